What follows belongs to an exercise in optimizing a design on an open flow for small area and a short achievable clock period; a production flow would make more cautious choices. Where RTL was checked, it was by simulation tests only, not by an equivalence proof against the original. Order is by start time. A run may have started before the one above it ended, and the first run may already hold edits. Some runs may be left out. An edit can pass the tests and still lose a function that they never use. For runs 2, 3, 10, 11, 13, 16, 18, 19, 21 to 24, 26 and 28, only the layout was checked, not whether the RTL still works. In runs 6 to 32 the design's own scripts or RTL, not TritonCTS, make the clock network. The clock port is modelled as an ideal driver, which makes a skipped or thinned clock tree look cheaper than it is; a real chip needs a root buffer or a tree. Power and IR drop assume default switching activity.

$ cat flow/run.sh
#!/bin/bash
# synth_recipe.tcl (not shown) runs the flow's synth.tcl, then flattens the netlist and writes it again
# the make line also repeats each setting of config.mk as NAME=value (left out here)
make -C /OpenROAD-flow-scripts/flow DESIGN_CONFIG=/design/flow/config.mk WORK_HOME=/design/flow/orfs CLKGATE_MAP_FILE= SYNTH_SCRIPT=/design/flow/synth_recipe.tcl finish
$ cat flow/config.mk
export PLATFORM = sky130hd
export DESIGN_NAME = pte_rx
export DESIGN_NICKNAME = pte_rx
export VERILOG_FILES = /design/flow/design.v
export SDC_FILE = /design/flow/constraint.sdc
export NUM_CORES = 4
export LEC_CHECK = 0
export CAP_MARGIN = 20
export CORE_MARGIN = 2
export CORE_UTILIZATION = 40
export SLEW_MARGIN = 20
$ cat flow/constraint.sdc
create_clock -name core_clock -period 5.0 [get_ports {clk}]
set_input_delay 1.0000 -clock core_clock [delete_from_list [all_inputs] [get_ports {clk}]]
set_output_delay 1.0000 -clock core_clock [all_outputs]
set_load 0.01 [all_outputs]
$ cat flow/design.v
module pte_crc8_rom (
    input  wire [7:0] idx,
    output reg  [7:0] val
);
  always @(*) begin
    case (idx)
      8'h00: val = 8'h00;  8'h01: val = 8'h07;  8'h02: val = 8'h0E;  8'h03: val = 8'h09;
      8'h04: val = 8'h1C;  8'h05: val = 8'h1B;  8'h06: val = 8'h12;  8'h07: val = 8'h15;
      8'h08: val = 8'h38;  8'h09: val = 8'h3F;  8'h0A: val = 8'h36;  8'h0B: val = 8'h31;
      8'h0C: val = 8'h24;  8'h0D: val = 8'h23;  8'h0E: val = 8'h2A;  8'h0F: val = 8'h2D;
      8'h10: val = 8'h70;  8'h11: val = 8'h77;  8'h12: val = 8'h7E;  8'h13: val = 8'h79;
      8'h14: val = 8'h6C;  8'h15: val = 8'h6B;  8'h16: val = 8'h62;  8'h17: val = 8'h65;
      8'h18: val = 8'h48;  8'h19: val = 8'h4F;  8'h1A: val = 8'h46;  8'h1B: val = 8'h41;
      8'h1C: val = 8'h54;  8'h1D: val = 8'h53;  8'h1E: val = 8'h5A;  8'h1F: val = 8'h5D;
      8'h20: val = 8'hE0;  8'h21: val = 8'hE7;  8'h22: val = 8'hEE;  8'h23: val = 8'hE9;
      8'h24: val = 8'hFC;  8'h25: val = 8'hFB;  8'h26: val = 8'hF2;  8'h27: val = 8'hF5;
      8'h28: val = 8'hD8;  8'h29: val = 8'hDF;  8'h2A: val = 8'hD6;  8'h2B: val = 8'hD1;
      8'h2C: val = 8'hC4;  8'h2D: val = 8'hC3;  8'h2E: val = 8'hCA;  8'h2F: val = 8'hCD;
      8'h30: val = 8'h90;  8'h31: val = 8'h97;  8'h32: val = 8'h9E;  8'h33: val = 8'h99;
      8'h34: val = 8'h8C;  8'h35: val = 8'h8B;  8'h36: val = 8'h82;  8'h37: val = 8'h85;
      8'h38: val = 8'hA8;  8'h39: val = 8'hAF;  8'h3A: val = 8'hA6;  8'h3B: val = 8'hA1;
      8'h3C: val = 8'hB4;  8'h3D: val = 8'hB3;  8'h3E: val = 8'hBA;  8'h3F: val = 8'hBD;
      8'h40: val = 8'hC7;  8'h41: val = 8'hC0;  8'h42: val = 8'hC9;  8'h43: val = 8'hCE;
      8'h44: val = 8'hDB;  8'h45: val = 8'hDC;  8'h46: val = 8'hD5;  8'h47: val = 8'hD2;
      8'h48: val = 8'hFF;  8'h49: val = 8'hF8;  8'h4A: val = 8'hF1;  8'h4B: val = 8'hF6;
      8'h4C: val = 8'hE3;  8'h4D: val = 8'hE4;  8'h4E: val = 8'hED;  8'h4F: val = 8'hEA;
      8'h50: val = 8'hB7;  8'h51: val = 8'hB0;  8'h52: val = 8'hB9;  8'h53: val = 8'hBE;
      8'h54: val = 8'hAB;  8'h55: val = 8'hAC;  8'h56: val = 8'hA5;  8'h57: val = 8'hA2;
      8'h58: val = 8'h8F;  8'h59: val = 8'h88;  8'h5A: val = 8'h81;  8'h5B: val = 8'h86;
      8'h5C: val = 8'h93;  8'h5D: val = 8'h94;  8'h5E: val = 8'h9D;  8'h5F: val = 8'h9A;
      8'h60: val = 8'h27;  8'h61: val = 8'h20;  8'h62: val = 8'h29;  8'h63: val = 8'h2E;
      8'h64: val = 8'h3B;  8'h65: val = 8'h3C;  8'h66: val = 8'h35;  8'h67: val = 8'h32;
      8'h68: val = 8'h1F;  8'h69: val = 8'h18;  8'h6A: val = 8'h11;  8'h6B: val = 8'h16;
      8'h6C: val = 8'h03;  8'h6D: val = 8'h04;  8'h6E: val = 8'h0D;  8'h6F: val = 8'h0A;
      8'h70: val = 8'h57;  8'h71: val = 8'h50;  8'h72: val = 8'h59;  8'h73: val = 8'h5E;
      8'h74: val = 8'h4B;  8'h75: val = 8'h4C;  8'h76: val = 8'h45;  8'h77: val = 8'h42;
      8'h78: val = 8'h6F;  8'h79: val = 8'h68;  8'h7A: val = 8'h61;  8'h7B: val = 8'h66;
      8'h7C: val = 8'h73;  8'h7D: val = 8'h74;  8'h7E: val = 8'h7D;  8'h7F: val = 8'h7A;
      8'h80: val = 8'h89;  8'h81: val = 8'h8E;  8'h82: val = 8'h87;  8'h83: val = 8'h80;
      8'h84: val = 8'h95;  8'h85: val = 8'h92;  8'h86: val = 8'h9B;  8'h87: val = 8'h9C;
      8'h88: val = 8'hB1;  8'h89: val = 8'hB6;  8'h8A: val = 8'hBF;  8'h8B: val = 8'hB8;
      8'h8C: val = 8'hAD;  8'h8D: val = 8'hAA;  8'h8E: val = 8'hA3;  8'h8F: val = 8'hA4;
      8'h90: val = 8'hF9;  8'h91: val = 8'hFE;  8'h92: val = 8'hF7;  8'h93: val = 8'hF0;
      8'h94: val = 8'hE5;  8'h95: val = 8'hE2;  8'h96: val = 8'hEB;  8'h97: val = 8'hEC;
      8'h98: val = 8'hC1;  8'h99: val = 8'hC6;  8'h9A: val = 8'hCF;  8'h9B: val = 8'hC8;
      8'h9C: val = 8'hDD;  8'h9D: val = 8'hDA;  8'h9E: val = 8'hD3;  8'h9F: val = 8'hD4;
      8'hA0: val = 8'h69;  8'hA1: val = 8'h6E;  8'hA2: val = 8'h67;  8'hA3: val = 8'h60;
      8'hA4: val = 8'h75;  8'hA5: val = 8'h72;  8'hA6: val = 8'h7B;  8'hA7: val = 8'h7C;
      8'hA8: val = 8'h51;  8'hA9: val = 8'h56;  8'hAA: val = 8'h5F;  8'hAB: val = 8'h58;
      8'hAC: val = 8'h4D;  8'hAD: val = 8'h4A;  8'hAE: val = 8'h43;  8'hAF: val = 8'h44;
      8'hB0: val = 8'h19;  8'hB1: val = 8'h1E;  8'hB2: val = 8'h17;  8'hB3: val = 8'h10;
      8'hB4: val = 8'h05;  8'hB5: val = 8'h02;  8'hB6: val = 8'h0B;  8'hB7: val = 8'h0C;
      8'hB8: val = 8'h21;  8'hB9: val = 8'h26;  8'hBA: val = 8'h2F;  8'hBB: val = 8'h28;
      8'hBC: val = 8'h3D;  8'hBD: val = 8'h3A;  8'hBE: val = 8'h33;  8'hBF: val = 8'h34;
      8'hC0: val = 8'h4E;  8'hC1: val = 8'h49;  8'hC2: val = 8'h40;  8'hC3: val = 8'h47;
      8'hC4: val = 8'h52;  8'hC5: val = 8'h55;  8'hC6: val = 8'h5C;  8'hC7: val = 8'h5B;
      8'hC8: val = 8'h76;  8'hC9: val = 8'h71;  8'hCA: val = 8'h78;  8'hCB: val = 8'h7F;
      8'hCC: val = 8'h6A;  8'hCD: val = 8'h6D;  8'hCE: val = 8'h64;  8'hCF: val = 8'h63;
      8'hD0: val = 8'h3E;  8'hD1: val = 8'h39;  8'hD2: val = 8'h30;  8'hD3: val = 8'h37;
      8'hD4: val = 8'h22;  8'hD5: val = 8'h25;  8'hD6: val = 8'h2C;  8'hD7: val = 8'h2B;
      8'hD8: val = 8'h06;  8'hD9: val = 8'h01;  8'hDA: val = 8'h08;  8'hDB: val = 8'h0F;
      8'hDC: val = 8'h1A;  8'hDD: val = 8'h1D;  8'hDE: val = 8'h14;  8'hDF: val = 8'h13;
      8'hE0: val = 8'hAE;  8'hE1: val = 8'hA9;  8'hE2: val = 8'hA0;  8'hE3: val = 8'hA7;
      8'hE4: val = 8'hB2;  8'hE5: val = 8'hB5;  8'hE6: val = 8'hBC;  8'hE7: val = 8'hBB;
      8'hE8: val = 8'h96;  8'hE9: val = 8'h91;  8'hEA: val = 8'h98;  8'hEB: val = 8'h9F;
      8'hEC: val = 8'h8A;  8'hED: val = 8'h8D;  8'hEE: val = 8'h84;  8'hEF: val = 8'h83;
      8'hF0: val = 8'hDE;  8'hF1: val = 8'hD9;  8'hF2: val = 8'hD0;  8'hF3: val = 8'hD7;
      8'hF4: val = 8'hC2;  8'hF5: val = 8'hC5;  8'hF6: val = 8'hCC;  8'hF7: val = 8'hCB;
      8'hF8: val = 8'hE6;  8'hF9: val = 8'hE1;  8'hFA: val = 8'hE8;  8'hFB: val = 8'hEF;
      8'hFC: val = 8'hFA;  8'hFD: val = 8'hFD;  8'hFE: val = 8'hF4;  8'hFF: val = 8'hF3;
      default: val = 8'h00;
    endcase
  end
endmodule
module pte_rx (
    input  wire        clk,
    input  wire        rst,             
    input  wire        in_valid,
    input  wire [7:0]  in_byte,
    output reg         res_valid,
    output reg  [7:0]  res_code,        
    output reg  [15:0] res_data_len,    
    output reg  [7:0]  res_opt_len,     
    output reg  [2:0]  res_addr_ctl,    
    output reg         res_ext_hdr_valid,
    output reg  [7:0]  res_ext_hdr,
    output reg  [47:0] res_orig,        
    output reg         res_dest_valid,
    output reg  [31:0] res_dest,        
    output reg  [1:0]  res_kind,        
    output reg  [31:0] res_data,        
    output reg  [7:0]  res_subtel,      
    output reg  [15:0] res_rssi_dbm     
);
  localparam [7:0] C_OK         = 8'h00;
  localparam [7:0] C_HDR_CRC    = 8'h12;
  localparam [7:0] C_PKT_TYPE   = 8'h13;
  localparam [7:0] C_SHORT      = 8'h20;
  localparam [7:0] C_ADDR_CTL   = 8'h21;
  localparam [7:0] C_KIND       = 8'h22;
  localparam [7:0] C_DATA_CRC   = 8'h23;
  localparam [7:0] C_OPT_CRC    = 8'h24;
  localparam [7:0] C_TRUNCATED  = 8'h25;
  localparam [7:0] SYNC         = 8'h55;
  localparam [7:0] PT_RADIO     = 8'h0A;
  localparam [2:0] A_WAITSYNC = 3'd0;
  localparam [2:0] A_LENHI    = 3'd1;
  localparam [2:0] A_LENLO    = 3'd2;
  localparam [2:0] A_OPTLEN   = 3'd3;
  localparam [2:0] A_BODY     = 3'd4;
  reg  [2:0]  asm_st;
  reg  [15:0] asm_len;        
  reg  [16:0] total;          
  reg  [15:0] data_len;
  reg  [7:0]  opt_len;
  reg  [7:0]  pkt_type;
  reg         hdr_crc_bad;
  localparam [3:0] P_HDR  = 4'd0;
  localparam [3:0] P_EXTH = 4'd1;
  localparam [3:0] P_EXTK = 4'd2;
  localparam [3:0] P_ORIG = 4'd3;
  localparam [3:0] P_DEST = 4'd4;
  localparam [3:0] P_DATA = 4'd5;
  localparam [3:0] P_DCRC = 4'd6;
  localparam [3:0] P_SUB  = 4'd7;
  localparam [3:0] P_SIG  = 4'd8;
  localparam [3:0] P_REST = 4'd9;
  reg  [3:0]  pst;
  reg  [2:0]  fcnt;           
  reg  [2:0]  addr_ctl;
  reg         ext_flag;
  reg  [3:0]  kind_sel;
  reg  [7:0]  ext_hdr;
  reg  [47:0] orig;
  reg  [31:0] dest;
  reg  [31:0] data;
  reg  [7:0]  subtel;
  reg  [7:0]  sig_raw;
  reg         data_crc_bad;
  reg  [7:0]  hdr_crc;        
  reg  [7:0]  data_crc;       
  reg  [7:0]  opt_crc;        
  wire [7:0]  hdr_crc_next;
  wire [7:0]  data_crc_next;
  wire [7:0]  opt_crc_next;
  pte_crc8_rom u_hdr_rom  (.idx(hdr_crc  ^ in_byte), .val(hdr_crc_next));
  pte_crc8_rom u_data_rom (.idx(data_crc ^ in_byte), .val(data_crc_next));
  pte_crc8_rom u_opt_rom  (.idx(opt_crc  ^ in_byte), .val(opt_crc_next));
  wire [16:0] total_new   = 17'd7 + {1'b0, data_len} + {9'd0, in_byte};
  wire [16:0] s_len       = {1'b0, data_len} + {9'd0, opt_len};
  wire        in_body     = in_valid && (asm_st == A_BODY);
  wire        last_byte   = in_body && ({1'b0, asm_len} == total - 17'd1);
  wire        is_s_byte   = in_body && (asm_len >= 16'd6) &&
                            ({1'b0, asm_len} < 17'd6 + s_len);
  wire        ac_ok       = (addr_ctl[2] == 1'b0);
  wire [2:0]  orig_w      = (addr_ctl == 3'b000) ? 3'd3 :
                            (addr_ctl == 3'b011) ? 3'd6 : 3'd4;
  wire        has_dest    = (addr_ctl == 3'b010);
  wire        kind_ok     = (kind_sel <= 4'd2);
  wire [2:0]  data_w      = (kind_sel == 4'd2) ? 3'd4 : 3'd1;
  wire [3:0]  after_ext_st   = ac_ok ? P_ORIG : P_REST;
  wire [3:0]  after_addr_st  = kind_ok ? P_DATA : P_REST;
  wire        addr_done   = (pst == P_DATA) || (pst == P_DCRC) ||
                            (pst == P_SUB)  || (pst == P_SIG)  ||
                            (pst == P_REST);
  wire        dcrc_done   = (pst == P_SUB)  || (pst == P_SIG)  ||
                            (pst == P_REST);
  wire        sig_done    = (pst == P_REST);
  reg  [7:0]  code;
  always @(*) begin
    if (hdr_crc_bad)                    code = C_HDR_CRC;
    else if (pkt_type != PT_RADIO)      code = C_PKT_TYPE;
    else if (data_len <= 16'd6)         code = C_SHORT;
    else if (!ac_ok)                    code = C_ADDR_CTL;
    else if (!addr_done)                code = C_TRUNCATED;
    else if (!kind_ok)                  code = C_KIND;
    else if (!dcrc_done)                code = C_TRUNCATED;
    else if (data_crc_bad)              code = C_DATA_CRC;
    else if (!sig_done)                 code = C_TRUNCATED;
    else if (opt_crc != in_byte)        code = C_OPT_CRC;
    else                                code = C_OK;
  end
  always @(posedge clk) begin
    if (rst) begin
      asm_st      <= A_WAITSYNC;
      asm_len     <= 16'd0;
      total       <= 17'd0;
      data_len    <= 16'd0;
      opt_len     <= 8'd0;
      pkt_type    <= 8'd0;
      hdr_crc     <= 8'd0;
      hdr_crc_bad <= 1'b0;
    end else if (in_valid) begin
      case (asm_st)
        A_WAITSYNC: begin
          if (in_byte == SYNC) begin
            asm_st  <= A_LENHI;
            asm_len <= 16'd1;
            hdr_crc <= 8'd0;
          end
        end
        A_LENHI: begin
          data_len[15:8] <= in_byte;
          hdr_crc        <= hdr_crc_next;
          asm_len        <= 16'd2;
          asm_st         <= A_LENLO;
        end
        A_LENLO: begin
          data_len[7:0]  <= in_byte;
          hdr_crc        <= hdr_crc_next;
          asm_len        <= 16'd3;
          asm_st         <= A_OPTLEN;
        end
        A_OPTLEN: begin
          opt_len <= in_byte;
          hdr_crc <= hdr_crc_next;
          total   <= total_new;
          if (total_new > 17'd65535) begin
            asm_st  <= A_WAITSYNC;      
            asm_len <= 16'd0;
          end else begin
            asm_st  <= A_BODY;
            asm_len <= 16'd4;
          end
        end
        A_BODY: begin
          if (asm_len == 16'd4) begin
            pkt_type <= in_byte;
            hdr_crc  <= hdr_crc_next;
          end
          if (asm_len == 16'd5)
            hdr_crc_bad <= (hdr_crc != in_byte);
          if (last_byte) begin
            asm_st  <= A_WAITSYNC;
            asm_len <= 16'd0;
          end else begin
            asm_len <= asm_len + 16'd1;
          end
        end
        default: begin
          asm_st  <= A_WAITSYNC;
          asm_len <= 16'd0;
        end
      endcase
    end
  end
  always @(posedge clk) begin
    if (rst) begin
      pst          <= P_HDR;
      fcnt         <= 3'd0;
      addr_ctl     <= 3'd0;
      ext_flag     <= 1'b0;
      kind_sel     <= 4'd0;
      ext_hdr      <= 8'd0;
      orig         <= 48'd0;
      dest         <= 32'd0;
      data         <= 32'd0;
      subtel       <= 8'd0;
      sig_raw      <= 8'd0;
      data_crc     <= 8'd0;
      data_crc_bad <= 1'b0;
      opt_crc      <= 8'd0;
    end else if (in_body && asm_len == 16'd5) begin
      pst          <= P_HDR;
      fcnt         <= 3'd0;
      orig         <= 48'd0;
      dest         <= 32'd0;
      data         <= 32'd0;
      data_crc     <= 8'd0;
      data_crc_bad <= 1'b0;
      opt_crc      <= 8'd0;
    end else if (is_s_byte) begin
      opt_crc <= opt_crc_next;
      case (pst)
        P_HDR: begin
          addr_ctl <= in_byte[7:5];
          ext_flag <= in_byte[4];
          kind_sel <= in_byte[3:0];
          if (in_byte[4])
            pst <= P_EXTH;
          else if (in_byte[3:0] == 4'hF)
            pst <= P_EXTK;
          else if (in_byte[7] == 1'b0) begin
            pst  <= P_ORIG;
            fcnt <= (in_byte[7:5] == 3'b000) ? 3'd2 :
                    (in_byte[7:5] == 3'b011) ? 3'd5 : 3'd3;
          end else
            pst <= P_REST;
        end
        P_EXTH: begin
          ext_hdr <= in_byte;
          if (kind_sel == 4'hF)
            pst <= P_EXTK;
          else begin
            pst  <= after_ext_st;
            fcnt <= orig_w - 3'd1;
          end
        end
        P_EXTK: begin
          pst      <= after_ext_st;
          fcnt     <= orig_w - 3'd1;
        end
        P_ORIG: begin
          orig <= {orig[39:0], in_byte};
          if (fcnt == 3'd0) begin
            if (has_dest) begin
              pst  <= P_DEST;
              fcnt <= 3'd3;
            end else begin
              pst  <= after_addr_st;
              fcnt <= data_w - 3'd1;
            end
          end else
            fcnt <= fcnt - 3'd1;
        end
        P_DEST: begin
          dest <= {dest[23:0], in_byte};
          if (fcnt == 3'd0) begin
            pst  <= after_addr_st;
            fcnt <= data_w - 3'd1;
          end else
            fcnt <= fcnt - 3'd1;
        end
        P_DATA: begin
          data     <= {data[23:0], in_byte};
          data_crc <= data_crc_next;
          if (fcnt == 3'd0)
            pst <= P_DCRC;
          else
            fcnt <= fcnt - 3'd1;
        end
        P_DCRC: begin
          data_crc_bad <= (data_crc != in_byte);
          pst          <= P_SUB;
        end
        P_SUB: begin
          subtel <= in_byte;
          pst    <= P_SIG;
        end
        P_SIG: begin
          sig_raw <= in_byte;
          pst     <= P_REST;
        end
        default: pst <= P_REST;
      endcase
    end
  end
  always @(posedge clk) begin
    if (rst) begin
      res_valid         <= 1'b0;
      res_code          <= 8'd0;
      res_data_len      <= 16'd0;
      res_opt_len       <= 8'd0;
      res_addr_ctl      <= 3'd0;
      res_ext_hdr_valid <= 1'b0;
      res_ext_hdr       <= 8'd0;
      res_orig          <= 48'd0;
      res_dest_valid    <= 1'b0;
      res_dest          <= 32'd0;
      res_kind          <= 2'd0;
      res_data          <= 32'd0;
      res_subtel        <= 8'd0;
      res_rssi_dbm      <= 16'd0;
    end else begin
      res_valid <= last_byte;
      if (last_byte) begin
        res_code          <= code;
        res_data_len      <= data_len;
        res_opt_len       <= opt_len;
        res_addr_ctl      <= addr_ctl;
        res_ext_hdr_valid <= ext_flag;
        res_ext_hdr       <= ext_hdr;
        res_orig          <= orig;
        res_dest_valid    <= has_dest;
        res_dest          <= dest;
        res_kind          <= kind_sel[1:0];
        res_data          <= data;
        res_subtel        <= subtel;
        res_rssi_dbm      <= 16'd0 - {8'd0, sig_raw};
      end
    end
  end
endmodule
==> results of run 1 <==
## path summary, 6_finish.rpt
kind | start | end | slack [ns] | depth (start not counted)
setup / recovery | data_len[1]$_SDFFE_PP0P_ | data[2]$_SDFFE_PP0P_ | 0.35 | 26
hold / removal | data[29]$_SDFFE_PP0P_ | data[29]$_SDFFE_PP0P_ | 0.46 | 2
setup reg to reg | data_len[1]$_SDFFE_PP0P_ | data[2]$_SDFFE_PP0P_ | 0.35 | 26
hold reg to reg | data[29]$_SDFFE_PP0P_ | data[29]$_SDFFE_PP0P_ | 0.46 | 2
## flip-flops by register name (all words and copies together) (netlist names), 9 cells and up
signal and count:
asm_len 16, orig 48, res_orig 48, res_rssi_dbm 9, data 32, total 17, res_dest 32, dest 32
res_data 32, res_data_len 16, data_len 16
## metrics by stage
stage	utilization	setup TNS, ns
6_report	0.4913	0
5_1_grt	0.4913	0
4_1_cts	0.4898	0
3_5_place_dp	0.4568	-0.1320
3_3_place_gp	0.4568	-0.09068
2_1_floorplan	-	0
## synth_stat cells (3+ instances only)
cell	count	area, µm²
xnor2_1	86	753.2
o311ai_0	16	140.1
nand2b_1	32	200.2
buf_2	20	100.1
a21oi_1	84	420.4
nor3_2	3	30.03
nand3_1	146	730.7
a21bo_2	4	40.04
nor2b_1	7	43.79
nand4_1	15	93.84
clkbuf_1	115	431.7
o22ai_1	4	25.02
xor2_1	41	359.1
or4b_2	4	40.04
a211o_1	4	35.03
nand2_1	235	882.1
or4_1	4	30.03
o21bai_1	4	30.03
o21ai_0	140	700.7
inv_1	39	146.4
nor3b_1	4	30.03
and2_1	6	37.54
a211oi_1	18	135.1
buf_4	15	112.6
nor4_1	11	68.82
nor4b_1	6	52.55
and3_1	7	43.79
o41ai_1	3	26.28
nand3b_1	7	52.55
buf_6	13	146.4
dfxtp_1	419	8388
mux2i_1	215	2152
nor3_1	31	155.2
buf_1	7	26.28
o31ai_1	8	60.06
a21o_1	13	97.59
nor2_1	259	972.2
o21a_1	9	67.56
ha_1	64	800.8
or2_2	5	31.28
or3b_1	4	35.03
or3_1	13	81.33
## critical path: stages, from the launching register on
cell and delay, ns:
dfxtp_1 0.32, inv_1 0.06, ha_1 0.27, inv_1 0.04, ha_1 0.22, fa_1 0.39
a21o_1 0.17, a21oi_1 0.19, nor2b_1 0.07, o21a_1 0.19, o41ai_2 0.19, buf_4 0.16
nor2_1 0.05, nand2_1 0.08, xor2_1 0.16, ha_1 0.25, o21a_1 0.18, o21ai_1 0.16
nor2_1 0.08, nor2_2 0.16, o41ai_4 0.14, buf_4 0.18, a2111oi_4 0.27, buf_4 0.19
buf_6 0.24, nand3_1 0.10, o21ai_0 0.09
## timing repair
action | in CTS | in global routing
pin swaps | 1 | 1
endpoints found under the setup margin | 8 | 65
setup buffers | 1 | 1
gates resized for setup | 0 | 10
cloned | 0 | 1
## cell type report
type	count	area, µm²
fillers	4474	24190
inverters	39	146.4
repair buffers	259	2547
clock buffers	64	1330
well taps	615	769.5
clock inverters	18	219.0
multi-input cells	1551	9957
flip-flops and latches	419	8388
## metal layers
| metal | global-route usage | wire length [µm] |
|---|---|---|
| met1 | 0.2696 | 23650 |
| met2 | 0.3345 | 24020 |
| met3 | 0.03938 | 2405 |
| met4 | 0.05629 | 1233 |
| met5 | 0 | 0 |
## where the power goes
part | total (mW) | internal (mW) | switching (mW)
clock network | 3.47 | 2.07 | 1.40
logic | 0.300 | 0.0990 | 0.201
registers | 3.35 | 3.34 | 0.00793
## placed cells by master, fill, tap and decap left out, types with 5 or more instances in the layout
cell             instances
clkbuf_1                 8
nor4b_1                  6
a211oi_1                18
nor3_1                  31
a21o_1                  13
xnor2_1                 86
nor4_1                  10
buf_4                   58
nor2b_1                  6
nand3_1                146
o31ai_1                  8
dfxtp_1                419
o21ai_0                139
inv_1                   39
buf_12                   8
nand4_1                 15
clkdlybuf4s50_1        190
nor2_1                 258
clkbuf_8                10
or3_1                   13
o311ai_0                15
or2_2                    5
clkbuf_16               48
and2_1                   6
clkinv_2                 9
ha_1                    64
nand2_1                235
nand3b_1                 7
xor2_1                  41
mux2i_1                215
and3_1                   7
a21oi_1                 83
o21a_1                   9
nand2b_1                32
## cell families after synthesis
logic type | share of synthesized area
buffers and inverters | 0.05091
adder cells (fa/ha/maj) | 0.04375
AO/OA/AOI/OAI | 0.1040
flip-flops | 0.4365
multiplexers | 0.1120
other | 0.0001951
AND/OR/NAND/NOR | 0.1949
XOR/XNOR | 0.05788
==> reports/results.ini, run 1 <==
[routing]
wl_mm=51.31
vias_per_cell=5.199
final_antenna_net_count=0
wl_per_cell_um=17.30
first_pass_iters=7
drt_iter0_markers=933
drcViolationCount=0
via_count=15420

[timing]
period_share=0.9301
slew_headroom=0.2884
rsz0062_at_grt=no
hold_violations=0
worst_slack_ns=0.3493
fin_worst_skew_ns=0.02068
tightest_slew_ns=1.067
setup_viol=0
slew_viol_final=0
max_freq_mhz=215.0
fin_crit_ns=4.651
hold_slack_ns=0.4624

[flow_run]
drv_cap=0

[layout]
finalNetCount=2393
fin_area_um2=23360
diodes=0
drive_gt1_frac=0.07574
area_growth_pct=21.54
layoutNonFillerInstCount=2965

[placement]
dpl_cell_area_um2=21720
preCtsSetupSlack_ns=-0.02956
dp_cells=2880
dp_hpwl_mm=34.15
finalWeightedCongestion=0.8601
port_buffers=191

[setup_path]
crit_type=flop to flop
cp.required_ns=5.50
worstSetupStartpointType=flop
end_kind=flop
cp_max_fo=33
critPathArrivalTime_ns=5.15

[pwr]
powerDensity_nw_per_um2=305.0
vdd_drop_max_mv=0.2570
total_power_mw=7.123
p_leak_nw=8.309

[synth]
synthesis.area_um2=19220
synth-edff-count=0
synthArstFlopShare=0
seq_area_frac_synth=0.4365
synth_cells=2178
synth_flop_cell=dfxtp_1
yosys_warnings=2
ys_seq_elements=419
synth_cell_types=72
syn_avg_cell_area_um2=8.824

[grt]
grt_util_all_layers=0.2025
antenna_found_initial=0
first_global_vias=14840
grt_max_degree=112
grt-ovfl-total=0
grt_pass1_wl_mm=81.85

[floorplan]
io_pins=195
start_util=0.4042
core-area_um2=47550
rows=80
die_area_um2=49820
die_y_um=223.2
dieWidth_um=223.2

[outcome]
status=timing/DRC/antenna clean

[clock_network]
cts_tree=built
clkTransAtPathRegs_ns=0.06
cts_buffer_depth=3
clk_latency_ns=0.58
cts_max_level=2
cts_made_buffers=46
cts_sinks=419
root_buffer=clkbuf_16
cts_hold_buf=0

[worst_hold_path]
hold_path.class=flop to flop

==> inputs of run 2 (changes only) <==
==> flow/design.v (replaced) <==
module pte_crc8_rom (
    input  wire [7:0] idx,
    output wire [7:0] val
);
  assign val[0] = idx[0] ^ idx[6] ^ idx[7];
  assign val[1] = idx[0] ^ idx[1] ^ idx[6];
  assign val[2] = idx[0] ^ idx[1] ^ idx[2] ^ idx[6];
  assign val[3] = idx[1] ^ idx[2] ^ idx[3] ^ idx[7];
  assign val[4] = idx[2] ^ idx[3] ^ idx[4];
  assign val[5] = idx[3] ^ idx[4] ^ idx[5];
  assign val[6] = idx[4] ^ idx[5] ^ idx[6];
  assign val[7] = idx[5] ^ idx[6] ^ idx[7];
endmodule
module pte_rx (
    input  wire        clk,
    input  wire        rst,             
    input  wire        in_valid,
    input  wire [7:0]  in_byte,
    output reg         res_valid,
    output wire [7:0]  res_code,        
    output wire [15:0] res_data_len,    
    output wire [7:0]  res_opt_len,     
    output wire [2:0]  res_addr_ctl,    
    output wire        res_ext_hdr_valid,
    output wire [7:0]  res_ext_hdr,
    output wire [47:0] res_orig,        
    output wire        res_dest_valid,
    output wire [31:0] res_dest,        
    output wire [1:0]  res_kind,        
    output wire [31:0] res_data,        
    output wire [7:0]  res_subtel,      
    output wire [15:0] res_rssi_dbm     
);
  localparam [7:0] SYNC      = 8'h55;
  localparam [7:0] PT_RADIO  = 8'h0A;
  localparam [2:0] A_WAIT = 3'd0;    
  localparam [2:0] A_LH   = 3'd1;    
  localparam [2:0] A_LL   = 3'd2;    
  localparam [2:0] A_OL   = 3'd3;    
  localparam [2:0] A_PT   = 3'd4;    
  localparam [2:0] A_HC   = 3'd5;    
  localparam [2:0] A_BODY = 3'd6;    
  reg  [2:0]  ast;
  reg  [15:0] data_len;
  reg  [7:0]  opt_len;
  reg  [15:0] cnt;            
  reg  [7:0]  crc;            
  reg         hdr_bad;
  reg         pkt_bad;
  localparam [3:0] P_HDR  = 4'd0;
  localparam [3:0] P_EXTH = 4'd1;
  localparam [3:0] P_EXTK = 4'd2;
  localparam [3:0] P_ORIG = 4'd3;
  localparam [3:0] P_DEST = 4'd4;
  localparam [3:0] P_DATA = 4'd5;
  localparam [3:0] P_DCRC = 4'd6;
  localparam [3:0] P_SUB  = 4'd7;
  localparam [3:0] P_SIG  = 4'd8;
  localparam [3:0] P_DONE = 4'd9;    
  localparam [3:0] P_E23  = 4'd10;   
  reg  [3:0]  pst;
  reg  [2:0]  fcnt;           
  reg  [2:0]  addr_ctl;
  reg         ext_flag;
  reg  [3:0]  kind_sel;
  reg         dest_valid;
  reg  [7:0]  ext_hdr;
  reg  [47:0] orig;
  reg  [31:0] dest;
  reg  [31:0] data;
  reg  [7:0]  subtel;
  reg  [7:0]  rssi_lo;        
  reg         rssi_neg;       
  reg  [7:0]  dcrc;           
  reg  [5:0]  code;           
  wire [7:0]  crc_next;
  wire [7:0]  dcrc_next;
  pte_crc8_rom u_crc  (.idx(crc  ^ in_byte), .val(crc_next));
  pte_crc8_rom u_dcrc (.idx(dcrc ^ in_byte), .val(dcrc_next));
  wire [16:0] s_len     = {1'b0, data_len} + {9'd0, opt_len};
  wire        oversize  = s_len > 17'd65528;           
  wire        in_body   = in_valid && (ast == A_BODY);
  wire        cnt_zero  = (cnt == 16'd0);
  wire        last_byte = in_body && cnt_zero;
  wire        s_byte    = in_body && !cnt_zero;
  wire        discard   = (ast == A_WAIT) || ((ast == A_PT) && oversize);
  wire [2:0]  orig_last = (addr_ctl == 3'b000) ? 3'd2 :
                          (addr_ctl == 3'b011) ? 3'd5 : 3'd3;
  wire [2:0]  data_last = (kind_sel == 4'd2) ? 3'd3 : 3'd0;
  wire        kind_bad  = (kind_sel > 4'd2);
  wire        dl_short  = (data_len <= 16'd6);
  reg  [5:0]  code_next;
  always @(*) begin
    if (hdr_bad)                               code_next = 6'h12;
    else if (pkt_bad)                          code_next = 6'h13;
    else if (dl_short)                         code_next = 6'h20;
    else if (addr_ctl[2])                      code_next = 6'h21;
    else if ((pst == P_DONE) && kind_bad)      code_next = 6'h22;
    else if (pst == P_E23)                     code_next = 6'h23;
    else if (pst != P_DONE)                    code_next = 6'h25;
    else if (crc != in_byte)                   code_next = 6'h24;
    else                                       code_next = 6'h00;
  end
  assign res_code = {2'b00, code};
  always @(posedge clk) begin
    if (rst)
      ast <= A_WAIT;
    else if (in_valid) begin
      case (ast)
        A_WAIT: if (in_byte == SYNC) ast <= A_LH;
        A_LH:   ast <= A_LL;
        A_LL:   ast <= A_OL;
        A_OL:   ast <= A_PT;
        A_PT: begin
          if (!oversize)
            ast <= A_HC;
          else if (in_byte == SYNC)        
            ast <= A_LH;                   
          else
            ast <= A_WAIT;
        end
        A_HC:   ast <= A_BODY;
        A_BODY: if (cnt_zero) ast <= A_WAIT;
        default: ast <= A_WAIT;
      endcase
    end
  end
  always @(posedge clk) begin
    if (discard)
      crc <= 8'd0;
    else if (in_valid)
      crc <= crc_next;
  end
  always @(posedge clk) begin
    if (in_valid) begin
      if (ast == A_LH) data_len[15:8] <= in_byte;
      if (ast == A_LL) data_len[7:0]  <= in_byte;
      if (ast == A_OL) opt_len        <= in_byte;
      if (ast == A_PT) begin
        pkt_bad <= (in_byte != PT_RADIO);
        cnt     <= s_len[15:0];
      end
      if (ast == A_HC) hdr_bad <= (crc != in_byte);
      if (s_byte)      cnt     <= cnt - 16'd1;
      if (last_byte)   code    <= code_next;
    end
  end
  always @(posedge clk) begin
    if (rst) res_valid <= 1'b0;
    else     res_valid <= last_byte;
  end
  always @(posedge clk) begin
    if (in_valid && ast == A_HC) begin
      pst  <= P_HDR;
    end else if (s_byte) begin
      case (pst)
        P_HDR: begin
          addr_ctl   <= in_byte[7:5];
          ext_flag   <= in_byte[4];
          kind_sel   <= in_byte[3:0];
          dest_valid <= (in_byte[7:5] == 3'b010);
          orig       <= 48'd0;
          data       <= 32'd0;
          dcrc       <= 8'd0;
          fcnt       <= 3'd0;
          if (in_byte[4])
            pst <= P_EXTH;
          else if (in_byte[3:0] == 4'hF)
            pst <= P_EXTK;
          else
            pst <= P_ORIG;
        end
        P_EXTH: begin
          ext_hdr <= in_byte;
          pst     <= (kind_sel == 4'hF) ? P_EXTK : P_ORIG;
        end
        P_EXTK: pst <= P_ORIG;
        P_ORIG: begin
          orig <= {orig[39:0], in_byte};
          if (fcnt == orig_last) begin
            fcnt <= 3'd0;
            pst  <= dest_valid ? P_DEST : kind_bad ? P_DONE : P_DATA;
          end else
            fcnt <= fcnt + 3'd1;
        end
        P_DEST: begin
          dest <= {dest[23:0], in_byte};
          if (fcnt == 3'd3) begin
            fcnt <= 3'd0;
            pst  <= kind_bad ? P_DONE : P_DATA;
          end else
            fcnt <= fcnt + 3'd1;
        end
        P_DATA: begin
          data <= {data[23:0], in_byte};
          dcrc <= dcrc_next;
          if (fcnt == data_last)
            pst <= P_DCRC;
          else
            fcnt <= fcnt + 3'd1;
        end
        P_DCRC: pst <= (dcrc != in_byte) ? P_E23 : P_SUB;
        P_SUB: begin
          subtel <= in_byte;
          pst    <= P_SIG;
        end
        P_SIG: begin
          rssi_lo  <= 8'd0 - in_byte;
          rssi_neg <= (in_byte != 8'd0);
          pst      <= P_DONE;
        end
        default: ;
      endcase
    end
  end
  assign res_data_len      = data_len;
  assign res_opt_len       = opt_len;
  assign res_addr_ctl      = addr_ctl;
  assign res_ext_hdr_valid = ext_flag;
  assign res_ext_hdr       = ext_hdr;
  assign res_orig          = orig;
  assign res_dest_valid    = dest_valid;
  assign res_dest          = dest;
  assign res_kind          = kind_sel[1:0];
  assign res_data          = data;
  assign res_subtel        = subtel;
  assign res_rssi_dbm      = {{8{rssi_neg}}, rssi_lo};
endmodule
==> run 2 against run 1 <==
Effect of this change:
- still clean on timing, DRC and antenna
- count of clock-buffer cells in the layout is 30 lower
- first-iteration DRC count fell by 59%
- clock skew decreased by 0.010 ns
- combinational power decreased by 38%
- setup slack improved by 1.4 ns
- critical endpoint is now kind_sel[0]$_DFFE_PP_
- largest power group is now registers
- highest routed layer unchanged
==> reports/results.ini, run 2 <==
[outcome]
status=timing/DRC/antenna clean  ; unchanged

[pwr]
powerDensity_nw_per_um2=313.5  ; was 305.0 nW/µm²
vdd_drop_max_mv=0.1974  ; was 0.2570 mV
p_leak_nw=4.514  ; was 8.309 nW

[grt]
grt_util_all_layers=0.1815  ; was 0.2025
grt_max_degree=49  ; was 112
grt-ovfl-total=0  ; unchanged
grt_pass1_wl_mm=36.82  ; was 81.85 mm
first_global_vias=6198  ; was 14840
antenna_found_initial=0  ; unchanged

[synth]
yosys.area.top_type_share=0.6125  ; was 0.4365
synth_area_leaders=edfxtp_1 (61%), xnor2_1 (4.0%), dfxtp_1 (3.2%)  ; was dfxtp_1 (44%), mux2i_1 (11%), nor2_1 (5.1%)
synthArstFlopShare=0  ; unchanged
synth-edff-count=204  ; was 0
synth_flop_cell=edfxtp_1  ; was dfxtp_1
seq_area_frac_synth=0.6445  ; was 0.4365
synth_cell_types=73  ; was 72
synthesis.area_um2=10000  ; was 19220 µm²
yosys-top-cells-count=edfxtp_1 (204), nor2_1 (53), and2_1 (46), xnor2_1 (46), nand2_1 (37)  ; was dfxtp_1 (419), nor2_1 (259), nand2_1 (235)
yosys_warnings=1  ; was 2
post-synth-top-count-cell=edfxtp_1  ; was dfxtp_1
synth_top_cell_by_area=edfxtp_1  ; was dfxtp_1
ys_seq_elements=220  ; was 419
syn_avg_cell_area_um2=13.04  ; was 8.824 µm²
synth_cells=767  ; was 2178

[placement]
dpl_cell_area_um2=12260  ; was 21720 µm²
port_buffers=191  ; unchanged
dp_hpwl_mm=17.01  ; was 34.15 mm
finalWeightedCongestion=0.8254  ; was 0.8601

[layout]
area_growth_pct=31.11  ; was 21.54%
top_register=orig
diodes=0  ; unchanged
top_regs=orig x48, data x32, dest x32  ; was orig x48, res_orig x48
fin_area_um2=13110  ; was 23360 µm²
layout_common_cells=edfxtp_1 (204), clkdlybuf4s50_1 (191), nor2_1 (53)  ; was dfxtp_1 (419), nor2_1 (258), nand2_1 (235)
layout_commonest_cell=edfxtp_1  ; was dfxtp_1
largest_register_ffs=48
finalNetCount=989  ; was 2393
drive_gt1_frac=0.09156  ; was 0.07574

[setup_path]
crit_slowest_cell=nor4_2  ; was fa_1
cp_max_fo=15  ; was 33
cp.required_ns=5.14  ; was 5.50 ns
end_kind=flop  ; unchanged
crit_type=input pin to flop  ; was flop to flop
critPathArrivalTime_ns=3.38  ; was 5.15 ns
max_stage_delay_ns=0.87  ; was 0.39 ns
crit_family=simple AND/OR/NAND/NOR gates  ; was compound AO/OA/AOI/OAI gates
reg2reg_setup_slack_ns=1.88  ; was 0.35 ns
r2r-start=data_len[0]$_DFFE_PP_  ; was data_len[1]$_SDFFE_PP0P_
path_cells=clkdlybuf4s50_1 -> buf_4 -> nand2_1 -> or2_2 -> nand2b_1 -> nor4_2
r2r_end=crc[2]$_SDFFE_PP0P_  ; was data[2]$_SDFFE_PP0P_
rr_worst_depth=9  ; was 26
path_buf_inv=2  ; was 6
worstSetupStartpointType=input pin  ; was flop

[clock_network]
cts_buffer_depth=3  ; unchanged
clkTransAtPathRegs_ns=0.06  ; about the same
cts_hold_buf=0  ; unchanged
cts_max_level=1  ; was 2
post_cts_resized=0  ; unchanged
cts_sinks=220  ; was 419
cts_setup_buffers=0  ; was 1
clk_latency_ns=0.52  ; was 0.58 ns
root_buffer=clkbuf_16  ; unchanged
cts_made_buffers=24  ; was 46
cts_tree=built  ; unchanged

[worst_hold_path]
hold_path.class=flop to flop  ; unchanged
holdCritStartpoint=dest[10]$_DFFE_PP_  ; was data[29]$_SDFFE_PP0P_
worst_hold_path.endpoint=dest[18]$_DFFE_PP_  ; was data[29]$_SDFFE_PP0P_
holdPathStages=0  ; was 2

[floorplan]
rows=57  ; was 80
dieWidth_um=162.1  ; was 223.2 µm
core-area_um2=24460  ; was 47550 µm²
io_pins=195  ; unchanged
die_y_um=162.1  ; was 223.2 µm
start_util=0.4089  ; was 0.4042
die_area_um2=26290  ; was 49820 µm²

[timing]
fin_crit_ns=3.242  ; was 4.651 ns
fin_worst_skew_ns=0.01044  ; was 0.02068 ns
finalSetupTns_ns=0  ; unchanged
setup_viol=0  ; unchanged
tightest_slew_ns=0.9472  ; was 1.067 ns
max_freq_mhz=308.4  ; was 215.0 MHz
rsz0062_at_grt=no  ; unchanged
slew_headroom=0.3633  ; was 0.2884
period_share=0.6484  ; was 0.9301
hold_violations=0  ; unchanged
slew_viol_final=0  ; unchanged

[flow_run]
drv_cap=0  ; unchanged

[routing]
via_count=6526  ; was 15420
wl_mm=24.49  ; was 51.31 mm
drt_iter0_markers=385  ; was 933
final_antenna_net_count=0  ; unchanged
drcViolationCount=0  ; unchanged
first_pass_iters=4  ; was 7
vias_per_cell=5.035  ; was 5.199
wl_per_cell_um=18.90  ; was 17.30 µm

-- run 2: cell count changes in the layout (fill, tap and decap cells not counted), moves of 62 or more --
| cell | before | now |
|---|---|---|
| dfxtp_1 | 419 | 16 |
| mux2i_1 | 215 | 4 |
| nor2_1 | 258 | 53 |
| edfxtp_1 | 0 | 204 |
| nand2_1 | 235 | 37 |
| nand3_1 | 146 | 12 |
| o21ai_0 | 139 | 15 |
| a21oi_1 | 83 | 21 |
-- run 2: layout make-up --
cell class / instances / area [µm²]
Clock buffer: 34 / 679.4
Clock inverter: 10 / 173.9
Fill cell: 2062 / 11350
Inverter: 16 / 60.06
Multi-Input combinational cell: 484 / 3309
Sequential cell: 220 / 6446
Tap cell: 324 / 405.4
Timing Repair Buffer: 208 / 2039
-- run 2: report_power, final --
part	internal (mW)	leakage (nW)	switching [mW]	total, mW
Sequential	2.00	1.86	0.0233	2.02
Clock	1.20	0.419	0.705	1.91
Combinational	0.0686	2.24	0.117	0.185
Total	3.27	4.51	0.845	4.11
-- run 2: worst max path at each step --
| stage | start | end | slack (ns) | cells past startpoint |
|---|---|---|---|---|
| 2_1_floorplan | in_valid | dest[0]$_DFFE_PP_ | 0.43 | 6 |
| 3_3_place_gp | in_valid | orig[46]$_SDFFCE_PN0P_ | 1.30 | 7 |
| 3_5_place_dp | in_valid | kind_sel[1]$_DFFE_PP_ | 1.26 | 6 |
| 4_1_cts | in_valid | ext_flag$_DFFE_PP_ | 1.74 | 6 |
| 5_1_grt | in_valid | kind_sel[1]$_DFFE_PP_ | 1.60 | 6 |
| 6_report | in_valid | kind_sel[0]$_DFFE_PP_ | 1.76 | 6 |
-- run 2: layer usage --
metal | global-route usage | up-vias | wire [µm]
met2 | 0.3017 | 166 | 12200
met1 | 0.2530 | 3158 | 10790
met3 | 0.02349 | 30 | 1035
met5 | 0 | - | 0
li1 | - | 3172 | -
met4 | 0.04747 | 0 | 462
-- run 2: metrics by stage --
| step | hold WS, ns | setup WS (ns) | std cells | utilization | power, mW |
|---|---|---|---|---|---|
| after detailed placement | 0.4320 | 1.260 | 1252 | 0.5012 | 2.241 |
| after CTS | 0.4465 | 1.742 | 1296 | 0.5361 | 4.151 |
| after global routing | 0.4524 | 1.599 | 1296 | 0.5361 | 4.240 |
| final | 0.4443 | 1.758 | 1296 | 0.5361 | 4.111 |
| after global placement | 0.4284 | 1.300 | 1252 | 0.5012 | 2.244 |
| after floorplan | 0.4990 | 0.4289 | 769 | - | 2.185 |
-- run 2: kinds of logic after synthesis --
family | after synthesis | share of synthesized area
AND/OR/NAND/NOR | 279 | 0.1534
buffers and inverters | 65 | 0.03102
other | 1 | 0.0003749
AO/OA/AOI/OAI | 96 | 0.06743
multiplexers | 5 | 0.005129
flip-flops | 220 | 0.6445
adder cells (fa/ha/maj) | 24 | 0.03077
XOR/XNOR | 77 | 0.06743
==> inputs of run 3 (changes only) <==
==> flow/design.v (replaced) <==
module pte_crc8_rom (
    input  wire [7:0] idx,
    output wire [7:0] val
);
  assign val[0] = idx[0] ^ idx[6] ^ idx[7];
  assign val[1] = idx[0] ^ idx[1] ^ idx[6];
  assign val[2] = idx[0] ^ idx[1] ^ idx[2] ^ idx[6];
  assign val[3] = idx[1] ^ idx[2] ^ idx[3] ^ idx[7];
  assign val[4] = idx[2] ^ idx[3] ^ idx[4];
  assign val[5] = idx[3] ^ idx[4] ^ idx[5];
  assign val[6] = idx[4] ^ idx[5] ^ idx[6];
  assign val[7] = idx[5] ^ idx[6] ^ idx[7];
endmodule
module pte_rx (
    input  wire        clk,
    input  wire        rst,             
    input  wire        in_valid,
    input  wire [7:0]  in_byte,
    output reg         res_valid,
    output wire [7:0]  res_code,        
    output wire [15:0] res_data_len,    
    output wire [7:0]  res_opt_len,     
    output wire [2:0]  res_addr_ctl,    
    output wire        res_ext_hdr_valid,
    output wire [7:0]  res_ext_hdr,
    output wire [47:0] res_orig,        
    output wire        res_dest_valid,
    output wire [31:0] res_dest,        
    output wire [1:0]  res_kind,        
    output wire [31:0] res_data,        
    output wire [7:0]  res_subtel,      
    output wire [15:0] res_rssi_dbm     
);
  localparam [7:0] SYNC      = 8'h55;
  localparam [7:0] PT_RADIO  = 8'h0A;
  reg         rv;             
  reg  [7:0]  rb;             
  always @(posedge clk) begin
    rv <= in_valid && !rst;
    rb <= in_byte;
  end
  localparam [2:0] A_WAIT = 3'd0;    
  localparam [2:0] A_LH   = 3'd1;    
  localparam [2:0] A_LL   = 3'd2;    
  localparam [2:0] A_OL   = 3'd3;    
  localparam [2:0] A_PT   = 3'd4;    
  localparam [2:0] A_HC   = 3'd5;    
  localparam [2:0] A_BODY = 3'd6;    
  reg  [2:0]  ast;
  reg  [15:0] data_len;
  reg  [7:0]  opt_len;
  reg  [15:0] pos;            
  reg         in_opt;         
  reg  [7:0]  crc;            
  reg         hdr_bad;
  reg         pkt_bad;
  localparam [3:0] P_HDR  = 4'd0;
  localparam [3:0] P_EXTH = 4'd1;
  localparam [3:0] P_EXTK = 4'd2;
  localparam [3:0] P_ORIG = 4'd3;
  localparam [3:0] P_DEST = 4'd4;
  localparam [3:0] P_DATA = 4'd5;
  localparam [3:0] P_DCRC = 4'd6;
  localparam [3:0] P_SUB  = 4'd7;
  localparam [3:0] P_SIG  = 4'd8;
  localparam [3:0] P_DONE = 4'd9;    
  localparam [3:0] P_E23  = 4'd10;   
  reg  [3:0]  pst;
  reg  [2:0]  fcnt;           
  reg  [2:0]  addr_ctl;
  reg         ext_flag;
  reg  [3:0]  kind_sel;
  reg         dest_valid;
  reg  [7:0]  ext_hdr;
  reg  [47:0] orig;
  reg  [31:0] dest;
  reg  [31:0] data;
  reg  [7:0]  subtel;
  reg  [7:0]  rssi_lo;        
  reg         rssi_neg;       
  reg  [7:0]  dcrc;           
  reg  [4:0]  code;           
  wire [7:0]  crc_next;
  wire [7:0]  dcrc_next;
  pte_crc8_rom u_crc  (.idx(crc  ^ rb), .val(crc_next));
  pte_crc8_rom u_dcrc (.idx(dcrc ^ rb), .val(dcrc_next));
  function automatic [15:0] inc16(input [15:0] x);
    integer i;
    begin
      for (i = 0; i < 16; i = i + 1)
        inc16[i] = x[i] ^ (&(x | ~((16'd1 << i) - 16'd1)));
    end
  endfunction
  function automatic [7:0] neg8(input [7:0] x);
    integer i;
    begin
      for (i = 0; i < 8; i = i + 1)
        neg8[i] = x[i] ^ (|(x & ((8'd1 << i) - 8'd1)));
    end
  endfunction
  function automatic cout8(input [7:0] a, input [7:0] b);
    integer i;
    reg c;
    begin
      c = 1'b0;
      for (i = 0; i < 8; i = i + 1)
        c = (a[i] & b[i]) | ((a[i] | b[i]) & c);
      cout8 = c;
    end
  endfunction
  wire [7:0]  csa_x = {data_len[7:3] ^ opt_len[7:3], ~(data_len[2:0] ^ opt_len[2:0])};
  wire [7:0]  csa_y = {data_len[7:3] & opt_len[7:3],  (data_len[2:0] | opt_len[2:0])};
  wire        lo_c  = cout8(csa_x, {csa_y[6:0], 1'b0});
  wire        hi_ff = &data_len[15:8];
  wire        hi_fe = (data_len[15:8] == 8'hFE);
  wire        oversize = (hi_ff && (csa_y[7] || lo_c)) || (hi_fe && csa_y[7] && lo_c);
  wire        pay_done  = (pos == data_len);
  wire        opt_zero  = (opt_len == 8'd0);
  wire        opt_done  = (pos[7:0] == opt_len);
  wire        at_trail  = in_opt ? opt_done : (pay_done && opt_zero);
  wire        in_body   = rv && (ast == A_BODY);
  wire        last_byte = in_body && at_trail;
  wire        s_byte    = in_body && !at_trail;
  wire        discard   = (ast == A_WAIT) || ((ast == A_PT) && oversize);
  wire [2:0]  orig_last = (addr_ctl == 3'b000) ? 3'd2 :
                          (addr_ctl == 3'b011) ? 3'd5 : 3'd3;
  wire [2:0]  data_last = (kind_sel == 4'd2) ? 3'd3 : 3'd0;
  wire        kind_bad  = (kind_sel > 4'd2);
  wire        dl_short  = (data_len[15:3] == 13'd0) && (data_len[2:0] != 3'd7);
  reg  [7:0]  code_next;
  always @(*) begin
    if (hdr_bad)                               code_next = 8'h12;
    else if (pkt_bad)                          code_next = 8'h13;
    else if (dl_short)                         code_next = 8'h20;
    else if (addr_ctl[2])                      code_next = 8'h21;
    else if ((pst == P_DONE) && kind_bad)      code_next = 8'h22;
    else if (pst == P_E23)                     code_next = 8'h23;
    else if (pst != P_DONE)                    code_next = 8'h25;
    else if (crc != rb)                        code_next = 8'h24;
    else                                       code_next = 8'h00;
  end
  assign res_code = {2'b00, code[4:3], 1'b0, code[2:0]};
  always @(posedge clk) begin
    if (rst)
      ast <= A_WAIT;
    else if (rv) begin
      case (ast)
        A_WAIT: if (rb == SYNC) ast <= A_LH;
        A_LH:   ast <= A_LL;
        A_LL:   ast <= A_OL;
        A_OL:   ast <= A_PT;
        A_PT: begin
          if (!oversize)
            ast <= A_HC;
          else if (rb == SYNC)             
            ast <= A_LH;                   
          else
            ast <= A_WAIT;
        end
        A_HC:   ast <= A_BODY;
        A_BODY: if (at_trail) ast <= A_WAIT;
        default: ast <= A_WAIT;
      endcase
    end
  end
  always @(posedge clk) begin
    if (discard)
      crc <= 8'd0;
    else if (rv)
      crc <= crc_next;
  end
  always @(posedge clk) begin
    if (rv) begin
      if (ast == A_LH) data_len[15:8] <= rb;
      if (ast == A_LL) data_len[7:0]  <= rb;
      if (ast == A_OL) opt_len        <= rb;
      if (ast == A_PT) pkt_bad        <= (rb != PT_RADIO);
      if (ast == A_HC) hdr_bad        <= (crc != rb);
      if (last_byte)   code           <= {code_next[5:4], code_next[2:0]};
    end
  end
  always @(posedge clk) begin
    if (rv && ast == A_HC) begin
      pos    <= 16'd0;
      in_opt <= 1'b0;
    end else if (s_byte) begin
      if (!in_opt && pay_done) begin
        pos    <= 16'd1;
        in_opt <= 1'b1;
      end else
        pos    <= inc16(pos);
    end
  end
  always @(posedge clk) begin
    if (rst) res_valid <= 1'b0;
    else     res_valid <= last_byte;
  end
  always @(posedge clk) begin
    if (rv && ast == A_HC) begin
      pst  <= P_HDR;
    end else if (s_byte) begin
      case (pst)
        P_HDR: begin
          addr_ctl     <= rb[7:5];
          ext_flag     <= rb[4];
          kind_sel     <= rb[3:0];
          dest_valid   <= (rb[7:5] == 3'b010);
          orig[23:0]   <= 24'd0;    
          data[23:0]   <= 24'd0;
          dcrc         <= 8'd0;
          fcnt         <= 3'd0;
          if (rb[4])
            pst <= P_EXTH;
          else if (rb[3:0] == 4'hF)
            pst <= P_EXTK;
          else
            pst <= P_ORIG;
        end
        P_EXTH: begin
          ext_hdr <= rb;
          pst     <= (kind_sel == 4'hF) ? P_EXTK : P_ORIG;
        end
        P_EXTK: pst <= P_ORIG;
        P_ORIG: begin
          orig <= {orig[39:0], rb};
          if (fcnt == orig_last) begin
            fcnt <= 3'd0;
            pst  <= dest_valid ? P_DEST : kind_bad ? P_DONE : P_DATA;
          end else
            fcnt <= fcnt + 3'd1;
        end
        P_DEST: begin
          dest <= {dest[23:0], rb};
          if (fcnt == 3'd3) begin
            fcnt <= 3'd0;
            pst  <= kind_bad ? P_DONE : P_DATA;
          end else
            fcnt <= fcnt + 3'd1;
        end
        P_DATA: begin
          data <= {data[23:0], rb};
          dcrc <= dcrc_next;
          if (fcnt == data_last)
            pst <= P_DCRC;
          else
            fcnt <= fcnt + 3'd1;
        end
        P_DCRC: pst <= (dcrc != rb) ? P_E23 : P_SUB;
        P_SUB: begin
          subtel <= rb;
          pst    <= P_SIG;
        end
        P_SIG: begin
          rssi_lo  <= neg8(rb);
          rssi_neg <= (rb != 8'd0);
          pst      <= P_DONE;
        end
        default: ;
      endcase
    end
  end
  assign res_data_len      = data_len;
  assign res_opt_len       = opt_len;
  assign res_addr_ctl      = addr_ctl;
  assign res_ext_hdr_valid = ext_flag;
  assign res_ext_hdr       = ext_hdr;
  assign res_orig          = orig;
  assign res_dest_valid    = dest_valid;
  assign res_dest          = dest;
  assign res_kind          = kind_sel[1:0];
  assign res_data          = data;
  assign res_subtel        = subtel;
  assign res_rssi_dbm      = {{8{rssi_neg}}, rssi_lo};
endmodule
==> run 3 against run 2 <==
Effect of this change:
- still clean on timing, DRC and antenna
- synthesized cell count decreased by 5.0%
- count of clock-buffer cells in the layout is the same
- non-clock buffer count decreased by 3
- cell area down 1.6%
- highest routed layer unchanged
==> reports/results.ini, run 3 <==
[routing]
wl_mm=22.98  ; was 24.49 mm
drcViolationCount=0  ; unchanged
first_pass_iters=5  ; was 4
wl_per_cell_um=18.18  ; was 18.90 µm
final_antenna_net_count=0  ; unchanged
drt_iter0_markers=305  ; was 385
via_count=6256  ; was 6526
vias_per_cell=4.949  ; was 5.035

[pwr]
p_leak_nw=4.418  ; was 4.514 nW
vdd_drop_max_mv=0.2364  ; was 0.1974 mV
powerDensity_nw_per_um2=321.5  ; was 313.5 nW/µm²

[synth]
synth-edff-count=188  ; was 204
synth_area_leaders=edfxtp_1 (58%), dfxtp_1 (8.6%), xnor2_1 (4.1%)  ; was edfxtp_1 (61%), xnor2_1 (4.0%), dfxtp_1 (3.2%)
syn_avg_cell_area_um2=13.40  ; was 13.04 µm²
synthArstFlopShare=0  ; unchanged
synth_cells=729  ; was 767
yosys-top-cells-count=edfxtp_1 (188), nor2_1 (48), xnor2_1 (46)  ; was edfxtp_1 (204), nor2_1 (53), and2_1 (46), xnor2_1 (46), nand2_1 (37)
yosys_warnings=1  ; unchanged
synth_cell_types=61  ; was 73
synth_top_cell_by_area=edfxtp_1  ; unchanged
post-synth-top-count-cell=edfxtp_1  ; unchanged
synth_flop_cell=edfxtp_1  ; unchanged
ys_seq_elements=230  ; was 220
synthesis.area_um2=9772  ; was 10000 µm²
yosys.area.top_type_share=0.5777  ; was 0.6125
seq_area_frac_synth=0.6638  ; was 0.6445

[clock_network]
clkTransAtPathRegs_ns=0.06  ; about the same
post_cts_resized=0  ; unchanged
cts_setup_buffers=0  ; unchanged
cts_max_level=1  ; unchanged
cts_made_buffers=26  ; was 24
cts_buffer_depth=3  ; unchanged
cts_tree=built  ; unchanged
cts_sinks=230  ; was 220
cts_hold_buf=0  ; unchanged
root_buffer=clkbuf_16  ; unchanged
clk_latency_ns=0.52  ; about the same

[timing]
finalSetupTns_ns=0  ; unchanged
slew_viol_final=0  ; unchanged
hold_violations=0  ; unchanged
period_share=0.6051  ; was 0.6484
max_freq_mhz=330.5  ; was 308.4 MHz
slew_headroom=0.3327  ; was 0.3633
fin_crit_ns=3.025  ; was 3.242 ns
setup_viol=0  ; unchanged
rsz0062_at_grt=no  ; unchanged
tightest_slew_ns=0.9996  ; was 0.9472 ns
fin_worst_skew_ns=0.01322  ; was 0.01044 ns

[setup_path]
startpoint=rv$_DFF_P_  ; was in_valid
crit_type=flop to flop  ; was input pin to flop
cp-endpoint=kind_sel[2]$_DFFE_PP_  ; was kind_sel[0]$_DFFE_PP_
reg2reg_setup_slack_ns=1.97  ; was 1.88 ns
worstSetupStartpointType=flop  ; was input pin
r2r_end=kind_sel[2]$_DFFE_PP_  ; was crc[2]$_SDFFE_PP0P_
end_kind=flop  ; unchanged
cp.required_ns=5.14  ; about the same
rr_worst_depth=6  ; was 9
r2r-start=rv$_DFF_P_  ; was data_len[0]$_DFFE_PP_
cp_max_fo=17  ; was 15
critPathArrivalTime_ns=3.16  ; was 3.38 ns

[floorplan]
start_util=0.4042  ; was 0.4089
die_y_um=160.3  ; was 162.1 µm
rows=57  ; unchanged
io_pins=195  ; unchanged
die_area_um2=25700  ; was 26290 µm²
dieWidth_um=160.3  ; was 162.1 µm
core-area_um2=24180  ; was 24460 µm²

[layout]
finalNetCount=957  ; was 989
top_register=orig  ; unchanged
drive_gt1_frac=0.08085  ; was 0.09156
area_growth_pct=32.10  ; was 31.11%
layout_common_cells=clkdlybuf4s50_1 (191), edfxtp_1 (188), nor2_1 (48)  ; was edfxtp_1 (204), clkdlybuf4s50_1 (191), nor2_1 (53)
layout_commonest_cell=clkdlybuf4s50_1  ; was edfxtp_1
fin_area_um2=12910  ; was 13110 µm²
utilization=0.5339  ; was 0.5361
diodes=0  ; unchanged
largest_register_ffs=48  ; unchanged
top_regs=orig x48, data x32, dest x32  ; unchanged
fillCellCount=2077  ; was 2062

[grt]
grt_max_degree=33  ; was 49
grt_pass1_wl_mm=35.33  ; was 36.82 mm
antenna_found_initial=0  ; unchanged
first_global_vias=5948  ; was 6198
grt_util_all_layers=0.1768  ; was 0.1815
grt-ovfl-total=0  ; unchanged

[placement]
port_buffers=191  ; unchanged
dpl_cell_area_um2=11990  ; was 12260 µm²
finalWeightedCongestion=0.7875  ; was 0.8254
dp_hpwl_mm=15.94  ; was 17.01 mm

[outcome]
status=timing/DRC/antenna clean  ; unchanged

[flow_run]
drv_cap=0  ; unchanged

[worst_hold_path]
hold_path.class=flop to flop  ; unchanged

[run 3: power breakdown]
part | leakage (nW) | switching [mW] | internal, mW
clock network | 0.442 | 0.750 | 1.23
logic | 2.05 | 0.0430 | 0.0436
registers | 1.92 | 0.0227 | 2.06
[run 3: metal layers]
metal	vias up	wire [µm]	part of all wire	global-route usage
met2	168	11360	0.49	0.2938
met3	30	987	0.043	0.02299
met5	-	0	0	0
met4	0	421	0.018	0.04750
met1	3034	10220	0.44	0.2466
li1	3024	-	-	-
[run 3: layout make-up]
cell class                 instances  area [µm²]  area share
sequential                       230        6486      0.5025
inverter                          25       93.84    0.007270
clock inverter                    14       171.4     0.01328
tap                              324       405.4     0.03140
clock buffer                      34       732.0     0.05670
timing repair buffer             205        2017      0.1562
multi-input combinational        432        3003      0.2326
[run 3: worst min path at each step]
stage / from / end / slack [ns] / depth (start not counted)
global placement: orig[24]$_DFFE_PP_ / orig[32]$_DFFE_PP_ / 0.43 / 0
CTS: orig[27]$_DFFE_PP_ / orig[35]$_DFFE_PP_ / 0.44 / 0
finish: orig[27]$_DFFE_PP_ / orig[35]$_DFFE_PP_ / 0.44 / 0
global route: orig[26]$_DFFE_PP_ / orig[34]$_DFFE_PP_ / 0.45 / 0
floorplan: in_opt$_SDFFE_PP0P_ / in_opt$_SDFFE_PP0P_ / 0.46 / 1
detailed placement: orig[29]$_DFFE_PP_ / orig[37]$_DFFE_PP_ / 0.43 / 0
[run 3: cell families after synthesis]
| family | after synthesis | synth area share |
|---|---|---|
| fa+ha+maj | 26 | 0.03329 |
| flops | 230 | 0.6638 |
| simple gates | 240 | 0.1359 |
| mux | 8 | 0.008451 |
| other cells | 1 | 0.0003838 |
| compound gates | 76 | 0.05160 |
| xor+xnor | 79 | 0.07081 |
| buf+inv | 69 | 0.03585 |
[run 3: worst max-delay path: stages (launching register included)]
cell	delay [ns]
dfxtp_1	0.68
nor2b_1	0.26
nand3_1	0.19
a31oi_1	0.36
o21ai_2	0.11
buf_4	0.23
nor4_2	0.82
[run 3: per-stage QoR]
stage | cells | total power, mW | hold slack [ns] | setup slack (ns)
finish | 1264 | 4.150 | 0.4436 | 1.975
global route | 1264 | 4.281 | 0.4535 | 1.722
CTS | 1263 | 4.201 | 0.4445 | 1.874
detailed placement | 1215 | 2.206 | 0.4331 | 1.886
global placement | 1215 | 2.206 | 0.4289 | 2.011
floorplan | 731 | 2.174 | 0.4551 | 0.4743
==> inputs of run 4 (changes only) <==
--- a/flow/design.v
+++ b/flow/design.v
@@ -120,7 +120,6 @@
   wire        at_trail  = in_opt ? opt_done : (pay_done && opt_zero);
   wire        in_body   = rv && (ast == A_BODY);
   wire        last_byte = in_body && at_trail;
-  wire        s_byte    = in_body && !at_trail;
   wire        discard   = (ast == A_WAIT) || ((ast == A_PT) && oversize);
   wire [2:0]  orig_last = (addr_ctl == 3'b000) ? 3'd2 :
                           (addr_ctl == 3'b011) ? 3'd5 : 3'd3;
@@ -183,7 +182,7 @@
     if (rv && ast == A_HC) begin
       pos    <= 16'd0;
       in_opt <= 1'b0;
-    end else if (s_byte) begin
+    end else if (in_body) begin
       if (!in_opt && pay_done) begin
         pos    <= 16'd1;
         in_opt <= 1'b1;
@@ -198,7 +197,7 @@
   always @(posedge clk) begin
     if (rv && ast == A_HC) begin
       pst  <= P_HDR;
-    end else if (s_byte) begin
+    end else if (in_body) begin
       case (pst)
         P_HDR: begin
           addr_ctl     <= rb[7:5];
==> flow/flow/run.sh (new file) <==
#!/bin/bash
# Layout: the standard flow (standard synthesis included), with the port
# buffers made of the smallest plain buffer instead of the delay buffer that
# buffer_ports picks by itself.
set -euo pipefail
bash standard.sh BUFFER_PORTS_ARGS="-buffer_cell sky130_fd_sc_hd__buf_1" finish > standard_flow.log 2>&1
==> flow/standard.sh (new file) <==
#!/bin/bash
# synth_recipe.tcl (not shown) runs the flow's synth.tcl, then flattens the netlist and writes it again
# the make line also repeats each setting of config.mk as NAME=value (left out here)
make -C /OpenROAD-flow-scripts/flow DESIGN_CONFIG=/design/flow/config.mk WORK_HOME=/design/flow/orfs CLKGATE_MAP_FILE= SYNTH_SCRIPT=/design/flow/synth_recipe.tcl "${@:-finish}"
removed: flow/run.sh
==> run 4 against run 3 <==
Effect of this change:
- still clean
- first-iteration DRC count increased by 61%
- sequential share of layout area rose by 7.0 points
- maximum frequency fell by 9.0%
- clock skew decreased by 0.0025 ns
- count of clock-buffer cells in the layout fell by 6
- sequential power is essentially flat
- hold slack about the same
- global-route usage is 1.6 points lower
- setup slack got worse by 0.30 ns
- combinational power grew 2.8%
- critical endpoint is now data[17]$_SDFFCE_PN0P_
==> reports/results.ini, run 4 <==
[outcome]
status=timing/DRC/antenna clean  ; unchanged

[layout]
top_register=orig  ; unchanged
fillCellCount=2106  ; was 2077
layout_commonest_cell=buf_1  ; was clkdlybuf4s50_1
layout_common_cells=buf_1 (191), edfxtp_1 (188), nor2_1 (63)  ; was clkdlybuf4s50_1 (191), edfxtp_1 (188), nor2_1 (48)
drive_gt1_frac=0.07277  ; was 0.08085
diodes=0  ; unchanged
largest_register_ffs=48  ; unchanged
area_growth_pct=18.80  ; was 32.10%
top_regs=orig x48, data x32, dest x32  ; unchanged
finalNetCount=926  ; was 957

[floorplan]
io_pins=195  ; unchanged
start_util=0.4063  ; was 0.4042
core-area_um2=23470  ; was 24180 µm²
dieWidth_um=158.4  ; was 160.3 µm
die_y_um=158.4  ; was 160.3 µm
rows=56  ; was 57
die_area_um2=25100  ; was 25700 µm²

[synth]
syn_avg_cell_area_um2=13.65  ; was 13.40 µm²
seq_area_frac_synth=0.6800  ; was 0.6638
post-synth-top-count-cell=edfxtp_1  ; unchanged
synthArstFlopShare=0  ; unchanged
synth_area_leaders=edfxtp_1 (59%), dfxtp_1 (8.8%), xnor2_1 (5.4%)  ; was edfxtp_1 (58%), dfxtp_1 (8.6%), xnor2_1 (4.1%)
synth_cells=699  ; was 729
synth_cell_types=58  ; was 61
ys_seq_elements=230  ; unchanged
yosys-top-cells-count=edfxtp_1 (188), nor2_1 (65), xnor2_1 (59)  ; was edfxtp_1 (188), nor2_1 (48), xnor2_1 (46)
synth_top_cell_by_area=edfxtp_1  ; unchanged
synthesis.area_um2=9538  ; was 9772 µm²
yosys.area.top_type_share=0.5919  ; was 0.5777
synth_flop_cell=edfxtp_1  ; unchanged
yosys_warnings=1  ; unchanged
synth-edff-count=188  ; unchanged

[clock_network]
post_cts_resized=0  ; unchanged
clkTransAtPathRegs_ns=0.06  ; about the same
cts_setup_buffers=0  ; unchanged
cts_max_level=1  ; unchanged
cts_made_buffers=24  ; was 26
root_buffer=clkbuf_16  ; unchanged
cts_sinks=230  ; unchanged
cts_tree=built  ; unchanged
cts_hold_buf=0  ; unchanged
clk_latency_ns=0.51  ; was 0.52 ns
cts_buffer_depth=3  ; unchanged

[timing]
fin_crit_ns=3.323  ; was 3.025 ns
slew_viol_final=0  ; unchanged
slew_headroom=0.3409  ; was 0.3327
period_share=0.6647  ; was 0.6051
fin_worst_skew_ns=0.01073  ; was 0.01322 ns
setup_viol=0  ; unchanged
worst_slack_ns=1.677  ; was 1.975 ns
max_freq_mhz=300.9  ; was 330.5 MHz
tightest_slew_ns=0.9811  ; was 0.9996 ns
finalSetupTns_ns=0  ; unchanged
hold_violations=0  ; unchanged
rsz0062_at_grt=no  ; unchanged

[routing]
drt_iter0_markers=491  ; was 305
first_pass_iters=5  ; unchanged
via_count=5938  ; was 6256
vias_per_cell=4.843  ; was 4.949
wl_per_cell_um=17.05  ; was 18.18 µm
wl_mm=20.90  ; was 22.98 mm
final_antenna_net_count=0  ; unchanged
drcViolationCount=0  ; unchanged

[setup_path]
crit_type=flop to flop  ; unchanged
worstSetupStartpointType=flop  ; unchanged
cp.required_ns=5.13  ; was 5.14 ns
crit_family=simple AND/OR/NAND/NOR gates  ; unchanged
r2r-start=pst[2]$_SDFFE_PP0P_  ; was rv$_DFF_P_
crit_path_frequent_cell=or2_2
reg2reg_setup_slack_ns=1.68  ; was 1.97 ns
rr_worst_depth=4  ; was 6
cp_max_fo=32  ; was 17
critPathArrivalTime_ns=3.45  ; was 3.16 ns
crit_slowest_cell=or2_2  ; was nor4_2
end_kind=flop  ; unchanged
max_stage_delay_ns=0.74  ; was 0.82 ns
path_cells=nand2b_1 -> or2_2 -> nor2_1 -> or2_2  ; was nor2b_1 -> nand3_1 -> a31oi_1 -> o21ai_2 -> buf_4 -> nor4_2
path_buf_inv=0  ; was 1
r2r_end=data[17]$_SDFFCE_PN0P_  ; was kind_sel[2]$_DFFE_PP_

[grt]
grt_util_all_layers=0.1606  ; was 0.1768
grt-ovfl-total=0  ; unchanged
gr-usage-met3=0.03457  ; was 0.02299
grt_max_degree=33  ; unchanged
busiest_layer=met2  ; unchanged
grt_pass1_wl_mm=30.93  ; was 35.33 mm
met2_usage=0.2505  ; was 0.2938
grtUsageMet1=0.2299  ; was 0.2466
antenna_found_initial=0  ; unchanged
first_global_vias=5453  ; was 5948

[pwr]
vdd_drop_max_mv=0.2068  ; was 0.2364 mV
powerDensity_nw_per_um2=345.4  ; was 321.5 nW/µm²
swShare=0.1938  ; was 0.1966
power_switching_uw=758.4  ; was 816.0 µW
seqPwrFrac=0.529  ; was 0.501
p_int_mw=3.156  ; was 3.334 mW
clock_power_share=0.449  ; was 0.478
p_leak_nw=3.809  ; was 4.418 nW
pwr-share-comb=0.023  ; was 0.021

[placement]
preCtsSetupSlack_ns=1.729  ; was 1.886 ns
finalWeightedCongestion=0.9220  ; was 0.7875
port_buffers=191  ; unchanged
dp_hpwl_mm=14.35  ; was 15.94 mm

[worst_hold_path]
hold_path.class=flop to flop  ; unchanged
holdCritStartpoint=orig[28]$_DFFE_PP_  ; was orig[27]$_DFFE_PP_
worst_hold_path.endpoint=orig[36]$_DFFE_PP_  ; was orig[35]$_DFFE_PP_
holdPathStages=0  ; unchanged

[flow_run]
drv_cap=0  ; unchanged

==> run 4: kinds of logic (layout without fill, tap and decap cells) <==
group	count (synthesis)	after routing	synth area share
other	1	3	0.0003932
XOR/XNOR	87	87	0.08068
adder cells (fa/ha/maj)	26	26	0.03411
multiplexers	3	3	0.003280
AND/OR/NAND/NOR	238	238	0.1278
buffers and inverters	55	261	0.03030
AO/OA/AOI/OAI	59	59	0.04342
flip-flops	230	230	0.6800
==> run 4: layout make-up <==
type	instances	area (µm²)	area share
well taps	319	399.1	0.03523
clock buffers	28	636.9	0.05621
flip-flops and latches	230	6486	0.5724
multi-input cells	416	2795	0.2467
repair buffers	203	807.0	0.07122
clock inverters	16	153.9	0.01358
inverters	14	52.55	0.004638
==> run 4: worst max-delay path by stage <==
stage	from	end	slack, ns	depth (start not counted)
after CTS	pst[2]$_SDFFE_PP0P_	data[17]$_SDFFCE_PN0P_	1.70	4
after global placement	pst[2]$_SDFFE_PP0P_	dcrc[1]$_SDFFCE_PN0P_	1.81	4
final	pst[2]$_SDFFE_PP0P_	data[17]$_SDFFCE_PN0P_	1.68	4
after global routing	pst[2]$_SDFFE_PP0P_	data[20]$_SDFFCE_PN0P_	1.42	4
after detailed placement	pst[2]$_SDFFE_PP0P_	data[13]$_SDFFCE_PN0P_	1.73	4
after floorplan	ast[0]$_SDFFE_PP0P_	orig[0]$_SDFFCE_PN0P_	0.85	4
==> run 4: power groups by stage <==
stage          logic [mW]  clock network (mW)  registers, mW
6_report           0.0890                1.76           2.07
4_1_cts            0.0905                1.80           2.07
3_5_place_dp       0.0896                   0           2.11
2_1_floorplan      0.0679                   0           2.10
3_3_place_gp       0.0896                   0           2.11
5_1_grt            0.0991                1.88           2.07
==> run 4: per-stage QoR <==
stage	power (mW)	util	hold WS, ns	cell area, µm²	std cells
after floorplan	2.171	-	0.4628	9545	701
after global placement	2.199	0.4488	0.4274	10530	1182
after detailed placement	2.199	0.4488	0.4318	10530	1182
after CTS	3.963	0.4825	0.4459	11320	1226
after global routing	4.046	0.4827	0.4513	11330	1226
final	3.914	0.4827	0.4435	11330	1226
==> run 4: layer usage <==
layer | share of wire | routed length (µm) | up-vias
li1 | - | - | 2866
met1 | 0.45 | 9322 | 2841
met2 | 0.46 | 9587 | 203
met3 | 0.080 | 1665 | 28
met4 | 0.015 | 323 | 0
met5 | 0 | 0 | -
==> run 4: worst register-to-register path, delay by kind of cell (launching register included) <==
| kind | cells | cell delay (ns) |
|---|---|---|
| and+or+nand+nor | 4 | 2.20 |
| DFF | 1 | 0.73 |
==> inputs of run 5 (changes only) <==
--- a/flow/config.mk
+++ b/flow/config.mk
@@ -8,4 +8,5 @@
 export CAP_MARGIN = 20
 export CORE_MARGIN = 2
 export CORE_UTILIZATION = 40
+export SETUP_SLACK_MARGIN = 3.0
 export SLEW_MARGIN = 20
==> run 5 against run 4 <==
Effect of this change:
- still clean
- via count is 8.5% higher
- wire length is 12% higher
- maximum frequency is 53% higher
- clock skew is 0.0053 ns higher
- critical path depth is 3 lower
- first-iteration DRC count is 1.0% higher
- cell count is 8.4% higher
- sequential share of layout area is 6.6 points lower
- hold slack worse by 0.0071 ns
- combinational power is 17% higher
- synthesized area stayed put
==> reports/results.ini, run 5 <==
[placement]
preCtsSetupSlack_ns=1.776  ; was 1.729 ns
dp_hpwl_mm=14.34  ; was 14.35 mm
finalWeightedCongestion=0.8725  ; was 0.9220
dp_cells=1178  ; was 1182
port_buffers=191  ; unchanged
dpl_cell_area_um2=10550  ; was 10530 µm²

[layout]
area_growth_pct=35.17  ; was 18.80%
diodes=0  ; unchanged
drive_gt1_frac=0.4020  ; was 0.07277
layout_common_cells=edfxtp_1 (188), clkbuf_2 (145), buf_4 (96)  ; was buf_1 (191), edfxtp_1 (188), nor2_1 (63)
fin_area_um2=12890  ; was 11330 µm²
layoutNonFillerInstCount=1329  ; was 1226
top_regs=orig x48, data x32, dest x32  ; unchanged
finalNetCount=1029  ; was 926
layout_commonest_cell=edfxtp_1  ; was buf_1
largest_register_ffs=48  ; unchanged
top_register=orig  ; unchanged

[setup_path]
crit_slowest_cell=edfxtp_1  ; was or2_2
path_cells=clkbuf_2  ; was nand2b_1 -> or2_2 -> nor2_1 -> or2_2
crit_family=flip-flops  ; was simple AND/OR/NAND/NOR gates
cp_max_fo=8  ; was 32
critPathArrivalTime_ns=1.17  ; was 3.45 ns
path_buf_inv=1  ; was 0
end_kind=output port  ; was flop
reg2reg_setup_slack_ns=2.96  ; was 1.68 ns
cp.required_ns=4.00  ; was 5.13 ns
worstSetupStartpointType=flop  ; unchanged
crit_type=flop to output port  ; was flop to flop
max_stage_delay_ns=0.49  ; was 0.74 ns

[synth]
synth_flop_cell=edfxtp_1  ; unchanged
yosys.area.top_type_share=0.5919  ; unchanged
synth_top_cell_by_area=edfxtp_1  ; unchanged
synth_cells=699  ; unchanged
synthesis.area_um2=9538  ; unchanged
ys_seq_elements=230  ; unchanged
synthArstFlopShare=0  ; unchanged
synth-edff-count=188  ; unchanged
post-synth-top-count-cell=edfxtp_1  ; unchanged
yosys-top-cells-count=edfxtp_1 (188), nor2_1 (65), xnor2_1 (59)  ; unchanged
synth_area_leaders=edfxtp_1 (59%), dfxtp_1 (8.8%), xnor2_1 (5.4%)  ; unchanged
seq_area_frac_synth=0.6800  ; unchanged
syn_avg_cell_area_um2=13.65  ; unchanged
synth_cell_types=58  ; unchanged
yosys_warnings=1  ; unchanged

[floorplan]
io_pins=195  ; unchanged
core-area_um2=23470  ; unchanged
start_util=0.4063  ; unchanged
rows=56  ; unchanged
die_y_um=158.4  ; unchanged
die_area_um2=25100  ; unchanged
dieWidth_um=158.4  ; unchanged

[routing]
drt_iter0_markers=496  ; was 491
vias_per_cell=4.848  ; was 4.843
drcViolationCount=0  ; unchanged
via_count=6443  ; was 5938
first_pass_iters=5  ; unchanged
wl_per_cell_um=17.67  ; was 17.05 µm
final_antenna_net_count=0  ; unchanged
wl_mm=23.49  ; was 20.90 mm

[timing]
tightest_slew_ns=0.7656  ; was 0.9811 ns
worst_slack_ns=2.830  ; was 1.677 ns
slew_headroom=0.4877  ; was 0.3409
period_share=0.4340  ; was 0.6647
slew_viol_final=0  ; unchanged
setup_viol=0  ; unchanged
max_freq_mhz=460.8  ; was 300.9 MHz
fin_crit_ns=2.170  ; was 3.323 ns
hold_violations=0  ; unchanged
rsz0062_at_grt=yes  ; was no
finalSetupTns_ns=0  ; unchanged
fin_worst_skew_ns=0.01598  ; was 0.01073 ns

[grt]
antenna_found_initial=0  ; unchanged
grt_pass1_wl_mm=33.89  ; was 30.93 mm
grt_util_all_layers=0.1773  ; was 0.1606
grt_max_degree=27  ; was 33
grt-ovfl-total=0  ; unchanged
first_global_vias=5928  ; was 5453

[clock_network]
root_buffer=clkbuf_16  ; unchanged
cts_buffer_depth=3  ; unchanged
cts_sinks=230  ; unchanged
cts_max_level=1  ; unchanged
cts_made_buffers=25  ; was 24
clkTransAtPathRegs_ns=0.06  ; about the same
cts_hold_buf=0  ; unchanged
clk_latency_ns=0.51  ; about the same
cts_tree=built  ; unchanged

[outcome]
status=timing/DRC/antenna clean  ; unchanged

[flow_run]
drv_cap=0  ; unchanged

[pwr]
p_leak_nw=4.971  ; was 3.809 nW
powerDensity_nw_per_um2=311.7  ; was 345.4 nW/µm²
vdd_drop_max_mv=0.1868  ; was 0.2068 mV

[worst_hold_path]
hold_path.class=flop to flop  ; unchanged

[run 5: cell count changes in the layout (fill, tap and decap cells not counted), sizes merged]
cell	change
buf	-52
bufinv	+1
clkbuf	+152
clkinv	-6
clkinvlp	-1
nor2	+2
nor3	+1
or2	+6
[run 5: final timing paths]
kind              cells past startpoint                   from                  end
setup / recovery                      1     rssi_neg$_DFFE_PP_     res_rssi_dbm[11]
hold / removal                        0      dest[1]$_DFFE_PP_    dest[9]$_DFFE_PP_
setup reg to reg                      6  addr_ctl[1]$_DFFE_PP_  pst[1]$_SDFFE_PP0P_
hold reg to reg                       0      dest[1]$_DFFE_PP_    dest[9]$_DFFE_PP_
[run 5: kinds of logic (layout without fill, tap and decap cells)]
family,after synthesis,in the layout,share of synthesized area
AOI/OAI and AO/OA,59,59,0.04342
other,1,3,0.0003932
muxes,3,3,0.003280
xor gates and xnor gates,87,87,0.08068
and+or+nand+nor,238,247,0.1278
DFF,230,230,0.6800
adders and majority gates,26,26,0.03411
buffers and inverters,55,355,0.03030
[run 5: stage by stage]
stage,hold slack [ns],total power [mW],util
finish,0.4364,4.019,0.5493
global route,0.4526,4.151,0.5493
CTS,0.4422,4.049,0.5156
detailed placement,0.4311,2.201,0.4493
global placement,0.4289,2.201,0.4489
floorplan,0.4628,2.171,-
[run 5: cell type report]
class,count,area (µm²)
multi-input cells,425,3267
fillers,1946,10580
clock buffers,35,673.1
clock inverters,10,151.4
inverters,14,55.05
repair buffers,296,1819
well taps,319,399.1
flip-flops and latches,230,6528
[run 5: where the power goes]
group	switching [mW]	internal, mW	total [mW]	leakage [nW]
Combinational	0.0600	0.0443	0.104	2.50
Sequential	0.0116	2.05	2.06	2.07
Clock	0.708	1.14	1.85	0.400
[run 5: what timing repair did]
action,in CTS,in global routing
endpoints found under the hold margin,0,0
endpoints found under the setup margin,418,287
resized for setup,86,207
pin swaps,15,30
setup buffers,60,37
gates cloned,5,4
[run 5: worst reg2reg max path, delay by kind of cell, from the launching register on]
| kind | cells | cell delay (ns) |
|---|---|---|
| flip-flops | 1 | 0.43 |
| AO/OA/AOI/OAI | 5 | 0.96 |
| AND/OR/NAND/NOR | 1 | 0.55 |
[run 5: layer usage]
| metal | track usage | share of wire | vias up |
|---|---|---|---|
| met1 | 0.2487 | 0.44 | 3092 |
| met5 | 0 | 0 | - |
| met3 | 0.02885 | 0.065 | 36 |
| met2 | 0.2884 | 0.48 | 232 |
| met4 | 0.04547 | 0.021 | 0 |
| li1 | - | - | 3083 |
==> inputs of run 6 (changes only) <==
==> flow/flow/run.sh (replaced) <==
#!/bin/bash
# Layout: the standard flow (standard synthesis included), with
# - port buffers of the smallest plain buffer instead of the delay buffer
#   that buffer_ports picks by itself;
# - a hand-built two-level clock tree (flow/cts_hook.tcl) in place of
#   TritonCTS's three-level one.
set -euo pipefail
bash standard.sh BUFFER_PORTS_ARGS="-buffer_cell sky130_fd_sc_hd__buf_1" \
  PRE_CTS_TCL="$PWD/flow/cts_hook.tcl" finish > standard_flow.log 2>&1
==> flow/flow/cts_hook.tcl (new file) <==
# PRE_CTS hook: build the clock tree by hand (see mycts.tcl) with two buffer
# levels instead of TritonCTS's three, then skip TritonCTS.
source [file join [file dirname [info script]] mycts.tcl]
set nsinks [llength [[[ord::get_db_block] findNet clk] getITerms]]
set nleaf [expr {max(4, ($nsinks + 19) / 20)}]
my_cts $nleaf 4 sky130_fd_sc_hd__clkbuf_16 sky130_fd_sc_hd__clkbuf_16
rename clock_tree_synthesis {}
proc clock_tree_synthesis { args } { puts "clock tree already built by cts_hook.tcl" }
set_propagated_clock [all_clocks]
==> flow/flow/mycts.tcl (new file) <==
# Two-level (or one-level) clock tree built by hand: the clock port drives
# NROOT buffers (or NLEAF leaf buffers directly when NROOT is 0); each leaf
# buffer drives one cluster of flip-flop clock pins, clustered by k-means on
# their placed locations.
proc my_cts { nleaf nroot leafcell rootcell } {
  set db [ord::get_db]
  set block [ord::get_db_block]
  set clknet [$block findNet clk]
  set sinks {}
  foreach it [$clknet getITerms] {
    lappend sinks $it
  }
  set n [llength $sinks]
  # sink locations
  set xs {}; set ys {}
  foreach it $sinks {
    set b [[$it getInst] getBBox]
    lappend xs [expr {([$b xMin] + [$b xMax]) / 2.0}]
    lappend ys [expr {([$b yMin] + [$b yMax]) / 2.0}]
  }
  # k-means, seeded along a sorted order
  set order [lsort -indices -real $xs]
  set cx {}; set cy {}
  for {set k 0} {$k < $nleaf} {incr k} {
    set i [lindex $order [expr {int(($k + 0.5) * $n / $nleaf)}]]
    lappend cx [lindex $xs $i]; lappend cy [lindex $ys $i]
  }
  for {set iter 0} {$iter < 50} {incr iter} {
    set asg {}
    for {set i 0} {$i < $n} {incr i} {
      set best 0; set bd 1e30
      for {set k 0} {$k < $nleaf} {incr k} {
        set d [expr {abs([lindex $xs $i] - [lindex $cx $k]) + abs([lindex $ys $i] - [lindex $cy $k])}]
        if {$d < $bd} { set bd $d; set best $k }
      }
      lappend asg $best
    }
    # balance: cap cluster size
    set sx [lrepeat $nleaf 0.0]; set sy [lrepeat $nleaf 0.0]; set sc [lrepeat $nleaf 0]
    for {set i 0} {$i < $n} {incr i} {
      set k [lindex $asg $i]
      lset sx $k [expr {[lindex $sx $k] + [lindex $xs $i]}]
      lset sy $k [expr {[lindex $sy $k] + [lindex $ys $i]}]
      lset sc $k [expr {[lindex $sc $k] + 1}]
    }
    for {set k 0} {$k < $nleaf} {incr k} {
      if {[lindex $sc $k] > 0} {
        lset cx $k [expr {[lindex $sx $k] / [lindex $sc $k]}]
        lset cy $k [expr {[lindex $sy $k] / [lindex $sc $k]}]
      }
    }
  }
  set lm [$db findMaster $leafcell]
  set rm [$db findMaster $rootcell]
  # root buffers
  set drv_nets {}
  if {$nroot > 0} {
    set mx 0.0; set my 0.0
    foreach x $cx y $cy { set mx [expr {$mx + $x}]; set my [expr {$my + $y}] }
    set mx [expr {$mx / $nleaf}]; set my [expr {$my / $nleaf}]
    for {set r 0} {$r < $nroot} {incr r} {
      set inst [odb::dbInst_create $block $rm "clkroot_$r"]
      set net [odb::dbNet_create $block "clknet_root_$r"]
      $net setSigType CLOCK
      [$inst findITerm A] connect $clknet
      [$inst findITerm X] connect $net
      $inst setLocation [expr {int($mx)}] [expr {int($my)}]
      $inst setPlacementStatus PLACED
      lappend drv_nets $net
    }
  } else {
    lappend drv_nets $clknet
  }
  for {set k 0} {$k < $nleaf} {incr k} {
    set inst [odb::dbInst_create $block $lm "clkleaf_$k"]
    set net [odb::dbNet_create $block "clknet_leaf_$k"]
    $net setSigType CLOCK
    [$inst findITerm A] connect [lindex $drv_nets [expr {$k % [llength $drv_nets]}]]
    [$inst findITerm X] connect $net
    $inst setLocation [expr {int([lindex $cx $k])}] [expr {int([lindex $cy $k])}]
    $inst setPlacementStatus PLACED
    for {set i 0} {$i < $n} {incr i} {
      if {[lindex $asg $i] == $k} {
        set it [lindex $sinks $i]
        $it disconnect
        $it connect $net
      }
    }
  }
  $clknet setSigType CLOCK
}
--- a/flow/config.mk
+++ b/flow/config.mk
@@ -7,6 +7,6 @@
 export LEC_CHECK = 0
 export CAP_MARGIN = 20
 export CORE_MARGIN = 2
-export CORE_UTILIZATION = 40
+export CORE_UTILIZATION = 60
 export SETUP_SLACK_MARGIN = 3.0
 export SLEW_MARGIN = 20
==> run 6 against run 5 <==
Effect of this change:
- clock power is 38% lower
- synthesized cell count did not move
- sequential cell count unchanged
- via count fell by 2.1%
- setup slack better by 0.17 ns
- still clean
- register-to-register slack better by 0.05 ns
- sequential power about the same
==> reports/results.ini, run 6 <==
[timing]
hold_slack_ns=0.4305  ; was 0.4364 ns
fin_crit_ns=2.004  ; was 2.170 ns
max_freq_mhz=498.9  ; was 460.8 MHz
finalSetupTns_ns=0  ; unchanged
fin_worst_skew_ns=0.03440  ; was 0.01598 ns
slew_headroom=0.5081  ; was 0.4877
slew_viol_final=0  ; unchanged
setup_viol=0  ; unchanged
rsz0062_at_grt=yes  ; unchanged
worst_slack_ns=2.996  ; was 2.830 ns
tightest_slew_ns=0.7351  ; was 0.7656 ns
hold_violations=0  ; unchanged
period_share=0.4009  ; was 0.4340

[grt]
grt_max_degree=30  ; was 27
first_global_vias=5834  ; was 5928
grt_util_all_layers=0.2409  ; was 0.1773
antenna_found_initial=0  ; unchanged
grt-ovfl-total=0  ; unchanged
grt_pass1_wl_mm=31.64  ; was 33.89 mm

[worst_hold_path]
hold_path.class=flop to flop  ; unchanged
holdCritStartpoint=data[21]$_SDFFCE_PN0P_  ; was dest[1]$_DFFE_PP_

[placement]
dp_hpwl_mm=14.14  ; was 14.34 mm
port_buffers=191  ; unchanged
dp_cells=1076  ; was 1178
finalWeightedCongestion=0.8896  ; was 0.8725
dpl_cell_area_um2=10420  ; was 10550 µm²
preCtsSetupSlack_ns=1.797  ; was 1.776 ns

[layout]
drive_gt1_frac=0.1638  ; was 0.4020
layout_common_cells=buf_1 (189), edfxtp_1 (188), nor2_1 (58)  ; was edfxtp_1 (188), clkbuf_2 (145), buf_4 (96)
top_register=orig  ; unchanged
layoutNonFillerInstCount=1138  ; was 1329
top_regs=orig x48, data x32, dest x32  ; unchanged
largest_register_ffs=48  ; unchanged
finalNetCount=961  ; was 1029
diodes=0  ; unchanged
utilization=0.7451  ; was 0.5493
fin_area_um2=11710  ; was 12890 µm²
layout_commonest_cell=buf_1  ; was edfxtp_1
area_growth_pct=22.75  ; was 35.17%

[synth]
synth_cell_types=58  ; unchanged
synth_flop_cell=edfxtp_1  ; unchanged
synth_cells=699  ; unchanged
synth_top_cell_by_area=edfxtp_1  ; unchanged
synthArstFlopShare=0  ; unchanged
syn_avg_cell_area_um2=13.65  ; unchanged
seq_area_frac_synth=0.6800  ; unchanged
synthesis.area_um2=9538  ; unchanged
yosys_warnings=1  ; unchanged
post-synth-top-count-cell=edfxtp_1  ; unchanged
synth-edff-count=188  ; unchanged
synth_area_leaders=edfxtp_1 (59%), dfxtp_1 (8.8%), xnor2_1 (5.4%)  ; unchanged
ys_seq_elements=230  ; unchanged
yosys.area.top_type_share=0.5919  ; unchanged
yosys-top-cells-count=edfxtp_1 (188), nor2_1 (65), xnor2_1 (59)  ; unchanged

[setup_path]
critPathArrivalTime_ns=1.00  ; was 1.17 ns
r2r-start=addr_ctl[0]$_DFFE_PP_  ; was addr_ctl[1]$_DFFE_PP_
crit_slowest_cell=edfxtp_1  ; unchanged
path_cells=buf_4 -> buf_1  ; was clkbuf_2
cp_max_fo=3  ; was 8
crit_type=flop to output port  ; unchanged
cp.required_ns=4.00  ; about the same
startpoint=data_len[6]$_DFFE_PP_  ; was rssi_neg$_DFFE_PP_
end_kind=output port  ; unchanged
worstSetupStartpointType=flop  ; unchanged
reg2reg_setup_slack_ns=3.01  ; was 2.96 ns
max_stage_delay_ns=0.42  ; was 0.49 ns

[clock_network]
clkTransAtPathRegs_ns=0.10  ; was 0.06 ns
clk_latency_ns=0.32  ; was 0.51 ns

[routing]
first_pass_iters=4  ; was 5
final_antenna_net_count=0  ; unchanged
wl_per_cell_um=19.40  ; was 17.67 µm
via_count=6308  ; was 6443
drcViolationCount=0  ; unchanged
wl_mm=22.08  ; was 23.49 mm
drt_iter0_markers=297  ; was 496
vias_per_cell=5.543  ; was 4.848

[floorplan]
core-area_um2=15710  ; was 23470 µm²
start_util=0.6070  ; was 0.4063
die_y_um=130.1  ; was 158.4 µm
dieWidth_um=130.1  ; was 158.4 µm
rows=46  ; was 56
io_pins=195  ; unchanged
die_area_um2=16920  ; was 25100 µm²

[pwr]
vdd_drop_max_mv=0.2204  ; was 0.1868 mV
p_leak_nw=3.984  ; was 4.971 nW
total_power_mw=3.317  ; was 4.019 mW
powerDensity_nw_per_um2=283.3  ; was 311.7 nW/µm²

[outcome]
status=timing/DRC/antenna clean  ; unchanged

[flow_run]
drv_cap=0  ; unchanged

## run 6: cell counts after synthesis
Identical to the previous run, type by type.
## run 6: power by group
part	internal [mW]	switching (mW)	total, mW
sequential	2.05	0.0120	2.06
combinational	0.0477	0.0604	0.108
clock	0.573	0.573	1.15
## run 6: area by class of cell
class,count,area [µm²]
well taps,216,270.3
flip-flops and latches,230,6514
plain buffers,16,400.4
inverters,14,56.30
fillers,1078,4005
multi-input cells,422,3257
repair buffers,240,1210
## run 6: path summary, 6_finish.rpt
| path | endpoint | depth (start not counted) |
|---|---|---|
| setup / recovery | res_data_len[6] | 2 |
| hold / removal | data[29]$_DFFE_PP_ | 0 |
| setup reg to reg | pst[1]$_SDFFE_PP0P_ | 6 |
| hold reg to reg | data[29]$_DFFE_PP_ | 0 |
## run 6: critical path, delay by kind of cell (launching register included)
family	cells	cell delay (ns)
buffers and inverters	2	0.28
DFF	1	0.42
## run 6: per-layer routing
metal,global-route usage,wire [µm]
met4,0.04301,412
met2,0.4118,11150
met5,0,0
met1,0.3361,9181
met3,0.03526,1340
## run 6: cell families after synthesis
logic type / synth area share
and+or+nand+nor: 0.1278
DFF: 0.6800
xor gates and xnor gates: 0.08068
AOI/OAI and AO/OA: 0.04342
buffers and inverters: 0.03030
adders and majority gates: 0.03411
muxes: 0.003280
other: 0.0003932
## run 6: repair_timing
item / 4_1_cts / 5_1_grt
setup buffers: 17 / 21
pin swaps: 16 / 26
cloned: 4 / 4
hold buffers: 0 / 0
setup endpoints to repair: 249 / 104
resized for setup: 55 / 54
==> inputs of run 7 (changes only) <==
--- a/flow/config.mk
+++ b/flow/config.mk
@@ -8,5 +8,5 @@
 export CAP_MARGIN = 20
 export CORE_MARGIN = 2
 export CORE_UTILIZATION = 60
-export SETUP_SLACK_MARGIN = 3.0
+export SETUP_SLACK_MARGIN = 3.3
 export SLEW_MARGIN = 20
==> run 7 against run 6 <==
Effect of this change:
- still clean on timing, DRC and antenna
- first-iteration DRC count is 87% higher
- wire length is 23% higher
- sequential share of layout area fell by 6.5 points
- setup slack worse by 0.077 ns
- synthesized area did not move
- total power grew 0.36%
- sequential cell count unchanged
- sequential power about the same
- synthesized cell count is the same
- combinational power grew 6%
- hold slack gained 0.016 ns
- largest cell class unchanged
- highest routed layer unchanged
==> reports/results.ini, run 7 <==
[setup_path]
path_cells=clkbuf_2  ; was buf_4 -> buf_1
max_stage_delay_ns=0.55  ; was 0.42 ns
cp_max_fo=4  ; was 3
crit_type=flop to output port  ; unchanged
crit_slowest_cell=edfxtp_1  ; unchanged
end_kind=output port  ; unchanged
crit_family=flip-flops  ; unchanged
critPathArrivalTime_ns=1.08  ; was 1.00 ns
cp.required_ns=4.00  ; about the same
worstSetupStartpointType=flop  ; unchanged
path_buf_inv=1  ; was 2

[timing]
max_freq_mhz=480.5  ; was 498.9 MHz
fin_crit_ns=2.081  ; was 2.004 ns
hold_violations=0  ; unchanged
finalSetupTns_ns=0  ; unchanged
rsz0062_at_grt=yes  ; unchanged
slew_headroom=0.4451  ; was 0.5081
worst_slack_ns=2.919  ; was 2.996 ns
fin_worst_skew_ns=0.04284  ; was 0.03440 ns
tightest_slew_ns=0.8292  ; was 0.7351 ns
slew_viol_final=0  ; unchanged
period_share=0.4162  ; was 0.4009
setup_viol=0  ; unchanged

[pwr]
pwr-share-comb=0.034  ; was 0.033
power_switching_uw=656.1  ; was 645.1 µW
p_leak_nw=5.212  ; was 3.984 nW
p_int_mw=2.673  ; was 2.672 mW
swShare=0.1971  ; was 0.1945
clock_power_share=0.346  ; was 0.345
vdd_drop_max_mv=0.2370  ; was 0.2204 mV
powerDensity_nw_per_um2=250.4  ; was 283.3 nW/µm²
seqPwrFrac=0.620  ; was 0.622

[grt]
antenna_found_initial=0  ; unchanged
grt_util_all_layers=0.2698  ; was 0.2409
grt-ovfl-total=0  ; unchanged
first_global_vias=6311  ; was 5834
grt_pass1_wl_mm=34.91  ; was 31.64 mm
grt_max_degree=36  ; was 30

[routing]
final_antenna_net_count=0  ; unchanged
vias_per_cell=5.696  ; was 5.543
via_count=7137  ; was 6308
wl_mm=27.23  ; was 22.08 mm
first_pass_iters=6  ; was 4
drcViolationCount=0  ; unchanged
drt_iter0_markers=554  ; was 297
wl_per_cell_um=21.73  ; was 19.40 µm

[synth]
synth_cell_types=58  ; unchanged
syn_avg_cell_area_um2=13.65  ; unchanged
seq_area_frac_synth=0.6800  ; unchanged
synthArstFlopShare=0  ; unchanged
post-synth-top-count-cell=edfxtp_1  ; unchanged
yosys-top-cells-count=edfxtp_1 (188), nor2_1 (65), xnor2_1 (59)  ; unchanged
synth_cells=699  ; unchanged
synthesis.area_um2=9538  ; unchanged
yosys.area.top_type_share=0.5919  ; unchanged
yosys_warnings=1  ; unchanged
synth_flop_cell=edfxtp_1  ; unchanged
synth_area_leaders=edfxtp_1 (59%), dfxtp_1 (8.8%), xnor2_1 (5.4%)  ; unchanged
synth_top_cell_by_area=edfxtp_1  ; unchanged
synth-edff-count=188  ; unchanged
ys_seq_elements=230  ; unchanged

[floorplan]
core-area_um2=15710  ; unchanged
dieWidth_um=130.1  ; unchanged
die_y_um=130.1  ; unchanged
io_pins=195  ; unchanged
rows=46  ; unchanged
die_area_um2=16920  ; unchanged
start_util=0.6070  ; unchanged

[worst_hold_path]
hold_path.class=flop to flop  ; unchanged

[layout]
layout_common_cells=edfxtp_1 (188), clkbuf_2 (143), buf_4 (129)  ; was buf_1 (189), edfxtp_1 (188), nor2_1 (58)
largest_register_ffs=48  ; unchanged
fin_area_um2=13300  ; was 11710 µm²
diodes=0  ; unchanged
drive_gt1_frac=0.4561  ; was 0.1638
finalNetCount=1076  ; was 961
layout_commonest_cell=edfxtp_1  ; was buf_1
area_growth_pct=39.39  ; was 22.75%
top_regs=orig x48, data x32, dest x32  ; unchanged
utilization=0.8462  ; was 0.7451
top_register=orig  ; unchanged

[placement]
dpl_cell_area_um2=10490  ; was 10420 µm²
dp_hpwl_mm=14.08  ; was 14.14 mm
finalWeightedCongestion=0.8615  ; was 0.8896
port_buffers=191  ; unchanged
preCtsSetupSlack_ns=1.713  ; was 1.797 ns

[flow_run]
drv_cap=0  ; unchanged

[clock_network]
cts_hold_buf=0  ; unchanged
clkTransAtPathRegs_ns=0.09  ; was 0.10 ns
clk_latency_ns=0.33  ; was 0.32 ns

[outcome]
status=timing/DRC/antenna clean  ; unchanged

-- run 7: cell count changes in the layout (fill, tap and decap cells not counted), sizes merged --
cell | before | now
or2 | 12 | 14
clkbuf | 19 | 159
buf | 237 | 210
-- run 7: worst paths after layout --
check / end / from / cells after the start / slack [ns]
max: res_data_len[3] / data_len[3]$_DFFE_PP_ / 1 / 2.92
max reg2reg: code[1]$_SDFFCE_PP1P_ / data_len[5]$_DFFE_PP_ / 7 / 2.93
min reg2reg: data[30]$_DFFE_PP_ / data[22]$_SDFFCE_PN0P_ / 0 / 0.45
min: data[30]$_DFFE_PP_ / data[22]$_SDFFCE_PN0P_ / 0 / 0.45
-- run 7: power by group through the flow --
| stage | sequential [mW] | combinational [mW] | clock [mW] |
|---|---|---|---|
| global placement | 2.11 | 0.0842 | 0 |
| finish | 2.06 | 0.114 | 1.15 |
| CTS | 2.06 | 0.110 | 1.16 |
| detailed placement | 2.11 | 0.0866 | 0 |
| global route | 2.06 | 0.124 | 1.22 |
| floorplan | 2.10 | 0.0708 | 0 |
-- run 7: kinds of logic (layout without fill, tap and decap cells) --
group	Yosys count	in the layout	synth area share
AND/OR/NAND/NOR	238	246	0.1278
flip-flops	230	230	0.6800
XOR/XNOR	87	87	0.08068
AO/OA/AOI/OAI	59	59	0.04342
buffers and inverters	55	383	0.03030
adder cells (fa/ha/maj)	26	26	0.03411
multiplexers	3	3	0.003280
other	1	3	0.0003932
-- run 7: cell type report --
type | instances | area [µm²]
sequential | 230 | 6533
multi-input combinational | 424 | 3628
fill | 769 | 2417
timing repair buffer | 353 | 2405
buffer | 16 | 400.4
tap | 216 | 270.3
inverter | 14 | 58.81
-- run 7: metal layers --
metal  wire length (µm)  track usage  vias to the layer above
met5                  0            0                        -
met4               1107      0.06388                        0
met3               2143      0.05576                       88
met2              13810       0.4721                      384
met1              10160       0.3491                     3510
li1                   -            -                     3155
-- run 7: timing repair --
item	in CTS	in global routing
gates cloned	8	1
setup buffers	95	59
gates resized for setup	133	229
setup endpoints to repair	451	383
endpoints found under the hold margin	0	0
pin swaps	33	34
-- run 7: worst register-to-register path, cell delays in order, from the launching register on --
cell and delay [ns]:
edfxtp_1 0.49, buf_6 0.18, nor4_4 0.31, nand4_1 0.22, a31oi_4 0.25, or2_4 0.17, inv_2 0.04, a21o_1 0.16
-- run 7: per-stage QoR --
step                hold slack, ns  power [mW]  instances
floorplan                   0.4628       2.174        701
global placement            0.4277       2.197       1074
detailed placement          0.4332       2.199       1074
CTS                         0.4380       3.334       1193
global route                0.4541       3.409       1253
finish                      0.4467       3.329       1253
==> inputs of run 8 (changes only) <==
--- a/flow/config.mk
+++ b/flow/config.mk
@@ -8,5 +8,5 @@
 export CAP_MARGIN = 20
 export CORE_MARGIN = 2
 export CORE_UTILIZATION = 60
-export SETUP_SLACK_MARGIN = 3.3
+export SETUP_SLACK_MARGIN = 3.15
 export SLEW_MARGIN = 20
==> run 8 against run 7 <==
Effect of this change:
- still clean
- via count down 5.8%
- sequential share of layout area up 2.8 points
- global-route usage down 1.6 points
- setup slack worse by 0.049 ns
- synthesized area unchanged
- register-to-register slack worse by 0.06 ns
- sequential cell count unchanged
- highest routed layer unchanged
==> reports/results.ini, run 8 <==
[synth]
yosys.area.top_type_share=0.5919  ; unchanged
post-synth-top-count-cell=edfxtp_1  ; unchanged
yosys-top-cells-count=edfxtp_1 (188), nor2_1 (65), xnor2_1 (59)  ; unchanged
synth_cell_types=58  ; unchanged
synth_top_cell_by_area=edfxtp_1  ; unchanged
synth_flop_cell=edfxtp_1  ; unchanged
yosys_warnings=1  ; unchanged
synthesis.area_um2=9538  ; unchanged
synthArstFlopShare=0  ; unchanged
syn_avg_cell_area_um2=13.65  ; unchanged
synth-edff-count=188  ; unchanged
seq_area_frac_synth=0.6800  ; unchanged
ys_seq_elements=230  ; unchanged
synth_cells=699  ; unchanged
synth_area_leaders=edfxtp_1 (59%), dfxtp_1 (8.8%), xnor2_1 (5.4%)  ; unchanged

[grt]
grt_util_all_layers=0.2536  ; was 0.2698
grt-ovfl-total=0  ; unchanged
first_global_vias=6144  ; was 6311
grt_max_degree=33  ; was 36
grt_pass1_wl_mm=33.10  ; was 34.91 mm
antenna_found_initial=0  ; unchanged

[routing]
wl_mm=24.38  ; was 27.23 mm
drcViolationCount=0  ; unchanged
wl_per_cell_um=20.30  ; was 21.73 µm
vias_per_cell=5.600  ; was 5.696
via_count=6725  ; was 7137
final_antenna_net_count=0  ; unchanged
drt_iter0_markers=546  ; was 554
first_pass_iters=5  ; was 6

[placement]
dpl_cell_area_um2=10420  ; was 10490 µm²
port_buffers=191  ; unchanged
dp_hpwl_mm=14.10  ; was 14.08 mm
finalWeightedCongestion=0.8753  ; was 0.8615

[clock_network]
clkTransAtPathRegs_ns=0.08  ; was 0.09 ns
clk_latency_ns=0.34  ; was 0.33 ns

[timing]
period_share=0.4260  ; was 0.4162
finalSetupTns_ns=0  ; unchanged
setup_viol=0  ; unchanged
rsz0062_at_grt=yes  ; unchanged
slew_headroom=0.4747  ; was 0.4451
max_freq_mhz=469.5  ; was 480.5 MHz
fin_worst_skew_ns=0.06704  ; was 0.04284 ns
hold_violations=0  ; unchanged
slew_viol_final=0  ; unchanged
hold_slack_ns=0.4498  ; was 0.4467 ns
tightest_slew_ns=0.7851  ; was 0.8292 ns
fin_crit_ns=2.130  ; was 2.081 ns

[floorplan]
dieWidth_um=130.1  ; unchanged
core-area_um2=15710  ; unchanged
rows=46  ; unchanged
start_util=0.6070  ; unchanged
die_y_um=130.1  ; unchanged
die_area_um2=16920  ; unchanged
io_pins=195  ; unchanged

[setup_path]
reg2reg_setup_slack_ns=2.87  ; was 2.93 ns
path_cells=buf_6 -> buf_6 -> xnor2_2 -> nand3_2 -> nor3_4 -> nand3_2 -> o21ai_4 -> buf_12 -> a21oi_2  ; was clkbuf_2
cp_max_fo=8  ; was 4
cp.required_ns=5.16  ; was 4.00 ns
worstSetupStartpointType=flop  ; unchanged
crit_slowest_cell=edfxtp_1  ; unchanged
end_kind=flop  ; was output port
max_stage_delay_ns=0.45  ; was 0.55 ns
critPathArrivalTime_ns=2.29  ; was 1.08 ns
crit_type=flop to flop  ; was flop to output port

[layout]
largest_register_ffs=48  ; unchanged
layout_common_cells=edfxtp_1 (188), clkbuf_2 (120), buf_4 (95)  ; was edfxtp_1 (188), clkbuf_2 (143), buf_4 (129)
diodes=0  ; unchanged
top_register=orig  ; unchanged
drive_gt1_frac=0.3838  ; was 0.4561
layout_commonest_cell=edfxtp_1  ; unchanged
fin_area_um2=12560  ; was 13300 µm²
area_growth_pct=31.68  ; was 39.39%
finalNetCount=1024  ; was 1076
top_regs=orig x48, data x32, dest x32  ; unchanged

[pwr]
powerDensity_nw_per_um2=264.4  ; was 250.4 nW/µm²
seqPwrFrac=0.622  ; was 0.620
clock_power_share=0.346  ; about the same
p_leak_nw=4.704  ; was 5.212 nW
p_int_mw=2.669  ; was 2.673 mW
pwr-share-comb=0.032  ; was 0.034
vdd_drop_max_mv=0.2282  ; was 0.2370 mV
swShare=0.1961  ; was 0.1971
power_switching_uw=651.1  ; was 656.1 µW

[outcome]
status=timing/DRC/antenna clean  ; unchanged

[flow_run]
drv_cap=0  ; unchanged

[worst_hold_path]
hold_path.class=flop to flop  ; unchanged

## run 8: metrics by stage
| stage | utilization | power (mW) | cells | setup WS, ns |
|---|---|---|---|---|
| after global routing | 0.7993 | 3.415 | 1201 | 2.827 |
| after CTS | 0.7400 | 3.326 | 1159 | 2.947 |
| final | 0.7993 | 3.320 | 1201 | 2.870 |
| after detailed placement | 0.6630 | 2.200 | 1075 | 1.777 |
| after floorplan | - | 2.172 | 701 | 2.509 |
| after global placement | 0.6630 | 2.198 | 1075 | 1.880 |
## run 8: kinds of logic after synthesis
| kind of cell | share of synthesized area |
|---|---|
| compound gates | 0.04342 |
| xor+xnor | 0.08068 |
| fa+ha+maj | 0.03411 |
| buf+inv | 0.03030 |
| flops | 0.6800 |
| mux | 0.003280 |
| other cells | 0.0003932 |
| simple gates | 0.1278 |
## run 8: path summary, 6_finish.rpt
check,from,to,cells past startpoint
worst max-delay path,data_len[6]$_DFFE_PP_,pos[8]$_SDFFE_PP0P_,9
worst min-delay path,dest[12]$_DFFE_PP_,dest[20]$_DFFE_PP_,0
worst max register to register,data_len[6]$_DFFE_PP_,pos[8]$_SDFFE_PP0P_,9
worst min register to register,dest[12]$_DFFE_PP_,dest[20]$_DFFE_PP_,0
## run 8: critical path: cells and delay by family, from the launching register on
family / cells / cell delay (ns)
and+or+nand+nor: 3 / 0.60
AOI/OAI and AO/OA: 2 / 0.31
xor gates and xnor gates: 1 / 0.16
DFF: 1 / 0.45
buffers and inverters: 3 / 0.46
## run 8: what timing repair did
| item | 4_1_cts | 5_1_grt |
|---|---|---|
| gates resized for setup | 85 | 210 |
| endpoints found under the hold margin | 0 | 0 |
| setup buffers | 62 | 38 |
| setup endpoints to repair | 378 | 299 |
| hold buffers | 0 | 0 |
| pin swaps | 21 | 37 |
| gates cloned | 6 | 4 |
## run 8: cell type report
cell class	count	area (µm²)
repair buffers	301	1863
flip-flops and latches	230	6526
multi-input cells	424	3445
inverters	14	55.05
plain buffers	16	400.4
well taps	216	270.3
fillers	908	3153
## run 8: metal layers
metal  part of all wire  global-route usage  vias up
li1                   -                   -     3048
met1               0.38              0.3404     3298
met2               0.51              0.4287      311
met3              0.084             0.05207       68
met4              0.032             0.06325        0
met5                  0                   0        -
## run 8: power by group through the flow
| stage | Clock (mW) | Combinational, mW | Sequential [mW] |
|---|---|---|---|
| 2_1_floorplan | 0 | 0.0689 | 2.10 |
| 5_1_grt | 1.24 | 0.114 | 2.07 |
| 3_3_place_gp | 0 | 0.0858 | 2.11 |
| 6_report | 1.15 | 0.106 | 2.06 |
| 4_1_cts | 1.17 | 0.0907 | 2.07 |
| 3_5_place_dp | 0 | 0.0875 | 2.11 |
==> inputs of run 9 (changes only) <==
--- a/flow/design.v
+++ b/flow/design.v
@@ -49,11 +49,14 @@
   reg  [2:0]  ast;
   reg  [15:0] data_len;
   reg  [7:0]  opt_len;
-  reg  [15:0] pos;            
+  reg  [15:0] cnt;            
+  reg         cnt_zero;       
+  reg         cnt_one;        
   reg         in_opt;         
   reg  [7:0]  crc;            
   reg         hdr_bad;
   reg         pkt_bad;
+  reg         oversize;       
   localparam [3:0] P_HDR  = 4'd0;
   localparam [3:0] P_EXTH = 4'd1;
   localparam [3:0] P_EXTK = 4'd2;
@@ -84,11 +87,11 @@
   wire [7:0]  dcrc_next;
   pte_crc8_rom u_crc  (.idx(crc  ^ rb), .val(crc_next));
   pte_crc8_rom u_dcrc (.idx(dcrc ^ rb), .val(dcrc_next));
-  function automatic [15:0] inc16(input [15:0] x);
+  function automatic [15:0] dec16(input [15:0] x);
     integer i;
     begin
       for (i = 0; i < 16; i = i + 1)
-        inc16[i] = x[i] ^ (&(x | ~((16'd1 << i) - 16'd1)));
+        dec16[i] = x[i] ^ ~(|(x & ((16'd1 << i) - 16'd1)));
     end
   endfunction
   function automatic [7:0] neg8(input [7:0] x);
@@ -108,22 +111,22 @@
       cout8 = c;
     end
   endfunction
-  wire [7:0]  csa_x = {data_len[7:3] ^ opt_len[7:3], ~(data_len[2:0] ^ opt_len[2:0])};
-  wire [7:0]  csa_y = {data_len[7:3] & opt_len[7:3],  (data_len[2:0] | opt_len[2:0])};
+  wire [7:0]  csa_x = {data_len[7:3] ^ rb[7:3], ~(data_len[2:0] ^ rb[2:0])};
+  wire [7:0]  csa_y = {data_len[7:3] & rb[7:3],  (data_len[2:0] | rb[2:0])};
   wire        lo_c  = cout8(csa_x, {csa_y[6:0], 1'b0});
   wire        hi_ff = &data_len[15:8];
   wire        hi_fe = (data_len[15:8] == 8'hFE);
-  wire        oversize = (hi_ff && (csa_y[7] || lo_c)) || (hi_fe && csa_y[7] && lo_c);
-  wire        pay_done  = (pos == data_len);
+  wire        oversize_in = (hi_ff && (csa_y[7] || lo_c)) || (hi_fe && csa_y[7] && lo_c);
   wire        opt_zero  = (opt_len == 8'd0);
-  wire        opt_done  = (pos[7:0] == opt_len);
-  wire        at_trail  = in_opt ? opt_done : (pay_done && opt_zero);
+  wire        at_trail  = in_opt ? cnt_one : (cnt_zero && opt_zero);
+  wire        cnt_hi0   = (cnt[15:2] == 14'd0);
   wire        in_body   = rv && (ast == A_BODY);
   wire        last_byte = in_body && at_trail;
   wire        discard   = (ast == A_WAIT) || ((ast == A_PT) && oversize);
-  wire [2:0]  orig_last = (addr_ctl == 3'b000) ? 3'd2 :
-                          (addr_ctl == 3'b011) ? 3'd5 : 3'd3;
+  wire [2:0]  orig_last = (rb[7:5] == 3'b000) ? 3'd2 :
+                          (rb[7:5] == 3'b011) ? 3'd5 : 3'd3;
   wire [2:0]  data_last = (kind_sel == 4'd2) ? 3'd3 : 3'd0;
+  wire        fcnt_zero = (fcnt == 3'd0);
   wire        kind_bad  = (kind_sel > 4'd2);
   wire        dl_short  = (data_len[15:3] == 13'd0) && (data_len[2:0] != 3'd7);
   reg  [7:0]  code_next;
@@ -173,6 +176,7 @@
       if (ast == A_LH) data_len[15:8] <= rb;
       if (ast == A_LL) data_len[7:0]  <= rb;
       if (ast == A_OL) opt_len        <= rb;
+      if (ast == A_OL) oversize       <= oversize_in;
       if (ast == A_PT) pkt_bad        <= (rb != PT_RADIO);
       if (ast == A_HC) hdr_bad        <= (crc != rb);
       if (last_byte)   code           <= {code_next[5:4], code_next[2:0]};
@@ -180,14 +184,19 @@
   end
   always @(posedge clk) begin
     if (rv && ast == A_HC) begin
-      pos    <= 16'd0;
-      in_opt <= 1'b0;
+      cnt      <= data_len;
+      cnt_zero <= (data_len == 16'd0);
+      in_opt   <= 1'b0;
     end else if (in_body) begin
-      if (!in_opt && pay_done) begin
-        pos    <= 16'd1;
-        in_opt <= 1'b1;
-      end else
-        pos    <= inc16(pos);
+      if (!in_opt && cnt_zero) begin
+        cnt      <= {8'd0, opt_len};
+        cnt_one  <= (opt_len == 8'd1);
+        in_opt   <= 1'b1;
+      end else begin
+        cnt      <= dec16(cnt);
+        cnt_zero <= cnt_hi0 && (cnt[1:0] == 2'd1);
+        cnt_one  <= cnt_hi0 && (cnt[1:0] == 2'd2);
+      end
     end
   end
   always @(posedge clk) begin
@@ -207,7 +216,7 @@
           orig[23:0]   <= 24'd0;    
           data[23:0]   <= 24'd0;
           dcrc         <= 8'd0;
-          fcnt         <= 3'd0;
+          fcnt         <= orig_last;
           if (rb[4])
             pst <= P_EXTH;
           else if (rb[3:0] == 4'hF)
@@ -222,27 +231,27 @@
         P_EXTK: pst <= P_ORIG;
         P_ORIG: begin
           orig <= {orig[39:0], rb};
-          if (fcnt == orig_last) begin
-            fcnt <= 3'd0;
+          if (fcnt_zero) begin
+            fcnt <= dest_valid ? 3'd3 : data_last;
             pst  <= dest_valid ? P_DEST : kind_bad ? P_DONE : P_DATA;
           end else
-            fcnt <= fcnt + 3'd1;
+            fcnt <= fcnt - 3'd1;
         end
         P_DEST: begin
           dest <= {dest[23:0], rb};
-          if (fcnt == 3'd3) begin
-            fcnt <= 3'd0;
+          if (fcnt_zero) begin
+            fcnt <= data_last;
             pst  <= kind_bad ? P_DONE : P_DATA;
           end else
-            fcnt <= fcnt + 3'd1;
+            fcnt <= fcnt - 3'd1;
         end
         P_DATA: begin
           data <= {data[23:0], rb};
           dcrc <= dcrc_next;
-          if (fcnt == data_last)
+          if (fcnt_zero)
             pst <= P_DCRC;
           else
-            fcnt <= fcnt + 3'd1;
+            fcnt <= fcnt - 3'd1;
         end
         P_DCRC: pst <= (dcrc != rb) ? P_E23 : P_SUB;
         P_SUB: begin
--- a/flow/config.mk
+++ b/flow/config.mk
@@ -8,5 +8,5 @@
 export CAP_MARGIN = 20
 export CORE_MARGIN = 2
 export CORE_UTILIZATION = 60
-export SETUP_SLACK_MARGIN = 3.15
+export SETUP_SLACK_MARGIN = 3.1
 export SLEW_MARGIN = 20
==> run 9 against run 8 <==
Effect of this change:
- cell count fell by 3.2%
- sequential cell count rose by 3
- total power rose by 2.3%
- first-iteration DRC count rose by 49%
- critical path type is now flop to output port
- critical endpoint is now res_rssi_dbm[9]
- largest power group unchanged
==> reports/results.ini, run 9 <==
[pwr]
vdd_drop_max_mv=0.2217  ; was 0.2282 mV
p_int_mw=2.735  ; was 2.669 mW
p_leak_nw=4.557  ; was 4.704 nW
pwr-share-comb=0.041  ; was 0.032
swShare=0.1946  ; was 0.1961
total_power_mw=3.396  ; was 3.320 mW
clock_power_share=0.339  ; was 0.346
powerDensity_nw_per_um2=277.7  ; was 264.4 nW/µm²
seqPwrFrac=0.620  ; was 0.622
power_switching_uw=660.7  ; was 651.1 µW

[synth]
synth_top_cell_by_area=edfxtp_1  ; unchanged
yosys-top-cells-count=edfxtp_1 (207), nor2_1 (49), and3_1 (48)  ; was edfxtp_1 (188), nor2_1 (65), xnor2_1 (59)
synth_cell_types=64  ; was 58
synth_flop_cell=edfxtp_1  ; unchanged
synthesis.area_um2=9763  ; was 9538 µm²
ys_seq_elements=233  ; was 230
synth_cells=684  ; was 699
synthArstFlopShare=0  ; unchanged
yosys_warnings=1  ; unchanged
syn_avg_cell_area_um2=14.27  ; was 13.65 µm²
synth_area_leaders=edfxtp_1 (64%), dfxtp_1 (5.3%), ha_1 (3.5%)  ; was edfxtp_1 (59%), dfxtp_1 (8.8%), xnor2_1 (5.4%)
seq_area_frac_synth=0.6900  ; was 0.6800
post-synth-top-count-cell=edfxtp_1  ; unchanged
synth-edff-count=207  ; was 188
yosys.area.top_type_share=0.6367  ; was 0.5919

[setup_path]
startpoint=rssi_neg$_DFFE_PP_  ; was data_len[6]$_DFFE_PP_
rr_worst_depth=5  ; was 9
r2r-start=data_len[7]$_DFFE_PP_  ; was data_len[6]$_DFFE_PP_
worstSetupStartpointType=flop  ; unchanged
crit_path_frequent_cell=buf_6
r2r_end=cnt_zero$_DFFE_PP_  ; was pos[8]$_SDFFE_PP0P_
path_buf_inv=2  ; was 3
max_stage_delay_ns=0.39  ; was 0.45 ns
cp.required_ns=4.00  ; was 5.16 ns
crit_family=flip-flops  ; was simple AND/OR/NAND/NOR gates
path_cells=buf_6 -> buf_6  ; was buf_6 -> buf_6 -> xnor2_2 -> nand3_2 -> nor3_4 -> nand3_2 -> o21ai_4 -> buf_12 -> a21oi_2
end_kind=output port  ; was flop
critPathArrivalTime_ns=0.96  ; was 2.29 ns
cp_max_fo=8  ; unchanged
reg2reg_setup_slack_ns=3.09  ; was 2.87 ns
crit_type=flop to output port  ; was flop to flop
crit_slowest_cell=edfxtp_1  ; unchanged

[layout]
layout_commonest_cell=edfxtp_1  ; unchanged
area_growth_pct=25.25  ; was 31.68%
top_register=orig  ; unchanged
largest_register_ffs=48  ; unchanged
layout_common_cells=edfxtp_1 (207), buf_1 (151), buf_4 (86)  ; was edfxtp_1 (188), clkbuf_2 (120), buf_4 (95)
fin_area_um2=12230  ; was 12560 µm²
top_regs=orig x48, data x32, dest x32  ; unchanged
diodes=0  ; unchanged
drive_gt1_frac=0.2460  ; was 0.3838
fillCellCount=1022  ; was 908
finalNetCount=987  ; was 1024

[floorplan]
start_util=0.6146  ; was 0.6070
die_area_um2=17310  ; was 16920 µm²
io_pins=195  ; unchanged
dieWidth_um=131.6  ; was 130.1 µm
rows=46  ; unchanged
core-area_um2=15890  ; was 15710 µm²
die_y_um=131.6  ; was 130.1 µm

[grt]
grtUsageMet1=0.3325  ; was 0.3404
grt_util_all_layers=0.2510  ; was 0.2536
grt-ovfl-total=0  ; unchanged
gr-usage-met3=0.04090  ; was 0.05207
antenna_found_initial=0  ; unchanged
grt_max_degree=40  ; was 33
busiest_layer=met2  ; unchanged
first_global_vias=6337  ; was 6144
met2_usage=0.4343  ; was 0.4287
grt_pass1_wl_mm=34.60  ; was 33.10 mm

[placement]
port_buffers=191  ; unchanged
dpl_cell_area_um2=10620  ; was 10420 µm²
finalWeightedCongestion=0.8861  ; was 0.8753
dp_hpwl_mm=14.58  ; was 14.10 mm

[worst_hold_path]
worst_hold_path.endpoint=dest[17]$_DFFE_PP_  ; was dest[20]$_DFFE_PP_
holdCritStartpoint=dest[9]$_DFFE_PP_  ; was dest[12]$_DFFE_PP_
hold_path.class=flop to flop  ; unchanged
holdPathStages=0  ; unchanged

[timing]
finalSetupTns_ns=0  ; unchanged
fin_crit_ns=1.961  ; was 2.130 ns
fin_worst_skew_ns=0.04597  ; was 0.06704 ns
slew_viol_final=0  ; unchanged
slew_headroom=0.5197  ; was 0.4747
rsz0062_at_grt=yes  ; unchanged
hold_violations=0  ; unchanged
tightest_slew_ns=0.7166  ; was 0.7851 ns
period_share=0.3922  ; was 0.4260
setup_viol=0  ; unchanged
max_freq_mhz=509.9  ; was 469.5 MHz

[routing]
via_count=6659  ; was 6725
vias_per_cell=5.726  ; was 5.600
first_pass_iters=5  ; unchanged
drcViolationCount=0  ; unchanged
drt_iter0_markers=814  ; was 546
wl_mm=23.44  ; was 24.38 mm
wl_per_cell_um=20.15  ; was 20.30 µm
final_antenna_net_count=0  ; unchanged

[outcome]
status=timing/DRC/antenna clean  ; unchanged

[clock_network]
clk_latency_ns=0.33  ; was 0.34 ns
clkTransAtPathRegs_ns=0.07  ; was 0.08 ns

[flow_run]
drv_cap=0  ; unchanged

run 9: cell count changes in the layout (fill, tap and decap cells not counted), sizes merged, moves of 8 or more:
cell    previous run  this run
or2               14         5
xor2              28        12
xnor2             59        39
dfxtp             42        26
and2              41         3
nor2              67        49
nand2             42        34
clkbuf           138        41
edfxtp           188       207
a21oi             13        21
o21ai             12        25
and3               2        49
buf              179       260
nor4              13         5
run 9: power by group through the flow:
stage          combinational (mW)  clock [mW]  sequential [mW]
3_3_place_gp               0.0973           0             2.16
2_1_floorplan              0.0799           0             2.15
5_1_grt                     0.151        1.23             2.11
4_1_cts                     0.114        1.17             2.11
6_report                    0.139        1.15             2.11
3_5_place_dp                0.101           0             2.16
run 9: cells by family after synthesis:
family | count (synthesis) | synth area share
flip-flops | 233 | 0.6900
AND/OR/NAND/NOR | 207 | 0.1169
AO/OA/AOI/OAI | 89 | 0.06036
buffers and inverters | 67 | 0.03511
XOR/XNOR | 56 | 0.05831
adder cells (fa/ha/maj) | 27 | 0.03460
multiplexers | 4 | 0.004357
other | 1 | 0.0003841
run 9: what timing repair did:
| action | in CTS | in global routing |
|---|---|---|
| setup buffers | 42 | 42 |
| resized for setup | 75 | 83 |
| endpoints found under the setup margin | 289 | 212 |
| pin swaps | 5 | 8 |
| cloned | 3 | 1 |
| hold buffers | 0 | 0 |
run 9: layout make-up:
cell class | instances | area, µm² | area share
Sequential cell | 233 | 6777 | 0.5542
Multi-Input combinational cell | 388 | 3064 | 0.2506
Timing Repair Buffer | 285 | 1608 | 0.1315
Buffer | 16 | 400.4 | 0.03274
Tap cell | 216 | 270.3 | 0.02210
Inverter | 23 | 96.34 | 0.007879
Timing Repair inverter | 2 | 12.51 | 0.001023
run 9: worst max-delay path by stage:
| stage | endpoint | slack, ns | depth (start not counted) |
|---|---|---|---|
| 2_1_floorplan | dest[0]$_DFFE_PP_ | 2.62 | 3 |
| 3_3_place_gp | orig[15]$_SDFFCE_PN0P_ | 2.28 | 4 |
| 3_5_place_dp | orig[15]$_SDFFCE_PN0P_ | 2.22 | 4 |
| 4_1_cts | res_rssi_dbm[10] | 3.04 | 2 |
| 5_1_grt | res_rssi_dbm[9] | 3.00 | 2 |
| 6_report | res_rssi_dbm[9] | 3.04 | 2 |
run 9: worst register-to-register path, stage by stage (launching register included):
cell and delay [ns]:
edfxtp_1 0.43, buf_4 0.16, nor4_2 0.26, nand4_1 0.26, or4_4 0.47, o21ai_2 0.16
run 9: metrics by stage:
step             util  instances  setup WS, ns  hold WS [ns]
6_report       0.7698       1163         3.039        0.4487
2_1_floorplan       -        686         2.623        0.4277
5_1_grt        0.7698       1163         3.005        0.4494
3_3_place_gp   0.6683       1059         2.276        0.4286
4_1_cts        0.7325       1120         3.043        0.4514
3_5_place_dp   0.6683       1059         2.216        0.4342
run 9: routing by layer:
metal,part of all wire,vias up,routed length (µm)
met5,0,-,0
met4,0.026,0,599
met3,0.075,42,1750
met2,0.50,321,11770
met1,0.40,3271,9317
li1,-,3025,-
==> inputs of run 10 (changes only) <==
--- a/flow/design.v
+++ b/flow/design.v
@@ -56,6 +56,7 @@
   reg  [7:0]  crc;            
   reg         hdr_bad;
   reg         pkt_bad;
+  reg         dl_short;       
   reg         oversize;       
   localparam [3:0] P_HDR  = 4'd0;
   localparam [3:0] P_EXTH = 4'd1;
@@ -111,11 +112,11 @@
       cout8 = c;
     end
   endfunction
-  wire [7:0]  csa_x = {data_len[7:3] ^ rb[7:3], ~(data_len[2:0] ^ rb[2:0])};
-  wire [7:0]  csa_y = {data_len[7:3] & rb[7:3],  (data_len[2:0] | rb[2:0])};
+  wire [7:0]  csa_x = {cnt[7:3] ^ rb[7:3], ~(cnt[2:0] ^ rb[2:0])};
+  wire [7:0]  csa_y = {cnt[7:3] & rb[7:3],  (cnt[2:0] | rb[2:0])};
   wire        lo_c  = cout8(csa_x, {csa_y[6:0], 1'b0});
-  wire        hi_ff = &data_len[15:8];
-  wire        hi_fe = (data_len[15:8] == 8'hFE);
+  wire        hi_ff = &cnt[15:8];
+  wire        hi_fe = (cnt[15:8] == 8'hFE);
   wire        oversize_in = (hi_ff && (csa_y[7] || lo_c)) || (hi_fe && csa_y[7] && lo_c);
   wire        opt_zero  = (opt_len == 8'd0);
   wire        at_trail  = in_opt ? cnt_one : (cnt_zero && opt_zero);
@@ -128,7 +129,6 @@
   wire [2:0]  data_last = (kind_sel == 4'd2) ? 3'd3 : 3'd0;
   wire        fcnt_zero = (fcnt == 3'd0);
   wire        kind_bad  = (kind_sel > 4'd2);
-  wire        dl_short  = (data_len[15:3] == 13'd0) && (data_len[2:0] != 3'd7);
   reg  [7:0]  code_next;
   always @(*) begin
     if (hdr_bad)                               code_next = 8'h12;
@@ -179,13 +179,17 @@
       if (ast == A_OL) oversize       <= oversize_in;
       if (ast == A_PT) pkt_bad        <= (rb != PT_RADIO);
       if (ast == A_HC) hdr_bad        <= (crc != rb);
+      if (ast == A_HC) dl_short       <= (cnt[15:3] == 13'd0) && (cnt[2:0] != 3'd7);
       if (last_byte)   code           <= {code_next[5:4], code_next[2:0]};
     end
   end
   always @(posedge clk) begin
-    if (rv && ast == A_HC) begin
-      cnt      <= data_len;
-      cnt_zero <= (data_len == 16'd0);
+    if (rv && ast == A_LH) begin
+      cnt[15:8] <= rb;
+    end else if (rv && ast == A_LL) begin
+      cnt[7:0]  <= rb;
+    end else if (rv && ast == A_HC) begin
+      cnt_zero <= (cnt == 16'd0);
       in_opt   <= 1'b0;
     end else if (in_body) begin
       if (!in_opt && cnt_zero) begin
@@ -203,6 +207,7 @@
     if (rst) res_valid <= 1'b0;
     else     res_valid <= last_byte;
   end
+  wire [7:0]  zb = (pst == P_HDR) ? 8'd0 : rb;
   always @(posedge clk) begin
     if (rv && ast == A_HC) begin
       pst  <= P_HDR;
@@ -213,8 +218,8 @@
           ext_flag     <= rb[4];
           kind_sel     <= rb[3:0];
           dest_valid   <= (rb[7:5] == 3'b010);
-          orig[23:0]   <= 24'd0;    
-          data[23:0]   <= 24'd0;
+          orig[47:24]  <= {3{zb}};    
+          data[31:8]   <= {3{zb}};
           dcrc         <= 8'd0;
           fcnt         <= orig_last;
           if (rb[4])
@@ -230,7 +235,14 @@
         end
         P_EXTK: pst <= P_ORIG;
         P_ORIG: begin
-          orig <= {orig[39:0], rb};
+          case (fcnt)
+            3'd0:    orig[7:0]   <= rb;
+            3'd1:    orig[15:8]  <= rb;
+            3'd2:    orig[23:16] <= rb;
+            3'd3:    orig[31:24] <= zb;
+            3'd4:    orig[39:32] <= zb;
+            default: orig[47:40] <= zb;
+          endcase
           if (fcnt_zero) begin
             fcnt <= dest_valid ? 3'd3 : data_last;
             pst  <= dest_valid ? P_DEST : kind_bad ? P_DONE : P_DATA;
@@ -238,7 +250,12 @@
             fcnt <= fcnt - 3'd1;
         end
         P_DEST: begin
-          dest <= {dest[23:0], rb};
+          case (fcnt[1:0])
+            2'd0:    dest[7:0]   <= rb;
+            2'd1:    dest[15:8]  <= rb;
+            2'd2:    dest[23:16] <= rb;
+            default: dest[31:24] <= rb;
+          endcase
           if (fcnt_zero) begin
             fcnt <= data_last;
             pst  <= kind_bad ? P_DONE : P_DATA;
@@ -246,7 +263,12 @@
             fcnt <= fcnt - 3'd1;
         end
         P_DATA: begin
-          data <= {data[23:0], rb};
+          case (fcnt[1:0])
+            2'd0:    data[7:0]   <= rb;
+            2'd1:    data[15:8]  <= zb;
+            2'd2:    data[23:16] <= zb;
+            default: data[31:24] <= zb;
+          endcase
           dcrc <= dcrc_next;
           if (fcnt_zero)
             pst <= P_DCRC;
--- a/flow/flow/mycts.tcl
+++ b/flow/flow/mycts.tcl
@@ -52,30 +52,56 @@
   }
   set lm [$db findMaster $leafcell]
   set rm [$db findMaster $rootcell]
-  # root buffers
+  # root buffers: the leaf buffers are grouped by k-means on their places,
+  # and each group's root buffer goes to the group's centre
   set drv_nets {}
+  set leafroot {}
   if {$nroot > 0} {
-    set mx 0.0; set my 0.0
-    foreach x $cx y $cy { set mx [expr {$mx + $x}]; set my [expr {$my + $y}] }
-    set mx [expr {$mx / $nleaf}]; set my [expr {$my / $nleaf}]
+    set rx {}; set ry {}
+    for {set r 0} {$r < $nroot} {incr r} {
+      set k [expr {int(($r + 0.5) * $nleaf / $nroot)}]
+      lappend rx [lindex $cx $k]; lappend ry [lindex $cy $k]
+    }
+    for {set iter 0} {$iter < 30} {incr iter} {
+      set leafroot {}
+      set sx [lrepeat $nroot 0.0]; set sy [lrepeat $nroot 0.0]; set sc [lrepeat $nroot 0]
+      for {set k 0} {$k < $nleaf} {incr k} {
+        set best 0; set bd 1e30
+        for {set r 0} {$r < $nroot} {incr r} {
+          set d [expr {abs([lindex $cx $k] - [lindex $rx $r]) + abs([lindex $cy $k] - [lindex $ry $r])}]
+          if {$d < $bd} { set bd $d; set best $r }
+        }
+        lappend leafroot $best
+        lset sx $best [expr {[lindex $sx $best] + [lindex $cx $k]}]
+        lset sy $best [expr {[lindex $sy $best] + [lindex $cy $k]}]
+        lset sc $best [expr {[lindex $sc $best] + 1}]
+      }
+      for {set r 0} {$r < $nroot} {incr r} {
+        if {[lindex $sc $r] > 0} {
+          lset rx $r [expr {[lindex $sx $r] / [lindex $sc $r]}]
+          lset ry $r [expr {[lindex $sy $r] / [lindex $sc $r]}]
+        }
+      }
+    }
     for {set r 0} {$r < $nroot} {incr r} {
       set inst [odb::dbInst_create $block $rm "clkroot_$r"]
       set net [odb::dbNet_create $block "clknet_root_$r"]
       $net setSigType CLOCK
       [$inst findITerm A] connect $clknet
       [$inst findITerm X] connect $net
-      $inst setLocation [expr {int($mx)}] [expr {int($my)}]
+      $inst setLocation [expr {int([lindex $rx $r])}] [expr {int([lindex $ry $r])}]
       $inst setPlacementStatus PLACED
       lappend drv_nets $net
     }
   } else {
+    for {set k 0} {$k < $nleaf} {incr k} { lappend leafroot 0 }
     lappend drv_nets $clknet
   }
   for {set k 0} {$k < $nleaf} {incr k} {
     set inst [odb::dbInst_create $block $lm "clkleaf_$k"]
     set net [odb::dbNet_create $block "clknet_leaf_$k"]
     $net setSigType CLOCK
-    [$inst findITerm A] connect [lindex $drv_nets [expr {$k % [llength $drv_nets]}]]
+    [$inst findITerm A] connect [lindex $drv_nets [lindex $leafroot $k]]
     [$inst findITerm X] connect $net
     $inst setLocation [expr {int([lindex $cx $k])}] [expr {int([lindex $cy $k])}]
     $inst setPlacementStatus PLACED
--- a/flow/config.mk
+++ b/flow/config.mk
@@ -8,5 +8,5 @@
 export CAP_MARGIN = 20
 export CORE_MARGIN = 2
 export CORE_UTILIZATION = 60
-export SETUP_SLACK_MARGIN = 3.1
+export SETUP_SLACK_MARGIN = 3.0
 export SLEW_MARGIN = 20
==> run 10 against run 9 <==
Effect of this change:
- still clean
- sequential share of layout area rose by 3.1 points
- critical path depth is 6 higher
- sequential power hardly changed
- synthesized area is 0.36% lower
- critical path type is now flop to flop
==> reports/results.ini, run 10 <==
[setup_path]
critPathArrivalTime_ns=2.18  ; was 0.96 ns
crit_type=flop to flop  ; was flop to output port
cp_max_fo=2  ; was 8
end_kind=flop  ; was output port
worstSetupStartpointType=flop  ; unchanged
cp.required_ns=5.14  ; was 4.00 ns

[grt]
grt_util_all_layers=0.2510  ; about the same
grt-ovfl-total=0  ; unchanged
grt_max_degree=29  ; was 40
grt_pass1_wl_mm=34.22  ; was 34.60 mm
first_global_vias=6019  ; was 6337
antenna_found_initial=0  ; unchanged

[clock_network]
clkTransAtPathRegs_ns=0.09  ; was 0.07 ns
clk_latency_ns=0.32  ; was 0.33 ns

[synth]
yosys-top-cells-count=edfxtp_1 (209), nor2_1 (64), xnor2_1 (38)  ; was edfxtp_1 (207), nor2_1 (49), and3_1 (48)
yosys_warnings=1  ; unchanged
synth_flop_cell=edfxtp_1  ; unchanged
synth_area_leaders=edfxtp_1 (65%), dfxtp_1 (5.1%), ha_1 (4.0%)  ; was edfxtp_1 (64%), dfxtp_1 (5.3%), ha_1 (3.5%)
yosys.area.top_type_share=0.6451  ; was 0.6367
synthArstFlopShare=0  ; unchanged
post-synth-top-count-cell=edfxtp_1  ; unchanged
synth_cell_types=74  ; was 64
synthesis.area_um2=9728  ; was 9763 µm²
seq_area_frac_synth=0.6966  ; was 0.6900
synth_top_cell_by_area=edfxtp_1  ; unchanged
syn_avg_cell_area_um2=14.54  ; was 14.27 µm²
ys_seq_elements=234  ; was 233
synth_cells=669  ; was 684
synth-edff-count=209  ; was 207

[layout]
ff_latch_area_um2=6814  ; was 6777 µm²
fillCellCount=1074  ; was 1022
fin_area_um2=11640  ; was 12230 µm²
finalNetCount=935  ; was 987
top_regs=orig x48, data x32, dest x32  ; unchanged
area_growth_pct=19.68  ; was 25.25%
drive_gt1_frac=0.1639  ; was 0.2460
layout_common_cells=edfxtp_1 (209), buf_1 (190), nor2_1 (56)  ; was edfxtp_1 (207), buf_1 (151), buf_4 (86)
largest_register_ffs=48  ; unchanged
layout_commonest_cell=edfxtp_1  ; unchanged
utilization=0.7329  ; was 0.7698
multiInputGateArea_um2=2923  ; was 3064 µm²
layoutNonFillerInstCount=1107  ; was 1163
diodes=0  ; unchanged
top_register=orig  ; unchanged

[floorplan]
die_area_um2=17250  ; was 17310 µm²
core-area_um2=15890  ; unchanged
start_util=0.6124  ; was 0.6146
dieWidth_um=131.3  ; was 131.6 µm
die_y_um=131.3  ; was 131.6 µm
io_pins=195  ; unchanged
rows=46  ; unchanged

[placement]
dp_hpwl_mm=15.08  ; was 14.58 mm
preCtsSetupSlack_ns=2.296  ; was 2.216 ns
finalWeightedCongestion=0.8673  ; was 0.8861
port_buffers=191  ; unchanged
dp_cells=1053  ; was 1059
dpl_cell_area_um2=10610  ; was 10620 µm²

[routing]
wl_mm=22.52  ; was 23.44 mm
wl_per_cell_um=20.34  ; was 20.15 µm
via_count=6281  ; was 6659
final_antenna_net_count=0  ; unchanged
first_pass_iters=5  ; unchanged
drcViolationCount=0  ; unchanged
vias_per_cell=5.674  ; was 5.726
drt_iter0_markers=384  ; was 814

[worst_hold_path]
hold_path.class=flop to flop  ; unchanged

[timing]
setup_viol=0  ; unchanged
max_freq_mhz=491.1  ; was 509.9 MHz
fin_worst_skew_ns=0.04838  ; was 0.04597 ns
hold_slack_ns=0.5304  ; was 0.4487 ns
period_share=0.4072  ; was 0.3922
slew_viol_final=0  ; unchanged
finalSetupTns_ns=0  ; unchanged
tightest_slew_ns=0.7335  ; was 0.7166 ns
worst_slack_ns=2.964  ; was 3.039 ns
fin_crit_ns=2.036  ; was 1.961 ns
rsz0062_at_grt=yes  ; unchanged
slew_headroom=0.5088  ; was 0.5197
hold_violations=0  ; unchanged

[pwr]
powerDensity_nw_per_um2=291.9  ; was 277.7 nW/µm²
p_leak_nw=3.913  ; was 4.557 nW
total_power_mw=3.398  ; was 3.396 mW
vdd_drop_max_mv=0.2243  ; was 0.2217 mV

[outcome]
status=timing/DRC/antenna clean  ; unchanged

[flow_run]
drv_cap=0  ; unchanged

[run 10: power by group]
group / internal (mW) / total [mW] / switching [mW]
Combinational: 0.0667 / 0.151 / 0.0839
Sequential: 2.12 / 2.14 / 0.0171
Clock: 0.572 / 1.11 / 0.536
Total: 2.76 / 3.40 / 0.637
[run 10: area by class of cell]
class	instances	area share
Multi-Input combinational cell	380	0.2510
Buffer	16	0.03439
Inverter	24	0.009350
Tap cell	216	0.02321
Sequential cell	234	0.5853
Timing Repair Buffer	237	0.09672
[run 10: critical path: stages, from the launching register on]
cell	delay (ns)
edfxtp_1	0.43
inv_2	0.10
ha_4	0.13
nor3b_4	0.20
nand3b_1	0.14
nor2_2	0.18
ha_1	0.28
or3_1	0.35
o21ai_1	0.07
[run 10: timing repair]
action,CTS,global route
setup buffers,25,12
pin swaps,7,7
resized for setup,56,32
endpoints found under the setup margin,263,129
gates cloned,1,0
hold buffers,0,0
[run 10: final timing paths]
check / startpoint / end / slack (ns) / cells past startpoint
max: cnt[0]$_DFFE_PP_ / cnt[8]$_DFFE_PP_ / 2.96 / 8
min reg2reg: rb[2]$_DFF_P_ / subtel[2]$_DFFE_PP_ / 0.53 / 0
min: rb[2]$_DFF_P_ / subtel[2]$_DFFE_PP_ / 0.53 / 0
max reg2reg: cnt[0]$_DFFE_PP_ / cnt[8]$_DFFE_PP_ / 2.96 / 8
[run 10: cells by family after synthesis]
kind of cell / count (synthesis) / synth area share
flops: 234 / 0.6966
simple gates: 189 / 0.1041
compound gates: 95 / 0.06328
buf+inv: 57 / 0.02933
xor+xnor: 56 / 0.06006
fa+ha+maj: 34 / 0.04309
mux: 3 / 0.003215
other cells: 1 / 0.0003855
[run 10: layer usage]
layer | GRT usage | up-vias | routed length [µm]
met3 | 0.02855 | 35 | 1362
met5 | 0 | - | 0
li1 | - | 2875 | -
met4 | 0.05314 | 0 | 493
met1 | 0.3364 | 3113 | 9108
met2 | 0.4477 | 258 | 11560
==> inputs of run 11 (changes only) <==
--- a/flow/config.mk
+++ b/flow/config.mk
@@ -8,5 +8,5 @@
 export CAP_MARGIN = 20
 export CORE_MARGIN = 2
 export CORE_UTILIZATION = 60
-export SETUP_SLACK_MARGIN = 3.0
+export SETUP_SLACK_MARGIN = 3.1
 export SLEW_MARGIN = 20
==> run 11 against run 10 <==
Effect of this change:
- still clean on timing, DRC and antenna
- synthesized cell count unchanged
- sequential share of layout area decreased by 2.1 points
- maximum frequency increased by 2.0%
- wire length increased by 3.1%
- setup slack improved by 0.040 ns
- hold slack improved by 0.020 ns
- critical path type unchanged
- highest routed layer unchanged
==> reports/results.ini, run 11 <==
[flow_run]
drv_cap=0  ; unchanged

[timing]
period_share=0.3993  ; was 0.4072
max_freq_mhz=500.9  ; was 491.1 MHz
setup_viol=0  ; unchanged
tightest_slew_ns=0.5944  ; was 0.7335 ns
slew_headroom=0.6019  ; was 0.5088
fin_worst_skew_ns=0.03771  ; was 0.04838 ns
rsz0062_at_grt=yes  ; unchanged
hold_violations=0  ; unchanged
fin_crit_ns=1.996  ; was 2.036 ns
finalSetupTns_ns=0  ; unchanged
slew_viol_final=0  ; unchanged

[layout]
finalNetCount=963  ; was 935
largest_register_ffs=48  ; unchanged
drive_gt1_frac=0.2111  ; was 0.1639
diodes=0  ; unchanged
area_growth_pct=23.99  ; was 19.68%
top_regs=orig x48, data x32, dest x32  ; unchanged
utilization=0.7593  ; was 0.7329
layout_common_cells=edfxtp_1 (209), buf_1 (183), buf_4 (65)  ; was edfxtp_1 (209), buf_1 (190), nor2_1 (56)
top_register=orig  ; unchanged
layout_commonest_cell=edfxtp_1  ; unchanged

[pwr]
seqPwrFrac=0.623  ; was 0.630
pwr-share-comb=0.052  ; was 0.044
vdd_drop_max_mv=0.2299  ; was 0.2243 mV
clock_power_share=0.325  ; was 0.326
powerDensity_nw_per_um2=284.1  ; was 291.9 nW/µm²
power_switching_uw=651.7  ; was 637.0 µW
p_int_mw=2.775  ; was 2.761 mW
swShare=0.1902  ; was 0.1875
p_leak_nw=4.148  ; was 3.913 nW

[routing]
via_count=6436  ; was 6281
first_pass_iters=5  ; unchanged
final_antenna_net_count=0  ; unchanged
vias_per_cell=5.670  ; was 5.674
wl_mm=23.22  ; was 22.52 mm
wl_per_cell_um=20.46  ; was 20.34 µm
drt_iter0_markers=461  ; was 384
drcViolationCount=0  ; unchanged

[synth]
post-synth-top-count-cell=edfxtp_1  ; unchanged
synth_flop_cell=edfxtp_1  ; unchanged
synth_area_leaders=edfxtp_1 (65%), dfxtp_1 (5.1%), ha_1 (4.0%)  ; unchanged
syn_avg_cell_area_um2=14.54  ; unchanged
ys_seq_elements=234  ; unchanged
synthArstFlopShare=0  ; unchanged
yosys-top-cells-count=edfxtp_1 (209), nor2_1 (64), xnor2_1 (38)  ; unchanged
synth-edff-count=209  ; unchanged
yosys_warnings=1  ; unchanged
yosys.area.top_type_share=0.6451  ; unchanged
synthesis.area_um2=9728  ; unchanged
synth_cells=669  ; unchanged
synth_cell_types=74  ; unchanged
synth_top_cell_by_area=edfxtp_1  ; unchanged
seq_area_frac_synth=0.6966  ; unchanged

[setup_path]
crit_type=flop to flop  ; unchanged
r2r_end=oversize$_DFFE_PP_  ; was cnt[8]$_DFFE_PP_
worstSetupStartpointType=flop  ; unchanged
cp_max_fo=4  ; was 2
rr_worst_depth=5  ; was 8
end_kind=flop  ; unchanged
r2r-start=cnt[5]$_DFFE_PP_  ; was cnt[0]$_DFFE_PP_
reg2reg_setup_slack_ns=3.00  ; was 2.96 ns
critPathArrivalTime_ns=2.02  ; was 2.18 ns
cp.required_ns=5.02  ; was 5.14 ns

[grt]
first_global_vias=6136  ; was 6019
grt_pass1_wl_mm=34.71  ; was 34.22 mm
grt_max_degree=28  ; was 29
antenna_found_initial=0  ; unchanged
grt_util_all_layers=0.2546  ; was 0.2510
grt-ovfl-total=0  ; unchanged

[worst_hold_path]
holdCritStartpoint=crc[0]$_SDFFE_PP0P_  ; was rb[2]$_DFF_P_
holdPathStages=2  ; was 0
hold_path.class=flop to flop  ; unchanged
worst_hold_path.endpoint=crc[0]$_SDFFE_PP0P_  ; was subtel[2]$_DFFE_PP_

[floorplan]
die_area_um2=17250  ; unchanged
io_pins=195  ; unchanged
die_y_um=131.3  ; unchanged
core-area_um2=15890  ; unchanged
start_util=0.6124  ; unchanged
dieWidth_um=131.3  ; unchanged
rows=46  ; unchanged

[placement]
finalWeightedCongestion=0.8762  ; was 0.8673
dp_hpwl_mm=14.10  ; was 15.08 mm
port_buffers=191  ; unchanged

[clock_network]
clk_latency_ns=0.31  ; was 0.32 ns
cts_hold_buf=0  ; unchanged
clkTransAtPathRegs_ns=0.10  ; was 0.09 ns

[outcome]
status=timing/DRC/antenna clean  ; unchanged

-- run 11: critical path: stages, from the launching register on --
cell      delay [ns]
edfxtp_1        0.54
ha_4            0.28
maj3_2          0.31
maj3_2          0.33
o21ai_1         0.16
a31oi_1         0.11
-- run 11: cell type report --
| class | count | area (µm²) |
|---|---|---|
| timing repair buffer | 265 | 1416 |
| buffer | 16 | 400.4 |
| sequential | 234 | 6803 |
| inverter | 24 | 108.9 |
| multi-input combinational | 380 | 3063 |
| tap | 216 | 270.3 |
| fill | 1025 | 3824 |
-- run 11: power by group through the flow --
stage | combinational, mW | clock (mW) | sequential [mW]
global route | 0.191 | 1.19 | 2.13
finish | 0.178 | 1.11 | 2.13
CTS | 0.164 | 1.12 | 2.13
floorplan | 0.0909 | 0 | 2.18
detailed placement | 0.130 | 0 | 2.18
global placement | 0.128 | 0 | 2.18
-- run 11: metal layers --
layer  track usage  routed length (µm)  share of wire  up-vias
met5             0                   0              0        -
met4       0.06522                 591          0.025        0
met3       0.03048                1489          0.064       51
met2        0.4406               11670           0.50      289
met1        0.3476                9467           0.41     3163
li1              -                   -              -     2933
-- run 11: kinds of logic (layout without fill, tap and decap cells) --
logic type | after synthesis | count (layout) | synth area share
other | 1 | 3 | 0.0003855
muxes | 3 | 3 | 0.003215
DFF | 234 | 234 | 0.6966
and+or+nand+nor | 189 | 189 | 0.1041
xor gates and xnor gates | 56 | 56 | 0.06006
buffers and inverters | 57 | 305 | 0.02933
AOI/OAI and AO/OA | 95 | 95 | 0.06328
adders and majority gates | 34 | 34 | 0.04309
-- run 11: worst max path at each step --
stage                           endpoint  slack, ns                 from  cells past startpoint
detailed placement    orig[43]$_DFFE_PP_       2.32  pst[0]$_SDFFE_PP0P_                      4
floorplan           ext_hdr[0]$_DFFE_PP_       3.03  ast[0]$_SDFFE_PP0P_                      3
finish                oversize$_DFFE_PP_       3.00     cnt[5]$_DFFE_PP_                      5
global placement      orig[40]$_DFFE_PP_       2.49  pst[0]$_SDFFE_PP0P_                      4
global route            cnt[7]$_DFFE_PP_       2.97     cnt[0]$_DFFE_PP_                      9
CTS                     res_rssi_dbm[13]       3.02   rssi_neg$_DFFE_PP_                      1
-- run 11: repair_timing --
item / CTS / global route
setup buffers: 43 / 19
endpoints found under the setup margin: 278 / 150
cloned: 2 / 1
gates resized for setup: 65 / 48
pin swaps: 13 / 8
endpoints found under the hold margin: 0 / 0
-- run 11: through the flow --
stage	hold slack (ns)	instances	cell area, µm²	worst slack (ns)	power [mW]
5_1_grt	0.5778	1135	12060	2.971	3.510
3_3_place_gp	0.4970	1054	10630	2.488	2.309
4_1_cts	0.5479	1115	11690	3.021	3.421
3_5_place_dp	0.5146	1054	10630	2.319	2.312
6_report	0.5501	1135	12060	3.004	3.427
2_1_floorplan	0.4820	671	9757	3.033	2.271
==> inputs of run 12 (changes only) <==
==> flow/design.v: back to that of run 9 <==
==> flow/flow/mycts.tcl: back to that of run 6 <==
--- a/flow/config.mk
+++ b/flow/config.mk
@@ -8,5 +8,5 @@
 export CAP_MARGIN = 20
 export CORE_MARGIN = 2
 export CORE_UTILIZATION = 60
-export SETUP_SLACK_MARGIN = 3.1
+export SETUP_SLACK_MARGIN = 3.0
 export SLEW_MARGIN = 20
==> run 12 against run 11 <==
Effect of this change:
- clock power increased by 4%
- synthesized cell count increased by 2.2%
- sequential power about the same
- synthesized area increased by 0.36%
- critical path type is now flop to output port
- total power decreased by 1.5%
- clock skew decreased by 0.0082 ns
- wire length decreased by 6.0%
- critical path depth decreased by 4
- cell count decreased by 2.7%
==> reports/results.ini, run 12 <==
[placement]
dp_hpwl_mm=14.36  ; was 14.10 mm
dpl_cell_area_um2=10620  ; was 10630 µm²
finalWeightedCongestion=0.9145  ; was 0.8762
port_buffers=191  ; unchanged

[pwr]
swShare=0.1931  ; was 0.1902
p_leak_nw=4.068  ; was 4.148 nW
seqPwrFrac=0.625  ; was 0.623
p_int_mw=2.723  ; was 2.775 mW
powerDensity_nw_per_um2=294.8  ; was 284.1 nW/µm²
clock_power_share=0.340  ; was 0.325
pwr-share-comb=0.034  ; was 0.052
vdd_drop_max_mv=0.2419  ; was 0.2299 mV
power_switching_uw=651.6  ; was 651.7 µW

[layout]
area_growth_pct=17.28  ; was 23.99%
ff_latch_area_um2=6765  ; was 6803 µm²
fillCellCount=1101  ; was 1025
drive_gt1_frac=0.1284  ; was 0.2111
top_register=orig  ; unchanged
diodes=0  ; unchanged
multiInputGateArea_um2=2863  ; was 3063 µm²
layout_commonest_cell=edfxtp_1  ; unchanged
fin_area_um2=11450  ; was 12060 µm²
finalNetCount=928  ; was 963
layout_common_cells=edfxtp_1 (207), buf_1 (188), and3_1 (47)  ; was edfxtp_1 (209), buf_1 (183), buf_4 (65)
top_regs=orig x48, data x32, dest x32  ; unchanged
largest_register_ffs=48  ; unchanged
utilization=0.7208  ; was 0.7593

[outcome]
status=timing/DRC/antenna clean  ; unchanged

[setup_path]
path_buf_inv=1  ; was 0
crit_family=flip-flops  ; was adder cells
max_stage_delay_ns=0.48  ; was 0.54 ns
worstSetupStartpointType=flop  ; unchanged
rr_worst_depth=5  ; unchanged
startpoint=kind_sel[0]$_DFFE_PP_  ; was cnt[5]$_DFFE_PP_
crit_slowest_cell=edfxtp_1  ; unchanged
r2r_end=pst[3]$_SDFFE_PP0P_  ; was oversize$_DFFE_PP_
cp.required_ns=4.00  ; was 5.02 ns
cp_max_fo=4  ; unchanged
crit_type=flop to output port  ; was flop to flop
reg2reg_setup_slack_ns=3.03  ; was 3.00 ns
end_kind=output port  ; was flop
critPathArrivalTime_ns=1.01  ; was 2.02 ns
r2r-start=pst[1]$_SDFFE_PP0P_  ; was cnt[5]$_DFFE_PP_
path_cells=buf_1  ; was ha_4 -> maj3_2 -> maj3_2 -> o21ai_1 -> a31oi_1

[timing]
hold_violations=0  ; unchanged
slew_headroom=0.4868  ; was 0.6019
tightest_slew_ns=0.7669  ; was 0.5944 ns
rsz0062_at_grt=yes  ; unchanged
finalSetupTns_ns=0  ; unchanged
setup_viol=0  ; unchanged
slew_viol_final=0  ; unchanged
fin_worst_skew_ns=0.02951  ; was 0.03771 ns
fin_crit_ns=2.009  ; was 1.996 ns
period_share=0.4017  ; was 0.3993
max_freq_mhz=497.8  ; was 500.9 MHz

[synth]
synthSimpleGateAreaFrac=0.1169  ; was 0.1041
syn_avg_cell_area_um2=14.27  ; was 14.54 µm²
synth.mux.area_fraction=0.004357  ; was 0.003215
synthAdderAreaFrac=0.03460  ; was 0.04309
ys_seq_elements=233  ; was 234
yosys.area.top_type_share=0.6367  ; was 0.6451
synthXorXnorAreaFrac=0.05831  ; was 0.06006
yosys-top-cells-count=edfxtp_1 (207), nor2_1 (49), and3_1 (48)  ; was edfxtp_1 (209), nor2_1 (64), xnor2_1 (38)
synth_compound_area_frac=0.06036  ; was 0.06328
synthesis.area_um2=9763  ; was 9728 µm²
synth_cell_types=64  ; was 74
post-synth-top-count-cell=edfxtp_1  ; unchanged
seq_area_frac_synth=0.6900  ; was 0.6966
synth_top_cell_by_area=edfxtp_1  ; unchanged
yosys_warnings=1  ; unchanged
synth_cells=684  ; was 669
synth_flop_cell=edfxtp_1  ; unchanged
synth_area_leaders=edfxtp_1 (64%), dfxtp_1 (5.3%), ha_1 (3.5%)  ; was edfxtp_1 (65%), dfxtp_1 (5.1%), ha_1 (4.0%)
synth_comb_area_leader=simple AND/OR/NAND/NOR gates  ; unchanged
synth-edff-count=207  ; was 209
synthArstFlopShare=0  ; unchanged

[grt]
first_global_vias=6013  ; was 6136
grt-ovfl-total=0  ; unchanged
antenna_found_initial=0  ; unchanged
grt_pass1_wl_mm=33.18  ; was 34.71 mm
grt_util_all_layers=0.2407  ; was 0.2546
grt_max_degree=49  ; was 28

[clock_network]
clk_latency_ns=0.32  ; was 0.31 ns
cts_hold_buf=0  ; unchanged
clkTransAtPathRegs_ns=0.09  ; was 0.10 ns

[worst_hold_path]
hold_path.class=flop to flop  ; unchanged
holdPathStages=0  ; was 2
holdCritStartpoint=orig[33]$_DFFE_PP_  ; was crc[0]$_SDFFE_PP0P_
worst_hold_path.endpoint=orig[41]$_DFFE_PP_  ; was crc[0]$_SDFFE_PP0P_

[floorplan]
die_y_um=131.6  ; was 131.3 µm
rows=46  ; unchanged
dieWidth_um=131.6  ; was 131.3 µm
die_area_um2=17310  ; was 17250 µm²
start_util=0.6146  ; was 0.6124
core-area_um2=15890  ; unchanged
io_pins=195  ; unchanged

[flow_run]
drv_cap=0  ; unchanged

[routing]
vias_per_cell=5.681  ; was 5.670
wl_mm=21.83  ; was 23.22 mm
drt_iter0_markers=626  ; was 461
via_count=6272  ; was 6436
drcViolationCount=0  ; unchanged
final_antenna_net_count=0  ; unchanged
wl_per_cell_um=19.77  ; was 20.46 µm
first_pass_iters=5  ; unchanged

[run 12: cell count changes after synthesis, moves of 5 or more]
cell      before  now
o21ai_1       12    1
o21ai_0       12   24
inv_2          5    0
and3_1         8   48
nor2_1        64   49
clkbuf_1       8   18
inv_1         18   23
a21oi_1       30   21
[run 12: kinds of logic after synthesis]
kind of cell	count (synthesis)
DFF	233
and+or+nand+nor	207
AOI/OAI and AO/OA	89
buffers and inverters	67
xor gates and xnor gates	56
adders and majority gates	27
muxes	4
other	1
[run 12: power by group through the flow]
stage	clock network [mW]	logic (mW)	registers (mW)
after detailed placement	0	0.103	2.16
after global routing	1.23	0.127	2.11
after floorplan	0	0.0798	2.15
after CTS	1.17	0.106	2.11
final	1.15	0.116	2.11
after global placement	0	0.0998	2.16
[run 12: timing repair]
| item | 4_1_cts | 5_1_grt |
|---|---|---|
| cloned | 3 | 0 |
| pin swaps | 2 | 2 |
| gates resized for setup | 33 | 24 |
| hold endpoints to repair | 0 | 0 |
| endpoints found under the setup margin | 221 | 187 |
| setup buffers | 9 | 16 |
[run 12: how the worst max path moves through the flow]
stage | end | slack [ns] | cells past startpoint
2_1_floorplan | dest[0]$_DFFE_PP_ | 2.62 | 3
3_3_place_gp | orig[15]$_SDFFCE_PN0P_ | 2.42 | 4
3_5_place_dp | rssi_lo[6]$_DFFE_PP_ | 2.29 | 2
4_1_cts | cnt[1]$_DFFE_PP_ | 2.99 | 5
5_1_grt | pst[1]$_SDFFE_PP0P_ | 2.87 | 5
6_report | res_kind[0] | 2.99 | 1
[run 12: routing by layer]
metal,GRT usage,share of wire,vias to the layer above
li1,-,-,2909
met1,0.3329,0.42,3075
met2,0.4075,0.49,242
met3,0.03704,0.067,46
met4,0.05495,0.024,0
met5,0,0,-
[run 12: cell type report]
| cell class | instances | share of cell area |
|---|---|---|
| Buffer | 16 | 0.03497 |
| Inverter | 23 | 0.008196 |
| Multi-Input combinational cell | 388 | 0.2500 |
| Sequential cell | 233 | 0.5909 |
| Tap cell | 216 | 0.02360 |
| Timing Repair Buffer | 227 | 0.09168 |
| Timing Repair inverter | 1 | 0.0006557 |
[run 12: metrics by stage]
| stage | hold slack, ns | setup WS [ns] | total power, mW | instances |
|---|---|---|---|---|
| 3_5_place_dp | 0.4311 | 2.287 | 2.259 | 1060 |
| 4_1_cts | 0.4460 | 2.990 | 3.386 | 1088 |
| 5_1_grt | 0.4580 | 2.871 | 3.471 | 1104 |
| 2_1_floorplan | 0.4277 | 2.623 | 2.229 | 686 |
| 6_report | 0.4514 | 2.991 | 3.375 | 1104 |
| 3_3_place_gp | 0.4272 | 2.416 | 2.256 | 1060 |
==> inputs of run 13 (changes only) <==
--- a/flow/design.v
+++ b/flow/design.v
@@ -33,12 +33,8 @@
 );
   localparam [7:0] SYNC      = 8'h55;
   localparam [7:0] PT_RADIO  = 8'h0A;
-  reg         rv;             
-  reg  [7:0]  rb;             
-  always @(posedge clk) begin
-    rv <= in_valid && !rst;
-    rb <= in_byte;
-  end
+  wire        rv = in_valid;
+  wire [7:0]  rb = in_byte;
   localparam [2:0] A_WAIT = 3'd0;    
   localparam [2:0] A_LH   = 3'd1;    
   localparam [2:0] A_LL   = 3'd2;    
@@ -56,6 +52,7 @@
   reg  [7:0]  crc;            
   reg         hdr_bad;
   reg         pkt_bad;
+  reg         dl_short;       
   reg         oversize;       
   localparam [3:0] P_HDR  = 4'd0;
   localparam [3:0] P_EXTH = 4'd1;
@@ -111,11 +108,11 @@
       cout8 = c;
     end
   endfunction
-  wire [7:0]  csa_x = {data_len[7:3] ^ rb[7:3], ~(data_len[2:0] ^ rb[2:0])};
-  wire [7:0]  csa_y = {data_len[7:3] & rb[7:3],  (data_len[2:0] | rb[2:0])};
+  wire [7:0]  csa_x = {cnt[7:3] ^ rb[7:3], ~(cnt[2:0] ^ rb[2:0])};
+  wire [7:0]  csa_y = {cnt[7:3] & rb[7:3],  (cnt[2:0] | rb[2:0])};
   wire        lo_c  = cout8(csa_x, {csa_y[6:0], 1'b0});
-  wire        hi_ff = &data_len[15:8];
-  wire        hi_fe = (data_len[15:8] == 8'hFE);
+  wire        hi_ff = &cnt[15:8];
+  wire        hi_fe = (cnt[15:8] == 8'hFE);
   wire        oversize_in = (hi_ff && (csa_y[7] || lo_c)) || (hi_fe && csa_y[7] && lo_c);
   wire        opt_zero  = (opt_len == 8'd0);
   wire        at_trail  = in_opt ? cnt_one : (cnt_zero && opt_zero);
@@ -128,7 +125,6 @@
   wire [2:0]  data_last = (kind_sel == 4'd2) ? 3'd3 : 3'd0;
   wire        fcnt_zero = (fcnt == 3'd0);
   wire        kind_bad  = (kind_sel > 4'd2);
-  wire        dl_short  = (data_len[15:3] == 13'd0) && (data_len[2:0] != 3'd7);
   reg  [7:0]  code_next;
   always @(*) begin
     if (hdr_bad)                               code_next = 8'h12;
@@ -179,13 +175,17 @@
       if (ast == A_OL) oversize       <= oversize_in;
       if (ast == A_PT) pkt_bad        <= (rb != PT_RADIO);
       if (ast == A_HC) hdr_bad        <= (crc != rb);
+      if (ast == A_HC) dl_short       <= (cnt[15:3] == 13'd0) && (cnt[2:0] != 3'd7);
       if (last_byte)   code           <= {code_next[5:4], code_next[2:0]};
     end
   end
   always @(posedge clk) begin
-    if (rv && ast == A_HC) begin
-      cnt      <= data_len;
-      cnt_zero <= (data_len == 16'd0);
+    if (rv && ast == A_LH) begin
+      cnt[15:8] <= rb;
+    end else if (rv && ast == A_LL) begin
+      cnt[7:0]  <= rb;
+    end else if (rv && ast == A_HC) begin
+      cnt_zero <= (cnt == 16'd0);
       in_opt   <= 1'b0;
     end else if (in_body) begin
       if (!in_opt && cnt_zero) begin
@@ -203,6 +203,7 @@
     if (rst) res_valid <= 1'b0;
     else     res_valid <= last_byte;
   end
+  wire [7:0]  zb = (pst == P_HDR) ? 8'd0 : rb;
   always @(posedge clk) begin
     if (rv && ast == A_HC) begin
       pst  <= P_HDR;
@@ -213,8 +214,8 @@
           ext_flag     <= rb[4];
           kind_sel     <= rb[3:0];
           dest_valid   <= (rb[7:5] == 3'b010);
-          orig[23:0]   <= 24'd0;    
-          data[23:0]   <= 24'd0;
+          orig[47:24]  <= {3{zb}};    
+          data[31:8]   <= {3{zb}};
           dcrc         <= 8'd0;
           fcnt         <= orig_last;
           if (rb[4])
@@ -230,7 +231,14 @@
         end
         P_EXTK: pst <= P_ORIG;
         P_ORIG: begin
-          orig <= {orig[39:0], rb};
+          case (fcnt)
+            3'd0:    orig[7:0]   <= rb;
+            3'd1:    orig[15:8]  <= rb;
+            3'd2:    orig[23:16] <= rb;
+            3'd3:    orig[31:24] <= zb;
+            3'd4:    orig[39:32] <= zb;
+            default: orig[47:40] <= zb;
+          endcase
           if (fcnt_zero) begin
             fcnt <= dest_valid ? 3'd3 : data_last;
             pst  <= dest_valid ? P_DEST : kind_bad ? P_DONE : P_DATA;
@@ -238,7 +246,12 @@
             fcnt <= fcnt - 3'd1;
         end
         P_DEST: begin
-          dest <= {dest[23:0], rb};
+          case (fcnt[1:0])
+            2'd0:    dest[7:0]   <= rb;
+            2'd1:    dest[15:8]  <= rb;
+            2'd2:    dest[23:16] <= rb;
+            default: dest[31:24] <= rb;
+          endcase
           if (fcnt_zero) begin
             fcnt <= data_last;
             pst  <= kind_bad ? P_DONE : P_DATA;
@@ -246,7 +259,12 @@
             fcnt <= fcnt - 3'd1;
         end
         P_DATA: begin
-          data <= {data[23:0], rb};
+          case (fcnt[1:0])
+            2'd0:    data[7:0]   <= rb;
+            2'd1:    data[15:8]  <= zb;
+            2'd2:    data[23:16] <= zb;
+            default: data[31:24] <= zb;
+          endcase
           dcrc <= dcrc_next;
           if (fcnt_zero)
             pst <= P_DCRC;
==> flow/flow/mycts.tcl: back to that of run 10 <==
==> run 13 against run 12 <==
Effect of this change:
- register-to-register slack worse by 0.19 ns
- highest routed layer unchanged
- first-iteration DRC count is 22% lower
- clock power fell by 4%
- combinational power rose by 89%
==> reports/results.ini, run 13 <==
[outcome]
status=timing/DRC/antenna clean  ; unchanged

[timing]
finalSetupTns_ns=0  ; unchanged
hold_slack_ns=0.5421  ; was 0.4514 ns
tightest_slew_ns=0.7440  ; was 0.7669 ns
hold_violations=0  ; unchanged
fin_worst_skew_ns=0.07190  ; was 0.02951 ns
setup_viol=0  ; unchanged
slew_viol_final=0  ; unchanged
fin_crit_ns=2.346  ; was 2.009 ns
period_share=0.4692  ; was 0.4017
max_freq_mhz=426.3  ; was 497.8 MHz
rsz0062_at_grt=yes  ; unchanged
slew_headroom=0.5022  ; was 0.4868

[floorplan]
start_util=0.6184  ; was 0.6146
dieWidth_um=129.6  ; was 131.6 µm
die_area_um2=16810  ; was 17310 µm²
rows=45  ; was 46
io_pins=195  ; unchanged
die_y_um=129.6  ; was 131.6 µm
core-area_um2=15310  ; was 15890 µm²

[routing]
wl_per_cell_um=21.48  ; was 19.77 µm
vias_per_cell=5.714  ; was 5.681
final_antenna_net_count=0  ; unchanged
drt_iter0_markers=489  ; was 626
first_pass_iters=5  ; unchanged
wl_mm=23.76  ; was 21.83 mm
drcViolationCount=0  ; unchanged
via_count=6320  ; was 6272

[layout]
top_regs=orig x48, data x32, dest x32  ; unchanged
fillCellCount=867  ; was 1101
diodes=0  ; unchanged
finalNetCount=939  ; was 928
top_register=orig  ; unchanged
largest_register_ffs=48  ; unchanged
layout_common_cells=edfxtp_1 (209), buf_1 (177), nor2_1 (52)  ; was edfxtp_1 (207), buf_1 (188), and3_1 (47)
layout_commonest_cell=edfxtp_1  ; unchanged
area_growth_pct=30.82  ; was 17.28%
layoutNonFillerInstCount=1106  ; was 1104
drive_gt1_frac=0.2514  ; was 0.1284
ff_latch_area_um2=6603  ; was 6765 µm²
multiInputGateArea_um2=3488  ; was 2863 µm²

[setup_path]
reg2reg_setup_slack_ns=2.84  ; was 3.03 ns
end_kind=flop  ; was output port
cp.required_ns=5.07  ; was 4.00 ns
r2r_end=oversize$_DFFE_PP_  ; was pst[3]$_SDFFE_PP0P_
cp_max_fo=8  ; was 4
crit_type=input pin to flop  ; was flop to output port
worstSetupStartpointType=input pin  ; was flop
startpoint=in_byte[4]  ; was kind_sel[0]$_DFFE_PP_
rr_worst_depth=6  ; was 5
r2r-start=cnt[6]$_DFFE_PP_  ; was pst[1]$_SDFFE_PP0P_
cp-endpoint=oversize$_DFFE_PP_  ; was res_kind[0]
critPathArrivalTime_ns=2.42  ; was 1.01 ns

[grt]
grt_max_degree=29  ; was 49
grt_util_all_layers=0.2629  ; was 0.2407
grt-ovfl-total=0  ; unchanged
grt_pass1_wl_mm=33.66  ; was 33.18 mm
antenna_found_initial=0  ; unchanged
first_global_vias=5993  ; was 6013

[pwr]
p_leak_nw=4.246  ; was 4.068 nW
vdd_drop_max_mv=0.2046  ; was 0.2419 mV
powerDensity_nw_per_um2=271.4  ; was 294.8 nW/µm²
total_power_mw=3.362  ; was 3.375 mW

[placement]
finalWeightedCongestion=0.8873  ; was 0.9145
port_buffers=191  ; unchanged
dp_hpwl_mm=14.92  ; was 14.36 mm
dp_cells=1030  ; was 1060

[clock_network]
cts_hold_buf=0  ; unchanged
clk_latency_ns=0.33  ; was 0.32 ns
clkTransAtPathRegs_ns=0.10  ; was 0.09 ns

[synth]
yosys.area.top_type_share=0.6627  ; was 0.6367
synthesis.area_um2=9470  ; was 9763 µm²
synth_top_cell_by_area=edfxtp_1  ; unchanged
synth_flop_cell=edfxtp_1  ; unchanged
syn_avg_cell_area_um2=14.57  ; was 14.27 µm²
synth_area_leaders=edfxtp_1 (66%), ha_1 (4.1%), dfxtp_1 (3.4%)  ; was edfxtp_1 (64%), dfxtp_1 (5.3%), ha_1 (3.5%)
ys_seq_elements=225  ; was 233
synthArstFlopShare=0  ; unchanged
synth-edff-count=209  ; was 207
yosys_warnings=1  ; unchanged
synth_cells=650  ; was 684
yosys-top-cells-count=edfxtp_1 (209), nor2_1 (60), nand2_1 (36)  ; was edfxtp_1 (207), nor2_1 (49), and3_1 (48)
synth_cell_types=67  ; was 64
seq_area_frac_synth=0.6965  ; was 0.6900
post-synth-top-count-cell=edfxtp_1  ; unchanged

[flow_run]
drv_cap=0  ; unchanged

[worst_hold_path]
hold_path.class=flop to flop  ; unchanged

run 13: cell types whose count changed after synthesis, moves of 6 or more:
cell	delta
and3_1	-44
clkbuf_1	-12
nor2_1	+11
dfxtp_1	-10
buf_2	+8
a21oi_1	+6
o21ai_0	-6
run 13: cell type report:
type / instances / share of cell area
repair buffers: 260 / 0.1227
flip-flops and latches: 225 / 0.5329
inverters: 21 / 0.007978
repair inverters: 2 / 0.001212
multi-input cells: 371 / 0.2816
plain buffers: 16 / 0.03232
well taps: 211 / 0.02131
run 13: timing repair:
| action | CTS | global route |
|---|---|---|
| gates resized for setup | 102 | 62 |
| endpoints found under the setup margin | 318 | 97 |
| cloned | 3 | 2 |
| pin swaps | 30 | 43 |
| setup buffers | 35 | 20 |
run 13: cells by family after synthesis:
kind of cell,Yosys count,share of synthesized area
multiplexers,4,0.004360
buffers and inverters,58,0.03012
AND/OR/NAND/NOR,181,0.1005
XOR/XNOR,56,0.06157
flip-flops,225,0.6965
adder cells (fa/ha/maj),31,0.04096
other,1,0.0003960
AO/OA/AOI/OAI,94,0.06553
run 13: worst min-delay path by stage:
stage / start / to / slack, ns / depth (start not counted)
global route: hdr_bad$_DFFE_PP_ / code[0]$_SDFFCE_PP0P_ / 0.56 / 1
floorplan: crc[1]$_SDFFE_PP0P_ / crc[1]$_SDFFE_PP0P_ / 0.48 / 2
finish: pkt_bad$_DFFE_PP_ / code[0]$_SDFFCE_PP0P_ / 0.54 / 2
CTS: pkt_bad$_DFFE_PP_ / code[0]$_SDFFCE_PP0P_ / 0.54 / 2
global placement: crc[1]$_SDFFE_PP0P_ / crc[1]$_SDFFE_PP0P_ / 0.52 / 2
detailed placement: hdr_bad$_DFFE_PP_ / code[0]$_SDFFCE_PP0P_ / 0.54 / 1
run 13: metrics by stage:
step | util | area [µm²] | setup WS [ns]
floorplan | - | 9975 | 2.654
global placement | 0.7038 | 10780 | 1.715
detailed placement | 0.7038 | 10780 | 1.664
CTS | 0.7795 | 11940 | 2.792
global route | 0.8090 | 12390 | 2.676
finish | 0.8090 | 12390 | 2.654
run 13: critical path: stages:
cell and delay (ns):
buf_6 0.14, ha_1 0.25, a222oi_1 0.45, buf_4 0.21, a22oi_1 0.12, a21oi_2 0.17
o21ai_1 0.08
run 13: metal layers:
layer / vias up / track usage / wire length, µm
met5: - / 0 / 0
met4: 0 / 0.06515 / 695
met3: 55 / 0.02684 / 1283
met2: 276 / 0.4632 / 12150
met1: 3110 / 0.3557 / 9631
li1: 2879 / - / -
run 13: where the power goes:
part / internal (mW) / total, mW / switching, mW
logic: 0.108 / 0.219 / 0.110
registers: 2.04 / 2.04 / 0.000654
clock network: 0.571 / 1.10 / 0.531
==> inputs of run 14 (changes only) <==
==> flow/design.v: back to that of run 9 <==
==> flow/flow/mycts.tcl: back to that of run 6 <==
--- a/flow/config.mk
+++ b/flow/config.mk
@@ -5,6 +5,7 @@
 export SDC_FILE = /design/flow/constraint.sdc
 export NUM_CORES = 4
 export LEC_CHECK = 0
+export ABC_AREA = 1
 export CAP_MARGIN = 20
 export CORE_MARGIN = 2
 export CORE_UTILIZATION = 60
==> run 14 against run 13 <==
Effect of this change:
- sequential share of layout area rose by 5.2 points
- still clean
- via count increased by 5.9%
- register-to-register slack better by 0.27 ns
- core utilization fell by 8.7 points
- largest power group unchanged
- setup slack improved by 0.33 ns
- first-iteration DRC count up 2.9%
- global-route usage fell by 1.7 points
- wire length shrank 5.2%
- sequential power increased by 4%
- largest cell class unchanged
- clock power increased by 5%
==> reports/results.ini, run 14 <==
[grt]
first_global_vias=6084  ; was 5993
grt_pass1_wl_mm=33.86  ; was 33.66 mm
grt-ovfl-total=0  ; unchanged
grt_util_all_layers=0.2457  ; was 0.2629
grt_max_degree=32  ; was 29
antenna_found_initial=0  ; unchanged

[pwr]
clock_power_share=0.344  ; was 0.328
seqPwrFrac=0.631  ; was 0.607
vdd_drop_max_mv=0.2873  ; was 0.2046 mV
swShare=0.1940  ; was 0.1910
p_int_mw=2.703  ; was 2.720 mW
power_switching_uw=650.6  ; was 642.1 µW
powerDensity_nw_per_um2=290.4  ; was 271.4 nW/µm²
pwr-share-comb=0.025  ; was 0.065
p_leak_nw=4.368  ; was 4.246 nW

[synth]
synth_cell_types=43  ; was 67
synthArstFlopShare=0  ; unchanged
synthesis.area_um2=9891  ; was 9470 µm²
ys_seq_elements=233  ; was 225
syn_avg_cell_area_um2=11.76  ; was 14.57 µm²
seq_area_frac_synth=0.6811  ; was 0.6965
synth_top_cell_by_area=edfxtp_1  ; unchanged
yosys.area.top_type_share=0.6285  ; was 0.6627
synth_cells=841  ; was 650
yosys-top-cells-count=edfxtp_1 (207), inv_1 (122), nor2_1 (116)  ; was edfxtp_1 (209), nor2_1 (60), nand2_1 (36)
synth-edff-count=207  ; was 209
synth_flop_cell=edfxtp_1  ; unchanged
post-synth-top-count-cell=edfxtp_1  ; unchanged
synth_area_leaders=edfxtp_1 (63%), dfxtp_1 (5.3%), inv_1 (4.6%)  ; was edfxtp_1 (66%), ha_1 (4.1%), dfxtp_1 (3.4%)
yosys_warnings=1  ; unchanged

[floorplan]
core-area_um2=16000  ; was 15310 µm²
dieWidth_um=132.4  ; was 129.6 µm
die_area_um2=17530  ; was 16810 µm²
start_util=0.6182  ; was 0.6184
rows=46  ; was 45
die_y_um=132.4  ; was 129.6 µm
io_pins=195  ; unchanged

[clock_network]
clk_latency_ns=0.32  ; was 0.33 ns
cts_hold_buf=0  ; unchanged
clkTransAtPathRegs_ns=0.09  ; was 0.10 ns

[layout]
drive_gt1_frac=0.09012  ; was 0.2514
top_register=orig  ; unchanged
fillCellCount=1180  ; was 867
layout_commonest_cell=edfxtp_1  ; unchanged
largest_register_ffs=48  ; unchanged
finalNetCount=1083  ; was 939
layout_common_cells=edfxtp_1 (207), buf_1 (189), inv_1 (121)  ; was edfxtp_1 (209), buf_1 (177), nor2_1 (52)
multiInputGateArea_um2=2705  ; was 3488 µm²
top_regs=orig x48, data x32, dest x32  ; unchanged
ff_latch_area_um2=6750  ; was 6603 µm²
area_growth_pct=16.74  ; was 30.82%
diodes=0  ; unchanged

[setup_path]
path_buf_inv=1  ; was 2
critPathArrivalTime_ns=1.02  ; was 2.42 ns
max_stage_delay_ns=0.49  ; was 0.45 ns
cp.required_ns=4.00  ; was 5.07 ns
end_kind=output port  ; was flop
crit_family=flip-flops  ; was compound AO/OA/AOI/OAI gates
cp_max_fo=8  ; unchanged
crit_slowest_cell=edfxtp_1  ; was a222oi_1
worstSetupStartpointType=flop  ; was input pin
reg2reg_setup_slack_ns=3.11  ; was 2.84 ns
crit_type=flop to output port  ; was input pin to flop
path_cells=buf_1  ; was buf_6 -> ha_1 -> a222oi_1 -> buf_4 -> a22oi_1 -> a21oi_2 -> o21ai_1

[timing]
tightest_slew_ns=1.010  ; was 0.7440 ns
max_freq_mhz=495.1  ; was 426.3 MHz
hold_violations=0  ; unchanged
setup_viol=0  ; unchanged
finalSetupTns_ns=0  ; unchanged
hold_slack_ns=0.4501  ; was 0.5421 ns
rsz0062_at_grt=yes  ; unchanged
period_share=0.4040  ; was 0.4692
fin_worst_skew_ns=0.04129  ; was 0.07190 ns
slew_headroom=0.3239  ; was 0.5022
fin_crit_ns=2.020  ; was 2.346 ns
slew_viol_final=0  ; unchanged

[routing]
drt_iter0_markers=503  ; was 489
wl_per_cell_um=17.90  ; was 21.48 µm
via_count=6694  ; was 6320
drcViolationCount=0  ; unchanged
first_pass_iters=5  ; unchanged
final_antenna_net_count=0  ; unchanged
wl_mm=22.53  ; was 23.76 mm
vias_per_cell=5.317  ; was 5.714

[placement]
dp_hpwl_mm=15.45  ; was 14.92 mm
finalWeightedCongestion=0.8917  ; was 0.8873
port_buffers=191  ; unchanged

[outcome]
status=timing/DRC/antenna clean  ; unchanged

[flow_run]
drv_cap=0  ; unchanged

[worst_hold_path]
hold_path.class=flop to flop  ; unchanged

[run 14: changes by cell type in the layout (fill, tap and decap cells not counted), sizes merged, moves of 10 or more]
| cell | change |
|---|---|
| nand2b | -11 |
| nand2 | +80 |
| nand3 | +32 |
| buf | -48 |
| dfxtp | +10 |
| inv | +111 |
| nor2 | +59 |
| xnor2 | -17 |
[run 14: power by group through the flow]
stage	combinational, mW	clock [mW]	sequential (mW)
5_1_grt	0.0964	1.23	2.12
3_3_place_gp	0.0836	0	2.16
3_5_place_dp	0.0845	0	2.16
4_1_cts	0.0853	1.17	2.12
6_report	0.0851	1.15	2.12
2_1_floorplan	0.0653	0	2.15
[run 14: path summary, 6_finish.rpt]
| kind | cells past startpoint | endpoint | startpoint |
|---|---|---|---|
| worst max-delay path | 1 | res_rssi_dbm[14] | rssi_neg$_DFFE_PP_ |
| worst min-delay path | 0 | orig[30]$_DFFE_PP_ | orig[22]$_SDFFCE_PN0P_ |
| worst max register to register | 11 | oversize$_DFFE_PP_ | rb[1]$_DFF_P_ |
| worst min register to register | 0 | orig[30]$_DFFE_PP_ | orig[22]$_SDFFCE_PN0P_ |
[run 14: metrics by stage]
stage	total power [mW]	setup WS (ns)	util	cell area, µm²	cells
global route	3.444	2.927	0.7216	11550	1259
floorplan	2.216	2.968	-	9931	843
detailed placement	2.243	2.259	0.6728	10770	1225
CTS	3.369	2.981	0.7117	11390	1254
global placement	2.243	2.329	0.6728	10770	1225
finish	3.353	2.980	0.7216	11550	1259
[run 14: kinds of logic (layout without fill, tap and decap cells)]
kind of cell	count (synthesis)	count (layout)	synth area share
XOR/XNOR	35	35	0.03327
other	1	3	0.0003791
buffers and inverters	161	356	0.06819
flip-flops	233	233	0.6811
AND/OR/NAND/NOR	311	314	0.1357
AO/OA/AOI/OAI	73	75	0.04719
adder cells (fa/ha/maj)	27	27	0.03416
[run 14: per-layer routing]
layer | up-vias | GRT usage | share of wire
met5 | - | 0 | 0
met2 | 266 | 0.3961 | 0.46
met3 | 41 | 0.03345 | 0.077
met4 | 0 | 0.05496 | 0.026
li1 | 3227 | - | -
met1 | 3160 | 0.3614 | 0.43
[run 14: timing repair]
action	in CTS	in global routing
pin swaps	3	4
endpoints found under the setup margin	224	168
gates resized for setup	24	18
gates cloned	5	0
setup buffers	8	5
[run 14: layout make-up]
class,count,area share
Multi-Input combinational cell,454,0.2343
Tap cell,216,0.02341
Sequential cell,233,0.5846
Inverter,133,0.04378
Buffer,16,0.03468
Timing Repair Buffer,207,0.07922
==> inputs of run 15 (changes only) <==
--- a/flow/config.mk
+++ b/flow/config.mk
@@ -5,9 +5,9 @@
 export SDC_FILE = /design/flow/constraint.sdc
 export NUM_CORES = 4
 export LEC_CHECK = 0
-export ABC_AREA = 1
+export ABC_CLOCK_PERIOD_IN_PS = 2000
 export CAP_MARGIN = 20
 export CORE_MARGIN = 2
-export CORE_UTILIZATION = 60
+export CORE_UTILIZATION = 70
 export SETUP_SLACK_MARGIN = 3.0
 export SLEW_MARGIN = 20
==> run 15 against run 14 <==
Effect of this change:
- via count down 4.2%
- die area is 15% lower
- clock skew fell by 0.019 ns
- core utilization up 9.9 points
- combinational power grew 29%
- total power grew 0.48%
- first-iteration DRC count increased by 63%
- still clean on timing, DRC and antenna
- hold slack got worse by 0.015 ns
- cell area is 2.1% lower
- synthesized cell count is 19% lower
==> reports/results.ini, run 15 <==
[routing]
first_pass_iters=5  ; unchanged
drt_iter0_markers=821  ; was 503
vias_per_cell=6.055  ; was 5.317
drcViolationCount=0  ; unchanged
wl_mm=22.81  ; was 22.53 mm
final_antenna_net_count=0  ; unchanged
via_count=6412  ; was 6694
wl_per_cell_um=21.54  ; was 17.90 µm

[layout]
layout_commonest_cell=edfxtp_1  ; unchanged
drive_gt1_frac=0.1183  ; was 0.09012
finalNetCount=919  ; was 1083
top_register=orig  ; unchanged
fin_area_um2=11300  ; was 11550 µm²
diodes=0  ; unchanged
largest_register_ffs=48  ; unchanged
area_growth_pct=15.75  ; was 16.74%
top_regs=orig x48, data x32, dest x32  ; unchanged
layout_common_cells=edfxtp_1 (207), buf_1 (189), and3_1 (47)  ; was edfxtp_1 (207), buf_1 (189), inv_1 (121)

[worst_hold_path]
hold_path.class=flop to flop  ; unchanged
holdPathStages=0  ; unchanged

[synth]
synth_comb_area_leader=simple AND/OR/NAND/NOR gates  ; unchanged
synth_top_cell_by_area=edfxtp_1  ; unchanged
yosys.area.top_type_share=0.6367  ; was 0.6285
synthArstFlopShare=0  ; unchanged
synth_flop_cell=edfxtp_1  ; unchanged
synthesis.area_um2=9763  ; was 9891 µm²
yosys_warnings=1  ; unchanged
synth_cell_types=64  ; was 43
synthAdderAreaFrac=0.03460  ; was 0.03416
synthXorXnorAreaFrac=0.05831  ; was 0.03327
synthSimpleGateAreaFrac=0.1169  ; was 0.1357
synth-edff-count=207  ; unchanged
yosys-top-cells-count=edfxtp_1 (207), nor2_1 (49), and3_1 (48)  ; was edfxtp_1 (207), inv_1 (122), nor2_1 (116)
post-synth-top-count-cell=edfxtp_1  ; unchanged
seq_area_frac_synth=0.6900  ; was 0.6811
synth_cells=684  ; was 841
synth_area_leaders=edfxtp_1 (64%), dfxtp_1 (5.3%), ha_1 (3.5%)  ; was edfxtp_1 (63%), dfxtp_1 (5.3%), inv_1 (4.6%)
ys_seq_elements=233  ; unchanged
synth.mux.area_fraction=0.004357  ; was 0
syn_avg_cell_area_um2=14.27  ; was 11.76 µm²
synth_compound_area_frac=0.06036  ; was 0.04719

[flow_run]
drv_cap=0  ; unchanged

[floorplan]
rows=43  ; was 46
io_pins=195  ; unchanged
die_area_um2=14910  ; was 17530 µm²
core-area_um2=13770  ; was 16000 µm²
start_util=0.7088  ; was 0.6182
dieWidth_um=122.1  ; was 132.4 µm
die_y_um=122.1  ; was 132.4 µm

[clock_network]
clkTransAtPathRegs_ns=0.09  ; about the same
cts_hold_buf=0  ; unchanged
clk_latency_ns=0.31  ; was 0.32 ns

[placement]
finalWeightedCongestion=0.9559  ; was 0.8917
dp_hpwl_mm=14.69  ; was 15.45 mm
dpl_cell_area_um2=10570  ; was 10770 µm²
port_buffers=191  ; unchanged

[pwr]
p_leak_nw=4.008  ; was 4.368 nW
total_power_mw=3.369  ; was 3.353 mW
vdd_drop_max_mv=0.2803  ; was 0.2873 mV
powerDensity_nw_per_um2=298.1  ; was 290.4 nW/µm²

[timing]
slew_viol_final=0  ; unchanged
slew_headroom=0.3321  ; was 0.3239
hold_violations=0  ; unchanged
fin_crit_ns=1.999  ; was 2.020 ns
finalSetupTns_ns=0  ; unchanged
period_share=0.3997  ; was 0.4040
rsz0062_at_grt=yes  ; unchanged
tightest_slew_ns=0.9943  ; was 1.010 ns
max_freq_mhz=500.3  ; was 495.1 MHz
setup_viol=0  ; unchanged
fin_worst_skew_ns=0.02253  ; was 0.04129 ns

[grt]
busiest_layer=met2  ; unchanged
grt_util_all_layers=0.2992  ; was 0.2457
grt_pass1_wl_mm=34.02  ; was 33.86 mm
gr-usage-met3=0.04541  ; was 0.03345
grt-ovfl-total=0  ; unchanged
met2_usage=0.5143  ; was 0.3961
grt_max_degree=33  ; was 32
antenna_found_initial=0  ; unchanged
first_global_vias=6099  ; was 6084
grtUsageMet1=0.4009  ; was 0.3614

[setup_path]
crit_slowest_cell=edfxtp_1  ; unchanged
crit_family=flip-flops  ; unchanged
end_kind=output port  ; unchanged
critPathArrivalTime_ns=1.00  ; was 1.02 ns
worst-path-stages=1  ; unchanged
max_stage_delay_ns=0.50  ; was 0.49 ns
crit_type=flop to output port  ; unchanged
path_buf_inv=1  ; unchanged
cp.required_ns=4.00  ; about the same
cp_max_fo=8  ; unchanged
worstSetupStartpointType=flop  ; unchanged
rr_worst_depth=4  ; was 11
path_cells=buf_2  ; was buf_1

[outcome]
status=timing/DRC/antenna clean  ; unchanged

## run 15: stage by stage
step / hold slack [ns] / worst slack, ns / std cells / utilization
global placement: 0.4275 / 2.195 / 1024 / 0.7676
CTS: 0.4384 / 3.003 / 1051 / 0.8097
global route: 0.4559 / 2.892 / 1059 / 0.8205
floorplan: 0.4277 / 2.623 / 686 / -
detailed placement: 0.4366 / 2.070 / 1024 / 0.7676
finish: 0.4349 / 3.001 / 1059 / 0.8205
## run 15: final timing paths
path / start / end / slack, ns
max: rssi_neg$_DFFE_PP_ / res_rssi_dbm[15] / 3.00
min: orig[17]$_SDFFCE_PN0P_ / orig[25]$_DFFE_PP_ / 0.43
max reg2reg: pst[3]$_SDFFE_PP0P_ / code[4]$_SDFFCE_PP0P_ / 3.01
min reg2reg: orig[17]$_SDFFCE_PN0P_ / orig[25]$_DFFE_PP_ / 0.43
## run 15: cell families after synthesis
kind of cell | after synthesis
other | 1
muxes | 4
AOI/OAI and AO/OA | 89
DFF | 233
xor gates and xnor gates | 56
adders and majority gates | 27
and+or+nand+nor | 207
buffers and inverters | 67
## run 15: cell type report
class	count	area, µm²
Sequential cell	233	6759
Multi-Input combinational cell	389	2869
Fill cell	770	2472
Timing Repair Buffer	217	942.2
Buffer	16	400.4
Tap cell	180	225.2
Inverter	23	97.59
Timing Repair inverter	1	7.507
## run 15: metal layers
metal | routed length, µm | vias to the layer above
li1 | - | 2896
met1 | 8273 | 3097
met2 | 11700 | 357
met3 | 2182 | 62
met4 | 655 | 0
met5 | 0 | -
## run 15: what timing repair did
| action | CTS | global route |
|---|---|---|
| setup buffers | 7 | 8 |
| pin swaps | 3 | 2 |
| endpoints found under the setup margin | 257 | 110 |
| resized for setup | 32 | 20 |
| gates cloned | 4 | 0 |
## run 15: where the power goes
group          switching, mW  leakage [nW]  internal [mW]  total [mW]
Combinational         0.0608          1.70         0.0495       0.110
Clock                  0.576         0.197          0.573        1.15
Sequential            0.0130          2.12           2.10        2.11
==> inputs of run 16 (changes only) <==
==> flow/design.v: back to that of run 10 <==
==> flow/flow/mycts.tcl: back to that of run 10 <==
--- a/flow/config.mk
+++ b/flow/config.mk
@@ -5,7 +5,6 @@
 export SDC_FILE = /design/flow/constraint.sdc
 export NUM_CORES = 4
 export LEC_CHECK = 0
-export ABC_CLOCK_PERIOD_IN_PS = 2000
 export CAP_MARGIN = 20
 export CORE_MARGIN = 2
 export CORE_UTILIZATION = 70
==> run 16 against run 15 <==
Effect of this change:
- combinational power increased by 64%
- clock power hardly changed
- core utilization is 3.7 points higher
- sequential power hardly changed
- cell count grew 2.4%
- global-route usage is 6.1 points higher
- cell area increased by 4.1%
- critical path type is now flop to flop
- critical endpoint is now data[19]$_DFFE_PP_
==> reports/results.ini, run 16 <==
[routing]
wl_per_cell_um=25.63  ; was 21.54 µm
drt_iter0_markers=749  ; was 821
first_pass_iters=6  ; was 5
wl_mm=27.78  ; was 22.81 mm
drcViolationCount=0  ; unchanged
via_count=7019  ; was 6412
final_antenna_net_count=0  ; unchanged
vias_per_cell=6.475  ; was 6.055

[layout]
finalNetCount=948  ; was 919
drive_gt1_frac=0.1914  ; was 0.1183
area_growth_pct=20.95  ; was 15.75%
layout_common_cells=edfxtp_1 (209), buf_1 (186), nor2_1 (54)  ; was edfxtp_1 (207), buf_1 (189), and3_1 (47)
layout_commonest_cell=edfxtp_1  ; unchanged
largest_register_ffs=48  ; unchanged
top_regs=orig x48, data x32, dest x32  ; unchanged
top_register=orig  ; unchanged
fin_area_um2=11770  ; was 11300 µm²
diodes=0  ; unchanged
fillCellCount=628  ; was 770

[synth]
synth_flop_cell=edfxtp_1  ; unchanged
synthArstFlopShare=0  ; unchanged
synth_top_cell_by_area=edfxtp_1  ; unchanged
ys_seq_elements=234  ; was 233
synth_cells=669  ; was 684
yosys_warnings=1  ; unchanged
yosys.area.top_type_share=0.6451  ; was 0.6367
synthesis.area_um2=9728  ; was 9763 µm²
post-synth-top-count-cell=edfxtp_1  ; unchanged
syn_avg_cell_area_um2=14.54  ; was 14.27 µm²
synth_area_leaders=edfxtp_1 (65%), dfxtp_1 (5.1%), ha_1 (4.0%)  ; was edfxtp_1 (64%), dfxtp_1 (5.3%), ha_1 (3.5%)
seq_area_frac_synth=0.6966  ; was 0.6900
synth-edff-count=209  ; was 207
yosys-top-cells-count=edfxtp_1 (209), nor2_1 (64), xnor2_1 (38)  ; was edfxtp_1 (207), nor2_1 (49), and3_1 (48)
synth_cell_types=74  ; was 64

[timing]
period_share=0.4064  ; was 0.3997
slew_headroom=0.5295  ; was 0.3321
setup_viol=0  ; unchanged
max_freq_mhz=492.1  ; was 500.3 MHz
tightest_slew_ns=0.7026  ; was 0.9943 ns
worst_slack_ns=2.968  ; was 3.001 ns
slew_viol_final=0  ; unchanged
finalSetupTns_ns=0  ; unchanged
fin_crit_ns=2.032  ; was 1.999 ns
fin_worst_skew_ns=0.04792  ; was 0.02253 ns
hold_violations=0  ; unchanged
rsz0062_at_grt=yes  ; unchanged

[pwr]
p_leak_nw=4.027  ; was 4.008 nW
powerDensity_nw_per_um2=294.5  ; was 298.1 nW/µm²
swShare=0.1998  ; was 0.1929
pwr-share-comb=0.052  ; was 0.033
clock_power_share=0.331  ; was 0.341
power_switching_uw=692.2  ; was 650.1 µW
p_int_mw=2.773  ; was 2.719 mW
vdd_drop_max_mv=0.2475  ; was 0.2803 mV
seqPwrFrac=0.617  ; was 0.626

[setup_path]
cp_max_fo=16  ; was 8
critPathArrivalTime_ns=1.98  ; was 1.00 ns
end_kind=flop  ; was output port
crit_type=flop to flop  ; was flop to output port
worstSetupStartpointType=flop  ; unchanged
cp.required_ns=4.95  ; was 4.00 ns

[floorplan]
start_util=0.7091  ; was 0.7088
dieWidth_um=121.9  ; was 122.1 µm
die_y_um=121.9  ; was 122.1 µm
io_pins=195  ; unchanged
core-area_um2=13720  ; was 13770 µm²
die_area_um2=14860  ; was 14910 µm²
rows=43  ; unchanged

[worst_hold_path]
hold_path.class=flop to flop  ; unchanged

[placement]
port_buffers=191  ; unchanged
dpl_cell_area_um2=10560  ; was 10570 µm²
finalWeightedCongestion=0.8685  ; was 0.9559
dp_hpwl_mm=16.14  ; was 14.69 mm
preCtsSetupSlack_ns=2.208  ; was 2.070 ns

[grt]
grt_max_degree=27  ; was 33
grt_util_all_layers=0.3601  ; was 0.2992
antenna_found_initial=0  ; unchanged
grt_pass1_wl_mm=39.55  ; was 34.02 mm
grt-ovfl-total=0  ; unchanged
first_global_vias=6354  ; was 6099

[flow_run]
drv_cap=0  ; unchanged

[clock_network]
clk_latency_ns=0.32  ; was 0.31 ns
clkTransAtPathRegs_ns=0.07  ; was 0.09 ns

[outcome]
status=timing/DRC/antenna clean  ; unchanged

==> run 16: worst max-delay path, cell delays in order, from the launching register on <==
cell and delay (ns):
dfxtp_2 0.44, nand2b_2 0.30, nor2_1 0.41, a21oi_1 0.24
nor2_4 0.31
==> run 16: worst paths after layout <==
path | start | endpoint | slack, ns | depth (start not counted)
worst max register to register | pst[3]$_SDFFE_PP0P_ | data[19]$_DFFE_PP_ | 2.97 | 4
worst max-delay path | pst[3]$_SDFFE_PP0P_ | data[19]$_DFFE_PP_ | 2.97 | 4
worst min-delay path | crc[1]$_SDFFE_PP0P_ | crc[1]$_SDFFE_PP0P_ | 0.53 | 2
worst min register to register | crc[1]$_SDFFE_PP0P_ | crc[1]$_SDFFE_PP0P_ | 0.53 | 2
==> run 16: repair_timing <==
item	4_1_cts	5_1_grt
hold buffers	0	0
setup buffers	33	15
endpoints found under the setup margin	276	153
gates cloned	1	1
resized for setup	66	39
pin swaps	7	5
==> run 16: routing by layer <==
layer | track usage | wire length [µm]
met5 | 0 | 0
met4 | 0.09914 | 1367
met3 | 0.03933 | 3192
met1 | 0.4794 | 9267
met2 | 0.6372 | 13950
==> run 16: final cells by class <==
| cell class | count | area, µm² | area share |
|---|---|---|---|
| tap | 180 | 225.2 | 0.01914 |
| sequential | 234 | 6812 | 0.5789 |
| buffer | 16 | 400.4 | 0.03403 |
| timing repair buffer | 250 | 1254 | 0.1066 |
| multi-input combinational | 380 | 2967 | 0.2521 |
| inverter | 24 | 108.9 | 0.009251 |
==> run 16: metrics by stage <==
stage	hold WS, ns	power [mW]	std cells	utilization
finish	0.5309	3.465	1084	0.8576
global route	0.5700	3.530	1084	0.8576
CTS	0.5305	3.413	1068	0.8358
detailed placement	0.5147	2.314	1018	0.7699
global placement	0.4946	2.307	1018	0.7699
floorplan	0.4820	2.271	671	-
==> run 16: cell families after synthesis <==
kind of cell    count (synthesis)  share of synthesized area
fa+ha+maj                      34                    0.04309
compound gates                 95                    0.06328
flops                         234                     0.6966
xor+xnor                       56                    0.06006
other cells                     1                  0.0003855
simple gates                  189                     0.1041
buf+inv                        57                    0.02933
mux                             3                   0.003215
==> run 16: power by group through the flow <==
stage          sequential (mW)  clock, mW  combinational, mW
2_1_floorplan             2.18          0             0.0904
3_3_place_gp              2.19          0              0.121
3_5_place_dp              2.19          0              0.127
4_1_cts                   2.14       1.12              0.155
5_1_grt                   2.14       1.20              0.190
6_report                  2.14       1.15              0.180
==> inputs of run 17 (changes only) <==
==> flow/design.v: back to that of run 9 <==
==> flow/flow/mycts.tcl: back to that of run 6 <==
--- a/flow/config.mk
+++ b/flow/config.mk
@@ -7,6 +7,6 @@
 export LEC_CHECK = 0
 export CAP_MARGIN = 20
 export CORE_MARGIN = 2
-export CORE_UTILIZATION = 70
+export CORE_UTILIZATION = 80
 export SETUP_SLACK_MARGIN = 3.0
 export SLEW_MARGIN = 20
==> run 17 against run 16 <==
Effect of this change:
- total power down 0.55%
- register-to-register slack got worse by 0.37 ns
- largest cell class unchanged
- cell count decreased by 3.3%
- still clean on timing, DRC and antenna
- clock skew down 0.0069 ns
- wire length grew 15%
- via count up 11%
==> reports/results.ini, run 17 <==
[outcome]
status=timing/DRC/antenna clean  ; unchanged

[clock_network]
clkTransAtPathRegs_ns=0.10  ; was 0.07 ns
clk_latency_ns=0.33  ; was 0.32 ns
cts_hold_buf=0  ; unchanged

[timing]
finalSetupTns_ns=0  ; unchanged
slew_viol_final=0  ; unchanged
fin_crit_ns=2.400  ; was 2.032 ns
tightest_slew_ns=1.047  ; was 0.7026 ns
hold_violations=0  ; unchanged
fin_worst_skew_ns=0.04103  ; was 0.04792 ns
setup_viol=0  ; unchanged
max_freq_mhz=416.7  ; was 492.1 MHz
worst_slack_ns=2.600  ; was 2.968 ns
hold_slack_ns=0.4506  ; was 0.5309 ns
period_share=0.4799  ; was 0.4064
slew_headroom=0.2968  ; was 0.5295
rsz0062_at_grt=yes  ; unchanged

[setup_path]
end_kind=flop  ; unchanged
cp_max_fo=6  ; was 16
crit_type=flop to flop  ; unchanged
critPathArrivalTime_ns=2.46  ; was 1.98 ns
worstSetupStartpointType=flop  ; unchanged
cp.required_ns=5.06  ; was 4.95 ns

[pwr]
clock_power_share=0.345  ; was 0.331
seqPwrFrac=0.612  ; was 0.617
power_switching_uw=714.5  ; was 692.2 µW
vdd_drop_max_mv=0.2588  ; was 0.2475 mV
pwr-share-comb=0.044  ; was 0.052
swShare=0.2073  ; was 0.1998
p_leak_nw=4.162  ; was 4.027 nW
p_int_mw=2.732  ; was 2.773 mW
powerDensity_nw_per_um2=298.2  ; was 294.5 nW/µm²

[layout]
top_regs=orig x48, data x32, dest x32  ; unchanged
multiInputGateArea_um2=2963  ; was 2967 µm²
fin_area_um2=11560  ; was 11770 µm²
largest_register_ffs=48  ; unchanged
area_growth_pct=18.36  ; was 20.95%
top_register=orig  ; unchanged
layout_commonest_cell=edfxtp_1  ; unchanged
finalNetCount=940  ; was 948
fillCellCount=222  ; was 628
utilization=0.9661  ; was 0.8576
ff_latch_area_um2=6763  ; was 6812 µm²
drive_gt1_frac=0.1522  ; was 0.1914
layout_common_cells=edfxtp_1 (207), buf_1 (184), and3_1 (47)  ; was edfxtp_1 (209), buf_1 (186), nor2_1 (54)

[synth]
synthesis.area_um2=9763  ; was 9728 µm²
yosys-top-cells-count=edfxtp_1 (207), nor2_1 (49), and3_1 (48)  ; was edfxtp_1 (209), nor2_1 (64), xnor2_1 (38)
synth_flop_cell=edfxtp_1  ; unchanged
yosys.area.top_type_share=0.6367  ; was 0.6451
post-synth-top-count-cell=edfxtp_1  ; unchanged
yosys_warnings=1  ; unchanged
seq_area_frac_synth=0.6900  ; was 0.6966
synth_area_leaders=edfxtp_1 (64%), dfxtp_1 (5.3%), ha_1 (3.5%)  ; was edfxtp_1 (65%), dfxtp_1 (5.1%), ha_1 (4.0%)
syn_avg_cell_area_um2=14.27  ; was 14.54 µm²
synth_cells=684  ; was 669
ys_seq_elements=233  ; was 234
synth-edff-count=207  ; was 209
synth_top_cell_by_area=edfxtp_1  ; unchanged
synthArstFlopShare=0  ; unchanged
synth_cell_types=64  ; was 74

[worst_hold_path]
hold_path.class=flop to flop  ; unchanged

[grt]
antenna_found_initial=0  ; unchanged
grtUsageMet1=0.4921  ; was 0.4794
grt-ovfl-total=0  ; unchanged
first_global_vias=6870  ; was 6354
grt_util_all_layers=0.3916  ; was 0.3601
gr-usage-met3=0.07200  ; was 0.03933
busiest_layer=met2  ; unchanged
grt_max_degree=33  ; was 27
met2_usage=0.6647  ; was 0.6372
grt_pass1_wl_mm=38.74  ; was 39.55 mm

[routing]
final_antenna_net_count=0  ; unchanged
via_count=7767  ; was 7019
wl_per_cell_um=30.48  ; was 25.63 µm
first_pass_iters=6  ; unchanged
vias_per_cell=7.411  ; was 6.475
drt_iter0_markers=1499  ; was 749
drcViolationCount=0  ; unchanged
wl_mm=31.94  ; was 27.78 mm

[floorplan]
rows=40  ; was 43
die_area_um2=13100  ; was 14860 µm²
dieWidth_um=114.5  ; was 121.9 µm
io_pins=195  ; unchanged
start_util=0.8162  ; was 0.7091
die_y_um=114.5  ; was 121.9 µm
core-area_um2=11960  ; was 13720 µm²

[placement]
port_buffers=191  ; unchanged
finalWeightedCongestion=0.9335  ; was 0.8685
dp_hpwl_mm=15.19  ; was 16.14 mm
preCtsSetupSlack_ns=2.055  ; was 2.208 ns
dpl_cell_area_um2=10540  ; was 10560 µm²

[flow_run]
drv_cap=0  ; unchanged

==> run 17: changes by cell type in the layout (fill, tap and decap cells not counted), moves of 6 or more <==
cell	before	now
and3_1	4	47
nor2_1	54	46
o21ai_1	14	1
buf_4	52	39
o21ai_0	10	23
a21oi_1	27	20
dfxtp_1	11	17
==> run 17: timing repair <==
| item | in CTS | in global routing |
|---|---|---|
| setup buffers | 9 | 25 |
| hold endpoints to repair | 0 | 0 |
| pin swaps | 3 | 6 |
| setup endpoints to repair | 265 | 201 |
| gates cloned | 4 | 1 |
| gates resized for setup | 32 | 49 |
==> run 17: path summary, 6_finish.rpt <==
path / start / endpoint / slack [ns] / cells after the start
max: data_len[8]$_DFFE_PP_ / code[4]$_SDFFCE_PP0P_ / 2.60 / 5
min: data[23]$_SDFFCE_PN0P_ / data[31]$_DFFE_PP_ / 0.45 / 0
min reg2reg: data[23]$_SDFFCE_PN0P_ / data[31]$_DFFE_PP_ / 0.45 / 0
max reg2reg: data_len[8]$_DFFE_PP_ / code[4]$_SDFFCE_PP0P_ / 2.60 / 5
==> run 17: worst max-delay path: stages (launching register included) <==
cell and delay [ns]:
edfxtp_1 0.51, nor4_1 0.49, nand4_1 0.27, a31oi_2 0.28, nor2_1 0.13, a31oi_1 0.45
==> run 17: power groups by stage <==
stage / registers, mW / logic [mW] / clock network (mW)
3_3_place_gp: 2.15 / 0.102 / 0
4_1_cts: 2.11 / 0.115 / 1.15
6_report: 2.11 / 0.150 / 1.19
5_1_grt: 2.11 / 0.153 / 1.22
3_5_place_dp: 2.15 / 0.108 / 0
2_1_floorplan: 2.15 / 0.0798 / 0
==> run 17: metrics by stage <==
step                      instances  power [mW]
after global routing           1047       3.485
after floorplan                 686       2.229
after CTS                      1021       3.368
final                          1048       3.446
after global placement          992       2.254
after detailed placement        992       2.260
==> run 17: cell families (layout without fill, tap and decap cells) <==
logic type	after synthesis	after routing	share of synthesized area
AO/OA/AOI/OAI	89	89	0.06036
adder cells (fa/ha/maj)	27	27	0.03460
XOR/XNOR	56	56	0.05831
buffers and inverters	67	277	0.03511
multiplexers	4	4	0.004357
flip-flops	233	233	0.6900
other	1	4	0.0003841
AND/OR/NAND/NOR	207	211	0.1169
==> run 17: layer usage <==
layer,wire length [µm],vias up
met3,4662,321
li1,-,2939
met5,0,-
met4,3042,0
met1,9251,3544
met2,14990,963
==> run 17: area by class of cell <==
cell class | count | share of cell area
repair inverters | 1 | 0.0006496
inverters | 23 | 0.008770
flip-flops and latches | 233 | 0.5852
plain buffers | 16 | 0.03465
multi-input cells | 390 | 0.2564
diodes | 1 | 0.0002165
well taps | 147 | 0.01592
repair buffers | 237 | 0.09820
==> inputs of run 18 (changes only) <==
--- a/flow/design.v
+++ b/flow/design.v
@@ -213,8 +213,6 @@
           ext_flag     <= rb[4];
           kind_sel     <= rb[3:0];
           dest_valid   <= (rb[7:5] == 3'b010);
-          orig[23:0]   <= 24'd0;    
-          data[23:0]   <= 24'd0;
           dcrc         <= 8'd0;
           fcnt         <= orig_last;
           if (rb[4])
@@ -230,7 +228,6 @@
         end
         P_EXTK: pst <= P_ORIG;
         P_ORIG: begin
-          orig <= {orig[39:0], rb};
           if (fcnt_zero) begin
             fcnt <= dest_valid ? 3'd3 : data_last;
             pst  <= dest_valid ? P_DEST : kind_bad ? P_DONE : P_DATA;
@@ -246,7 +243,6 @@
             fcnt <= fcnt - 3'd1;
         end
         P_DATA: begin
-          data <= {data[23:0], rb};
           dcrc <= dcrc_next;
           if (fcnt_zero)
             pst <= P_DCRC;
@@ -266,6 +262,16 @@
         default: ;
       endcase
     end
+  end
+  wire        zero_in  = (ast != A_BODY) || (pst == P_HDR);
+  wire [7:0]  zb       = zero_in ? 8'd0 : rb;
+  wire        pre_tel  = rv && ((ast == A_PT) || (ast == A_HC) ||
+                                ((ast == A_BODY) && (pst == P_HDR)));
+  always @(posedge clk) begin
+    if (pre_tel || (in_body && pst == P_ORIG))
+      orig <= {orig[39:0], zb};
+    if (pre_tel || (in_body && pst == P_DATA))
+      data <= {data[23:0], zb};
   end
   assign res_data_len      = data_len;
   assign res_opt_len       = opt_len;
--- a/flow/config.mk
+++ b/flow/config.mk
@@ -7,6 +7,6 @@
 export LEC_CHECK = 0
 export CAP_MARGIN = 20
 export CORE_MARGIN = 2
-export CORE_UTILIZATION = 80
+export CORE_UTILIZATION = 70
 export SETUP_SLACK_MARGIN = 3.0
 export SLEW_MARGIN = 20
==> run 18 against run 17 <==
Effect of this change:
- still clean
- global-route usage fell by 4.7 points
- setup slack got worse by 0.056 ns
- register-to-register slack got worse by 0.06 ns
- cell count rose by 1.2%
- wire length fell by 8.0%
- total power fell by 1.2%
- core utilization fell by 7.8 points
- sequential cell count did not move
- critical path type unchanged
- highest routed layer unchanged
==> reports/results.ini, run 18 <==
[routing]
wl_mm=29.39  ; was 31.94 mm
met3_length_mm=3.468  ; was 4.662 mm
met1_length_mm=9.397  ; was 9.251 mm
first_pass_iters=6  ; unchanged
drcViolationCount=0  ; unchanged
topRoutingLayerUsed=met4  ; unchanged
final_antenna_net_count=0  ; unchanged
met2_length_mm=14.38  ; was 14.99 mm
drt_iter0_markers=1239  ; was 1499
via_count=7160  ; was 7767
wl_per_cell_um=27.70  ; was 30.48 µm
vias_per_cell=6.748  ; was 7.411

[setup_path]
cp.required_ns=5.04  ; was 5.06 ns
path_cells=inv_1 -> ha_2 -> nor3b_1 -> ha_1 -> xnor2_1 -> nor2_1 -> a21oi_1 -> o21ai_0  ; was nor4_1 -> nand4_1 -> a31oi_2 -> nor2_1 -> a31oi_1
r2r-start=cnt[0]$_DFFE_PP_  ; was data_len[8]$_DFFE_PP_
end_kind=flop  ; unchanged
crit_type=flop to flop  ; unchanged
crit_slowest_cell=edfxtp_1  ; unchanged
rr_worst_depth=8  ; was 5
crit_family=adder cells  ; was simple AND/OR/NAND/NOR gates
cp_max_fo=4  ; was 6
r2r_end=cnt[5]$_DFFE_PP_  ; was code[4]$_SDFFCE_PP0P_
worstSetupStartpointType=flop  ; unchanged
max_stage_delay_ns=0.47  ; was 0.51 ns
reg2reg_setup_slack_ns=2.54  ; was 2.60 ns
critPathArrivalTime_ns=2.50  ; was 2.46 ns
path_buf_inv=1  ; was 0

[pwr]
seqPwrFrac=0.620  ; was 0.612
p_int_mw=2.736  ; was 2.732 mW
clock_power_share=0.339  ; was 0.345
p_leak_nw=4.023  ; was 4.162 nW
power_switching_uw=669.4  ; was 714.5 µW
total_power_mw=3.406  ; was 3.446 mW
swShare=0.1966  ; was 0.2073
powerDensity_nw_per_um2=289.5  ; was 298.2 nW/µm²
vdd_drop_max_mv=0.2652  ; was 0.2588 mV
pwr-share-comb=0.041  ; was 0.044

[synth]
syn_avg_cell_area_um2=14.62  ; was 14.27 µm²
synth-edff-count=207  ; unchanged
synth_flop_cell=edfxtp_1  ; unchanged
yosys.area.top_type_share=0.6542  ; was 0.6367
synthArstFlopShare=0  ; unchanged
yosys-top-cells-count=edfxtp_1 (207), nor2_1 (49), xnor2_1 (40)  ; was edfxtp_1 (207), nor2_1 (49), and3_1 (48)
synthesis.area_um2=9502  ; was 9763 µm²
yosys_warnings=1  ; unchanged
seq_area_frac_synth=0.7090  ; was 0.6900
synth_top_cell_by_area=edfxtp_1  ; unchanged
post-synth-top-count-cell=edfxtp_1  ; unchanged
synth_cells=650  ; was 684
synth_cell_types=69  ; was 64
ys_seq_elements=233  ; unchanged
synth_area_leaders=edfxtp_1 (65%), dfxtp_1 (5.5%), xnor2_1 (3.7%)  ; was edfxtp_1 (64%), dfxtp_1 (5.3%), ha_1 (3.5%)

[layout]
layoutNonFillerInstCount=1061  ; was 1048
largest_register_ffs=48  ; unchanged
layout_common_cells=edfxtp_1 (207), buf_1 (187), nor2_1 (45)  ; was edfxtp_1 (207), buf_1 (184), and3_1 (47)
top_regs=orig x48, data x32, dest x32  ; unchanged
layout_commonest_cell=edfxtp_1  ; unchanged
diodes=0  ; was 1
drive_gt1_frac=0.1808  ; was 0.1522
area_growth_pct=23.82  ; was 18.36%
top_register=orig  ; unchanged
finalNetCount=925  ; was 940
fillCellCount=518  ; was 222

[worst_hold_path]
hold_path.class=flop to flop  ; unchanged
worst_hold_path.endpoint=dest[21]$_DFFE_PP_  ; was data[31]$_DFFE_PP_
holdPathStages=0  ; unchanged
holdCritStartpoint=dest[13]$_DFFE_PP_  ; was data[23]$_SDFFCE_PN0P_

[floorplan]
die_y_um=120.5  ; was 114.5 µm
start_util=0.7175  ; was 0.8162
dieWidth_um=120.5  ; was 114.5 µm
io_pins=195  ; unchanged
die_area_um2=14520  ; was 13100 µm²
rows=42  ; was 40
core-area_um2=13240  ; was 11960 µm²

[grt]
first_global_vias=6495  ; was 6870
grt_max_degree=33  ; unchanged
grt-ovfl-total=0  ; unchanged
grt_pass1_wl_mm=37.45  ; was 38.74 mm
grt_util_all_layers=0.3441  ; was 0.3916
antenna_found_initial=0  ; unchanged

[timing]
fin_worst_skew_ns=0.03616  ; was 0.04103 ns
slew_headroom=0.4395  ; was 0.2968
slew_viol_final=0  ; unchanged
tightest_slew_ns=0.8376  ; was 1.047 ns
rsz0062_at_grt=yes  ; unchanged
period_share=0.4912  ; was 0.4799
finalSetupTns_ns=0  ; unchanged
worst_slack_ns=2.544  ; was 2.600 ns
max_freq_mhz=407.2  ; was 416.7 MHz
fin_crit_ns=2.456  ; was 2.400 ns
hold_violations=0  ; unchanged
setup_viol=0  ; unchanged

[placement]
dp_hpwl_mm=15.33  ; was 15.19 mm
finalWeightedCongestion=0.8476  ; was 0.9335
port_buffers=191  ; unchanged
dp_cells=993  ; was 992
preCtsSetupSlack_ns=1.881  ; was 2.055 ns

[outcome]
status=timing/DRC/antenna clean  ; unchanged

[clock_network]
clk_latency_ns=0.32  ; was 0.33 ns
cts_hold_buf=0  ; unchanged
clkTransAtPathRegs_ns=0.10  ; about the same

[flow_run]
drv_cap=0  ; unchanged

## run 18: what timing repair did
item | in CTS | in global routing
setup buffers | 25 | 23
gates resized for setup | 59 | 60
gates cloned | 3 | 1
pin swaps | 9 | 22
endpoints found under the hold margin | 0 | 0
setup endpoints to repair | 220 | 181
## run 18: layout make-up
| class | count | area (µm²) | share of cell area |
|---|---|---|---|
| flip-flops and latches | 233 | 6766 | 0.5751 |
| inverters | 22 | 95.09 | 0.008083 |
| multi-input cells | 364 | 2943 | 0.2501 |
| well taps | 176 | 220.2 | 0.01872 |
| repair buffers | 250 | 1340 | 0.1139 |
| plain buffers | 16 | 400.4 | 0.03403 |
## run 18: cell families (layout without fill, tap and decap cells)
kind of cell,after synthesis,in the layout,synth area share
xor+xnor,57,57,0.06005
other cells,1,3,0.0003947
simple gates,175,175,0.09297
mux,3,3,0.003292
compound gates,96,98,0.06953
buf+inv,57,288,0.02818
flops,233,233,0.7090
fa+ha+maj,28,28,0.03661
## run 18: worst reg2reg max path: cells and delay by family (launching register included)
kind / cells / cell delay (ns)
buffers and inverters: 1 / 0.15
DFF: 1 / 0.47
adders and majority gates: 2 / 0.54
xor gates and xnor gates: 1 / 0.17
AOI/OAI and AO/OA: 2 / 0.38
and+or+nand+nor: 2 / 0.48
## run 18: power by group through the flow
stage	registers (mW)	clock network (mW)	logic (mW)
2_1_floorplan	2.15	0	0.0766
3_3_place_gp	2.15	0	0.0988
3_5_place_dp	2.15	0	0.103
4_1_cts	2.11	1.14	0.119
5_1_grt	2.11	1.20	0.147
6_report	2.11	1.16	0.139
## run 18: routing by layer
layer  vias to the layer above  GRT usage
met5                         -          0
li1                       2861          -
met2                       719     0.6031
met4                         0     0.1504
met3                       193    0.06462
met1                      3387     0.4188
## run 18: how the worst max path moves through the flow
stage                                      from                 end  slack (ns)  cells past startpoint
after CTS                 data_len[7]$_DFFE_PP_  oversize$_DFFE_PP_        2.88                      6
after global routing           cnt[0]$_DFFE_PP_    cnt[5]$_DFFE_PP_        2.59                      8
after global placement      pst[2]$_SDFFE_PP0P_  data[29]$_DFFE_PP_        2.06                      4
after detailed placement    pst[2]$_SDFFE_PP0P_  data[26]$_DFFE_PP_        1.88                      4
final                          cnt[0]$_DFFE_PP_    cnt[5]$_DFFE_PP_        2.54                      8
after floorplan             ast[1]$_SDFFE_PP0P_   orig[0]$_DFFE_PP_        2.30                      5
## run 18: per-stage QoR
stage               hold WS, ns  cell area [µm²]    util
detailed placement       0.4318            10400  0.7856
floorplan                0.4720             9574       -
global route             0.4524            11770  0.8884
global placement         0.4263            10400  0.7856
CTS                      0.4392            11310  0.8538
finish                   0.4445            11770  0.8884
==> inputs of run 19 (changes only) <==
--- a/flow/config.mk
+++ b/flow/config.mk
@@ -8,5 +8,5 @@
 export CAP_MARGIN = 20
 export CORE_MARGIN = 2
 export CORE_UTILIZATION = 70
-export SETUP_SLACK_MARGIN = 3.0
+export SETUP_SLACK_MARGIN = 2.9
 export SLEW_MARGIN = 20
==> run 19 against run 18 <==
Effect of this change:
- register-to-register slack gained 0.24 ns
- combinational power shrank 14%
- sequential cell count is the same
- wire length shrank 17%
- critical endpoint is now oversize$_DFFE_PP_
==> reports/results.ini, run 19 <==
[worst_hold_path]
worst_hold_path.endpoint=subtel[3]$_DFFE_PP_  ; was dest[21]$_DFFE_PP_
holdPathStages=0  ; unchanged
hold_path.class=flop to flop  ; unchanged
holdCritStartpoint=rb[3]$_DFF_P_  ; was dest[13]$_DFFE_PP_

[floorplan]
die_area_um2=14520  ; unchanged
rows=42  ; unchanged
die_y_um=120.5  ; unchanged
dieWidth_um=120.5  ; unchanged
start_util=0.7175  ; unchanged
core-area_um2=13240  ; unchanged
io_pins=195  ; unchanged

[clock_network]
clk_latency_ns=0.31  ; was 0.32 ns
clkTransAtPathRegs_ns=0.08  ; was 0.10 ns

[synth]
synthArstFlopShare=0  ; unchanged
seq_area_frac_synth=0.7090  ; unchanged
yosys.area.top_type_share=0.6542  ; unchanged
synth_area_leaders=edfxtp_1 (65%), dfxtp_1 (5.5%), xnor2_1 (3.7%)  ; unchanged
ys_seq_elements=233  ; unchanged
synth_cell_types=69  ; unchanged
yosys-top-cells-count=edfxtp_1 (207), nor2_1 (49), xnor2_1 (40)  ; unchanged
synthesis.area_um2=9502  ; unchanged
synth_top_cell_by_area=edfxtp_1  ; unchanged
yosys_warnings=1  ; unchanged
synth-edff-count=207  ; unchanged
synth_flop_cell=edfxtp_1  ; unchanged
syn_avg_cell_area_um2=14.62  ; unchanged
post-synth-top-count-cell=edfxtp_1  ; unchanged
synth_cells=650  ; unchanged

[setup_path]
worstSetupStartpointType=flop  ; unchanged
r2r-start=data_len[7]$_DFFE_PP_  ; was cnt[0]$_DFFE_PP_
crit_type=flop to flop  ; unchanged
rr_worst_depth=6  ; was 8
r2r_end=oversize$_DFFE_PP_  ; was cnt[5]$_DFFE_PP_
end_kind=flop  ; unchanged
max_stage_delay_ns=0.47  ; about the same
cp_max_fo=2  ; was 4
crit_slowest_cell=a222oi_1  ; was edfxtp_1
reg2reg_setup_slack_ns=2.78  ; was 2.54 ns
cp.required_ns=5.05  ; was 5.04 ns
critPathArrivalTime_ns=2.27  ; was 2.50 ns
path_cells=ha_4 -> a222oi_1 -> a22o_1 -> a31oi_1 -> maj3_2 -> nor3b_1  ; was inv_1 -> ha_2 -> nor3b_1 -> ha_1 -> xnor2_1 -> nor2_1 -> a21oi_1 -> o21ai_0

[routing]
final_antenna_net_count=0  ; unchanged
drt_iter0_markers=927  ; was 1239
drcViolationCount=0  ; unchanged
via_count=6575  ; was 7160
wl_mm=24.41  ; was 29.39 mm
first_pass_iters=6  ; unchanged
vias_per_cell=6.371  ; was 6.748
wl_per_cell_um=23.65  ; was 27.70 µm

[layout]
fillCellCount=615  ; was 518
ff_latch_area_um2=6775  ; was 6766 µm²
top_register=orig  ; unchanged
top_regs=orig x48, data x32, dest x32  ; unchanged
multiInputGateArea_um2=2773  ; was 2943 µm²
drive_gt1_frac=0.1250  ; was 0.1808
finalNetCount=896  ; was 925
layout_common_cells=edfxtp_1 (207), buf_1 (190), nor2_1 (47)  ; was edfxtp_1 (207), buf_1 (187), nor2_1 (45)
layout_commonest_cell=edfxtp_1  ; unchanged
largest_register_ffs=48  ; unchanged
area_growth_pct=18.59  ; was 23.82%
diodes=0  ; unchanged

[outcome]
status=timing/DRC/antenna clean  ; unchanged

[flow_run]
drv_cap=0  ; unchanged

[timing]
slew_viol_final=0  ; unchanged
slew_headroom=0.5115  ; was 0.4395
finalSetupTns_ns=0  ; unchanged
period_share=0.4438  ; was 0.4912
max_freq_mhz=450.7  ; was 407.2 MHz
tightest_slew_ns=0.7300  ; was 0.8376 ns
fin_worst_skew_ns=0.02685  ; was 0.03616 ns
hold_violations=0  ; unchanged
fin_crit_ns=2.219  ; was 2.456 ns
rsz0062_at_grt=yes  ; unchanged
hold_slack_ns=0.4442  ; was 0.4445 ns
setup_viol=0  ; unchanged

[grt]
grt_max_degree=33  ; unchanged
antenna_found_initial=0  ; unchanged
grt-ovfl-total=0  ; unchanged
grt_util_all_layers=0.3242  ; was 0.3441
first_global_vias=6233  ; was 6495
grt_pass1_wl_mm=35.82  ; was 37.45 mm

[pwr]
vdd_drop_max_mv=0.2800  ; was 0.2652 mV
powerDensity_nw_per_um2=298.7  ; was 289.5 nW/µm²
total_power_mw=3.366  ; was 3.406 mW
p_leak_nw=3.794  ; was 4.023 nW

[placement]
finalWeightedCongestion=0.8392  ; was 0.8476
port_buffers=191  ; unchanged
dp_hpwl_mm=14.87  ; was 15.33 mm

[run 19: cell counts after synthesis]
No cell type changed its count.
[run 19: layout make-up]
cell class | count | area share
tap | 176 | 0.01954
multi-input combinational | 364 | 0.2461
sequential | 233 | 0.6013
timing repair buffer | 221 | 0.08950
buffer | 16 | 0.03553
inverter | 22 | 0.008106
[run 19: logic make-up (layout without fill, tap and decap cells)]
family / count (synthesis) / in the layout / synth area share
and+or+nand+nor: 175 / 175 / 0.09297
adders and majority gates: 28 / 28 / 0.03661
other: 1 / 3 / 0.0003947
muxes: 3 / 3 / 0.003292
DFF: 233 / 233 / 0.7090
xor gates and xnor gates: 57 / 57 / 0.06005
AOI/OAI and AO/OA: 96 / 98 / 0.06953
buffers and inverters: 57 / 259 / 0.02818
[run 19: how the worst max path moves through the flow]
stage	startpoint	end	slack (ns)	depth (start not counted)
floorplan	ast[1]$_SDFFE_PP0P_	orig[0]$_DFFE_PP_	2.30	5
global placement	pst[2]$_SDFFE_PP0P_	data[7]$_DFFE_PP_	2.03	4
detailed placement	pst[2]$_SDFFE_PP0P_	data[29]$_DFFE_PP_	1.83	4
CTS	pst[3]$_SDFFE_PP0P_	orig[12]$_DFFE_PP_	2.83	3
global route	data_len[7]$_DFFE_PP_	oversize$_DFFE_PP_	2.81	6
finish	data_len[7]$_DFFE_PP_	oversize$_DFFE_PP_	2.78	6
[run 19: routing by layer]
| metal | GRT usage | wire length [µm] | vias up |
|---|---|---|---|
| met5 | 0 | 0 | - |
| met4 | 0.07267 | 649 | 0 |
| met3 | 0.05236 | 2532 | 76 |
| met2 | 0.5643 | 12580 | 494 |
| met1 | 0.4370 | 8651 | 3209 |
| li1 | - | - | 2796 |
[run 19: what timing repair did]
action / CTS / global route
gates cloned: 3 / 1
endpoints found under the setup margin: 203 / 146
pin swaps: 7 / 3
gates resized for setup: 35 / 26
hold buffers: 0 / 0
setup buffers: 21 / 2
[run 19: worst max-delay path: cells and delay by family (launching register included)]
family	cells	cell delay [ns]
adder cells (fa/ha/maj)	2	0.60
flip-flops	1	0.45
AND/OR/NAND/NOR	1	0.14
AO/OA/AOI/OAI	3	0.77
[run 19: report_power, final]
group	switching (mW)	internal (mW)	total, mW
Clock	0.565	0.573	1.14
Combinational	0.0645	0.0549	0.119
Sequential	0.0130	2.10	2.11
[run 19: metrics by stage]
| step | setup WS, ns | util | std cells | instance area (µm²) |
|---|---|---|---|---|
| floorplan | 2.304 | - | 652 | 9570 |
| global placement | 2.034 | 0.7833 | 989 | 10370 |
| detailed placement | 1.835 | 0.7833 | 989 | 10370 |
| CTS | 2.833 | 0.8391 | 1029 | 11110 |
| global route | 2.807 | 0.8509 | 1032 | 11270 |
| finish | 2.781 | 0.8509 | 1032 | 11270 |
==> inputs of run 20 (changes only) <==
--- a/flow/design.v
+++ b/flow/design.v
@@ -213,6 +213,8 @@
           ext_flag     <= rb[4];
           kind_sel     <= rb[3:0];
           dest_valid   <= (rb[7:5] == 3'b010);
+          orig[23:0]   <= 24'd0;    
+          data[23:0]   <= 24'd0;
           dcrc         <= 8'd0;
           fcnt         <= orig_last;
           if (rb[4])
@@ -228,6 +230,7 @@
         end
         P_EXTK: pst <= P_ORIG;
         P_ORIG: begin
+          orig <= {orig[39:0], rb};
           if (fcnt_zero) begin
             fcnt <= dest_valid ? 3'd3 : data_last;
             pst  <= dest_valid ? P_DEST : kind_bad ? P_DONE : P_DATA;
@@ -243,6 +246,7 @@
             fcnt <= fcnt - 3'd1;
         end
         P_DATA: begin
+          data <= {data[23:0], rb};
           dcrc <= dcrc_next;
           if (fcnt_zero)
             pst <= P_DCRC;
@@ -262,16 +266,6 @@
         default: ;
       endcase
     end
-  end
-  wire        zero_in  = (ast != A_BODY) || (pst == P_HDR);
-  wire [7:0]  zb       = zero_in ? 8'd0 : rb;
-  wire        pre_tel  = rv && ((ast == A_PT) || (ast == A_HC) ||
-                                ((ast == A_BODY) && (pst == P_HDR)));
-  always @(posedge clk) begin
-    if (pre_tel || (in_body && pst == P_ORIG))
-      orig <= {orig[39:0], zb};
-    if (pre_tel || (in_body && pst == P_DATA))
-      data <= {data[23:0], zb};
   end
   assign res_data_len      = data_len;
   assign res_opt_len       = opt_len;
--- a/flow/config.mk
+++ b/flow/config.mk
@@ -8,5 +8,5 @@
 export CAP_MARGIN = 20
 export CORE_MARGIN = 2
 export CORE_UTILIZATION = 70
-export SETUP_SLACK_MARGIN = 2.9
+export SETUP_SLACK_MARGIN = 3.0
 export SLEW_MARGIN = 20
==> run 20 against run 19 <==
Effect of this change:
- sequential power hardly changed
- critical path depth is 5 lower
- first-iteration DRC count is 11% lower
- sequential cell count stayed put
- combinational power is 8% lower
- synthesized area is 2.8% higher
- hold slack worse by 0.0093 ns
- die area is 2.7% higher
- maximum frequency is 11% higher
- cell count is 2.6% higher
- synthesized cell count is 5.2% higher
- largest cell class unchanged
- still clean
==> reports/results.ini, run 20 <==
[grt]
first_global_vias=6099  ; was 6233
antenna_found_initial=0  ; unchanged
grt_util_all_layers=0.2992  ; was 0.3242
grt_max_degree=33  ; unchanged
grt_pass1_wl_mm=34.02  ; was 35.82 mm
grt-ovfl-total=0  ; unchanged

[timing]
max_freq_mhz=500.3  ; was 450.7 MHz
tightest_slew_ns=0.9943  ; was 0.7300 ns
rsz0062_at_grt=yes  ; unchanged
setup_viol=0  ; unchanged
slew_headroom=0.3321  ; was 0.5115
worst_slack_ns=3.001  ; was 2.781 ns
finalSetupTns_ns=0  ; unchanged
hold_violations=0  ; unchanged
period_share=0.3997  ; was 0.4438
fin_crit_ns=1.999  ; was 2.219 ns
slew_viol_final=0  ; unchanged
fin_worst_skew_ns=0.02253  ; was 0.02685 ns

[outcome]
status=timing/DRC/antenna clean  ; unchanged

[synth]
synth_flop_cell=edfxtp_1  ; unchanged
synth_cell_types=64  ; was 69
synth_cells=684  ; was 650
synthArstFlopShare=0  ; unchanged
seq_area_frac_synth=0.6900  ; was 0.7090
synth_area_leaders=edfxtp_1 (64%), dfxtp_1 (5.3%), ha_1 (3.5%)  ; was edfxtp_1 (65%), dfxtp_1 (5.5%), xnor2_1 (3.7%)
synth_top_cell_by_area=edfxtp_1  ; unchanged
ys_seq_elements=233  ; unchanged
yosys-top-cells-count=edfxtp_1 (207), nor2_1 (49), and3_1 (48)  ; was edfxtp_1 (207), nor2_1 (49), xnor2_1 (40)
post-synth-top-count-cell=edfxtp_1  ; unchanged
synthesis.area_um2=9763  ; was 9502 µm²
synth-edff-count=207  ; unchanged
yosys_warnings=1  ; unchanged
yosys.area.top_type_share=0.6367  ; was 0.6542
syn_avg_cell_area_um2=14.27  ; was 14.62 µm²

[placement]
dp_cells=1024  ; was 989
finalWeightedCongestion=0.9559  ; was 0.8392
preCtsSetupSlack_ns=2.070  ; was 1.835 ns
dp_hpwl_mm=14.69  ; was 14.87 mm
dpl_cell_area_um2=10570  ; was 10370 µm²
port_buffers=191  ; unchanged

[routing]
drcViolationCount=0  ; unchanged
vias_per_cell=6.055  ; was 6.371
met1_length_mm=8.273  ; was 8.651 mm
met3_length_mm=2.182  ; was 2.532 mm
drt_iter0_markers=821  ; was 927
first_pass_iters=5  ; was 6
via_count=6412  ; was 6575
topRoutingLayerUsed=met4  ; unchanged
met2_length_mm=11.70  ; was 12.58 mm
wl_mm=22.81  ; was 24.41 mm
wl_per_cell_um=21.54  ; was 23.65 µm
final_antenna_net_count=0  ; unchanged

[setup_path]
crit_family=flip-flops  ; was compound AO/OA/AOI/OAI gates
worstSetupStartpointType=flop  ; unchanged
end_kind=output port  ; was flop
crit_type=flop to output port  ; was flop to flop
cp_max_fo=8  ; was 2
critPathArrivalTime_ns=1.00  ; was 2.27 ns
path_buf_inv=1  ; was 0
max_stage_delay_ns=0.50  ; was 0.47 ns
cp.required_ns=4.00  ; was 5.05 ns
crit_slowest_cell=edfxtp_1  ; was a222oi_1
path_cells=buf_2  ; was ha_4 -> a222oi_1 -> a22o_1 -> a31oi_1 -> maj3_2 -> nor3b_1

[clock_network]
cts_hold_buf=0  ; unchanged
clkTransAtPathRegs_ns=0.09  ; was 0.08 ns
clk_latency_ns=0.31  ; about the same

[floorplan]
core-area_um2=13770  ; was 13240 µm²
die_area_um2=14910  ; was 14520 µm²
start_util=0.7088  ; was 0.7175
io_pins=195  ; unchanged
dieWidth_um=122.1  ; was 120.5 µm
rows=43  ; was 42
die_y_um=122.1  ; was 120.5 µm

[layout]
fillCellCount=770  ; was 615
area_growth_pct=15.75  ; was 18.59%
fin_area_um2=11300  ; was 11270 µm²
top_register=orig  ; unchanged
largest_register_ffs=48  ; unchanged
layout_common_cells=edfxtp_1 (207), buf_1 (189), and3_1 (47)  ; was edfxtp_1 (207), buf_1 (190), nor2_1 (47)
diodes=0  ; unchanged
layoutNonFillerInstCount=1059  ; was 1032
top_regs=orig x48, data x32, dest x32  ; unchanged
finalNetCount=919  ; was 896
layout_commonest_cell=edfxtp_1  ; unchanged
drive_gt1_frac=0.1183  ; was 0.1250

[pwr]
p_leak_nw=4.008  ; was 3.794 nW
powerDensity_nw_per_um2=298.1  ; was 298.7 nW/µm²
vdd_drop_max_mv=0.2803  ; was 0.2800 mV

[worst_hold_path]
hold_path.class=flop to flop  ; unchanged

[flow_run]
drv_cap=0  ; unchanged

-- run 20: final cells by class --
cell class	count	area [µm²]	area share
sequential	233	6759	0.5981
timing repair buffer	217	942.2	0.08337
inverter	23	97.59	0.008636
timing repair inverter	1	7.507	0.0006643
multi-input combinational	389	2869	0.2539
buffer	16	400.4	0.03543
tap	180	225.2	0.01993
-- run 20: worst paths after layout --
path	cells past startpoint	start	to	slack, ns
setup reg to reg	4	pst[3]$_SDFFE_PP0P_	code[4]$_SDFFCE_PP0P_	3.01
setup / recovery	1	rssi_neg$_DFFE_PP_	res_rssi_dbm[15]	3.00
hold reg to reg	0	orig[17]$_SDFFCE_PN0P_	orig[25]$_DFFE_PP_	0.43
hold / removal	0	orig[17]$_SDFFCE_PN0P_	orig[25]$_DFFE_PP_	0.43
-- run 20: metal layers --
layer / global-route usage / vias to the layer above
li1: - / 2896
met1: 0.4009 / 3097
met2: 0.5143 / 357
met3: 0.04541 / 62
met4: 0.08764 / 0
met5: 0 / -
-- run 20: metrics by stage --
stage	util	total power, mW	hold slack, ns
after global placement	0.7676	2.254	0.4275
after detailed placement	0.7676	2.258	0.4366
after floorplan	-	2.229	0.4277
final	0.8205	3.369	0.4349
after global routing	0.8205	3.455	0.4559
after CTS	0.8097	3.381	0.4384
-- run 20: cell families (layout without fill, tap and decap cells) --
family	after synthesis	after routing	synth area share
AOI/OAI and AO/OA	89	89	0.06036
xor gates and xnor gates	56	56	0.05831
adders and majority gates	27	27	0.03460
buffers and inverters	67	257	0.03511
DFF	233	233	0.6900
muxes	4	4	0.004357
other	1	3	0.0003841
and+or+nand+nor	207	210	0.1169
-- run 20: power by group --
group / switching (mW) / internal [mW]
Sequential: 0.0130 / 2.10
Clock: 0.576 / 0.573
Combinational: 0.0608 / 0.0495
-- run 20: repair_timing --
| item | CTS | global route |
|---|---|---|
| setup buffers | 7 | 8 |
| gates cloned | 4 | 0 |
| endpoints found under the setup margin | 257 | 110 |
| pin swaps | 3 | 2 |
| gates resized for setup | 32 | 20 |
| endpoints found under the hold margin | 0 | 0 |
==> inputs of run 21 (changes only) <==
--- a/flow/design.v
+++ b/flow/design.v
@@ -91,14 +91,14 @@
     integer i;
     begin
       for (i = 0; i < 16; i = i + 1)
-        dec16[i] = x[i] ^ ~(|(x & ((16'd1 << i) - 16'd1)));
+        dec16[i] = ((x & ((16'd1 << i) - 16'd1)) == 16'd0) ? ~x[i] : x[i];
     end
   endfunction
   function automatic [7:0] neg8(input [7:0] x);
     integer i;
     begin
       for (i = 0; i < 8; i = i + 1)
-        neg8[i] = x[i] ^ (|(x & ((8'd1 << i) - 8'd1)));
+        neg8[i] = ((x & ((8'd1 << i) - 8'd1)) != 8'd0) ? ~x[i] : x[i];
     end
   endfunction
   function automatic cout8(input [7:0] a, input [7:0] b);
@@ -213,8 +213,6 @@
           ext_flag     <= rb[4];
           kind_sel     <= rb[3:0];
           dest_valid   <= (rb[7:5] == 3'b010);
-          orig[23:0]   <= 24'd0;    
-          data[23:0]   <= 24'd0;
           dcrc         <= 8'd0;
           fcnt         <= orig_last;
           if (rb[4])
@@ -230,7 +228,6 @@
         end
         P_EXTK: pst <= P_ORIG;
         P_ORIG: begin
-          orig <= {orig[39:0], rb};
           if (fcnt_zero) begin
             fcnt <= dest_valid ? 3'd3 : data_last;
             pst  <= dest_valid ? P_DEST : kind_bad ? P_DONE : P_DATA;
@@ -246,7 +243,6 @@
             fcnt <= fcnt - 3'd1;
         end
         P_DATA: begin
-          data <= {data[23:0], rb};
           dcrc <= dcrc_next;
           if (fcnt_zero)
             pst <= P_DCRC;
@@ -266,6 +262,16 @@
         default: ;
       endcase
     end
+  end
+  wire        zero_in  = (ast != A_BODY) || (pst == P_HDR);
+  wire [7:0]  zb       = zero_in ? 8'd0 : rb;
+  wire        pre_tel  = rv && ((ast == A_PT) || (ast == A_HC) ||
+                                ((ast == A_BODY) && (pst == P_HDR)));
+  always @(posedge clk) begin
+    if (pre_tel || (in_body && pst == P_ORIG))
+      orig <= {orig[39:0], zb};
+    if (pre_tel || (in_body && pst == P_DATA))
+      data <= {data[23:0], zb};
   end
   assign res_data_len      = data_len;
   assign res_opt_len       = opt_len;
==> run 21 against run 20 <==
Effect of this change:
- sequential share of layout area is 1.4 points lower
- critical path depth is 5 higher
- sequential power barely moved
- synthesized cell count shrank 5.6%
- global-route usage is 2.7 points higher
- still clean on timing, DRC and antenna
- sequential cell count unchanged
- die area is 3.5% lower
- critical endpoint is now cnt_zero$_DFFE_PP_
- total power grew 2.2%
- cell count decreased by 0.28%
- highest routed layer unchanged
- hold slack worse by 0.017 ns
- cell area grew 2.4%
==> reports/results.ini, run 21 <==
[timing]
setup_viol=0  ; unchanged
fin_worst_skew_ns=0.04826  ; was 0.02253 ns
worst_slack_ns=2.798  ; was 3.001 ns
slew_viol_final=0  ; unchanged
rsz0062_at_grt=yes  ; unchanged
finalSetupTns_ns=0  ; unchanged
tightest_slew_ns=0.9755  ; was 0.9943 ns
hold_slack_ns=0.4175  ; was 0.4349 ns
hold_violations=0  ; unchanged
fin_crit_ns=2.202  ; was 1.999 ns
slew_headroom=0.3473  ; was 0.3321
period_share=0.4404  ; was 0.3997
max_freq_mhz=454.1  ; was 500.3 MHz

[worst_hold_path]
holdCritStartpoint=dest[20]$_DFFE_PP_  ; was orig[17]$_SDFFCE_PN0P_
holdPathStages=0  ; unchanged
hold_path.class=flop to flop  ; unchanged
worst_hold_path.endpoint=dest[28]$_DFFE_PP_  ; was orig[25]$_DFFE_PP_

[routing]
final_antenna_net_count=0  ; unchanged
drcViolationCount=0  ; unchanged
drt_iter0_markers=933  ; was 821
wl_mm=27.71  ; was 22.81 mm
via_count=6896  ; was 6412
first_pass_iters=5  ; unchanged
wl_per_cell_um=26.24  ; was 21.54 µm
vias_per_cell=6.530  ; was 6.055

[floorplan]
dieWidth_um=119.9  ; was 122.1 µm
core-area_um2=13190  ; was 13770 µm²
io_pins=195  ; unchanged
rows=42  ; was 43
die_y_um=119.9  ; was 122.1 µm
die_area_um2=14380  ; was 14910 µm²
start_util=0.7133  ; was 0.7088

[placement]
preCtsSetupSlack_ns=1.866  ; was 2.070 ns
port_buffers=191  ; unchanged
dp_hpwl_mm=15.37  ; was 14.69 mm
dp_cells=990  ; was 1024
finalWeightedCongestion=0.9160  ; was 0.9559

[setup_path]
r2r-start=data_len[5]$_DFFE_PP_  ; was pst[3]$_SDFFE_PP0P_
end_kind=flop  ; was output port
rr_worst_depth=6  ; was 4
cp_max_fo=3  ; was 8
r2r_end=cnt_zero$_DFFE_PP_  ; was code[4]$_SDFFCE_PP0P_
cp.required_ns=5.16  ; was 4.00 ns
crit_type=flop to flop  ; was flop to output port
reg2reg_setup_slack_ns=2.80  ; was 3.01 ns
worstSetupStartpointType=flop  ; unchanged
critPathArrivalTime_ns=2.36  ; was 1.00 ns

[pwr]
p_leak_nw=3.872  ; was 4.008 nW
powerDensity_nw_per_um2=297.6  ; was 298.1 nW/µm²
total_power_mw=3.445  ; was 3.369 mW
seqPwrFrac=0.614  ; was 0.626
clock_power_share=0.343  ; was 0.341
power_switching_uw=700.0  ; was 650.1 µW
vdd_drop_max_mv=0.2489  ; was 0.2803 mV
pwr-share-comb=0.044  ; was 0.033
p_int_mw=2.745  ; was 2.719 mW
swShare=0.2032  ; was 0.1929

[grt]
grt_util_all_layers=0.3263  ; was 0.2992
first_global_vias=6095  ; was 6099
grt-ovfl-total=0  ; unchanged
antenna_found_initial=0  ; unchanged
grt_pass1_wl_mm=35.67  ; was 34.02 mm
grt_max_degree=49  ; was 33

[synth]
seq_area_frac_synth=0.7160  ; was 0.6900
synth_cells=646  ; was 684
synth-edff-count=207  ; unchanged
ys_seq_elements=233  ; unchanged
synth_flop_cell=edfxtp_1  ; unchanged
yosys-top-cells-count=edfxtp_1 (207), nor2_1 (58), nand2_1 (37)  ; was edfxtp_1 (207), nor2_1 (49), and3_1 (48)
synth_cell_types=62  ; was 64
synth_top_cell_by_area=edfxtp_1  ; unchanged
syn_avg_cell_area_um2=14.57  ; was 14.27 µm²
yosys_warnings=1  ; unchanged
synthesis.area_um2=9409  ; was 9763 µm²
synth_area_leaders=edfxtp_1 (66%), dfxtp_1 (5.5%), xnor2_1 (3.0%)  ; was edfxtp_1 (64%), dfxtp_1 (5.3%), ha_1 (3.5%)
yosys.area.top_type_share=0.6606  ; was 0.6367
post-synth-top-count-cell=edfxtp_1  ; unchanged
synthArstFlopShare=0  ; unchanged

[layout]
layoutNonFillerInstCount=1056  ; was 1059
finalNetCount=914  ; was 919
largest_register_ffs=48  ; unchanged
area_growth_pct=23.03  ; was 15.75%
layout_common_cells=edfxtp_1 (207), buf_1 (188), nor2_1 (52)  ; was edfxtp_1 (207), buf_1 (189), and3_1 (47)
top_register=orig  ; unchanged
layout_commonest_cell=edfxtp_1  ; unchanged
diodes=0  ; unchanged
drive_gt1_frac=0.1784  ; was 0.1183
top_regs=orig x48, data x32, dest x32  ; unchanged

[outcome]
status=timing/DRC/antenna clean  ; unchanged

[clock_network]
clkTransAtPathRegs_ns=0.12  ; was 0.09 ns
cts_hold_buf=0  ; unchanged
clk_latency_ns=0.34  ; was 0.31 ns

[flow_run]
drv_cap=0  ; unchanged

run 21: cell count changes after synthesis, moves of 6 or more:
cell      change
a21oi_1      +11
and2_1        +7
o21ai_0       -6
and3_1       -46
ha_1          -6
nor2_1        +9
xnor2_1       -6
clkbuf_1      -8
run 21: layout make-up:
class | count | area [µm²]
buffer | 16 | 400.4
tap | 176 | 220.2
timing repair buffer | 248 | 1241
inverter | 19 | 78.83
sequential | 233 | 6766
multi-input combinational | 364 | 2869
fill | 514 | 1614
run 21: kinds of logic after synthesis:
| family | synth area share |
|---|---|
| DFF | 0.7160 |
| other | 0.0003986 |
| buffers and inverters | 0.02806 |
| muxes | 0.004388 |
| adders and majority gates | 0.02793 |
| and+or+nand+nor | 0.1000 |
| xor gates and xnor gates | 0.05306 |
| AOI/OAI and AO/OA | 0.07021 |
run 21: worst max path at each step:
stage / startpoint / to
final: data_len[5]$_DFFE_PP_ / cnt_zero$_DFFE_PP_
after global routing: data_len[5]$_DFFE_PP_ / cnt_zero$_DFFE_PP_
after CTS: pst[3]$_SDFFE_PP0P_ / data[6]$_DFFE_PP_
after detailed placement: ast[1]$_SDFFE_PP0P_ / data[28]$_DFFE_PP_
after global placement: ast[1]$_SDFFE_PP0P_ / data[28]$_DFFE_PP_
after floorplan: ast[0]$_SDFFE_PP0P_ / dest[0]$_DFFE_PP_
run 21: through the flow:
| step | util | cell area (µm²) |
|---|---|---|
| finish | 0.8776 | 11580 |
| detailed placement | 0.7800 | 10290 |
| CTS | 0.8405 | 11090 |
| global route | 0.8776 | 11580 |
| global placement | 0.7800 | 10290 |
| floorplan | - | 9519 |
run 21: power groups by stage:
stage          Clock [mW]  Sequential (mW)  Combinational [mW]
2_1_floorplan           0             2.15              0.0897
3_3_place_gp            0             2.16               0.110
3_5_place_dp            0             2.16               0.113
4_1_cts              1.15             2.11               0.126
5_1_grt              1.24             2.12               0.161
6_report             1.18             2.11               0.150
run 21: layer usage:
metal,track usage,share of wire
met1,0.4226,0.33
met2,0.5703,0.50
met3,0.05608,0.11
met4,0.09706,0.058
met5,0,0
run 21: critical path, cell delays in order (launching register included):
cell and delay (ns):
edfxtp_1 0.54, buf_4 0.20, buf_4 0.14, nor4_2 0.28, nand4_1 0.25, or4_1 0.47
o21ai_1 0.14
run 21: what timing repair did:
| action | 4_1_cts | 5_1_grt |
|---|---|---|
| gates resized for setup | 62 | 48 |
| cloned | 1 | 2 |
| setup buffers | 17 | 30 |
| endpoints found under the setup margin | 210 | 113 |
| pin swaps | 6 | 13 |
==> inputs of run 22 (changes only) <==
--- a/flow/config.mk
+++ b/flow/config.mk
@@ -8,5 +8,5 @@
 export CAP_MARGIN = 20
 export CORE_MARGIN = 2
 export CORE_UTILIZATION = 70
-export SETUP_SLACK_MARGIN = 3.0
+export SETUP_SLACK_MARGIN = 2.9
 export SLEW_MARGIN = 20
==> run 22 against run 21 <==
Effect of this change:
- still clean
- sequential cell count stayed put
- core utilization is 3.1 points lower
- clock power hardly changed
- cell area is 3.5% lower
- wire length decreased by 8.7%
- sequential share of layout area grew 2.2 points
- clock skew shrank 0.0099 ns
- largest power group unchanged
==> reports/results.ini, run 22 <==
[floorplan]
die_area_um2=14380  ; unchanged
core-area_um2=13190  ; unchanged
start_util=0.7133  ; unchanged
rows=42  ; unchanged
dieWidth_um=119.9  ; unchanged
die_y_um=119.9  ; unchanged
io_pins=195  ; unchanged

[setup_path]
crit_type=flop to flop  ; unchanged
critPathArrivalTime_ns=2.16  ; was 2.36 ns
crit_slowest_cell=edfxtp_1  ; unchanged
cp_max_fo=8  ; was 3
cp.required_ns=5.02  ; was 5.16 ns
path_cells=or3_4 -> or4_4 -> nor3_4 -> o21ai_4 -> a21oi_2  ; was buf_4 -> buf_4 -> nor4_2 -> nand4_1 -> or4_1 -> o21ai_1
worstSetupStartpointType=flop  ; unchanged
end_kind=flop  ; unchanged
path_buf_inv=0  ; was 2
crit_family=simple AND/OR/NAND/NOR gates  ; unchanged
reg2reg_setup_slack_ns=2.85  ; was 2.80 ns
max_stage_delay_ns=0.47  ; was 0.54 ns

[layout]
layout_common_cells=edfxtp_1 (207), buf_1 (191), nor2_1 (52)  ; was edfxtp_1 (207), buf_1 (188), nor2_1 (52)
finalNetCount=887  ; was 914
top_regs=orig x48, data x32, dest x32  ; unchanged
area_growth_pct=18.71  ; was 23.03%
layout_commonest_cell=edfxtp_1  ; unchanged
utilization=0.8468  ; was 0.8776
diodes=0  ; unchanged
fillCellCount=639  ; was 514
largest_register_ffs=48  ; unchanged
drive_gt1_frac=0.1348  ; was 0.1784
top_register=orig  ; unchanged

[grt]
grt_util_all_layers=0.3343  ; was 0.3263
antenna_found_initial=0  ; unchanged
first_global_vias=6031  ; was 6095
grt_pass1_wl_mm=36.25  ; was 35.67 mm
grt-ovfl-total=0  ; unchanged
grt_max_degree=49  ; unchanged

[pwr]
total_power_mw=3.415  ; was 3.445 mW
p_leak_nw=3.672  ; was 3.872 nW
powerDensity_nw_per_um2=305.7  ; was 297.6 nW/µm²
vdd_drop_max_mv=0.1661  ; was 0.2489 mV

[synth]
post-synth-top-count-cell=edfxtp_1  ; unchanged
syn_avg_cell_area_um2=14.57  ; unchanged
yosys_warnings=1  ; unchanged
ys_seq_elements=233  ; unchanged
synthArstFlopShare=0  ; unchanged
seq_area_frac_synth=0.7160  ; unchanged
synth_cell_types=62  ; unchanged
synth_flop_cell=edfxtp_1  ; unchanged
synth_cells=646  ; unchanged
yosys.area.top_type_share=0.6606  ; unchanged
synth_area_leaders=edfxtp_1 (66%), dfxtp_1 (5.5%), xnor2_1 (3.0%)  ; unchanged
synthesis.area_um2=9409  ; unchanged
yosys-top-cells-count=edfxtp_1 (207), nor2_1 (58), nand2_1 (37)  ; unchanged
synth-edff-count=207  ; unchanged
synth_top_cell_by_area=edfxtp_1  ; unchanged

[outcome]
status=timing/DRC/antenna clean  ; unchanged

[timing]
setup_viol=0  ; unchanged
period_share=0.4291  ; was 0.4404
max_freq_mhz=466.1  ; was 454.1 MHz
fin_crit_ns=2.146  ; was 2.202 ns
rsz0062_at_grt=yes  ; unchanged
tightest_slew_ns=0.8755  ; was 0.9755 ns
finalSetupTns_ns=0  ; unchanged
hold_slack_ns=0.4373  ; was 0.4175 ns
slew_viol_final=0  ; unchanged
fin_worst_skew_ns=0.03838  ; was 0.04826 ns
hold_violations=0  ; unchanged
slew_headroom=0.4142  ; was 0.3473

[placement]
finalWeightedCongestion=0.9688  ; was 0.9160
dp_hpwl_mm=15.49  ; was 15.37 mm
port_buffers=191  ; unchanged

[routing]
drcViolationCount=0  ; unchanged
final_antenna_net_count=0  ; unchanged
first_pass_iters=6  ; was 5
wl_mm=25.30  ; was 27.71 mm
via_count=6577  ; was 6896
drt_iter0_markers=864  ; was 933
wl_per_cell_um=24.59  ; was 26.24 µm
vias_per_cell=6.392  ; was 6.530

[clock_network]
cts_hold_buf=0  ; unchanged
clk_latency_ns=0.32  ; was 0.34 ns
clkTransAtPathRegs_ns=0.09  ; was 0.12 ns

[worst_hold_path]
hold_path.class=flop to flop  ; unchanged

[flow_run]
drv_cap=0  ; unchanged

[run 22: cell types whose count changed in the layout (fill, tap and decap cells not counted), moves of 3 or more]
cell / before / now
buf_4: 48 / 25
ha_1: 16 / 21
buf_12: 6 / 2
buf_1: 188 / 191
ha_4: 3 / 0
xnor2_1: 25 / 28
xnor2_4: 4 / 1
[run 22: cell families after synthesis]
| family | count (synthesis) | synth area share |
|---|---|---|
| compound gates | 103 | 0.07021 |
| xor+xnor | 48 | 0.05306 |
| mux | 4 | 0.004388 |
| fa+ha+maj | 21 | 0.02793 |
| flops | 233 | 0.7160 |
| buf+inv | 54 | 0.02806 |
| simple gates | 182 | 0.1000 |
| other cells | 1 | 0.0003986 |
[run 22: repair_timing]
action	in CTS	in global routing
setup endpoints to repair	153	157
pin swaps	4	4
gates cloned	1	2
setup buffers	12	8
gates resized for setup	40	36
[run 22: per-layer routing]
metal	wire [µm]	share of wire	vias to the layer above	GRT usage
li1	-	-	2792	-
met4	1000	0.040	0	0.1051
met3	2754	0.11	88	0.04610
met2	12850	0.51	518	0.5842
met5	0	0	-	0
met1	8693	0.34	3179	0.4388
[run 22: path summary, 6_finish.rpt]
check / start / to / depth (start not counted)
max: cnt[4]$_DFFE_PP_ / cnt[12]$_DFFE_PP_ / 5
min: orig[2]$_DFFE_PP_ / orig[10]$_DFFE_PP_ / 0
max reg2reg: cnt[4]$_DFFE_PP_ / cnt[12]$_DFFE_PP_ / 5
min reg2reg: orig[2]$_DFFE_PP_ / orig[10]$_DFFE_PP_ / 0
[run 22: final cells by class]
cell class | count | area (µm²) | share of cell area
inverter | 19 | 76.32 | 0.006833
buffer | 16 | 400.4 | 0.03585
tap | 176 | 220.2 | 0.01972
sequential | 233 | 6774 | 0.6065
multi-input combinational | 364 | 2718 | 0.2433
timing repair buffer | 221 | 980.9 | 0.08782
[run 22: report_power, final]
part           internal [mW]  switching (mW)
registers               2.10          0.0192
logic                 0.0604          0.0695
clock network          0.574           0.595
[run 22: through the flow]
stage          std cells  setup slack (ns)  area, µm²
4_1_cts             1019             2.860      10940
3_3_place_gp         990             2.026      10290
2_1_floorplan        648             2.630       9498
3_5_place_dp         990             1.944      10290
5_1_grt             1029             2.815      11170
6_report            1029             2.854      11170
==> inputs of run 23 (changes only) <==
--- a/flow/design.v
+++ b/flow/design.v
@@ -56,6 +56,8 @@
   reg  [7:0]  crc;            
   reg         hdr_bad;
   reg         pkt_bad;
+  reg         dl_short;       
+  reg         opt_zero;       
   reg         oversize;       
   localparam [3:0] P_HDR  = 4'd0;
   localparam [3:0] P_EXTH = 4'd1;
@@ -111,13 +113,12 @@
       cout8 = c;
     end
   endfunction
-  wire [7:0]  csa_x = {data_len[7:3] ^ rb[7:3], ~(data_len[2:0] ^ rb[2:0])};
-  wire [7:0]  csa_y = {data_len[7:3] & rb[7:3],  (data_len[2:0] | rb[2:0])};
+  wire [7:0]  csa_x = {cnt[7:3] ^ rb[7:3], ~(cnt[2:0] ^ rb[2:0])};
+  wire [7:0]  csa_y = {cnt[7:3] & rb[7:3],  (cnt[2:0] | rb[2:0])};
   wire        lo_c  = cout8(csa_x, {csa_y[6:0], 1'b0});
-  wire        hi_ff = &data_len[15:8];
-  wire        hi_fe = (data_len[15:8] == 8'hFE);
+  wire        hi_ff = &cnt[15:8];
+  wire        hi_fe = (cnt[15:8] == 8'hFE);
   wire        oversize_in = (hi_ff && (csa_y[7] || lo_c)) || (hi_fe && csa_y[7] && lo_c);
-  wire        opt_zero  = (opt_len == 8'd0);
   wire        at_trail  = in_opt ? cnt_one : (cnt_zero && opt_zero);
   wire        cnt_hi0   = (cnt[15:2] == 14'd0);
   wire        in_body   = rv && (ast == A_BODY);
@@ -128,7 +129,6 @@
   wire [2:0]  data_last = (kind_sel == 4'd2) ? 3'd3 : 3'd0;
   wire        fcnt_zero = (fcnt == 3'd0);
   wire        kind_bad  = (kind_sel > 4'd2);
-  wire        dl_short  = (data_len[15:3] == 13'd0) && (data_len[2:0] != 3'd7);
   reg  [7:0]  code_next;
   always @(*) begin
     if (hdr_bad)                               code_next = 8'h12;
@@ -176,6 +176,8 @@
       if (ast == A_LH) data_len[15:8] <= rb;
       if (ast == A_LL) data_len[7:0]  <= rb;
       if (ast == A_OL) opt_len        <= rb;
+      if (ast == A_OL) opt_zero       <= (rb == 8'd0);
+      if (ast == A_LL) dl_short       <= (cnt[15:8] == 8'd0) && (rb <= 8'd6);
       if (ast == A_OL) oversize       <= oversize_in;
       if (ast == A_PT) pkt_bad        <= (rb != PT_RADIO);
       if (ast == A_HC) hdr_bad        <= (crc != rb);
@@ -183,10 +185,13 @@
     end
   end
   always @(posedge clk) begin
-    if (rv && ast == A_HC) begin
-      cnt      <= data_len;
-      cnt_zero <= (data_len == 16'd0);
-      in_opt   <= 1'b0;
+    if (rv && ast == A_LH) begin
+      cnt[15:8] <= rb;
+    end else if (rv && ast == A_LL) begin
+      cnt[7:0]  <= rb;
+      cnt_zero  <= (cnt[15:8] == 8'd0) && (rb == 8'd0);
+    end else if (rv && ast == A_HC) begin
+      in_opt    <= 1'b0;
     end else if (in_body) begin
       if (!in_opt && cnt_zero) begin
         cnt      <= {8'd0, opt_len};
--- a/flow/config.mk
+++ b/flow/config.mk
@@ -8,5 +8,5 @@
 export CAP_MARGIN = 20
 export CORE_MARGIN = 2
 export CORE_UTILIZATION = 70
-export SETUP_SLACK_MARGIN = 2.9
+export SETUP_SLACK_MARGIN = 3.0
 export SLEW_MARGIN = 20
==> run 23 against run 22 <==
Effect of this change:
- still clean
- die area is 0.90% higher
- total power is 1.3% higher
- maximum frequency decreased by 0.57%
- global-route usage fell by 0.55 points
- cell area is 3.5% higher
- clock skew increased by 0.0056 ns
- highest routed layer unchanged
==> reports/results.ini, run 23 <==
[outcome]
status=timing/DRC/antenna clean  ; unchanged

[synth]
synthesis.area_um2=9497  ; was 9409 µm²
yosys-top-cells-count=edfxtp_1 (210), nor2_1 (53), nand2_1 (36)  ; was edfxtp_1 (207), nor2_1 (58), nand2_1 (37)
seq_area_frac_synth=0.7167  ; was 0.7160
yosys.area.top_type_share=0.6640  ; was 0.6606
synth_flop_cell=edfxtp_1  ; unchanged
synth_top_cell_by_area=edfxtp_1  ; unchanged
post-synth-top-count-cell=edfxtp_1  ; unchanged
yosys_warnings=1  ; unchanged
syn_avg_cell_area_um2=14.61  ; was 14.57 µm²
synth-edff-count=210  ; was 207
synthArstFlopShare=0  ; unchanged
synth_cell_types=67  ; was 62
synth_cells=650  ; was 646
ys_seq_elements=235  ; was 233
synth_area_leaders=edfxtp_1 (66%), dfxtp_1 (5.3%), xnor2_1 (2.9%)  ; was edfxtp_1 (66%), dfxtp_1 (5.5%), xnor2_1 (3.0%)

[layout]
area_growth_pct=21.78  ; was 18.71%
drive_gt1_frac=0.1708  ; was 0.1348
diodes=0  ; unchanged
largest_register_ffs=48  ; unchanged
top_register=orig  ; unchanged
layout_commonest_cell=edfxtp_1  ; unchanged
top_regs=orig x48, data x32, dest x32  ; unchanged
finalNetCount=912  ; was 887
layout_common_cells=edfxtp_1 (210), buf_1 (191), nor2_1 (49)  ; was edfxtp_1 (207), buf_1 (191), nor2_1 (52)

[setup_path]
rr_worst_depth=8  ; was 5
worst-path-stages=8  ; was 5
path_buf_inv=1  ; was 0
end_kind=flop  ; unchanged
cp.required_ns=5.28  ; was 5.02 ns
max_stage_delay_ns=0.38  ; was 0.47 ns
path_cells=buf_12 -> xnor2_2 -> ha_1 -> nand3_1 -> nor4_2 -> a21oi_1 -> nor4b_1 -> or3_1  ; was or3_4 -> or4_4 -> nor3_4 -> o21ai_4 -> a21oi_2
crit_family=simple AND/OR/NAND/NOR gates  ; unchanged
worstSetupStartpointType=flop  ; unchanged
critPathArrivalTime_ns=2.43  ; was 2.16 ns
cp_max_fo=19  ; was 8
crit_slowest_cell=nor4b_1  ; was edfxtp_1
crit_type=flop to flop  ; unchanged

[timing]
tightest_slew_ns=0.7796  ; was 0.8755 ns
setup_viol=0  ; unchanged
slew_headroom=0.4790  ; was 0.4142
period_share=0.4316  ; was 0.4291
slew_viol_final=0  ; unchanged
finalSetupTns_ns=0  ; unchanged
fin_crit_ns=2.158  ; was 2.146 ns
max_freq_mhz=463.4  ; was 466.1 MHz
rsz0062_at_grt=yes  ; unchanged
fin_worst_skew_ns=0.04398  ; was 0.03838 ns
hold_slack_ns=0.4382  ; was 0.4373 ns
hold_violations=0  ; unchanged

[grt]
grt_pass1_wl_mm=36.25  ; about the same
first_global_vias=6246  ; was 6031
grt-ovfl-total=0  ; unchanged
antenna_found_initial=0  ; unchanged
grt_max_degree=33  ; was 49
grt_util_all_layers=0.3288  ; was 0.3343

[worst_hold_path]
holdPathStages=0  ; unchanged
hold_path.class=flop to flop  ; unchanged

[routing]
vias_per_cell=6.627  ; was 6.392
wl_per_cell_um=26.09  ; was 24.59 µm
final_antenna_net_count=0  ; unchanged
wl_mm=27.50  ; was 25.30 mm
drt_iter0_markers=752  ; was 864
via_count=6985  ; was 6577
first_pass_iters=5  ; was 6
drcViolationCount=0  ; unchanged

[floorplan]
die_y_um=120.5  ; was 119.9 µm
die_area_um2=14510  ; was 14380 µm²
core-area_um2=13240  ; was 13190 µm²
rows=42  ; unchanged
io_pins=195  ; unchanged
start_util=0.7171  ; was 0.7133
dieWidth_um=120.5  ; was 119.9 µm

[flow_run]
drv_cap=0  ; unchanged

[clock_network]
cts_hold_buf=0  ; unchanged
clk_latency_ns=0.33  ; was 0.32 ns
clkTransAtPathRegs_ns=0.11  ; was 0.09 ns

[pwr]
vdd_drop_max_mv=0.2930  ; was 0.1661 mV
powerDensity_nw_per_um2=299.1  ; was 305.7 nW/µm²
p_leak_nw=3.919  ; was 3.672 nW

[placement]
finalWeightedCongestion=0.9122  ; was 0.9688
port_buffers=191  ; unchanged
dp_hpwl_mm=14.42  ; was 15.49 mm

run 23: changes by cell type in the layout (fill, tap and decap cells not counted), sizes merged, moves of 4 or more:
cell | previous run | this run
a21boi | 4 | 0
nor3 | 13 | 18
and2 | 10 | 4
nand3b | 2 | 6
nor2b | 12 | 8
buf | 220 | 245
nand3 | 5 | 9
nor2 | 58 | 53
nand4 | 6 | 2
run 23: cell type report:
class | instances | area [µm²]
sequential | 235 | 6857
multi-input combinational | 360 | 2806
fill | 549 | 1678
timing repair buffer | 245 | 1184
buffer | 16 | 400.4
tap | 176 | 220.2
inverter | 22 | 97.59
run 23: kinds of logic (layout without fill, tap and decap cells):
logic type                 Yosys count  after routing  synth area share
other                                1              3         0.0003949
xor gates and xnor gates            49             49           0.05270
buffers and inverters               61            283           0.03083
AOI/OAI and AO/OA                   97            101           0.06719
adders and majority gates           22             22           0.02872
and+or+nand+nor                    182            182            0.1001
DFF                                235            235            0.7167
muxes                                3              3          0.003294
run 23: stage by stage:
stage / utilization / cells / worst slack, ns / cell area (µm²) / power, mW
CTS: 0.8448 / 1032 / 2.869 / 11190 / 3.410
finish: 0.8733 / 1054 / 2.842 / 11560 / 3.460
global placement: 0.7811 / 986 / 2.388 / 10340 / 2.271
detailed placement: 0.7811 / 986 / 2.218 / 10340 / 2.275
global route: 0.8733 / 1054 / 2.702 / 11560 / 3.511
floorplan: - / 652 / 2.891 / 9612 / 2.249
run 23: what timing repair did:
| item | CTS | global route |
|---|---|---|
| setup endpoints to repair | 228 | 129 |
| cloned | 2 | 2 |
| resized for setup | 54 | 37 |
| pin swaps | 9 | 4 |
| setup buffers | 28 | 20 |
run 23: layer usage:
metal  wire length [µm]  track usage  up-vias  share of wire
met5                  0            0        -              0
met4               1529       0.1047        0          0.056
met3               2970      0.05377      141           0.11
met2              14010       0.5862      648           0.51
met1               8992       0.4147     3331           0.33
li1                   -            -     2865              -
run 23: final timing paths:
check | from | to | slack (ns)
min reg2reg | orig[13]$_DFFE_PP_ | orig[21]$_DFFE_PP_ | 0.44
max reg2reg | rb[4]$_DFF_P_ | pst[2]$_SDFFE_PP0P_ | 2.84
min | orig[13]$_DFFE_PP_ | orig[21]$_DFFE_PP_ | 0.44
max | rb[4]$_DFF_P_ | pst[2]$_SDFFE_PP0P_ | 2.84
run 23: power by group:
group,switching [mW],total [mW],internal (mW)
Sequential,0.0156,2.13,2.11
Clock,0.611,1.19,0.574
Combinational,0.0782,0.145,0.0669
Total,0.705,3.46,2.75
run 23: worst reg2reg max path, delay by kind of cell, from the launching register on:
kind,cells,cell delay [ns]
AND/OR/NAND/NOR,4,1.03
flip-flops,1,0.34
XOR/XNOR,1,0.25
adder cells (fa/ha/maj),1,0.20
buffers and inverters,1,0.16
AO/OA/AOI/OAI,1,0.13
==> inputs of run 24 (changes only) <==
--- a/flow/design.v
+++ b/flow/design.v
@@ -123,6 +123,7 @@
   wire        cnt_hi0   = (cnt[15:2] == 14'd0);
   wire        in_body   = rv && (ast == A_BODY);
   wire        last_byte = in_body && at_trail;
+  reg         trailed;        
   wire        discard   = (ast == A_WAIT) || ((ast == A_PT) && oversize);
   wire [2:0]  orig_last = (rb[7:5] == 3'b000) ? 3'd2 :
                           (rb[7:5] == 3'b011) ? 3'd5 : 3'd3;
@@ -138,7 +139,6 @@
     else if ((pst == P_DONE) && kind_bad)      code_next = 8'h22;
     else if (pst == P_E23)                     code_next = 8'h23;
     else if (pst != P_DONE)                    code_next = 8'h25;
-    else if (crc != rb)                        code_next = 8'h24;
     else                                       code_next = 8'h00;
   end
   assign res_code = {2'b00, code[4:3], 1'b0, code[2:0]};
@@ -181,7 +181,6 @@
       if (ast == A_OL) oversize       <= oversize_in;
       if (ast == A_PT) pkt_bad        <= (rb != PT_RADIO);
       if (ast == A_HC) hdr_bad        <= (crc != rb);
-      if (last_byte)   code           <= {code_next[5:4], code_next[2:0]};
     end
   end
   always @(posedge clk) begin
@@ -205,8 +204,13 @@
     end
   end
   always @(posedge clk) begin
+    trailed <= last_byte && !rst;
+    if (last_byte)
+      code <= {code_next[5:4], code_next[2:0]};
+    else if (trailed && code == 5'd0 && crc != 8'd0)
+      code <= 5'b10_100;                  
     if (rst) res_valid <= 1'b0;
-    else     res_valid <= last_byte;
+    else     res_valid <= trailed;
   end
   always @(posedge clk) begin
     if (rv && ast == A_HC) begin
==> run 24 against run 23 <==
Effect of this change:
- clock power increased by 3%
- first-iteration DRC count up 100%
- sequential share of layout area fell by 1.9 points
- sequential power about the same
- wire length grew 19%
- register-to-register slack lost 0.28 ns
- maximum frequency decreased by 11%
- sequential cell count up 1
- cell area is 3.4% higher
- cell count grew 2.5%
- hold slack improved by 0.0038 ns
- critical path type unchanged
==> reports/results.ini, run 24 <==
[outcome]
status=timing/DRC/antenna clean  ; unchanged

[grt]
first_global_vias=6295  ; was 6246
grt_pass1_wl_mm=38.78  ; was 36.25 mm
met2_usage=0.6052  ; was 0.5862
grt-ovfl-total=0  ; unchanged
antenna_found_initial=0  ; unchanged
grt_max_degree=49  ; was 33
grtUsageMet1=0.4637  ; was 0.4147
grt_util_all_layers=0.3526  ; was 0.3288
gr-usage-met3=0.06085  ; was 0.05377
busiest_layer=met2  ; unchanged

[floorplan]
rows=42  ; unchanged
io_pins=195  ; unchanged
die_area_um2=14560  ; was 14510 µm²
core-area_um2=13240  ; unchanged
dieWidth_um=120.6  ; was 120.5 µm
start_util=0.7192  ; was 0.7171
die_y_um=120.6  ; was 120.5 µm

[routing]
drt_iter0_markers=1521  ; was 752
final_antenna_net_count=0  ; unchanged
via_count=7660  ; was 6985
wl_mm=32.84  ; was 27.50 mm
wl_per_cell_um=30.41  ; was 26.09 µm
drcViolationCount=0  ; unchanged
first_pass_iters=7  ; was 5
vias_per_cell=7.093  ; was 6.627

[layout]
utilization=0.9033  ; was 0.8733
largest_register_ffs=48  ; unchanged
fillCellCount=435  ; was 549
diodes=0  ; unchanged
layout_commonest_cell=edfxtp_1  ; unchanged
drive_gt1_frac=0.2058  ; was 0.1708
area_growth_pct=25.60  ; was 21.78%
top_regs=orig x48, data x32, dest x32  ; unchanged
finalNetCount=938  ; was 912
top_register=orig  ; unchanged
layout_common_cells=edfxtp_1 (210), buf_1 (183), buf_4 (59)  ; was edfxtp_1 (210), buf_1 (191), nor2_1 (49)

[timing]
slew_viol_final=0  ; unchanged
setup_viol=0  ; unchanged
fin_worst_skew_ns=0.03842  ; was 0.04398 ns
finalSetupTns_ns=0  ; unchanged
max_freq_mhz=410.8  ; was 463.4 MHz
fin_crit_ns=2.434  ; was 2.158 ns
rsz0062_at_grt=yes  ; unchanged
slew_headroom=0.4011  ; was 0.4790
period_share=0.4868  ; was 0.4316
hold_violations=0  ; unchanged
tightest_slew_ns=0.8972  ; was 0.7796 ns
hold_slack_ns=0.4420  ; was 0.4382 ns

[pwr]
pwr-share-comb=0.050  ; was 0.042
p_leak_nw=4.093  ; was 3.919 nW
total_power_mw=3.548  ; was 3.460 mW
seqPwrFrac=0.602  ; was 0.615
vdd_drop_max_mv=0.2448  ; was 0.2930 mV
p_int_mw=2.784  ; was 2.755 mW
swShare=0.2155  ; was 0.2037
power_switching_uw=764.6  ; was 704.7 µW
clock_power_share=0.348  ; was 0.343
powerDensity_nw_per_um2=296.6  ; was 299.1 nW/µm²

[synth]
yosys-top-cells-count=edfxtp_1 (210), nor2_1 (49), nand2_1 (44)  ; was edfxtp_1 (210), nor2_1 (53), nand2_1 (36)
seq_area_frac_synth=0.7168  ; was 0.7167
synthArstFlopShare=0  ; unchanged
yosys_warnings=1  ; unchanged
post-synth-top-count-cell=edfxtp_1  ; unchanged
ys_seq_elements=236  ; was 235
yosys.area.top_type_share=0.6621  ; was 0.6640
synth-edff-count=210  ; unchanged
synth_top_cell_by_area=edfxtp_1  ; unchanged
syn_avg_cell_area_um2=14.59  ; was 14.61 µm²
synthesis.area_um2=9524  ; was 9497 µm²
synth_area_leaders=edfxtp_1 (66%), dfxtp_1 (5.5%), xnor2_1 (2.9%)  ; was edfxtp_1 (66%), dfxtp_1 (5.3%), xnor2_1 (2.9%)
synth_cell_types=69  ; was 67
synth_cells=653  ; was 650
synth_flop_cell=edfxtp_1  ; unchanged

[setup_path]
critPathArrivalTime_ns=2.40  ; was 2.43 ns
crit_type=flop to flop  ; unchanged
crit_family=compound AO/OA/AOI/OAI gates  ; was simple AND/OR/NAND/NOR gates
cp_max_fo=7  ; was 19
crit_slowest_cell=a21boi_0  ; was nor4b_1
worstSetupStartpointType=flop  ; unchanged
max_stage_delay_ns=0.54  ; was 0.38 ns
path_cells=nor2b_1 -> buf_6 -> a31oi_2 -> a21oi_1 -> a21boi_0  ; was buf_12 -> xnor2_2 -> ha_1 -> nand3_1 -> nor4_2 -> a21oi_1 -> nor4b_1 -> or3_1
end_kind=flop  ; unchanged
path_buf_inv=1  ; unchanged
cp.required_ns=4.96  ; was 5.28 ns

[placement]
finalWeightedCongestion=0.9340  ; was 0.9122
port_buffers=191  ; unchanged
dp_hpwl_mm=15.09  ; was 14.42 mm

[clock_network]
cts_hold_buf=0  ; unchanged
clkTransAtPathRegs_ns=0.11  ; about the same
clk_latency_ns=0.33  ; about the same

[worst_hold_path]
hold_path.class=flop to flop  ; unchanged

[flow_run]
drv_cap=0  ; unchanged

## run 24: final timing paths
check | from | endpoint | slack (ns) | cells after the start
min | orig[36]$_DFFE_PP_ | orig[44]$_DFFE_PP_ | 0.44 | 0
max reg2reg | in_opt$_SDFFCE_PP0P_ | cnt[4]$_DFFE_PP_ | 2.57 | 5
min reg2reg | orig[36]$_DFFE_PP_ | orig[44]$_DFFE_PP_ | 0.44 | 0
max | in_opt$_SDFFCE_PP0P_ | cnt[4]$_DFFE_PP_ | 2.57 | 5
## run 24: timing repair
item / in CTS / in global routing
setup endpoints to repair: 218 / 200
gates cloned: 3 / 3
pin swaps: 7 / 17
gates resized for setup: 59 / 88
setup buffers: 25 / 39
## run 24: power groups by stage
stage	logic, mW	registers [mW]	clock network [mW]
2_1_floorplan	0.0783	2.18	0
3_3_place_gp	0.0990	2.18	0
3_5_place_dp	0.102	2.18	0
4_1_cts	0.127	2.14	1.16
5_1_grt	0.182	2.13	1.26
6_report	0.179	2.13	1.23
## run 24: through the flow
stage               setup WS [ns]  std cells  area, µm²
floorplan                   2.722        655       9620
global placement            2.397        994      10420
detailed placement          2.305        994      10420
CTS                         2.936       1038      11290
global route                2.672       1080      11960
finish                      2.566       1080      11960
## run 24: cells by family (layout without fill, tap and decap cells)
kind of cell	Yosys count	in the layout	share of synthesized area
AOI/OAI and AO/OA	102	105	0.06976
xor gates and xnor gates	48	48	0.05163
adders and majority gates	21	21	0.02759
DFF	236	236	0.7168
buffers and inverters	59	305	0.02969
and+or+nand+nor	183	183	0.1009
muxes	3	3	0.003284
other	1	3	0.0003937
## run 24: final cells by class
class	instances	area, µm²	area share
Timing Repair Buffer	269	1524	0.1274
Sequential cell	236	6869	0.5742
Buffer	16	400.4	0.03347
Multi-Input combinational cell	363	2849	0.2382
Tap cell	176	220.2	0.01841
Inverter	20	100.1	0.008367
## run 24: metal layers
metal / vias to the layer above / routed length (µm)
li1: 2920 / -
met1: 3581 / 10250
met2: 931 / 15380
met3: 228 / 4810
met4: 0 / 2404
met5: - / 0
==> inputs of run 25 (changes only) <==
==> flow/design.v: back to that of run 9 <==
==> flow/flow/cts_hook.tcl (replaced) <==
# PRE_CTS hook: build the clock tree by hand (see mycts.tcl) with two buffer
# levels instead of TritonCTS's three, then skip TritonCTS.
source [file join [file dirname [info script]] mycts.tcl]
set nsinks [llength [[[ord::get_db_block] findNet clk] getITerms]]
set nleaf [expr {max(4, ($nsinks + 14) / 15)}]
my_cts $nleaf 4 sky130_fd_sc_hd__clkbuf_8 sky130_fd_sc_hd__clkbuf_16
rename clock_tree_synthesis {}
proc clock_tree_synthesis { args } { puts "clock tree already built by cts_hook.tcl" }
set_propagated_clock [all_clocks]
==> flow/flow/mycts.tcl: back to that of run 10 <==
==> run 25 against run 24 <==
Effect of this change:
- maximum frequency grew 21%
- cell area is 5.4% lower
- combinational power is 37% lower
- hold slack got worse by 0.0035 ns
- global-route usage is 6.7 points lower
- critical endpoint is now res_data_len[3]
- largest power group unchanged
==> reports/results.ini, run 25 <==
[layout]
finalNetCount=931  ; was 938
drive_gt1_frac=0.1403  ; was 0.2058
layout_common_cells=edfxtp_1 (207), buf_1 (182), and3_1 (47)  ; was edfxtp_1 (210), buf_1 (183), buf_4 (59)
area_growth_pct=15.92  ; was 25.60%
diodes=0  ; unchanged
layoutNonFillerInstCount=1071  ; was 1080
layout_commonest_cell=edfxtp_1  ; unchanged
fillCellCount=777  ; was 435
largest_register_ffs=48  ; unchanged
top_regs=orig x48, data x32, dest x32  ; unchanged
ff_latch_area_um2=6761  ; was 6869 µm²
top_register=orig  ; unchanged
multiInputGateArea_um2=2887  ; was 2849 µm²

[synth]
synth_area_leaders=edfxtp_1 (64%), dfxtp_1 (5.3%), ha_1 (3.5%)  ; was edfxtp_1 (66%), dfxtp_1 (5.5%), xnor2_1 (2.9%)
yosys_warnings=1  ; unchanged
synth_top_cell_by_area=edfxtp_1  ; unchanged
yosys.area.top_type_share=0.6367  ; was 0.6621
synth_cell_types=64  ; was 69
post-synth-top-count-cell=edfxtp_1  ; unchanged
synthArstFlopShare=0  ; unchanged
synth_cells=684  ; was 653
synthSimpleGateAreaFrac=0.1169  ; was 0.1009
synthesis.area_um2=9763  ; was 9524 µm²
synth-edff-count=207  ; was 210
syn_avg_cell_area_um2=14.27  ; was 14.59 µm²
synth_comb_area_leader=simple AND/OR/NAND/NOR gates  ; unchanged
synth_compound_area_frac=0.06036  ; was 0.06976
yosys-top-cells-count=edfxtp_1 (207), nor2_1 (49), and3_1 (48)  ; was edfxtp_1 (210), nor2_1 (49), nand2_1 (44)
ys_seq_elements=233  ; was 236
synthAdderAreaFrac=0.03460  ; was 0.02759
synth.mux.area_fraction=0.004357  ; was 0.003284
synth_flop_cell=edfxtp_1  ; unchanged
seq_area_frac_synth=0.6900  ; was 0.7168
synthXorXnorAreaFrac=0.05831  ; was 0.05163

[outcome]
status=timing/DRC/antenna clean  ; unchanged

[placement]
finalWeightedCongestion=0.9559  ; was 0.9340
port_buffers=191  ; unchanged
dp_cells=1024  ; was 994
dp_hpwl_mm=14.69  ; was 15.09 mm

[timing]
fin_crit_ns=2.004  ; was 2.434 ns
slew_headroom=0.5226  ; was 0.4011
max_freq_mhz=498.9  ; was 410.8 MHz
period_share=0.4009  ; was 0.4868
setup_viol=0  ; unchanged
hold_violations=0  ; unchanged
finalSetupTns_ns=0  ; unchanged
hold_slack_ns=0.4385  ; was 0.4420 ns
tightest_slew_ns=0.7134  ; was 0.8972 ns
slew_viol_final=0  ; unchanged
fin_worst_skew_ns=0.04517  ; was 0.03842 ns
rsz0062_at_grt=yes  ; unchanged

[routing]
via_count=6439  ; was 7660
drt_iter0_markers=842  ; was 1521
drcViolationCount=0  ; unchanged
wl_mm=22.17  ; was 32.84 mm
vias_per_cell=6.012  ; was 7.093
first_pass_iters=6  ; was 7
final_antenna_net_count=0  ; unchanged
wl_per_cell_um=20.70  ; was 30.41 µm

[setup_path]
path_buf_inv=1  ; unchanged
end_kind=output port  ; was flop
crit_family=flip-flops  ; was compound AO/OA/AOI/OAI gates
max_stage_delay_ns=0.52  ; was 0.54 ns
crit_type=flop to output port  ; was flop to flop
cp.required_ns=4.00  ; was 4.96 ns
path_cells=buf_1  ; was nor2b_1 -> buf_6 -> a31oi_2 -> a21oi_1 -> a21boi_0
crit_slowest_cell=edfxtp_1  ; was a21boi_0
worstSetupStartpointType=flop  ; unchanged
cp_max_fo=4  ; was 7
critPathArrivalTime_ns=1.00  ; was 2.40 ns

[floorplan]
io_pins=195  ; unchanged
die_y_um=122.1  ; was 120.6 µm
die_area_um2=14910  ; was 14560 µm²
start_util=0.7088  ; was 0.7192
dieWidth_um=122.1  ; was 120.6 µm
core-area_um2=13770  ; was 13240 µm²
rows=43  ; was 42

[grt]
grt_util_all_layers=0.2852  ; was 0.3526
grt_max_degree=33  ; was 49
grt_pass1_wl_mm=32.76  ; was 38.78 mm
grt-ovfl-total=0  ; unchanged
antenna_found_initial=0  ; unchanged
first_global_vias=6077  ; was 6295

[clock_network]
cts_hold_buf=0  ; unchanged
clk_latency_ns=0.31  ; was 0.33 ns
clkTransAtPathRegs_ns=0.11  ; about the same

[pwr]
powerDensity_nw_per_um2=280.6  ; was 296.6 nW/µm²
vdd_drop_max_mv=0.2066  ; was 0.2448 mV
p_leak_nw=4.033  ; was 4.093 nW

[flow_run]
drv_cap=0  ; unchanged

[worst_hold_path]
hold_path.class=flop to flop  ; unchanged

## run 25: cell types whose count changed in the layout (fill, tap and decap cells not counted), moves of 6 or more
cell,delta
buf_2,+7
ha_1,+11
buf_4,-30
nand2_1,-10
and3_1,+45
buf_6,-12
clkbuf_16,-13
xnor2_1,+13
buf_12,-6
clkbuf_8,+16
## run 25: cell type report
type | instances | share of cell area
repair buffers | 225 | 0.08966
repair inverters | 1 | 0.0006634
flip-flops and latches | 233 | 0.5975
well taps | 180 | 0.01990
multi-input cells | 389 | 0.2551
inverters | 23 | 0.008955
plain buffers | 20 | 0.02830
## run 25: metal layers
metal	vias to the layer above	share of wire	global-route usage
met1	3127	0.38	0.3952
met2	352	0.51	0.4860
met3	43	0.084	0.03230
li1	2917	-	-
met5	-	0	0
met4	0	0.023	0.07974
## run 25: timing repair
action                                  in CTS  in global routing
gates cloned                                 4                  0
setup buffers                                8                 15
hold endpoints to repair                     0                  0
pin swaps                                    4                  1
gates resized for setup                     30                 41
endpoints found under the setup margin     260                125
## run 25: final timing paths
kind | startpoint | end | slack (ns) | cells after the start
max | data_len[3]$_DFFE_PP_ | res_data_len[3] | 3.00 | 1
min | orig[17]$_SDFFCE_PN0P_ | orig[25]$_DFFE_PP_ | 0.44 | 0
max reg2reg | pst[2]$_SDFFE_PP0P_ | fcnt[2]$_DFFE_PP_ | 3.09 | 3
min reg2reg | orig[17]$_SDFFCE_PN0P_ | orig[25]$_DFFE_PP_ | 0.44 | 0
## run 25: cell families after synthesis
| logic type | after synthesis |
|---|---|
| AO/OA/AOI/OAI | 89 |
| XOR/XNOR | 56 |
| adder cells (fa/ha/maj) | 27 |
| buffers and inverters | 67 |
| flip-flops | 233 |
| multiplexers | 4 |
| other | 1 |
| AND/OR/NAND/NOR | 207 |
## run 25: power breakdown
group | leakage (nW) | switching, mW | internal (mW)
Combinational | 1.75 | 0.0618 | 0.0511
Clock | 0.164 | 0.522 | 0.433
Sequential | 2.12 | 0.0123 | 2.10
Total | 4.03 | 0.596 | 2.58
## run 25: stage by stage
step / utilization / total power, mW / instance area (µm²) / setup slack [ns]
3_5_place_dp: 0.7676 / 2.258 / 10570 / 2.070
4_1_cts: 0.8051 / 3.181 / 11090 / 2.983
2_1_floorplan: - / 2.229 / 9808 / 2.623
3_3_place_gp: 0.7676 / 2.254 / 10570 / 2.195
5_1_grt: 0.8217 / 3.270 / 11320 / 2.953
6_report: 0.8217 / 3.176 / 11320 / 2.996
==> inputs of run 26 (changes only) <==
--- a/flow/design.v
+++ b/flow/design.v
@@ -91,14 +91,14 @@
     integer i;
     begin
       for (i = 0; i < 16; i = i + 1)
-        dec16[i] = x[i] ^ ~(|(x & ((16'd1 << i) - 16'd1)));
+        dec16[i] = ((x & ((16'd1 << i) - 16'd1)) == 16'd0) ? ~x[i] : x[i];
     end
   endfunction
   function automatic [7:0] neg8(input [7:0] x);
     integer i;
     begin
       for (i = 0; i < 8; i = i + 1)
-        neg8[i] = x[i] ^ (|(x & ((8'd1 << i) - 8'd1)));
+        neg8[i] = ((x & ((8'd1 << i) - 8'd1)) != 8'd0) ? ~x[i] : x[i];
     end
   endfunction
   function automatic cout8(input [7:0] a, input [7:0] b);
==> flow/flow/cts_hook.tcl (replaced) <==
# PRE_CTS hook: build the clock tree by hand (see mycts.tcl) with two buffer
# levels instead of TritonCTS's three, then skip TritonCTS.
source [file join [file dirname [info script]] mycts.tcl]
set nsinks [llength [[[ord::get_db_block] findNet clk] getITerms]]
set nleaf [expr {max(4, ($nsinks + 19) / 20)}]
my_cts $nleaf 4 sky130_fd_sc_hd__clkbuf_16 sky130_fd_sc_hd__clkbuf_16
rename clock_tree_synthesis {}
proc clock_tree_synthesis { args } { puts "clock tree already built by cts_hook.tcl" }
set_propagated_clock [all_clocks]
==> flow/flow/mycts.tcl: back to that of run 6 <==
==> run 26 against run 25 <==
Effect of this change:
- die area is 2.0% lower
- still clean
- critical path depth is 4 higher
- critical endpoint is now cnt_zero$_DFFE_PP_
- clock power increased by 23%
- critical path type is now flop to flop
- setup slack got worse by 0.41 ns
- wire length up 21%
- cell area rose by 2.0%
- combinational power increased by 22%
==> reports/results.ini, run 26 <==
[synth]
synth_comb_area_leader=simple AND/OR/NAND/NOR gates  ; unchanged
synth_compound_area_frac=0.06257  ; was 0.06036
synth_top_cell_by_area=edfxtp_1  ; unchanged
synthAdderAreaFrac=0.02749  ; was 0.03460
synth-edff-count=207  ; unchanged
seq_area_frac_synth=0.7047  ; was 0.6900
synth.mux.area_fraction=0.004319  ; was 0.004357
yosys_warnings=1  ; unchanged
synth_flop_cell=edfxtp_1  ; unchanged
synthXorXnorAreaFrac=0.05052  ; was 0.05831
syn_avg_cell_area_um2=13.95  ; was 14.27 µm²
post-synth-top-count-cell=edfxtp_1  ; unchanged
ys_seq_elements=233  ; unchanged
yosys-top-cells-count=edfxtp_1 (207), nor2_1 (64), nand2_1 (37)  ; was edfxtp_1 (207), nor2_1 (49), and3_1 (48)
synth_cell_types=58  ; was 64
synthSimpleGateAreaFrac=0.1194  ; was 0.1169
synth_area_leaders=edfxtp_1 (65%), dfxtp_1 (5.4%), ha_1 (2.7%)  ; was edfxtp_1 (64%), dfxtp_1 (5.3%), ha_1 (3.5%)
synthArstFlopShare=0  ; unchanged
synthesis.area_um2=9559  ; was 9763 µm²
yosys.area.top_type_share=0.6503  ; was 0.6367
synth_cells=685  ; was 684

[setup_path]
crit_type=flop to flop  ; was flop to output port
cp_max_fo=3  ; was 4
reg2reg_setup_slack_ns=2.58  ; was 3.09 ns
cp.required_ns=5.12  ; was 4.00 ns
critPathArrivalTime_ns=2.54  ; was 1.00 ns
worstSetupStartpointType=flop  ; unchanged
end_kind=flop  ; was output port

[routing]
drt_iter0_markers=1004  ; was 842
vias_per_cell=6.602  ; was 6.012
first_pass_iters=6  ; unchanged
final_antenna_net_count=0  ; unchanged
via_count=7084  ; was 6439
wl_mm=26.79  ; was 22.17 mm
wl_per_cell_um=24.97  ; was 20.70 µm
drcViolationCount=0  ; unchanged

[grt]
grt_util_all_layers=0.3151  ; was 0.2852
gr-usage-met3=0.05404  ; was 0.03230
grt_pass1_wl_mm=35.34  ; was 32.76 mm
grtUsageMet1=0.4063  ; was 0.3952
busiest_layer=met2  ; unchanged
grt-ovfl-total=0  ; unchanged
first_global_vias=6318  ; was 6077
met2_usage=0.5432  ; was 0.4860
antenna_found_initial=0  ; unchanged
grt_max_degree=33  ; unchanged

[layout]
layout_commonest_cell=edfxtp_1  ; unchanged
diodes=0  ; unchanged
fin_area_um2=11540  ; was 11320 µm²
area_growth_pct=20.77  ; was 15.92%
finalNetCount=931  ; unchanged
top_regs=orig x48, data x32, dest x32  ; unchanged
largest_register_ffs=48  ; unchanged
layout_common_cells=edfxtp_1 (207), buf_1 (191), nor2_1 (58)  ; was edfxtp_1 (207), buf_1 (182), and3_1 (47)
drive_gt1_frac=0.1371  ; was 0.1403
top_register=orig  ; unchanged

[timing]
slew_headroom=0.3429  ; was 0.5226
hold_slack_ns=0.4427  ; was 0.4385 ns
rsz0062_at_grt=yes  ; unchanged
tightest_slew_ns=0.9821  ; was 0.7134 ns
setup_viol=0  ; unchanged
fin_crit_ns=2.418  ; was 2.004 ns
slew_viol_final=0  ; unchanged
fin_worst_skew_ns=0.03354  ; was 0.04517 ns
hold_violations=0  ; unchanged
finalSetupTns_ns=0  ; unchanged
max_freq_mhz=413.6  ; was 498.9 MHz
period_share=0.4835  ; was 0.4009

[pwr]
powerDensity_nw_per_um2=296.5  ; was 280.6 nW/µm²
p_leak_nw=3.964  ; was 4.033 nW
vdd_drop_max_mv=0.2431  ; was 0.2066 mV

[clock_network]
cts_hold_buf=0  ; unchanged
clkTransAtPathRegs_ns=0.09  ; was 0.11 ns
clk_latency_ns=0.32  ; was 0.31 ns

[placement]
port_buffers=191  ; unchanged
dpl_cell_area_um2=10420  ; was 10570 µm²
dp_hpwl_mm=14.08  ; was 14.69 mm
finalWeightedCongestion=0.9248  ; was 0.9559

[floorplan]
rows=42  ; was 43
dieWidth_um=120.9  ; was 122.1 µm
core-area_um2=13300  ; was 13770 µm²
die_y_um=120.9  ; was 122.1 µm
start_util=0.7190  ; was 0.7088
io_pins=195  ; unchanged
die_area_um2=14610  ; was 14910 µm²

[outcome]
status=timing/DRC/antenna clean  ; unchanged

[flow_run]
drv_cap=0  ; unchanged

[worst_hold_path]
hold_path.class=flop to flop  ; unchanged

run 26: cell count changes in the layout (fill, tap and decap cells not counted), sizes merged, moves of 4 or more:
cell      before  now
nand4          8    4
inv           19   23
nor2          50   65
and3          49   27
ha            27   21
a21oi         21   33
clkinvlp       5    1
xnor2         39   29
o21ai         25   19
and2           3   23
clkbuf        21   16
o22ai          1    6
run 26: layout make-up:
cell class | count | area (µm²)
fillers | 587 | 1750
multi-input cells | 397 | 2977
flip-flops and latches | 233 | 6765
plain buffers | 16 | 400.4
repair buffers | 227 | 1076
well taps | 176 | 220.2
inverters | 24 | 106.4
run 26: per-stage QoR:
stage	setup WS, ns	total power [mW]	cells	util
after floorplan	2.676	2.226	687	-
after global placement	2.201	2.253	1022	0.7838
after detailed placement	2.066	2.256	1022	0.7838
after CTS	2.646	3.363	1053	0.8347
after global routing	2.544	3.487	1073	0.8683
final	2.582	3.423	1073	0.8683
run 26: per-layer routing:
layer	share of wire	routed length, µm
met1	0.33	8918
met2	0.48	12860
met3	0.13	3362
met4	0.062	1650
met5	0	0
run 26: final timing paths:
kind	to	from	cells past startpoint
setup reg to reg	cnt_zero$_DFFE_PP_	cnt[10]$_DFFE_PP_	5
hold / removal	data[30]$_DFFE_PP_	data[22]$_SDFFCE_PN0P_	0
setup / recovery	cnt_zero$_DFFE_PP_	cnt[10]$_DFFE_PP_	5
hold reg to reg	data[30]$_DFFE_PP_	data[22]$_SDFFCE_PN0P_	0
run 26: cell families (layout without fill, tap and decap cells):
family,count (synthesis),in the layout
flip-flops,233,233
AND/OR/NAND/NOR,220,227
AO/OA/AOI/OAI,94,95
buffers and inverters,65,267
XOR/XNOR,47,47
adder cells (fa/ha/maj),21,21
multiplexers,4,4
other,1,3
run 26: worst max-delay path, stage by stage (launching register included):
cell and delay (ns):
edfxtp_1 0.41, or4_4 0.56, or3_4 0.34, or2_4 0.24, or3b_4 0.44, o41ai_4 0.23
run 26: repair_timing:
| item | in CTS | in global routing |
|---|---|---|
| hold endpoints to repair | 0 | 0 |
| resized for setup | 42 | 51 |
| setup buffers | 8 | 19 |
| pin swaps | 9 | 10 |
| cloned | 7 | 1 |
| setup endpoints to repair | 255 | 136 |
run 26: where the power goes:
| group | total [mW] | internal [mW] | leakage, nW | switching (mW) |
|---|---|---|---|---|
| combinational | 0.138 | 0.0644 | 1.70 | 0.0732 |
| clock | 1.17 | 0.574 | 0.197 | 0.600 |
| sequential | 2.11 | 2.10 | 2.07 | 0.0148 |
| total | 3.42 | 2.73 | 3.96 | 0.688 |
==> inputs of run 27 (changes only) <==
--- a/flow/design.v
+++ b/flow/design.v
@@ -91,14 +91,14 @@
     integer i;
     begin
       for (i = 0; i < 16; i = i + 1)
-        dec16[i] = ((x & ((16'd1 << i) - 16'd1)) == 16'd0) ? ~x[i] : x[i];
+        dec16[i] = x[i] ^ ~(|(x & ((16'd1 << i) - 16'd1)));
     end
   endfunction
   function automatic [7:0] neg8(input [7:0] x);
     integer i;
     begin
       for (i = 0; i < 8; i = i + 1)
-        neg8[i] = ((x & ((8'd1 << i) - 8'd1)) != 8'd0) ? ~x[i] : x[i];
+        neg8[i] = x[i] ^ (|(x & ((8'd1 << i) - 8'd1)));
     end
   endfunction
   function automatic cout8(input [7:0] a, input [7:0] b);
--- a/flow/config.mk
+++ b/flow/config.mk
@@ -7,6 +7,6 @@
 export LEC_CHECK = 0
 export CAP_MARGIN = 20
 export CORE_MARGIN = 2
-export CORE_UTILIZATION = 70
+export CORE_UTILIZATION = 75
 export SETUP_SLACK_MARGIN = 3.0
 export SLEW_MARGIN = 20
==> run 27 against run 26 <==
Effect of this change:
- synthesized area increased by 2.1%
- total power fell by 0.86%
- clock power is essentially flat
- core utilization rose by 3.5 points
- synthesized cell count is 0.15% lower
- critical path type unchanged
- critical endpoint is now ast[0]$_SDFFE_PP0P_
- largest power group unchanged
==> reports/results.ini, run 27 <==
[outcome]
status=timing/DRC/antenna clean  ; unchanged

[pwr]
power_switching_uw=670.7  ; was 688.1 µW
seqPwrFrac=0.621  ; was 0.617
p_leak_nw=4.078  ; was 3.964 nW
pwr-share-comb=0.037  ; was 0.040
vdd_drop_max_mv=0.2177  ; was 0.2431 mV
p_int_mw=2.723  ; was 2.735 mW
swShare=0.1976  ; was 0.2010
clock_power_share=0.342  ; was 0.343
powerDensity_nw_per_um2=296.5  ; about the same

[setup_path]
max_stage_delay_ns=0.57  ; was 0.56 ns
end_kind=flop  ; unchanged
cp.required_ns=5.24  ; was 5.12 ns
critPathArrivalTime_ns=2.35  ; was 2.54 ns
path_cells=buf_4 -> nor3b_1 -> a211oi_1 -> a2111oi_0 -> a21oi_1 -> nor2_1  ; was or4_4 -> or3_4 -> or2_4 -> or3b_4 -> o41ai_4
cp_max_fo=9  ; was 3
crit_slowest_cell=a2111oi_0  ; was or4_4
startpoint=rb[6]$_DFF_P_  ; was cnt[10]$_DFFE_PP_
worstSetupStartpointType=flop  ; unchanged
crit_type=flop to flop  ; unchanged
reg2reg_setup_slack_ns=2.89  ; was 2.58 ns
r2r-start=rb[6]$_DFF_P_  ; was cnt[10]$_DFFE_PP_

[flow_run]
drv_cap=0  ; unchanged

[timing]
slew_headroom=0.3338  ; was 0.3429
tightest_slew_ns=0.9917  ; was 0.9821 ns
setup_viol=0  ; unchanged
fin_worst_skew_ns=0.04074  ; was 0.03354 ns
hold_violations=0  ; unchanged
rsz0062_at_grt=yes  ; unchanged
worst_slack_ns=2.894  ; was 2.582 ns
fin_crit_ns=2.106  ; was 2.418 ns
period_share=0.4213  ; was 0.4835
finalSetupTns_ns=0  ; unchanged
max_freq_mhz=474.7  ; was 413.6 MHz
slew_viol_final=0  ; unchanged

[layout]
area_growth_pct=17.24  ; was 20.77%
finalNetCount=927  ; was 931
layout_commonest_cell=edfxtp_1  ; unchanged
diodes=0  ; unchanged
fillCellCount=493  ; was 587
multiInputGateArea_um2=2927  ; was 2977 µm²
utilization=0.9033  ; was 0.8683
top_register=orig  ; unchanged
largest_register_ffs=48  ; unchanged
layout_common_cells=edfxtp_1 (207), buf_1 (187), and3_1 (47)  ; was edfxtp_1 (207), buf_1 (191), nor2_1 (58)
top_regs=orig x48, data x32, dest x32  ; unchanged
drive_gt1_frac=0.1297  ; was 0.1371
ff_latch_area_um2=6761  ; was 6765 µm²

[grt]
first_global_vias=6568  ; was 6318
grt_util_all_layers=0.3289  ; was 0.3151
grt-ovfl-total=0  ; unchanged
antenna_found_initial=0  ; unchanged
grt_pass1_wl_mm=35.72  ; was 35.34 mm
grt_max_degree=33  ; unchanged

[synth]
yosys.area.top_type_share=0.6367  ; was 0.6503
seq_area_frac_synth=0.6900  ; was 0.7047
synth_cell_types=64  ; was 58
synth_top_cell_by_area=edfxtp_1  ; unchanged
yosys-top-cells-count=edfxtp_1 (207), nor2_1 (49), and3_1 (48)  ; was edfxtp_1 (207), nor2_1 (64), nand2_1 (37)
synth_cells=684  ; was 685
synth_area_leaders=edfxtp_1 (64%), dfxtp_1 (5.3%), ha_1 (3.5%)  ; was edfxtp_1 (65%), dfxtp_1 (5.4%), ha_1 (2.7%)
yosys_warnings=1  ; unchanged
synth_flop_cell=edfxtp_1  ; unchanged
synthArstFlopShare=0  ; unchanged
ys_seq_elements=233  ; unchanged
post-synth-top-count-cell=edfxtp_1  ; unchanged
synth-edff-count=207  ; unchanged
synthesis.area_um2=9763  ; was 9559 µm²
syn_avg_cell_area_um2=14.27  ; was 13.95 µm²

[routing]
first_pass_iters=8  ; was 6
final_antenna_net_count=0  ; unchanged
wl_mm=25.79  ; was 26.79 mm
via_count=6999  ; was 7084
drt_iter0_markers=1013  ; was 1004
vias_per_cell=6.609  ; was 6.602
drcViolationCount=0  ; unchanged
wl_per_cell_um=24.35  ; was 24.97 µm

[placement]
preCtsSetupSlack_ns=2.050  ; was 2.066 ns
port_buffers=191  ; unchanged
finalWeightedCongestion=0.9840  ; was 0.9248
dp_hpwl_mm=14.91  ; was 14.08 mm

[floorplan]
start_util=0.7705  ; was 0.7190
core-area_um2=12670  ; was 13300 µm²
die_y_um=118.1  ; was 120.9 µm
rows=41  ; was 42
die_area_um2=13950  ; was 14610 µm²
dieWidth_um=118.1  ; was 120.9 µm
io_pins=195  ; unchanged

[clock_network]
cts_hold_buf=0  ; unchanged
clk_latency_ns=0.33  ; was 0.32 ns
clkTransAtPathRegs_ns=0.08  ; was 0.09 ns

[worst_hold_path]
holdCritStartpoint=orig[17]$_SDFFCE_PN0P_  ; was data[22]$_SDFFCE_PN0P_
hold_path.class=flop to flop  ; unchanged

run 27: cell count changes in the layout (fill, tap and decap cells not counted), moves of 10 or more:
cell / previous run / this run
a21oi_1: 33 / 21
and2_1: 23 / 3
and3_1: 25 / 47
ha_1: 17 / 27
nor2_1: 58 / 46
xnor2_1: 23 / 33
run 27: worst paths after layout:
kind | end | depth (start not counted)
setup / recovery | ast[0]$_SDFFE_PP0P_ | 6
hold / removal | orig[25]$_DFFE_PP_ | 0
hold reg to reg | orig[25]$_DFFE_PP_ | 0
setup reg to reg | ast[0]$_SDFFE_PP0P_ | 6
run 27: layout make-up:
cell class                      count  area share
Buffer                             16     0.03498
Inverter                           23    0.008526
Multi-Input combinational cell    389      0.2557
Sequential cell                   233      0.5907
Tap cell                          172     0.01880
Timing Repair Buffer              225     0.09062
Timing Repair inverter              1   0.0006559
run 27: per-stage QoR:
stage | instance area [µm²] | total power, mW | cells | hold slack [ns]
6_report | 11450 | 3.393 | 1059 | 0.4419
5_1_grt | 11450 | 3.450 | 1059 | 0.4526
4_1_cts | 11160 | 3.369 | 1045 | 0.4388
3_5_place_dp | 10560 | 2.259 | 1016 | 0.4324
3_3_place_gp | 10560 | 2.252 | 1016 | 0.4250
2_1_floorplan | 9808 | 2.229 | 686 | 0.4277
run 27: kinds of logic (layout without fill, tap and decap cells):
| group | count (synthesis) | count (layout) | synth area share |
|---|---|---|---|
| AO/OA/AOI/OAI | 89 | 89 | 0.06036 |
| XOR/XNOR | 56 | 56 | 0.05831 |
| adder cells (fa/ha/maj) | 27 | 27 | 0.03460 |
| buffers and inverters | 67 | 265 | 0.03511 |
| flip-flops | 233 | 233 | 0.6900 |
| multiplexers | 4 | 4 | 0.004357 |
| other | 1 | 3 | 0.0003841 |
| AND/OR/NAND/NOR | 207 | 210 | 0.1169 |
run 27: critical path, delay by kind of cell (launching register included):
family / cells / cell delay, ns
and+or+nand+nor: 2 / 0.59
DFF: 1 / 0.42
buffers and inverters: 1 / 0.21
AOI/OAI and AO/OA: 3 / 0.84
run 27: layer usage:
metal  up-vias  track usage  share of wire
met5         -            0              0
met2       604       0.5571           0.51
li1       2910            -              -
met4         0       0.1574          0.057
met1      3367       0.4221           0.33
met3       118      0.04797           0.11
run 27: power groups by stage:
stage / sequential, mW / clock (mW) / combinational (mW)
finish: 2.11 / 1.16 / 0.125
detailed placement: 2.15 / 0 / 0.104
global placement: 2.15 / 0 / 0.0985
floorplan: 2.15 / 0 / 0.0798
CTS: 2.11 / 1.15 / 0.109
global route: 2.11 / 1.21 / 0.131
run 27: repair_timing:
item	CTS	global route
endpoints found under the setup margin	262	122
pin swaps	3	4
gates resized for setup	31	34
setup buffers	9	14
cloned	4	0
==> inputs of run 28 (changes only) <==
--- a/flow/design.v
+++ b/flow/design.v
@@ -54,8 +54,6 @@
   reg         cnt_one;        
   reg         in_opt;         
   reg  [7:0]  crc;            
-  reg         hdr_bad;
-  reg         pkt_bad;
   reg         oversize;       
   localparam [3:0] P_HDR  = 4'd0;
   localparam [3:0] P_EXTH = 4'd1;
@@ -68,11 +66,13 @@
   localparam [3:0] P_SIG  = 4'd8;
   localparam [3:0] P_DONE = 4'd9;    
   localparam [3:0] P_E23  = 4'd10;   
+  localparam [3:0] P_EXHK = 4'd11;   
   reg  [3:0]  pst;
   reg  [2:0]  fcnt;           
   reg  [2:0]  addr_ctl;
   reg         ext_flag;
-  reg  [3:0]  kind_sel;
+  reg  [1:0]  kind;           
+  reg         kind_bad;       
   reg         dest_valid;
   reg  [7:0]  ext_hdr;
   reg  [47:0] orig;
@@ -125,16 +125,17 @@
   wire        discard   = (ast == A_WAIT) || ((ast == A_PT) && oversize);
   wire [2:0]  orig_last = (rb[7:5] == 3'b000) ? 3'd2 :
                           (rb[7:5] == 3'b011) ? 3'd5 : 3'd3;
-  wire [2:0]  data_last = (kind_sel == 4'd2) ? 3'd3 : 3'd0;
+  wire [2:0]  data_last = (kind == 2'd2) ? 3'd3 : 3'd0;
   wire        fcnt_zero = (fcnt == 3'd0);
-  wire        kind_bad  = (kind_sel > 4'd2);
+  localparam [4:0] K_OK = 5'b00_000;
+  localparam [4:0] K_12 = 5'b01_010;
+  localparam [4:0] K_13 = 5'b01_011;
+  localparam [4:0] K_20 = 5'b10_000;
   wire        dl_short  = (data_len[15:3] == 13'd0) && (data_len[2:0] != 3'd7);
-  reg  [7:0]  code_next;
+  wire        env_ok    = (code == K_OK);
+  reg  [7:0]  code_next;              
   always @(*) begin
-    if (hdr_bad)                               code_next = 8'h12;
-    else if (pkt_bad)                          code_next = 8'h13;
-    else if (dl_short)                         code_next = 8'h20;
-    else if (addr_ctl[2])                      code_next = 8'h21;
+    if (addr_ctl[2])                           code_next = 8'h21;
     else if ((pst == P_DONE) && kind_bad)      code_next = 8'h22;
     else if (pst == P_E23)                     code_next = 8'h23;
     else if (pst != P_DONE)                    code_next = 8'h25;
@@ -177,9 +178,12 @@
       if (ast == A_LL) data_len[7:0]  <= rb;
       if (ast == A_OL) opt_len        <= rb;
       if (ast == A_OL) oversize       <= oversize_in;
-      if (ast == A_PT) pkt_bad        <= (rb != PT_RADIO);
-      if (ast == A_HC) hdr_bad        <= (crc != rb);
-      if (last_byte)   code           <= {code_next[5:4], code_next[2:0]};
+      if (ast == A_PT) code           <= (rb != PT_RADIO) ? K_13 : K_OK;
+      if (ast == A_HC) begin
+        if (crc != rb)                code <= K_12;
+        else if (env_ok && dl_short)  code <= K_20;
+      end
+      if (last_byte && env_ok) code   <= {code_next[5:4], code_next[2:0]};
     end
   end
   always @(posedge clk) begin
@@ -211,14 +215,15 @@
         P_HDR: begin
           addr_ctl     <= rb[7:5];
           ext_flag     <= rb[4];
-          kind_sel     <= rb[3:0];
+          kind         <= rb[1:0];
+          kind_bad     <= (rb[3:2] != 2'b00) || (rb[1:0] == 2'b11);
           dest_valid   <= (rb[7:5] == 3'b010);
           orig[23:0]   <= 24'd0;    
           data[23:0]   <= 24'd0;
           dcrc         <= 8'd0;
           fcnt         <= orig_last;
           if (rb[4])
-            pst <= P_EXTH;
+            pst <= (rb[3:0] == 4'hF) ? P_EXHK : P_EXTH;
           else if (rb[3:0] == 4'hF)
             pst <= P_EXTK;
           else
@@ -226,7 +231,11 @@
         end
         P_EXTH: begin
           ext_hdr <= rb;
-          pst     <= (kind_sel == 4'hF) ? P_EXTK : P_ORIG;
+          pst     <= P_ORIG;
+        end
+        P_EXHK: begin
+          ext_hdr <= rb;
+          pst     <= P_EXTK;
         end
         P_EXTK: pst <= P_ORIG;
         P_ORIG: begin
@@ -275,7 +284,7 @@
   assign res_orig          = orig;
   assign res_dest_valid    = dest_valid;
   assign res_dest          = dest;
-  assign res_kind          = kind_sel[1:0];
+  assign res_kind          = kind;
   assign res_data          = data;
   assign res_subtel        = subtel;
   assign res_rssi_dbm      = {{8{rssi_neg}}, rssi_lo};
--- a/flow/config.mk
+++ b/flow/config.mk
@@ -7,6 +7,6 @@
 export LEC_CHECK = 0
 export CAP_MARGIN = 20
 export CORE_MARGIN = 2
-export CORE_UTILIZATION = 75
+export CORE_UTILIZATION = 70
 export SETUP_SLACK_MARGIN = 3.0
 export SLEW_MARGIN = 20
==> run 28 against run 27 <==
Effect of this change:
- critical path type unchanged
- critical path depth unchanged
- total power increased by 0.51%
- hold slack got worse by 0.0054 ns
- combinational power up 29%
- critical endpoint is now code[1]$_DFFE_PP_
- highest routed layer unchanged
- synthesized area is 0.96% lower
- cell area is 6.5% higher
- register-to-register slack lost 0.21 ns
- die area rose by 5.9%
- sequential cell count is 3 lower
==> reports/results.ini, run 28 <==
[routing]
topRoutingLayerUsed=met4  ; unchanged
drt_iter0_markers=1005  ; was 1013
vias_per_cell=6.381  ; was 6.609
final_antenna_net_count=0  ; unchanged
met3_length_mm=2.635  ; was 2.791 mm
met1_length_mm=9.388  ; was 8.457 mm
via_count=7255  ; was 6999
wl_per_cell_um=24.35  ; about the same
first_pass_iters=6  ; was 8
met2_length_mm=14.45  ; was 13.07 mm
wl_mm=27.69  ; was 25.79 mm
drcViolationCount=0  ; unchanged

[timing]
slew_headroom=0.3323  ; was 0.3338
tightest_slew_ns=0.9939  ; was 0.9917 ns
worst_slack_ns=2.686  ; was 2.894 ns
fin_crit_ns=2.314  ; was 2.106 ns
hold_violations=0  ; unchanged
finalSetupTns_ns=0  ; unchanged
setup_viol=0  ; unchanged
period_share=0.4629  ; was 0.4213
rsz0062_at_grt=yes  ; unchanged
hold_slack_ns=0.4365  ; was 0.4419 ns
max_freq_mhz=432.1  ; was 474.7 MHz
fin_worst_skew_ns=0.04650  ; was 0.04074 ns
slew_viol_final=0  ; unchanged

[placement]
port_buffers=191  ; unchanged
preCtsSetupSlack_ns=2.139  ; was 2.050 ns
finalWeightedCongestion=0.8698  ; was 0.9840
dp_hpwl_mm=14.78  ; was 14.91 mm

[pwr]
vdd_drop_max_mv=0.2694  ; was 0.2177 mV
p_leak_nw=4.205  ; was 4.078 nW
powerDensity_nw_per_um2=279.7  ; was 296.5 nW/µm²
total_power_mw=3.411  ; was 3.393 mW

[floorplan]
start_util=0.7244  ; was 0.7705
die_area_um2=14770  ; was 13950 µm²
die_y_um=121.5  ; was 118.1 µm
core-area_um2=13350  ; was 12670 µm²
rows=42  ; was 41
dieWidth_um=121.5  ; was 118.1 µm
io_pins=195  ; unchanged

[worst_hold_path]
holdCritStartpoint=orig[31]$_DFFE_PP_  ; was orig[17]$_SDFFCE_PN0P_
hold_path.class=flop to flop  ; unchanged
worst_hold_path.endpoint=orig[39]$_DFFE_PP_  ; was orig[25]$_DFFE_PP_
holdPathStages=0  ; unchanged

[layout]
layout_common_cells=edfxtp_1 (204), buf_1 (179), nor2_1 (51), buf_4 (51), xnor2_1 (44)  ; was edfxtp_1 (207), buf_1 (187), and3_1 (47)
finalNetCount=1000  ; was 927
top_register=orig  ; unchanged
multiInputGateArea_um2=3197  ; was 2927 µm²
area_growth_pct=26.09  ; was 17.24%
largest_register_ffs=48  ; unchanged
drive_gt1_frac=0.2063  ; was 0.1297
top_regs=orig x48, data x32, dest x32  ; unchanged
fillCellCount=470  ; was 493
layout_commonest_cell=edfxtp_1  ; unchanged
ff_latch_area_um2=6676  ; was 6761 µm²

[clock_network]
clkTransAtPathRegs_ns=0.09  ; was 0.08 ns
clk_latency_ns=0.33  ; about the same

[synth]
synth-edff-count=204  ; was 207
synth_top_cell_by_area=edfxtp_1  ; unchanged
synthesis.area_um2=9669  ; was 9763 µm²
seq_area_frac_synth=0.6874  ; was 0.6900
syn_avg_cell_area_um2=13.56  ; was 14.27 µm²
yosys-top-cells-count=edfxtp_1 (204), nor2_1 (60), xnor2_1 (50)  ; was edfxtp_1 (207), nor2_1 (49), and3_1 (48)
synth_cell_types=61  ; was 64
synth_flop_cell=edfxtp_1  ; unchanged
yosys.area.top_type_share=0.6335  ; was 0.6367
yosys_warnings=1  ; unchanged
ys_seq_elements=230  ; was 233
synth_area_leaders=edfxtp_1 (63%), dfxtp_1 (5.4%), xnor2_1 (4.5%)  ; was edfxtp_1 (64%), dfxtp_1 (5.3%), ha_1 (3.5%)
synth_cells=713  ; was 684
post-synth-top-count-cell=edfxtp_1  ; unchanged
synthArstFlopShare=0  ; unchanged

[setup_path]
path_cells=or4_4 -> nor4_4 -> a22o_4 -> nand2_4 -> or3_4 -> o31ai_2  ; was buf_4 -> nor3b_1 -> a211oi_1 -> a2111oi_0 -> a21oi_1 -> nor2_1
crit_type=flop to flop  ; unchanged
r2r-start=opt_len[4]$_DFFE_PP_  ; was rb[6]$_DFF_P_
cp_max_fo=4  ; was 9
reg2reg_setup_slack_ns=2.69  ; was 2.89 ns
worstSetupStartpointType=flop  ; unchanged
max_stage_delay_ns=0.59  ; was 0.57 ns
cp.required_ns=5.11  ; was 5.24 ns
crit_slowest_cell=or4_4  ; was a2111oi_0
r2r_end=code[1]$_DFFE_PP_  ; was ast[0]$_SDFFE_PP0P_
critPathArrivalTime_ns=2.43  ; was 2.35 ns
end_kind=flop  ; unchanged
rr_worst_depth=6  ; unchanged

[outcome]
status=timing/DRC/antenna clean  ; unchanged

[grt]
first_global_vias=6564  ; was 6568
grt-ovfl-total=0  ; unchanged
grt_util_all_layers=0.3179  ; was 0.3289
grt_max_degree=33  ; unchanged
grt_pass1_wl_mm=35.87  ; was 35.72 mm
antenna_found_initial=0  ; unchanged

[flow_run]
drv_cap=0  ; unchanged

## run 28: cell families after synthesis
family | Yosys count | synth area share
compound gates | 95 | 0.06470
xor+xnor | 63 | 0.05707
fa+ha+maj | 27 | 0.03494
buf+inv | 67 | 0.03131
flops | 230 | 0.6874
mux | 2 | 0.002329
other cells | 1 | 0.0003878
simple gates | 228 | 0.1219
## run 28: critical path, delay by kind of cell, from the launching register on
| kind | cells | cell delay [ns] |
|---|---|---|
| flops | 1 | 0.43 |
| compound gates | 2 | 0.41 |
| simple gates | 4 | 1.26 |
## run 28: worst max-delay path by stage
stage                    startpoint                  end  slack (ns)  cells after the start
4_1_cts        opt_len[4]$_DFFE_PP_    code[1]$_DFFE_PP_        2.77                      6
5_1_grt        opt_len[4]$_DFFE_PP_    code[1]$_DFFE_PP_        2.63                      6
6_report       opt_len[4]$_DFFE_PP_    code[1]$_DFFE_PP_        2.69                      6
3_5_place_dp             rv$_DFF_P_  subtel[3]$_DFFE_PP_        2.14                      3
3_3_place_gp             rv$_DFF_P_  subtel[3]$_DFFE_PP_        2.27                      3
2_1_floorplan   ast[2]$_SDFFE_PP0P_    dest[0]$_DFFE_PP_        2.64                      6
## run 28: area by class of cell
type | instances | area share
repair buffers | 269 | 0.1298
diodes | 1 | 0.0002053
multi-input cells | 422 | 0.2622
plain buffers | 16 | 0.03284
flip-flops and latches | 230 | 0.5476
well taps | 176 | 0.01806
inverters | 23 | 0.009236
## run 28: repair_timing
action	in CTS	in global routing
pin swaps	13	20
gates resized for setup	70	76
cloned	4	3
hold buffers	0	0
endpoints found under the setup margin	245	183
setup buffers	31	33
## run 28: metrics by stage
stage / std cells / utilization / cell area [µm²]
3_3_place_gp: 1049 / 0.7896 / 10540
2_1_floorplan: 715 / - / 9774
4_1_cts: 1100 / 0.8660 / 11560
6_report: 1137 / 0.9134 / 12190
3_5_place_dp: 1049 / 0.7896 / 10540
5_1_grt: 1136 / 0.9132 / 12190
## run 28: layer usage
metal,track usage,up-vias
met1,0.4132,3514
met2,0.5590,577
met3,0.04167,118
met5,0,-
met4,0.1099,0
li1,-,3046
## run 28: where the power goes
group | switching [mW] | total [mW] | internal (mW)
Clock | 0.590 | 1.16 | 0.573
Sequential | 0.0142 | 2.09 | 2.07
Combinational | 0.0864 | 0.161 | 0.0746
Total | 0.691 | 3.41 | 2.72
==> inputs of run 29 (changes only) <==
==> flow/design.v: back to that of run 9 <==
--- a/flow/config.mk
+++ b/flow/config.mk
@@ -7,6 +7,6 @@
 export LEC_CHECK = 0
 export CAP_MARGIN = 20
 export CORE_MARGIN = 2
-export CORE_UTILIZATION = 70
+export CORE_UTILIZATION = 65
 export SETUP_SLACK_MARGIN = 3.0
 export SLEW_MARGIN = 20
==> run 29 against run 28 <==
Effect of this change:
- still clean on timing, DRC and antenna
- via count decreased by 12%
- hold slack worse by 0.0066 ns
- total power down 1.2%
- sequential cell count increased by 3
- synthesized cell count fell by 4.1%
- synthesized area increased by 0.97%
- sequential power barely moved
==> reports/results.ini, run 29 <==
[routing]
vias_per_cell=5.983  ; was 6.381
via_count=6420  ; was 7255
wl_per_cell_um=20.62  ; was 24.35 µm
first_pass_iters=6  ; unchanged
drt_iter0_markers=691  ; was 1005
drcViolationCount=0  ; unchanged
wl_mm=22.12  ; was 27.69 mm
final_antenna_net_count=0  ; unchanged

[synth]
synth_cells=684  ; was 713
synth_area_leaders=edfxtp_1 (64%), dfxtp_1 (5.3%), ha_1 (3.5%)  ; was edfxtp_1 (63%), dfxtp_1 (5.4%), xnor2_1 (4.5%)
yosys-top-cells-count=edfxtp_1 (207), nor2_1 (49), and3_1 (48)  ; was edfxtp_1 (204), nor2_1 (60), xnor2_1 (50)
synthesis.area_um2=9763  ; was 9669 µm²
synthAdderAreaFrac=0.03460  ; was 0.03494
seq_area_frac_synth=0.6900  ; was 0.6874
synthSimpleGateAreaFrac=0.1169  ; was 0.1219
yosys_warnings=1  ; unchanged
synth.mux.area_fraction=0.004357  ; was 0.002329
synthArstFlopShare=0  ; unchanged
post-synth-top-count-cell=edfxtp_1  ; unchanged
synth_cell_types=64  ; was 61
synth_flop_cell=edfxtp_1  ; unchanged
synth_comb_area_leader=simple AND/OR/NAND/NOR gates  ; unchanged
ys_seq_elements=233  ; was 230
synth_compound_area_frac=0.06036  ; was 0.06470
syn_avg_cell_area_um2=14.27  ; was 13.56 µm²
yosys.area.top_type_share=0.6367  ; was 0.6335
synth_top_cell_by_area=edfxtp_1  ; unchanged
synth-edff-count=207  ; was 204
synthXorXnorAreaFrac=0.05831  ; was 0.05707

[worst_hold_path]
hold_path.class=flop to flop  ; unchanged

[timing]
worst_slack_ns=3.002  ; was 2.686 ns
fin_crit_ns=1.998  ; was 2.314 ns
slew_viol_final=0  ; unchanged
setup_viol=0  ; unchanged
max_freq_mhz=500.4  ; was 432.1 MHz
hold_slack_ns=0.4299  ; was 0.4365 ns
period_share=0.3997  ; was 0.4629
slew_headroom=0.4892  ; was 0.3323
fin_worst_skew_ns=0.02069  ; was 0.04650 ns
rsz0062_at_grt=yes  ; unchanged
finalSetupTns_ns=0  ; unchanged
hold_violations=0  ; unchanged
tightest_slew_ns=0.7621  ; was 0.9939 ns

[pwr]
powerDensity_nw_per_um2=295.2  ; was 279.7 nW/µm²
p_leak_nw=4.056  ; was 4.205 nW
total_power_mw=3.369  ; was 3.411 mW
vdd_drop_max_mv=0.2360  ; was 0.2694 mV

[layout]
diodes=0  ; was 1
top_register=orig  ; unchanged
layout_common_cells=edfxtp_1 (207), buf_1 (189), and3_1 (47)  ; was edfxtp_1 (204), buf_1 (179), nor2_1 (51), buf_4 (51), xnor2_1 (44)
drive_gt1_frac=0.1215  ; was 0.2063
layoutNonFillerInstCount=1073  ; was 1137
area_growth_pct=16.90  ; was 26.09%
layout_commonest_cell=edfxtp_1  ; unchanged
utilization=0.7823  ; was 0.9134
fin_area_um2=11410  ; was 12190 µm²
top_regs=orig x48, data x32, dest x32  ; unchanged
largest_register_ffs=48  ; unchanged
finalNetCount=929  ; was 1000

[floorplan]
dieWidth_um=126.6  ; was 121.5 µm
core-area_um2=14590  ; was 13350 µm²
rows=44  ; was 42
die_y_um=126.6  ; was 121.5 µm
io_pins=195  ; unchanged
die_area_um2=16020  ; was 14770 µm²
start_util=0.6692  ; was 0.7244

[grt]
first_global_vias=5912  ; was 6564
antenna_found_initial=0  ; unchanged
gr-usage-met3=0.03627  ; was 0.04167
grt_max_degree=33  ; unchanged
grt_util_all_layers=0.2602  ; was 0.3179
grt_pass1_wl_mm=32.84  ; was 35.87 mm
grt-ovfl-total=0  ; unchanged
met2_usage=0.4435  ; was 0.5590
grtUsageMet1=0.3652  ; was 0.4132
busiest_layer=met2  ; unchanged

[flow_run]
drv_cap=0  ; unchanged

[setup_path]
critPathArrivalTime_ns=1.00  ; was 2.43 ns
cp_max_fo=8  ; was 4
crit_family=flip-flops  ; was simple AND/OR/NAND/NOR gates
max_stage_delay_ns=0.51  ; was 0.59 ns
path_cells=clkbuf_2  ; was or4_4 -> nor4_4 -> a22o_4 -> nand2_4 -> or3_4 -> o31ai_2
crit_slowest_cell=edfxtp_1  ; was or4_4
end_kind=output port  ; was flop
crit_type=flop to output port  ; was flop to flop
cp.required_ns=4.00  ; was 5.11 ns
path_buf_inv=1  ; was 0
worstSetupStartpointType=flop  ; unchanged

[placement]
preCtsSetupSlack_ns=2.082  ; was 2.139 ns
dpl_cell_area_um2=10570  ; was 10540 µm²
port_buffers=191  ; unchanged
dp_hpwl_mm=14.36  ; was 14.78 mm
finalWeightedCongestion=0.9305  ; was 0.8698
dp_cells=1027  ; was 1049

[clock_network]
clk_latency_ns=0.31  ; was 0.33 ns
clkTransAtPathRegs_ns=0.09  ; about the same

[outcome]
status=timing/DRC/antenna clean  ; unchanged

run 29: cell types whose count changed in the layout (fill, tap and decap cells not counted), sizes merged, moves of 4 or more:
cell    change
and2       -38
and3       +48
buf        -33
clkbuf      -9
nand2      -11
nand2b      -4
nand3       -8
nand4       +4
nor2       -11
o21ai       -6
xnor2      -11
run 29: per-layer routing:
| metal | part of all wire | wire [µm] | vias up |
|---|---|---|---|
| li1 | - | - | 2910 |
| met1 | 0.40 | 8752 | 3151 |
| met3 | 0.080 | 1762 | 41 |
| met4 | 0.025 | 549 | 0 |
| met5 | 0 | 0 | - |
| met2 | 0.50 | 11060 | 318 |
run 29: cells by family after synthesis:
kind of cell / Yosys count
other: 1
and+or+nand+nor: 207
adders and majority gates: 27
DFF: 233
muxes: 4
xor gates and xnor gates: 56
AOI/OAI and AO/OA: 89
buffers and inverters: 67
run 29: final timing paths:
check | cells past startpoint | to | slack (ns) | from
worst max-delay path | 1 | res_rssi_dbm[10] | 3.00 | rssi_neg$_DFFE_PP_
worst min register to register | 0 | dest[30]$_DFFE_PP_ | 0.43 | dest[22]$_DFFE_PP_
worst max register to register | 6 | ext_hdr[4]$_DFFE_PP_ | 3.00 | ast[1]$_SDFFE_PP0P_
worst min-delay path | 0 | dest[30]$_DFFE_PP_ | 0.43 | dest[22]$_DFFE_PP_
run 29: layout make-up:
type                    instances  area (µm²)
fillers                       871        3176
well taps                     184       230.2
multi-input cells             389        2869
repair inverters                1       7.507
inverters                      23       93.84
plain buffers                  16       400.4
repair buffers                227        1047
flip-flops and latches        233        6765
run 29: report_power, final:
part,total [mW],internal [mW],switching (mW)
Sequential,2.11,2.10,0.0140
Combinational,0.116,0.0531,0.0626
Clock,1.14,0.573,0.571
Total,3.37,2.72,0.647
run 29: timing repair:
item / in CTS / in global routing
endpoints found under the hold margin: 0 / 0
cloned: 4 / 0
setup endpoints to repair: 265 / 112
hold buffers: 0 / 0
setup buffers: 7 / 19
pin swaps: 3 / 2
resized for setup: 27 / 23
==> inputs of run 30 (changes only) <==
--- a/flow/config.mk
+++ b/flow/config.mk
@@ -7,6 +7,7 @@
 export LEC_CHECK = 0
 export CAP_MARGIN = 20
 export CORE_MARGIN = 2
-export CORE_UTILIZATION = 65
+export CORE_UTILIZATION = 70
+export PLACE_DENSITY = 0.8
 export SETUP_SLACK_MARGIN = 3.0
 export SLEW_MARGIN = 20
==> run 30 against run 29 <==
Effect of this change:
- cell area increased by 1.2%
- maximum frequency shrank 13%
- clock skew increased by 0.025 ns
==> reports/results.ini, run 30 <==
[placement]
finalWeightedCongestion=0.8945  ; was 0.9305
dp_cells=1023  ; was 1027
dp_hpwl_mm=14.85  ; was 14.36 mm
port_buffers=191  ; unchanged

[flow_run]
drv_cap=0  ; unchanged

[routing]
via_count=6805  ; was 6420
vias_per_cell=6.278  ; was 5.983
wl_mm=24.81  ; was 22.12 mm
first_pass_iters=18  ; was 6
drt_iter0_markers=1049  ; was 691
wl_per_cell_um=22.89  ; was 20.62 µm
final_antenna_net_count=0  ; unchanged
drcViolationCount=0  ; unchanged

[timing]
slew_viol_final=0  ; unchanged
period_share=0.4605  ; was 0.3997
tightest_slew_ns=0.9793  ; was 0.7621 ns
finalSetupTns_ns=0  ; unchanged
fin_worst_skew_ns=0.04545  ; was 0.02069 ns
hold_violations=0  ; unchanged
setup_viol=0  ; unchanged
fin_crit_ns=2.303  ; was 1.998 ns
max_freq_mhz=434.3  ; was 500.4 MHz
rsz0062_at_grt=yes  ; unchanged
slew_headroom=0.3421  ; was 0.4892

[layout]
layoutNonFillerInstCount=1084  ; was 1073
drive_gt1_frac=0.1471  ; was 0.1215
diodes=0  ; unchanged
layout_commonest_cell=edfxtp_1  ; unchanged
top_register=orig  ; unchanged
layout_common_cells=edfxtp_1 (207), buf_1 (190), and3_1 (47)  ; was edfxtp_1 (207), buf_1 (189), and3_1 (47)
top_regs=orig x48, data x32, dest x32  ; unchanged
finalNetCount=944  ; was 929
largest_register_ffs=48  ; unchanged
area_growth_pct=18.26  ; was 16.90%

[floorplan]
core-area_um2=13770  ; was 14590 µm²
io_pins=195  ; unchanged
rows=43  ; was 44
die_y_um=122.1  ; was 126.6 µm
die_area_um2=14910  ; was 16020 µm²
start_util=0.7088  ; was 0.6692
dieWidth_um=122.1  ; was 126.6 µm

[setup_path]
end_kind=flop  ; was output port
cp_max_fo=3  ; was 8
path_cells=buf_4 -> ha_4 -> a22o_1 -> a221oi_1 -> a21oi_1 -> o2111ai_1 -> nand3_1  ; was clkbuf_2
critPathArrivalTime_ns=2.36  ; was 1.00 ns
cp.required_ns=5.06  ; was 4.00 ns
reg2reg_setup_slack_ns=2.70  ; was 3.00 ns
r2r-start=data_len[6]$_DFFE_PP_  ; was ast[1]$_SDFFE_PP0P_
crit_slowest_cell=edfxtp_1  ; unchanged
crit_type=flop to flop  ; was flop to output port
r2r_end=oversize$_DFFE_PP_  ; was ext_hdr[4]$_DFFE_PP_
worstSetupStartpointType=flop  ; unchanged
rr_worst_depth=7  ; was 6
max_stage_delay_ns=0.45  ; was 0.51 ns

[synth]
ys_seq_elements=233  ; unchanged
seq_area_frac_synth=0.6900  ; unchanged
synth_area_leaders=edfxtp_1 (64%), dfxtp_1 (5.3%), ha_1 (3.5%)  ; unchanged
yosys-top-cells-count=edfxtp_1 (207), nor2_1 (49), and3_1 (48)  ; unchanged
syn_avg_cell_area_um2=14.27  ; unchanged
synth_cells=684  ; unchanged
synth_flop_cell=edfxtp_1  ; unchanged
post-synth-top-count-cell=edfxtp_1  ; unchanged
synthArstFlopShare=0  ; unchanged
synth_top_cell_by_area=edfxtp_1  ; unchanged
synth_cell_types=64  ; unchanged
yosys.area.top_type_share=0.6367  ; unchanged
synthesis.area_um2=9763  ; unchanged
synth-edff-count=207  ; unchanged
yosys_warnings=1  ; unchanged

[worst_hold_path]
hold_path.class=flop to flop  ; unchanged
holdPathStages=0  ; unchanged
holdCritStartpoint=data[23]$_SDFFCE_PN0P_  ; was dest[22]$_DFFE_PP_
worst_hold_path.endpoint=data[31]$_DFFE_PP_  ; was dest[30]$_DFFE_PP_

[pwr]
p_leak_nw=4.147  ; was 4.056 nW
vdd_drop_max_mv=0.2533  ; was 0.2360 mV
powerDensity_nw_per_um2=294.4  ; was 295.2 nW/µm²

[grt]
first_global_vias=6155  ; was 5912
antenna_found_initial=0  ; unchanged
grt_max_degree=33  ; unchanged
grt_pass1_wl_mm=33.82  ; was 32.84 mm
grt-ovfl-total=0  ; unchanged
grt_util_all_layers=0.2963  ; was 0.2602

[clock_network]
clk_latency_ns=0.32  ; was 0.31 ns
clkTransAtPathRegs_ns=0.09  ; about the same

[outcome]
status=timing/DRC/antenna clean  ; unchanged

[run 30: layout make-up]
cell class | instances | area, µm²
multi-input combinational | 390 | 2909
buffer | 16 | 400.4
tap | 180 | 225.2
sequential | 233 | 6769
timing repair buffer | 241 | 1137
fill | 712 | 2227
inverter | 23 | 97.59
timing repair inverter | 1 | 7.507
[run 30: layer usage]
layer  vias to the layer above  global-route usage  part of all wire
met5                         -                   0                 0
met1                      3306              0.3844              0.35
met3                       102             0.04588             0.090
li1                       2939                   -                 -
met4                         0             0.09770             0.045
met2                       458              0.5161              0.51
[run 30: per-stage QoR]
step / total power, mW / hold WS, ns / utilization / cell area (µm²) / setup WS, ns
floorplan: 2.229 / 0.4277 / - / 9808 / 2.623
global placement: 2.253 / 0.4300 / 0.7671 / 10570 / 2.183
detailed placement: 2.259 / 0.4325 / 0.7671 / 10570 / 2.050
CTS: 3.393 / 0.4244 / 0.8112 / 11170 / 2.853
global route: 3.470 / 0.4539 / 0.8383 / 11550 / 2.661
finish: 3.399 / 0.4178 / 0.8383 / 11550 / 2.697
[run 30: worst max path at each step]
stage | from | end | cells after the start
6_report | data_len[6]$_DFFE_PP_ | oversize$_DFFE_PP_ | 7
4_1_cts | pst[0]$_SDFFE_PP0P_ | orig[0]$_SDFFCE_PN0P_ | 5
3_3_place_gp | pst[0]$_SDFFE_PP0P_ | orig[5]$_SDFFCE_PN0P_ | 5
5_1_grt | data_len[6]$_DFFE_PP_ | oversize$_DFFE_PP_ | 7
3_5_place_dp | pst[0]$_SDFFE_PP0P_ | orig[11]$_SDFFCE_PN0P_ | 5
2_1_floorplan | ast[0]$_SDFFE_PP0P_ | dest[0]$_DFFE_PP_ | 3
[run 30: timing repair]
item / in CTS / in global routing
hold buffers: 0 / 0
cloned: 4 / 1
resized for setup: 33 / 28
setup buffers: 7 / 33
setup endpoints to repair: 257 / 129
pin swaps: 4 / 1
[run 30: power breakdown]
| group | internal, mW | switching (mW) | total, mW | leakage (nW) |
|---|---|---|---|---|
| Clock | 0.574 | 0.597 | 1.17 | 0.197 |
| Combinational | 0.0531 | 0.0642 | 0.117 | 1.83 |
| Sequential | 2.10 | 0.0151 | 2.11 | 2.12 |
| Total | 2.72 | 0.677 | 3.40 | 4.15 |
[run 30: logic make-up (layout without fill, tap and decap cells)]
logic type               after synthesis  in the layout  share of synthesized area
other                                  1              3                  0.0003841
AO/OA/AOI/OAI                         89             89                    0.06036
XOR/XNOR                              56             56                    0.05831
adder cells (fa/ha/maj)               27             27                    0.03460
multiplexers                           4              4                   0.004357
AND/OR/NAND/NOR                      207            211                     0.1169
buffers and inverters                 67            281                    0.03511
flip-flops                           233            233                     0.6900
[run 30: worst max-delay path: cells and delay by family, from the launching register on]
family | cells | cell delay (ns)
DFF | 1 | 0.45
adders and majority gates | 1 | 0.24
buffers and inverters | 1 | 0.18
AOI/OAI and AO/OA | 4 | 1.00
and+or+nand+nor | 1 | 0.16
==> inputs of run 31 (changes only) <==
--- a/flow/config.mk
+++ b/flow/config.mk
@@ -8,6 +8,6 @@
 export CAP_MARGIN = 20
 export CORE_MARGIN = 2
 export CORE_UTILIZATION = 70
-export PLACE_DENSITY = 0.8
+export PLACE_DENSITY = 0.7
 export SETUP_SLACK_MARGIN = 3.0
 export SLEW_MARGIN = 20
==> run 31 against run 30 <==
Effect of this change:
- cell count is 2.3% lower
- wire length is 8.1% lower
- cell area is 2.1% lower
- via count is 5.8% lower
- critical endpoint is now res_rssi_dbm[15]
- global-route usage is 0.29 points higher
- clock power hardly changed
- sequential power hardly changed
- still clean
- clock skew is 0.023 ns lower
- synthesized area stayed put
- critical path depth is 6 lower
==> reports/results.ini, run 31 <==
[timing]
tightest_slew_ns=0.9943  ; was 0.9793 ns
fin_worst_skew_ns=0.02253  ; was 0.04545 ns
slew_viol_final=0  ; unchanged
max_freq_mhz=500.3  ; was 434.3 MHz
period_share=0.3997  ; was 0.4605
slew_headroom=0.3321  ; was 0.3421
finalSetupTns_ns=0  ; unchanged
rsz0062_at_grt=yes  ; unchanged
hold_violations=0  ; unchanged
setup_viol=0  ; unchanged
fin_crit_ns=1.999  ; was 2.303 ns

[synth]
seq_area_frac_synth=0.6900  ; unchanged
yosys_warnings=1  ; unchanged
synth-edff-count=207  ; unchanged
synth_top_cell_by_area=edfxtp_1  ; unchanged
syn_avg_cell_area_um2=14.27  ; unchanged
synthesis.area_um2=9763  ; unchanged
yosys.area.top_type_share=0.6367  ; unchanged
post-synth-top-count-cell=edfxtp_1  ; unchanged
synth_flop_cell=edfxtp_1  ; unchanged
yosys-top-cells-count=edfxtp_1 (207), nor2_1 (49), and3_1 (48)  ; unchanged
synthArstFlopShare=0  ; unchanged
synth_cells=684  ; unchanged
ys_seq_elements=233  ; unchanged
synth_area_leaders=edfxtp_1 (64%), dfxtp_1 (5.3%), ha_1 (3.5%)  ; unchanged
synth_cell_types=64  ; unchanged

[setup_path]
critPathArrivalTime_ns=1.00  ; was 2.36 ns
crit_family=flip-flops  ; was compound AO/OA/AOI/OAI gates
r2r_end=code[4]$_SDFFCE_PP0P_  ; was oversize$_DFFE_PP_
cp.required_ns=4.00  ; was 5.06 ns
crit_slowest_cell=edfxtp_1  ; unchanged
reg2reg_setup_slack_ns=3.01  ; was 2.70 ns
worstSetupStartpointType=flop  ; unchanged
startpoint=rssi_neg$_DFFE_PP_  ; was data_len[6]$_DFFE_PP_
r2r-start=pst[3]$_SDFFE_PP0P_  ; was data_len[6]$_DFFE_PP_
cp-endpoint=res_rssi_dbm[15]  ; was oversize$_DFFE_PP_
end_kind=output port  ; was flop
path_buf_inv=1  ; unchanged
worst-path-stages=1  ; was 7
rr_worst_depth=4  ; was 7
crit_type=flop to output port  ; was flop to flop
path_cells=buf_2  ; was buf_4 -> ha_4 -> a22o_1 -> a221oi_1 -> a21oi_1 -> o2111ai_1 -> nand3_1
cp_max_fo=8  ; was 3
max_stage_delay_ns=0.50  ; was 0.45 ns

[routing]
wl_mm=22.81  ; was 24.81 mm
met1_length_mm=8.273  ; was 8.704 mm
drt_iter0_markers=821  ; was 1049
via_count=6412  ; was 6805
drcViolationCount=0  ; unchanged
topRoutingLayerUsed=met4  ; unchanged
vias_per_cell=6.055  ; was 6.278
met2_length_mm=11.70  ; was 12.75 mm
met3_length_mm=2.182  ; was 2.232 mm
first_pass_iters=5  ; was 18
wl_per_cell_um=21.54  ; was 22.89 µm
final_antenna_net_count=0  ; unchanged

[flow_run]
drv_cap=0  ; unchanged

[grt]
grt_pass1_wl_mm=34.02  ; was 33.82 mm
antenna_found_initial=0  ; unchanged
first_global_vias=6099  ; was 6155
grt-ovfl-total=0  ; unchanged
grt_max_degree=33  ; unchanged
grt_util_all_layers=0.2992  ; was 0.2963

[placement]
dp_hpwl_mm=14.69  ; was 14.85 mm
port_buffers=191  ; unchanged
finalWeightedCongestion=0.9559  ; was 0.8945

[layout]
top_regs=orig x48, data x32, dest x32  ; unchanged
layout_commonest_cell=edfxtp_1  ; unchanged
finalNetCount=919  ; was 944
drive_gt1_frac=0.1183  ; was 0.1471
top_register=orig  ; unchanged
fillCellCount=770  ; was 712
multiInputGateArea_um2=2869  ; was 2909 µm²
ff_latch_area_um2=6759  ; was 6769 µm²
largest_register_ffs=48  ; unchanged
utilization=0.8205  ; was 0.8383
diodes=0  ; unchanged
layout_common_cells=edfxtp_1 (207), buf_1 (189), and3_1 (47)  ; was edfxtp_1 (207), buf_1 (190), and3_1 (47)
area_growth_pct=15.75  ; was 18.26%

[clock_network]
clk_latency_ns=0.31  ; was 0.32 ns
clkTransAtPathRegs_ns=0.09  ; about the same

[pwr]
vdd_drop_max_mv=0.2803  ; was 0.2533 mV
powerDensity_nw_per_um2=298.1  ; was 294.4 nW/µm²
p_leak_nw=4.008  ; was 4.147 nW

[floorplan]
start_util=0.7088  ; unchanged
core-area_um2=13770  ; unchanged
rows=43  ; unchanged
die_area_um2=14910  ; unchanged
io_pins=195  ; unchanged
dieWidth_um=122.1  ; unchanged
die_y_um=122.1  ; unchanged

[worst_hold_path]
hold_path.class=flop to flop  ; unchanged

[outcome]
status=timing/DRC/antenna clean  ; unchanged

[run 31: cell counts after synthesis]
No cell type changed its count.
[run 31: metrics by stage]
step / std cells / power [mW] / cell area (µm²) / setup WS, ns / hold WS (ns)
finish: 1059 / 3.369 / 11300 / 3.001 / 0.4349
detailed placement: 1024 / 2.258 / 10570 / 2.070 / 0.4366
floorplan: 686 / 2.229 / 9808 / 2.623 / 0.4277
CTS: 1051 / 3.381 / 11150 / 3.003 / 0.4384
global route: 1059 / 3.455 / 11300 / 2.892 / 0.4559
global placement: 1024 / 2.254 / 10570 / 2.195 / 0.4275
[run 31: worst min-delay path by stage]
stage / from / to / slack, ns / cells after the start
after floorplan: oversize$_DFFE_PP_ / ast[2]$_SDFFE_PP0P_ / 0.43 / 1
after global placement: orig[39]$_DFFE_PP_ / orig[47]$_DFFE_PP_ / 0.43 / 0
after detailed placement: orig[17]$_SDFFCE_PN0P_ / orig[25]$_DFFE_PP_ / 0.44 / 0
after CTS: orig[17]$_SDFFCE_PN0P_ / orig[25]$_DFFE_PP_ / 0.44 / 0
after global routing: orig[17]$_SDFFCE_PN0P_ / orig[25]$_DFFE_PP_ / 0.46 / 0
final: orig[17]$_SDFFCE_PN0P_ / orig[25]$_DFFE_PP_ / 0.43 / 0
[run 31: layout make-up]
cell class	instances	share of cell area
plain buffers	16	0.03543
repair buffers	217	0.08337
repair inverters	1	0.0006643
well taps	180	0.01993
multi-input cells	389	0.2539
flip-flops and latches	233	0.5981
inverters	23	0.008636
[run 31: cells by family (layout without fill, tap and decap cells)]
group	Yosys count	after routing	share of synthesized area
AO/OA/AOI/OAI	89	89	0.06036
XOR/XNOR	56	56	0.05831
adder cells (fa/ha/maj)	27	27	0.03460
AND/OR/NAND/NOR	207	210	0.1169
flip-flops	233	233	0.6900
buffers and inverters	67	257	0.03511
multiplexers	4	4	0.004357
other	1	3	0.0003841
[run 31: report_power, final]
part	internal (mW)	switching (mW)	total [mW]
sequential	2.10	0.0130	2.11
clock	0.573	0.576	1.15
combinational	0.0495	0.0608	0.110
total	2.72	0.650	3.37
[run 31: what timing repair did]
| item | 4_1_cts | 5_1_grt |
|---|---|---|
| gates cloned | 4 | 0 |
| gates resized for setup | 32 | 20 |
| pin swaps | 3 | 2 |
| endpoints found under the setup margin | 257 | 110 |
| setup buffers | 7 | 8 |
| hold buffers | 0 | 0 |
[run 31: per-layer routing]
layer,vias to the layer above,global-route usage
met3,62,0.04541
met5,-,0
met1,3097,0.4009
li1,2896,-
met2,357,0.5143
met4,0,0.08764
==> inputs of run 32 (changes only) <==
--- a/flow/config.mk
+++ b/flow/config.mk
@@ -8,6 +8,6 @@
 export CAP_MARGIN = 20
 export CORE_MARGIN = 2
 export CORE_UTILIZATION = 70
-export PLACE_DENSITY = 0.7
+export GPL_ROUTABILITY_DRIVEN = 0
 export SETUP_SLACK_MARGIN = 3.0
 export SLEW_MARGIN = 20
==> run 32 against run 31 <==
Effect of this change:
- core utilization grew 1.3 points
- register-to-register slack about the same
- via count grew 1.1%
- maximum frequency grew 0.35%
- cell count up 1.1%
- critical path type unchanged
- hold slack got worse by 0.0066 ns
- sequential share of layout area is 0.98 points lower
- critical path depth unchanged
- clock power hardly changed
- die area unchanged
- global-route usage shrank 0.74 points
- largest power group unchanged
==> reports/results.ini, run 32 <==
[setup_path]
rr_worst_depth=8  ; was 4
worstSetupStartpointType=flop  ; unchanged
path_cells=buf_1  ; was buf_2
worst-path-stages=1  ; unchanged
cp_max_fo=4  ; was 8
crit_family=flip-flops  ; unchanged
crit_slowest_cell=edfxtp_1  ; unchanged
cp.required_ns=4.00  ; about the same
path_buf_inv=1  ; unchanged
crit_type=flop to output port  ; unchanged
max_stage_delay_ns=0.49  ; was 0.50 ns
end_kind=output port  ; unchanged
critPathArrivalTime_ns=0.99  ; was 1.00 ns

[floorplan]
die_y_um=122.1  ; unchanged
die_area_um2=14910  ; unchanged
dieWidth_um=122.1  ; unchanged
rows=43  ; unchanged
start_util=0.7088  ; unchanged
core-area_um2=13770  ; unchanged
io_pins=195  ; unchanged

[synth]
post-synth-top-count-cell=edfxtp_1  ; unchanged
seq_area_frac_synth=0.6900  ; unchanged
yosys.area.top_type_share=0.6367  ; unchanged
syn_avg_cell_area_um2=14.27  ; unchanged
synth-edff-count=207  ; unchanged
yosys-top-cells-count=edfxtp_1 (207), nor2_1 (49), and3_1 (48)  ; unchanged
synthArstFlopShare=0  ; unchanged
synth_cell_types=64  ; unchanged
synthesis.area_um2=9763  ; unchanged
synth_cells=684  ; unchanged
ys_seq_elements=233  ; unchanged
synth_area_leaders=edfxtp_1 (64%), dfxtp_1 (5.3%), ha_1 (3.5%)  ; unchanged
synth_flop_cell=edfxtp_1  ; unchanged
yosys_warnings=1  ; unchanged
synth_top_cell_by_area=edfxtp_1  ; unchanged

[clock_network]
clk_latency_ns=0.33  ; was 0.31 ns
clkTransAtPathRegs_ns=0.10  ; was 0.09 ns
cts_hold_buf=0  ; unchanged

[timing]
max_freq_mhz=502.1  ; was 500.3 MHz
slew_viol_final=0  ; unchanged
period_share=0.3983  ; was 0.3997
tightest_slew_ns=0.7345  ; was 0.9943 ns
rsz0062_at_grt=yes  ; unchanged
fin_worst_skew_ns=0.04211  ; was 0.02253 ns
slew_headroom=0.5077  ; was 0.3321
setup_viol=0  ; unchanged
fin_crit_ns=1.992  ; was 1.999 ns
hold_violations=0  ; unchanged
finalSetupTns_ns=0  ; unchanged

[routing]
first_pass_iters=5  ; unchanged
final_antenna_net_count=0  ; unchanged
drcViolationCount=0  ; unchanged
wl_mm=22.77  ; was 22.81 mm
wl_per_cell_um=21.26  ; was 21.54 µm
drt_iter0_markers=1006  ; was 821
vias_per_cell=6.053  ; was 6.055
via_count=6483  ; was 6412

[layout]
finalNetCount=931  ; was 919
utilization=0.8335  ; was 0.8205
top_register=orig  ; unchanged
area_growth_pct=17.58  ; was 15.75%
layout_common_cells=edfxtp_1 (207), buf_1 (184), and3_1 (47)  ; was edfxtp_1 (207), buf_1 (189), and3_1 (47)
largest_register_ffs=48  ; unchanged
top_regs=orig x48, data x32, dest x32  ; unchanged
layout_commonest_cell=edfxtp_1  ; unchanged
drive_gt1_frac=0.1369  ; was 0.1183
diodes=0  ; unchanged

[placement]
dp_hpwl_mm=14.56  ; was 14.69 mm
port_buffers=191  ; unchanged

[outcome]
status=timing/DRC/antenna clean  ; unchanged

[grt]
first_global_vias=6121  ; was 6099
grt-ovfl-total=0  ; unchanged
grt_max_degree=33  ; unchanged
antenna_found_initial=0  ; unchanged
grt_pass1_wl_mm=33.10  ; was 34.02 mm
grt_util_all_layers=0.2919  ; was 0.2992

[flow_run]
drv_cap=0  ; unchanged

[pwr]
vdd_drop_max_mv=0.2262  ; was 0.2803 mV
p_leak_nw=4.124  ; was 4.008 nW
powerDensity_nw_per_um2=293.5  ; was 298.1 nW/µm²

[worst_hold_path]
holdPathStages=0  ; unchanged
hold_path.class=flop to flop  ; unchanged

run 32: path summary, 6_finish.rpt:
| path | slack, ns | to | from |
|---|---|---|---|
| worst max-delay path | 3.01 | res_data_len[2] | data_len[2]$_DFFE_PP_ |
| worst min-delay path | 0.43 | orig[25]$_DFFE_PP_ | orig[17]$_SDFFCE_PN0P_ |
| worst max register to register | 3.01 | oversize$_DFFE_PP_ | rb[2]$_DFF_P_ |
| worst min register to register | 0.43 | orig[25]$_DFFE_PP_ | orig[17]$_SDFFCE_PN0P_ |
run 32: logic make-up (layout without fill, tap and decap cells):
family,count (synthesis),count (layout),share of synthesized area
DFF,233,233,0.6900
and+or+nand+nor,207,210,0.1169
AOI/OAI and AO/OA,89,89,0.06036
buffers and inverters,67,269,0.03511
xor gates and xnor gates,56,56,0.05831
adders and majority gates,27,27,0.03460
muxes,4,4,0.004357
other,1,3,0.0003841
run 32: metrics by stage:
| stage | cell area (µm²) | cells | setup WS [ns] | hold WS [ns] | total power, mW |
|---|---|---|---|---|---|
| after floorplan | 9808 | 686 | 2.623 | 0.4277 | 2.229 |
| after global placement | 10590 | 1026 | 2.207 | 0.4277 | 2.255 |
| after detailed placement | 10590 | 1026 | 2.080 | 0.4318 | 2.260 |
| after CTS | 11200 | 1057 | 3.008 | 0.4252 | 3.374 |
| after global routing | 11480 | 1071 | 2.981 | 0.4518 | 3.445 |
| final | 11480 | 1071 | 3.008 | 0.4284 | 3.370 |
run 32: report_power, final:
part	switching, mW	internal (mW)
logic	0.0709	0.0558
clock network	0.565	0.572
registers	0.00785	2.10
run 32: repair_timing:
action	4_1_cts	5_1_grt
setup buffers	11	14
setup endpoints to repair	261	112
cloned	4	0
pin swaps	2	2
resized for setup	30	42
run 32: layout make-up:
type | count | area, µm²
fillers | 734 | 2293
multi-input cells | 389 | 2934
inverters | 23 | 96.34
repair buffers | 229 | 1062
well taps | 180 | 225.2
plain buffers | 16 | 400.4
flip-flops and latches | 233 | 6754
repair inverters | 1 | 7.507
run 32: layer usage:
metal,wire length (µm),part of all wire,vias up,global-route usage
met5,0,0,-,0
met4,715,0.031,0,0.09770
met3,1926,0.085,58,0.04775
met2,11610,0.51,334,0.5038
met1,8517,0.37,3174,0.3807
li1,-,-,2917,-

## static timing again, ports no longer ideal
Ports are ideal in the flow. The routed layouts listed here were re-timed in OpenROAD.
Step 1 (the two cells are an assumption about what drives the block):
set clk [get_ports {clk}]
set_driving_cell -lib_cell sky130_fd_sc_hd__clkbuf_16 $clk
set_driving_cell -lib_cell sky130_fd_sc_hd__buf_2 [delete_from_list [all_inputs] $clk]
Step 2 times the ports against the registers' clock, not the clock port: input delays grow and output delays shrink by t, the midpoint of the rising clock arrivals with the driver on.
Slacks: no drivers / after step 1 / after step 2; pairs: no drivers / after step 1.
run	t, ns	slack for setup (ns)	hold slack, ns	latest minus earliest clock arrival (ns)
run 1	0.625	0.349 / 0.349 / 0.349	0.462 / 0.462 / 0.462	0.023 / 0.023
run 2	0.557	1.758 / 1.782 / 1.225	0.444 / 0.444 / 0.444	0.012 / 0.012
run 3	0.562	1.975 / 1.975 / 1.975	0.444 / 0.444 / 0.444	0.016 / 0.016
run 4	0.546	1.677 / 1.677 / 1.677	0.443 / 0.443 / 0.443	0.011 / 0.011
run 5	0.549	2.830 / 2.783 / 2.961	0.436 / 0.436 / 0.436	0.016 / 0.016
run 6	0.374	2.996 / 2.924 / 3.010	0.430 / 0.430 / 0.430	0.035 / 0.036
run 7	0.382	2.919 / 2.847 / 2.928	0.447 / 0.447 / 0.447	0.049 / 0.050
run 8	0.383	2.870 / 2.853 / 2.870	0.450 / 0.450 / 0.450	0.067 / 0.068
run 9	0.375	3.039 / 2.970 / 3.086	0.449 / 0.449 / 0.449	0.046 / 0.046
run 10	0.387	2.964 / 2.930 / 2.964	0.530 / 0.530 / 0.530	0.050 / 0.050
run 11	0.395	3.004 / 2.924 / 3.004	0.550 / 0.550 / 0.550	0.040 / 0.040
run 12	0.375	2.991 / 2.922 / 3.027	0.451 / 0.451 / 0.451	0.030 / 0.030
run 13	0.388	2.654 / 2.699 / 2.311	0.542 / 0.542 / 0.542	0.076 / 0.076
run 14	0.375	2.980 / 2.907 / 3.109	0.450 / 0.450 / 0.450	0.043 / 0.042
run 15	0.378	3.001 / 2.927 / 3.014	0.435 / 0.435 / 0.435	0.024 / 0.024
run 16	0.389	2.968 / 2.927 / 2.968	0.531 / 0.531 / 0.531	0.050 / 0.049
run 17	0.386	2.600 / 2.600 / 2.600	0.451 / 0.451 / 0.451	0.042 / 0.041
run 18	0.374	2.544 / 2.544 / 2.544	0.445 / 0.445 / 0.445	0.036 / 0.037
run 19	0.373	2.781 / 2.781 / 2.781	0.444 / 0.444 / 0.444	0.028 / 0.029
run 20	0.378	3.001 / 2.927 / 3.014	0.435 / 0.435 / 0.435	0.024 / 0.024
run 21	0.392	2.798 / 2.798 / 2.798	0.418 / 0.418 / 0.418	0.053 / 0.054
run 22	0.387	2.854 / 2.844 / 2.854	0.437 / 0.437 / 0.437	0.040 / 0.040
run 23	0.380	2.842 / 2.842 / 2.842	0.438 / 0.438 / 0.438	0.051 / 0.050
run 24	0.389	2.566 / 2.566 / 2.566	0.442 / 0.442 / 0.442	0.044 / 0.044
run 25	0.373	2.996 / 2.911 / 3.085	0.439 / 0.439 / 0.439	0.045 / 0.046
run 26	0.378	2.582 / 2.582 / 2.582	0.443 / 0.443 / 0.443	0.034 / 0.034
run 27	0.385	2.894 / 2.882 / 2.894	0.442 / 0.442 / 0.442	0.043 / 0.043
run 28	0.380	2.686 / 2.686 / 2.686	0.437 / 0.437 / 0.437	0.047 / 0.046
run 29	0.368	3.002 / 2.932 / 3.005	0.430 / 0.430 / 0.430	0.022 / 0.022
run 30	0.378	2.697 / 2.697 / 2.697	0.418 / 0.418 / 0.418	0.051 / 0.051
run 31	0.378	3.001 / 2.927 / 3.014	0.435 / 0.435 / 0.435	0.024 / 0.024
run 32	0.374	3.008 / 2.939 / 3.012	0.428 / 0.428 / 0.428	0.042 / 0.042
After both steps setup and hold are still met in every run listed. The setup slack of run 2, which loses most, moves by +0.024 ns with the drivers and by -0.533 ns with both steps.
